Background: an optimization exercise with open tools, aiming at small area, a short achievable clock period and few clock cycles per item. Do not read the settings as production practice.
At most, simulation tests tie the RTL to the original design; equivalence was not proved.
Order is by start time. A run may have started before the one above it ended, and the first run may already hold edits.
Not every run is shown, and edits may drop behaviour that the tests do not exercise.
Function not checked in runs 4 to 11, 13 and 19 to 25: the RTL went through the layout flow alone.

$ cat design/flow/design.v
module ydl_corr_cordic #(
    parameter integer ITER      = 18,
    parameter integer W         = 38,    
    parameter integer GUARD     = 6,     
    parameter integer CORR_FRAC = 16,
    parameter integer ZW        = 24
) (
    input  wire                 clk,
    input  wire                 rst,
    input  wire                 start,
    input  wire [13:0]          distance,
    output reg                  done,
    output reg  signed [ZW-1:0] corr
);
    function [ZW-1:0] atan_tab(input [4:0] i);
        case (i)
            5'd0:  atan_tab = 24'd2949120;
            5'd1:  atan_tab = 24'd1740967;
            5'd2:  atan_tab = 24'd919879;
            5'd3:  atan_tab = 24'd466945;
            5'd4:  atan_tab = 24'd234379;
            5'd5:  atan_tab = 24'd117304;
            5'd6:  atan_tab = 24'd58666;
            5'd7:  atan_tab = 24'd29335;
            5'd8:  atan_tab = 24'd14668;
            5'd9:  atan_tab = 24'd7334;
            5'd10: atan_tab = 24'd3667;
            5'd11: atan_tab = 24'd1833;
            5'd12: atan_tab = 24'd917;
            5'd13: atan_tab = 24'd458;
            5'd14: atan_tab = 24'd229;
            5'd15: atan_tab = 24'd115;
            5'd16: atan_tab = 24'd57;
            5'd17: atan_tab = 24'd29;
            5'd18: atan_tab = 24'd14;
            5'd19: atan_tab = 24'd7;
            5'd20: atan_tab = 24'd4;
            5'd21: atan_tab = 24'd2;
            5'd22: atan_tab = 24'd1;
            default: atan_tab = 24'd0;
        endcase
    endfunction
    reg                 busy;
    reg        [4:0]    iter;
    reg signed [W-1:0]  x, y;
    reg signed [ZW-1:0] z;
    wire        [27:0]  x_mag  = distance * 28'd15530;
    wire signed [27:0]  y_val  = $signed(28'd1553) - $signed({14'd0, distance}) * 28'sd10;
    wire signed [W-1:0] x0     = $signed({{(W-28-GUARD){1'b0}}, x_mag, {GUARD{1'b0}}});
    wire signed [W-1:0] y0     = ($signed({{(W-28){y_val[27]}}, y_val}) * 218) <<< GUARD;
    wire signed [W-1:0] x_sh = x >>> iter;
    wire signed [W-1:0] y_sh = y >>> iter;
    wire signed [ZW-1:0] a_i = $signed(atan_tab(iter));
    always @(posedge clk) begin
        if (rst) begin
            busy <= 1'b0;
            done <= 1'b0;
            iter <= 5'd0;
        end else begin
            done <= 1'b0;
            if (start) begin
                x    <= x0;
                y    <= y0;
                z    <= {ZW{1'b0}};
                iter <= 5'd0;
                busy <= (distance != 14'd0);
                if (distance == 14'd0) begin
                    corr <= {ZW{1'b0}};
                    done <= 1'b1;
                end
            end else if (busy) begin
                if (!y[W-1]) begin
                    x <= x + y_sh;
                    y <= y - x_sh;
                    z <= z + a_i;
                end else begin
                    x <= x - y_sh;
                    y <= y + x_sh;
                    z <= z - a_i;
                end
                iter <= iter + 5'd1;
                if (iter == ITER - 1) begin
                    busy <= 1'b0;
                    done <= 1'b1;
                    corr <= (!y[W-1]) ? z + a_i : z - a_i;
                end
            end
        end
    end
endmodule
module ydl_angle_engine (
    input  wire        clk,
    input  wire        rst,
    input  wire        hdr_valid,
    output wire        hdr_ready,
    input  wire [15:0] hdr_start_code,
    input  wire [15:0] hdr_end_code,
    input  wire [7:0]  hdr_count,
    input  wire [13:0] hdr_dist_first,
    input  wire [13:0] hdr_dist_last,
    input  wire        smp_valid,
    output wire        smp_ready,
    input  wire [23:0] smp_raw,
    output wire        out_valid,
    input  wire        out_ready,
    output reg  [15:0] out_angle,
    output reg  [13:0] out_dist,
    output reg  [9:0]  out_intensity,
    output reg         out_last
);
    localparam [2:0] S_IDLE  = 3'd0,   
                     S_CFIRST = 3'd1,  
                     S_CLAST = 3'd2,   
                     S_DIV   = 3'd3,   
                     S_SMP   = 3'd4,   
                     S_SCORR = 3'd5,   
                     S_OUT   = 3'd6;   
    localparam signed [27:0] TURN16 = 28'sd360 <<< 16;
    localparam signed [37:0] TURN24 = 38'sd360 <<< 24;
    reg [2:0] state;
    reg        [14:0] start_q, end_q;    
    reg        [7:0]  count_q;
    reg        [13:0] dist_last_q;
    reg        [7:0]  left_q;            
    reg signed [27:0] fsa;               
    reg        [33:0] step;              
    reg        [33:0] acc;               
    reg [33:0] div_rem_num;              
    reg [7:0]  div_rem;
    reg [5:0]  div_cnt;
    reg                cor_start;
    reg         [13:0] cor_dist;
    wire               cor_done;
    wire signed [23:0] cor_val;
    ydl_corr_cordic u_corr (
        .clk   (clk),
        .rst   (rst),
        .start (cor_start),
        .distance (cor_dist),
        .done  (cor_done),
        .corr  (cor_val)
    );
    assign hdr_ready = (state == S_IDLE);
    assign smp_ready = (state == S_SMP);
    assign out_valid = (state == S_OUT);
    wire [9:0]  smp_int  = {smp_raw[9:8], smp_raw[7:0]};
    wire [13:0] smp_dist = {smp_raw[23:16], smp_raw[15:10]};
    wire signed [27:0] lsa      = $signed({13'd0, end_q} <<< 10) + cor_val;
    wire signed [27:0] span_raw = lsa - fsa;
    wire signed [27:0] span_p1  = span_raw[27] ? span_raw + TURN16 : span_raw;
    wire signed [27:0] span_p2  = span_p1[27] ? span_p1 + TURN16 : span_p1;
    wire signed [27:0] span_mod = (span_p2 >= TURN16) ? span_p2 - TURN16 : span_p2;
    wire signed [37:0] raw_sum = ($signed({{10{fsa[27]}}, fsa}) <<< 8)
                               + $signed({4'd0, acc})
                               + ($signed({{14{cor_val[23]}}, cor_val}) <<< 8)
                               + 38'sd65536;
    wire signed [37:0] raw_sgl = ($signed({{10{fsa[27]}}, fsa}) <<< 8) + 38'sd65536;
    wire signed [37:0] raw_r   = (count_q == 8'd1) ? raw_sgl : raw_sum;
    wire signed [37:0] wrap1   = raw_r[37] ? raw_r + TURN24 : raw_r;
    wire signed [37:0] wrap2   = (wrap1 >= TURN24) ? wrap1 - TURN24 : wrap1;
    wire signed [37:0] wrap3   = (wrap2 >= TURN24) ? wrap2 - TURN24 : wrap2;
    wire        [15:0] angle_q = wrap3[32:17];
    wire [9:0] div_try = {1'b0, div_rem, div_rem_num[33]} - {2'b0, count_q - 8'd1};
    always @(posedge clk) begin
        if (rst) begin
            state     <= S_IDLE;
            cor_start <= 1'b0;
        end else begin
            cor_start <= 1'b0;
            case (state)
                S_IDLE: begin
                    if (hdr_valid) begin
                        start_q     <= hdr_start_code[15:1];
                        end_q       <= hdr_end_code[15:1];
                        count_q     <= hdr_count;
                        left_q      <= hdr_count;
                        dist_last_q <= hdr_dist_last;
                        cor_dist    <= hdr_dist_first;
                        cor_start   <= 1'b1;
                        state       <= S_CFIRST;
                    end
                end
                S_CFIRST: begin
                    if (cor_done) begin
                        fsa <= $signed({13'd0, start_q} <<< 10) + cor_val;
                        acc <= 34'd0;
                        if (count_q == 8'd1) begin
                            step  <= 34'd0;
                            state <= S_SMP;
                        end else begin
                            cor_dist  <= dist_last_q;
                            cor_start <= 1'b1;
                            state     <= S_CLAST;
                        end
                    end
                end
                S_CLAST: begin
                    if (cor_done) begin
                        div_rem_num <= {span_mod[25:0], 8'd0};
                        div_rem     <= 8'd0;
                        div_cnt     <= 6'd0;
                        step        <= 34'd0;
                        state       <= S_DIV;
                    end
                end
                S_DIV: begin
                    div_rem_num <= {div_rem_num[32:0], 1'b0};
                    if (!div_try[9]) begin
                        div_rem <= div_try[7:0];
                        step    <= {step[32:0], 1'b1};
                    end else begin
                        div_rem <= {div_rem[6:0], div_rem_num[33]};
                        step    <= {step[32:0], 1'b0};
                    end
                    div_cnt <= div_cnt + 6'd1;
                    if (div_cnt == 6'd33)
                        state <= S_SMP;
                end
                S_SMP: begin
                    if (smp_valid) begin
                        out_dist      <= smp_dist;
                        out_intensity <= smp_int;
                        out_last      <= (left_q == 8'd1);
                        left_q        <= left_q - 8'd1;
                        cor_dist      <= smp_dist;
                        cor_start     <= 1'b1;
                        state         <= S_SCORR;
                    end
                end
                S_SCORR: begin
                    if (cor_done) begin
                        out_angle <= angle_q;
                        acc       <= acc + step;
                        state     <= S_OUT;
                    end
                end
                S_OUT: begin
                    if (out_ready)
                        state <= out_last ? S_IDLE : S_SMP;
                end
                default: state <= S_IDLE;
            endcase
        end
    end
endmodule
$ cat design/flow/config.mk
export PLATFORM = sky130hd
export DESIGN_NAME = ydl_angle_engine
export DESIGN_NICKNAME = ydl_angle_engine
export VERILOG_FILES = /design/flow/design.v
export SDC_FILE = /design/flow/constraint.sdc
export NUM_CORES = 4
export LEC_CHECK = 0
export CAP_MARGIN = 20
export CORE_MARGIN = 2
export CORE_UTILIZATION = 40
export SLEW_MARGIN = 20
$ cat design/flow/constraint.sdc
create_clock -name core_clock -period 12.0 [get_ports {clk}]
set_input_delay 2.4000 -clock core_clock [delete_from_list [all_inputs] [get_ports {clk}]]
set_output_delay 2.4000 -clock core_clock [all_outputs]
set_load 0.01 [all_outputs]
$ cat design/flow/run.sh
#!/bin/bash
# synth_recipe.tcl (not shown) runs the flow's synth.tcl, then flattens the netlist and writes it again
# the make line also repeats each setting of config.mk as NAME=value (left out here)
make -C /OpenROAD-flow-scripts/flow DESIGN_CONFIG=/design/flow/config.mk WORK_HOME=/design/flow/orfs CLKGATE_MAP_FILE= SYNTH_SCRIPT=/design/flow/synth_recipe.tcl finish
==> impl_metrics.ini, run 1 <==
[cells_and_area]
num-fill-cells = 9844
drive_above_1_share_pct = 6.765
antenna_cells = 0
final_common_cell = ha_1
final_cell_mix = ha_1 (401), nor2_1 (389), edfxtp_1 (374)
fin_nets = 5115
multi_input_area_sq_mm = 0.02758
regArea_sq_mm = 0.01191
syn_to_final_growth_pct = 11.17

[critical_path]
cp_max_fo = 14
cpMostUsedCell = ha_1
cp_slowest_cell = or4b_2
r2r_start = fsa[1]$_DFFE_PP_
path_buf_inv = 1
max_stage_delay_ps = 630
reg2reg_slack_ps = 1910
endpoint_kind = flip-flop
crit_path_start_kind = flip-flop
r2r_end = out_angle[13]$_DFFE_PP_
crit_type = reg2reg
path_delay_family = simple AND/OR/NAND/NOR gates
cp_data_required_time_ps = 12370
cp.arrival_ps = 10460
rr_worst_depth = 31

[placement]
dpl.hpwl_mm = 85.11
finalWeightedCongestion = 0.9668
io_buffers = 138

[timing]
period_needed_ps = 10090
setup_viol = 0
hold_viol = 0
worstMarginPinSlew_ps = 1002
slew_violations = 0
tns_ps = 0
relSlewSlack_pct = 31.50
fin_skew_ps = 35.50
rsz0062_at_grt = no
fin_crit_sh_pct = 84.10
fmax_mhz = 99.09

[clock_tree]
clockRootBuffer = clkbuf_16
postCtsSetupRepairBufs = 0
clockBufferDepth = 3
cts_hold_buf = 0
cts.htree.levels = 2
cts.clk_slew.worst_paths_ps = 60
numCtsBuffers = 49
tritoncts = done
clock-sinks = 407
cts_resized = 0
worstSkewPairLatency_ps = 640

[routing]
wl_per_cell_um = 18.48
drt_iter0_drc = 2390
final_antenna_net_count = 0
vias = 32510
wirelength_mm = 108.4
via_per_inst = 5.546
drt_first_pass_iters = 6
drcViolationCount = 0

[die]
die_x_um = 325.1
die_h_um = 325.1
fp-row-count = 117
core_area_sq_mm = 0.1020
io_pins = 141
start_util_pct = 40.41
dieArea_sq_mm = 0.1057

[global_routing]
grt_first_pass_wirelength_mm = 173.1
grt_pass1_vias = 32070
grt_max_degree = 83
grt-ovfl-total = 0
antenna_found_initial = 0
track_usage_pct = 20.22

[yosys]
synthCells = 4367
yosysTopAreaCell = edfxtp_1
dominantRegCellSynth = edfxtp_1
avgSynthCellArea_sq_um = 9.441
async_flop_share_pct = 0
ys_seq_elements = 407
synth_area_sq_mm = 0.04123
yosysWarnings = 2
ys_seq_area_share_pct = 28.84
synth-edff-count = 374
synth_area_leaders = edfxtp_1 (27%), ha_1 (12%), fa_1 (8.0%), xnor2_1 (5.5%), mux4_2 (4.9%)
synth_cell_types = 94
yosysTopAreaCellShare_pct = 27.24

[outcome]
outcome = finished clean

[job]
drv_cap = 0

[min_path]
min_to = fsa[0]$_DFFE_PP_
hold_depth = 0
hold_class = reg2reg
min_from = u_corr.corr[0]$_SDFFCE_PP0P_
==> cell families (layout without fill, tap and decap cells) <==
kind of cell    Yosys count  after routing  share of synthesized area [%]
compound gates         1041           1041                          15.89
fa+ha+maj               565            565                          20.13
simple gates           1300           1300                          15.28
xor+xnor                388            388                          8.275
flops                   407            407                          28.84
buf+inv                 488            615                          4.458
mux                     178            178                          7.131
==> synthesized netlist by cell type, types with 13 or more instances <==
cell and instances:
o21ai_0 268, edfxtp_1 374, and3_1 46, nor3_1 106, a211o_1 13, clkbuf_1 113
a22oi_1 19, mux2i_1 65, a21o_1 73, xnor2_1 259, dfxtp_1 33, nor2b_1 42
nand3b_1 21, buf_1 24, o31ai_1 15, nor4_1 22, nand4_1 25, and4_1 15
o21bai_1 39, ha_1 401, a211oi_1 43, o211ai_1 29, inv_1 340, or2_2 29
a21oi_1 314, nand2b_1 46, o21a_1 44, a21boi_0 16, mux4_2 90, and2_1 82
a31oi_1 36, nand3_1 68, fa_1 164, nor2_1 392, nand2_1 330, xor2_1 128
or3_1 29, mux2_2 22
==> layer usage <==
layer	share of wire, %	up-vias	global-route usage (%)
met5	0	-	0
met3	5.0	151	2.970
met2	48	742	34.61
li1	-	15940	-
met1	44	15680	26.41
met4	3.0	0	5.998
==> per-stage QoR <==
stage / instances / hold slack, ps / worst slack [ps] / util (%) / area [sq um]
2_1_floorplan: 4367 / 426.4 / 3969 / - / 41230
3_5_place_dp: 5770 / 434.8 / 1950 / 43.28 / 44160
3_3_place_gp: 5770 / 437.3 / 1922 / 43.28 / 44160
6_report: 5862 / 453.3 / 1908 / 44.92 / 45840
4_1_cts: 5862 / 450.0 / 1919 / 44.92 / 45830
5_1_grt: 5862 / 483.1 / 1309 / 44.92 / 45840
==> worst max-delay path by stage <==
stage                                 from                       to  cells past startpoint
after global placement    fsa[1]$_DFFE_PP_  out_angle[13]$_DFFE_PP_                     32
after CTS                 fsa[1]$_DFFE_PP_  out_angle[13]$_DFFE_PP_                     32
after floorplan           fsa[1]$_DFFE_PP_  out_angle[13]$_DFFE_PP_                     32
after global routing      fsa[1]$_DFFE_PP_  out_angle[13]$_DFFE_PP_                     31
after detailed placement  fsa[1]$_DFFE_PP_  out_angle[13]$_DFFE_PP_                     32
final                     fsa[1]$_DFFE_PP_  out_angle[13]$_DFFE_PP_                     31
==> flip-flops by register name, summed over array words and instances (netlist names), 14 cells and up <==
name	cells
cor_dist	14
dist_last_q	14
u_corr.a_i	22
out_angle	16
fsa	27
start_q	15
u_corr.x	38
out_dist	14
div_rem_num	26
u_corr.z	24
u_corr.y	38
acc	34
u_corr.corr	24
end_q	15
step	34
==> area by class of cell <==
type	count	area share, %
Multi-Input combinational cell	3472	60.17
Inverter	346	2.833
Tap cell	1368	3.734
Clock buffer	61	2.913
Sequential cell	407	25.97
Timing Repair Buffer	177	3.652
Clock inverter	31	0.7261
Testbench counts, summed over its fixed seeds: cycles 1,198,176, items 56,574.
Power of run 1 is not shown: the default activity estimate is doubtful for this run.
==> run 2: changes to the inputs <==
==> design/flow/design.v (replaced) <==
module ydl_corr_cordic (
    input  wire        clk,
    input  wire        en,
    input  wire        in_dbl,
    input  wire [13:0] in_d,
    input  wire [20:0] in_z,
    output wire        out_dbl,
    output wire [20:0] out_z
);
    reg [3:0] sh;
    always @(*) begin
        casez (in_d)
            14'b1?????????????: sh = 4'd0;
            14'b01????????????: sh = 4'd1;
            14'b001???????????: sh = 4'd2;
            14'b0001??????????: sh = 4'd3;
            14'b00001?????????: sh = 4'd4;
            14'b000001????????: sh = 4'd5;
            14'b0000001???????: sh = 4'd6;
            14'b00000001??????: sh = 4'd7;
            14'b000000001?????: sh = 4'd8;
            14'b0000000001????: sh = 4'd9;
            14'b00000000001???: sh = 4'd9;
            14'b000000000001??: sh = 4'd9;
            14'b0000000000001?: sh = 4'd9;
            14'b00000000000001: sh = 4'd9;
            default: sh = 4'd9;
        endcase
    end
    wire        dz = (in_d == 14'd0);
    wire [13:0] dn = in_d << sh;
    reg  [18:0] k1, k2;
    always @(*) begin
        case ({dz, sh})
            5'd0: begin k1 = 19'd294; k2 = 19'd390; end
            5'd1: begin k1 = 19'd588; k2 = 19'd780; end
            5'd2: begin k1 = 19'd1176; k2 = 19'd1560; end
            5'd3: begin k1 = 19'd2352; k2 = 19'd3121; end
            5'd4: begin k1 = 19'd4705; k2 = 19'd6241; end
            5'd5: begin k1 = 19'd9409; k2 = 19'd12482; end
            5'd6: begin k1 = 19'd18819; k2 = 19'd24965; end
            5'd7: begin k1 = 19'd37638; k2 = 19'd49930; end
            5'd8: begin k1 = 19'd75275; k2 = 19'd99859; end
            5'd9: begin k1 = 19'd150550; k2 = 19'd199719; end
            default: begin k1 = 19'd156999; k2 = -19'sd118347; end
        endcase
    end
    wire [18:0] xn0 = {1'b0, dn, 4'd0} + k1;
    wire [18:0] yn0 = k2 - {1'b0, dn, 4'd0};
    wire [20:0] zn0 = in_z + (in_dbl ? 21'd431190 : 21'd215595);
    reg [18:0] x1; reg signed [18:0] y1; reg [20:0] z1; reg b1;
    always @(posedge clk) if (en) begin x1 <= xn0; y1 <= yn0; z1 <= zn0; b1 <= in_dbl; end
    wire n1 = y1[18];
    wire signed [23:0] ye1 = y1;
    wire signed [23:0] xe1 = {5'd0, x1};
    wire signed [23:0] xs1 = xe1 >>> 1;
    wire signed [23:0] ys1 = ye1 >>> 1;
    wire [23:0] yn1 = ye1 + (xs1 ^ {24{~n1}}) + {23'd0, ~n1};
    wire [23:0] xn1 = xe1 + (ys1 ^ {24{n1}}) + {23'd0, n1};
    wire [20:0] zn1 = z1 + (n1 ? (b1 ? 21'd1787646 : 21'd1942399) : (b1 ? 21'd309506 : 21'd154753));
    wire [18:0] x2 = xn1[18:0]; wire signed [18:0] y2 = yn1[18:0]; wire [20:0] z2 = zn1; wire b2 = b1;
    wire n2 = y2[18];
    wire signed [23:0] ye2 = y2;
    wire signed [23:0] xe2 = {5'd0, x2};
    wire signed [23:0] xs2 = xe2 >>> 2;
    wire signed [23:0] ys2 = ye2 >>> 2;
    wire [23:0] yn2 = ye2 + (xs2 ^ {24{~n2}}) + {23'd0, ~n2};
    wire [23:0] xn2 = xe2 + (ys2 ^ {24{n2}}) + {23'd0, n2};
    wire [20:0] zn2 = z2 + (n2 ? (b2 ? 21'd1933618 : 21'd2015385) : (b2 ? 21'd163534 : 21'd81767));
    wire [18:0] x3 = xn2[18:0]; wire signed [17:0] y3 = yn2[17:0]; wire [20:0] z3 = zn2; wire b3 = b2;
    wire n3 = y3[17];
    wire signed [23:0] ye3 = y3;
    wire signed [23:0] xe3 = {5'd0, x3};
    wire signed [23:0] xs3 = xe3 >>> 3;
    wire signed [23:0] ys3 = ye3 >>> 3;
    wire [23:0] yn3 = ye3 + (xs3 ^ {24{~n3}}) + {23'd0, ~n3};
    wire [23:0] xn3 = xe3 + (ys3 ^ {24{n3}}) + {23'd0, n3};
    wire [20:0] zn3 = z3 + (n3 ? (b3 ? 21'd2014140 : 21'd2055646) : (b3 ? 21'd83012 : 21'd41506));
    reg [18:0] x4; reg signed [16:0] y4; reg [20:0] z4; reg b4;
    always @(posedge clk) if (en) begin x4 <= xn3[18:0]; y4 <= yn3[16:0]; z4 <= zn3; b4 <= b3; end
    wire n4 = y4[16];
    wire signed [23:0] ye4 = y4;
    wire signed [23:0] xe4 = {5'd0, x4};
    wire signed [23:0] xs4 = xe4 >>> 4;
    wire signed [23:0] ys4 = ye4 >>> 4;
    wire [23:0] yn4 = ye4 + (xs4 ^ {24{~n4}}) + {23'd0, ~n4};
    wire [23:0] xn4 = xe4 + (ys4 ^ {24{n4}}) + {23'd0, n4};
    wire [20:0] zn4 = z4 + (n4 ? (b4 ? 21'd2055484 : 21'd2076318) : (b4 ? 21'd41668 : 21'd20834));
    wire [18:0] x5 = xn4[18:0]; wire signed [15:0] y5 = yn4[15:0]; wire [20:0] z5 = zn4; wire b5 = b4;
    wire n5 = y5[15];
    wire signed [23:0] ye5 = y5;
    wire signed [23:0] xe5 = {5'd0, x5};
    wire signed [23:0] xs5 = xe5 >>> 5;
    wire signed [23:0] ys5 = ye5 >>> 5;
    wire [23:0] yn5 = ye5 + (xs5 ^ {24{~n5}}) + {23'd0, ~n5};
    wire [23:0] xn5 = xe5 + (ys5 ^ {24{n5}}) + {23'd0, n5};
    wire [20:0] zn5 = z5 + (n5 ? (b5 ? 21'd2076298 : 21'd2086725) : (b5 ? 21'd20854 : 21'd10427));
    wire [18:0] x6 = xn5[18:0]; wire signed [14:0] y6 = yn5[14:0]; wire [20:0] z6 = zn5; wire b6 = b5;
    wire n6 = y6[14];
    wire signed [23:0] ye6 = y6;
    wire signed [23:0] xe6 = {5'd0, x6};
    wire signed [23:0] xs6 = xe6 >>> 6;
    wire signed [23:0] ys6 = ye6 >>> 6;
    wire [23:0] yn6 = ye6 + (xs6 ^ {24{~n6}}) + {23'd0, ~n6};
    wire [23:0] xn6 = xe6 + (ys6 ^ {24{n6}}) + {23'd0, n6};
    wire [20:0] zn6 = z6 + (n6 ? (b6 ? 21'd2086722 : 21'd2091937) : (b6 ? 21'd10430 : 21'd5215));
    wire [18:0] x7 = xn6[18:0]; wire signed [13:0] y7 = yn6[13:0]; wire [20:0] z7 = zn6; wire b7 = b6;
    wire n7 = y7[13];
    wire signed [23:0] ye7 = y7;
    wire signed [23:0] xe7 = {5'd0, x7};
    wire signed [23:0] xs7 = xe7 >>> 7;
    wire signed [23:0] ys7 = ye7 >>> 7;
    wire [23:0] yn7 = ye7 + (xs7 ^ {24{~n7}}) + {23'd0, ~n7};
    wire [23:0] xn7 = xe7;
    wire [20:0] zn7 = z7 + (n7 ? (b7 ? 21'd2091936 : 21'd2094544) : (b7 ? 21'd5216 : 21'd2608));
    reg [18:0] x8; reg signed [12:0] y8; reg [20:0] z8; reg b8;
    always @(posedge clk) if (en) begin x8 <= xn7[18:0]; y8 <= yn7[12:0]; z8 <= zn7; b8 <= b7; end
    wire n8 = y8[12];
    wire signed [23:0] ye8 = y8;
    wire signed [23:0] xe8 = {5'd0, x8};
    wire signed [23:0] xs8 = xe8 >>> 8;
    wire signed [23:0] ys8 = ye8 >>> 8;
    wire [23:0] yn8 = ye8 + (xs8 ^ {24{~n8}}) + {23'd0, ~n8};
    wire [23:0] xn8 = xe8;
    wire [20:0] zn8 = z8 + (n8 ? (b8 ? 21'd2094544 : 21'd2095848) : (b8 ? 21'd2608 : 21'd1304));
    wire [18:0] x9 = xn8[18:0]; wire signed [11:0] y9 = yn8[11:0]; wire [20:0] z9 = zn8; wire b9 = b8;
    wire n9 = y9[11];
    wire signed [23:0] ye9 = y9;
    wire signed [23:0] xe9 = {5'd0, x9};
    wire signed [23:0] xs9 = xe9 >>> 9;
    wire signed [23:0] ys9 = ye9 >>> 9;
    wire [23:0] yn9 = ye9 + (xs9 ^ {24{~n9}}) + {23'd0, ~n9};
    wire [23:0] xn9 = xe9;
    wire [20:0] zn9 = z9 + (n9 ? (b9 ? 21'd2095848 : 21'd2096500) : (b9 ? 21'd1304 : 21'd652));
    wire [18:0] x10 = xn9[18:0]; wire signed [10:0] y10 = yn9[10:0]; wire [20:0] z10 = zn9; wire b10 = b9;
    wire n10 = y10[10];
    wire signed [23:0] ye10 = y10;
    wire signed [23:0] xe10 = {5'd0, x10};
    wire signed [23:0] xs10 = xe10 >>> 10;
    wire signed [23:0] ys10 = ye10 >>> 10;
    wire [23:0] yn10 = ye10 + (xs10 ^ {24{~n10}}) + {23'd0, ~n10};
    wire [23:0] xn10 = xe10;
    wire [20:0] zn10 = z10 + (n10 ? (b10 ? 21'd2096500 : 21'd2096826) : (b10 ? 21'd652 : 21'd326));
    wire [18:0] x11 = xn10[18:0]; wire signed [9:0] y11 = yn10[9:0]; wire [20:0] z11 = zn10; wire b11 = b10;
    wire n11 = y11[9];
    wire signed [23:0] ye11 = y11;
    wire signed [23:0] xe11 = {5'd0, x11};
    wire signed [23:0] xs11 = xe11 >>> 11;
    wire signed [23:0] ys11 = ye11 >>> 11;
    wire [23:0] yn11 = ye11 + (xs11 ^ {24{~n11}}) + {23'd0, ~n11};
    wire [23:0] xn11 = xe11;
    wire [20:0] zn11 = z11 + (n11 ? (b11 ? 21'd2096826 : 21'd2096989) : (b11 ? 21'd326 : 21'd163));
    reg [18:0] x12; reg signed [8:0] y12; reg [20:0] z12; reg b12;
    always @(posedge clk) if (en) begin x12 <= xn11[18:0]; y12 <= yn11[8:0]; z12 <= zn11; b12 <= b11; end
    wire n12 = y12[8];
    wire signed [23:0] ye12 = y12;
    wire signed [23:0] xe12 = {5'd0, x12};
    wire signed [23:0] xs12 = xe12 >>> 12;
    wire signed [23:0] ys12 = ye12 >>> 12;
    wire [23:0] yn12 = ye12 + (xs12 ^ {24{~n12}}) + {23'd0, ~n12};
    wire [23:0] xn12 = xe12;
    wire [20:0] zn12 = z12 + (n12 ? (b12 ? 21'd2096990 : 21'd2097071) : (b12 ? 21'd162 : 21'd81));
    wire [18:0] x13 = xn12[18:0]; wire signed [7:0] y13 = yn12[7:0]; wire [20:0] z13 = zn12; wire b13 = b12;
    wire n13 = y13[7];
    wire signed [23:0] ye13 = y13;
    wire signed [23:0] xe13 = {5'd0, x13};
    wire signed [23:0] xs13 = xe13 >>> 13;
    wire signed [23:0] ys13 = ye13 >>> 13;
    wire [23:0] yn13 = ye13 + (xs13 ^ {24{~n13}}) + {23'd0, ~n13};
    wire [23:0] xn13 = xe13;
    wire [20:0] zn13 = z13 + (n13 ? (b13 ? 21'd2097070 : 21'd2097111) : (b13 ? 21'd82 : 21'd41));
    wire [18:0] x14 = xn13[18:0]; wire signed [6:0] y14 = yn13[6:0]; wire [20:0] z14 = zn13; wire b14 = b13;
    wire n14 = y14[6];
    wire signed [23:0] ye14 = y14;
    wire signed [23:0] xe14 = {5'd0, x14};
    wire signed [23:0] xs14 = xe14 >>> 14;
    wire signed [23:0] ys14 = ye14 >>> 14;
    wire [23:0] yn14 = ye14 + (xs14 ^ {24{~n14}}) + {23'd0, ~n14};
    wire [23:0] xn14 = xe14;
    wire [20:0] zn14 = z14 + (n14 ? (b14 ? 21'd2097112 : 21'd2097132) : (b14 ? 21'd40 : 21'd20));
    reg [18:0] x15; reg signed [5:0] y15; reg [20:0] z15; reg b15;
    always @(posedge clk) if (en) begin x15 <= xn14[18:0]; y15 <= yn14[5:0]; z15 <= zn14; b15 <= b14; end
    wire n15 = y15[5];
    wire [20:0] zo = n15 ? z15 - (b15 ? 21'd20 : 21'd10) : z15 + (b15 ? 21'd20 : 21'd10);
    assign out_z = zo;
    assign out_dbl = b15;
endmodule
module ydl_angle_engine (
    input  wire        clk,
    input  wire        rst,
    input  wire        hdr_valid,
    output wire        hdr_ready,
    input  wire [15:0] hdr_start_code,
    input  wire [15:0] hdr_end_code,
    input  wire [7:0]  hdr_count,
    input  wire [13:0] hdr_dist_first,
    input  wire [13:0] hdr_dist_last,
    input  wire        smp_valid,
    output wire        smp_ready,
    input  wire [23:0] smp_raw,
    output wire        out_valid,
    input  wire        out_ready,
    output reg  [15:0] out_angle,
    output reg  [13:0] out_dist,
    output reg  [9:0]  out_intensity,
    output reg         out_last
);
    localparam integer LAT = 5;      
    localparam [2:0] W_IDLE = 3'd0,   
                     W_S0   = 3'd1,   
                     W_S1   = 3'd2,   
                     W_WT   = 3'd3,   
                     W_DIV  = 3'd4,   
                     W_DONE = 3'd5;   
    reg        out_v, skid_v;
    reg [15:0] sk_angle;
    reg [13:0] sk_dist;
    reg [9:0]  sk_int;
    reg        sk_last;
    wire       en = ~skid_v;
    assign out_valid = out_v;
    reg  [2:0]  w_st;
    reg  [3:0]  w_cnt;
    reg  [20:0] w_s, w_e, w_f;
    reg  [25:0] w_q;
    reg  [7:0]  w_r;
    reg         p_v;
    reg  [20:0] p_s, p_e, p_f;
    reg  [7:0]  p_n;
    reg  [25:0] p_step;
    reg         e_act, e_first;
    reg  [7:0]  e_rem;
    reg  [20:0] e_s, e_e;
    reg  [25:0] e_acc, e_step;
    wire        w_big = (hdr_count > 8'd2);
    wire        w_bub = w_big & ((w_st == W_S0) | (w_st == W_S1));
    assign hdr_ready = (w_st == W_DONE) & ~p_v;
    assign smp_ready = en & e_act & ~w_bub;
    wire        hdr_take = hdr_valid & hdr_ready;
    wire        smp_take = smp_valid & smp_ready;
    wire        e_last = (e_rem == 8'd1);
    wire        e_done = smp_take & e_last;
    wire        p_to_e = p_v & (~e_act | e_done);
    wire [14:0] cv_code = (w_st == W_S0) ? hdr_start_code[15:1] : hdr_end_code[15:1];
    wire [21:0] cv_m    = cv_code * 22'd91;
    wire [20:0] cv      = cv_m[20:0] + {11'd0, cv_m[21:12]} + 21'd23;
    wire [9:0]  smp_int  = smp_raw[9:0];
    wire [13:0] smp_dist = smp_raw[23:10];
    wire [25:0] acc_n = e_acc + e_step;
    reg         r0_v, r0_dbl, r0_last;
    reg  [1:0]  r0_kind;            
    reg  [13:0] r0_d;
    reg  [9:0]  r0_int;
    reg  [20:0] r0_z;
    always @(posedge clk) begin
        if (rst)
            r0_v <= 1'b0;
        else if (en)
            r0_v <= w_bub | smp_take;
    end
    always @(posedge clk) begin
        if (en) begin
            if (w_bub) begin
                r0_kind <= (w_st == W_S0) ? 2'd1 : 2'd2;
                r0_dbl  <= 1'b0;
                r0_d    <= (w_st == W_S0) ? hdr_dist_first : hdr_dist_last;
                r0_z    <= cv;
                r0_last <= 1'b0;
                r0_int  <= 10'd0;
            end else begin
                r0_kind <= 2'd0;
                r0_dbl  <= e_first ^ e_last;    
                r0_d    <= smp_dist;
                r0_int  <= smp_int;
                r0_last <= e_last;
                r0_z    <= e_first ? e_s : (e_last ? e_e : acc_n[25:5]);
            end
        end
    end
    wire [20:0] c_z;
    wire        c_dbl;
    ydl_corr_cordic u_corr (
        .clk    (clk),
        .en     (en),
        .in_dbl (r0_dbl),
        .in_d   (r0_d),
        .in_z   (r0_z),
        .out_dbl(c_dbl),
        .out_z  (c_z)
    );
    reg         pl_v    [1:LAT];
    reg  [1:0]  pl_kind [1:LAT];
    reg  [13:0] pl_d    [1:LAT];
    reg  [9:0]  pl_int  [1:LAT];
    reg         pl_last [1:LAT];
    integer k;
    always @(posedge clk) begin
        if (rst) begin
            for (k = 1; k <= LAT; k = k + 1)
                pl_v[k] <= 1'b0;
        end else if (en) begin
            pl_v[1] <= r0_v;
            for (k = 2; k <= LAT; k = k + 1)
                pl_v[k] <= pl_v[k-1];
        end
    end
    always @(posedge clk) begin
        if (en) begin
            pl_kind[1] <= r0_kind;
            pl_d[1]    <= r0_d;
            pl_int[1]  <= r0_int;
            pl_last[1] <= r0_last;
            for (k = 2; k <= LAT; k = k + 1) begin
                pl_kind[k] <= pl_kind[k-1];
                pl_d[k]    <= pl_d[k-1];
                pl_int[k]  <= pl_int[k-1];
                pl_last[k] <= pl_last[k-1];
            end
        end
    end
    wire        x_v    = pl_v[LAT];
    wire [1:0]  x_kind = pl_kind[LAT];
    wire        res_v  = x_v & (x_kind == 2'd0);
    wire [26:0] ang_m   = {6'd0, c_z} * 27'd45;
    wire [15:0] res_ang = ang_m[26:11];
    always @(posedge clk) begin
        if (rst) begin
            out_v  <= 1'b0;
            skid_v <= 1'b0;
        end else if (skid_v) begin
            if (out_ready)
                skid_v <= 1'b0;
        end else if (~out_v | out_ready) begin
            out_v <= res_v;
        end else if (res_v) begin
            skid_v <= 1'b1;
        end
    end
    always @(posedge clk) begin
        if (skid_v) begin
            if (out_ready) begin
                out_angle     <= sk_angle;
                out_dist      <= sk_dist;
                out_intensity <= sk_int;
                out_last      <= sk_last;
            end
        end else if (~out_v | out_ready) begin
            if (res_v) begin
                out_angle     <= res_ang;
                out_dist      <= pl_d[LAT];
                out_intensity <= pl_int[LAT];
                out_last      <= pl_last[LAT];
            end
        end else if (res_v) begin
            sk_angle <= res_ang;
            sk_dist  <= pl_d[LAT];
            sk_int   <= pl_int[LAT];
            sk_last  <= pl_last[LAT];
        end
    end
    wire [8:0] dv   = {1'b0, hdr_count - 8'd1};
    wire [8:0] r2a  = {w_r, w_q[25]};
    wire       gea  = (r2a >= dv);
    wire [7:0] ra   = gea ? r2a[7:0] - dv[7:0] : r2a[7:0];
    wire [8:0] r2b  = {ra, w_q[24]};
    wire       geb  = (r2b >= dv);
    wire [7:0] rb   = geb ? r2b[7:0] - dv[7:0] : r2b[7:0];
    wire       xb_en = en & x_v;
    wire [20:0] span = c_z - w_f;
    always @(posedge clk) begin
        if (rst) begin
            w_st <= W_IDLE;
        end else begin
            case (w_st)
                W_IDLE: if (hdr_valid) w_st <= W_S0;
                W_S0: if (~w_big | en) begin
                    w_s  <= cv;
                    w_st <= W_S1;
                end
                W_S1: if (~w_big | en) begin
                    w_e  <= cv;
                    w_st <= w_big ? W_WT : W_DONE;
                end
                W_WT: if (xb_en) begin
                    if (x_kind == 2'd1)
                        w_f <= c_z;
                    if (x_kind == 2'd2) begin
                        w_q   <= {span, 5'd0};
                        w_r   <= 8'd0;
                        w_cnt <= 4'd0;
                        w_st  <= W_DIV;
                    end
                end
                W_DIV: begin
                    w_q   <= {w_q[23:0], gea, geb};
                    w_r   <= rb;
                    w_cnt <= w_cnt + 4'd1;
                    if (w_cnt == 4'd12)
                        w_st <= W_DONE;
                end
                W_DONE: if (hdr_take) w_st <= W_IDLE;
                default: w_st <= W_IDLE;
            endcase
        end
    end
    always @(posedge clk) begin
        if (rst)
            p_v <= 1'b0;
        else if (hdr_take)
            p_v <= 1'b1;
        else if (p_to_e)
            p_v <= 1'b0;
    end
    always @(posedge clk) begin
        if (hdr_take) begin
            p_s    <= w_s;
            p_e    <= w_e;
            p_f    <= w_f;
            p_n    <= hdr_count;
            p_step <= w_q;
        end
    end
    always @(posedge clk) begin
        if (rst) begin
            e_act <= 1'b0;
        end else if (p_to_e) begin
            e_act <= 1'b1;
        end else if (e_done) begin
            e_act <= 1'b0;
        end
    end
    always @(posedge clk) begin
        if (p_to_e) begin
            e_first <= 1'b1;
            e_rem   <= p_n;
            e_s     <= p_s;
            e_e     <= p_e;
            e_acc   <= {p_f, 5'd0};
            e_step  <= p_step;
        end else if (smp_take) begin
            e_first <= 1'b0;
            e_rem   <= e_rem - 8'd1;
            if (~e_first & ~e_last)
                e_acc <= acc_n;
        end
    end
endmodule
==> impl_metrics.ini, run 2 <==
[routing]
final_antenna_net_count = 0
drt_iter0_drc = 1945
wl_per_cell_um = 15.89
vias = 37470
drcViolationCount = 0
drt_first_pass_iters = 5
via_per_inst = 5.079
wirelength_mm = 117.2

[yosys]
yosysTopAreaCell = edfxtp_1
synthXorXnorAreaFrac_pct = 10.12
synth_cell_types = 84
synth-edff-count = 786
yosysTopAreaCellShare_pct = 41.03
ys_seq_elements = 805
synth_most_common_cell = edfxtp_1
synth_common_cells = edfxtp_1 (786), ha_1 (602), inv_1 (505)
synth_simple_gate_area_share_pct = 9.103
synth_fa_ha_area_share_pct = 21.03
async_flop_share_pct = 0
synthCells = 5201
dominantRegCellSynth = edfxtp_1
avgSynthCellArea_sq_um = 11.06
synth_area_sq_mm = 0.05752
synth_compound_area_share_pct = 12.20
synth_comb_area_leader = adder cells
synthMuxAreaShare_pct = 1.951
ys_seq_area_share_pct = 41.69
synth_area_leaders = edfxtp_1 (41%), ha_1 (13%), fa_1 (7.9%), xnor2_1 (7.3%), inv_1 (3.3%)
yosysWarnings = 7

[critical_path]
cp_max_fo = 18
reg2reg_slack_ps = 730
cp_slowest_cell = or4b_4
rr_worst_depth = 50
max_stage_delay_ps = 560
crit_type = reg2reg
cp.arrival_ps = 11690
cp_data_required_time_ps = 12420
crit_path_start_kind = flip-flop
r2r_end = u_corr.z8[19]$_DFFE_PN_
r2r_start = u_corr.y4[16]$_DFFE_PN_
cpMostUsedCell = o21bai_1
endpoint_kind = flip-flop

[clock_tree]
clock-sinks = 805
numCtsBuffers = 88
tritoncts = done
worstSkewPairLatency_ps = 700
cts.clk_slew.worst_paths_ps = 60
clockBufferDepth = 3
clockRootBuffer = clkbuf_16
cts.htree.levels = 3

[timing]
fin_crit_sh_pct = 93.91
worstMarginPinSlew_ps = 1123
relSlewSlack_pct = 24.94
layout_setup_ws_ps = 730.8
fmax_mhz = 88.74
setup_viol = 0
hold_viol = 0
period_needed_ps = 11270
fin_skew_ps = 60.00
timing.hold.ws_ps = 400.3
slew_violations = 0

[cells_and_area]
fin_nets = 6327
top_regs = pl_d x70, pl_int x50
syn_to_final_growth_pct = 12.35
drive_above_1_share_pct = 6.212
regMostFlops = pl_d
stdcell_area_sq_mm = 0.06462
final_common_cell = edfxtp_1
largest_reg_flops = 70
final_cell_mix = edfxtp_1 (786), ha_1 (602), inv_1 (503)
antenna_cells = 0
num-fill-cells = 13220

[min_path]
min_from = w_e[5]$_DFFE_PP_
min_to = p_e[5]$_DFFE_PP_
hold_class = reg2reg
hold_depth = 0

[die]
start_util_pct = 40.19
io_pins = 141
die_x_um = 383.2
core_area_sq_mm = 0.1431
fp-row-count = 139
die_h_um = 383.2
dieArea_sq_mm = 0.1469

[placement]
place_ws_ps = 213.9
finalWeightedCongestion = 0.8555
dpl.hpwl_mm = 91.15
io_buffers = 138
placed_area_sq_mm = 0.06146

[global_routing]
track_usage_pct = 15.87
grt_max_degree = 186
grt_pass1_vias = 37050
grt_first_pass_wirelength_mm = 189.6
antenna_found_initial = 2
grt-ovfl-total = 0

[outcome]
outcome = finished clean

[job]
drv_cap = 0
==> run 2: changes by cell type after synthesis, sizes merged, moves of 56 or more <==
| cell | previous run | this run |
|---|---|---|
| mux4 | 90 | 0 |
| fa | 164 | 228 |
| edfxtp | 374 | 786 |
| clkbuf | 113 | 57 |
| xnor2 | 259 | 482 |
| ha | 401 | 602 |
| inv | 342 | 507 |
==> run 2: through the flow <==
stage,instances,utilization (%),TNS [ps]
finish,7376,45.15,0
global route,7376,45.15,-47.46
CTS,7367,45.04,0
detailed placement,7204,42.94,0
global placement,7204,42.94,0
floorplan,5201,-,0
==> run 2: cell type report <==
type | instances | area [sq um] | area share [%]
flip-flops and latches | 805 | 23980 | 37.11
inverters | 510 | 1923 | 2.976
clock buffers | 104 | 2272 | 3.516
clock inverters | 59 | 734.5 | 1.137
multi-input cells | 3802 | 31510 | 48.76
repair buffers | 193 | 1819 | 2.815
well taps | 1903 | 2381 | 3.685
==> run 2: worst max-delay path by stage <==
stage | start | end | slack [ps] | cells past startpoint
CTS | u_corr.y4[16]$_DFFE_PN_ | u_corr.z8[19]$_DFFE_PN_ | 130 | 52
global route | u_corr.y8[12]$_DFFE_PN_ | u_corr.z12[19]$_DFFE_PN_ | -40 | 48
global placement | u_corr.y4[16]$_DFFE_PN_ | u_corr.z8[19]$_DFFE_PN_ | 380 | 51
floorplan | u_corr.y4[16]$_DFFE_PN_ | u_corr.z8[19]$_DFFE_PN_ | 80 | 54
detailed placement | u_corr.y4[16]$_DFFE_PN_ | u_corr.z8[19]$_DFFE_PN_ | 210 | 52
finish | u_corr.y4[16]$_DFFE_PN_ | u_corr.z8[19]$_DFFE_PN_ | 730 | 50
==> run 2: layer usage <==
layer	track usage [%]	wire (um)	vias up	part of all wire (%)
met2	26.71	55280	553	47
met4	3.733	2348	0	2.0
met5	0	0	-	0
met3	2.154	4036	137	3.4
li1	-	-	18870	-
met1	21.62	55550	17910	47
==> run 2: what timing repair did <==
action,CTS,global route
hold buffers,0,0
setup buffers,0,9
resized for setup,0,23
setup endpoints to repair,0,13
==> run 2: cells by family (layout without fill, tap and decap cells) <==
| logic type | after synthesis | in the layout |
|---|---|---|
| AOI/OAI and AO/OA | 1104 | 1104 |
| DFF | 805 | 805 |
| buffers and inverters | 594 | 866 |
| muxes | 105 | 105 |
| and+or+nand+nor | 1107 | 1107 |
| xor gates and xnor gates | 656 | 656 |
| adders and majority gates | 830 | 830 |
==> run 2: critical path, delay by kind of cell, from the launching register on <==
family / cells / cell delay, ps
and+or+nand+nor: 5 / 1230
AOI/OAI and AO/OA: 23 / 4010
buffers and inverters: 8 / 1090
adders and majority gates: 8 / 3260
xor gates and xnor gates: 6 / 940
DFF: 1 / 420
Testbench counts for the RTL of run 2, summed over its fixed seeds: cycles 60,414, items 56,574.
Power of run 2 is left out: the tool's default activity adds up to more than one toggle a clock period on the data nets, which glitch-free logic cannot reach.
==> run 3: changes to the inputs <==
==> design/flow/design.v (replaced) <==
module ydl_corr_cordic (
    input  wire          clk,
    input  wire          rst,
    input  wire          en,
    input  wire          in_v,
    input  wire [25:0]   in_pay,
    input  wire [13:0]   in_d,
    input  wire [20:0]   in_z,
    input  wire          in_conv,
    output wire          out_v,
    output wire [25:0]   out_pay,
    output wire [20:0]   out_z,
    output wire [15:0]   out_ang
);
    reg [3:0] sh;
    always @(*) begin
        casez (in_d)
            14'b1?????????????: sh = 4'd0;
            14'b01????????????: sh = 4'd1;
            14'b001???????????: sh = 4'd2;
            14'b0001??????????: sh = 4'd3;
            14'b00001?????????: sh = 4'd4;
            14'b000001????????: sh = 4'd5;
            14'b0000001???????: sh = 4'd6;
            14'b00000001??????: sh = 4'd7;
            14'b000000001?????: sh = 4'd8;
            14'b0000000001????: sh = 4'd9;
            14'b00000000001???: sh = 4'd9;
            14'b000000000001??: sh = 4'd9;
            14'b0000000000001?: sh = 4'd9;
            14'b00000000000001: sh = 4'd9;
            default: sh = 4'd9;
        endcase
    end
    wire        dz = (in_d == 14'd0);
    wire [13:0] dn = in_d << sh;
    reg  [18:0] k1, k2;
    always @(*) begin
        case ({dz, sh})
            5'd0: begin k1 = 19'd294; k2 = 19'd390; end
            5'd1: begin k1 = 19'd588; k2 = 19'd780; end
            5'd2: begin k1 = 19'd1176; k2 = 19'd1560; end
            5'd3: begin k1 = 19'd2352; k2 = 19'd3121; end
            5'd4: begin k1 = 19'd4705; k2 = 19'd6241; end
            5'd5: begin k1 = 19'd9409; k2 = 19'd12482; end
            5'd6: begin k1 = 19'd18819; k2 = 19'd24965; end
            5'd7: begin k1 = 19'd37638; k2 = 19'd49930; end
            5'd8: begin k1 = 19'd75275; k2 = 19'd99859; end
            5'd9: begin k1 = 19'd150550; k2 = 19'd199719; end
            default: begin k1 = 19'd156999; k2 = 19'd405941; end
        endcase
    end
    wire [18:0] x_s0 = {1'b0, dn, 4'd0} + k1;
    wire [18:0] y_s0 = k2 - {1'b0, dn, 4'd0};
    reg [18:0] x_r0;
    reg [18:0] y_r0;
    reg [20:0] z_r0;
    reg [0:0] conv_r0;
    reg [25:0] pay_r0;
    always @(posedge clk) if (en) begin x_r0 <= x_s0; y_r0 <= y_s0; z_r0 <= in_z; conv_r0 <= in_conv; pay_r0 <= in_pay; end
    reg v_r0;
    always @(posedge clk) if (rst) v_r0 <= 1'b0; else if (en) v_r0 <= in_v;
    wire n1 = y_r0[18];
    wire signed [23:0] ye1 = $signed(y_r0);
    wire signed [23:0] xe1 = {5'd0, x_r0};
    wire signed [23:0] xs1 = xe1 >>> 1;
    wire signed [23:0] ys1 = ye1 >>> 1;
    wire [23:0] yn1 = ye1 + (xs1 ^ {24{~n1}}) + {23'd0, ~n1};
    wire [23:0] xn1 = xe1 + (ys1 ^ {24{n1}}) + {23'd0, n1};
    wire [18:0] x_i1 = xn1[18:0];
    wire [18:0] y_i1 = yn1[18:0];
    wire n2 = y_i1[18];
    wire signed [23:0] ye2 = $signed(y_i1);
    wire signed [23:0] xe2 = {5'd0, x_i1};
    wire signed [23:0] xs2 = xe2 >>> 2;
    wire signed [23:0] ys2 = ye2 >>> 2;
    wire [23:0] yn2 = ye2 + (xs2 ^ {24{~n2}}) + {23'd0, ~n2};
    wire [23:0] xn2 = xe2 + (ys2 ^ {24{n2}}) + {23'd0, n2};
    wire [18:0] x_i2 = xn2[18:0];
    wire [17:0] y_i2 = yn2[17:0];
    reg [18:0] x_r2;
    reg [17:0] y_r2;
    reg [20:0] z_r2;
    reg [0:0] conv_r2;
    reg [25:0] pay_r2;
    always @(posedge clk) if (en) begin x_r2 <= x_i2; y_r2 <= y_i2; z_r2 <= z_r0; conv_r2 <= conv_r0; pay_r2 <= pay_r0; end
    reg v_r2;
    always @(posedge clk) if (rst) v_r2 <= 1'b0; else if (en) v_r2 <= v_r0;
    reg p1_r2; always @(posedge clk) if (en) p1_r2 <= ~n1;
    reg p2_r2; always @(posedge clk) if (en) p2_r2 <= ~n2;
    wire n3 = y_r2[17];
    wire signed [23:0] ye3 = $signed(y_r2);
    wire signed [23:0] xe3 = {5'd0, x_r2};
    wire signed [23:0] xs3 = xe3 >>> 3;
    wire signed [23:0] ys3 = ye3 >>> 3;
    wire [23:0] yn3 = ye3 + (xs3 ^ {24{~n3}}) + {23'd0, ~n3};
    wire [23:0] xn3 = xe3 + (ys3 ^ {24{n3}}) + {23'd0, n3};
    wire [18:0] x_i3 = xn3[18:0];
    wire [16:0] y_i3 = yn3[16:0];
    wire n4 = y_i3[16];
    wire signed [23:0] ye4 = $signed(y_i3);
    wire signed [23:0] xe4 = {5'd0, x_i3};
    wire signed [23:0] xs4 = xe4 >>> 4;
    wire signed [23:0] ys4 = ye4 >>> 4;
    wire [23:0] yn4 = ye4 + (xs4 ^ {24{~n4}}) + {23'd0, ~n4};
    wire [23:0] xn4 = xe4 + (ys4 ^ {24{n4}}) + {23'd0, n4};
    wire [18:0] x_i4 = xn4[18:0];
    wire [15:0] y_i4 = yn4[15:0];
    reg [18:0] x_r4;
    reg [15:0] y_r4;
    reg [20:0] z_r4;
    reg [0:0] conv_r4;
    reg [25:0] pay_r4;
    always @(posedge clk) if (en) begin x_r4 <= x_i4; y_r4 <= y_i4; z_r4 <= z_r2; conv_r4 <= conv_r2; pay_r4 <= pay_r2; end
    reg v_r4;
    always @(posedge clk) if (rst) v_r4 <= 1'b0; else if (en) v_r4 <= v_r2;
    reg p1_r4; always @(posedge clk) if (en) p1_r4 <= p1_r2;
    reg p2_r4; always @(posedge clk) if (en) p2_r4 <= p2_r2;
    reg p3_r4; always @(posedge clk) if (en) p3_r4 <= ~n3;
    reg p4_r4; always @(posedge clk) if (en) p4_r4 <= ~n4;
    wire n5 = y_r4[15];
    wire signed [23:0] ye5 = $signed(y_r4);
    wire signed [23:0] xe5 = {5'd0, x_r4};
    wire signed [23:0] xs5 = xe5 >>> 5;
    wire signed [23:0] ys5 = ye5 >>> 5;
    wire [23:0] yn5 = ye5 + (xs5 ^ {24{~n5}}) + {23'd0, ~n5};
    wire [23:0] xn5 = xe5 + (ys5 ^ {24{n5}}) + {23'd0, n5};
    wire [18:0] x_i5 = xn5[18:0];
    wire [14:0] y_i5 = yn5[14:0];
    wire n6 = y_i5[14];
    wire signed [23:0] ye6 = $signed(y_i5);
    wire signed [23:0] xe6 = {5'd0, x_i5};
    wire signed [23:0] xs6 = xe6 >>> 6;
    wire signed [23:0] ys6 = ye6 >>> 6;
    wire [23:0] yn6 = ye6 + (xs6 ^ {24{~n6}}) + {23'd0, ~n6};
    wire [23:0] xn6 = xe6 + (ys6 ^ {24{n6}}) + {23'd0, n6};
    wire [18:0] x_i6 = xn6[18:0];
    wire [13:0] y_i6 = yn6[13:0];
    wire n7 = y_i6[13];
    wire signed [23:0] ye7 = $signed(y_i6);
    wire signed [23:0] xe7 = {5'd0, x_i6};
    wire signed [23:0] xs7 = xe7 >>> 7;
    wire signed [23:0] ys7 = ye7 >>> 7;
    wire [23:0] yn7 = ye7 + (xs7 ^ {24{~n7}}) + {23'd0, ~n7};
    wire [12:0] y_i7 = yn7[12:0];
    reg [18:0] x_r7;
    reg [12:0] y_r7;
    reg [20:0] z_r7;
    reg [0:0] conv_r7;
    reg [25:0] pay_r7;
    always @(posedge clk) if (en) begin x_r7 <= x_i6; y_r7 <= y_i7; z_r7 <= z_r4; conv_r7 <= conv_r4; pay_r7 <= pay_r4; end
    reg v_r7;
    always @(posedge clk) if (rst) v_r7 <= 1'b0; else if (en) v_r7 <= v_r4;
    reg p1_r7; always @(posedge clk) if (en) p1_r7 <= p1_r4;
    reg p2_r7; always @(posedge clk) if (en) p2_r7 <= p2_r4;
    reg p3_r7; always @(posedge clk) if (en) p3_r7 <= p3_r4;
    reg p4_r7; always @(posedge clk) if (en) p4_r7 <= p4_r4;
    reg p5_r7; always @(posedge clk) if (en) p5_r7 <= ~n5;
    reg p6_r7; always @(posedge clk) if (en) p6_r7 <= ~n6;
    reg p7_r7; always @(posedge clk) if (en) p7_r7 <= ~n7;
    wire n8 = y_r7[12];
    wire signed [23:0] ye8 = $signed(y_r7);
    wire signed [23:0] xe8 = {5'd0, x_r7};
    wire signed [23:0] xs8 = xe8 >>> 8;
    wire signed [23:0] ys8 = ye8 >>> 8;
    wire [23:0] yn8 = ye8 + (xs8 ^ {24{~n8}}) + {23'd0, ~n8};
    wire [11:0] y_i8 = yn8[11:0];
    wire [21:0] cv_m = z_r7[14:0] * 22'd91;
    wire [20:0] cv_t = cv_m[20:0] + {11'd0, cv_m[21:12]} + 21'd23;
    wire [20:0] z_cv = conv_r7 ? cv_t : z_r7;
    wire n9 = y_i8[11];
    wire signed [23:0] ye9 = $signed(y_i8);
    wire signed [23:0] xe9 = {5'd0, x_r7};
    wire signed [23:0] xs9 = xe9 >>> 9;
    wire signed [23:0] ys9 = ye9 >>> 9;
    wire [23:0] yn9 = ye9 + (xs9 ^ {24{~n9}}) + {23'd0, ~n9};
    wire [10:0] y_i9 = yn9[10:0];
    wire n10 = y_i9[10];
    wire signed [23:0] ye10 = $signed(y_i9);
    wire signed [23:0] xe10 = {5'd0, x_r7};
    wire signed [23:0] xs10 = xe10 >>> 10;
    wire signed [23:0] ys10 = ye10 >>> 10;
    wire [23:0] yn10 = ye10 + (xs10 ^ {24{~n10}}) + {23'd0, ~n10};
    wire [9:0] y_i10 = yn10[9:0];
    reg [18:0] x_r10;
    reg [9:0] y_r10;
    reg [20:0] z_r10;
    reg [25:0] pay_r10;
    always @(posedge clk) if (en) begin x_r10 <= x_r7; y_r10 <= y_i10; z_r10 <= z_cv; pay_r10 <= pay_r7; end
    reg v_r10;
    always @(posedge clk) if (rst) v_r10 <= 1'b0; else if (en) v_r10 <= v_r7;
    reg p1_r10; always @(posedge clk) if (en) p1_r10 <= p1_r7;
    reg p2_r10; always @(posedge clk) if (en) p2_r10 <= p2_r7;
    reg p3_r10; always @(posedge clk) if (en) p3_r10 <= p3_r7;
    reg p4_r10; always @(posedge clk) if (en) p4_r10 <= p4_r7;
    reg p5_r10; always @(posedge clk) if (en) p5_r10 <= p5_r7;
    reg p6_r10; always @(posedge clk) if (en) p6_r10 <= p6_r7;
    reg p7_r10; always @(posedge clk) if (en) p7_r10 <= p7_r7;
    reg p8_r10; always @(posedge clk) if (en) p8_r10 <= ~n8;
    reg p9_r10; always @(posedge clk) if (en) p9_r10 <= ~n9;
    reg p10_r10; always @(posedge clk) if (en) p10_r10 <= ~n10;
    wire n11 = y_r10[9];
    wire signed [23:0] ye11 = $signed(y_r10);
    wire signed [23:0] xe11 = {5'd0, x_r10};
    wire signed [23:0] xs11 = xe11 >>> 11;
    wire signed [23:0] ys11 = ye11 >>> 11;
    wire [23:0] yn11 = ye11 + (xs11 ^ {24{~n11}}) + {23'd0, ~n11};
    wire [8:0] y_i11 = yn11[8:0];
    wire n12 = y_i11[8];
    wire signed [23:0] ye12 = $signed(y_i11);
    wire signed [23:0] xe12 = {5'd0, x_r10};
    wire signed [23:0] xs12 = xe12 >>> 12;
    wire signed [23:0] ys12 = ye12 >>> 12;
    wire [23:0] yn12 = ye12 + (xs12 ^ {24{~n12}}) + {23'd0, ~n12};
    wire [7:0] y_i12 = yn12[7:0];
    wire n13 = y_i12[7];
    wire signed [23:0] ye13 = $signed(y_i12);
    wire signed [23:0] xe13 = {5'd0, x_r10};
    wire signed [23:0] xs13 = xe13 >>> 13;
    wire signed [23:0] ys13 = ye13 >>> 13;
    wire [23:0] yn13 = ye13 + (xs13 ^ {24{~n13}}) + {23'd0, ~n13};
    wire [6:0] y_i13 = yn13[6:0];
    wire n14 = y_i13[6];
    wire signed [23:0] ye14 = $signed(y_i13);
    wire signed [23:0] xe14 = {5'd0, x_r10};
    wire signed [23:0] xs14 = xe14 >>> 14;
    wire signed [23:0] ys14 = ye14 >>> 14;
    wire [23:0] yn14 = ye14 + (xs14 ^ {24{~n14}}) + {23'd0, ~n14};
    wire [5:0] y_i14 = yn14[5:0];
    reg [5:0] y_r14;
    reg [20:0] z_r14;
    reg [25:0] pay_r14;
    always @(posedge clk) if (en) begin y_r14 <= y_i14; z_r14 <= z_r10; pay_r14 <= pay_r10; end
    reg v_r14;
    always @(posedge clk) if (rst) v_r14 <= 1'b0; else if (en) v_r14 <= v_r10;
    reg p1_r14; always @(posedge clk) if (en) p1_r14 <= p1_r10;
    reg p2_r14; always @(posedge clk) if (en) p2_r14 <= p2_r10;
    reg p3_r14; always @(posedge clk) if (en) p3_r14 <= p3_r10;
    reg p4_r14; always @(posedge clk) if (en) p4_r14 <= p4_r10;
    reg p5_r14; always @(posedge clk) if (en) p5_r14 <= p5_r10;
    reg p6_r14; always @(posedge clk) if (en) p6_r14 <= p6_r10;
    reg p7_r14; always @(posedge clk) if (en) p7_r14 <= p7_r10;
    reg p8_r14; always @(posedge clk) if (en) p8_r14 <= p8_r10;
    reg p9_r14; always @(posedge clk) if (en) p9_r14 <= p9_r10;
    reg p10_r14; always @(posedge clk) if (en) p10_r14 <= p10_r10;
    reg p11_r14; always @(posedge clk) if (en) p11_r14 <= ~n11;
    reg p12_r14; always @(posedge clk) if (en) p12_r14 <= ~n12;
    reg p13_r14; always @(posedge clk) if (en) p13_r14 <= ~n13;
    reg p14_r14; always @(posedge clk) if (en) p14_r14 <= ~n14;
    wire n15 = y_r14[5];
    wire tb1_s = z_r14[1] ^ p1_r14 ^ p2_r14;
    wire tb1_c = (z_r14[1] & p1_r14) | (z_r14[1] & p2_r14) | (p1_r14 & p2_r14);
    wire tb2_s = z_r14[2] ^ p2_r14 ^ p3_r14;
    wire tb2_c = (z_r14[2] & p2_r14) | (z_r14[2] & p3_r14) | (p2_r14 & p3_r14);
    wire tb3_s = p4_r14 ^ p5_r14 ^ p6_r14;
    wire tb3_c = (p4_r14 & p5_r14) | (p4_r14 & p6_r14) | (p5_r14 & p6_r14);
    wire tb4_s = z_r14[3] ^ p2_r14 ^ p6_r14;
    wire tb4_c = (z_r14[3] & p2_r14) | (z_r14[3] & p6_r14) | (p2_r14 & p6_r14);
    wire tb5_s = z_r14[4] ^ 1'b1 ^ p5_r14;
    wire tb5_c = (z_r14[4] & 1'b1) | (z_r14[4] & p5_r14) | (1'b1 & p5_r14);
    wire tb6_s = p6_r14 ^ p8_r14;
    wire tb6_c = p6_r14 & p8_r14;
    wire tb7_s = z_r14[5] ^ p5_r14 ^ p6_r14;
    wire tb7_c = (z_r14[5] & p5_r14) | (z_r14[5] & p6_r14) | (p5_r14 & p6_r14);
    wire tb8_s = p7_r14 ^ p8_r14;
    wire tb8_c = p7_r14 & p8_r14;
    wire tb9_s = z_r14[6] ^ 1'b1 ^ p2_r14;
    wire tb9_c = (z_r14[6] & 1'b1) | (z_r14[6] & p2_r14) | (1'b1 & p2_r14);
    wire tb10_s = p3_r14 ^ p4_r14 ^ p5_r14;
    wire tb10_c = (p3_r14 & p4_r14) | (p3_r14 & p5_r14) | (p4_r14 & p5_r14);
    wire tb11_s = p7_r14 ^ p11_r14;
    wire tb11_c = p7_r14 & p11_r14;
    wire tb12_s = z_r14[7] ^ p2_r14 ^ p4_r14;
    wire tb12_c = (z_r14[7] & p2_r14) | (z_r14[7] & p4_r14) | (p2_r14 & p4_r14);
    wire tb13_s = p6_r14 ^ p10_r14;
    wire tb13_c = p6_r14 & p10_r14;
    wire tb14_s = z_r14[8] ^ 1'b1 ^ p1_r14;
    wire tb14_c = (z_r14[8] & 1'b1) | (z_r14[8] & p1_r14) | (1'b1 & p1_r14);
    wire tb15_s = tb1_s ^ p5_r14 ^ p6_r14;
    wire tb15_c = (tb1_s & p5_r14) | (tb1_s & p6_r14) | (p5_r14 & p6_r14);
    wire tb16_s = tb1_c ^ tb2_s ^ tb3_s;
    wire tb16_c = (tb1_c & tb2_s) | (tb1_c & tb3_s) | (tb2_s & tb3_s);
    wire tb17_s = p10_r14 ^ p11_r14;
    wire tb17_c = p10_r14 & p11_r14;
    wire tb18_s = tb2_c ^ tb3_c ^ tb4_s;
    wire tb18_c = (tb2_c & tb3_c) | (tb2_c & tb4_s) | (tb3_c & tb4_s);
    wire tb19_s = p9_r14 ^ p10_r14 ^ p14_r14;
    wire tb19_c = (p9_r14 & p10_r14) | (p9_r14 & p14_r14) | (p10_r14 & p14_r14);
    wire tb20_s = tb4_c ^ tb5_s ^ tb6_s;
    wire tb20_c = (tb4_c & tb5_s) | (tb4_c & tb6_s) | (tb5_s & tb6_s);
    wire tb21_s = p9_r14 ^ p13_r14 ^ ~n15;
    wire tb21_c = (p9_r14 & p13_r14) | (p9_r14 & ~n15) | (p13_r14 & ~n15);
    wire tb22_s = tb5_c ^ tb6_c ^ tb7_s;
    wire tb22_c = (tb5_c & tb6_c) | (tb5_c & tb7_s) | (tb6_c & tb7_s);
    wire tb23_s = tb8_s ^ p12_r14 ^ p14_r14;
    wire tb23_c = (tb8_s & p12_r14) | (tb8_s & p14_r14) | (p12_r14 & p14_r14);
    wire tb24_s = tb7_c ^ tb8_c ^ tb9_s;
    wire tb24_c = (tb7_c & tb8_c) | (tb7_c & tb9_s) | (tb8_c & tb9_s);
    wire tb25_s = tb10_s ^ tb11_s ^ p13_r14;
    wire tb25_c = (tb10_s & tb11_s) | (tb10_s & p13_r14) | (tb11_s & p13_r14);
    wire tb26_s = tb9_c ^ tb10_c ^ tb11_c;
    wire tb26_c = (tb9_c & tb10_c) | (tb9_c & tb11_c) | (tb10_c & tb11_c);
    wire tb27_s = tb12_s ^ tb13_s ^ p12_r14;
    wire tb27_c = (tb12_s & tb13_s) | (tb12_s & p12_r14) | (tb13_s & p12_r14);
    wire tb28_s = tb12_c ^ tb13_c ^ tb14_s;
    wire tb28_c = (tb12_c & tb13_c) | (tb12_c & tb14_s) | (tb13_c & tb14_s);
    wire tb29_s = p5_r14 ^ p9_r14 ^ p11_r14;
    wire tb29_c = (p5_r14 & p9_r14) | (p5_r14 & p11_r14) | (p9_r14 & p11_r14);
    wire tb30_s = tb14_c ^ z_r14[9] ^ p2_r14;
    wire tb30_c = (tb14_c & z_r14[9]) | (tb14_c & p2_r14) | (z_r14[9] & p2_r14);
    wire tb31_s = p4_r14 ^ p8_r14 ^ p10_r14;
    wire tb31_c = (p4_r14 & p8_r14) | (p4_r14 & p10_r14) | (p8_r14 & p10_r14);
    wire tb32_s = z_r14[10] ^ p2_r14 ^ p3_r14;
    wire tb32_c = (z_r14[10] & p2_r14) | (z_r14[10] & p3_r14) | (p2_r14 & p3_r14);
    wire tb33_s = p7_r14 ^ p9_r14;
    wire tb33_c = p7_r14 & p9_r14;
    wire tb34_s = z_r14[11] ^ 1'b1 ^ p1_r14;
    wire tb34_c = (z_r14[11] & 1'b1) | (z_r14[11] & p1_r14) | (1'b1 & p1_r14);
    wire tb35_s = p2_r14 ^ p6_r14 ^ p8_r14;
    wire tb35_c = (p2_r14 & p6_r14) | (p2_r14 & p8_r14) | (p6_r14 & p8_r14);
    wire tb36_s = z_r14[12] ^ p1_r14 ^ p2_r14;
    wire tb36_c = (z_r14[12] & p1_r14) | (z_r14[12] & p2_r14) | (p1_r14 & p2_r14);
    wire tb37_s = p5_r14 ^ p7_r14;
    wire tb37_c = p5_r14 & p7_r14;
    wire tb38_s = z_r14[13] ^ 1'b1 ^ p1_r14;
    wire tb38_c = (z_r14[13] & 1'b1) | (z_r14[13] & p1_r14) | (1'b1 & p1_r14);
    wire tb39_s = p2_r14 ^ p4_r14 ^ p6_r14;
    wire tb39_c = (p2_r14 & p4_r14) | (p2_r14 & p6_r14) | (p4_r14 & p6_r14);
    wire tb40_s = z_r14[14] ^ 1'b1 ^ p2_r14;
    wire tb40_c = (z_r14[14] & 1'b1) | (z_r14[14] & p2_r14) | (1'b1 & p2_r14);
    wire tb41_s = p3_r14 ^ p5_r14;
    wire tb41_c = p3_r14 & p5_r14;
    wire tb42_s = z_r14[15] ^ p1_r14;
    wire tb42_c = z_r14[15] & p1_r14;
    wire tb43_s = tb15_s ^ p11_r14;
    wire tb43_c = tb15_s & p11_r14;
    wire tb44_s = tb15_c ^ tb16_s ^ tb17_s;
    wire tb44_c = (tb15_c & tb16_s) | (tb15_c & tb17_s) | (tb16_s & tb17_s);
    wire tb45_s = tb16_c ^ tb17_c ^ tb18_s;
    wire tb45_c = (tb16_c & tb17_c) | (tb16_c & tb18_s) | (tb17_c & tb18_s);
    wire tb46_s = tb18_c ^ tb19_c ^ tb20_s;
    wire tb46_c = (tb18_c & tb19_c) | (tb18_c & tb20_s) | (tb19_c & tb20_s);
    wire tb47_s = tb20_c ^ tb21_c ^ tb22_s;
    wire tb47_c = (tb20_c & tb21_c) | (tb20_c & tb22_s) | (tb21_c & tb22_s);
    wire tb48_s = tb22_c ^ tb23_c ^ tb24_s;
    wire tb48_c = (tb22_c & tb23_c) | (tb22_c & tb24_s) | (tb23_c & tb24_s);
    wire tb49_s = tb24_c ^ tb25_c ^ tb26_s;
    wire tb49_c = (tb24_c & tb25_c) | (tb24_c & tb26_s) | (tb25_c & tb26_s);
    wire tb50_s = tb26_c ^ tb27_c ^ tb28_s;
    wire tb50_c = (tb26_c & tb27_c) | (tb26_c & tb28_s) | (tb27_c & tb28_s);
    wire tb51_s = tb28_c ^ tb29_c ^ tb30_s;
    wire tb51_c = (tb28_c & tb29_c) | (tb28_c & tb30_s) | (tb29_c & tb30_s);
    wire tb52_s = tb30_c ^ tb31_c ^ tb32_s;
    wire tb52_c = (tb30_c & tb31_c) | (tb30_c & tb32_s) | (tb31_c & tb32_s);
    wire tb53_s = tb32_c ^ tb33_c ^ tb34_s;
    wire tb53_c = (tb32_c & tb33_c) | (tb32_c & tb34_s) | (tb33_c & tb34_s);
    wire tb54_s = tb34_c ^ tb35_c ^ tb36_s;
    wire tb54_c = (tb34_c & tb35_c) | (tb34_c & tb36_s) | (tb35_c & tb36_s);
    wire tb55_s = tb36_c ^ tb37_c ^ tb38_s;
    wire tb55_c = (tb36_c & tb37_c) | (tb36_c & tb38_s) | (tb37_c & tb38_s);
    wire tb56_s = tb38_c ^ tb39_c ^ tb40_s;
    wire tb56_c = (tb38_c & tb39_c) | (tb38_c & tb40_s) | (tb39_c & tb40_s);
    wire tb57_s = tb40_c ^ tb41_c ^ tb42_s;
    wire tb57_c = (tb40_c & tb41_c) | (tb40_c & tb42_s) | (tb41_c & tb42_s);
    wire tb58_s = tb42_c ^ z_r14[16];
    wire tb58_c = tb42_c & z_r14[16];
    wire tb59_s = z_r14[17] ^ 1'b1;
    wire tb59_c = z_r14[17] & 1'b1;
    wire tb60_s = z_r14[18] ^ 1'b1;
    wire tb60_c = z_r14[18] & 1'b1;
    wire tb61_s = tb43_s ^ p12_r14;
    wire tb61_c = tb43_s & p12_r14;
    wire tb62_s = tb43_c ^ tb44_s ^ ~n15;
    wire tb62_c = (tb43_c & tb44_s) | (tb43_c & ~n15) | (tb44_s & ~n15);
    wire tb63_s = tb44_c ^ tb45_s ^ tb19_s;
    wire tb63_c = (tb44_c & tb45_s) | (tb44_c & tb19_s) | (tb45_s & tb19_s);
    wire tb64_s = tb45_c ^ tb46_s ^ tb21_s;
    wire tb64_c = (tb45_c & tb46_s) | (tb45_c & tb21_s) | (tb46_s & tb21_s);
    wire tb65_s = tb46_c ^ tb47_s ^ tb23_s;
    wire tb65_c = (tb46_c & tb47_s) | (tb46_c & tb23_s) | (tb47_s & tb23_s);
    wire tb66_s = tb47_c ^ tb48_s ^ tb25_s;
    wire tb66_c = (tb47_c & tb48_s) | (tb47_c & tb25_s) | (tb48_s & tb25_s);
    wire tb67_s = tb48_c ^ tb49_s ^ tb27_s;
    wire tb67_c = (tb48_c & tb49_s) | (tb48_c & tb27_s) | (tb49_s & tb27_s);
    wire tb68_s = tb49_c ^ tb50_s ^ tb29_s;
    wire tb68_c = (tb49_c & tb50_s) | (tb49_c & tb29_s) | (tb50_s & tb29_s);
    wire tb69_s = tb50_c ^ tb51_s ^ tb31_s;
    wire tb69_c = (tb50_c & tb51_s) | (tb50_c & tb31_s) | (tb51_s & tb31_s);
    wire tb70_s = tb51_c ^ tb52_s ^ tb33_s;
    wire tb70_c = (tb51_c & tb52_s) | (tb51_c & tb33_s) | (tb52_s & tb33_s);
    wire tb71_s = tb52_c ^ tb53_s ^ tb35_s;
    wire tb71_c = (tb52_c & tb53_s) | (tb52_c & tb35_s) | (tb53_s & tb35_s);
    wire tb72_s = tb53_c ^ tb54_s ^ tb37_s;
    wire tb72_c = (tb53_c & tb54_s) | (tb53_c & tb37_s) | (tb54_s & tb37_s);
    wire tb73_s = tb54_c ^ tb55_s ^ tb39_s;
    wire tb73_c = (tb54_c & tb55_s) | (tb54_c & tb39_s) | (tb55_s & tb39_s);
    wire tb74_s = tb55_c ^ tb56_s ^ tb41_s;
    wire tb74_c = (tb55_c & tb56_s) | (tb55_c & tb41_s) | (tb56_s & tb41_s);
    wire tb75_s = tb56_c ^ tb57_s ^ p4_r14;
    wire tb75_c = (tb56_c & tb57_s) | (tb56_c & p4_r14) | (tb57_s & p4_r14);
    wire tb76_s = tb57_c ^ tb58_s ^ p3_r14;
    wire tb76_c = (tb57_c & tb58_s) | (tb57_c & p3_r14) | (tb58_s & p3_r14);
    wire tb77_s = tb58_c ^ tb59_s ^ p2_r14;
    wire tb77_c = (tb58_c & tb59_s) | (tb58_c & p2_r14) | (tb59_s & p2_r14);
    wire tb78_s = tb59_c ^ tb60_s ^ p1_r14;
    wire tb78_c = (tb59_c & tb60_s) | (tb59_c & p1_r14) | (tb60_s & p1_r14);
    wire tb79_s = tb60_c ^ z_r14[19] ^ 1'b1;
    wire tb79_c = (tb60_c & z_r14[19]) | (tb60_c & 1'b1) | (z_r14[19] & 1'b1);
    wire tb80_s = z_r14[20] ^ 1'b1;
    wire tb80_c = z_r14[20] & 1'b1;
    wire [20:0] z_sum = {tb79_c, tb78_c, tb77_c, tb76_c, tb75_c, tb74_c, tb73_c, tb72_c, tb71_c, tb70_c, tb69_c, tb68_c, tb67_c, tb66_c, tb65_c, tb64_c, tb63_c, tb62_c, tb61_c, tb61_s, z_r14[0]} + {tb80_s, tb79_s, tb78_s, tb77_s, tb76_s, tb75_s, tb74_s, tb73_s, tb72_s, tb71_s, tb70_s, tb69_s, tb68_s, tb67_s, tb66_s, tb65_s, tb64_s, tb63_s, tb62_s, p13_r14, 1'b0};
    reg  [20:0] z_q;
    reg  [25:0] pay_q;
    reg         v_q;
    always @(posedge clk) if (en) begin z_q <= z_sum; pay_q <= pay_r14; end
    always @(posedge clk) if (rst) v_q <= 1'b0; else if (en) v_q <= v_r14;
    assign out_z = z_q;
    assign out_pay = pay_q;
    assign out_v = v_q;
    wire m81_s = z_q[5] ^ z_q[3];
    wire m81_c = z_q[5] & z_q[3];
    wire m82_s = z_q[6] ^ z_q[4] ^ z_q[3];
    wire m82_c = (z_q[6] & z_q[4]) | (z_q[6] & z_q[3]) | (z_q[4] & z_q[3]);
    wire m83_s = z_q[7] ^ z_q[5] ^ z_q[4];
    wire m83_c = (z_q[7] & z_q[5]) | (z_q[7] & z_q[4]) | (z_q[5] & z_q[4]);
    wire m84_s = z_q[8] ^ z_q[6] ^ z_q[5];
    wire m84_c = (z_q[8] & z_q[6]) | (z_q[8] & z_q[5]) | (z_q[6] & z_q[5]);
    wire m85_s = z_q[9] ^ z_q[7] ^ z_q[6];
    wire m85_c = (z_q[9] & z_q[7]) | (z_q[9] & z_q[6]) | (z_q[7] & z_q[6]);
    wire m86_s = z_q[10] ^ z_q[8] ^ z_q[7];
    wire m86_c = (z_q[10] & z_q[8]) | (z_q[10] & z_q[7]) | (z_q[8] & z_q[7]);
    wire m87_s = z_q[11] ^ z_q[9] ^ z_q[8];
    wire m87_c = (z_q[11] & z_q[9]) | (z_q[11] & z_q[8]) | (z_q[9] & z_q[8]);
    wire m88_s = z_q[12] ^ z_q[10] ^ z_q[9];
    wire m88_c = (z_q[12] & z_q[10]) | (z_q[12] & z_q[9]) | (z_q[10] & z_q[9]);
    wire m89_s = z_q[13] ^ z_q[11] ^ z_q[10];
    wire m89_c = (z_q[13] & z_q[11]) | (z_q[13] & z_q[10]) | (z_q[11] & z_q[10]);
    wire m90_s = z_q[14] ^ z_q[12] ^ z_q[11];
    wire m90_c = (z_q[14] & z_q[12]) | (z_q[14] & z_q[11]) | (z_q[12] & z_q[11]);
    wire m91_s = z_q[15] ^ z_q[13] ^ z_q[12];
    wire m91_c = (z_q[15] & z_q[13]) | (z_q[15] & z_q[12]) | (z_q[13] & z_q[12]);
    wire m92_s = z_q[16] ^ z_q[14] ^ z_q[13];
    wire m92_c = (z_q[16] & z_q[14]) | (z_q[16] & z_q[13]) | (z_q[14] & z_q[13]);
    wire m93_s = z_q[17] ^ z_q[15] ^ z_q[14];
    wire m93_c = (z_q[17] & z_q[15]) | (z_q[17] & z_q[14]) | (z_q[15] & z_q[14]);
    wire m94_s = z_q[18] ^ z_q[16] ^ z_q[15];
    wire m94_c = (z_q[18] & z_q[16]) | (z_q[18] & z_q[15]) | (z_q[16] & z_q[15]);
    wire m95_s = z_q[19] ^ z_q[17] ^ z_q[16];
    wire m95_c = (z_q[19] & z_q[17]) | (z_q[19] & z_q[16]) | (z_q[17] & z_q[16]);
    wire m96_s = z_q[20] ^ z_q[18] ^ z_q[17];
    wire m96_c = (z_q[20] & z_q[18]) | (z_q[20] & z_q[17]) | (z_q[18] & z_q[17]);
    wire m97_s = z_q[19] ^ z_q[18];
    wire m97_c = z_q[19] & z_q[18];
    wire m98_s = z_q[20] ^ z_q[19];
    wire m98_c = z_q[20] & z_q[19];
    wire m99_s = z_q[3] ^ z_q[1];
    wire m99_c = z_q[3] & z_q[1];
    wire m100_s = z_q[4] ^ z_q[2] ^ z_q[1];
    wire m100_c = (z_q[4] & z_q[2]) | (z_q[4] & z_q[1]) | (z_q[2] & z_q[1]);
    wire m101_s = m81_s ^ z_q[2] ^ z_q[0];
    wire m101_c = (m81_s & z_q[2]) | (m81_s & z_q[0]) | (z_q[2] & z_q[0]);
    wire m102_s = m81_c ^ m82_s ^ z_q[1];
    wire m102_c = (m81_c & m82_s) | (m81_c & z_q[1]) | (m82_s & z_q[1]);
    wire m103_s = m82_c ^ m83_s ^ z_q[2];
    wire m103_c = (m82_c & m83_s) | (m82_c & z_q[2]) | (m83_s & z_q[2]);
    wire m104_s = m83_c ^ m84_s ^ z_q[3];
    wire m104_c = (m83_c & m84_s) | (m83_c & z_q[3]) | (m84_s & z_q[3]);
    wire m105_s = m84_c ^ m85_s ^ z_q[4];
    wire m105_c = (m84_c & m85_s) | (m84_c & z_q[4]) | (m85_s & z_q[4]);
    wire m106_s = m85_c ^ m86_s ^ z_q[5];
    wire m106_c = (m85_c & m86_s) | (m85_c & z_q[5]) | (m86_s & z_q[5]);
    wire m107_s = m86_c ^ m87_s ^ z_q[6];
    wire m107_c = (m86_c & m87_s) | (m86_c & z_q[6]) | (m87_s & z_q[6]);
    wire m108_s = m87_c ^ m88_s ^ z_q[7];
    wire m108_c = (m87_c & m88_s) | (m87_c & z_q[7]) | (m88_s & z_q[7]);
    wire m109_s = m88_c ^ m89_s ^ z_q[8];
    wire m109_c = (m88_c & m89_s) | (m88_c & z_q[8]) | (m89_s & z_q[8]);
    wire m110_s = m89_c ^ m90_s ^ z_q[9];
    wire m110_c = (m89_c & m90_s) | (m89_c & z_q[9]) | (m90_s & z_q[9]);
    wire m111_s = m90_c ^ m91_s ^ z_q[10];
    wire m111_c = (m90_c & m91_s) | (m90_c & z_q[10]) | (m91_s & z_q[10]);
    wire m112_s = m91_c ^ m92_s ^ z_q[11];
    wire m112_c = (m91_c & m92_s) | (m91_c & z_q[11]) | (m92_s & z_q[11]);
    wire m113_s = m92_c ^ m93_s ^ z_q[12];
    wire m113_c = (m92_c & m93_s) | (m92_c & z_q[12]) | (m93_s & z_q[12]);
    wire m114_s = m93_c ^ m94_s ^ z_q[13];
    wire m114_c = (m93_c & m94_s) | (m93_c & z_q[13]) | (m94_s & z_q[13]);
    wire m115_s = m94_c ^ m95_s ^ z_q[14];
    wire m115_c = (m94_c & m95_s) | (m94_c & z_q[14]) | (m95_s & z_q[14]);
    wire m116_s = m95_c ^ m96_s ^ z_q[15];
    wire m116_c = (m95_c & m96_s) | (m95_c & z_q[15]) | (m96_s & z_q[15]);
    wire m117_s = m96_c ^ m97_s ^ z_q[16];
    wire m117_c = (m96_c & m97_s) | (m96_c & z_q[16]) | (m97_s & z_q[16]);
    wire m118_s = m97_c ^ m98_s ^ z_q[17];
    wire m118_c = (m97_c & m98_s) | (m97_c & z_q[17]) | (m98_s & z_q[17]);
    wire m119_s = m98_c ^ z_q[20] ^ z_q[18];
    wire m119_c = (m98_c & z_q[20]) | (m98_c & z_q[18]) | (z_q[20] & z_q[18]);
    wire [26:0] m45 = {1'b0, z_q[20], m119_c, m118_c, m117_c, m116_c, m115_c, m114_c, m113_c, m112_c, m111_c, m110_c, m109_c, m108_c, m107_c, m106_c, m105_c, m104_c, m103_c, m102_c, m101_c, m100_c, m99_c, m99_s, z_q[2], z_q[1], z_q[0]} + {1'b0, 1'b0, z_q[19], m119_s, m118_s, m117_s, m116_s, m115_s, m114_s, m113_s, m112_s, m111_s, m110_s, m109_s, m108_s, m107_s, m106_s, m105_s, m104_s, m103_s, m102_s, m101_s, m100_s, z_q[0], z_q[0], 1'b0, 1'b0};
    assign out_ang = m45[26:11];
endmodule
module ydl_angle_engine (
    input  wire        clk,
    input  wire        rst,
    input  wire        hdr_valid,
    output wire        hdr_ready,
    input  wire [15:0] hdr_start_code,
    input  wire [15:0] hdr_end_code,
    input  wire [7:0]  hdr_count,
    input  wire [13:0] hdr_dist_first,
    input  wire [13:0] hdr_dist_last,
    input  wire        smp_valid,
    output wire        smp_ready,
    input  wire [23:0] smp_raw,
    output wire        out_valid,
    input  wire        out_ready,
    output reg  [15:0] out_angle,
    output reg  [13:0] out_dist,
    output reg  [9:0]  out_intensity,
    output reg         out_last
);
    localparam [2:0] W_IDLE = 3'd0,   
                     W_S0   = 3'd1,   
                     W_S1   = 3'd2,   
                     W_WT   = 3'd3,   
                     W_DIV  = 3'd4,   
                     W_DONE = 3'd5;   
    reg        out_v, skid_v;
    reg [15:0] sk_angle;
    reg [13:0] sk_dist;
    reg [9:0]  sk_int;
    reg        sk_last;
    wire       en = ~skid_v;
    assign out_valid = out_v;
    reg  [2:0]  w_st;
    reg  [3:0]  w_cnt;
    reg  [7:0]  w_dv;               
    reg         w_nb, w_nd;         
    reg  [20:0] w_f;                
    reg  [25:0] w_q;                
    reg  [7:0]  w_r;
    reg         p_v, p_conv;
    reg  [20:0] p_f;
    reg  [7:0]  p_n;
    reg  [25:0] p_step;
    reg         e_act, e_conv;
    reg  [7:0]  e_rem;
    reg  [25:0] e_acc, e_step;
    wire        w_bub = w_nb & ((w_st == W_S0) | (w_st == W_S1));
    assign hdr_ready = (w_st == W_DONE) & ~p_v;
    assign smp_ready = en & e_act & ~w_bub;
    wire        hdr_take = hdr_valid & hdr_ready;
    wire        smp_take = smp_valid & smp_ready;
    wire        e_last = (e_rem == 8'd1);
    wire        p_to_e = p_v & (~e_act | (smp_take & e_last));
    reg         r0_v, r0_b, r0_last, r0_conv;
    reg  [13:0] r0_d;
    reg  [9:0]  r0_int;
    reg  [20:0] r0_z;
    always @(posedge clk) begin
        if (rst)
            r0_v <= 1'b0;
        else if (en)
            r0_v <= w_bub | smp_take;
    end
    always @(posedge clk) begin
        if (en) begin
            if (w_bub) begin
                r0_b    <= 1'b1;
                r0_last <= (w_st == W_S1);
                r0_conv <= 1'b1;
                r0_d    <= (w_st == W_S0) ? hdr_dist_first : hdr_dist_last;
                r0_z    <= {6'd0, (w_st == W_S0) ? hdr_start_code[15:1] : hdr_end_code[15:1]};
                r0_int  <= 10'd0;
            end else begin
                r0_b    <= 1'b0;
                r0_last <= e_last;
                r0_conv <= e_conv;
                r0_d    <= smp_raw[23:10];
                r0_int  <= smp_raw[9:0];
                r0_z    <= e_acc[25:5];
            end
        end
    end
    wire        x_v;
    wire [25:0] x_pay;
    wire [20:0] x_z;
    wire [15:0] x_ang;
    ydl_corr_cordic u_corr (
        .clk    (clk),
        .rst    (rst),
        .en     (en),
        .in_v   (r0_v),
        .in_pay ({r0_b, r0_last, r0_int, r0_d}),
        .in_d   (r0_d),
        .in_z   (r0_z),
        .in_conv(r0_conv),
        .out_v  (x_v),
        .out_pay(x_pay),
        .out_z  (x_z),
        .out_ang(x_ang)
    );
    wire        x_b    = x_pay[25];
    wire        x_last = x_pay[24];
    wire [9:0]  x_int  = x_pay[23:14];
    wire [13:0] x_d    = x_pay[13:0];
    wire        res_v  = x_v & ~x_b;
    always @(posedge clk) begin
        if (rst) begin
            out_v  <= 1'b0;
            skid_v <= 1'b0;
        end else if (skid_v) begin
            if (out_ready)
                skid_v <= 1'b0;
        end else if (~out_v | out_ready) begin
            out_v <= res_v;
        end else if (res_v) begin
            skid_v <= 1'b1;
        end
    end
    always @(posedge clk) begin
        if (skid_v) begin
            if (out_ready) begin
                out_angle     <= sk_angle;
                out_dist      <= sk_dist;
                out_intensity <= sk_int;
                out_last      <= sk_last;
            end
        end else if (~out_v | out_ready) begin
            if (res_v) begin
                out_angle     <= x_ang;
                out_dist      <= x_d;
                out_intensity <= x_int;
                out_last      <= x_last;
            end
        end else if (res_v) begin
            sk_angle <= x_ang;
            sk_dist  <= x_d;
            sk_int   <= x_int;
            sk_last  <= x_last;
        end
    end
    wire [8:0]  dv  = {1'b0, w_dv};
    wire [8:0]  r2a = {w_r, w_q[25]};
    wire        gea = (r2a >= dv);
    wire [7:0]  ra  = gea ? r2a[7:0] - w_dv : r2a[7:0];
    wire [8:0]  r2b = {ra, w_q[24]};
    wire        geb = (r2b >= dv);
    wire [7:0]  rb  = geb ? r2b[7:0] - w_dv : r2b[7:0];
    wire        xb_en = en & x_v & x_b;
    wire [20:0] span = x_z - w_f;
    always @(posedge clk) begin
        if (rst) begin
            w_st <= W_IDLE;
        end else begin
            case (w_st)
                W_IDLE: if (hdr_valid) begin
                    w_dv <= hdr_count - 8'd1;
                    w_nb <= (hdr_count > 8'd1);
                    w_nd <= (hdr_count > 8'd2);
                    w_st <= W_S0;
                end
                W_S0: begin
                    if (~w_nb)
                        w_st <= W_DONE;
                    else if (en)
                        w_st <= W_S1;
                end
                W_S1: if (en) w_st <= W_WT;
                W_WT: if (xb_en) begin
                    if (~x_last)
                        w_f <= x_z;
                    else begin
                        w_q   <= {span, 5'd0};
                        w_r   <= 8'd0;
                        w_cnt <= 4'd0;
                        w_st  <= w_nd ? W_DIV : W_DONE;
                    end
                end
                W_DIV: begin
                    w_q   <= {w_q[23:0], gea, geb};
                    w_r   <= rb;
                    w_cnt <= w_cnt + 4'd1;
                    if (w_cnt == 4'd12)
                        w_st <= W_DONE;
                end
                W_DONE: if (hdr_valid & ~p_v) w_st <= W_IDLE;
                default: w_st <= W_IDLE;
            endcase
        end
    end
    always @(posedge clk) begin
        if (rst)
            p_v <= 1'b0;
        else if (hdr_take)
            p_v <= 1'b1;
        else if (p_to_e)
            p_v <= 1'b0;
    end
    always @(posedge clk) begin
        if (hdr_take) begin
            p_conv <= ~w_nb;
            p_f    <= w_nb ? w_f : {6'd0, hdr_start_code[15:1]};
            p_n    <= hdr_count;
            p_step <= w_q;
        end
    end
    always @(posedge clk) begin
        if (rst)
            e_act <= 1'b0;
        else if (p_to_e)
            e_act <= 1'b1;
        else if (smp_take & e_last)
            e_act <= 1'b0;
    end
    always @(posedge clk) begin
        if (p_to_e) begin
            e_conv <= p_conv;
            e_rem  <= p_n;
            e_acc  <= {p_f, 5'd0};
            e_step <= p_step;
        end else if (smp_take) begin
            e_rem  <= e_rem - 8'd1;
            e_acc  <= e_acc + e_step;
        end
    end
endmodule
==> impl_metrics.ini, run 3 <==
[clock_tree]
cts.htree.levels = 3
cts.clk_slew.worst_paths_ps = 60
clockRootBuffer = clkbuf_16
cts_resized = 0
numCtsBuffers = 92
postCtsSetupRepairBufs = 0
cts_hold_buf = 0
worstSkewPairLatency_ps = 730
clock-sinks = 854
clockBufferDepth = 3
tritoncts = done

[placement]
finalWeightedCongestion = 0.8504
dpl.hpwl_mm = 83.44
place_inst = 6455
io_buffers = 138
place_ws_ps = 3469

[cells_and_area]
final_cell_mix = edfxtp_1 (834), ha_1 (463), inv_1 (438)
drive_above_1_share_pct = 5.856
multi_input_area_sq_mm = 0.02609
num-fill-cells = 12210
final_common_cell = edfxtp_1
syn_to_final_growth_pct = 12.63
regArea_sq_mm = 0.02545
fin_nets = 5494
finalNonFillerCells = 6618
antenna_cells = 0

[critical_path]
max_stage_delay_ps = 770
cp_data_required_time_ps = 12430
r2r_start = u_corr.y_r4[15]$_DFFE_PN_
crit_path_start_kind = flip-flop
crit_type = reg2reg
path_buf_inv = 2
cp_max_fo = 25
worstSetupEndpoint = u_corr.y_r7[12]$_DFFE_PN_
endpoint_kind = flip-flop
reg2reg_slack_ps = 3550
worstSetupStartpoint = u_corr.y_r4[15]$_DFFE_PN_
r2r_end = u_corr.y_r7[12]$_DFFE_PN_
cpMostUsedCell = a21oi_1
path_depth = 34
rr_worst_depth = 34
path_delay_family = compound AO/OA/AOI/OAI gates
cp_slowest_cell = xor2_2
cp.arrival_ps = 8890

[yosys]
yosysTopAreaCellShare_pct = 46.90
synth_cell_types = 87
synth_area_leaders = edfxtp_1 (47%), ha_1 (11%), xnor2_1 (6.5%), fa_1 (5.7%), inv_1 (3.1%)
synth_area_sq_mm = 0.05340
synth_compound_area_share_pct = 11.00
synth_common_cells = edfxtp_1 (834), ha_1 (463), inv_1 (439)
avgSynthCellArea_sq_um = 11.61
synth_fa_ha_area_share_pct = 16.58
synthXorXnorAreaFrac_pct = 9.608
ys_seq_elements = 854
ys_seq_area_share_pct = 47.65
async_flop_share_pct = 0
dominantRegCellSynth = edfxtp_1
yosysTopAreaCell = edfxtp_1
synth_simple_gate_area_share_pct = 8.927
synth-edff-count = 834
synth_comb_area_leader = adder cells
synthMuxAreaShare_pct = 2.533
synth_most_common_cell = edfxtp_1
synthCells = 4599
yosysWarnings = 2

[routing]
via_per_inst = 5.055
wl_per_cell_um = 16.68
final_antenna_net_count = 0
vias = 33460
drt_first_pass_iters = 6
drcViolationCount = 0
wirelength_mm = 110.4
drt_iter0_drc = 2085

[timing]
period_needed_ps = 8454
hold_viol = 0
fin_crit_sh_pct = 70.45
layout_setup_ws_ps = 3546
worstMarginPinSlew_ps = 1035
slew_violations = 0
relSlewSlack_pct = 30.90
fin_skew_ps = 90.78
setup_viol = 0
tns_ps = 0
rsz0062_at_grt = no
fmax_mhz = 118.3

[global_routing]
antenna_found_initial = 6
track_usage_pct = 16.23
grt_first_pass_wirelength_mm = 177.4
grt-ovfl-total = 0
grt_pass1_vias = 33250
grt_max_degree = 182

[die]
dieArea_sq_mm = 0.1364
fp-row-count = 134
die_h_um = 369.4
core_area_sq_mm = 0.1330
io_pins = 141
die_x_um = 369.4
start_util_pct = 40.17

[outcome]
outcome = finished clean

[min_path]
hold_class = reg2reg
min_from = u_corr.pay_r2[14]$_DFFE_PN_

[job]
drv_cap = 0
==> run 3: layer usage <==
metal / global-route usage (%) / part of all wire (%) / wire length [um] / vias up
met5: 0 / 0.0072 / 8 / -
met4: 4.521 / 2.5 / 2718 / 2
met3: 2.495 / 3.9 / 4309 / 146
met2: 26.69 / 46 / 51210 / 547
met1: 22.21 / 47 / 52150 / 15980
li1: - / - / - / 16780
==> run 3: area by class of cell <==
class	instances	share of cell area [%]
multi-input cells	3220	43.37
repair buffers	171	2.796
flip-flops and latches	854	42.30
inverters	442	2.771
clock inverters	42	1.001
well taps	1768	3.678
clock buffers	121	4.077
==> run 3: worst reg2reg max path, delay by kind of cell, from the launching register on <==
kind / cells / cell delay, ps
AND/OR/NAND/NOR: 4 / 530
buffers and inverters: 2 / 700
AO/OA/AOI/OAI: 19 / 3740
XOR/XNOR: 6 / 1690
adder cells (fa/ha/maj): 3 / 1240
flip-flops: 1 / 330
==> run 3: stage by stage <==
step	cell area, sq um	hold slack (ps)	util (%)
floorplan	53400	400.3	-
global placement	57030	400.2	42.89
detailed placement	57080	404.5	42.93
CTS	60140	362.0	45.23
global route	60150	367.1	45.24
finish	60150	363.3	45.24
==> run 3: cell families (layout without fill, tap and decap cells) <==
group	count (synthesis)	in the layout
AO/OA/AOI/OAI	907	907
XOR/XNOR	580	580
adder cells (fa/ha/maj)	616	616
buffers and inverters	525	776
flip-flops	854	854
multiplexers	127	127
AND/OR/NAND/NOR	990	990
==> run 3: how the worst min path moves through the flow <==
stage | endpoint | slack, ps | depth (start not counted)
3_5_place_dp | e_step[17]$_DFFE_PP_ | 400 | 0
4_1_cts | u_corr.pay_r4[16]$_DFFE_PN_ | 360 | 0
3_3_place_gp | e_step[10]$_DFFE_PP_ | 400 | 0
5_1_grt | u_corr.pay_r4[16]$_DFFE_PN_ | 370 | 0
6_report | u_corr.pay_r4[14]$_DFFE_PN_ | 360 | 0
2_1_floorplan | e_conv$_DFFE_PP_ | 400 | 0
Testbench counts for the RTL of run 3, summed over its fixed seeds: cycles 60,733, items 56,574.
Power of run 3 is left out for the same reason.
==> run 4: changes to the inputs <==
--- a/design/flow/design.v
+++ b/design/flow/design.v
@@ -65,8 +65,10 @@
     wire signed [23:0] xe1 = {5'd0, x_r0};
     wire signed [23:0] xs1 = xe1 >>> 1;
     wire signed [23:0] ys1 = ye1 >>> 1;
-    wire [23:0] yn1 = ye1 + (xs1 ^ {24{~n1}}) + {23'd0, ~n1};
-    wire [23:0] xn1 = xe1 + (ys1 ^ {24{n1}}) + {23'd0, n1};
+    wire [24:0] yc1 = {ye1, 1'b1} + {xs1 ^ {24{~n1}}, ~n1};
+    wire [23:0] yn1 = yc1[24:1];
+    wire [24:0] xc1 = {xe1, 1'b1} + {ys1 ^ {24{n1}}, n1};
+    wire [23:0] xn1 = xc1[24:1];
     wire [18:0] x_i1 = xn1[18:0];
     wire [18:0] y_i1 = yn1[18:0];
     wire n2 = y_i1[18];
@@ -74,8 +76,10 @@
     wire signed [23:0] xe2 = {5'd0, x_i1};
     wire signed [23:0] xs2 = xe2 >>> 2;
     wire signed [23:0] ys2 = ye2 >>> 2;
-    wire [23:0] yn2 = ye2 + (xs2 ^ {24{~n2}}) + {23'd0, ~n2};
-    wire [23:0] xn2 = xe2 + (ys2 ^ {24{n2}}) + {23'd0, n2};
+    wire [24:0] yc2 = {ye2, 1'b1} + {xs2 ^ {24{~n2}}, ~n2};
+    wire [23:0] yn2 = yc2[24:1];
+    wire [24:0] xc2 = {xe2, 1'b1} + {ys2 ^ {24{n2}}, n2};
+    wire [23:0] xn2 = xc2[24:1];
     wire [18:0] x_i2 = xn2[18:0];
     wire [17:0] y_i2 = yn2[17:0];
     reg [18:0] x_r2;
@@ -93,8 +97,10 @@
     wire signed [23:0] xe3 = {5'd0, x_r2};
     wire signed [23:0] xs3 = xe3 >>> 3;
     wire signed [23:0] ys3 = ye3 >>> 3;
-    wire [23:0] yn3 = ye3 + (xs3 ^ {24{~n3}}) + {23'd0, ~n3};
-    wire [23:0] xn3 = xe3 + (ys3 ^ {24{n3}}) + {23'd0, n3};
+    wire [24:0] yc3 = {ye3, 1'b1} + {xs3 ^ {24{~n3}}, ~n3};
+    wire [23:0] yn3 = yc3[24:1];
+    wire [24:0] xc3 = {xe3, 1'b1} + {ys3 ^ {24{n3}}, n3};
+    wire [23:0] xn3 = xc3[24:1];
     wire [18:0] x_i3 = xn3[18:0];
     wire [16:0] y_i3 = yn3[16:0];
     wire n4 = y_i3[16];
@@ -102,8 +108,10 @@
     wire signed [23:0] xe4 = {5'd0, x_i3};
     wire signed [23:0] xs4 = xe4 >>> 4;
     wire signed [23:0] ys4 = ye4 >>> 4;
-    wire [23:0] yn4 = ye4 + (xs4 ^ {24{~n4}}) + {23'd0, ~n4};
-    wire [23:0] xn4 = xe4 + (ys4 ^ {24{n4}}) + {23'd0, n4};
+    wire [24:0] yc4 = {ye4, 1'b1} + {xs4 ^ {24{~n4}}, ~n4};
+    wire [23:0] yn4 = yc4[24:1];
+    wire [24:0] xc4 = {xe4, 1'b1} + {ys4 ^ {24{n4}}, n4};
+    wire [23:0] xn4 = xc4[24:1];
     wire [18:0] x_i4 = xn4[18:0];
     wire [15:0] y_i4 = yn4[15:0];
     reg [18:0] x_r4;
@@ -123,8 +131,10 @@
     wire signed [23:0] xe5 = {5'd0, x_r4};
     wire signed [23:0] xs5 = xe5 >>> 5;
     wire signed [23:0] ys5 = ye5 >>> 5;
-    wire [23:0] yn5 = ye5 + (xs5 ^ {24{~n5}}) + {23'd0, ~n5};
-    wire [23:0] xn5 = xe5 + (ys5 ^ {24{n5}}) + {23'd0, n5};
+    wire [24:0] yc5 = {ye5, 1'b1} + {xs5 ^ {24{~n5}}, ~n5};
+    wire [23:0] yn5 = yc5[24:1];
+    wire [24:0] xc5 = {xe5, 1'b1} + {ys5 ^ {24{n5}}, n5};
+    wire [23:0] xn5 = xc5[24:1];
     wire [18:0] x_i5 = xn5[18:0];
     wire [14:0] y_i5 = yn5[14:0];
     wire n6 = y_i5[14];
@@ -132,119 +142,149 @@
     wire signed [23:0] xe6 = {5'd0, x_i5};
     wire signed [23:0] xs6 = xe6 >>> 6;
     wire signed [23:0] ys6 = ye6 >>> 6;
-    wire [23:0] yn6 = ye6 + (xs6 ^ {24{~n6}}) + {23'd0, ~n6};
-    wire [23:0] xn6 = xe6 + (ys6 ^ {24{n6}}) + {23'd0, n6};
+    wire [24:0] yc6 = {ye6, 1'b1} + {xs6 ^ {24{~n6}}, ~n6};
+    wire [23:0] yn6 = yc6[24:1];
+    wire [24:0] xc6 = {xe6, 1'b1} + {ys6 ^ {24{n6}}, n6};
+    wire [23:0] xn6 = xc6[24:1];
     wire [18:0] x_i6 = xn6[18:0];
     wire [13:0] y_i6 = yn6[13:0];
-    wire n7 = y_i6[13];
-    wire signed [23:0] ye7 = $signed(y_i6);
-    wire signed [23:0] xe7 = {5'd0, x_i6};
+    reg [18:0] x_r6;
+    reg [13:0] y_r6;
+    reg [20:0] z_r6;
+    reg [0:0] conv_r6;
+    reg [25:0] pay_r6;
+    always @(posedge clk) if (en) begin x_r6 <= x_i6; y_r6 <= y_i6; z_r6 <= z_r4; conv_r6 <= conv_r4; pay_r6 <= pay_r4; end
+    reg v_r6;
+    always @(posedge clk) if (rst) v_r6 <= 1'b0; else if (en) v_r6 <= v_r4;
+    reg p1_r6; always @(posedge clk) if (en) p1_r6 <= p1_r4;
+    reg p2_r6; always @(posedge clk) if (en) p2_r6 <= p2_r4;
+    reg p3_r6; always @(posedge clk) if (en) p3_r6 <= p3_r4;
+    reg p4_r6; always @(posedge clk) if (en) p4_r6 <= p4_r4;
+    reg p5_r6; always @(posedge clk) if (en) p5_r6 <= ~n5;
+    reg p6_r6; always @(posedge clk) if (en) p6_r6 <= ~n6;
+    wire [21:0] cv_m = z_r6[14:0] * 22'd91;
+    wire [21:0] z_cm = conv_r6 ? cv_m : {1'b0, z_r6};
+    wire n7 = y_r6[13];
+    wire signed [23:0] ye7 = $signed(y_r6);
+    wire signed [23:0] xe7 = {5'd0, x_r6};
     wire signed [23:0] xs7 = xe7 >>> 7;
     wire signed [23:0] ys7 = ye7 >>> 7;
-    wire [23:0] yn7 = ye7 + (xs7 ^ {24{~n7}}) + {23'd0, ~n7};
+    wire [24:0] yc7 = {ye7, 1'b1} + {xs7 ^ {24{~n7}}, ~n7};
+    wire [23:0] yn7 = yc7[24:1];
     wire [12:0] y_i7 = yn7[12:0];
-    reg [18:0] x_r7;
-    reg [12:0] y_r7;
-    reg [20:0] z_r7;
-    reg [0:0] conv_r7;
-    reg [25:0] pay_r7;
-    always @(posedge clk) if (en) begin x_r7 <= x_i6; y_r7 <= y_i7; z_r7 <= z_r4; conv_r7 <= conv_r4; pay_r7 <= pay_r4; end
-    reg v_r7;
-    always @(posedge clk) if (rst) v_r7 <= 1'b0; else if (en) v_r7 <= v_r4;
-    reg p1_r7; always @(posedge clk) if (en) p1_r7 <= p1_r4;
-    reg p2_r7; always @(posedge clk) if (en) p2_r7 <= p2_r4;
-    reg p3_r7; always @(posedge clk) if (en) p3_r7 <= p3_r4;
-    reg p4_r7; always @(posedge clk) if (en) p4_r7 <= p4_r4;
-    reg p5_r7; always @(posedge clk) if (en) p5_r7 <= ~n5;
-    reg p6_r7; always @(posedge clk) if (en) p6_r7 <= ~n6;
-    reg p7_r7; always @(posedge clk) if (en) p7_r7 <= ~n7;
-    wire n8 = y_r7[12];
-    wire signed [23:0] ye8 = $signed(y_r7);
-    wire signed [23:0] xe8 = {5'd0, x_r7};
+    wire n8 = y_i7[12];
+    wire signed [23:0] ye8 = $signed(y_i7);
+    wire signed [23:0] xe8 = {5'd0, x_r6};
     wire signed [23:0] xs8 = xe8 >>> 8;
     wire signed [23:0] ys8 = ye8 >>> 8;
-    wire [23:0] yn8 = ye8 + (xs8 ^ {24{~n8}}) + {23'd0, ~n8};
+    wire [24:0] yc8 = {ye8, 1'b1} + {xs8 ^ {24{~n8}}, ~n8};
+    wire [23:0] yn8 = yc8[24:1];
     wire [11:0] y_i8 = yn8[11:0];
-    wire [21:0] cv_m = z_r7[14:0] * 22'd91;
-    wire [20:0] cv_t = cv_m[20:0] + {11'd0, cv_m[21:12]} + 21'd23;
-    wire [20:0] z_cv = conv_r7 ? cv_t : z_r7;
     wire n9 = y_i8[11];
     wire signed [23:0] ye9 = $signed(y_i8);
-    wire signed [23:0] xe9 = {5'd0, x_r7};
+    wire signed [23:0] xe9 = {5'd0, x_r6};
     wire signed [23:0] xs9 = xe9 >>> 9;
     wire signed [23:0] ys9 = ye9 >>> 9;
-    wire [23:0] yn9 = ye9 + (xs9 ^ {24{~n9}}) + {23'd0, ~n9};
+    wire [24:0] yc9 = {ye9, 1'b1} + {xs9 ^ {24{~n9}}, ~n9};
+    wire [23:0] yn9 = yc9[24:1];
     wire [10:0] y_i9 = yn9[10:0];
-    wire n10 = y_i9[10];
-    wire signed [23:0] ye10 = $signed(y_i9);
-    wire signed [23:0] xe10 = {5'd0, x_r7};
+    reg [18:0] x_r9;
+    reg [10:0] y_r9;
+    reg [21:0] z_r9;
+    reg [0:0] conv_r9;
+    reg [25:0] pay_r9;
+    always @(posedge clk) if (en) begin x_r9 <= x_r6; y_r9 <= y_i9; z_r9 <= z_cm; conv_r9 <= conv_r6; pay_r9 <= pay_r6; end
+    reg v_r9;
+    always @(posedge clk) if (rst) v_r9 <= 1'b0; else if (en) v_r9 <= v_r6;
+    reg p1_r9; always @(posedge clk) if (en) p1_r9 <= p1_r6;
+    reg p2_r9; always @(posedge clk) if (en) p2_r9 <= p2_r6;
+    reg p3_r9; always @(posedge clk) if (en) p3_r9 <= p3_r6;
+    reg p4_r9; always @(posedge clk) if (en) p4_r9 <= p4_r6;
+    reg p5_r9; always @(posedge clk) if (en) p5_r9 <= p5_r6;
+    reg p6_r9; always @(posedge clk) if (en) p6_r9 <= p6_r6;
+    reg p7_r9; always @(posedge clk) if (en) p7_r9 <= ~n7;
+    reg p8_r9; always @(posedge clk) if (en) p8_r9 <= ~n8;
+    reg p9_r9; always @(posedge clk) if (en) p9_r9 <= ~n9;
+    wire [21:0] cv_m2 = z_r9;
+    wire [20:0] cv_t = cv_m2[20:0] + {11'd0, cv_m2[21:12]} + 21'd23;
+    wire [20:0] z_cv = conv_r9 ? cv_t : z_r9[20:0];
+    wire n10 = y_r9[10];
+    wire signed [23:0] ye10 = $signed(y_r9);
+    wire signed [23:0] xe10 = {5'd0, x_r9};
     wire signed [23:0] xs10 = xe10 >>> 10;
     wire signed [23:0] ys10 = ye10 >>> 10;
-    wire [23:0] yn10 = ye10 + (xs10 ^ {24{~n10}}) + {23'd0, ~n10};
+    wire [24:0] yc10 = {ye10, 1'b1} + {xs10 ^ {24{~n10}}, ~n10};
+    wire [23:0] yn10 = yc10[24:1];
     wire [9:0] y_i10 = yn10[9:0];
-    reg [18:0] x_r10;
-    reg [9:0] y_r10;
-    reg [20:0] z_r10;
-    reg [25:0] pay_r10;
-    always @(posedge clk) if (en) begin x_r10 <= x_r7; y_r10 <= y_i10; z_r10 <= z_cv; pay_r10 <= pay_r7; end
-    reg v_r10;
-    always @(posedge clk) if (rst) v_r10 <= 1'b0; else if (en) v_r10 <= v_r7;
-    reg p1_r10; always @(posedge clk) if (en) p1_r10 <= p1_r7;
-    reg p2_r10; always @(posedge clk) if (en) p2_r10 <= p2_r7;
-    reg p3_r10; always @(posedge clk) if (en) p3_r10 <= p3_r7;
-    reg p4_r10; always @(posedge clk) if (en) p4_r10 <= p4_r7;
-    reg p5_r10; always @(posedge clk) if (en) p5_r10 <= p5_r7;
-    reg p6_r10; always @(posedge clk) if (en) p6_r10 <= p6_r7;
-    reg p7_r10; always @(posedge clk) if (en) p7_r10 <= p7_r7;
-    reg p8_r10; always @(posedge clk) if (en) p8_r10 <= ~n8;
-    reg p9_r10; always @(posedge clk) if (en) p9_r10 <= ~n9;
-    reg p10_r10; always @(posedge clk) if (en) p10_r10 <= ~n10;
-    wire n11 = y_r10[9];
-    wire signed [23:0] ye11 = $signed(y_r10);
-    wire signed [23:0] xe11 = {5'd0, x_r10};
+    wire n11 = y_i10[9];
+    wire signed [23:0] ye11 = $signed(y_i10);
+    wire signed [23:0] xe11 = {5'd0, x_r9};
     wire signed [23:0] xs11 = xe11 >>> 11;
     wire signed [23:0] ys11 = ye11 >>> 11;
-    wire [23:0] yn11 = ye11 + (xs11 ^ {24{~n11}}) + {23'd0, ~n11};
+    wire [24:0] yc11 = {ye11, 1'b1} + {xs11 ^ {24{~n11}}, ~n11};
+    wire [23:0] yn11 = yc11[24:1];
     wire [8:0] y_i11 = yn11[8:0];
     wire n12 = y_i11[8];
     wire signed [23:0] ye12 = $signed(y_i11);
-    wire signed [23:0] xe12 = {5'd0, x_r10};
+    wire signed [23:0] xe12 = {5'd0, x_r9};
     wire signed [23:0] xs12 = xe12 >>> 12;
     wire signed [23:0] ys12 = ye12 >>> 12;
-    wire [23:0] yn12 = ye12 + (xs12 ^ {24{~n12}}) + {23'd0, ~n12};
+    wire [24:0] yc12 = {ye12, 1'b1} + {xs12 ^ {24{~n12}}, ~n12};
+    wire [23:0] yn12 = yc12[24:1];
     wire [7:0] y_i12 = yn12[7:0];
-    wire n13 = y_i12[7];
-    wire signed [23:0] ye13 = $signed(y_i12);
-    wire signed [23:0] xe13 = {5'd0, x_r10};
+    reg [18:0] x_r12;
+    reg [7:0] y_r12;
+    reg [20:0] z_r12;
+    reg [25:0] pay_r12;
+    always @(posedge clk) if (en) begin x_r12 <= x_r9; y_r12 <= y_i12; z_r12 <= z_cv; pay_r12 <= pay_r9; end
+    reg v_r12;
+    always @(posedge clk) if (rst) v_r12 <= 1'b0; else if (en) v_r12 <= v_r9;
+    reg p1_r12; always @(posedge clk) if (en) p1_r12 <= p1_r9;
+    reg p2_r12; always @(posedge clk) if (en) p2_r12 <= p2_r9;
+    reg p3_r12; always @(posedge clk) if (en) p3_r12 <= p3_r9;
+    reg p4_r12; always @(posedge clk) if (en) p4_r12 <= p4_r9;
+    reg p5_r12; always @(posedge clk) if (en) p5_r12 <= p5_r9;
+    reg p6_r12; always @(posedge clk) if (en) p6_r12 <= p6_r9;
+    reg p7_r12; always @(posedge clk) if (en) p7_r12 <= p7_r9;
+    reg p8_r12; always @(posedge clk) if (en) p8_r12 <= p8_r9;
+    reg p9_r12; always @(posedge clk) if (en) p9_r12 <= p9_r9;
+    reg p10_r12; always @(posedge clk) if (en) p10_r12 <= ~n10;
+    reg p11_r12; always @(posedge clk) if (en) p11_r12 <= ~n11;
+    reg p12_r12; always @(posedge clk) if (en) p12_r12 <= ~n12;
+    wire n13 = y_r12[7];
+    wire signed [23:0] ye13 = $signed(y_r12);
+    wire signed [23:0] xe13 = {5'd0, x_r12};
     wire signed [23:0] xs13 = xe13 >>> 13;
     wire signed [23:0] ys13 = ye13 >>> 13;
-    wire [23:0] yn13 = ye13 + (xs13 ^ {24{~n13}}) + {23'd0, ~n13};
+    wire [24:0] yc13 = {ye13, 1'b1} + {xs13 ^ {24{~n13}}, ~n13};
+    wire [23:0] yn13 = yc13[24:1];
     wire [6:0] y_i13 = yn13[6:0];
     wire n14 = y_i13[6];
     wire signed [23:0] ye14 = $signed(y_i13);
-    wire signed [23:0] xe14 = {5'd0, x_r10};
+    wire signed [23:0] xe14 = {5'd0, x_r12};
     wire signed [23:0] xs14 = xe14 >>> 14;
     wire signed [23:0] ys14 = ye14 >>> 14;
-    wire [23:0] yn14 = ye14 + (xs14 ^ {24{~n14}}) + {23'd0, ~n14};
+    wire [24:0] yc14 = {ye14, 1'b1} + {xs14 ^ {24{~n14}}, ~n14};
+    wire [23:0] yn14 = yc14[24:1];
     wire [5:0] y_i14 = yn14[5:0];
     reg [5:0] y_r14;
     reg [20:0] z_r14;
     reg [25:0] pay_r14;
-    always @(posedge clk) if (en) begin y_r14 <= y_i14; z_r14 <= z_r10; pay_r14 <= pay_r10; end
+    always @(posedge clk) if (en) begin y_r14 <= y_i14; z_r14 <= z_r12; pay_r14 <= pay_r12; end
     reg v_r14;
-    always @(posedge clk) if (rst) v_r14 <= 1'b0; else if (en) v_r14 <= v_r10;
-    reg p1_r14; always @(posedge clk) if (en) p1_r14 <= p1_r10;
-    reg p2_r14; always @(posedge clk) if (en) p2_r14 <= p2_r10;
-    reg p3_r14; always @(posedge clk) if (en) p3_r14 <= p3_r10;
-    reg p4_r14; always @(posedge clk) if (en) p4_r14 <= p4_r10;
-    reg p5_r14; always @(posedge clk) if (en) p5_r14 <= p5_r10;
-    reg p6_r14; always @(posedge clk) if (en) p6_r14 <= p6_r10;
-    reg p7_r14; always @(posedge clk) if (en) p7_r14 <= p7_r10;
-    reg p8_r14; always @(posedge clk) if (en) p8_r14 <= p8_r10;
-    reg p9_r14; always @(posedge clk) if (en) p9_r14 <= p9_r10;
-    reg p10_r14; always @(posedge clk) if (en) p10_r14 <= p10_r10;
-    reg p11_r14; always @(posedge clk) if (en) p11_r14 <= ~n11;
-    reg p12_r14; always @(posedge clk) if (en) p12_r14 <= ~n12;
+    always @(posedge clk) if (rst) v_r14 <= 1'b0; else if (en) v_r14 <= v_r12;
+    reg p1_r14; always @(posedge clk) if (en) p1_r14 <= p1_r12;
+    reg p2_r14; always @(posedge clk) if (en) p2_r14 <= p2_r12;
+    reg p3_r14; always @(posedge clk) if (en) p3_r14 <= p3_r12;
+    reg p4_r14; always @(posedge clk) if (en) p4_r14 <= p4_r12;
+    reg p5_r14; always @(posedge clk) if (en) p5_r14 <= p5_r12;
+    reg p6_r14; always @(posedge clk) if (en) p6_r14 <= p6_r12;
+    reg p7_r14; always @(posedge clk) if (en) p7_r14 <= p7_r12;
+    reg p8_r14; always @(posedge clk) if (en) p8_r14 <= p8_r12;
+    reg p9_r14; always @(posedge clk) if (en) p9_r14 <= p9_r12;
+    reg p10_r14; always @(posedge clk) if (en) p10_r14 <= p10_r12;
+    reg p11_r14; always @(posedge clk) if (en) p11_r14 <= p11_r12;
+    reg p12_r14; always @(posedge clk) if (en) p12_r14 <= p12_r12;
     reg p13_r14; always @(posedge clk) if (en) p13_r14 <= ~n13;
     reg p14_r14; always @(posedge clk) if (en) p14_r14 <= ~n14;
     wire n15 = y_r14[5];
@@ -524,12 +564,8 @@
                      W_WT   = 3'd3,   
                      W_DIV  = 3'd4,   
                      W_DONE = 3'd5;   
-    reg        out_v, skid_v;
-    reg [15:0] sk_angle;
-    reg [13:0] sk_dist;
-    reg [9:0]  sk_int;
-    reg        sk_last;
-    wire       en = ~skid_v;
+    reg        out_v;
+    wire       en = ~out_v | out_ready;
     assign out_valid = out_v;
     reg  [2:0]  w_st;
     reg  [3:0]  w_cnt;
@@ -552,35 +588,12 @@
     wire        smp_take = smp_valid & smp_ready;
     wire        e_last = (e_rem == 8'd1);
     wire        p_to_e = p_v & (~e_act | (smp_take & e_last));
-    reg         r0_v, r0_b, r0_last, r0_conv;
-    reg  [13:0] r0_d;
-    reg  [9:0]  r0_int;
-    reg  [20:0] r0_z;
-    always @(posedge clk) begin
-        if (rst)
-            r0_v <= 1'b0;
-        else if (en)
-            r0_v <= w_bub | smp_take;
-    end
-    always @(posedge clk) begin
-        if (en) begin
-            if (w_bub) begin
-                r0_b    <= 1'b1;
-                r0_last <= (w_st == W_S1);
-                r0_conv <= 1'b1;
-                r0_d    <= (w_st == W_S0) ? hdr_dist_first : hdr_dist_last;
-                r0_z    <= {6'd0, (w_st == W_S0) ? hdr_start_code[15:1] : hdr_end_code[15:1]};
-                r0_int  <= 10'd0;
-            end else begin
-                r0_b    <= 1'b0;
-                r0_last <= e_last;
-                r0_conv <= e_conv;
-                r0_d    <= smp_raw[23:10];
-                r0_int  <= smp_raw[9:0];
-                r0_z    <= e_acc[25:5];
-            end
-        end
-    end
+    wire        i_v    = w_bub | smp_take;
+    wire [13:0] i_d    = w_bub ? ((w_st == W_S0) ? hdr_dist_first : hdr_dist_last) : smp_raw[23:10];
+    wire [20:0] i_z    = w_bub ? {6'd0, (w_st == W_S0) ? hdr_start_code[15:1] : hdr_end_code[15:1]}
+                               : e_acc[25:5];
+    wire        i_conv = w_bub | e_conv;
+    wire        i_last = w_bub ? (w_st == W_S1) : e_last;
     wire        x_v;
     wire [25:0] x_pay;
     wire [20:0] x_z;
@@ -589,11 +602,11 @@
         .clk    (clk),
         .rst    (rst),
         .en     (en),
-        .in_v   (r0_v),
-        .in_pay ({r0_b, r0_last, r0_int, r0_d}),
-        .in_d   (r0_d),
-        .in_z   (r0_z),
-        .in_conv(r0_conv),
+        .in_v   (i_v),
+        .in_pay ({w_bub, i_last, smp_raw[9:0], i_d}),
+        .in_d   (i_d),
+        .in_z   (i_z),
+        .in_conv(i_conv),
         .out_v  (x_v),
         .out_pay(x_pay),
         .out_z  (x_z),
@@ -605,38 +618,17 @@
     wire [13:0] x_d    = x_pay[13:0];
     wire        res_v  = x_v & ~x_b;
     always @(posedge clk) begin
-        if (rst) begin
-            out_v  <= 1'b0;
-            skid_v <= 1'b0;
-        end else if (skid_v) begin
-            if (out_ready)
-                skid_v <= 1'b0;
-        end else if (~out_v | out_ready) begin
+        if (rst)
+            out_v <= 1'b0;
+        else if (en)
             out_v <= res_v;
-        end else if (res_v) begin
-            skid_v <= 1'b1;
-        end
     end
     always @(posedge clk) begin
-        if (skid_v) begin
-            if (out_ready) begin
-                out_angle     <= sk_angle;
-                out_dist      <= sk_dist;
-                out_intensity <= sk_int;
-                out_last      <= sk_last;
-            end
-        end else if (~out_v | out_ready) begin
-            if (res_v) begin
-                out_angle     <= x_ang;
-                out_dist      <= x_d;
-                out_intensity <= x_int;
-                out_last      <= x_last;
-            end
-        end else if (res_v) begin
-            sk_angle <= x_ang;
-            sk_dist  <= x_d;
-            sk_int   <= x_int;
-            sk_last  <= x_last;
+        if (en & res_v) begin
+            out_angle     <= x_ang;
+            out_dist      <= x_d;
+            out_intensity <= x_int;
+            out_last      <= x_last;
         end
     end
     wire [8:0]  dv  = {1'b0, w_dv};
==> impl_metrics.ini, run 4 <==
[critical_path]
worstSetupEndpoint = u_corr.y_r0[18]$_DFFE_PN_
cp_max_fo = 20
reg2reg_slack_ps = 3900
r2r_start = w_nb$_DFFE_PP_
cpMostUsedCell = o21ai_0
r2r_end = u_corr.y_r0[18]$_DFFE_PN_
cp_data_required_time_ps = 12420
worstSetupStartpoint = hdr_dist_last[12]
crit_chain = clkdlybuf4s50_1 -> nor3_1 -> a21oi_1 -> o21ai_1 -> nand3_1 -> o31ai_4 -> ha_1 -> nand2_1 -> o21ai_0 -> a21boi_0 -> ha_1 -> fa_1 -> nor2b_1 -> o21ai_0 -> a21boi_0 -> o21ai_0 -> a21boi_0 -> o21ai_0 -> a21boi_0 -> o21ai_0 -> nand2b_1 -> a31oi_1 -> o21ai_0 -> xor2_1
crit_type = in2reg
path_depth = 24
cp_slowest_cell = o31ai_4
path_buf_inv = 1
path_delay_family = compound AO/OA/AOI/OAI gates
crit_path_start_kind = primary input
cp.arrival_ps = 8760
max_stage_delay_ps = 950
rr_worst_depth = 25
endpoint_kind = flip-flop

[cells_and_area]
drive_above_1_share_pct = 5.899
syn_to_final_growth_pct = 12.69
final_common_cell = edfxtp_1
regArea_sq_mm = 0.02506
final_util_pct = 45.50
fin_nets = 5518
multi_input_area_sq_mm = 0.02643
num-fill-cells = 12030
final_cell_mix = edfxtp_1 (822), ha_1 (481), xnor2_1 (420)

[clock_tree]
clockBufferDepth = 3
cts_resized = 0
worstSkewPairLatency_ps = 700
cts_hold_buf = 0
tritoncts = done
cts.htree.levels = 3
clock-sinks = 841
numCtsBuffers = 92
cts.clk_slew.worst_paths_ps = 70
clockRootBuffer = clkbuf_16
postCtsSetupRepairBufs = 0

[timing]
worstMarginPinSlew_ps = 1140
tns_ps = 0
rsz0062_at_grt = no
hold_viol = 0
slew_violations = 0
fin_crit_sh_pct = 69.52
relSlewSlack_pct = 23.97
setup_viol = 0
fmax_mhz = 119.9
period_needed_ps = 8342
fin_skew_ps = 22.04

[yosys]
yosysTopAreaCell = edfxtp_1
yosysTopAreaCellShare_pct = 46.44
synthCells = 4625
synth-edff-count = 822
ys_seq_elements = 841
synth_cell_types = 98
yosysWarnings = 2
avgSynthCellArea_sq_um = 11.49
dominantRegCellSynth = edfxtp_1
synth_most_common_cell = edfxtp_1
synth_area_leaders = edfxtp_1 (46%), ha_1 (11%), xnor2_1 (6.9%), fa_1 (5.1%), xor2_1 (3.2%)
ys_seq_area_share_pct = 47.16
synth_area_sq_mm = 0.05315
synth_common_cells = edfxtp_1 (822), ha_1 (481), xnor2_1 (421)
async_flop_share_pct = 0

[die]
dieArea_sq_mm = 0.1358
die_x_um = 368.5
die_h_um = 368.5
fp-row-count = 133
core_area_sq_mm = 0.1316
io_pins = 141
start_util_pct = 40.38

[routing]
drt_iter0_drc = 2241
vias = 33840
wl_per_cell_um = 16.87
wirelength_mm = 112.0
drcViolationCount = 0
via_per_inst = 5.098
drt_first_pass_iters = 5
final_antenna_net_count = 0

[global_routing]
grt-ovfl-total = 0
grt_max_degree = 171
track_usage_pct = 16.61
grt_first_pass_wirelength_mm = 180.9
grt_pass1_vias = 33360
antenna_found_initial = 4

[placement]
finalWeightedCongestion = 0.8789
dpl.hpwl_mm = 83.99
io_buffers = 138

[min_path]
hold_depth = 0
hold_class = reg2reg

[job]
drv_cap = 0

[outcome]
outcome = finished clean
-- run 4: worst min-delay path by stage --
stage	start	end
final	u_corr.conv_r4$_DFFE_PN_	u_corr.conv_r6$_DFFE_PN_
after global routing	u_corr.p1_r2$_DFFE_PN_	u_corr.p1_r4$_DFFE_PN_
after CTS	u_corr.pay_r14[23]$_DFFE_PN_	u_corr.pay_q[23]$_DFFE_PN_
after detailed placement	p_step[14]$_DFFE_PP_	e_step[14]$_DFFE_PP_
after global placement	u_corr.p5_r6$_DFFE_PN_	u_corr.p5_r9$_DFFE_PN_
after floorplan	p_conv$_DFFE_PP_	e_conv$_DFFE_PP_
-- run 4: cells by family after synthesis --
| family | Yosys count | share of synthesized area (%) |
|---|---|---|
| simple gates | 1035 | 9.266 |
| compound gates | 963 | 11.65 |
| flops | 841 | 47.16 |
| xor+xnor | 620 | 10.27 |
| fa+ha+maj | 616 | 16.41 |
| buf+inv | 452 | 3.289 |
| mux | 98 | 1.970 |
-- run 4: cell type report --
type / count / area share, %
Tap cell: 1755 / 3.666
Inverter: 371 / 2.338
Multi-Input combinational cell: 3332 / 44.12
Sequential cell: 841 / 41.85
Timing Repair Buffer: 167 / 2.691
Clock inverter: 67 / 1.379
Clock buffer: 104 / 3.955
Antenna cell: 1 / 0.004178
-- run 4: stage by stage --
stage          hold slack [ps]  instance area (sq um)  cells  setup WS [ps]
2_1_floorplan            400.3                  53150   4625           2437
3_3_place_gp             400.5                  56670   6466           3106
3_5_place_dp             404.5                  56670   6466           3107
4_1_cts                  412.9                  59870   6637           3849
5_1_grt                  421.6                  59890   6637           3102
6_report                 412.8                  59890   6638           3658
-- run 4: per-layer routing --
layer  global-route usage (%)  part of all wire [%]  vias up
met5                        0                     0        -
met4                    3.571                   1.7        0
met3                    2.434                   3.7      129
met2                    26.66                    45      550
met1                    23.79                    49    16210
li1                         -                     -    16950
Power of run 4 is left out for the same reason.
==> run 5: changes to the inputs <==
--- a/design/flow/design.v
+++ b/design/flow/design.v
@@ -137,6 +137,8 @@
     wire [23:0] xn5 = xc5[24:1];
     wire [18:0] x_i5 = xn5[18:0];
     wire [14:0] y_i5 = yn5[14:0];
+    wire [21:0] cv_m = z_r4[14:0] * 22'd91;
+    wire [21:0] z_cm = conv_r4 ? cv_m : {1'b0, z_r4};
     wire n6 = y_i5[14];
     wire signed [23:0] ye6 = $signed(y_i5);
     wire signed [23:0] xe6 = {5'd0, x_i5};
@@ -148,77 +150,76 @@
     wire [23:0] xn6 = xc6[24:1];
     wire [18:0] x_i6 = xn6[18:0];
     wire [13:0] y_i6 = yn6[13:0];
-    reg [18:0] x_r6;
-    reg [13:0] y_r6;
-    reg [20:0] z_r6;
-    reg [0:0] conv_r6;
-    reg [25:0] pay_r6;
-    always @(posedge clk) if (en) begin x_r6 <= x_i6; y_r6 <= y_i6; z_r6 <= z_r4; conv_r6 <= conv_r4; pay_r6 <= pay_r4; end
-    reg v_r6;
-    always @(posedge clk) if (rst) v_r6 <= 1'b0; else if (en) v_r6 <= v_r4;
-    reg p1_r6; always @(posedge clk) if (en) p1_r6 <= p1_r4;
-    reg p2_r6; always @(posedge clk) if (en) p2_r6 <= p2_r4;
-    reg p3_r6; always @(posedge clk) if (en) p3_r6 <= p3_r4;
-    reg p4_r6; always @(posedge clk) if (en) p4_r6 <= p4_r4;
-    reg p5_r6; always @(posedge clk) if (en) p5_r6 <= ~n5;
-    reg p6_r6; always @(posedge clk) if (en) p6_r6 <= ~n6;
-    wire [21:0] cv_m = z_r6[14:0] * 22'd91;
-    wire [21:0] z_cm = conv_r6 ? cv_m : {1'b0, z_r6};
-    wire n7 = y_r6[13];
-    wire signed [23:0] ye7 = $signed(y_r6);
-    wire signed [23:0] xe7 = {5'd0, x_r6};
+    wire n7 = y_i6[13];
+    wire signed [23:0] ye7 = $signed(y_i6);
+    wire signed [23:0] xe7 = {5'd0, x_i6};
     wire signed [23:0] xs7 = xe7 >>> 7;
     wire signed [23:0] ys7 = ye7 >>> 7;
     wire [24:0] yc7 = {ye7, 1'b1} + {xs7 ^ {24{~n7}}, ~n7};
     wire [23:0] yn7 = yc7[24:1];
     wire [12:0] y_i7 = yn7[12:0];
-    wire n8 = y_i7[12];
-    wire signed [23:0] ye8 = $signed(y_i7);
-    wire signed [23:0] xe8 = {5'd0, x_r6};
+    reg [18:0] x_r7;
+    reg [12:0] y_r7;
+    reg [21:0] z_r7;
+    reg [0:0] conv_r7;
+    reg [25:0] pay_r7;
+    always @(posedge clk) if (en) begin x_r7 <= x_i6; y_r7 <= y_i7; z_r7 <= z_cm; conv_r7 <= conv_r4; pay_r7 <= pay_r4; end
+    reg v_r7;
+    always @(posedge clk) if (rst) v_r7 <= 1'b0; else if (en) v_r7 <= v_r4;
+    reg p1_r7; always @(posedge clk) if (en) p1_r7 <= p1_r4;
+    reg p2_r7; always @(posedge clk) if (en) p2_r7 <= p2_r4;
+    reg p3_r7; always @(posedge clk) if (en) p3_r7 <= p3_r4;
+    reg p4_r7; always @(posedge clk) if (en) p4_r7 <= p4_r4;
+    reg p5_r7; always @(posedge clk) if (en) p5_r7 <= ~n5;
+    reg p6_r7; always @(posedge clk) if (en) p6_r7 <= ~n6;
+    reg p7_r7; always @(posedge clk) if (en) p7_r7 <= ~n7;
+    wire n8 = y_r7[12];
+    wire signed [23:0] ye8 = $signed(y_r7);
+    wire signed [23:0] xe8 = {5'd0, x_r7};
     wire signed [23:0] xs8 = xe8 >>> 8;
     wire signed [23:0] ys8 = ye8 >>> 8;
     wire [24:0] yc8 = {ye8, 1'b1} + {xs8 ^ {24{~n8}}, ~n8};
     wire [23:0] yn8 = yc8[24:1];
     wire [11:0] y_i8 = yn8[11:0];
+    wire [21:0] cv_m2 = z_r7;
+    wire [20:0] cv_t = cv_m2[20:0] + {11'd0, cv_m2[21:12]} + 21'd23;
+    wire [20:0] z_cv = conv_r7 ? cv_t : z_r7[20:0];
     wire n9 = y_i8[11];
     wire signed [23:0] ye9 = $signed(y_i8);
-    wire signed [23:0] xe9 = {5'd0, x_r6};
+    wire signed [23:0] xe9 = {5'd0, x_r7};
     wire signed [23:0] xs9 = xe9 >>> 9;
     wire signed [23:0] ys9 = ye9 >>> 9;
     wire [24:0] yc9 = {ye9, 1'b1} + {xs9 ^ {24{~n9}}, ~n9};
     wire [23:0] yn9 = yc9[24:1];
     wire [10:0] y_i9 = yn9[10:0];
-    reg [18:0] x_r9;
-    reg [10:0] y_r9;
-    reg [21:0] z_r9;
-    reg [0:0] conv_r9;
-    reg [25:0] pay_r9;
-    always @(posedge clk) if (en) begin x_r9 <= x_r6; y_r9 <= y_i9; z_r9 <= z_cm; conv_r9 <= conv_r6; pay_r9 <= pay_r6; end
-    reg v_r9;
-    always @(posedge clk) if (rst) v_r9 <= 1'b0; else if (en) v_r9 <= v_r6;
-    reg p1_r9; always @(posedge clk) if (en) p1_r9 <= p1_r6;
-    reg p2_r9; always @(posedge clk) if (en) p2_r9 <= p2_r6;
-    reg p3_r9; always @(posedge clk) if (en) p3_r9 <= p3_r6;
-    reg p4_r9; always @(posedge clk) if (en) p4_r9 <= p4_r6;
-    reg p5_r9; always @(posedge clk) if (en) p5_r9 <= p5_r6;
-    reg p6_r9; always @(posedge clk) if (en) p6_r9 <= p6_r6;
-    reg p7_r9; always @(posedge clk) if (en) p7_r9 <= ~n7;
-    reg p8_r9; always @(posedge clk) if (en) p8_r9 <= ~n8;
-    reg p9_r9; always @(posedge clk) if (en) p9_r9 <= ~n9;
-    wire [21:0] cv_m2 = z_r9;
-    wire [20:0] cv_t = cv_m2[20:0] + {11'd0, cv_m2[21:12]} + 21'd23;
-    wire [20:0] z_cv = conv_r9 ? cv_t : z_r9[20:0];
-    wire n10 = y_r9[10];
-    wire signed [23:0] ye10 = $signed(y_r9);
-    wire signed [23:0] xe10 = {5'd0, x_r9};
+    wire n10 = y_i9[10];
+    wire signed [23:0] ye10 = $signed(y_i9);
+    wire signed [23:0] xe10 = {5'd0, x_r7};
     wire signed [23:0] xs10 = xe10 >>> 10;
     wire signed [23:0] ys10 = ye10 >>> 10;
     wire [24:0] yc10 = {ye10, 1'b1} + {xs10 ^ {24{~n10}}, ~n10};
     wire [23:0] yn10 = yc10[24:1];
     wire [9:0] y_i10 = yn10[9:0];
-    wire n11 = y_i10[9];
-    wire signed [23:0] ye11 = $signed(y_i10);
-    wire signed [23:0] xe11 = {5'd0, x_r9};
+    reg [18:0] x_r10;
+    reg [9:0] y_r10;
+    reg [20:0] z_r10;
+    reg [25:0] pay_r10;
+    always @(posedge clk) if (en) begin x_r10 <= x_r7; y_r10 <= y_i10; z_r10 <= z_cv; pay_r10 <= pay_r7; end
+    reg v_r10;
+    always @(posedge clk) if (rst) v_r10 <= 1'b0; else if (en) v_r10 <= v_r7;
+    reg p1_r10; always @(posedge clk) if (en) p1_r10 <= p1_r7;
+    reg p2_r10; always @(posedge clk) if (en) p2_r10 <= p2_r7;
+    reg p3_r10; always @(posedge clk) if (en) p3_r10 <= p3_r7;
+    reg p4_r10; always @(posedge clk) if (en) p4_r10 <= p4_r7;
+    reg p5_r10; always @(posedge clk) if (en) p5_r10 <= p5_r7;
+    reg p6_r10; always @(posedge clk) if (en) p6_r10 <= p6_r7;
+    reg p7_r10; always @(posedge clk) if (en) p7_r10 <= p7_r7;
+    reg p8_r10; always @(posedge clk) if (en) p8_r10 <= ~n8;
+    reg p9_r10; always @(posedge clk) if (en) p9_r10 <= ~n9;
+    reg p10_r10; always @(posedge clk) if (en) p10_r10 <= ~n10;
+    wire n11 = y_r10[9];
+    wire signed [23:0] ye11 = $signed(y_r10);
+    wire signed [23:0] xe11 = {5'd0, x_r10};
     wire signed [23:0] xs11 = xe11 >>> 11;
     wire signed [23:0] ys11 = ye11 >>> 11;
     wire [24:0] yc11 = {ye11, 1'b1} + {xs11 ^ {24{~n11}}, ~n11};
@@ -226,34 +227,15 @@
     wire [8:0] y_i11 = yn11[8:0];
     wire n12 = y_i11[8];
     wire signed [23:0] ye12 = $signed(y_i11);
-    wire signed [23:0] xe12 = {5'd0, x_r9};
+    wire signed [23:0] xe12 = {5'd0, x_r10};
     wire signed [23:0] xs12 = xe12 >>> 12;
     wire signed [23:0] ys12 = ye12 >>> 12;
     wire [24:0] yc12 = {ye12, 1'b1} + {xs12 ^ {24{~n12}}, ~n12};
     wire [23:0] yn12 = yc12[24:1];
     wire [7:0] y_i12 = yn12[7:0];
-    reg [18:0] x_r12;
-    reg [7:0] y_r12;
-    reg [20:0] z_r12;
-    reg [25:0] pay_r12;
-    always @(posedge clk) if (en) begin x_r12 <= x_r9; y_r12 <= y_i12; z_r12 <= z_cv; pay_r12 <= pay_r9; end
-    reg v_r12;
-    always @(posedge clk) if (rst) v_r12 <= 1'b0; else if (en) v_r12 <= v_r9;
-    reg p1_r12; always @(posedge clk) if (en) p1_r12 <= p1_r9;
-    reg p2_r12; always @(posedge clk) if (en) p2_r12 <= p2_r9;
-    reg p3_r12; always @(posedge clk) if (en) p3_r12 <= p3_r9;
-    reg p4_r12; always @(posedge clk) if (en) p4_r12 <= p4_r9;
-    reg p5_r12; always @(posedge clk) if (en) p5_r12 <= p5_r9;
-    reg p6_r12; always @(posedge clk) if (en) p6_r12 <= p6_r9;
-    reg p7_r12; always @(posedge clk) if (en) p7_r12 <= p7_r9;
-    reg p8_r12; always @(posedge clk) if (en) p8_r12 <= p8_r9;
-    reg p9_r12; always @(posedge clk) if (en) p9_r12 <= p9_r9;
-    reg p10_r12; always @(posedge clk) if (en) p10_r12 <= ~n10;
-    reg p11_r12; always @(posedge clk) if (en) p11_r12 <= ~n11;
-    reg p12_r12; always @(posedge clk) if (en) p12_r12 <= ~n12;
-    wire n13 = y_r12[7];
-    wire signed [23:0] ye13 = $signed(y_r12);
-    wire signed [23:0] xe13 = {5'd0, x_r12};
+    wire n13 = y_i12[7];
+    wire signed [23:0] ye13 = $signed(y_i12);
+    wire signed [23:0] xe13 = {5'd0, x_r10};
     wire signed [23:0] xs13 = xe13 >>> 13;
     wire signed [23:0] ys13 = ye13 >>> 13;
     wire [24:0] yc13 = {ye13, 1'b1} + {xs13 ^ {24{~n13}}, ~n13};
@@ -261,7 +243,7 @@
     wire [6:0] y_i13 = yn13[6:0];
     wire n14 = y_i13[6];
     wire signed [23:0] ye14 = $signed(y_i13);
-    wire signed [23:0] xe14 = {5'd0, x_r12};
+    wire signed [23:0] xe14 = {5'd0, x_r10};
     wire signed [23:0] xs14 = xe14 >>> 14;
     wire signed [23:0] ys14 = ye14 >>> 14;
     wire [24:0] yc14 = {ye14, 1'b1} + {xs14 ^ {24{~n14}}, ~n14};
@@ -270,21 +252,21 @@
     reg [5:0] y_r14;
     reg [20:0] z_r14;
     reg [25:0] pay_r14;
-    always @(posedge clk) if (en) begin y_r14 <= y_i14; z_r14 <= z_r12; pay_r14 <= pay_r12; end
+    always @(posedge clk) if (en) begin y_r14 <= y_i14; z_r14 <= z_r10; pay_r14 <= pay_r10; end
     reg v_r14;
-    always @(posedge clk) if (rst) v_r14 <= 1'b0; else if (en) v_r14 <= v_r12;
-    reg p1_r14; always @(posedge clk) if (en) p1_r14 <= p1_r12;
-    reg p2_r14; always @(posedge clk) if (en) p2_r14 <= p2_r12;
-    reg p3_r14; always @(posedge clk) if (en) p3_r14 <= p3_r12;
-    reg p4_r14; always @(posedge clk) if (en) p4_r14 <= p4_r12;
-    reg p5_r14; always @(posedge clk) if (en) p5_r14 <= p5_r12;
-    reg p6_r14; always @(posedge clk) if (en) p6_r14 <= p6_r12;
-    reg p7_r14; always @(posedge clk) if (en) p7_r14 <= p7_r12;
-    reg p8_r14; always @(posedge clk) if (en) p8_r14 <= p8_r12;
-    reg p9_r14; always @(posedge clk) if (en) p9_r14 <= p9_r12;
-    reg p10_r14; always @(posedge clk) if (en) p10_r14 <= p10_r12;
-    reg p11_r14; always @(posedge clk) if (en) p11_r14 <= p11_r12;
-    reg p12_r14; always @(posedge clk) if (en) p12_r14 <= p12_r12;
+    always @(posedge clk) if (rst) v_r14 <= 1'b0; else if (en) v_r14 <= v_r10;
+    reg p1_r14; always @(posedge clk) if (en) p1_r14 <= p1_r10;
+    reg p2_r14; always @(posedge clk) if (en) p2_r14 <= p2_r10;
+    reg p3_r14; always @(posedge clk) if (en) p3_r14 <= p3_r10;
+    reg p4_r14; always @(posedge clk) if (en) p4_r14 <= p4_r10;
+    reg p5_r14; always @(posedge clk) if (en) p5_r14 <= p5_r10;
+    reg p6_r14; always @(posedge clk) if (en) p6_r14 <= p6_r10;
+    reg p7_r14; always @(posedge clk) if (en) p7_r14 <= p7_r10;
+    reg p8_r14; always @(posedge clk) if (en) p8_r14 <= p8_r10;
+    reg p9_r14; always @(posedge clk) if (en) p9_r14 <= p9_r10;
+    reg p10_r14; always @(posedge clk) if (en) p10_r14 <= p10_r10;
+    reg p11_r14; always @(posedge clk) if (en) p11_r14 <= ~n11;
+    reg p12_r14; always @(posedge clk) if (en) p12_r14 <= ~n12;
     reg p13_r14; always @(posedge clk) if (en) p13_r14 <= ~n13;
     reg p14_r14; always @(posedge clk) if (en) p14_r14 <= ~n14;
     wire n15 = y_r14[5];
==> impl_metrics.ini, run 5 <==
[clock_tree]
cts_resized = 0
cts_hold_buf = 0
numCtsBuffers = 85
cts.htree.levels = 3
clockRootBuffer = clkbuf_16
postCtsSetupRepairBufs = 0
cts.clk_slew.worst_paths_ps = 60
clock-sinks = 764
clockBufferDepth = 3
tritoncts = done
worstSkewPairLatency_ps = 680

[die]
io_pins = 141
start_util_pct = 40.20
core_area_sq_mm = 0.1274
fp-row-count = 131
die_x_um = 361.8
die_h_um = 361.8
dieArea_sq_mm = 0.1309

[critical_path]
crit_type = reg2reg
r2r_start = u_corr.y_r10[9]$_DFFE_PN_
cpMostUsedCell = ha_1
cp_data_required_time_ps = 12400
r2r_end = u_corr.y_r14[5]$_DFFE_PN_
worstSetupStartpoint = u_corr.y_r10[9]$_DFFE_PN_
cp_slowest_cell = edfxtp_1
crit_path_start_kind = flip-flop
rr_worst_depth = 36
cp.arrival_ps = 9750
cp_max_fo = 12
max_stage_delay_ps = 750
endpoint_kind = flip-flop
reg2reg_slack_ps = 2650
worstSetupEndpoint = u_corr.y_r14[5]$_DFFE_PN_

[timing]
rsz0062_at_grt = no
fin_skew_ps = 24.41
slew_violations = 0
worstMarginPinSlew_ps = 1096
relSlewSlack_pct = 25.88
hold_viol = 0
period_needed_ps = 9350
setup_viol = 0
fin_crit_sh_pct = 77.92
fmax_mhz = 106.9
tns_ps = 0

[yosys]
dominantRegCellSynth = edfxtp_1
yosysTopAreaCell = edfxtp_1
avgSynthCellArea_sq_um = 11.12
synth_cell_types = 96
synth-edff-count = 746
yosysTopAreaCellShare_pct = 43.75
synth_area_leaders = edfxtp_1 (44%), ha_1 (12%), xnor2_1 (6.9%), fa_1 (5.3%), xor2_1 (3.4%)
yosysWarnings = 2
synth_common_cells = edfxtp_1 (746), ha_1 (481), xnor2_1 (405)
ys_seq_elements = 764
ys_seq_area_share_pct = 44.45
async_flop_share_pct = 0
synth_area_sq_mm = 0.05120
synthCells = 4603
synth_most_common_cell = edfxtp_1

[global_routing]
grt_pass1_vias = 33290
grt-ovfl-total = 0
grt_first_pass_wirelength_mm = 181.5
antenna_found_initial = 1
grt_max_degree = 110
track_usage_pct = 17.27

[cells_and_area]
final_common_cell = edfxtp_1
syn_to_final_growth_pct = 11.97
fin_nets = 5485
final_cell_mix = edfxtp_1 (746), ha_1 (481), xnor2_1 (405)
drive_above_1_share_pct = 5.251
antenna_cells = 0

[routing]
drcViolationCount = 0
vias = 33720
drt_iter0_drc = 2303
drt_first_pass_iters = 6
wl_per_cell_um = 17.36
via_per_inst = 5.189
final_antenna_net_count = 0
wirelength_mm = 112.8

[placement]
dpl.hpwl_mm = 85.60
finalWeightedCongestion = 0.8723
io_buffers = 138

[job]
drv_cap = 0

[min_path]
hold_class = reg2reg

[outcome]
outcome = finished clean
-- run 5: logic make-up (layout without fill, tap and decap cells) --
logic type	after synthesis	after routing	synth area share, %
buf+inv	451	685	3.353
xor+xnor	609	609	10.58
mux	94	94	1.962
fa+ha+maj	616	616	17.03
compound gates	1014	1014	12.83
flops	764	764	44.45
simple gates	1055	1055	9.794
-- run 5: worst min path at each step --
| stage | startpoint | to | slack, ps | cells after the start |
|---|---|---|---|---|
| finish | u_corr.pay_r14[24]$_DFFE_PN_ | u_corr.pay_q[24]$_DFFE_PN_ | 400 | 0 |
| detailed placement | u_corr.pay_q[0]$_DFFE_PN_ | out_dist[0]$_DFFE_PP_ | 400 | 0 |
| floorplan | p_conv$_DFFE_PP_ | e_conv$_DFFE_PP_ | 400 | 0 |
| global placement | u_corr.pay_r2[8]$_DFFE_PN_ | u_corr.pay_r4[8]$_DFFE_PN_ | 400 | 0 |
| global route | u_corr.z_r0[13]$_DFFE_PN_ | u_corr.z_r2[13]$_DFFE_PN_ | 420 | 0 |
| CTS | u_corr.pay_r14[24]$_DFFE_PN_ | u_corr.pay_q[24]$_DFFE_PN_ | 410 | 0 |
-- run 5: cell type report --
class	count	area, sq um
well taps	1662	2079
repair buffers	164	1597
flip-flops and latches	764	22760
inverters	369	1393
clock inverters	45	405.4
clock buffers	107	2282
multi-input cells	3388	26810
fillers	11710	70030
-- run 5: metrics by stage --
step	utilization, %	worst slack, ps	area, sq um	std cells	hold slack (ps)
after CTS	44.98	2594	57280	6498	411.5
final	45.02	2650	57330	6499	401.5
after global placement	42.87	2808	54590	6346	400.3
after detailed placement	42.87	2681	54590	6346	404.5
after floorplan	-	2564	51210	4603	400.3
after global routing	45.02	1795	57330	6499	419.5
-- run 5: worst max-delay path, delay by kind of cell (launching register included) --
kind	cells	cell delay [ps]
muxes	1	80
DFF	1	750
and+or+nand+nor	15	3320
AOI/OAI and AO/OA	11	2480
adders and majority gates	4	1330
xor gates and xnor gates	5	1080
-- run 5: routing by layer --
layer / vias up / track usage (%) / share of wire [%]
met5: - / 0 / 0.012
met4: 2 / 3.554 / 1.7
met3: 136 / 2.528 / 4.0
met2: 583 / 27.73 / 45
met1: 16040 / 24.79 / 49
li1: 16960 / - / -
Power of run 5 is left out for the same reason.
==> run 6: changes to the inputs <==
--- a/design/flow/design.v
+++ b/design/flow/design.v
@@ -34,56 +34,56 @@
     end
     wire        dz = (in_d == 14'd0);
     wire [13:0] dn = in_d << sh;
-    reg  [18:0] k1, k2;
+    reg  [17:0] k1, k2;
     always @(*) begin
         case ({dz, sh})
-            5'd0: begin k1 = 19'd294; k2 = 19'd390; end
-            5'd1: begin k1 = 19'd588; k2 = 19'd780; end
-            5'd2: begin k1 = 19'd1176; k2 = 19'd1560; end
-            5'd3: begin k1 = 19'd2352; k2 = 19'd3121; end
-            5'd4: begin k1 = 19'd4705; k2 = 19'd6241; end
-            5'd5: begin k1 = 19'd9409; k2 = 19'd12482; end
-            5'd6: begin k1 = 19'd18819; k2 = 19'd24965; end
-            5'd7: begin k1 = 19'd37638; k2 = 19'd49930; end
-            5'd8: begin k1 = 19'd75275; k2 = 19'd99859; end
-            5'd9: begin k1 = 19'd150550; k2 = 19'd199719; end
-            default: begin k1 = 19'd156999; k2 = 19'd405941; end
+            5'd0: begin k1 = 18'd147; k2 = 18'd195; end
+            5'd1: begin k1 = 18'd294; k2 = 18'd390; end
+            5'd2: begin k1 = 18'd588; k2 = 18'd780; end
+            5'd3: begin k1 = 18'd1176; k2 = 18'd1560; end
+            5'd4: begin k1 = 18'd2352; k2 = 18'd3121; end
+            5'd5: begin k1 = 18'd4705; k2 = 18'd6241; end
+            5'd6: begin k1 = 18'd9409; k2 = 18'd12482; end
+            5'd7: begin k1 = 18'd18819; k2 = 18'd24965; end
+            5'd8: begin k1 = 18'd37638; k2 = 18'd49930; end
+            5'd9: begin k1 = 18'd75275; k2 = 18'd99859; end
+            default: begin k1 = 18'd78499; k2 = 18'd202970; end
         endcase
     end
-    wire [18:0] x_s0 = {1'b0, dn, 4'd0} + k1;
-    wire [18:0] y_s0 = k2 - {1'b0, dn, 4'd0};
-    reg [18:0] x_r0;
-    reg [18:0] y_r0;
+    wire [17:0] x_s0 = {1'b0, dn, 3'd0} + k1;
+    wire [17:0] y_s0 = k2 - {1'b0, dn, 3'd0};
+    reg [17:0] x_r0;
+    reg [17:0] y_r0;
     reg [20:0] z_r0;
     reg [0:0] conv_r0;
     reg [25:0] pay_r0;
     always @(posedge clk) if (en) begin x_r0 <= x_s0; y_r0 <= y_s0; z_r0 <= in_z; conv_r0 <= in_conv; pay_r0 <= in_pay; end
     reg v_r0;
     always @(posedge clk) if (rst) v_r0 <= 1'b0; else if (en) v_r0 <= in_v;
-    wire n1 = y_r0[18];
+    wire n1 = y_r0[17];
     wire signed [23:0] ye1 = $signed(y_r0);
-    wire signed [23:0] xe1 = {5'd0, x_r0};
+    wire signed [23:0] xe1 = {6'd0, x_r0};
     wire signed [23:0] xs1 = xe1 >>> 1;
     wire signed [23:0] ys1 = ye1 >>> 1;
     wire [24:0] yc1 = {ye1, 1'b1} + {xs1 ^ {24{~n1}}, ~n1};
     wire [23:0] yn1 = yc1[24:1];
     wire [24:0] xc1 = {xe1, 1'b1} + {ys1 ^ {24{n1}}, n1};
     wire [23:0] xn1 = xc1[24:1];
-    wire [18:0] x_i1 = xn1[18:0];
-    wire [18:0] y_i1 = yn1[18:0];
-    wire n2 = y_i1[18];
+    wire [17:0] x_i1 = xn1[17:0];
+    wire [17:0] y_i1 = yn1[17:0];
+    wire n2 = y_i1[17];
     wire signed [23:0] ye2 = $signed(y_i1);
-    wire signed [23:0] xe2 = {5'd0, x_i1};
+    wire signed [23:0] xe2 = {6'd0, x_i1};
     wire signed [23:0] xs2 = xe2 >>> 2;
     wire signed [23:0] ys2 = ye2 >>> 2;
     wire [24:0] yc2 = {ye2, 1'b1} + {xs2 ^ {24{~n2}}, ~n2};
     wire [23:0] yn2 = yc2[24:1];
     wire [24:0] xc2 = {xe2, 1'b1} + {ys2 ^ {24{n2}}, n2};
     wire [23:0] xn2 = xc2[24:1];
-    wire [18:0] x_i2 = xn2[18:0];
-    wire [17:0] y_i2 = yn2[17:0];
-    reg [18:0] x_r2;
-    reg [17:0] y_r2;
+    wire [17:0] x_i2 = xn2[17:0];
+    wire [16:0] y_i2 = yn2[16:0];
+    reg [17:0] x_r2;
+    reg [16:0] y_r2;
     reg [20:0] z_r2;
     reg [0:0] conv_r2;
     reg [25:0] pay_r2;
@@ -92,184 +92,216 @@
     always @(posedge clk) if (rst) v_r2 <= 1'b0; else if (en) v_r2 <= v_r0;
     reg p1_r2; always @(posedge clk) if (en) p1_r2 <= ~n1;
     reg p2_r2; always @(posedge clk) if (en) p2_r2 <= ~n2;
-    wire n3 = y_r2[17];
+    wire [21:0] cv_m = z_r2[14:0] * 22'd91;
+    wire [21:0] z_cm = conv_r2 ? cv_m : {1'b0, z_r2};
+    wire n3 = y_r2[16];
     wire signed [23:0] ye3 = $signed(y_r2);
-    wire signed [23:0] xe3 = {5'd0, x_r2};
+    wire signed [23:0] xe3 = {6'd0, x_r2};
     wire signed [23:0] xs3 = xe3 >>> 3;
     wire signed [23:0] ys3 = ye3 >>> 3;
     wire [24:0] yc3 = {ye3, 1'b1} + {xs3 ^ {24{~n3}}, ~n3};
     wire [23:0] yn3 = yc3[24:1];
     wire [24:0] xc3 = {xe3, 1'b1} + {ys3 ^ {24{n3}}, n3};
     wire [23:0] xn3 = xc3[24:1];
-    wire [18:0] x_i3 = xn3[18:0];
-    wire [16:0] y_i3 = yn3[16:0];
-    wire n4 = y_i3[16];
+    wire [17:0] x_i3 = xn3[17:0];
+    wire [15:0] y_i3 = yn3[15:0];
+    wire n4 = y_i3[15];
     wire signed [23:0] ye4 = $signed(y_i3);
-    wire signed [23:0] xe4 = {5'd0, x_i3};
+    wire signed [23:0] xe4 = {6'd0, x_i3};
     wire signed [23:0] xs4 = xe4 >>> 4;
     wire signed [23:0] ys4 = ye4 >>> 4;
     wire [24:0] yc4 = {ye4, 1'b1} + {xs4 ^ {24{~n4}}, ~n4};
     wire [23:0] yn4 = yc4[24:1];
     wire [24:0] xc4 = {xe4, 1'b1} + {ys4 ^ {24{n4}}, n4};
     wire [23:0] xn4 = xc4[24:1];
-    wire [18:0] x_i4 = xn4[18:0];
-    wire [15:0] y_i4 = yn4[15:0];
-    reg [18:0] x_r4;
-    reg [15:0] y_r4;
-    reg [20:0] z_r4;
+    wire [17:0] x_i4 = xn4[17:0];
+    wire [14:0] y_i4 = yn4[14:0];
+    reg [17:0] x_r4;
+    reg [14:0] y_r4;
+    reg [21:0] z_r4;
     reg [0:0] conv_r4;
     reg [25:0] pay_r4;
-    always @(posedge clk) if (en) begin x_r4 <= x_i4; y_r4 <= y_i4; z_r4 <= z_r2; conv_r4 <= conv_r2; pay_r4 <= pay_r2; end
+    always @(posedge clk) if (en) begin x_r4 <= x_i4; y_r4 <= y_i4; z_r4 <= z_cm; conv_r4 <= conv_r2; pay_r4 <= pay_r2; end
     reg v_r4;
     always @(posedge clk) if (rst) v_r4 <= 1'b0; else if (en) v_r4 <= v_r2;
     reg p1_r4; always @(posedge clk) if (en) p1_r4 <= p1_r2;
     reg p2_r4; always @(posedge clk) if (en) p2_r4 <= p2_r2;
     reg p3_r4; always @(posedge clk) if (en) p3_r4 <= ~n3;
     reg p4_r4; always @(posedge clk) if (en) p4_r4 <= ~n4;
-    wire n5 = y_r4[15];
+    wire [21:0] cv_m2 = z_r4;
+    wire [20:0] cv_t = cv_m2[20:0] + {11'd0, cv_m2[21:12]} + 21'd23;
+    wire [20:0] z_cv = conv_r4 ? cv_t : z_r4[20:0];
+    wire n5 = y_r4[14];
     wire signed [23:0] ye5 = $signed(y_r4);
-    wire signed [23:0] xe5 = {5'd0, x_r4};
+    wire signed [23:0] xe5 = {6'd0, x_r4};
     wire signed [23:0] xs5 = xe5 >>> 5;
     wire signed [23:0] ys5 = ye5 >>> 5;
     wire [24:0] yc5 = {ye5, 1'b1} + {xs5 ^ {24{~n5}}, ~n5};
     wire [23:0] yn5 = yc5[24:1];
     wire [24:0] xc5 = {xe5, 1'b1} + {ys5 ^ {24{n5}}, n5};
     wire [23:0] xn5 = xc5[24:1];
-    wire [18:0] x_i5 = xn5[18:0];
-    wire [14:0] y_i5 = yn5[14:0];
-    wire [21:0] cv_m = z_r4[14:0] * 22'd91;
-    wire [21:0] z_cm = conv_r4 ? cv_m : {1'b0, z_r4};
-    wire n6 = y_i5[14];
+    wire [17:0] x_i5 = xn5[17:0];
+    wire [13:0] y_i5 = yn5[13:0];
+    wire n6 = y_i5[13];
     wire signed [23:0] ye6 = $signed(y_i5);
-    wire signed [23:0] xe6 = {5'd0, x_i5};
+    wire signed [23:0] xe6 = {6'd0, x_i5};
     wire signed [23:0] xs6 = xe6 >>> 6;
     wire signed [23:0] ys6 = ye6 >>> 6;
     wire [24:0] yc6 = {ye6, 1'b1} + {xs6 ^ {24{~n6}}, ~n6};
     wire [23:0] yn6 = yc6[24:1];
     wire [24:0] xc6 = {xe6, 1'b1} + {ys6 ^ {24{n6}}, n6};
     wire [23:0] xn6 = xc6[24:1];
-    wire [18:0] x_i6 = xn6[18:0];
-    wire [13:0] y_i6 = yn6[13:0];
-    wire n7 = y_i6[13];
-    wire signed [23:0] ye7 = $signed(y_i6);
-    wire signed [23:0] xe7 = {5'd0, x_i6};
+    wire [17:0] x_i6 = xn6[17:0];
+    wire [12:0] y_i6 = yn6[12:0];
+    reg [17:0] x_r6;
+    reg [12:0] y_r6;
+    reg [20:0] z_r6;
+    reg [25:0] pay_r6;
+    always @(posedge clk) if (en) begin x_r6 <= x_i6; y_r6 <= y_i6; z_r6 <= z_cv; pay_r6 <= pay_r4; end
+    reg v_r6;
+    always @(posedge clk) if (rst) v_r6 <= 1'b0; else if (en) v_r6 <= v_r4;
+    reg p1_r6; always @(posedge clk) if (en) p1_r6 <= p1_r4;
+    reg p2_r6; always @(posedge clk) if (en) p2_r6 <= p2_r4;
+    reg p3_r6; always @(posedge clk) if (en) p3_r6 <= p3_r4;
+    reg p4_r6; always @(posedge clk) if (en) p4_r6 <= p4_r4;
+    reg p5_r6; always @(posedge clk) if (en) p5_r6 <= ~n5;
+    reg p6_r6; always @(posedge clk) if (en) p6_r6 <= ~n6;
+    wire n7 = y_r6[12];
+    wire signed [23:0] ye7 = $signed(y_r6);
+    wire signed [23:0] xe7 = {6'd0, x_r6};
     wire signed [23:0] xs7 = xe7 >>> 7;
     wire signed [23:0] ys7 = ye7 >>> 7;
     wire [24:0] yc7 = {ye7, 1'b1} + {xs7 ^ {24{~n7}}, ~n7};
     wire [23:0] yn7 = yc7[24:1];
-    wire [12:0] y_i7 = yn7[12:0];
-    reg [18:0] x_r7;
-    reg [12:0] y_r7;
-    reg [21:0] z_r7;
-    reg [0:0] conv_r7;
-    reg [25:0] pay_r7;
-    always @(posedge clk) if (en) begin x_r7 <= x_i6; y_r7 <= y_i7; z_r7 <= z_cm; conv_r7 <= conv_r4; pay_r7 <= pay_r4; end
-    reg v_r7;
-    always @(posedge clk) if (rst) v_r7 <= 1'b0; else if (en) v_r7 <= v_r4;
-    reg p1_r7; always @(posedge clk) if (en) p1_r7 <= p1_r4;
-    reg p2_r7; always @(posedge clk) if (en) p2_r7 <= p2_r4;
-    reg p3_r7; always @(posedge clk) if (en) p3_r7 <= p3_r4;
-    reg p4_r7; always @(posedge clk) if (en) p4_r7 <= p4_r4;
-    reg p5_r7; always @(posedge clk) if (en) p5_r7 <= ~n5;
-    reg p6_r7; always @(posedge clk) if (en) p6_r7 <= ~n6;
-    reg p7_r7; always @(posedge clk) if (en) p7_r7 <= ~n7;
-    wire n8 = y_r7[12];
-    wire signed [23:0] ye8 = $signed(y_r7);
-    wire signed [23:0] xe8 = {5'd0, x_r7};
+    wire [11:0] y_i7 = yn7[11:0];
+    wire n8 = y_i7[11];
+    wire signed [23:0] ye8 = $signed(y_i7);
+    wire signed [23:0] xe8 = {6'd0, x_r6};
     wire signed [23:0] xs8 = xe8 >>> 8;
     wire signed [23:0] ys8 = ye8 >>> 8;
     wire [24:0] yc8 = {ye8, 1'b1} + {xs8 ^ {24{~n8}}, ~n8};
     wire [23:0] yn8 = yc8[24:1];
-    wire [11:0] y_i8 = yn8[11:0];
-    wire [21:0] cv_m2 = z_r7;
-    wire [20:0] cv_t = cv_m2[20:0] + {11'd0, cv_m2[21:12]} + 21'd23;
-    wire [20:0] z_cv = conv_r7 ? cv_t : z_r7[20:0];
-    wire n9 = y_i8[11];
-    wire signed [23:0] ye9 = $signed(y_i8);
-    wire signed [23:0] xe9 = {5'd0, x_r7};
+    wire [10:0] y_i8 = yn8[10:0];
+    reg [17:0] x_r8;
+    reg [10:0] y_r8;
+    reg [20:0] z_r8;
+    reg [25:0] pay_r8;
+    always @(posedge clk) if (en) begin x_r8 <= x_r6; y_r8 <= y_i8; z_r8 <= z_r6; pay_r8 <= pay_r6; end
+    reg v_r8;
+    always @(posedge clk) if (rst) v_r8 <= 1'b0; else if (en) v_r8 <= v_r6;
+    reg p1_r8; always @(posedge clk) if (en) p1_r8 <= p1_r6;
+    reg p2_r8; always @(posedge clk) if (en) p2_r8 <= p2_r6;
+    reg p3_r8; always @(posedge clk) if (en) p3_r8 <= p3_r6;
+    reg p4_r8; always @(posedge clk) if (en) p4_r8 <= p4_r6;
+    reg p5_r8; always @(posedge clk) if (en) p5_r8 <= p5_r6;
+    reg p6_r8; always @(posedge clk) if (en) p6_r8 <= p6_r6;
+    reg p7_r8; always @(posedge clk) if (en) p7_r8 <= ~n7;
+    reg p8_r8; always @(posedge clk) if (en) p8_r8 <= ~n8;
+    wire n9 = y_r8[10];
+    wire signed [23:0] ye9 = $signed(y_r8);
+    wire signed [23:0] xe9 = {6'd0, x_r8};
     wire signed [23:0] xs9 = xe9 >>> 9;
     wire signed [23:0] ys9 = ye9 >>> 9;
     wire [24:0] yc9 = {ye9, 1'b1} + {xs9 ^ {24{~n9}}, ~n9};
     wire [23:0] yn9 = yc9[24:1];
-    wire [10:0] y_i9 = yn9[10:0];
-    wire n10 = y_i9[10];
+    wire [9:0] y_i9 = yn9[9:0];
+    wire n10 = y_i9[9];
     wire signed [23:0] ye10 = $signed(y_i9);
-    wire signed [23:0] xe10 = {5'd0, x_r7};
+    wire signed [23:0] xe10 = {6'd0, x_r8};
     wire signed [23:0] xs10 = xe10 >>> 10;
     wire signed [23:0] ys10 = ye10 >>> 10;
     wire [24:0] yc10 = {ye10, 1'b1} + {xs10 ^ {24{~n10}}, ~n10};
     wire [23:0] yn10 = yc10[24:1];
-    wire [9:0] y_i10 = yn10[9:0];
-    reg [18:0] x_r10;
-    reg [9:0] y_r10;
+    wire [8:0] y_i10 = yn10[8:0];
+    reg [17:0] x_r10;
+    reg [8:0] y_r10;
     reg [20:0] z_r10;
     reg [25:0] pay_r10;
-    always @(posedge clk) if (en) begin x_r10 <= x_r7; y_r10 <= y_i10; z_r10 <= z_cv; pay_r10 <= pay_r7; end
+    always @(posedge clk) if (en) begin x_r10 <= x_r8; y_r10 <= y_i10; z_r10 <= z_r8; pay_r10 <= pay_r8; end
     reg v_r10;
-    always @(posedge clk) if (rst) v_r10 <= 1'b0; else if (en) v_r10 <= v_r7;
-    reg p1_r10; always @(posedge clk) if (en) p1_r10 <= p1_r7;
-    reg p2_r10; always @(posedge clk) if (en) p2_r10 <= p2_r7;
-    reg p3_r10; always @(posedge clk) if (en) p3_r10 <= p3_r7;
-    reg p4_r10; always @(posedge clk) if (en) p4_r10 <= p4_r7;
-    reg p5_r10; always @(posedge clk) if (en) p5_r10 <= p5_r7;
-    reg p6_r10; always @(posedge clk) if (en) p6_r10 <= p6_r7;
-    reg p7_r10; always @(posedge clk) if (en) p7_r10 <= p7_r7;
-    reg p8_r10; always @(posedge clk) if (en) p8_r10 <= ~n8;
+    always @(posedge clk) if (rst) v_r10 <= 1'b0; else if (en) v_r10 <= v_r8;
+    reg p1_r10; always @(posedge clk) if (en) p1_r10 <= p1_r8;
+    reg p2_r10; always @(posedge clk) if (en) p2_r10 <= p2_r8;
+    reg p3_r10; always @(posedge clk) if (en) p3_r10 <= p3_r8;
+    reg p4_r10; always @(posedge clk) if (en) p4_r10 <= p4_r8;
+    reg p5_r10; always @(posedge clk) if (en) p5_r10 <= p5_r8;
+    reg p6_r10; always @(posedge clk) if (en) p6_r10 <= p6_r8;
+    reg p7_r10; always @(posedge clk) if (en) p7_r10 <= p7_r8;
+    reg p8_r10; always @(posedge clk) if (en) p8_r10 <= p8_r8;
     reg p9_r10; always @(posedge clk) if (en) p9_r10 <= ~n9;
     reg p10_r10; always @(posedge clk) if (en) p10_r10 <= ~n10;
-    wire n11 = y_r10[9];
+    wire n11 = y_r10[8];
     wire signed [23:0] ye11 = $signed(y_r10);
-    wire signed [23:0] xe11 = {5'd0, x_r10};
+    wire signed [23:0] xe11 = {6'd0, x_r10};
     wire signed [23:0] xs11 = xe11 >>> 11;
     wire signed [23:0] ys11 = ye11 >>> 11;
     wire [24:0] yc11 = {ye11, 1'b1} + {xs11 ^ {24{~n11}}, ~n11};
     wire [23:0] yn11 = yc11[24:1];
-    wire [8:0] y_i11 = yn11[8:0];
-    wire n12 = y_i11[8];
+    wire [7:0] y_i11 = yn11[7:0];
+    wire n12 = y_i11[7];
     wire signed [23:0] ye12 = $signed(y_i11);
-    wire signed [23:0] xe12 = {5'd0, x_r10};
+    wire signed [23:0] xe12 = {6'd0, x_r10};
     wire signed [23:0] xs12 = xe12 >>> 12;
     wire signed [23:0] ys12 = ye12 >>> 12;
     wire [24:0] yc12 = {ye12, 1'b1} + {xs12 ^ {24{~n12}}, ~n12};
     wire [23:0] yn12 = yc12[24:1];
-    wire [7:0] y_i12 = yn12[7:0];
-    wire n13 = y_i12[7];
-    wire signed [23:0] ye13 = $signed(y_i12);
-    wire signed [23:0] xe13 = {5'd0, x_r10};
+    wire [6:0] y_i12 = yn12[6:0];
+    reg [17:0] x_r12;
+    reg [6:0] y_r12;
+    reg [20:0] z_r12;
+    reg [25:0] pay_r12;
+    always @(posedge clk) if (en) begin x_r12 <= x_r10; y_r12 <= y_i12; z_r12 <= z_r10; pay_r12 <= pay_r10; end
+    reg v_r12;
+    always @(posedge clk) if (rst) v_r12 <= 1'b0; else if (en) v_r12 <= v_r10;
+    reg p1_r12; always @(posedge clk) if (en) p1_r12 <= p1_r10;
+    reg p2_r12; always @(posedge clk) if (en) p2_r12 <= p2_r10;
+    reg p3_r12; always @(posedge clk) if (en) p3_r12 <= p3_r10;
+    reg p4_r12; always @(posedge clk) if (en) p4_r12 <= p4_r10;
+    reg p5_r12; always @(posedge clk) if (en) p5_r12 <= p5_r10;
+    reg p6_r12; always @(posedge clk) if (en) p6_r12 <= p6_r10;
+    reg p7_r12; always @(posedge clk) if (en) p7_r12 <= p7_r10;
+    reg p8_r12; always @(posedge clk) if (en) p8_r12 <= p8_r10;
+    reg p9_r12; always @(posedge clk) if (en) p9_r12 <= p9_r10;
+    reg p10_r12; always @(posedge clk) if (en) p10_r12 <= p10_r10;
+    reg p11_r12; always @(posedge clk) if (en) p11_r12 <= ~n11;
+    reg p12_r12; always @(posedge clk) if (en) p12_r12 <= ~n12;
+    wire n13 = y_r12[6];
+    wire signed [23:0] ye13 = $signed(y_r12);
+    wire signed [23:0] xe13 = {6'd0, x_r12};
     wire signed [23:0] xs13 = xe13 >>> 13;
     wire signed [23:0] ys13 = ye13 >>> 13;
     wire [24:0] yc13 = {ye13, 1'b1} + {xs13 ^ {24{~n13}}, ~n13};
     wire [23:0] yn13 = yc13[24:1];
-    wire [6:0] y_i13 = yn13[6:0];
-    wire n14 = y_i13[6];
+    wire [5:0] y_i13 = yn13[5:0];
+    wire n14 = y_i13[5];
     wire signed [23:0] ye14 = $signed(y_i13);
-    wire signed [23:0] xe14 = {5'd0, x_r10};
+    wire signed [23:0] xe14 = {6'd0, x_r12};
     wire signed [23:0] xs14 = xe14 >>> 14;
     wire signed [23:0] ys14 = ye14 >>> 14;
     wire [24:0] yc14 = {ye14, 1'b1} + {xs14 ^ {24{~n14}}, ~n14};
     wire [23:0] yn14 = yc14[24:1];
-    wire [5:0] y_i14 = yn14[5:0];
-    reg [5:0] y_r14;
+    wire [4:0] y_i14 = yn14[4:0];
+    reg [4:0] y_r14;
     reg [20:0] z_r14;
     reg [25:0] pay_r14;
-    always @(posedge clk) if (en) begin y_r14 <= y_i14; z_r14 <= z_r10; pay_r14 <= pay_r10; end
+    always @(posedge clk) if (en) begin y_r14 <= y_i14; z_r14 <= z_r12; pay_r14 <= pay_r12; end
     reg v_r14;
-    always @(posedge clk) if (rst) v_r14 <= 1'b0; else if (en) v_r14 <= v_r10;
-    reg p1_r14; always @(posedge clk) if (en) p1_r14 <= p1_r10;
-    reg p2_r14; always @(posedge clk) if (en) p2_r14 <= p2_r10;
-    reg p3_r14; always @(posedge clk) if (en) p3_r14 <= p3_r10;
-    reg p4_r14; always @(posedge clk) if (en) p4_r14 <= p4_r10;
-    reg p5_r14; always @(posedge clk) if (en) p5_r14 <= p5_r10;
-    reg p6_r14; always @(posedge clk) if (en) p6_r14 <= p6_r10;
-    reg p7_r14; always @(posedge clk) if (en) p7_r14 <= p7_r10;
-    reg p8_r14; always @(posedge clk) if (en) p8_r14 <= p8_r10;
-    reg p9_r14; always @(posedge clk) if (en) p9_r14 <= p9_r10;
-    reg p10_r14; always @(posedge clk) if (en) p10_r14 <= p10_r10;
-    reg p11_r14; always @(posedge clk) if (en) p11_r14 <= ~n11;
-    reg p12_r14; always @(posedge clk) if (en) p12_r14 <= ~n12;
+    always @(posedge clk) if (rst) v_r14 <= 1'b0; else if (en) v_r14 <= v_r12;
+    reg p1_r14; always @(posedge clk) if (en) p1_r14 <= p1_r12;
+    reg p2_r14; always @(posedge clk) if (en) p2_r14 <= p2_r12;
+    reg p3_r14; always @(posedge clk) if (en) p3_r14 <= p3_r12;
+    reg p4_r14; always @(posedge clk) if (en) p4_r14 <= p4_r12;
+    reg p5_r14; always @(posedge clk) if (en) p5_r14 <= p5_r12;
+    reg p6_r14; always @(posedge clk) if (en) p6_r14 <= p6_r12;
+    reg p7_r14; always @(posedge clk) if (en) p7_r14 <= p7_r12;
+    reg p8_r14; always @(posedge clk) if (en) p8_r14 <= p8_r12;
+    reg p9_r14; always @(posedge clk) if (en) p9_r14 <= p9_r12;
+    reg p10_r14; always @(posedge clk) if (en) p10_r14 <= p10_r12;
+    reg p11_r14; always @(posedge clk) if (en) p11_r14 <= p11_r12;
+    reg p12_r14; always @(posedge clk) if (en) p12_r14 <= p12_r12;
     reg p13_r14; always @(posedge clk) if (en) p13_r14 <= ~n13;
     reg p14_r14; always @(posedge clk) if (en) p14_r14 <= ~n14;
-    wire n15 = y_r14[5];
+    wire n15 = y_r14[4];
     wire tb1_s = z_r14[1] ^ p1_r14 ^ p2_r14;
     wire tb1_c = (z_r14[1] & p1_r14) | (z_r14[1] & p2_r14) | (p1_r14 & p2_r14);
     wire tb2_s = z_r14[2] ^ p2_r14 ^ p3_r14;
@@ -570,12 +602,35 @@
     wire        smp_take = smp_valid & smp_ready;
     wire        e_last = (e_rem == 8'd1);
     wire        p_to_e = p_v & (~e_act | (smp_take & e_last));
-    wire        i_v    = w_bub | smp_take;
-    wire [13:0] i_d    = w_bub ? ((w_st == W_S0) ? hdr_dist_first : hdr_dist_last) : smp_raw[23:10];
-    wire [20:0] i_z    = w_bub ? {6'd0, (w_st == W_S0) ? hdr_start_code[15:1] : hdr_end_code[15:1]}
-                               : e_acc[25:5];
-    wire        i_conv = w_bub | e_conv;
-    wire        i_last = w_bub ? (w_st == W_S1) : e_last;
+    reg         r0_v, r0_b, r0_last, r0_conv;
+    reg  [13:0] r0_d;
+    reg  [9:0]  r0_int;
+    reg  [20:0] r0_z;
+    always @(posedge clk) begin
+        if (rst)
+            r0_v <= 1'b0;
+        else if (en)
+            r0_v <= w_bub | smp_take;
+    end
+    always @(posedge clk) begin
+        if (en) begin
+            if (w_bub) begin
+                r0_b    <= 1'b1;
+                r0_last <= (w_st == W_S1);
+                r0_conv <= 1'b1;
+                r0_d    <= (w_st == W_S0) ? hdr_dist_first : hdr_dist_last;
+                r0_z    <= {6'd0, (w_st == W_S0) ? hdr_start_code[15:1] : hdr_end_code[15:1]};
+                r0_int  <= 10'd0;
+            end else begin
+                r0_b    <= 1'b0;
+                r0_last <= e_last;
+                r0_conv <= e_conv;
+                r0_d    <= smp_raw[23:10];
+                r0_int  <= smp_raw[9:0];
+                r0_z    <= e_acc[25:5];
+            end
+        end
+    end
     wire        x_v;
     wire [25:0] x_pay;
     wire [20:0] x_z;
@@ -584,11 +639,11 @@
         .clk    (clk),
         .rst    (rst),
         .en     (en),
-        .in_v   (i_v),
-        .in_pay ({w_bub, i_last, smp_raw[9:0], i_d}),
-        .in_d   (i_d),
-        .in_z   (i_z),
-        .in_conv(i_conv),
+        .in_v   (r0_v),
+        .in_pay ({r0_b, r0_last, r0_int, r0_d}),
+        .in_d   (r0_d),
+        .in_z   (r0_z),
+        .in_conv(r0_conv),
         .out_v  (x_v),
         .out_pay(x_pay),
         .out_z  (x_z),
==> impl_metrics.ini, run 6 <==
[clock_tree]
cts_hold_buf = 0
cts_resized = 0
tritoncts = done
clock-sinks = 951
cts.clk_slew.worst_paths_ps = 60
clockBufferDepth = 3
worstSkewPairLatency_ps = 700
postCtsSetupRepairBufs = 0
numCtsBuffers = 103
clockRootBuffer = clkbuf_16
cts.htree.levels = 3

[placement]
finalWeightedCongestion = 0.8687
io_buffers = 138
dpl.hpwl_mm = 84.26

[cells_and_area]
final_common_cell = edfxtp_1
fin_nets = 5496
multi_input_area_sq_mm = 0.02529
drive_above_1_share_pct = 5.836
syn_to_final_growth_pct = 12.73
regArea_sq_mm = 0.02835
final_cell_mix = edfxtp_1 (930), ha_1 (451), xnor2_1 (398)
num-fill-cells = 12380
antenna_cells = 0

[global_routing]
grt_first_pass_wirelength_mm = 182.7
grt_pass1_vias = 33700
use_met1_pct = 22.61
met3_usage_pct = 2.122
grt_max_degree = 186
antenna_found_initial = 7
grt-ovfl-total = 0
use_met2_pct = 26.46
grt.busiest_layer = met2
track_usage_pct = 16.16

[yosys]
yosysWarnings = 2
async_flop_share_pct = 0
synthCells = 4620
synth-edff-count = 930
synth_common_cells = edfxtp_1 (930), ha_1 (451), xnor2_1 (400)
synth_most_common_cell = edfxtp_1
avgSynthCellArea_sq_um = 11.98
yosysTopAreaCellShare_pct = 50.47
dominantRegCellSynth = edfxtp_1
synth_area_leaders = edfxtp_1 (50%), ha_1 (10%), xnor2_1 (6.3%), fa_1 (4.9%), xor2_1 (3.1%)
synth_area_sq_mm = 0.05533
ys_seq_elements = 951
ys_seq_area_share_pct = 51.23
synth_cell_types = 90
yosysTopAreaCell = edfxtp_1

[critical_path]
crit_chain = clkdlybuf4s50_1 -> nor2b_1 -> buf_4 -> inv_8 -> and3_1 -> clkdlybuf4s50_1
rr_worst_depth = 25
r2r_end = u_corr.x_r2[17]$_DFFE_PN_
r2r_start = u_corr.y_r0[17]$_DFFE_PN_
cp_max_fo = 145
path_buf_inv = 4
cp.arrival_ps = 4640
endpoint_kind = output pin
path_delay_family = buffers and inverters
crit_path_start_kind = primary input
cp_slowest_cell = inv_8
cp_data_required_time_ps = 9600
path_depth = 6
reg2reg_slack_ps = 5390
crit_type = in2out
cpMostUsedCell = clkdlybuf4s50_1
max_stage_delay_ps = 620

[routing]
via_per_inst = 5.086
drt_first_pass_iters = 6
wirelength_mm = 113.9
vias = 34050
final_antenna_net_count = 0
drcViolationCount = 0
drt_iter0_drc = 2187
wl_per_cell_um = 17.01

[min_path]
min_to = u_corr.p5_r10$_DFFE_PN_
min_from = u_corr.p5_r8$_DFFE_PN_
hold_depth = 0
hold_class = reg2reg

[timing]
worstMarginPinSlew_ps = 1115
relSlewSlack_pct = 25.65
period_needed_ps = 7041
tns_ps = 0
slew_violations = 0
setup_viol = 0
fin_crit_sh_pct = 58.67
rsz0062_at_grt = no
hold_viol = 0
fmax_mhz = 142.0
fin_skew_ps = 39.03

[die]
die_x_um = 375.9
io_pins = 141
dieArea_sq_mm = 0.1413
die_h_um = 375.9
start_util_pct = 40.29
fp-row-count = 136
core_area_sq_mm = 0.1373

[job]
drv_cap = 0

[outcome]
outcome = finished clean
[run 6: area by class of cell]
class / instances / share of cell area (%)
clock buffer: 119 / 4.244
tap: 1794 / 3.599
inverter: 393 / 2.377
sequential: 951 / 45.45
timing repair buffer: 169 / 2.660
clock inverter: 74 / 1.123
multi-input combinational: 3195 / 40.55
[run 6: cells by family after synthesis]
logic type / after synthesis / share of synthesized area (%)
simple gates: 1021 / 8.774
xor+xnor: 594 / 9.402
flops: 951 / 51.23
mux: 97 / 1.843
buf+inv: 474 / 3.234
fa+ha+maj: 591 / 15.17
compound gates: 892 / 10.35
[run 6: per-stage QoR]
step | std cells | worst slack, ps | cell area (sq um) | hold WS [ps] | utilization (%)
floorplan | 4620 | 409.7 | 55330 | 400.3 | -
global placement | 6501 | 4922 | 58980 | 400.1 | 42.95
detailed placement | 6502 | 4907 | 59010 | 404.5 | 42.97
CTS | 6695 | 4905 | 62360 | 386.6 | 45.41
global route | 6695 | 4782 | 62380 | 390.3 | 45.42
finish | 6695 | 4959 | 62380 | 387.5 | 45.42
[run 6: routing by layer]
metal	up-vias	routed length (um)
met5	-	0
met4	0	2637
met3	145	4000
met2	557	52780
met1	16330	54450
li1	17020	-
[run 6: worst max path at each step]
stage | start | to | slack, ps
3_3_place_gp | out_ready | smp_ready | 4920
4_1_cts | out_ready | smp_ready | 4900
3_5_place_dp | out_ready | smp_ready | 4910
2_1_floorplan | out_ready | r0_b$_DFFE_PN_ | 410
6_report | out_ready | smp_ready | 4960
5_1_grt | out_ready | smp_ready | 4780
Power of run 6 is left out for the same reason.
==> run 7: changes to the inputs <==
--- a/design/flow/config.mk
+++ b/design/flow/config.mk
@@ -5,6 +5,7 @@
 export SDC_FILE = /design/flow/constraint.sdc
 export NUM_CORES = 4
 export LEC_CHECK = 0
+export ABC_CLOCK_PERIOD_IN_PS = 4500
 export CAP_MARGIN = 20
 export CORE_MARGIN = 2
 export CORE_UTILIZATION = 40
==> impl_metrics.ini, run 7 <==
[outcome]
outcome = finished clean

[clock_tree]
cts.clk_slew.worst_paths_ps = 60
numCtsBuffers = 103
cts_hold_buf = 0
tritoncts = done
clock-sinks = 951
worstSkewPairLatency_ps = 700
cts_resized = 0
clockBufferDepth = 3
clockRootBuffer = clkbuf_16
postCtsSetupRepairBufs = 0
cts.htree.levels = 3

[yosys]
yosysWarnings = 2
synth_cell_types = 90
async_flop_share_pct = 0
synth_area_sq_mm = 0.05533
yosysTopAreaCell = edfxtp_1
ys_seq_area_share_pct = 51.23
synth-edff-count = 930
ys_seq_elements = 951
synth_area_leaders = edfxtp_1 (50%), ha_1 (10%), xnor2_1 (6.3%), fa_1 (4.9%), xor2_1 (3.1%)
avgSynthCellArea_sq_um = 11.98
synthCells = 4620
synth_most_common_cell = edfxtp_1
synth_common_cells = edfxtp_1 (930), ha_1 (451), xnor2_1 (400)
dominantRegCellSynth = edfxtp_1
yosysTopAreaCellShare_pct = 50.47

[critical_path]
path_delay_family = buffers and inverters
crit_path_start_kind = primary input
cp.arrival_ps = 4640
rr_worst_depth = 25
endpoint_kind = output pin
r2r_start = u_corr.y_r0[17]$_DFFE_PN_
r2r_end = u_corr.x_r2[17]$_DFFE_PN_
cpMostUsedCell = clkdlybuf4s50_1
cp_max_fo = 145
crit_chain = clkdlybuf4s50_1 -> nor2b_1 -> buf_4 -> inv_8 -> and3_1 -> clkdlybuf4s50_1
reg2reg_slack_ps = 5390
path_depth = 6
max_stage_delay_ps = 620
cp_data_required_time_ps = 9600
path_buf_inv = 4
crit_type = in2out
cp_slowest_cell = inv_8
worstSetupEndpoint = smp_ready
worstSetupStartpoint = out_ready

[cells_and_area]
drive_above_1_share_pct = 5.836
syn_to_final_growth_pct = 12.73
final_util_pct = 45.42
stdcell_area_sq_mm = 0.06238
final_cell_mix = edfxtp_1 (930), ha_1 (451), xnor2_1 (398)
antenna_cells = 0
fin_nets = 5496
num-fill-cells = 12380
final_common_cell = edfxtp_1

[routing]
drt_first_pass_iters = 6
via_per_inst = 5.086
vias = 34050
drt_iter0_drc = 2187
wl_per_cell_um = 17.01
drcViolationCount = 0
wirelength_mm = 113.9
final_antenna_net_count = 0

[timing]
setup_viol = 0
timing.hold.ws_ps = 387.5
fin_crit_sh_pct = 58.67
tns_ps = 0
slew_violations = 0
fmax_mhz = 142.0
rsz0062_at_grt = no
period_needed_ps = 7041
hold_viol = 0
fin_skew_ps = 39.03
worstMarginPinSlew_ps = 1115
relSlewSlack_pct = 25.65

[global_routing]
use_met2_pct = 26.46
met3_usage_pct = 2.122
grt_pass1_vias = 33700
grt-ovfl-total = 0
track_usage_pct = 16.16
grt_first_pass_wirelength_mm = 182.7
grt_max_degree = 186
grt.busiest_layer = met2
antenna_found_initial = 7
use_met1_pct = 22.61

[placement]
placed_area_sq_mm = 0.05901
finalWeightedCongestion = 0.8687
io_buffers = 138
dpl.hpwl_mm = 84.26

[die]
start_util_pct = 40.29
core_area_sq_mm = 0.1373
io_pins = 141
fp-row-count = 136
die_x_um = 375.9
die_h_um = 375.9
dieArea_sq_mm = 0.1413

[job]
drv_cap = 0

[min_path]
hold_class = reg2reg
min_from = u_corr.p5_r8$_DFFE_PN_
-- run 7: cell counts after synthesis --
No cell type changed its count.
-- run 7: per-layer routing --
metal,vias up,part of all wire (%),routed length (um)
met5,-,0,0
met4,0,2.3,2637
met3,145,3.5,4000
met2,557,46,52780
met1,16330,48,54450
li1,17020,-,-
-- run 7: cell type report --
type | instances | area [sq um] | area share [%]
Timing Repair Buffer | 169 | 1659 | 2.660
Multi-Input combinational cell | 3195 | 25290 | 40.55
Clock inverter | 74 | 700.7 | 1.123
Clock buffer | 119 | 2648 | 4.244
Inverter | 393 | 1483 | 2.377
Tap cell | 1794 | 2245 | 3.599
Sequential cell | 951 | 28350 | 45.45
-- run 7: worst register-to-register path: cells and delay by family, from the launching register on --
family / cells / cell delay [ps]
xor gates and xnor gates: 3 / 540
DFF: 1 / 320
AOI/OAI and AO/OA: 8 / 1840
adders and majority gates: 2 / 730
buffers and inverters: 3 / 1200
and+or+nand+nor: 9 / 1660
-- run 7: through the flow --
stage               worst slack [ps]  std cells
detailed placement              4907       6502
global placement                4922       6501
finish                          4959       6695
floorplan                      409.7       4620
CTS                             4905       6695
global route                    4782       6695
-- run 7: logic make-up after synthesis --
family                   Yosys count  share of synthesized area (%)
AND/OR/NAND/NOR                 1021                          8.774
flip-flops                       951                          51.23
AO/OA/AOI/OAI                    892                          10.35
XOR/XNOR                         594                          9.402
adder cells (fa/ha/maj)          591                          15.17
buffers and inverters            474                          3.234
multiplexers                      97                          1.843
-- run 7: how the worst min path moves through the flow --
stage                                           to  slack [ps]  cells past startpoint
after floorplan                   e_conv$_DFFE_PP_         400                      0
after global placement    u_corr.z_r2[4]$_DFFE_PN_         400                      0
after detailed placement       e_step[1]$_DFFE_PP_         400                      0
after CTS                  u_corr.p7_r10$_DFFE_PN_         390                      0
after global routing       u_corr.p6_r10$_DFFE_PN_         390                      0
final                      u_corr.p5_r10$_DFFE_PN_         390                      0
Power of run 7 is left out for the same reason.
==> run 8: changes to the inputs <==
==> design/flow/design.v (replaced) <==
module ydl_corr_cordic (
    input  wire          clk,
    input  wire          rst,
    input  wire          en,
    input  wire          in_v,
    input  wire [25:0]   in_pay,
    input  wire [13:0]   in_d,
    input  wire [20:0]   in_z,
    input  wire          in_conv,
    output wire          out_v,
    output wire [25:0]   out_pay,
    output wire [20:0]   out_z,
    output wire [15:0]   out_ang
);
    reg [3:0] sh;
    always @(*) begin
        casez (in_d)
            14'b1?????????????: sh = 4'd0;
            14'b01????????????: sh = 4'd1;
            14'b001???????????: sh = 4'd2;
            14'b0001??????????: sh = 4'd3;
            14'b00001?????????: sh = 4'd4;
            14'b000001????????: sh = 4'd5;
            14'b0000001???????: sh = 4'd6;
            14'b00000001??????: sh = 4'd7;
            14'b000000001?????: sh = 4'd8;
            14'b0000000001????: sh = 4'd9;
            14'b00000000001???: sh = 4'd9;
            14'b000000000001??: sh = 4'd9;
            14'b0000000000001?: sh = 4'd9;
            14'b00000000000001: sh = 4'd9;
            default: sh = 4'd9;
        endcase
    end
    wire        dz = (in_d == 14'd0);
    wire [13:0] dn = in_d << sh;
    reg  [17:0] k1, k2;
    always @(*) begin
        case ({dz, sh})
            5'd0: begin k1 = 18'd147; k2 = 18'd195; end
            5'd1: begin k1 = 18'd294; k2 = 18'd390; end
            5'd2: begin k1 = 18'd588; k2 = 18'd780; end
            5'd3: begin k1 = 18'd1176; k2 = 18'd1560; end
            5'd4: begin k1 = 18'd2352; k2 = 18'd3121; end
            5'd5: begin k1 = 18'd4705; k2 = 18'd6241; end
            5'd6: begin k1 = 18'd9409; k2 = 18'd12482; end
            5'd7: begin k1 = 18'd18819; k2 = 18'd24965; end
            5'd8: begin k1 = 18'd37638; k2 = 18'd49930; end
            5'd9: begin k1 = 18'd75275; k2 = 18'd99859; end
            default: begin k1 = 18'd78499; k2 = 18'd202970; end
        endcase
    end
    wire signed [17:0] k2s = k2;
    wire        m_n1 = $signed({2'b0, dn, 3'd0}) > $signed({k2s[17], k2s});
    wire [17:0] m_dp = {1'b0, dn, 3'd0};
    wire [17:0] m_dh = {2'b0, dn, 2'd0};
    wire [17:0] m_k2h = {k2[17], k2[17:1]};
    wire [17:0] m_k1h = {1'b0, k1[17:1]};
    wire [17:0] x_s0 = (m_n1 ? m_dp : 18'd0) + m_dh + (m_n1 ? k1 - m_k2h : k1 + m_k2h);
    wire [17:0] y_s0 = (m_n1 ? k2 + m_k1h : k2 - m_k1h) - m_dh - (m_n1 ? 18'd0 : m_dp);
    reg [17:0] x_r1;
    reg [17:0] y_r1;
    reg [20:0] z_r1;
    reg [0:0] conv_r1;
    reg [25:0] pay_r1;
    always @(posedge clk) if (en) begin x_r1 <= x_s0; y_r1 <= y_s0; z_r1 <= in_z; conv_r1 <= in_conv; pay_r1 <= in_pay; end
    reg v_r1;
    always @(posedge clk) if (rst) v_r1 <= 1'b0; else if (en) v_r1 <= in_v;
    reg p1_r1; always @(posedge clk) if (en) p1_r1 <= ~m_n1;
    wire n2 = y_r1[17];
    wire signed [23:0] ye2 = $signed(y_r1);
    wire signed [23:0] xe2 = {6'd0, x_r1};
    wire signed [23:0] xs2 = xe2 >>> 2;
    wire signed [23:0] ys2 = ye2 >>> 2;
    wire [24:0] yc2 = {ye2, 1'b1} + {xs2 ^ {24{~n2}}, ~n2};
    wire [23:0] yn2 = yc2[24:1];
    wire [24:0] xc2 = {xe2, 1'b1} + {ys2 ^ {24{n2}}, n2};
    wire [23:0] xn2 = xc2[24:1];
    wire [17:0] x_i2 = xn2[17:0];
    wire [16:0] y_i2 = yn2[16:0];
    wire [21:0] cv_m = z_r1[14:0] * 22'd91;
    wire [21:0] z_cm = conv_r1 ? cv_m : {1'b0, z_r1};
    wire n3 = y_i2[16];
    wire signed [23:0] ye3 = $signed(y_i2);
    wire signed [23:0] xe3 = {6'd0, x_i2};
    wire signed [23:0] xs3 = xe3 >>> 3;
    wire signed [23:0] ys3 = ye3 >>> 3;
    wire [24:0] yc3 = {ye3, 1'b1} + {xs3 ^ {24{~n3}}, ~n3};
    wire [23:0] yn3 = yc3[24:1];
    wire [24:0] xc3 = {xe3, 1'b1} + {ys3 ^ {24{n3}}, n3};
    wire [23:0] xn3 = xc3[24:1];
    wire [17:0] x_i3 = xn3[17:0];
    wire [15:0] y_i3 = yn3[15:0];
    reg [17:0] x_r3;
    reg [15:0] y_r3;
    reg [21:0] z_r3;
    reg [0:0] conv_r3;
    reg [25:0] pay_r3;
    always @(posedge clk) if (en) begin x_r3 <= x_i3; y_r3 <= y_i3; z_r3 <= z_cm; conv_r3 <= conv_r1; pay_r3 <= pay_r1; end
    reg v_r3;
    always @(posedge clk) if (rst) v_r3 <= 1'b0; else if (en) v_r3 <= v_r1;
    reg p1_r3; always @(posedge clk) if (en) p1_r3 <= p1_r1;
    reg p2_r3; always @(posedge clk) if (en) p2_r3 <= ~n2;
    reg p3_r3; always @(posedge clk) if (en) p3_r3 <= ~n3;
    wire n4 = y_r3[15];
    wire signed [23:0] ye4 = $signed(y_r3);
    wire signed [23:0] xe4 = {6'd0, x_r3};
    wire signed [23:0] xs4 = xe4 >>> 4;
    wire signed [23:0] ys4 = ye4 >>> 4;
    wire [24:0] yc4 = {ye4, 1'b1} + {xs4 ^ {24{~n4}}, ~n4};
    wire [23:0] yn4 = yc4[24:1];
    wire [24:0] xc4 = {xe4, 1'b1} + {ys4 ^ {24{n4}}, n4};
    wire [23:0] xn4 = xc4[24:1];
    wire [17:0] x_i4 = xn4[17:0];
    wire [14:0] y_i4 = yn4[14:0];
    wire [21:0] cv_m2 = z_r3;
    wire [20:0] cv_t = cv_m2[20:0] + {11'd0, cv_m2[21:12]} + 21'd23;
    wire [20:0] z_cv = conv_r3 ? cv_t : z_r3[20:0];
    wire n5 = y_i4[14];
    wire signed [23:0] ye5 = $signed(y_i4);
    wire signed [23:0] xe5 = {6'd0, x_i4};
    wire signed [23:0] xs5 = xe5 >>> 5;
    wire signed [23:0] ys5 = ye5 >>> 5;
    wire [24:0] yc5 = {ye5, 1'b1} + {xs5 ^ {24{~n5}}, ~n5};
    wire [23:0] yn5 = yc5[24:1];
    wire [24:0] xc5 = {xe5, 1'b1} + {ys5 ^ {24{n5}}, n5};
    wire [23:0] xn5 = xc5[24:1];
    wire [17:0] x_i5 = xn5[17:0];
    wire [13:0] y_i5 = yn5[13:0];
    reg [17:0] x_r5;
    reg [13:0] y_r5;
    reg [20:0] z_r5;
    reg [25:0] pay_r5;
    always @(posedge clk) if (en) begin x_r5 <= x_i5; y_r5 <= y_i5; z_r5 <= z_cv; pay_r5 <= pay_r3; end
    reg v_r5;
    always @(posedge clk) if (rst) v_r5 <= 1'b0; else if (en) v_r5 <= v_r3;
    reg p1_r5; always @(posedge clk) if (en) p1_r5 <= p1_r3;
    reg p2_r5; always @(posedge clk) if (en) p2_r5 <= p2_r3;
    reg p3_r5; always @(posedge clk) if (en) p3_r5 <= p3_r3;
    reg p4_r5; always @(posedge clk) if (en) p4_r5 <= ~n4;
    reg p5_r5; always @(posedge clk) if (en) p5_r5 <= ~n5;
    wire n6 = y_r5[13];
    wire signed [23:0] ye6 = $signed(y_r5);
    wire signed [23:0] xe6 = {6'd0, x_r5};
    wire signed [23:0] xs6 = xe6 >>> 6;
    wire signed [23:0] ys6 = ye6 >>> 6;
    wire [24:0] yc6 = {ye6, 1'b1} + {xs6 ^ {24{~n6}}, ~n6};
    wire [23:0] yn6 = yc6[24:1];
    wire [24:0] xc6 = {xe6, 1'b1} + {ys6 ^ {24{n6}}, n6};
    wire [23:0] xn6 = xc6[24:1];
    wire [17:0] x_i6 = xn6[17:0];
    wire [12:0] y_i6 = yn6[12:0];
    wire n7 = y_i6[12];
    wire signed [23:0] ye7 = $signed(y_i6);
    wire signed [23:0] xe7 = {6'd0, x_i6};
    wire signed [23:0] xs7 = xe7 >>> 7;
    wire signed [23:0] ys7 = ye7 >>> 7;
    wire [24:0] yc7 = {ye7, 1'b1} + {xs7 ^ {24{~n7}}, ~n7};
    wire [23:0] yn7 = yc7[24:1];
    wire [11:0] y_i7 = yn7[11:0];
    reg [17:0] x_r7;
    reg [11:0] y_r7;
    reg [20:0] z_r7;
    reg [25:0] pay_r7;
    always @(posedge clk) if (en) begin x_r7 <= x_i6; y_r7 <= y_i7; z_r7 <= z_r5; pay_r7 <= pay_r5; end
    reg v_r7;
    always @(posedge clk) if (rst) v_r7 <= 1'b0; else if (en) v_r7 <= v_r5;
    reg p1_r7; always @(posedge clk) if (en) p1_r7 <= p1_r5;
    reg p2_r7; always @(posedge clk) if (en) p2_r7 <= p2_r5;
    reg p3_r7; always @(posedge clk) if (en) p3_r7 <= p3_r5;
    reg p4_r7; always @(posedge clk) if (en) p4_r7 <= p4_r5;
    reg p5_r7; always @(posedge clk) if (en) p5_r7 <= p5_r5;
    reg p6_r7; always @(posedge clk) if (en) p6_r7 <= ~n6;
    reg p7_r7; always @(posedge clk) if (en) p7_r7 <= ~n7;
    wire n8 = y_r7[11];
    wire signed [23:0] ye8 = $signed(y_r7);
    wire signed [23:0] xe8 = {6'd0, x_r7};
    wire signed [23:0] xs8 = xe8 >>> 8;
    wire signed [23:0] ys8 = ye8 >>> 8;
    wire [24:0] yc8 = {ye8, 1'b1} + {xs8 ^ {24{~n8}}, ~n8};
    wire [23:0] yn8 = yc8[24:1];
    wire [10:0] y_i8 = yn8[10:0];
    wire n9 = y_i8[10];
    wire signed [23:0] ye9 = $signed(y_i8);
    wire signed [23:0] xe9 = {6'd0, x_r7};
    wire signed [23:0] xs9 = xe9 >>> 9;
    wire signed [23:0] ys9 = ye9 >>> 9;
    wire [24:0] yc9 = {ye9, 1'b1} + {xs9 ^ {24{~n9}}, ~n9};
    wire [23:0] yn9 = yc9[24:1];
    wire [9:0] y_i9 = yn9[9:0];
    wire n10 = y_i9[9];
    wire signed [23:0] ye10 = $signed(y_i9);
    wire signed [23:0] xe10 = {6'd0, x_r7};
    wire signed [23:0] xs10 = xe10 >>> 10;
    wire signed [23:0] ys10 = ye10 >>> 10;
    wire [24:0] yc10 = {ye10, 1'b1} + {xs10 ^ {24{~n10}}, ~n10};
    wire [23:0] yn10 = yc10[24:1];
    wire [8:0] y_i10 = yn10[8:0];
    reg [17:0] x_r10;
    reg [8:0] y_r10;
    reg [20:0] z_r10;
    reg [25:0] pay_r10;
    always @(posedge clk) if (en) begin x_r10 <= x_r7; y_r10 <= y_i10; z_r10 <= z_r7; pay_r10 <= pay_r7; end
    reg v_r10;
    always @(posedge clk) if (rst) v_r10 <= 1'b0; else if (en) v_r10 <= v_r7;
    reg p1_r10; always @(posedge clk) if (en) p1_r10 <= p1_r7;
    reg p2_r10; always @(posedge clk) if (en) p2_r10 <= p2_r7;
    reg p3_r10; always @(posedge clk) if (en) p3_r10 <= p3_r7;
    reg p4_r10; always @(posedge clk) if (en) p4_r10 <= p4_r7;
    reg p5_r10; always @(posedge clk) if (en) p5_r10 <= p5_r7;
    reg p6_r10; always @(posedge clk) if (en) p6_r10 <= p6_r7;
    reg p7_r10; always @(posedge clk) if (en) p7_r10 <= p7_r7;
    reg p8_r10; always @(posedge clk) if (en) p8_r10 <= ~n8;
    reg p9_r10; always @(posedge clk) if (en) p9_r10 <= ~n9;
    reg p10_r10; always @(posedge clk) if (en) p10_r10 <= ~n10;
    wire n11 = y_r10[8];
    wire signed [23:0] ye11 = $signed(y_r10);
    wire signed [23:0] xe11 = {6'd0, x_r10};
    wire signed [23:0] xs11 = xe11 >>> 11;
    wire signed [23:0] ys11 = ye11 >>> 11;
    wire [24:0] yc11 = {ye11, 1'b1} + {xs11 ^ {24{~n11}}, ~n11};
    wire [23:0] yn11 = yc11[24:1];
    wire [7:0] y_i11 = yn11[7:0];
    wire n12 = y_i11[7];
    wire signed [23:0] ye12 = $signed(y_i11);
    wire signed [23:0] xe12 = {6'd0, x_r10};
    wire signed [23:0] xs12 = xe12 >>> 12;
    wire signed [23:0] ys12 = ye12 >>> 12;
    wire [24:0] yc12 = {ye12, 1'b1} + {xs12 ^ {24{~n12}}, ~n12};
    wire [23:0] yn12 = yc12[24:1];
    wire [6:0] y_i12 = yn12[6:0];
    wire n13 = y_i12[6];
    wire signed [23:0] ye13 = $signed(y_i12);
    wire signed [23:0] xe13 = {6'd0, x_r10};
    wire signed [23:0] xs13 = xe13 >>> 13;
    wire signed [23:0] ys13 = ye13 >>> 13;
    wire [24:0] yc13 = {ye13, 1'b1} + {xs13 ^ {24{~n13}}, ~n13};
    wire [23:0] yn13 = yc13[24:1];
    wire [5:0] y_i13 = yn13[5:0];
    wire ta1_s = z_r10[1] ^ p1_r10 ^ p2_r10;
    wire ta1_c = (z_r10[1] & p1_r10) | (z_r10[1] & p2_r10) | (p1_r10 & p2_r10);
    wire ta2_s = z_r10[2] ^ p2_r10 ^ p3_r10;
    wire ta2_c = (z_r10[2] & p2_r10) | (z_r10[2] & p3_r10) | (p2_r10 & p3_r10);
    wire ta3_s = p4_r10 ^ p5_r10;
    wire ta3_c = p4_r10 & p5_r10;
    wire ta4_s = z_r10[3] ^ p2_r10;
    wire ta4_c = z_r10[3] & p2_r10;
    wire ta5_s = z_r10[4] ^ 1'b1 ^ p5_r10;
    wire ta5_c = (z_r10[4] & 1'b1) | (z_r10[4] & p5_r10) | (1'b1 & p5_r10);
    wire ta6_s = z_r10[5] ^ p5_r10;
    wire ta6_c = z_r10[5] & p5_r10;
    wire ta7_s = z_r10[6] ^ 1'b1 ^ p2_r10;
    wire ta7_c = (z_r10[6] & 1'b1) | (z_r10[6] & p2_r10) | (1'b1 & p2_r10);
    wire ta8_s = p3_r10 ^ p4_r10 ^ p5_r10;
    wire ta8_c = (p3_r10 & p4_r10) | (p3_r10 & p5_r10) | (p4_r10 & p5_r10);
    wire ta9_s = z_r10[7] ^ p2_r10 ^ p4_r10;
    wire ta9_c = (z_r10[7] & p2_r10) | (z_r10[7] & p4_r10) | (p2_r10 & p4_r10);
    wire ta10_s = z_r10[8] ^ 1'b1;
    wire ta10_c = z_r10[8] & 1'b1;
    wire ta11_s = ta1_s ^ p5_r10 ^ p6_r10;
    wire ta11_c = (ta1_s & p5_r10) | (ta1_s & p6_r10) | (p5_r10 & p6_r10);
    wire ta12_s = ta1_c ^ ta2_s ^ ta3_s;
    wire ta12_c = (ta1_c & ta2_s) | (ta1_c & ta3_s) | (ta2_s & ta3_s);
    wire ta13_s = p6_r10 ^ p10_r10;
    wire ta13_c = p6_r10 & p10_r10;
    wire ta14_s = ta2_c ^ ta3_c ^ ta4_s;
    wire ta14_c = (ta2_c & ta3_c) | (ta2_c & ta4_s) | (ta3_c & ta4_s);
    wire ta15_s = p6_r10 ^ p9_r10 ^ p10_r10;
    wire ta15_c = (p6_r10 & p9_r10) | (p6_r10 & p10_r10) | (p9_r10 & p10_r10);
    wire ta16_s = ta4_c ^ ta5_s ^ p6_r10;
    wire ta16_c = (ta4_c & ta5_s) | (ta4_c & p6_r10) | (ta5_s & p6_r10);
    wire ta17_s = p8_r10 ^ p9_r10 ^ ~n13;
    wire ta17_c = (p8_r10 & p9_r10) | (p8_r10 & ~n13) | (p9_r10 & ~n13);
    wire ta18_s = ta5_c ^ ta6_s ^ p6_r10;
    wire ta18_c = (ta5_c & ta6_s) | (ta5_c & p6_r10) | (ta6_s & p6_r10);
    wire ta19_s = p7_r10 ^ p8_r10 ^ ~n12;
    wire ta19_c = (p7_r10 & p8_r10) | (p7_r10 & ~n12) | (p8_r10 & ~n12);
    wire ta20_s = ta6_c ^ ta7_s ^ ta8_s;
    wire ta20_c = (ta6_c & ta7_s) | (ta6_c & ta8_s) | (ta7_s & ta8_s);
    wire ta21_s = p7_r10 ^ ~n11 ^ ~n13;
    wire ta21_c = (p7_r10 & ~n11) | (p7_r10 & ~n13) | (~n11 & ~n13);
    wire ta22_s = ta7_c ^ ta8_c ^ ta9_s;
    wire ta22_c = (ta7_c & ta8_c) | (ta7_c & ta9_s) | (ta8_c & ta9_s);
    wire ta23_s = p6_r10 ^ p10_r10 ^ ~n12;
    wire ta23_c = (p6_r10 & p10_r10) | (p6_r10 & ~n12) | (p10_r10 & ~n12);
    wire ta24_s = ta9_c ^ ta10_s ^ p1_r10;
    wire ta24_c = (ta9_c & ta10_s) | (ta9_c & p1_r10) | (ta10_s & p1_r10);
    wire ta25_s = p5_r10 ^ p9_r10 ^ ~n11;
    wire ta25_c = (p5_r10 & p9_r10) | (p5_r10 & ~n11) | (p9_r10 & ~n11);
    wire ta26_s = ta10_c ^ z_r10[9] ^ p2_r10;
    wire ta26_c = (ta10_c & z_r10[9]) | (ta10_c & p2_r10) | (z_r10[9] & p2_r10);
    wire ta27_s = p4_r10 ^ p8_r10 ^ p10_r10;
    wire ta27_c = (p4_r10 & p8_r10) | (p4_r10 & p10_r10) | (p8_r10 & p10_r10);
    wire ta28_s = z_r10[10] ^ p2_r10 ^ p3_r10;
    wire ta28_c = (z_r10[10] & p2_r10) | (z_r10[10] & p3_r10) | (p2_r10 & p3_r10);
    wire ta29_s = p7_r10 ^ p9_r10;
    wire ta29_c = p7_r10 & p9_r10;
    wire ta30_s = z_r10[11] ^ 1'b1 ^ p1_r10;
    wire ta30_c = (z_r10[11] & 1'b1) | (z_r10[11] & p1_r10) | (1'b1 & p1_r10);
    wire ta31_s = p2_r10 ^ p6_r10 ^ p8_r10;
    wire ta31_c = (p2_r10 & p6_r10) | (p2_r10 & p8_r10) | (p6_r10 & p8_r10);
    wire ta32_s = z_r10[12] ^ p1_r10 ^ p2_r10;
    wire ta32_c = (z_r10[12] & p1_r10) | (z_r10[12] & p2_r10) | (p1_r10 & p2_r10);
    wire ta33_s = p5_r10 ^ p7_r10;
    wire ta33_c = p5_r10 & p7_r10;
    wire ta34_s = z_r10[13] ^ 1'b1 ^ p1_r10;
    wire ta34_c = (z_r10[13] & 1'b1) | (z_r10[13] & p1_r10) | (1'b1 & p1_r10);
    wire ta35_s = p2_r10 ^ p4_r10 ^ p6_r10;
    wire ta35_c = (p2_r10 & p4_r10) | (p2_r10 & p6_r10) | (p4_r10 & p6_r10);
    wire ta36_s = z_r10[14] ^ 1'b1 ^ p2_r10;
    wire ta36_c = (z_r10[14] & 1'b1) | (z_r10[14] & p2_r10) | (1'b1 & p2_r10);
    wire ta37_s = p3_r10 ^ p5_r10;
    wire ta37_c = p3_r10 & p5_r10;
    wire ta38_s = z_r10[15] ^ p1_r10;
    wire ta38_c = z_r10[15] & p1_r10;
    wire ta39_s = ta11_s ^ ~n11;
    wire ta39_c = ta11_s & ~n11;
    wire ta40_s = ta11_c ^ ta12_s ^ ta13_s;
    wire ta40_c = (ta11_c & ta12_s) | (ta11_c & ta13_s) | (ta12_s & ta13_s);
    wire ta41_s = ta12_c ^ ta13_c ^ ta14_s;
    wire ta41_c = (ta12_c & ta13_c) | (ta12_c & ta14_s) | (ta13_c & ta14_s);
    wire ta42_s = ta14_c ^ ta15_c ^ ta16_s;
    wire ta42_c = (ta14_c & ta15_c) | (ta14_c & ta16_s) | (ta15_c & ta16_s);
    wire ta43_s = ta16_c ^ ta17_c ^ ta18_s;
    wire ta43_c = (ta16_c & ta17_c) | (ta16_c & ta18_s) | (ta17_c & ta18_s);
    wire ta44_s = ta18_c ^ ta19_c ^ ta20_s;
    wire ta44_c = (ta18_c & ta19_c) | (ta18_c & ta20_s) | (ta19_c & ta20_s);
    wire ta45_s = ta20_c ^ ta21_c ^ ta22_s;
    wire ta45_c = (ta20_c & ta21_c) | (ta20_c & ta22_s) | (ta21_c & ta22_s);
    wire ta46_s = ta22_c ^ ta23_c ^ ta24_s;
    wire ta46_c = (ta22_c & ta23_c) | (ta22_c & ta24_s) | (ta23_c & ta24_s);
    wire ta47_s = ta24_c ^ ta25_c ^ ta26_s;
    wire ta47_c = (ta24_c & ta25_c) | (ta24_c & ta26_s) | (ta25_c & ta26_s);
    wire ta48_s = ta26_c ^ ta27_c ^ ta28_s;
    wire ta48_c = (ta26_c & ta27_c) | (ta26_c & ta28_s) | (ta27_c & ta28_s);
    wire ta49_s = ta28_c ^ ta29_c ^ ta30_s;
    wire ta49_c = (ta28_c & ta29_c) | (ta28_c & ta30_s) | (ta29_c & ta30_s);
    wire ta50_s = ta30_c ^ ta31_c ^ ta32_s;
    wire ta50_c = (ta30_c & ta31_c) | (ta30_c & ta32_s) | (ta31_c & ta32_s);
    wire ta51_s = ta32_c ^ ta33_c ^ ta34_s;
    wire ta51_c = (ta32_c & ta33_c) | (ta32_c & ta34_s) | (ta33_c & ta34_s);
    wire ta52_s = ta34_c ^ ta35_c ^ ta36_s;
    wire ta52_c = (ta34_c & ta35_c) | (ta34_c & ta36_s) | (ta35_c & ta36_s);
    wire ta53_s = ta36_c ^ ta37_c ^ ta38_s;
    wire ta53_c = (ta36_c & ta37_c) | (ta36_c & ta38_s) | (ta37_c & ta38_s);
    wire ta54_s = ta38_c ^ z_r10[16];
    wire ta54_c = ta38_c & z_r10[16];
    wire ta55_s = z_r10[17] ^ 1'b1;
    wire ta55_c = z_r10[17] & 1'b1;
    wire ta56_s = z_r10[18] ^ 1'b1;
    wire ta56_c = z_r10[18] & 1'b1;
    wire ta57_s = ta39_s ^ ~n12;
    wire ta57_c = ta39_s & ~n12;
    wire ta58_s = ta39_c ^ ta40_s ^ ~n11;
    wire ta58_c = (ta39_c & ta40_s) | (ta39_c & ~n11) | (ta40_s & ~n11);
    wire ta59_s = ta40_c ^ ta41_s ^ ta15_s;
    wire ta59_c = (ta40_c & ta41_s) | (ta40_c & ta15_s) | (ta41_s & ta15_s);
    wire ta60_s = ta41_c ^ ta42_s ^ ta17_s;
    wire ta60_c = (ta41_c & ta42_s) | (ta41_c & ta17_s) | (ta42_s & ta17_s);
    wire ta61_s = ta42_c ^ ta43_s ^ ta19_s;
    wire ta61_c = (ta42_c & ta43_s) | (ta42_c & ta19_s) | (ta43_s & ta19_s);
    wire ta62_s = ta43_c ^ ta44_s ^ ta21_s;
    wire ta62_c = (ta43_c & ta44_s) | (ta43_c & ta21_s) | (ta44_s & ta21_s);
    wire ta63_s = ta44_c ^ ta45_s ^ ta23_s;
    wire ta63_c = (ta44_c & ta45_s) | (ta44_c & ta23_s) | (ta45_s & ta23_s);
    wire ta64_s = ta45_c ^ ta46_s ^ ta25_s;
    wire ta64_c = (ta45_c & ta46_s) | (ta45_c & ta25_s) | (ta46_s & ta25_s);
    wire ta65_s = ta46_c ^ ta47_s ^ ta27_s;
    wire ta65_c = (ta46_c & ta47_s) | (ta46_c & ta27_s) | (ta47_s & ta27_s);
    wire ta66_s = ta47_c ^ ta48_s ^ ta29_s;
    wire ta66_c = (ta47_c & ta48_s) | (ta47_c & ta29_s) | (ta48_s & ta29_s);
    wire ta67_s = ta48_c ^ ta49_s ^ ta31_s;
    wire ta67_c = (ta48_c & ta49_s) | (ta48_c & ta31_s) | (ta49_s & ta31_s);
    wire ta68_s = ta49_c ^ ta50_s ^ ta33_s;
    wire ta68_c = (ta49_c & ta50_s) | (ta49_c & ta33_s) | (ta50_s & ta33_s);
    wire ta69_s = ta50_c ^ ta51_s ^ ta35_s;
    wire ta69_c = (ta50_c & ta51_s) | (ta50_c & ta35_s) | (ta51_s & ta35_s);
    wire ta70_s = ta51_c ^ ta52_s ^ ta37_s;
    wire ta70_c = (ta51_c & ta52_s) | (ta51_c & ta37_s) | (ta52_s & ta37_s);
    wire ta71_s = ta52_c ^ ta53_s ^ p4_r10;
    wire ta71_c = (ta52_c & ta53_s) | (ta52_c & p4_r10) | (ta53_s & p4_r10);
    wire ta72_s = ta53_c ^ ta54_s ^ p3_r10;
    wire ta72_c = (ta53_c & ta54_s) | (ta53_c & p3_r10) | (ta54_s & p3_r10);
    wire ta73_s = ta54_c ^ ta55_s ^ p2_r10;
    wire ta73_c = (ta54_c & ta55_s) | (ta54_c & p2_r10) | (ta55_s & p2_r10);
    wire ta74_s = ta55_c ^ ta56_s ^ p1_r10;
    wire ta74_c = (ta55_c & ta56_s) | (ta55_c & p1_r10) | (ta56_s & p1_r10);
    wire ta75_s = ta56_c ^ z_r10[19] ^ 1'b1;
    wire ta75_c = (ta56_c & z_r10[19]) | (ta56_c & 1'b1) | (z_r10[19] & 1'b1);
    wire ta76_s = z_r10[20] ^ 1'b1;
    wire ta76_c = z_r10[20] & 1'b1;
    reg [17:0] x_r13;
    reg [5:0] y_r13;
    reg [25:0] pay_r13;
    always @(posedge clk) if (en) begin x_r13 <= x_r10; y_r13 <= y_i13; pay_r13 <= pay_r10; end
    reg v_r13;
    always @(posedge clk) if (rst) v_r13 <= 1'b0; else if (en) v_r13 <= v_r10;
    reg [20:0] ra_r13, rb_r13;
    always @(posedge clk) if (en) begin ra_r13 <= {ta75_c, ta74_c, ta73_c, ta72_c, ta71_c, ta70_c, ta69_c, ta68_c, ta67_c, ta66_c, ta65_c, ta64_c, ta63_c, ta62_c, ta61_c, ta60_c, ta59_c, ta58_c, ta57_c, ta57_s, z_r10[0]}; rb_r13 <= {ta76_s, ta75_s, ta74_s, ta73_s, ta72_s, ta71_s, ta70_s, ta69_s, ta68_s, ta67_s, ta66_s, ta65_s, ta64_s, ta63_s, ta62_s, ta61_s, ta60_s, ta59_s, ta58_s, ~n13, 1'b0}; end
    wire n14 = y_r13[5];
    wire signed [23:0] ye14 = $signed(y_r13);
    wire signed [23:0] xe14 = {6'd0, x_r13};
    wire signed [23:0] xs14 = xe14 >>> 14;
    wire signed [23:0] ys14 = ye14 >>> 14;
    wire [24:0] yc14 = {ye14, 1'b1} + {xs14 ^ {24{~n14}}, ~n14};
    wire [23:0] yn14 = yc14[24:1];
    wire [4:0] y_i14 = yn14[4:0];
    wire n15 = y_i14[4];
    wire tb77_s = ~n15 ^ ra_r13[2];
    wire tb77_c = ~n15 & ra_r13[2];
    wire tb78_s = ~n14 ^ ra_r13[3] ^ rb_r13[3];
    wire tb78_c = (~n14 & ra_r13[3]) | (~n14 & rb_r13[3]) | (ra_r13[3] & rb_r13[3]);
    wire tb79_s = ~n15 ^ ra_r13[4] ^ rb_r13[4];
    wire tb79_c = (~n15 & ra_r13[4]) | (~n15 & rb_r13[4]) | (ra_r13[4] & rb_r13[4]);
    wire tb80_s = ~n14 ^ ra_r13[5] ^ rb_r13[5];
    wire tb80_c = (~n14 & ra_r13[5]) | (~n14 & rb_r13[5]) | (ra_r13[5] & rb_r13[5]);
    wire tb81_s = ra_r13[6] ^ rb_r13[6];
    wire tb81_c = ra_r13[6] & rb_r13[6];
    wire tb82_s = ra_r13[7] ^ rb_r13[7];
    wire tb82_c = ra_r13[7] & rb_r13[7];
    wire tb83_s = ra_r13[8] ^ rb_r13[8];
    wire tb83_c = ra_r13[8] & rb_r13[8];
    wire tb84_s = ra_r13[9] ^ rb_r13[9];
    wire tb84_c = ra_r13[9] & rb_r13[9];
    wire tb85_s = ra_r13[10] ^ rb_r13[10];
    wire tb85_c = ra_r13[10] & rb_r13[10];
    wire tb86_s = ra_r13[11] ^ rb_r13[11];
    wire tb86_c = ra_r13[11] & rb_r13[11];
    wire tb87_s = ra_r13[12] ^ rb_r13[12];
    wire tb87_c = ra_r13[12] & rb_r13[12];
    wire tb88_s = ra_r13[13] ^ rb_r13[13];
    wire tb88_c = ra_r13[13] & rb_r13[13];
    wire tb89_s = ra_r13[14] ^ rb_r13[14];
    wire tb89_c = ra_r13[14] & rb_r13[14];
    wire tb90_s = ra_r13[15] ^ rb_r13[15];
    wire tb90_c = ra_r13[15] & rb_r13[15];
    wire tb91_s = ra_r13[16] ^ rb_r13[16];
    wire tb91_c = ra_r13[16] & rb_r13[16];
    wire tb92_s = ra_r13[17] ^ rb_r13[17];
    wire tb92_c = ra_r13[17] & rb_r13[17];
    wire tb93_s = ra_r13[18] ^ rb_r13[18];
    wire tb93_c = ra_r13[18] & rb_r13[18];
    wire tb94_s = ra_r13[19] ^ rb_r13[19];
    wire tb94_c = ra_r13[19] & rb_r13[19];
    wire tb95_s = ra_r13[20] ^ rb_r13[20];
    wire tb95_c = ra_r13[20] & rb_r13[20];
    wire [20:0] z_sum = {tb94_c, tb93_c, tb92_c, tb91_c, tb90_c, tb89_c, tb88_c, tb87_c, tb86_c, tb85_c, tb84_c, tb83_c, tb82_c, tb81_c, tb80_c, tb79_c, tb78_c, tb77_c, tb77_s, ra_r13[1], ra_r13[0]} + {tb95_s, tb94_s, tb93_s, tb92_s, tb91_s, tb90_s, tb89_s, tb88_s, tb87_s, tb86_s, tb85_s, tb84_s, tb83_s, tb82_s, tb81_s, tb80_s, tb79_s, tb78_s, rb_r13[2], rb_r13[1], rb_r13[0]};
    reg  [20:0] z_q;
    reg  [25:0] pay_q;
    reg         v_q;
    always @(posedge clk) if (en) begin z_q <= z_sum; pay_q <= pay_r13; end
    always @(posedge clk) if (rst) v_q <= 1'b0; else if (en) v_q <= v_r13;
    assign out_z = z_q;
    assign out_pay = pay_q;
    assign out_v = v_q;
    wire m96_s = z_q[5] ^ z_q[3];
    wire m96_c = z_q[5] & z_q[3];
    wire m97_s = z_q[6] ^ z_q[4] ^ z_q[3];
    wire m97_c = (z_q[6] & z_q[4]) | (z_q[6] & z_q[3]) | (z_q[4] & z_q[3]);
    wire m98_s = z_q[7] ^ z_q[5] ^ z_q[4];
    wire m98_c = (z_q[7] & z_q[5]) | (z_q[7] & z_q[4]) | (z_q[5] & z_q[4]);
    wire m99_s = z_q[8] ^ z_q[6] ^ z_q[5];
    wire m99_c = (z_q[8] & z_q[6]) | (z_q[8] & z_q[5]) | (z_q[6] & z_q[5]);
    wire m100_s = z_q[9] ^ z_q[7] ^ z_q[6];
    wire m100_c = (z_q[9] & z_q[7]) | (z_q[9] & z_q[6]) | (z_q[7] & z_q[6]);
    wire m101_s = z_q[10] ^ z_q[8] ^ z_q[7];
    wire m101_c = (z_q[10] & z_q[8]) | (z_q[10] & z_q[7]) | (z_q[8] & z_q[7]);
    wire m102_s = z_q[11] ^ z_q[9] ^ z_q[8];
    wire m102_c = (z_q[11] & z_q[9]) | (z_q[11] & z_q[8]) | (z_q[9] & z_q[8]);
    wire m103_s = z_q[12] ^ z_q[10] ^ z_q[9];
    wire m103_c = (z_q[12] & z_q[10]) | (z_q[12] & z_q[9]) | (z_q[10] & z_q[9]);
    wire m104_s = z_q[13] ^ z_q[11] ^ z_q[10];
    wire m104_c = (z_q[13] & z_q[11]) | (z_q[13] & z_q[10]) | (z_q[11] & z_q[10]);
    wire m105_s = z_q[14] ^ z_q[12] ^ z_q[11];
    wire m105_c = (z_q[14] & z_q[12]) | (z_q[14] & z_q[11]) | (z_q[12] & z_q[11]);
    wire m106_s = z_q[15] ^ z_q[13] ^ z_q[12];
    wire m106_c = (z_q[15] & z_q[13]) | (z_q[15] & z_q[12]) | (z_q[13] & z_q[12]);
    wire m107_s = z_q[16] ^ z_q[14] ^ z_q[13];
    wire m107_c = (z_q[16] & z_q[14]) | (z_q[16] & z_q[13]) | (z_q[14] & z_q[13]);
    wire m108_s = z_q[17] ^ z_q[15] ^ z_q[14];
    wire m108_c = (z_q[17] & z_q[15]) | (z_q[17] & z_q[14]) | (z_q[15] & z_q[14]);
    wire m109_s = z_q[18] ^ z_q[16] ^ z_q[15];
    wire m109_c = (z_q[18] & z_q[16]) | (z_q[18] & z_q[15]) | (z_q[16] & z_q[15]);
    wire m110_s = z_q[19] ^ z_q[17] ^ z_q[16];
    wire m110_c = (z_q[19] & z_q[17]) | (z_q[19] & z_q[16]) | (z_q[17] & z_q[16]);
    wire m111_s = z_q[20] ^ z_q[18] ^ z_q[17];
    wire m111_c = (z_q[20] & z_q[18]) | (z_q[20] & z_q[17]) | (z_q[18] & z_q[17]);
    wire m112_s = z_q[19] ^ z_q[18];
    wire m112_c = z_q[19] & z_q[18];
    wire m113_s = z_q[20] ^ z_q[19];
    wire m113_c = z_q[20] & z_q[19];
    wire m114_s = z_q[3] ^ z_q[1];
    wire m114_c = z_q[3] & z_q[1];
    wire m115_s = z_q[4] ^ z_q[2] ^ z_q[1];
    wire m115_c = (z_q[4] & z_q[2]) | (z_q[4] & z_q[1]) | (z_q[2] & z_q[1]);
    wire m116_s = m96_s ^ z_q[2] ^ z_q[0];
    wire m116_c = (m96_s & z_q[2]) | (m96_s & z_q[0]) | (z_q[2] & z_q[0]);
    wire m117_s = m96_c ^ m97_s ^ z_q[1];
    wire m117_c = (m96_c & m97_s) | (m96_c & z_q[1]) | (m97_s & z_q[1]);
    wire m118_s = m97_c ^ m98_s ^ z_q[2];
    wire m118_c = (m97_c & m98_s) | (m97_c & z_q[2]) | (m98_s & z_q[2]);
    wire m119_s = m98_c ^ m99_s ^ z_q[3];
    wire m119_c = (m98_c & m99_s) | (m98_c & z_q[3]) | (m99_s & z_q[3]);
    wire m120_s = m99_c ^ m100_s ^ z_q[4];
    wire m120_c = (m99_c & m100_s) | (m99_c & z_q[4]) | (m100_s & z_q[4]);
    wire m121_s = m100_c ^ m101_s ^ z_q[5];
    wire m121_c = (m100_c & m101_s) | (m100_c & z_q[5]) | (m101_s & z_q[5]);
    wire m122_s = m101_c ^ m102_s ^ z_q[6];
    wire m122_c = (m101_c & m102_s) | (m101_c & z_q[6]) | (m102_s & z_q[6]);
    wire m123_s = m102_c ^ m103_s ^ z_q[7];
    wire m123_c = (m102_c & m103_s) | (m102_c & z_q[7]) | (m103_s & z_q[7]);
    wire m124_s = m103_c ^ m104_s ^ z_q[8];
    wire m124_c = (m103_c & m104_s) | (m103_c & z_q[8]) | (m104_s & z_q[8]);
    wire m125_s = m104_c ^ m105_s ^ z_q[9];
    wire m125_c = (m104_c & m105_s) | (m104_c & z_q[9]) | (m105_s & z_q[9]);
    wire m126_s = m105_c ^ m106_s ^ z_q[10];
    wire m126_c = (m105_c & m106_s) | (m105_c & z_q[10]) | (m106_s & z_q[10]);
    wire m127_s = m106_c ^ m107_s ^ z_q[11];
    wire m127_c = (m106_c & m107_s) | (m106_c & z_q[11]) | (m107_s & z_q[11]);
    wire m128_s = m107_c ^ m108_s ^ z_q[12];
    wire m128_c = (m107_c & m108_s) | (m107_c & z_q[12]) | (m108_s & z_q[12]);
    wire m129_s = m108_c ^ m109_s ^ z_q[13];
    wire m129_c = (m108_c & m109_s) | (m108_c & z_q[13]) | (m109_s & z_q[13]);
    wire m130_s = m109_c ^ m110_s ^ z_q[14];
    wire m130_c = (m109_c & m110_s) | (m109_c & z_q[14]) | (m110_s & z_q[14]);
    wire m131_s = m110_c ^ m111_s ^ z_q[15];
    wire m131_c = (m110_c & m111_s) | (m110_c & z_q[15]) | (m111_s & z_q[15]);
    wire m132_s = m111_c ^ m112_s ^ z_q[16];
    wire m132_c = (m111_c & m112_s) | (m111_c & z_q[16]) | (m112_s & z_q[16]);
    wire m133_s = m112_c ^ m113_s ^ z_q[17];
    wire m133_c = (m112_c & m113_s) | (m112_c & z_q[17]) | (m113_s & z_q[17]);
    wire m134_s = m113_c ^ z_q[20] ^ z_q[18];
    wire m134_c = (m113_c & z_q[20]) | (m113_c & z_q[18]) | (z_q[20] & z_q[18]);
    wire [26:0] m45 = {1'b0, z_q[20], m134_c, m133_c, m132_c, m131_c, m130_c, m129_c, m128_c, m127_c, m126_c, m125_c, m124_c, m123_c, m122_c, m121_c, m120_c, m119_c, m118_c, m117_c, m116_c, m115_c, m114_c, m114_s, z_q[2], z_q[1], z_q[0]} + {1'b0, 1'b0, z_q[19], m134_s, m133_s, m132_s, m131_s, m130_s, m129_s, m128_s, m127_s, m126_s, m125_s, m124_s, m123_s, m122_s, m121_s, m120_s, m119_s, m118_s, m117_s, m116_s, m115_s, z_q[0], z_q[0], 1'b0, 1'b0};
    assign out_ang = m45[26:11];
endmodule
module ydl_angle_engine (
    input  wire        clk,
    input  wire        rst,
    input  wire        hdr_valid,
    output wire        hdr_ready,
    input  wire [15:0] hdr_start_code,
    input  wire [15:0] hdr_end_code,
    input  wire [7:0]  hdr_count,
    input  wire [13:0] hdr_dist_first,
    input  wire [13:0] hdr_dist_last,
    input  wire        smp_valid,
    output wire        smp_ready,
    input  wire [23:0] smp_raw,
    output wire        out_valid,
    input  wire        out_ready,
    output reg  [15:0] out_angle,
    output reg  [13:0] out_dist,
    output reg  [9:0]  out_intensity,
    output reg         out_last
);
    localparam [2:0] W_IDLE = 3'd0,   
                     W_S0   = 3'd1,   
                     W_S1   = 3'd2,   
                     W_WT   = 3'd3,   
                     W_DIV  = 3'd4,   
                     W_DONE = 3'd5;   
    reg        out_v, skid_v;
    reg [15:0] sk_angle;
    reg [13:0] sk_dist;
    reg [9:0]  sk_int;
    reg        sk_last;
    wire       en = ~skid_v;
    assign out_valid = out_v;
    reg  [2:0]  w_st;
    reg  [3:0]  w_cnt;
    reg  [7:0]  w_dv;               
    reg         w_nb, w_nd;         
    reg  [20:0] w_f;                
    reg  [25:0] w_q;                
    reg  [7:0]  w_r;
    reg         p_v, p_conv;
    reg  [20:0] p_f;
    reg  [7:0]  p_n;
    reg  [25:0] p_step;
    reg         e_act, e_conv;
    reg  [7:0]  e_rem;
    reg  [25:0] e_acc, e_step;
    wire        w_bub = w_nb & ((w_st == W_S0) | (w_st == W_S1));
    assign hdr_ready = (w_st == W_DONE) & ~p_v;
    assign smp_ready = en & e_act & ~w_bub;
    wire        hdr_take = hdr_valid & hdr_ready;
    wire        smp_take = smp_valid & smp_ready;
    wire        e_last = (e_rem == 8'd1);
    wire        p_to_e = p_v & (~e_act | (smp_take & e_last));
    reg         r0_v, r0_b, r0_last, r0_conv;
    reg  [13:0] r0_d;
    reg  [9:0]  r0_int;
    reg  [20:0] r0_z;
    always @(posedge clk) begin
        if (rst)
            r0_v <= 1'b0;
        else if (en)
            r0_v <= w_bub | smp_take;
    end
    always @(posedge clk) begin
        if (en) begin
            if (w_bub) begin
                r0_b    <= 1'b1;
                r0_last <= (w_st == W_S1);
                r0_conv <= 1'b1;
                r0_d    <= (w_st == W_S0) ? hdr_dist_first : hdr_dist_last;
                r0_z    <= {6'd0, (w_st == W_S0) ? hdr_start_code[15:1] : hdr_end_code[15:1]};
                r0_int  <= 10'd0;
            end else begin
                r0_b    <= 1'b0;
                r0_last <= e_last;
                r0_conv <= e_conv;
                r0_d    <= smp_raw[23:10];
                r0_int  <= smp_raw[9:0];
                r0_z    <= e_acc[25:5];
            end
        end
    end
    wire        x_v;
    wire [25:0] x_pay;
    wire [20:0] x_z;
    wire [15:0] x_ang;
    ydl_corr_cordic u_corr (
        .clk    (clk),
        .rst    (rst),
        .en     (en),
        .in_v   (r0_v),
        .in_pay ({r0_b, r0_last, r0_int, r0_d}),
        .in_d   (r0_d),
        .in_z   (r0_z),
        .in_conv(r0_conv),
        .out_v  (x_v),
        .out_pay(x_pay),
        .out_z  (x_z),
        .out_ang(x_ang)
    );
    wire        x_b    = x_pay[25];
    wire        x_last = x_pay[24];
    wire [9:0]  x_int  = x_pay[23:14];
    wire [13:0] x_d    = x_pay[13:0];
    wire        res_v  = x_v & ~x_b;
    always @(posedge clk) begin
        if (rst) begin
            out_v  <= 1'b0;
            skid_v <= 1'b0;
        end else if (skid_v) begin
            if (out_ready)
                skid_v <= 1'b0;
        end else if (~out_v | out_ready) begin
            out_v <= res_v;
        end else if (res_v) begin
            skid_v <= 1'b1;
        end
    end
    always @(posedge clk) begin
        if (skid_v) begin
            if (out_ready) begin
                out_angle     <= sk_angle;
                out_dist      <= sk_dist;
                out_intensity <= sk_int;
                out_last      <= sk_last;
            end
        end else if (~out_v | out_ready) begin
            if (res_v) begin
                out_angle     <= x_ang;
                out_dist      <= x_d;
                out_intensity <= x_int;
                out_last      <= x_last;
            end
        end else if (res_v) begin
            sk_angle <= x_ang;
            sk_dist  <= x_d;
            sk_int   <= x_int;
            sk_last  <= x_last;
        end
    end
    wire [8:0]  dv  = {1'b0, w_dv};
    wire [8:0]  r2a = {w_r, w_q[25]};
    wire        gea = (r2a >= dv);
    wire [7:0]  ra  = gea ? r2a[7:0] - w_dv : r2a[7:0];
    wire [8:0]  r2b = {ra, w_q[24]};
    wire        geb = (r2b >= dv);
    wire [7:0]  rb  = geb ? r2b[7:0] - w_dv : r2b[7:0];
    wire        xb_en = en & x_v & x_b;
    wire [20:0] span = x_z - w_f;
    always @(posedge clk) begin
        if (rst) begin
            w_st <= W_IDLE;
        end else begin
            case (w_st)
                W_IDLE: if (hdr_valid) begin
                    w_dv <= hdr_count - 8'd1;
                    w_nb <= (hdr_count > 8'd1);
                    w_nd <= (hdr_count > 8'd2);
                    w_st <= W_S0;
                end
                W_S0: begin
                    if (~w_nb)
                        w_st <= W_DONE;
                    else if (en)
                        w_st <= W_S1;
                end
                W_S1: if (en) w_st <= W_WT;
                W_WT: if (xb_en) begin
                    if (~x_last)
                        w_f <= x_z;
                    else begin
                        w_q   <= {span, 5'd0};
                        w_r   <= 8'd0;
                        w_cnt <= 4'd0;
                        w_st  <= w_nd ? W_DIV : W_DONE;
                    end
                end
                W_DIV: begin
                    w_q   <= {w_q[23:0], gea, geb};
                    w_r   <= rb;
                    w_cnt <= w_cnt + 4'd1;
                    if (w_cnt == 4'd12)
                        w_st <= W_DONE;
                end
                W_DONE: if (hdr_valid & ~p_v) w_st <= W_IDLE;
                default: w_st <= W_IDLE;
            endcase
        end
    end
    always @(posedge clk) begin
        if (rst)
            p_v <= 1'b0;
        else if (hdr_take)
            p_v <= 1'b1;
        else if (p_to_e)
            p_v <= 1'b0;
    end
    always @(posedge clk) begin
        if (hdr_take) begin
            p_conv <= ~w_nb;
            p_f    <= w_nb ? w_f : {6'd0, hdr_start_code[15:1]};
            p_n    <= hdr_count;
            p_step <= w_q;
        end
    end
    always @(posedge clk) begin
        if (rst)
            e_act <= 1'b0;
        else if (p_to_e)
            e_act <= 1'b1;
        else if (smp_take & e_last)
            e_act <= 1'b0;
    end
    always @(posedge clk) begin
        if (p_to_e) begin
            e_conv <= p_conv;
            e_rem  <= p_n;
            e_acc  <= {p_f, 5'd0};
            e_step <= p_step;
        end else if (smp_take) begin
            e_rem  <= e_rem - 8'd1;
            e_acc  <= e_acc + e_step;
        end
    end
endmodule
--- a/design/flow/config.mk
+++ b/design/flow/config.mk
@@ -5,7 +5,6 @@
 export SDC_FILE = /design/flow/constraint.sdc
 export NUM_CORES = 4
 export LEC_CHECK = 0
-export ABC_CLOCK_PERIOD_IN_PS = 4500
 export CAP_MARGIN = 20
 export CORE_MARGIN = 2
 export CORE_UTILIZATION = 40
==> impl_metrics.ini, run 8 <==
[timing]
fin_crit_sh_pct = 90.63
hold_viol = 0
worstMarginPinSlew_ps = 1047
period_needed_ps = 10880
relSlewSlack_pct = 29.49
rsz0062_at_grt = no
layout_setup_ws_ps = 1125
setup_viol = 0
slew_violations = 0
tns_ps = 0
fin_skew_ps = 45.22
fmax_mhz = 91.95

[critical_path]
endpoint_kind = flip-flop
max_stage_delay_ps = 660
cp.arrival_ps = 11310
path_delay_family = compound AO/OA/AOI/OAI gates
cp_max_fo = 19
crit_type = reg2reg
cp_slowest_cell = or4b_1
crit_path_start_kind = flip-flop
path_buf_inv = 4
cp_data_required_time_ps = 12430

[yosys]
yosysTopAreaCell = edfxtp_1
synth-edff-count = 839
synthCells = 4730
async_flop_share_pct = 0
synth_area_sq_mm = 0.05468
yosysTopAreaCellShare_pct = 46.07
ys_seq_elements = 859
yosysWarnings = 2
dominantRegCellSynth = edfxtp_1
synth_most_common_cell = edfxtp_1
synth_cell_types = 107
synth_area_leaders = edfxtp_1 (46%), ha_1 (11%), xnor2_1 (6.8%), fa_1 (5.9%), inv_1 (3.0%)
ys_seq_area_share_pct = 46.81
synth_common_cells = edfxtp_1 (839), ha_1 (491), inv_1 (431)
avgSynthCellArea_sq_um = 11.56

[clock_tree]
clock-sinks = 859
tritoncts = done
cts.htree.levels = 3
cts_hold_buf = 0
worstSkewPairLatency_ps = 690
clockBufferDepth = 3
postCtsSetupRepairBufs = 0
cts.clk_slew.worst_paths_ps = 60
clockRootBuffer = clkbuf_16
numCtsBuffers = 93

[routing]
drt_iter0_drc = 2414
vias = 34820
drt_first_pass_iters = 6
wl_per_cell_um = 17.17
wirelength_mm = 115.8
drcViolationCount = 0
final_antenna_net_count = 0
via_per_inst = 5.161

[placement]
io_buffers = 138
dpl.hpwl_mm = 86.78
place_ws_ps = 988.9
finalWeightedCongestion = 0.8645

[outcome]
outcome = finished clean

[global_routing]
grt.busiest_layer = met2
met3_usage_pct = 2.439
grt-ovfl-total = 0
grt_max_degree = 110
grt_pass1_vias = 34380
antenna_found_initial = 5
use_met1_pct = 23.23
grt_first_pass_wirelength_mm = 186.4
track_usage_pct = 16.53
use_met2_pct = 26.99

[die]
start_util_pct = 40.31
io_pins = 141
die_h_um = 373.7
dieArea_sq_mm = 0.1397
die_x_um = 373.7
core_area_sq_mm = 0.1356
fp-row-count = 135

[min_path]
hold_class = reg2reg

[job]
drv_cap = 0

[cells_and_area]
syn_to_final_growth_pct = 11.91
final_cell_mix = edfxtp_1 (839), ha_1 (491), inv_1 (430)
drive_above_1_share_pct = 6.790
fin_nets = 5635
final_common_cell = edfxtp_1
-- run 8: final cells by class --
class | count | area [sq um]
tap | 1781 | 2228
sequential | 859 | 25600
timing repair buffer | 166 | 1592
clock buffer | 111 | 2416
multi-input combinational | 3330 | 27100
clock inverter | 60 | 609.3
antenna | 2 | 5.005
fill | 12380 | 74440
inverter | 437 | 1648
-- run 8: logic make-up (layout without fill, tap and decap cells) --
group | after synthesis | after routing | synth area share, %
AO/OA/AOI/OAI | 905 | 905 | 10.79
other | 0 | 2 | 0
multiplexers | 133 | 133 | 2.615
adder cells (fa/ha/maj) | 655 | 655 | 17.18
AND/OR/NAND/NOR | 1058 | 1058 | 9.427
flip-flops | 859 | 859 | 46.81
XOR/XNOR | 579 | 579 | 9.359
buffers and inverters | 541 | 774 | 3.824
-- run 8: worst paths after layout --
kind | from | end | slack, ps | depth (start not counted)
min | u_corr.p1_r7$_DFFE_PN_ | u_corr.p1_r10$_DFFE_PN_ | 390 | 0
max | r0_d[9]$_DFFE_PN_ | u_corr.y_r1[17]$_DFFE_PN_ | 1120 | 39
min reg2reg | u_corr.p1_r7$_DFFE_PN_ | u_corr.p1_r10$_DFFE_PN_ | 390 | 0
max reg2reg | r0_d[9]$_DFFE_PN_ | u_corr.y_r1[17]$_DFFE_PN_ | 1120 | 39
-- run 8: timing repair --
item                                    CTS  global route
endpoints found under the setup margin    0             2
gates resized for setup                   0             2
hold endpoints to repair                  0             0
-- run 8: stage by stage --
step	instance area, sq um	util (%)	instances	hold slack [ps]
final	61190	45.12	6746	388.3
after global routing	61190	45.11	6744	409.2
after CTS	61160	45.09	6744	381.4
after detailed placement	58130	42.86	6573	404.5
after global placement	58130	42.86	6573	400.2
after floorplan	54690	-	4730	400.3
-- run 8: layer usage --
metal	up-vias	part of all wire, %
met3	141	4.4
met2	635	46
met4	0	1.9
met1	16810	47
met5	-	0
li1	17230	-
-- run 8: worst register-to-register path, delay by kind of cell, from the launching register on --
kind | cells | cell delay, ps
AOI/OAI and AO/OA | 18 | 4390
and+or+nand+nor | 10 | 2260
adders and majority gates | 5 | 1850
buffers and inverters | 4 | 1020
DFF | 1 | 620
xor gates and xnor gates | 2 | 500
Power of run 8 is left out for the same reason.
==> run 9: changes to the inputs <==
--- a/design/flow/config.mk
+++ b/design/flow/config.mk
@@ -7,5 +7,5 @@
 export LEC_CHECK = 0
 export CAP_MARGIN = 20
 export CORE_MARGIN = 2
-export CORE_UTILIZATION = 40
+export CORE_UTILIZATION = 60
 export SLEW_MARGIN = 20
==> impl_metrics.ini, run 9 <==
[critical_path]
cpMostUsedCell = o21ai_0
path_delay_family = compound AO/OA/AOI/OAI gates
cp.arrival_ps = 11090
cp_slowest_cell = or4b_1
r2r_end = u_corr.x_r1[17]$_DFFE_PN_
path_depth = 41
rr_worst_depth = 41
crit_type = reg2reg
crit_path_start_kind = flip-flop
reg2reg_slack_ps = 1300
worstSetupStartpoint = r0_d[12]$_DFFE_PN_
max_stage_delay_ps = 650
worstSetupEndpoint = u_corr.x_r1[17]$_DFFE_PN_
r2r_start = r0_d[12]$_DFFE_PN_
cp_data_required_time_ps = 12380
path_buf_inv = 5
cp_max_fo = 28
endpoint_kind = flip-flop

[timing]
fmax_mhz = 93.42
hold_viol = 0
relSlewSlack_pct = 28.37
fin_crit_sh_pct = 89.20
setup_viol = 0
worstMarginPinSlew_ps = 1074
tns_ps = 0
period_needed_ps = 10700
fin_skew_ps = 32.06
slew_violations = 0
rsz0062_at_grt = no
layout_setup_ws_ps = 1296

[placement]
dpl.hpwl_mm = 83.18
finalWeightedCongestion = 0.8935
place_ws_ps = 1315
placed_area_sq_mm = 0.05739
io_buffers = 138

[clock_tree]
cts.clk_slew.worst_paths_ps = 60
cts_hold_buf = 0
clockBufferDepth = 3
clockRootBuffer = clkbuf_16
clock-sinks = 859
cts.htree.levels = 3
numCtsBuffers = 91
worstSkewPairLatency_ps = 680
tritoncts = done

[die]
fp-row-count = 110
die_x_um = 305.9
die_h_um = 305.9
io_pins = 141
core_area_sq_mm = 0.09015
start_util_pct = 60.66
dieArea_sq_mm = 0.09357

[routing]
wl_per_cell_um = 18.16
wirelength_mm = 111.5
vias = 34630
drcViolationCount = 0
final_antenna_net_count = 0
drt_iter0_drc = 2053
drt_first_pass_iters = 5
via_per_inst = 5.638

[global_routing]
grt.busiest_layer = met2
met3_usage_pct = 2.965
grt-ovfl-total = 0
grt_first_pass_wirelength_mm = 179.8
use_met1_pct = 33.99
use_met2_pct = 39.89
track_usage_pct = 24.11
grt_max_degree = 179
grt_pass1_vias = 34100
antenna_found_initial = 5

[yosys]
synth-edff-count = 839
synth_common_cells = edfxtp_1 (839), ha_1 (491), inv_1 (431)
synth_simple_gate_area_share_pct = 9.427
synth_comb_area_leader = adder cells
ys_seq_elements = 859
yosysTopAreaCellShare_pct = 46.07
synth_area_sq_mm = 0.05468
synthMuxAreaShare_pct = 2.615
synthCells = 4730
synth_cell_types = 107
ys_seq_area_share_pct = 46.81
yosysTopAreaCell = edfxtp_1
synth_most_common_cell = edfxtp_1
synth_compound_area_share_pct = 10.79
async_flop_share_pct = 0
avgSynthCellArea_sq_um = 11.56
synthXorXnorAreaFrac_pct = 9.359
dominantRegCellSynth = edfxtp_1
yosysWarnings = 2
synth_area_leaders = edfxtp_1 (46%), ha_1 (11%), xnor2_1 (6.8%), fa_1 (5.9%), inv_1 (3.0%)
synth_fa_ha_area_share_pct = 17.18

[job]
drv_cap = 0

[cells_and_area]
drive_above_1_share_pct = 7.131
stdcell_area_sq_mm = 0.06076
fin_nets = 5637
num-fill-cells = 6837
syn_to_final_growth_pct = 11.11
final_cell_mix = edfxtp_1 (839), ha_1 (491), inv_1 (430)
final_common_cell = edfxtp_1
final_util_pct = 67.39

[outcome]
outcome = finished clean

[min_path]
hold_class = reg2reg
## run 9: cell counts after synthesis
No cell type changed its count.
## run 9: stage by stage
| stage | hold slack (ps) | instances |
|---|---|---|
| 3_5_place_dp | 404.5 | 5969 |
| 5_1_grt | 415.4 | 6142 |
| 4_1_cts | 409.0 | 6137 |
| 2_1_floorplan | 400.3 | 4730 |
| 3_3_place_gp | 400.5 | 5969 |
| 6_report | 398.5 | 6142 |
## run 9: how the worst min path moves through the flow
stage | from | endpoint | slack (ps) | cells after the start
after floorplan | p_conv$_DFFE_PP_ | e_conv$_DFFE_PP_ | 400 | 0
after global placement | p_step[7]$_DFFE_PP_ | e_step[7]$_DFFE_PP_ | 400 | 0
after detailed placement | p_step[10]$_DFFE_PP_ | e_step[10]$_DFFE_PP_ | 400 | 0
after CTS | r0_int[2]$_SDFFCE_PP0N_ | u_corr.pay_r1[16]$_DFFE_PN_ | 410 | 0
after global routing | u_corr.pay_r3[24]$_DFFE_PN_ | u_corr.pay_r5[24]$_DFFE_PN_ | 420 | 0
final | p_step[2]$_DFFE_PP_ | e_step[2]$_DFFE_PP_ | 400 | 0
## run 9: what timing repair did
item | CTS | global route
resized for setup | 0 | 3
endpoints found under the setup margin | 0 | 1
setup buffers | 0 | 3
## run 9: cell type report
cell class	count	area, sq um	share of cell area (%)
inverters	437	1648	2.712
multi-input cells	3330	27090	44.59
clock buffers	101	2345	3.859
flip-flops and latches	859	25600	42.13
diodes	2	5.005	0.008238
clock inverters	67	963.4	1.586
repair buffers	170	1634	2.690
well taps	1176	1471	2.422
## run 9: worst reg2reg max path: cells and delay by family, from the launching register on
| kind | cells | cell delay [ps] |
|---|---|---|
| and+or+nand+nor | 9 | 3180 |
| AOI/OAI and AO/OA | 19 | 3600 |
| buffers and inverters | 5 | 910 |
| adders and majority gates | 4 | 1440 |
| muxes | 1 | 260 |
| xor gates and xnor gates | 3 | 440 |
| DFF | 1 | 630 |
## run 9: routing by layer
metal	wire, um	up-vias
met5	24	-
met4	2397	4
met3	4008	152
met2	52600	598
met1	52490	16650
li1	-	17220
## run 9: cells by family after synthesis
logic type,count (synthesis)
muxes,133
and+or+nand+nor,1058
xor gates and xnor gates,579
DFF,859
AOI/OAI and AO/OA,905
adders and majority gates,655
buffers and inverters,541
Power of run 9 is left out for the same reason.
## Run 10: large edit since run 9, in outline
design/flow/design.v: 762 -> 925 lines; modules unchanged: 0
  ydl_corr_cordic: edited, 536 -> 694 lines, shown in part
  ydl_angle_engine: edited, 226 -> 231 lines
==> module ydl_corr_cordic, changes in run 10, first 36 of 826 lines <==
@@ -50,14 +50,146 @@
             default: begin k1 = 18'd78499; k2 = 18'd202970; end
         endcase
     end
-    wire signed [17:0] k2s = k2;
-    wire        m_n1 = $signed({2'b0, dn, 3'd0}) > $signed({k2s[17], k2s});
+    wire        m_n1 = dz | (in_d >= 14'd25);
+    reg  [17:0] kx, ky;
+    always @(*) begin
+        case ({dz, m_n1, sh})
+            6'd0: begin kx = 18'd244; ky = 18'd122; end
+            6'd1: begin kx = 18'd489; ky = 18'd243; end
+            6'd2: begin kx = 18'd978; ky = 18'd486; end
+            6'd3: begin kx = 18'd1956; ky = 18'd972; end
+            6'd4: begin kx = 18'd3912; ky = 18'd1945; end
+            6'd5: begin kx = 18'd7825; ky = 18'd3889; end
+            6'd6: begin kx = 18'd15650; ky = 18'd7778; end
+            6'd7: begin kx = 18'd31301; ky = 18'd15556; end
+            6'd8: begin kx = 18'd62603; ky = 18'd31111; end
+            6'd9: begin kx = 18'd125204; ky = 18'd62222; end
+            6'd16: begin kx = 18'd50; ky = 18'd268; end
+            6'd17: begin kx = 18'd99; ky = 18'd537; end
+            6'd18: begin kx = 18'd198; ky = 18'd1074; end
+            6'd19: begin kx = 18'd396; ky = 18'd2148; end
+            6'd20: begin kx = 18'd792; ky = 18'd4297; end
+            6'd21: begin kx = 18'd1585; ky = 18'd8593; end
+            6'd22: begin kx = 18'd3168; ky = 18'd17186; end
+            6'd23: begin kx = 18'd6337; ky = 18'd34374; end
+            6'd24: begin kx = 18'd12673; ky = 18'd68749; end
+            6'd25: begin kx = 18'd25346; ky = 18'd137496; end
+            6'd57: begin kx = 18'd108086; ky = 18'd242219; end
+            default: begin kx = 18'd0; ky = 18'd0; end
+        endcase
+    end
     wire [17:0] m_dp = {1'b0, dn, 3'd0};
     wire [17:0] m_dh = {2'b0, dn, 2'd0};
==> module ydl_angle_engine, changes in run 10 <==
@@ -36,15 +36,15 @@
     reg  [7:0]  w_dv;               
     reg         w_nb, w_nd;         
     reg  [20:0] w_f;                
-    reg  [25:0] w_q;                
+    reg  [26:0] w_q;                
     reg  [7:0]  w_r;
     reg         p_v, p_conv;
     reg  [20:0] p_f;
     reg  [7:0]  p_n;
-    reg  [25:0] p_step;
+    reg  [26:0] p_step;
     reg         e_act, e_conv;
     reg  [7:0]  e_rem;
-    reg  [25:0] e_acc, e_step;
+    reg  [26:0] e_acc, e_step;
     wire        w_bub = w_nb & ((w_st == W_S0) | (w_st == W_S1));
     assign hdr_ready = (w_st == W_DONE) & ~p_v;
     assign smp_ready = en & e_act & ~w_bub;
@@ -77,7 +77,7 @@
                 r0_conv <= e_conv;
                 r0_d    <= smp_raw[23:10];
                 r0_int  <= smp_raw[9:0];
-                r0_z    <= e_acc[25:5];
+                r0_z    <= e_acc[26:6];
             end
         end
     end
@@ -139,13 +139,18 @@
             sk_last  <= x_last;
         end
     end
-    wire [8:0]  dv  = {1'b0, w_dv};
-    wire [8:0]  r2a = {w_r, w_q[25]};
-    wire        gea = (r2a >= dv);
-    wire [7:0]  ra  = gea ? r2a[7:0] - w_dv : r2a[7:0];
-    wire [8:0]  r2b = {ra, w_q[24]};
-    wire        geb = (r2b >= dv);
-    wire [7:0]  rb  = geb ? r2b[7:0] - w_dv : r2b[7:0];
+    wire [8:0]  r2a = {w_r, w_q[26]};
+    wire [9:0]  dfa = {1'b0, r2a} - {2'b0, w_dv};
+    wire        gea = ~dfa[9];
+    wire [7:0]  ra  = gea ? dfa[7:0] : r2a[7:0];
+    wire [8:0]  r2b = {ra, w_q[25]};
+    wire [9:0]  dfb = {1'b0, r2b} - {2'b0, w_dv};
+    wire        geb = ~dfb[9];
+    wire [7:0]  rb  = geb ? dfb[7:0] : r2b[7:0];
+    wire [8:0]  r2c = {rb, w_q[24]};
+    wire [9:0]  dfc = {1'b0, r2c} - {2'b0, w_dv};
+    wire        gec = ~dfc[9];
+    wire [7:0]  rc  = gec ? dfc[7:0] : r2c[7:0];
     wire        xb_en = en & x_v & x_b;
     wire [20:0] span = x_z - w_f;
     always @(posedge clk) begin
@@ -170,17 +175,17 @@
                     if (~x_last)
                         w_f <= x_z;
                     else begin
-                        w_q   <= {span, 5'd0};
+                        w_q   <= {span, 6'd0};
                         w_r   <= 8'd0;
                         w_cnt <= 4'd0;
                         w_st  <= w_nd ? W_DIV : W_DONE;
                     end
                 end
                 W_DIV: begin
-                    w_q   <= {w_q[23:0], gea, geb};
-                    w_r   <= rb;
+                    w_q   <= {w_q[23:0], gea, geb, gec};
+                    w_r   <= rc;
                     w_cnt <= w_cnt + 4'd1;
-                    if (w_cnt == 4'd12)
+                    if (w_cnt == 4'd8)
                         w_st <= W_DONE;
                 end
                 W_DONE: if (hdr_valid & ~p_v) w_st <= W_IDLE;
@@ -216,7 +221,7 @@
         if (p_to_e) begin
             e_conv <= p_conv;
             e_rem  <= p_n;
-            e_acc  <= {p_f, 5'd0};
+            e_acc  <= {p_f, 6'd0};
             e_step <= p_step;
         end else if (smp_take) begin
             e_rem  <= e_rem - 8'd1;
--- a/design/flow/config.mk
+++ b/design/flow/config.mk
@@ -7,5 +7,5 @@
 export LEC_CHECK = 0
 export CAP_MARGIN = 20
 export CORE_MARGIN = 2
-export CORE_UTILIZATION = 60
+export CORE_UTILIZATION = 40
 export SLEW_MARGIN = 20
==> impl_metrics.ini, run 10 <==
[clock_tree]
cts_resized = 0
tritoncts = done
clock-sinks = 938
worstSkewPairLatency_ps = 740
numCtsBuffers = 100
cts.clk_slew.worst_paths_ps = 60
postCtsSetupRepairBufs = 0
clockBufferDepth = 3
clockRootBuffer = clkbuf_16
cts.htree.levels = 3
cts_hold_buf = 0

[timing]
tns_ps = 0
setup_viol = 0
fin_crit_sh_pct = 70.82
worstMarginPinSlew_ps = 1033
relSlewSlack_pct = 31.11
period_needed_ps = 8499
hold_viol = 0
rsz0062_at_grt = no
fin_skew_ps = 58.40
fmax_mhz = 117.7
slew_violations = 0
layout_setup_ws_ps = 3501

[cells_and_area]
drive_above_1_share_pct = 6.694
syn_to_final_growth_pct = 13.05
fin_nets = 5586
antenna_cells = 0
final_common_cell = edfxtp_1
num-fill-cells = 12720
final_cell_mix = edfxtp_1 (916), ha_1 (469), inv_1 (402)
final_util_pct = 45.35

[yosys]
synth_cell_types = 88
avgSynthCellArea_sq_um = 11.96
synth_most_common_cell = edfxtp_1
synth_common_cells = edfxtp_1 (916), ha_1 (469), inv_1 (403)
synthMuxAreaShare_pct = 2.708
synth_comb_area_leader = adder cells
synth_compound_area_share_pct = 10.46
yosysTopAreaCell = edfxtp_1
synth_simple_gate_area_share_pct = 8.659
synth_area_sq_mm = 0.05576
ys_seq_elements = 938
yosysTopAreaCellShare_pct = 49.33
synth_fa_ha_area_share_pct = 16.37
synthXorXnorAreaFrac_pct = 8.300
synthCells = 4664
synth-edff-count = 916
synth_area_leaders = edfxtp_1 (49%), ha_1 (11%), fa_1 (5.9%), xnor2_1 (5.5%), xor2_1 (2.7%)
async_flop_share_pct = 0
yosysWarnings = 2
dominantRegCellSynth = edfxtp_1
ys_seq_area_share_pct = 50.12

[critical_path]
cp_slowest_cell = a311oi_4
max_stage_delay_ps = 600
path_delay_family = compound AO/OA/AOI/OAI gates
path_buf_inv = 2
cp_max_fo = 9
cp.arrival_ps = 8960
endpoint_kind = flip-flop
crit_type = reg2reg
cpMostUsedCell = a21o_1
cp_data_required_time_ps = 12460
crit_path_start_kind = flip-flop

[global_routing]
antenna_found_initial = 10
track_usage_pct = 16.64
grt_max_degree = 191
grt_pass1_vias = 34300
grt_first_pass_wirelength_mm = 188.1
grt-ovfl-total = 0

[die]
start_util_pct = 40.11
die_h_um = 377.4
dieArea_sq_mm = 0.1424
die_x_um = 377.4
fp-row-count = 137
io_pins = 141
core_area_sq_mm = 0.1390

[outcome]
outcome = finished clean

[min_path]
hold_class = reg2reg

[placement]
dpl.hpwl_mm = 87.51
io_buffers = 138
place_ws_ps = 3519
finalWeightedCongestion = 0.8767

[routing]
drt_iter0_drc = 2373
wl_per_cell_um = 17.33
drt_first_pass_iters = 6
wirelength_mm = 118.2
drcViolationCount = 0
via_per_inst = 5.091
final_antenna_net_count = 0
vias = 34730

[job]
drv_cap = 0
run 10: cell types whose count changed after synthesis, sizes merged, moves of 16 or more:
cell and delta:
edfxtp +77, ha -22, inv -31, mux2i +17
nand3 -16, o21ai +30, o21bai -19, xnor2 -73
xor2 +21
run 10: layer usage:
layer,global-route usage [%],up-vias,share of wire (%)
li1,-,17220,-
met1,23.15,16800,48
met2,26.88,575,46
met3,2.791,133,4.7
met4,4.423,6,1.9
met5,0,-,0.030
run 10: worst paths after layout:
| kind | startpoint | to | slack, ps | cells after the start |
|---|---|---|---|---|
| setup reg to reg | w_dv[1]$_DFFE_PP_ | w_r[6]$_SDFFCE_PN0P_ | 3500 | 32 |
| setup / recovery | w_dv[1]$_DFFE_PP_ | w_r[6]$_SDFFCE_PN0P_ | 3500 | 32 |
| hold / removal | r0_int[6]$_SDFFCE_PP0N_ | u_corr.pay_r1[20]$_DFFE_PN_ | 400 | 0 |
| hold reg to reg | r0_int[6]$_SDFFCE_PP0N_ | u_corr.pay_r1[20]$_DFFE_PN_ | 400 | 0 |
run 10: cell families (layout without fill, tap and decap cells):
group                    Yosys count  in the layout
AO/OA/AOI/OAI                    908            908
AND/OR/NAND/NOR                 1018           1018
adder cells (fa/ha/maj)          632            632
other                              1              9
XOR/XNOR                         526            526
flip-flops                       938            938
multiplexers                     142            142
buffers and inverters            499            772
run 10: cell type report:
class	instances	area, sq um	area share (%)
Sequential cell	938	27950	44.33
Multi-Input combinational cell	3235	26060	41.34
Clock buffer	114	2585	4.100
Tap cell	1876	2347	3.723
Timing Repair Buffer	175	1672	2.652
Inverter	407	1535	2.435
Clock inverter	76	892.1	1.415
run 10: through the flow:
step	instance area (sq um)	cells	hold slack, ps
6_report	63040	6821	400.2
3_5_place_dp	59560	6631	404.5
4_1_cts	63030	6821	405.9
3_3_place_gp	59560	6631	400.3
2_1_floorplan	55800	4672	400.3
5_1_grt	63040	6821	407.6
run 10: worst register-to-register path, delay by kind of cell (launching register included):
family                   cells  cell delay [ps]
AO/OA/AOI/OAI               22             5270
adder cells (fa/ha/maj)      3              860
multiplexers                 2              810
AND/OR/NAND/NOR              3              550
flip-flops                   1              420
buffers and inverters        2              340
Power of run 10 is left out for the same reason.
==> run 11: changes to the inputs <==
--- a/design/flow/config.mk
+++ b/design/flow/config.mk
@@ -5,6 +5,7 @@
 export SDC_FILE = /design/flow/constraint.sdc
 export NUM_CORES = 4
 export LEC_CHECK = 0
+export ABC_AREA = 1
 export CAP_MARGIN = 20
 export CORE_MARGIN = 2
 export CORE_UTILIZATION = 40
==> impl_metrics.ini, run 11 <==
[yosys]
yosysTopAreaCellShare_pct = 47.40
synth_cell_types = 74
synth_comb_area_leader = adder cells
ys_seq_area_share_pct = 48.16
synth_compound_area_share_pct = 8.756
synthCells = 5776
synth_fa_ha_area_share_pct = 15.73
yosysTopAreaCell = edfxtp_1
synth_area_sq_mm = 0.05803
avgSynthCellArea_sq_um = 10.05
synthXorXnorAreaFrac_pct = 7.531
synth_most_common_cell = nand2_1
synthMuxAreaShare_pct = 0
ys_seq_elements = 938
synth-edff-count = 916
synth_area_leaders = edfxtp_1 (47%), ha_1 (10%), nand2_1 (7.7%), fa_1 (5.6%), inv_1 (4.5%)
yosysWarnings = 2
synth_simple_gate_area_share_pct = 14.43
dominantRegCellSynth = edfxtp_1
synth_common_cells = nand2_1 (1190), edfxtp_1 (916), inv_1 (697)
async_flop_share_pct = 0

[clock_tree]
clockBufferDepth = 3
cts_resized = 0
numCtsBuffers = 103
postCtsSetupRepairBufs = 0
cts.clk_slew.worst_paths_ps = 60
clock-sinks = 938
clockRootBuffer = clkbuf_16
cts_hold_buf = 0
worstSkewPairLatency_ps = 770
cts.htree.levels = 3
tritoncts = done

[cells_and_area]
final_common_cell = nand2_1
fin_nets = 6691
drive_above_1_share_pct = 4.695
final_cell_mix = nand2_1 (1189), edfxtp_1 (916), inv_1 (696)
syn_to_final_growth_pct = 12.26
stdcell_area_sq_mm = 0.06515

[critical_path]
rr_worst_depth = 24
crit_path_start_kind = flip-flop
crit_type = reg2reg
cp_data_required_time_ps = 12490
cp_max_fo = 17
cp.arrival_ps = 6240
endpoint_kind = flip-flop

[die]
start_util_pct = 40.35
fp-row-count = 139
io_pins = 141
core_area_sq_mm = 0.1438
dieArea_sq_mm = 0.1481
die_x_um = 384.9
die_h_um = 384.9

[timing]
rsz0062_at_grt = no
hold_viol = 0
fin_crit_sh_pct = 47.87
worstMarginPinSlew_ps = 1052
relSlewSlack_pct = 29.89
fin_skew_ps = 96.80
period_needed_ps = 5745
setup_viol = 0
fmax_mhz = 174.1
slew_violations = 0
tns_ps = 0

[job]
drv_cap = 0

[routing]
drt_iter0_drc = 2741
drcViolationCount = 0
drt_first_pass_iters = 6
vias = 39880
wl_per_cell_um = 16.59
final_antenna_net_count = 0
wirelength_mm = 131.9
via_per_inst = 5.014

[min_path]
hold_class = reg2reg
hold_depth = 0

[global_routing]
grt-ovfl-total = 0
track_usage_pct = 17.85
grt_pass1_vias = 38870
antenna_found_initial = 13
grt_max_degree = 172
grt_first_pass_wirelength_mm = 210.4

[placement]
io_buffers = 138
dpl.hpwl_mm = 100.6
placed_area_sq_mm = 0.06166
finalWeightedCongestion = 0.8939

[outcome]
outcome = finished clean
==> run 11: final timing paths <==
kind | startpoint | slack (ps) | to
worst min-delay path | u_corr.pay_r11[7]$_DFFE_PN_ | 380 | u_corr.pay_r13[7]$_DFFE_PN_
worst min register to register | u_corr.pay_r11[7]$_DFFE_PN_ | 380 | u_corr.pay_r13[7]$_DFFE_PN_
worst max register to register | w_dv[5]$_DFFE_PP_ | 6260 | w_r[2]$_SDFFCE_PN0P_
worst max-delay path | w_dv[5]$_DFFE_PP_ | 6260 | w_r[2]$_SDFFCE_PN0P_
==> run 11: through the flow <==
stage               setup WS, ps  instances  hold WS (ps)  util, %
floorplan                   2396       5784         400.3        -
global placement            6306       7760         400.3    42.87
detailed placement          6207       7760         404.5    42.87
CTS                         6177       7952         384.1    45.29
global route                5506       7953         394.2    45.30
finish                      6255       7953         382.9    45.30
==> run 11: cell type report <==
cell class	instances	area (sq um)
Clock inverter	69	785.8
Timing Repair Buffer	161	1579
Sequential cell	938	27950
Antenna cell	1	2.502
Fill cell	13510	78680
Inverter	719	2714
Multi-Input combinational cell	4039	27050
Tap cell	1903	2381
Clock buffer	123	2693
==> run 11: kinds of logic after synthesis <==
| group | after synthesis |
|---|---|
| xor gates and xnor gates | 496 |
| and+or+nand+nor | 1993 |
| adders and majority gates | 632 |
| DFF | 938 |
| buffers and inverters | 807 |
| AOI/OAI and AO/OA | 909 |
| other | 1 |
==> run 11: metal layers <==
layer,global-route usage (%),vias up,wire length [um]
li1,-,19980,-
met1,25.58,18940,63260
met2,28.34,783,59250
met3,3.165,160,7162
met4,3.573,14,2171
met5,0,-,87
==> run 11: worst max-delay path, cell delays in order, from the launching register on <==
cell	delay, ps
edfxtp_1	320
inv_1	80
ha_1	370
nand2_1	100
or3b_1	380
o21ai_2	430
o21ai_0	270
ha_1	330
nand2_1	70
o31ai_2	360
nand3_1	190
o21ai_0	180
inv_1	80
nand2_1	140
inv_2	130
o21ai_0	390
ha_1	320
nand3_1	80
nand2_1	110
nand2_1	90
o311ai_0	230
a21oi_1	240
nand3_2	310
nor2_1	200
nor2_1	60
Power of run 11 is left out for the same reason.
==> run 12: changes to the inputs <==
--- a/design/flow/design.v
+++ b/design/flow/design.v
@@ -728,17 +728,18 @@
     reg  [2:0]  w_st;
     reg  [3:0]  w_cnt;
     reg  [7:0]  w_dv;               
+    reg  [9:0]  w_dv3;              
     reg         w_nb, w_nd;         
     reg  [20:0] w_f;                
-    reg  [26:0] w_q;                
+    reg  [27:0] w_q;                
     reg  [7:0]  w_r;
     reg         p_v, p_conv;
     reg  [20:0] p_f;
     reg  [7:0]  p_n;
-    reg  [26:0] p_step;
+    reg  [27:0] p_step;
     reg         e_act, e_conv;
     reg  [7:0]  e_rem;
-    reg  [26:0] e_acc, e_step;
+    reg  [27:0] e_acc, e_step;
     wire        w_bub = w_nb & ((w_st == W_S0) | (w_st == W_S1));
     assign hdr_ready = (w_st == W_DONE) & ~p_v;
     assign smp_ready = en & e_act & ~w_bub;
@@ -771,7 +772,7 @@
                 r0_conv <= e_conv;
                 r0_d    <= smp_raw[23:10];
                 r0_int  <= smp_raw[9:0];
-                r0_z    <= e_acc[26:6];
+                r0_z    <= e_acc[27:7];
             end
         end
     end
@@ -833,18 +834,18 @@
             sk_last  <= x_last;
         end
     end
-    wire [8:0]  r2a = {w_r, w_q[26]};
-    wire [9:0]  dfa = {1'b0, r2a} - {2'b0, w_dv};
-    wire        gea = ~dfa[9];
-    wire [7:0]  ra  = gea ? dfa[7:0] : r2a[7:0];
-    wire [8:0]  r2b = {ra, w_q[25]};
-    wire [9:0]  dfb = {1'b0, r2b} - {2'b0, w_dv};
-    wire        geb = ~dfb[9];
-    wire [7:0]  rb  = geb ? dfb[7:0] : r2b[7:0];
-    wire [8:0]  r2c = {rb, w_q[24]};
-    wire [9:0]  dfc = {1'b0, r2c} - {2'b0, w_dv};
-    wire        gec = ~dfc[9];
-    wire [7:0]  rc  = gec ? dfc[7:0] : r2c[7:0];
+    wire [9:0]  r4a = {w_r, w_q[27:26]};
+    wire [10:0] a1  = {1'b0, r4a} - {3'b0, w_dv};
+    wire [10:0] a2  = {1'b0, r4a} - {2'b0, w_dv, 1'b0};
+    wire [10:0] a3  = {1'b0, r4a} - {1'b0, w_dv3};
+    wire [1:0]  qa  = ~a3[10] ? 2'd3 : ~a2[10] ? 2'd2 : ~a1[10] ? 2'd1 : 2'd0;
+    wire [7:0]  ra  = ~a3[10] ? a3[7:0] : ~a2[10] ? a2[7:0] : ~a1[10] ? a1[7:0] : r4a[7:0];
+    wire [9:0]  r4b = {ra, w_q[25:24]};
+    wire [10:0] b1  = {1'b0, r4b} - {3'b0, w_dv};
+    wire [10:0] b2  = {1'b0, r4b} - {2'b0, w_dv, 1'b0};
+    wire [10:0] b3  = {1'b0, r4b} - {1'b0, w_dv3};
+    wire [1:0]  qb  = ~b3[10] ? 2'd3 : ~b2[10] ? 2'd2 : ~b1[10] ? 2'd1 : 2'd0;
+    wire [7:0]  rb  = ~b3[10] ? b3[7:0] : ~b2[10] ? b2[7:0] : ~b1[10] ? b1[7:0] : r4b[7:0];
     wire        xb_en = en & x_v & x_b;
     wire [20:0] span = x_z - w_f;
     always @(posedge clk) begin
@@ -865,21 +866,24 @@
                         w_st <= W_S1;
                 end
                 W_S1: if (en) w_st <= W_WT;
-                W_WT: if (xb_en) begin
+                W_WT: begin
+                    w_dv3 <= {2'b0, w_dv} + {1'b0, w_dv, 1'b0};
+                    if (xb_en) begin
                     if (~x_last)
                         w_f <= x_z;
                     else begin
-                        w_q   <= {span, 6'd0};
+                        w_q   <= {span, 7'd0};
                         w_r   <= 8'd0;
                         w_cnt <= 4'd0;
                         w_st  <= w_nd ? W_DIV : W_DONE;
                     end
+                    end
                 end
                 W_DIV: begin
-                    w_q   <= {w_q[23:0], gea, geb, gec};
-                    w_r   <= rc;
+                    w_q   <= {w_q[23:0], qa, qb};
+                    w_r   <= rb;
                     w_cnt <= w_cnt + 4'd1;
-                    if (w_cnt == 4'd8)
+                    if (w_cnt == 4'd6)
                         w_st <= W_DONE;
                 end
                 W_DONE: if (hdr_valid & ~p_v) w_st <= W_IDLE;
@@ -915,7 +919,7 @@
         if (p_to_e) begin
             e_conv <= p_conv;
             e_rem  <= p_n;
-            e_acc  <= {p_f, 6'd0};
+            e_acc  <= {p_f, 7'd0};
             e_step <= p_step;
         end else if (smp_take) begin
             e_rem  <= e_rem - 8'd1;
--- a/design/flow/config.mk
+++ b/design/flow/config.mk
@@ -9,4 +9,5 @@
 export CAP_MARGIN = 20
 export CORE_MARGIN = 2
 export CORE_UTILIZATION = 40
+export SETUP_SLACK_MARGIN = 5
 export SLEW_MARGIN = 20
==> impl_metrics.ini, run 12 <==
[clock_tree]
cts.htree.levels = 3
cts_resized = 0
clockBufferDepth = 3
clock-sinks = 952
tritoncts = done
worstSkewPairLatency_ps = 710
cts.clk_slew.worst_paths_ps = 60
cts_hold_buf = 0
numCtsBuffers = 103
postCtsSetupRepairBufs = 0
clockRootBuffer = clkbuf_16

[yosys]
synth_fa_ha_area_share_pct = 16.13
yosysTopAreaCellShare_pct = 46.39
synth_most_common_cell = nand2_1
yosysWarnings = 2
synthMuxAreaShare_pct = 0
avgSynthCellArea_sq_um = 9.902
synthCells = 6073
synth_comb_area_leader = adder cells
synth-edff-count = 929
synthXorXnorAreaFrac_pct = 7.324
yosysTopAreaCell = edfxtp_1
synth_simple_gate_area_share_pct = 14.82
synth_area_leaders = edfxtp_1 (46%), ha_1 (11%), nand2_1 (8.0%), fa_1 (5.6%), inv_1 (4.8%)
async_flop_share_pct = 0
synth_compound_area_share_pct = 8.951
ys_seq_area_share_pct = 47.15
synth_area_sq_mm = 0.06014
synth_cell_types = 72
dominantRegCellSynth = edfxtp_1
ys_seq_elements = 952
synth_common_cells = nand2_1 (1288), edfxtp_1 (929), inv_1 (774)

[placement]
place_inst = 8176
dpl.hpwl_mm = 105.7
io_buffers = 138
finalWeightedCongestion = 0.9090

[routing]
wl_per_cell_um = 16.34
final_antenna_net_count = 0
drcViolationCount = 0
wirelength_mm = 136.8
drt_first_pass_iters = 5
vias = 41750
via_per_inst = 4.988
drt_iter0_drc = 2932

[timing]
relSlewSlack_pct = 32.21
setup_viol = 0
timing.hold.ws_ps = 403.6
fin_skew_ps = 26.32
hold_viol = 0
worstMarginPinSlew_ps = 1013
fmax_mhz = 180.7
rsz0062_at_grt = no
period_needed_ps = 5534
fin_crit_sh_pct = 46.12
tns_ps = 0
slew_violations = 0

[global_routing]
grt_pass1_vias = 40590
track_usage_pct = 17.95
grt_max_degree = 104
grt-ovfl-total = 0
antenna_found_initial = 0
grt_first_pass_wirelength_mm = 219.0

[cells_and_area]
final_util_pct = 45.20
multi_input_area_sq_mm = 0.02850
num-fill-cells = 14160
regArea_sq_mm = 0.02836
final_common_cell = nand2_1
final_cell_mix = nand2_1 (1286), edfxtp_1 (929), inv_1 (772)
syn_to_final_growth_pct = 12.44
finalNonFillerCells = 8370
fin_nets = 7038
drive_above_1_share_pct = 4.706

[critical_path]
max_stage_delay_ps = 650
endpoint_kind = flip-flop
cp.arrival_ps = 5990
crit_type = reg2reg
cp_slowest_cell = o41ai_1
cpMostUsedCell = inv_1
cp_data_required_time_ps = 12450
crit_path_start_kind = flip-flop
cp_max_fo = 28

[die]
io_pins = 141
die_x_um = 391.7
dieArea_sq_mm = 0.1535
fp-row-count = 142
die_h_um = 391.7
start_util_pct = 40.20
core_area_sq_mm = 0.1496

[min_path]
hold_class = reg2reg

[outcome]
outcome = finished clean

[job]
drv_cap = 0
## run 12: metal layers
metal  vias up  global-route usage (%)  wire (um)
li1      21040                       -          -
met1     19730                   25.32      65540
met2       796                   29.00      62030
met3       187                   2.551       6011
met4         0                   4.601       3200
met5         -                       0          0
## run 12: cells by family (layout without fill, tap and decap cells)
family	count (synthesis)	after routing
simple gates	2111	2111
compound gates	954	954
flops	952	952
buf+inv	878	1150
fa+ha+maj	675	675
xor+xnor	502	502
other cells	1	10
## run 12: final timing paths
check	start	endpoint	slack [ps]	depth (start not counted)
worst max-delay path	r0_d[10]$_DFFE_PN_	u_corr.y_r1[14]$_DFFE_PN_	6470	25
worst min-delay path	u_corr.z_r7[4]$_DFFE_PN_	u_corr.z_r9[4]$_DFFE_PN_	400	0
worst max register to register	r0_d[10]$_DFFE_PN_	u_corr.y_r1[14]$_DFFE_PN_	6470	25
worst min register to register	u_corr.z_r7[4]$_DFFE_PN_	u_corr.z_r9[4]$_DFFE_PN_	400	0
## run 12: area by class of cell
type,instances,share of cell area [%]
clock buffers,123,3.952
flip-flops and latches,952,41.94
inverters,790,4.404
well taps,2016,3.730
multi-input cells,4251,42.15
clock inverters,69,1.434
repair buffers,168,2.387
diodes,1,0.003701
## run 12: stage by stage
step	area [sq um]	setup WS (ps)
after CTS	67600	6606
final	67620	6466
after global routing	67620	6050
after detailed placement	63960	6616
after global placement	63960	6649
after floorplan	60170	5874
## run 12: worst max-delay path, delay by kind of cell, from the launching register on
family	cells	cell delay (ps)
AND/OR/NAND/NOR	12	1670
buffers and inverters	5	420
flip-flops	1	460
AO/OA/AOI/OAI	3	1200
adder cells (fa/ha/maj)	4	1430
XOR/XNOR	1	60
Testbench counts for the RTL of run 12, summed over its fixed seeds: cycles 60,086, items 56,574.
Power of run 12 is left out for the same reason.
==> run 13: changes to the inputs <==
--- a/design/flow/design.v
+++ b/design/flow/design.v
@@ -5,6 +5,8 @@
     input  wire          in_v,
     input  wire [25:0]   in_pay,
     input  wire [13:0]   in_d,
+    input  wire [13:0]   in_dn,      
+    input  wire [3:0]    in_sh,      
     input  wire [20:0]   in_z,
     input  wire          in_conv,
     output wire          out_v,
@@ -12,28 +14,9 @@
     output wire [20:0]   out_z,
     output wire [15:0]   out_ang
 );
-    reg [3:0] sh;
-    always @(*) begin
-        casez (in_d)
-            14'b1?????????????: sh = 4'd0;
-            14'b01????????????: sh = 4'd1;
-            14'b001???????????: sh = 4'd2;
-            14'b0001??????????: sh = 4'd3;
-            14'b00001?????????: sh = 4'd4;
-            14'b000001????????: sh = 4'd5;
-            14'b0000001???????: sh = 4'd6;
-            14'b00000001??????: sh = 4'd7;
-            14'b000000001?????: sh = 4'd8;
-            14'b0000000001????: sh = 4'd9;
-            14'b00000000001???: sh = 4'd9;
-            14'b000000000001??: sh = 4'd9;
-            14'b0000000000001?: sh = 4'd9;
-            14'b00000000000001: sh = 4'd9;
-            default: sh = 4'd9;
-        endcase
-    end
-    wire        dz = (in_d == 14'd0);
-    wire [13:0] dn = in_d << sh;
+    wire [3:0]  sh = in_sh;
+    wire        dz = (in_dn == 14'd0);
+    wire [13:0] dn = in_dn;
     reg  [17:0] k1, k2;
     always @(*) begin
         case ({dz, sh})
@@ -748,7 +731,8 @@
     wire        e_last = (e_rem == 8'd1);
     wire        p_to_e = p_v & (~e_act | (smp_take & e_last));
     reg         r0_v, r0_b, r0_last, r0_conv;
-    reg  [13:0] r0_d;
+    reg  [13:0] r0_d, r0_dn;
+    reg  [3:0]  r0_sh;
     reg  [9:0]  r0_int;
     reg  [20:0] r0_z;
     always @(posedge clk) begin
@@ -757,8 +741,26 @@
         else if (en)
             r0_v <= w_bub | smp_take;
     end
+    wire [13:0] i_d = w_bub ? ((w_st == W_S0) ? hdr_dist_first : hdr_dist_last) : smp_raw[23:10];
+    reg  [3:0]  i_sh;
+    always @(*) begin
+        casez (i_d)
+            14'b1?????????????: i_sh = 4'd0;
+            14'b01????????????: i_sh = 4'd1;
+            14'b001???????????: i_sh = 4'd2;
+            14'b0001??????????: i_sh = 4'd3;
+            14'b00001?????????: i_sh = 4'd4;
+            14'b000001????????: i_sh = 4'd5;
+            14'b0000001???????: i_sh = 4'd6;
+            14'b00000001??????: i_sh = 4'd7;
+            14'b000000001?????: i_sh = 4'd8;
+            default:            i_sh = 4'd9;
+        endcase
+    end
     always @(posedge clk) begin
         if (en) begin
+            r0_sh <= i_sh;
+            r0_dn <= i_d << i_sh;
             if (w_bub) begin
                 r0_b    <= 1'b1;
                 r0_last <= (w_st == W_S1);
@@ -787,6 +789,8 @@
         .in_v   (r0_v),
         .in_pay ({r0_b, r0_last, r0_int, r0_d}),
         .in_d   (r0_d),
+        .in_dn  (r0_dn),
+        .in_sh  (r0_sh),
         .in_z   (r0_z),
         .in_conv(r0_conv),
         .out_v  (x_v),
--- a/design/flow/config.mk
+++ b/design/flow/config.mk
@@ -9,5 +9,4 @@
 export CAP_MARGIN = 20
 export CORE_MARGIN = 2
 export CORE_UTILIZATION = 40
-export SETUP_SLACK_MARGIN = 5
 export SLEW_MARGIN = 20
==> impl_metrics.ini, run 13 <==
[critical_path]
cp_data_required_time_ps = 12440
r2r_start = r0_dn[13]$_DFFE_PN_
r2r_end = u_corr.y_r1[14]$_DFFE_PN_
cp_max_fo = 45
crit_type = reg2reg
cp.arrival_ps = 6290
endpoint_kind = flip-flop
rr_worst_depth = 23
reg2reg_slack_ps = 6160
crit_path_start_kind = flip-flop

[min_path]
hold_depth = 0
min_to = u_corr.pay_r5[17]$_DFFE_PN_
min_from = u_corr.pay_r3[17]$_DFFE_PN_
hold_class = reg2reg

[global_routing]
grt-ovfl-total = 0
grt_first_pass_wirelength_mm = 227.2
grt_max_degree = 199
antenna_found_initial = 9
grt_pass1_vias = 41490
track_usage_pct = 18.33
use_met1_pct = 25.72
use_met2_pct = 29.71
grt.busiest_layer = met2
met3_usage_pct = 2.760

[die]
io_pins = 141
die_x_um = 395.1
fp-row-count = 143
dieArea_sq_mm = 0.1561
core_area_sq_mm = 0.1519
start_util_pct = 40.27
die_h_um = 395.1

[cells_and_area]
final_util_pct = 45.04
final_common_cell = nand2_1
drive_above_1_share_pct = 4.050
finalNonFillerCells = 8526
fin_nets = 7181
final_cell_mix = nand2_1 (1326), edfxtp_1 (947), inv_1 (848)
num-fill-cells = 14340
syn_to_final_growth_pct = 11.83

[timing]
period_needed_ps = 5845
slew_violations = 0
layout_setup_ws_ps = 6155
rsz0062_at_grt = no
fin_skew_ps = 25.37
worstMarginPinSlew_ps = 1168
setup_viol = 0
fmax_mhz = 171.1
fin_crit_sh_pct = 48.71
hold_viol = 0
tns_ps = 0
relSlewSlack_pct = 21.30

[job]
drv_cap = 0

[placement]
io_buffers = 138
place_ws_ps = 6248
finalWeightedCongestion = 0.9111
place_inst = 8337
dpl.hpwl_mm = 110.7

[clock_tree]
clockBufferDepth = 3
clock-sinks = 970
cts_hold_buf = 0
cts_resized = 0
clockRootBuffer = clkbuf_16
worstSkewPairLatency_ps = 710
cts.htree.levels = 3
numCtsBuffers = 100
postCtsSetupRepairBufs = 0
tritoncts = done
cts.clk_slew.worst_paths_ps = 70

[yosys]
synth_area_leaders = edfxtp_1 (46%), ha_1 (10%), nand2_1 (8.1%), fa_1 (5.5%), inv_1 (5.2%)
synth_most_common_cell = nand2_1
synth_cell_types = 64
synth_simple_gate_area_share_pct = 14.69
yosysTopAreaCellShare_pct = 46.49
synthCells = 6237
synth_common_cells = nand2_1 (1326), edfxtp_1 (947), inv_1 (849)
synthMuxAreaShare_pct = 0
yosysWarnings = 2
ys_seq_area_share_pct = 47.24
synth_fa_ha_area_share_pct = 15.86
avgSynthCellArea_sq_um = 9.808
yosysTopAreaCell = edfxtp_1
async_flop_share_pct = 0
synth_comb_area_leader = adder cells
synthXorXnorAreaFrac_pct = 7.402
ys_seq_elements = 970
synth_compound_area_share_pct = 8.827
synth_area_sq_mm = 0.06117
dominantRegCellSynth = edfxtp_1
synth-edff-count = 947

[routing]
drt_iter0_drc = 3199
wl_per_cell_um = 16.93
final_antenna_net_count = 0
wirelength_mm = 144.3
vias = 42890
drcViolationCount = 0
drt_first_pass_iters = 6
via_per_inst = 5.030

[outcome]
outcome = finished clean
[run 13: kinds of logic (layout without fill, tap and decap cells)]
kind of cell,after synthesis,count (layout)
simple gates,2140,2140
fa+ha+maj,675,675
buf+inv,963,1220
xor+xnor,517,517
flops,970,970
compound gates,972,972
other cells,0,2
[run 13: routing by layer]
| layer | wire length (um) | vias to the layer above | share of wire, % |
|---|---|---|---|
| met4 | 3303 | 6 | 2.3 |
| met3 | 7227 | 187 | 5.0 |
| met1 | 67330 | 20340 | 47 |
| met2 | 66440 | 898 | 46 |
| met5 | 36 | - | 0.025 |
| li1 | - | 21460 | - |
[run 13: through the flow]
| stage | area [sq um] | hold slack, ps |
|---|---|---|
| floorplan | 61180 | 400.3 |
| global placement | 64980 | 400.5 |
| detailed placement | 64990 | 404.5 |
| CTS | 68410 | 405.2 |
| global route | 68410 | 410.3 |
| finish | 68410 | 402.7 |
[run 13: how the worst max path moves through the flow]
stage	start	endpoint	slack [ps]	cells past startpoint
after floorplan	skid_v$_SDFF_PP0_	r0_b$_DFFE_PN_	2400	2
after global placement	r0_dn[10]$_DFFE_PN_	u_corr.y_r1[14]$_DFFE_PN_	6180	23
after detailed placement	r0_dn[10]$_DFFE_PN_	u_corr.y_r1[14]$_DFFE_PN_	6250	23
after CTS	r0_dn[13]$_DFFE_PN_	u_corr.y_r1[14]$_DFFE_PN_	6200	23
after global routing	r0_dn[11]$_DFFE_PN_	u_corr.y_r1[14]$_DFFE_PN_	5750	23
final	r0_dn[13]$_DFFE_PN_	u_corr.y_r1[14]$_DFFE_PN_	6160	23
[run 13: final cells by class]
cell class	count	area, sq um	share of cell area, %
inverters	864	3251	4.752
flip-flops and latches	970	28900	42.24
diodes	2	5.005	0.007316
repair buffers	169	1647	2.407
clock inverters	63	718.2	1.050
clock buffers	124	2695	3.940
multi-input cells	4304	28660	41.89
well taps	2030	2540	3.713
[run 13: worst max-delay path, cell delays in order, from the launching register on]
cell and delay (ps):
edfxtp_1 420, inv_1 170, nand4_1 150, nor2_1 200, nand2_1 360, nand3_1 210, buf_4 420, inv_1 430
nor2_1 230, nor2_1 100, a31oi_1 160, nor2_1 100, ha_1 290, inv_1 50, fa_1 500, inv_1 40
ha_1 340, nand2_1 100, o31ai_1 530, a31oi_1 200, o21ai_0 310, nand2_1 80, nand2_1 90, xor2_1 70
Power of run 13 is left out for the same reason.
==> run 14: changes to the inputs <==
==> design/flow/design.v: back to that of run 12 <==
==> impl_metrics.ini, run 14 <==
[cells_and_area]
final_common_cell = nand2_1
finalNonFillerCells = 8375
syn_to_final_growth_pct = 12.24
final_cell_mix = nand2_1 (1287), edfxtp_1 (929), inv_1 (772)
fin_nets = 7036
drive_above_1_share_pct = 4.609

[clock_tree]
worstSkewPairLatency_ps = 760
clock-sinks = 952
cts_hold_buf = 0
tritoncts = done
postCtsSetupRepairBufs = 0
clockBufferDepth = 3
cts.clk_slew.worst_paths_ps = 60
clockRootBuffer = clkbuf_16
cts.htree.levels = 3
cts_resized = 0
numCtsBuffers = 105

[routing]
via_per_inst = 5.007
wirelength_mm = 139.4
wl_met1_mm = 66.74
final_antenna_net_count = 0
top_layer_used = met4
drt_iter0_drc = 3159
wl_met3_mm = 5.950
vias = 41940
drt_first_pass_iters = 6
wl_met2_mm = 63.63
drcViolationCount = 0
wl_per_cell_um = 16.64

[yosys]
yosysTopAreaCellShare_pct = 46.39
synth_area_leaders = edfxtp_1 (46%), ha_1 (11%), nand2_1 (8.0%), fa_1 (5.6%), inv_1 (4.8%)
synth_area_sq_mm = 0.06014
dominantRegCellSynth = edfxtp_1
synth_common_cells = nand2_1 (1288), edfxtp_1 (929), inv_1 (774)
ys_seq_elements = 952
avgSynthCellArea_sq_um = 9.902
synthCells = 6073
synth_most_common_cell = nand2_1
synth-edff-count = 929
async_flop_share_pct = 0
yosysWarnings = 2
yosysTopAreaCell = edfxtp_1
synth_cell_types = 72
ys_seq_area_share_pct = 47.15

[timing]
rsz0062_at_grt = no
period_needed_ps = 5474
slew_violations = 0
setup_viol = 0
relSlewSlack_pct = 25.33
worstMarginPinSlew_ps = 1120
fin_skew_ps = 98.20
fin_crit_sh_pct = 45.61
fmax_mhz = 182.7
hold_viol = 0
tns_ps = 0

[critical_path]
cp_data_required_time_ps = 12440
cpMostUsedCell = inv_1
crit_path_start_kind = flip-flop
path_delay_family = simple AND/OR/NAND/NOR gates
max_stage_delay_ps = 520
endpoint_kind = flip-flop
cp_max_fo = 28
cp_slowest_cell = o41ai_1
cp.arrival_ps = 5910
path_buf_inv = 5
crit_type = reg2reg

[die]
dieArea_sq_mm = 0.1535
io_pins = 141
core_area_sq_mm = 0.1496
die_x_um = 391.7
start_util_pct = 40.20
die_h_um = 391.7
fp-row-count = 142

[placement]
io_buffers = 138
dpl.hpwl_mm = 106.3
place_inst = 8173
finalWeightedCongestion = 0.9294

[job]
drv_cap = 0

[global_routing]
grt_max_degree = 196
grt_pass1_vias = 41540
track_usage_pct = 18.26
grt-ovfl-total = 0
grt_first_pass_wirelength_mm = 223.8
antenna_found_initial = 3

[min_path]
hold_class = reg2reg

[outcome]
outcome = finished clean
[run 14: cell count changes in the layout (fill, tap and decap cells not counted), sizes merged, moves of 9 or more]
cell / before / now
xnor2: 190 / 179
edfxtp: 947 / 929
clkinv: 43 / 52
o21a: 14 / 24
inv: 863 / 796
nand2: 1342 / 1306
nor2: 341 / 351
a31oi: 51 / 66
o211ai: 23 / 14
nand3b: 25 / 15
o21ai: 327 / 304
conb: 0 / 9
[run 14: logic make-up after synthesis]
kind of cell | Yosys count | synth area share (%)
buf+inv | 878 | 5.613
other cells | 1 | 0.006236
flops | 952 | 47.15
fa+ha+maj | 675 | 16.13
simple gates | 2111 | 14.82
xor+xnor | 502 | 7.324
compound gates | 954 | 8.951
[run 14: metal layers]
layer / vias to the layer above / track usage [%]
li1: 21030 / -
met1: 19930 / 25.74
met2: 804 / 29.81
met3: 172 / 2.108
met4: 0 / 4.881
met5: - / 0
[run 14: area by class of cell]
| type | count | area, sq um |
|---|---|---|
| Inverter | 790 | 2978 |
| Sequential cell | 952 | 28360 |
| Antenna cell | 2 | 5.005 |
| Fill cell | 14220 | 82100 |
| Clock inverter | 77 | 844.6 |
| Timing Repair Buffer | 164 | 1589 |
| Multi-Input combinational cell | 4251 | 28500 |
| Tap cell | 2016 | 2522 |
| Clock buffer | 123 | 2705 |
[run 14: worst paths after layout]
path / from / to / depth (start not counted) / slack, ps
worst max register to register: r0_d[10]$_DFFE_PN_ / u_corr.y_r1[14]$_DFFE_PN_ / 25 / 6530
worst min-delay path: u_corr.pay_r3[13]$_DFFE_PN_ / u_corr.pay_r5[13]$_DFFE_PN_ / 0 / 370
worst max-delay path: r0_d[10]$_DFFE_PN_ / u_corr.y_r1[14]$_DFFE_PN_ / 25 / 6530
worst min register to register: u_corr.pay_r3[13]$_DFFE_PN_ / u_corr.pay_r5[13]$_DFFE_PN_ / 0 / 370
[run 14: stage by stage]
step | setup slack [ps] | util [%] | hold slack, ps | cell area [sq um]
floorplan | 2631 | - | 400.3 | 60170
finish | 6526 | 45.12 | 372.9 | 67500
global route | 6102 | 45.12 | 374.2 | 67500
detailed placement | 6501 | 42.75 | 404.5 | 63950
global placement | 6500 | 42.75 | 400.3 | 63950
CTS | 6386 | 45.12 | 363.9 | 67500
[run 14: worst register-to-register path: cells and delay by family, from the launching register on]
| kind | cells | cell delay [ps] |
|---|---|---|
| AND/OR/NAND/NOR | 12 | 1720 |
| XOR/XNOR | 1 | 60 |
| AO/OA/AOI/OAI | 3 | 1040 |
| buffers and inverters | 5 | 450 |
| flip-flops | 1 | 460 |
| adder cells (fa/ha/maj) | 4 | 1450 |
Testbench counts for the RTL of run 14, summed over its fixed seeds: cycles 60,086, items 56,574.
Power of run 14 is left out for the same reason.
==> run 15: changes to the inputs <==
--- a/design/flow/design.v
+++ b/design/flow/design.v
@@ -5,6 +5,10 @@
     input  wire          in_v,
     input  wire [25:0]   in_pay,
     input  wire [13:0]   in_d,
+    input  wire [13:0]   in_dn,      
+    input  wire [3:0]    in_sh,      
+    input  wire          in_dz,      
+    input  wire          in_n1,      
     input  wire [20:0]   in_z,
     input  wire          in_conv,
     output wire          out_v,
@@ -12,28 +16,9 @@
     output wire [20:0]   out_z,
     output wire [15:0]   out_ang
 );
-    reg [3:0] sh;
-    always @(*) begin
-        casez (in_d)
-            14'b1?????????????: sh = 4'd0;
-            14'b01????????????: sh = 4'd1;
-            14'b001???????????: sh = 4'd2;
-            14'b0001??????????: sh = 4'd3;
-            14'b00001?????????: sh = 4'd4;
-            14'b000001????????: sh = 4'd5;
-            14'b0000001???????: sh = 4'd6;
-            14'b00000001??????: sh = 4'd7;
-            14'b000000001?????: sh = 4'd8;
-            14'b0000000001????: sh = 4'd9;
-            14'b00000000001???: sh = 4'd9;
-            14'b000000000001??: sh = 4'd9;
-            14'b0000000000001?: sh = 4'd9;
-            14'b00000000000001: sh = 4'd9;
-            default: sh = 4'd9;
-        endcase
-    end
-    wire        dz = (in_d == 14'd0);
-    wire [13:0] dn = in_d << sh;
+    wire [3:0]  sh = in_sh;
+    wire        dz = in_dz;
+    wire [13:0] dn = in_dn;
     reg  [17:0] k1, k2;
     always @(*) begin
         case ({dz, sh})
@@ -50,7 +35,7 @@
             default: begin k1 = 18'd78499; k2 = 18'd202970; end
         endcase
     end
-    wire        m_n1 = dz | (in_d >= 14'd25);
+    wire        m_n1 = in_n1;
     reg  [17:0] kx, ky;
     always @(*) begin
         case ({dz, m_n1, sh})
@@ -278,13 +263,10 @@
     wire signed [23:0] ys6 = ye6 >>> 6;
     wire [24:0] yc6 = {ye6, 1'b1} + {xs6 ^ {24{~n6}}, ~n6};
     wire [23:0] yn6 = yc6[24:1];
-    wire [24:0] xc6 = {xe6, 1'b1} + {ys6 ^ {24{n6}}, n6};
-    wire [23:0] xn6 = xc6[24:1];
-    wire [17:0] x_i6 = xn6[17:0];
     wire [12:0] y_i6 = yn6[12:0];
     wire n7 = y_i6[12];
     wire signed [23:0] ye7 = $signed(y_i6);
-    wire signed [23:0] xe7 = {6'd0, x_i6};
+    wire signed [23:0] xe7 = {6'd0, x_r5};
     wire signed [23:0] xs7 = xe7 >>> 7;
     wire signed [23:0] ys7 = ye7 >>> 7;
     wire [24:0] yc7 = {ye7, 1'b1} + {xs7 ^ {24{~n7}}, ~n7};
@@ -294,7 +276,7 @@
     reg [11:0] y_r7;
     reg [20:0] z_r7;
     reg [25:0] pay_r7;
-    always @(posedge clk) if (en) begin x_r7 <= x_i6; y_r7 <= y_i7; z_r7 <= z_r5; pay_r7 <= pay_r5; end
+    always @(posedge clk) if (en) begin x_r7 <= x_r5; y_r7 <= y_i7; z_r7 <= z_r5; pay_r7 <= pay_r5; end
     reg v_r7;
     always @(posedge clk) if (rst) v_r7 <= 1'b0; else if (en) v_r7 <= v_r5;
     reg p1_r7; always @(posedge clk) if (en) p1_r7 <= p1_r5;
@@ -740,15 +722,18 @@
     reg         e_act, e_conv;
     reg  [7:0]  e_rem;
     reg  [27:0] e_acc, e_step;
+    reg         hdr_rdy_q, smp_rdy_q;   
     wire        w_bub = w_nb & ((w_st == W_S0) | (w_st == W_S1));
-    assign hdr_ready = (w_st == W_DONE) & ~p_v;
-    assign smp_ready = en & e_act & ~w_bub;
+    assign hdr_ready = hdr_rdy_q;       
+    assign smp_ready = smp_rdy_q;       
     wire        hdr_take = hdr_valid & hdr_ready;
     wire        smp_take = smp_valid & smp_ready;
     wire        e_last = (e_rem == 8'd1);
     wire        p_to_e = p_v & (~e_act | (smp_take & e_last));
     reg         r0_v, r0_b, r0_last, r0_conv;
-    reg  [13:0] r0_d;
+    reg  [13:0] r0_d, r0_dn;
+    reg  [3:0]  r0_sh;
+    reg         r0_dz, r0_n1;
     reg  [9:0]  r0_int;
     reg  [20:0] r0_z;
     always @(posedge clk) begin
@@ -757,8 +742,28 @@
         else if (en)
             r0_v <= w_bub | smp_take;
     end
+    wire [13:0] i_d = w_bub ? ((w_st == W_S0) ? hdr_dist_first : hdr_dist_last) : smp_raw[23:10];
+    reg  [3:0]  i_sh;
+    always @(*) begin
+        casez (i_d)
+            14'b1?????????????: i_sh = 4'd0;
+            14'b01????????????: i_sh = 4'd1;
+            14'b001???????????: i_sh = 4'd2;
+            14'b0001??????????: i_sh = 4'd3;
+            14'b00001?????????: i_sh = 4'd4;
+            14'b000001????????: i_sh = 4'd5;
+            14'b0000001???????: i_sh = 4'd6;
+            14'b00000001??????: i_sh = 4'd7;
+            14'b000000001?????: i_sh = 4'd8;
+            default:            i_sh = 4'd9;
+        endcase
+    end
     always @(posedge clk) begin
         if (en) begin
+            r0_sh <= i_sh;
+            r0_dz <= (i_d == 14'd0);
+            r0_n1 <= (i_d == 14'd0) | (i_d >= 14'd25);
+            r0_dn <= i_d << i_sh;
             if (w_bub) begin
                 r0_b    <= 1'b1;
                 r0_last <= (w_st == W_S1);
@@ -787,6 +792,10 @@
         .in_v   (r0_v),
         .in_pay ({r0_b, r0_last, r0_int, r0_d}),
         .in_d   (r0_d),
+        .in_dn  (r0_dn),
+        .in_sh  (r0_sh),
+        .in_dz  (r0_dz),
+        .in_n1  (r0_n1),
         .in_z   (r0_z),
         .in_conv(r0_conv),
         .out_v  (x_v),
@@ -849,46 +858,63 @@
     wire        xb_en = en & x_v & x_b;
     wire [20:0] span = x_z - w_f;
     always @(posedge clk) begin
-        if (rst) begin
+        if (rst)
             w_st <= W_IDLE;
-        end else begin
-            case (w_st)
-                W_IDLE: if (hdr_valid) begin
-                    w_dv <= hdr_count - 8'd1;
-                    w_nb <= (hdr_count > 8'd1);
-                    w_nd <= (hdr_count > 8'd2);
-                    w_st <= W_S0;
-                end
-                W_S0: begin
-                    if (~w_nb)
-                        w_st <= W_DONE;
-                    else if (en)
-                        w_st <= W_S1;
-                end
-                W_S1: if (en) w_st <= W_WT;
-                W_WT: begin
-                    w_dv3 <= {2'b0, w_dv} + {1'b0, w_dv, 1'b0};
-                    if (xb_en) begin
+        else
+            w_st <= w_st_n;
+    end
+    always @(posedge clk) begin
+        case (w_st)
+            W_IDLE: if (hdr_valid) begin
+                w_dv <= hdr_count - 8'd1;
+                w_nb <= (hdr_count > 8'd1);
+                w_nd <= (hdr_count > 8'd2);
+            end
+            W_WT: begin
+                w_dv3 <= {2'b0, w_dv} + {1'b0, w_dv, 1'b0};
+                if (xb_en) begin
                     if (~x_last)
                         w_f <= x_z;
                     else begin
                         w_q   <= {span, 7'd0};
                         w_r   <= 8'd0;
                         w_cnt <= 4'd0;
-                        w_st  <= w_nd ? W_DIV : W_DONE;
-                    end
                     end
                 end
-                W_DIV: begin
-                    w_q   <= {w_q[23:0], qa, qb};
-                    w_r   <= rb;
-                    w_cnt <= w_cnt + 4'd1;
-                    if (w_cnt == 4'd6)
-                        w_st <= W_DONE;
-                end
-                W_DONE: if (hdr_valid & ~p_v) w_st <= W_IDLE;
-                default: w_st <= W_IDLE;
-            endcase
+            end
+            W_DIV: begin
+                w_q   <= {w_q[23:0], qa, qb};
+                w_r   <= rb;
+                w_cnt <= w_cnt + 4'd1;
+            end
+            default: ;
+        endcase
+    end
+    reg  [2:0] w_st_n;
+    always @(*) begin
+        w_st_n = w_st;
+        case (w_st)
+            W_IDLE: if (hdr_valid) w_st_n = W_S0;
+            W_S0:   if (~w_nb) w_st_n = W_DONE; else if (en) w_st_n = W_S1;
+            W_S1:   if (en) w_st_n = W_WT;
+            W_WT:   if (xb_en & x_last) w_st_n = w_nd ? W_DIV : W_DONE;
+            W_DIV:  if (w_cnt == 4'd6) w_st_n = W_DONE;
+            W_DONE: if (hdr_take) w_st_n = W_IDLE;
+            default: w_st_n = W_IDLE;
+        endcase
+    end
+    wire w_nb_n   = (w_st == W_IDLE & hdr_valid) ? (hdr_count > 8'd1) : w_nb;
+    wire w_bub_n  = w_nb_n & ((w_st_n == W_S0) | (w_st_n == W_S1));
+    wire p_v_n    = hdr_take | (p_v & ~p_to_e);
+    wire e_act_n  = p_to_e | (e_act & ~(smp_take & e_last));
+    wire skid_v_n = skid_v ? ~out_ready : (~out_v | out_ready) ? 1'b0 : res_v;
+    always @(posedge clk) begin
+        if (rst) begin
+            hdr_rdy_q <= 1'b0;
+            smp_rdy_q <= 1'b0;
+        end else begin
+            hdr_rdy_q <= (w_st_n == W_DONE) & ~p_v_n;
+            smp_rdy_q <= ~skid_v_n & e_act_n & ~w_bub_n;
         end
     end
     always @(posedge clk) begin
==> impl_metrics.ini, run 15 <==
[outcome]
outcome = finished clean

[clock_tree]
clock-sinks = 1003
cts.htree.levels = 3
postCtsSetupRepairBufs = 0
cts_resized = 0
cts_hold_buf = 0
clockBufferDepth = 3
cts.clk_slew.worst_paths_ps = 60
clockRootBuffer = clkbuf_16
numCtsBuffers = 107
tritoncts = done
worstSkewPairLatency_ps = 720

[routing]
drcViolationCount = 0
final_antenna_net_count = 0
vias = 41020
drt_iter0_drc = 2862
drt_first_pass_iters = 6
wl_per_cell_um = 16.24
wirelength_mm = 134.1
via_per_inst = 4.966

[cells_and_area]
syn_to_final_growth_pct = 12.04
final_util_pct = 45.14
final_common_cell = nand2_1
regArea_sq_mm = 0.02952
final_cell_mix = nand2_1 (1276), edfxtp_1 (943), inv_1 (739)
fin_nets = 6913
stdcell_area_sq_mm = 0.06769
num-fill-cells = 14090
multi_input_area_sq_mm = 0.02765
drive_above_1_share_pct = 4.551

[yosys]
ys_seq_area_share_pct = 48.86
synthXorXnorAreaFrac_pct = 7.176
synth_fa_ha_area_share_pct = 15.91
synth_cell_types = 60
ys_seq_elements = 1003
synth_common_cells = nand2_1 (1276), edfxtp_1 (943), inv_1 (741)
yosysTopAreaCell = edfxtp_1
synth_area_sq_mm = 0.06041
dominantRegCellSynth = edfxtp_1
synth_simple_gate_area_share_pct = 13.97
yosysTopAreaCellShare_pct = 46.87
synth_comb_area_leader = adder cells
synth_most_common_cell = nand2_1
synth_compound_area_share_pct = 8.606
synthMuxAreaShare_pct = 0.01657
avgSynthCellArea_sq_um = 10.13
synth-edff-count = 943
synth_area_leaders = edfxtp_1 (47%), ha_1 (10%), nand2_1 (7.9%), fa_1 (5.5%), inv_1 (4.6%)
yosysWarnings = 2
async_flop_share_pct = 0
synthCells = 5964

[timing]
relSlewSlack_pct = 22.71
hold_viol = 0
setup_viol = 0
fin_skew_ps = 34.30
period_needed_ps = 5301
fmax_mhz = 188.6
rsz0062_at_grt = no
tns_ps = 0
worstMarginPinSlew_ps = 1159
slew_violations = 0
fin_crit_sh_pct = 44.17

[min_path]
hold_depth = 0
hold_class = reg2reg

[die]
core_area_sq_mm = 0.1500
dieArea_sq_mm = 0.1542
die_h_um = 392.6
die_x_um = 392.6
start_util_pct = 40.29
io_pins = 141
fp-row-count = 142

[critical_path]
endpoint_kind = flip-flop
crit_type = reg2reg
crit_path_start_kind = flip-flop
cp.arrival_ps = 5840
rr_worst_depth = 20
cp_data_required_time_ps = 12540
cp_max_fo = 10

[placement]
dpl.hpwl_mm = 102.2
finalWeightedCongestion = 0.9085
placed_area_sq_mm = 0.06414
io_buffers = 138

[global_routing]
antenna_found_initial = 12
grt_pass1_vias = 40340
track_usage_pct = 17.43
grt_first_pass_wirelength_mm = 214.4
grt_max_degree = 182
grt-ovfl-total = 0

[job]
drv_cap = 0
==> run 15: critical path: stages (launching register included) <==
cell,delay [ps]
edfxtp_1,540
inv_1,300
ha_1,390
nand2_1,60
nor3_1,190
nand3_1,100
nand3_1,280
clkinv_1,340
nand2_1,170
nand2_1,70
nand3_1,80
o21ai_0,320
ha_1,480
inv_1,80
nor4_1,320
nand3_1,120
nand3_1,300
clkinv_1,320
nand3_1,280
o21ai_0,130
a21oi_1,230
==> run 15: cell type report <==
cell class              count  area share, %
multi-input cells        4112          40.85
clock buffers             139          4.239
repair buffers            163          2.337
flip-flops and latches   1003          43.61
diodes                      4        0.01479
well taps                2016          3.727
inverters                 761          4.231
clock inverters            62         0.9926
==> run 15: logic make-up (layout without fill, tap and decap cells) <==
logic type | count (synthesis) | after routing
mux | 1 | 1
xor+xnor | 495 | 495
buf+inv | 849 | 1125
compound gates | 935 | 935
other cells | 0 | 4
fa+ha+maj | 668 | 668
flops | 1003 | 1003
simple gates | 2013 | 2013
==> run 15: worst paths after layout <==
kind,slack [ps],from,end
setup / recovery,6700,w_dv[1]$_DFFE_PP_,w_r[4]$_SDFFCE_PN0P_
hold / removal,400,u_corr.p4_r5$_DFFE_PN_,u_corr.p4_r7$_DFFE_PN_
setup reg to reg,6700,w_dv[1]$_DFFE_PP_,w_r[4]$_SDFFCE_PN0P_
hold reg to reg,400,u_corr.p4_r5$_DFFE_PN_,u_corr.p4_r7$_DFFE_PN_
==> run 15: per-layer routing <==
metal,global-route usage (%),share of wire (%),routed length [um]
met4,4.124,2.1,2753
met1,24.04,47,63280
met3,2.689,4.5,6041
met5,0,0.036,48
met2,28.79,46,61970
==> run 15: metrics by stage <==
step | instances | hold slack (ps) | setup slack (ps)
after floorplan | 5964 | 385.5 | 2093
after global placement | 8055 | 400.6 | 5953
after detailed placement | 8055 | 404.5 | 5963
after CTS | 8256 | 399.7 | 6706
after global routing | 8258 | 404.6 | 6026
final | 8260 | 399.5 | 6699
Testbench counts for the RTL of run 15, summed over its fixed seeds: cycles 60,086, items 56,574.
Power of run 15 is left out for the same reason.
==> run 16: changes to the inputs <==
--- a/design/flow/config.mk
+++ b/design/flow/config.mk
@@ -6,7 +6,7 @@
 export NUM_CORES = 4
 export LEC_CHECK = 0
 export ABC_AREA = 1
-export CAP_MARGIN = 20
+export CAP_MARGIN = 0
 export CORE_MARGIN = 2
 export CORE_UTILIZATION = 40
-export SLEW_MARGIN = 20
+export SLEW_MARGIN = 0
==> impl_metrics.ini, run 16 <==
[global_routing]
grt-ovfl-total = 0
grt_pass1_vias = 40340
track_usage_pct = 17.43
antenna_found_initial = 12
grt_max_degree = 182
grt_first_pass_wirelength_mm = 214.4

[die]
start_util_pct = 40.29
fp-row-count = 142
io_pins = 141
die_h_um = 392.6
die_x_um = 392.6
core_area_sq_mm = 0.1500
dieArea_sq_mm = 0.1542

[outcome]
outcome = finished clean

[timing]
timing.hold.ws_ps = 399.5
tns_ps = 0
fin_crit_sh_pct = 44.17
worstMarginPinSlew_ps = 1159
fin_skew_ps = 34.30
slew_violations = 0
setup_viol = 0
period_needed_ps = 5301
hold_viol = 0
relSlewSlack_pct = 22.71
rsz0062_at_grt = no
fmax_mhz = 188.6

[yosys]
dominantRegCellSynth = edfxtp_1
async_flop_share_pct = 0
synthCells = 5964
yosysTopAreaCellShare_pct = 46.87
synth_cell_types = 60
yosysTopAreaCell = edfxtp_1
yosysWarnings = 2
synth_most_common_cell = nand2_1
ys_seq_elements = 1003
synth_area_sq_mm = 0.06041
ys_seq_area_share_pct = 48.86
synth_common_cells = nand2_1 (1276), edfxtp_1 (943), inv_1 (741)
synth-edff-count = 943
synth_area_leaders = edfxtp_1 (47%), ha_1 (10%), nand2_1 (7.9%), fa_1 (5.5%), inv_1 (4.6%)
avgSynthCellArea_sq_um = 10.13

[cells_and_area]
multi_input_area_sq_mm = 0.02765
fin_nets = 6913
syn_to_final_growth_pct = 12.04
final_cell_mix = nand2_1 (1276), edfxtp_1 (943), inv_1 (739)
final_common_cell = nand2_1
num-fill-cells = 14090
regArea_sq_mm = 0.02952
drive_above_1_share_pct = 4.551

[critical_path]
cp_slowest_cell = edfxtp_1
cpMostUsedCell = nand3_1
cp_data_required_time_ps = 12540
cp_max_fo = 10
crit_path_start_kind = flip-flop
r2r_start = w_dv[1]$_DFFE_PP_
crit_type = reg2reg
max_stage_delay_ps = 540
worstSetupStartpoint = w_dv[1]$_DFFE_PP_
cp.arrival_ps = 5840
crit_chain = inv_1 -> ha_1 -> nand2_1 -> nor3_1 -> nand3_1 -> nand3_1 -> clkinv_1 -> nand2_1 -> nand2_1 -> nand3_1 -> o21ai_0 -> ha_1 -> inv_1 -> nor4_1 -> nand3_1 -> nand3_1 -> clkinv_1 -> nand3_1 -> o21ai_0 -> a21oi_1
endpoint_kind = flip-flop

[clock_tree]
tritoncts = done
worstSkewPairLatency_ps = 720
cts_hold_buf = 0
cts.htree.levels = 3
numCtsBuffers = 107
postCtsSetupRepairBufs = 0
clockRootBuffer = clkbuf_16
clockBufferDepth = 3
cts_resized = 0
cts.clk_slew.worst_paths_ps = 60
clock-sinks = 1003

[routing]
wl_per_cell_um = 16.24
drt_iter0_drc = 2862
final_antenna_net_count = 0
via_per_inst = 4.966
drcViolationCount = 0
drt_first_pass_iters = 6
wirelength_mm = 134.1
vias = 41020

[placement]
dpl.hpwl_mm = 102.2
io_buffers = 138
finalWeightedCongestion = 0.9085

[min_path]
hold_class = reg2reg
min_from = u_corr.p4_r5$_DFFE_PN_

[job]
drv_cap = 0
[run 16: layout make-up]
class | count | share of cell area, %
Sequential cell | 1003 | 43.61
Multi-Input combinational cell | 4112 | 40.85
Clock buffer | 139 | 4.239
Inverter | 761 | 4.231
Tap cell | 2016 | 3.727
Timing Repair Buffer | 163 | 2.337
Clock inverter | 62 | 0.9926
Antenna cell | 4 | 0.01479
[run 16: kinds of logic (layout without fill, tap and decap cells)]
family,count (synthesis),count (layout),share of synthesized area (%)
and+or+nand+nor,2013,2013,13.97
other,0,4,0
DFF,1003,1003,48.86
muxes,1,1,0.01657
xor gates and xnor gates,495,495,7.176
buffers and inverters,849,1125,5.455
AOI/OAI and AO/OA,935,935,8.606
adders and majority gates,668,668,15.91
[run 16: stage by stage]
step	setup slack (ps)	instance area (sq um)	util, %	std cells
floorplan	2093	60410	-	5964
finish	6699	67690	45.14	8260
global placement	5953	64140	42.77	8055
global route	6026	67680	45.14	8258
detailed placement	5963	64140	42.77	8055
CTS	6706	67680	45.13	8256
[run 16: worst max-delay path: cells and delay by family, from the launching register on]
kind                     cells  cell delay, ps
AO/OA/AOI/OAI                3             680
AND/OR/NAND/NOR             11            1970
buffers and inverters        4            1040
flip-flops                   1             540
adder cells (fa/ha/maj)      2             870
[run 16: per-layer routing]
layer / track usage (%) / routed length (um)
met4: 4.124 / 2753
met5: 0 / 48
met3: 2.689 / 6041
met1: 24.04 / 63280
met2: 28.79 / 61970
[run 16: final timing paths]
| check | slack [ps] | cells after the start | to |
|---|---|---|---|
| setup / recovery | 6700 | 20 | w_r[4]$_SDFFCE_PN0P_ |
| hold / removal | 400 | 0 | u_corr.p4_r7$_DFFE_PN_ |
| setup reg to reg | 6700 | 20 | w_r[4]$_SDFFCE_PN0P_ |
| hold reg to reg | 400 | 0 | u_corr.p4_r7$_DFFE_PN_ |
Power of run 16 is left out for the same reason.
==> run 17: changes to the inputs <==
--- a/design/flow/config.mk
+++ b/design/flow/config.mk
@@ -6,7 +6,8 @@
 export NUM_CORES = 4
 export LEC_CHECK = 0
 export ABC_AREA = 1
-export CAP_MARGIN = 0
+export CAP_MARGIN = 20
 export CORE_MARGIN = 2
 export CORE_UTILIZATION = 40
-export SLEW_MARGIN = 0
+export PLACE_DENSITY = 0.75
+export SLEW_MARGIN = 20
==> impl_metrics.ini, run 17 <==
[critical_path]
cp_data_required_time_ps = 12390
endpoint_kind = flip-flop
r2r_start = u_corr.y_r3[15]$_DFFE_PN_
reg2reg_slack_ps = 6330
rr_worst_depth = 20
crit_path_start_kind = primary input
cp_max_fo = 68
crit_type = in2reg
r2r_end = u_corr.x_r5[13]$_DFFE_PN_
cp.arrival_ps = 6160

[timing]
relSlewSlack_pct = 27.37
fmax_mhz = 173.3
period_needed_ps = 5771
fin_skew_ps = 60.98
layout_setup_ws_ps = 6229
slew_violations = 0
setup_viol = 0
rsz0062_at_grt = no
fin_crit_sh_pct = 48.09
hold_viol = 0
worstMarginPinSlew_ps = 1088
tns_ps = 0

[die]
start_util_pct = 40.29
core_area_sq_mm = 0.1500
die_h_um = 392.6
die_x_um = 392.6
fp-row-count = 142
dieArea_sq_mm = 0.1542
io_pins = 141

[min_path]
hold_depth = 0
min_to = u_corr.z_r9[18]$_DFFE_PN_
min_from = u_corr.z_r7[18]$_DFFE_PN_
hold_class = reg2reg

[yosys]
synthCells = 5964
yosysWarnings = 2
synth_most_common_cell = nand2_1
async_flop_share_pct = 0
yosysTopAreaCellShare_pct = 46.87
yosysTopAreaCell = edfxtp_1
dominantRegCellSynth = edfxtp_1
synth_area_leaders = edfxtp_1 (47%), ha_1 (10%), nand2_1 (7.9%), fa_1 (5.5%), inv_1 (4.6%)
synth-edff-count = 943
synth_area_sq_mm = 0.06041
ys_seq_elements = 1003
ys_seq_area_share_pct = 48.86
synth_cell_types = 60
avgSynthCellArea_sq_um = 10.13
synth_common_cells = nand2_1 (1276), edfxtp_1 (943), inv_1 (741)

[clock_tree]
tritoncts = done
clockRootBuffer = clkbuf_16
cts.clk_slew.worst_paths_ps = 60
cts_hold_buf = 0
cts_resized = 0
worstSkewPairLatency_ps = 720
clock-sinks = 1003
cts.htree.levels = 3
clockBufferDepth = 3
postCtsSetupRepairBufs = 0
numCtsBuffers = 102

[routing]
vias = 41680
wirelength_mm = 133.5
drt_iter0_drc = 3328
drcViolationCount = 0
via_per_inst = 5.057
final_antenna_net_count = 0
drt_first_pass_iters = 6
wl_per_cell_um = 16.19

[cells_and_area]
syn_to_final_growth_pct = 11.78
final_common_cell = nand2_1
regArea_sq_mm = 0.02952
finalNonFillerCells = 8243
drive_above_1_share_pct = 4.467
fin_nets = 6903
multi_input_area_sq_mm = 0.02765
final_cell_mix = nand2_1 (1276), edfxtp_1 (943), inv_1 (739)
num-fill-cells = 13680

[placement]
finalWeightedCongestion = 0.9194
dpl.hpwl_mm = 100.1
place_inst = 8050
place_ws_ps = 5605
io_buffers = 138

[global_routing]
antenna_found_initial = 3
grt-ovfl-total = 0
grt_max_degree = 186
track_usage_pct = 17.27
grt_first_pass_wirelength_mm = 214.6
grt_pass1_vias = 41040

[job]
drv_cap = 0

[outcome]
outcome = finished clean
run 17: changes by cell type in the layout (fill, tap and decap cells not counted), sizes merged:
cell,delta
clkbuf,-18
bufinv,+2
inv,+3
buf,-5
clkinv,+1
run 17: cell type report:
type | instances | area share [%]
Clock buffer | 121 | 3.948
Tap cell | 2016 | 3.735
Sequential cell | 1003 | 43.71
Clock inverter | 68 | 1.097
Timing Repair Buffer | 158 | 2.310
Inverter | 761 | 4.241
Multi-Input combinational cell | 4112 | 40.94
Antenna cell | 4 | 0.01482
run 17: stage by stage:
stage | utilization, % | instance area, sq um | hold slack (ps)
after floorplan | - | 60410 | 385.5
after global placement | 42.75 | 64110 | 400.3
after detailed placement | 42.75 | 64110 | 404.5
after CTS | 45.02 | 67510 | 408.5
after global routing | 45.03 | 67520 | 417.3
final | 45.03 | 67530 | 410.0
run 17: how the worst max path moves through the flow:
stage                                    from                         to  slack, ps  depth (start not counted)
global route        u_corr.y_r3[15]$_DFFE_PN_  u_corr.x_r5[15]$_DFFE_PN_       5720                         22
floorplan                   skid_v$_SDFF_PP0_             r0_b$_DFFE_PN_       2090                          3
finish                              smp_valid        e_acc[13]$_DFFE_PP_       6230                         11
global placement                    smp_valid        e_acc[15]$_DFFE_PP_       5680                         11
CTS                 u_corr.y_r3[15]$_DFFE_PN_  u_corr.x_r5[13]$_DFFE_PN_       6320                         21
detailed placement                  smp_valid        e_acc[15]$_DFFE_PP_       5610                         11
run 17: cells by family (layout without fill, tap and decap cells):
logic type	after synthesis	after routing	synth area share, %
AO/OA/AOI/OAI	935	935	8.606
AND/OR/NAND/NOR	2013	2013	13.97
flip-flops	1003	1003	48.86
adder cells (fa/ha/maj)	668	668	15.91
multiplexers	1	1	0.01657
buffers and inverters	849	1108	5.455
other	0	4	0
XOR/XNOR	495	495	7.176
run 17: routing by layer:
layer	GRT usage (%)	wire, um
met5	0	0
met4	5.712	3730
met3	2.187	6795
met2	29.00	63300
met1	23.07	59640
run 17: critical path, cell delays in order:
cell and delay (ps):
clkdlybuf4s50_1 450, nand2_1 430, inv_1 390, nand2_1 90, nand2_1 110, nand2_1 130, inv_2 80, buf_4 610
nor2_1 370, inv_1 620, buf_4 400
Power of run 17 is left out for the same reason.
==> run 18: changes to the inputs <==
--- a/design/flow/config.mk
+++ b/design/flow/config.mk
@@ -9,5 +9,6 @@
 export CAP_MARGIN = 20
 export CORE_MARGIN = 2
 export CORE_UTILIZATION = 40
-export PLACE_DENSITY = 0.75
+export CTS_CLUSTER_DIAMETER = 60
+export CTS_CLUSTER_SIZE = 30
 export SLEW_MARGIN = 20
==> impl_metrics.ini, run 18 <==
[routing]
final_antenna_net_count = 0
wirelength_mm = 133.6
wl_per_cell_um = 16.25
drcViolationCount = 0
vias = 40960
drt_iter0_drc = 2895
via_per_inst = 4.982
drt_first_pass_iters = 6

[timing]
fin_crit_sh_pct = 44.34
fin_skew_ps = 54.65
slew_violations = 0
worstMarginPinSlew_ps = 1152
rsz0062_at_grt = no
hold_viol = 0
timing.hold.ws_ps = 410.2
setup_viol = 0
tns_ps = 0
relSlewSlack_pct = 23.23
fmax_mhz = 187.9
period_needed_ps = 5321

[global_routing]
grt_first_pass_wirelength_mm = 212.5
grt_max_degree = 182
track_usage_pct = 17.32
grt_pass1_vias = 40100
antenna_found_initial = 11
grt-ovfl-total = 0

[min_path]
hold_class = reg2reg
hold_depth = 0
min_from = u_corr.pay_r13[20]$_DFFE_PN_

[cells_and_area]
syn_to_final_growth_pct = 11.79
final_common_cell = nand2_1
final_cell_mix = nand2_1 (1276), edfxtp_1 (943), inv_1 (739)
num-fill-cells = 14100
multi_input_area_sq_mm = 0.02765
drive_above_1_share_pct = 4.627
final_util_pct = 45.04
fin_nets = 6894
finalNonFillerCells = 8222
regArea_sq_mm = 0.02952

[yosys]
synth_area_sq_mm = 0.06041
avgSynthCellArea_sq_um = 10.13
dominantRegCellSynth = edfxtp_1
yosysWarnings = 2
synth_area_leaders = edfxtp_1 (47%), ha_1 (10%), nand2_1 (7.9%), fa_1 (5.5%), inv_1 (4.6%)
ys_seq_area_share_pct = 48.86
synth_most_common_cell = nand2_1
synth-edff-count = 943
async_flop_share_pct = 0
synthCells = 5964
yosysTopAreaCell = edfxtp_1
ys_seq_elements = 1003
synth_common_cells = nand2_1 (1276), edfxtp_1 (943), inv_1 (741)
synth_cell_types = 60
yosysTopAreaCellShare_pct = 46.87

[clock_tree]
clockBufferDepth = 3
cts_resized = 0
clock-sinks = 1003
cts_hold_buf = 0
tritoncts = done
cts.clk_slew.worst_paths_ps = 90
clockRootBuffer = clkbuf_16
cts.htree.levels = 3
worstSkewPairLatency_ps = 730
postCtsSetupRepairBufs = 0
numCtsBuffers = 88

[die]
start_util_pct = 40.29
die_x_um = 392.6
die_h_um = 392.6
fp-row-count = 142
dieArea_sq_mm = 0.1542
io_pins = 141
core_area_sq_mm = 0.1500

[placement]
finalWeightedCongestion = 0.9085
io_buffers = 138
place_inst = 8055
dpl.hpwl_mm = 102.2

[critical_path]
crit_type = reg2reg
crit_path_start_kind = flip-flop
cp_max_fo = 10
rr_worst_depth = 20
endpoint_kind = flip-flop
cp_data_required_time_ps = 12550
worstSetupStartpoint = w_dv[1]$_DFFE_PP_
cp.arrival_ps = 5870
r2r_start = w_dv[1]$_DFFE_PP_

[outcome]
outcome = finished clean

[job]
drv_cap = 0
==> run 18: cell counts after synthesis <==
No cell type changed its count.
==> run 18: cells by family after synthesis <==
| family | count (synthesis) | synth area share, % |
|---|---|---|
| fa+ha+maj | 668 | 15.91 |
| simple gates | 2013 | 13.97 |
| buf+inv | 849 | 5.455 |
| xor+xnor | 495 | 7.176 |
| mux | 1 | 0.01657 |
| compound gates | 935 | 8.606 |
| flops | 1003 | 48.86 |
==> run 18: per-stage QoR <==
step           worst slack, ps  instance area (sq um)
2_1_floorplan             2093                  60410
3_3_place_gp              5953                  64140
3_5_place_dp              5963                  64140
4_1_cts                   6716                  67530
5_1_grt                   6045                  67530
6_report                  6679                  67540
==> run 18: final cells by class <==
cell class | instances | area share (%)
sequential | 1003 | 43.71
multi-input combinational | 4112 | 40.94
inverter | 761 | 4.241
tap | 2016 | 3.735
clock buffer | 90 | 3.272
timing repair buffer | 163 | 2.342
clock inverter | 74 | 1.751
antenna | 3 | 0.01112
==> run 18: path summary, 6_finish.rpt <==
path	end	slack (ps)
setup / recovery	w_r[4]$_SDFFCE_PN0P_	6680
hold / removal	u_corr.pay_q[20]$_DFFE_PN_	410
hold reg to reg	u_corr.pay_q[20]$_DFFE_PN_	410
setup reg to reg	w_r[4]$_SDFFCE_PN0P_	6680
==> run 18: worst max-delay path, cell delays in order (launching register included) <==
cell and delay (ps):
edfxtp_1 560, inv_1 300, ha_1 380, nand2_1 70, nor3_1 200, nand3_1 100, nand3_1 290, clkinv_1 350
nand2_1 180, nand2_1 60, nand3_1 70, o21ai_0 310, ha_1 480, inv_1 90, nor4_1 310, nand3_1 120
nand3_1 310, clkinv_1 340, nand3_1 280, o21ai_0 120, a21oi_1 240
==> run 18: routing by layer <==
| metal | share of wire (%) | vias up | GRT usage, % | routed length (um) |
|---|---|---|---|---|
| met5 | 0.046 | - | 0 | 61 |
| met4 | 2.1 | 10 | 4.653 | 2825 |
| met3 | 4.8 | 177 | 2.925 | 6404 |
| met2 | 46 | 706 | 28.41 | 61510 |
| met1 | 47 | 19500 | 23.69 | 62820 |
| li1 | - | 20570 | - | - |
Power of run 18 is left out for the same reason.
==> run 19: changes to the inputs <==
--- a/design/flow/design.v
+++ b/design/flow/design.v
@@ -710,7 +710,6 @@
     reg  [2:0]  w_st;
     reg  [3:0]  w_cnt;
     reg  [7:0]  w_dv;               
-    reg  [9:0]  w_dv3;              
     reg         w_nb, w_nd;         
     reg  [20:0] w_f;                
     reg  [27:0] w_q;                
@@ -843,18 +842,14 @@
             sk_last  <= x_last;
         end
     end
-    wire [9:0]  r4a = {w_r, w_q[27:26]};
-    wire [10:0] a1  = {1'b0, r4a} - {3'b0, w_dv};
-    wire [10:0] a2  = {1'b0, r4a} - {2'b0, w_dv, 1'b0};
-    wire [10:0] a3  = {1'b0, r4a} - {1'b0, w_dv3};
-    wire [1:0]  qa  = ~a3[10] ? 2'd3 : ~a2[10] ? 2'd2 : ~a1[10] ? 2'd1 : 2'd0;
-    wire [7:0]  ra  = ~a3[10] ? a3[7:0] : ~a2[10] ? a2[7:0] : ~a1[10] ? a1[7:0] : r4a[7:0];
-    wire [9:0]  r4b = {ra, w_q[25:24]};
-    wire [10:0] b1  = {1'b0, r4b} - {3'b0, w_dv};
-    wire [10:0] b2  = {1'b0, r4b} - {2'b0, w_dv, 1'b0};
-    wire [10:0] b3  = {1'b0, r4b} - {1'b0, w_dv3};
-    wire [1:0]  qb  = ~b3[10] ? 2'd3 : ~b2[10] ? 2'd2 : ~b1[10] ? 2'd1 : 2'd0;
-    wire [7:0]  rb  = ~b3[10] ? b3[7:0] : ~b2[10] ? b2[7:0] : ~b1[10] ? b1[7:0] : r4b[7:0];
+    wire [8:0]  r2a = {w_r, w_q[27]};
+    wire [9:0]  dfa = {1'b0, r2a} - {2'b0, w_dv};
+    wire        gea = ~dfa[9];
+    wire [7:0]  ra  = gea ? dfa[7:0] : r2a[7:0];
+    wire [8:0]  r2b = {ra, w_q[26]};
+    wire [9:0]  dfb = {1'b0, r2b} - {2'b0, w_dv};
+    wire        geb = ~dfb[9];
+    wire [7:0]  rb  = geb ? dfb[7:0] : r2b[7:0];
     wire        xb_en = en & x_v & x_b;
     wire [20:0] span = x_z - w_f;
     always @(posedge clk) begin
@@ -871,7 +866,6 @@
                 w_nd <= (hdr_count > 8'd2);
             end
             W_WT: begin
-                w_dv3 <= {2'b0, w_dv} + {1'b0, w_dv, 1'b0};
                 if (xb_en) begin
                     if (~x_last)
                         w_f <= x_z;
@@ -883,7 +877,7 @@
                 end
             end
             W_DIV: begin
-                w_q   <= {w_q[23:0], qa, qb};
+                w_q   <= {w_q[25:0], gea, geb};
                 w_r   <= rb;
                 w_cnt <= w_cnt + 4'd1;
             end
@@ -898,7 +892,7 @@
             W_S0:   if (~w_nb) w_st_n = W_DONE; else if (en) w_st_n = W_S1;
             W_S1:   if (en) w_st_n = W_WT;
             W_WT:   if (xb_en & x_last) w_st_n = w_nd ? W_DIV : W_DONE;
-            W_DIV:  if (w_cnt == 4'd6) w_st_n = W_DONE;
+            W_DIV:  if (w_cnt == 4'd13) w_st_n = W_DONE;
             W_DONE: if (hdr_take) w_st_n = W_IDLE;
             default: w_st_n = W_IDLE;
         endcase
--- a/design/flow/config.mk
+++ b/design/flow/config.mk
@@ -9,6 +9,4 @@
 export CAP_MARGIN = 20
 export CORE_MARGIN = 2
 export CORE_UTILIZATION = 40
-export CTS_CLUSTER_DIAMETER = 60
-export CTS_CLUSTER_SIZE = 30
 export SLEW_MARGIN = 20
==> impl_metrics.ini, run 19 <==
[clock_tree]
numCtsBuffers = 104
cts.htree.levels = 3
tritoncts = done
clockRootBuffer = clkbuf_16
cts_resized = 0
worstSkewPairLatency_ps = 730
cts_hold_buf = 0
postCtsSetupRepairBufs = 0
clockBufferDepth = 3
clock-sinks = 993
cts.clk_slew.worst_paths_ps = 80

[timing]
slew_violations = 0
layout_setup_ws_ps = 6481
relSlewSlack_pct = 30.50
fin_crit_sh_pct = 45.99
hold_viol = 0
fin_skew_ps = 49.34
rsz0062_at_grt = no
fmax_mhz = 181.2
period_needed_ps = 5519
tns_ps = 0
worstMarginPinSlew_ps = 1037
setup_viol = 0

[cells_and_area]
fin_nets = 6537
final_cell_mix = nand2_1 (1166), edfxtp_1 (933), inv_1 (689)
finalNonFillerCells = 7827
syn_to_final_growth_pct = 11.99
stdcell_area_sq_mm = 0.06523
drive_above_1_share_pct = 4.501
antenna_cells = 0
final_common_cell = nand2_1
num-fill-cells = 13660

[placement]
io_buffers = 138
dpl.hpwl_mm = 97.56
placed_area_sq_mm = 0.06177
place_inst = 7632
finalWeightedCongestion = 0.8890
place_ws_ps = 5722

[global_routing]
grt-ovfl-total = 0
grt_pass1_vias = 38460
grt_max_degree = 169
grt_first_pass_wirelength_mm = 206.9
track_usage_pct = 17.53
antenna_found_initial = 3

[yosys]
ys_seq_elements = 993
async_flop_share_pct = 0
ys_seq_area_share_pct = 50.16
yosysTopAreaCell = edfxtp_1
yosysWarnings = 2
synth-edff-count = 933
dominantRegCellSynth = edfxtp_1
synth_most_common_cell = nand2_1
synth_area_sq_mm = 0.05824
synthCells = 5651
yosysTopAreaCellShare_pct = 48.10
synth_area_leaders = edfxtp_1 (48%), ha_1 (9.8%), nand2_1 (7.5%), fa_1 (5.6%), inv_1 (4.5%)
avgSynthCellArea_sq_um = 10.31
synth_common_cells = nand2_1 (1166), edfxtp_1 (933), inv_1 (693)
synth_cell_types = 60

[outcome]
outcome = finished clean

[min_path]
min_to = u_corr.p7_r11$_DFFE_PN_
hold_class = reg2reg
hold_depth = 0
min_from = u_corr.p7_r9$_DFFE_PN_

[die]
core_area_sq_mm = 0.1450
die_h_um = 385.6
start_util_pct = 40.16
fp-row-count = 140
dieArea_sq_mm = 0.1487
die_x_um = 385.6
io_pins = 141

[critical_path]
path_delay_family = simple AND/OR/NAND/NOR gates
cp_data_required_time_ps = 12630
cp.arrival_ps = 6150
rr_worst_depth = 23
max_stage_delay_ps = 410
cp_max_fo = 14
path_buf_inv = 3
crit_path_start_kind = primary input
reg2reg_slack_ps = 6820
r2r_start = u_corr.y_r3[15]$_DFFE_PN_
cp_slowest_cell = clkdlybuf4s50_1
cpMostUsedCell = nand2_1
r2r_end = u_corr.x_r5[15]$_DFFE_PN_
crit_chain = clkdlybuf4s50_1 -> nand2_1 -> nand2_1 -> o21ai_1 -> nand2_1 -> nor2_4 -> nand4_4 -> nand3_1 -> nand2_1 -> inv_1 -> ha_1 -> nand3_2 -> inv_2 -> nand2_2 -> nor2_4 -> nand2_1 -> nand2_1 -> nand3b_1
crit_type = in2reg
endpoint_kind = flip-flop

[routing]
drt_iter0_drc = 2843
wirelength_mm = 129.5
via_per_inst = 4.972
final_antenna_net_count = 0
wl_per_cell_um = 16.55
drcViolationCount = 0
vias = 38910
drt_first_pass_iters = 6

[job]
drv_cap = 0
## run 19: cells by family after synthesis
family	share of synthesized area (%)
and+or+nand+nor	13.16
muxes	0.01933
AOI/OAI and AO/OA	8.550
buffers and inverters	5.396
adders and majority gates	15.39
DFF	50.16
xor gates and xnor gates	7.323
## run 19: worst max-delay path by stage
stage | depth (start not counted) | slack (ps) | endpoint | start
floorplan | 5 | 1820 | r0_b$_DFFE_PN_ | skid_v$_SDFF_PP0_
global placement | 18 | 5760 | u_corr.py19_c$_DFF_P_ | hdr_dist_first[10]
detailed placement | 18 | 5720 | u_corr.py19_c$_DFF_P_ | hdr_dist_first[10]
CTS | 18 | 6480 | u_corr.py19_c$_DFF_P_ | hdr_dist_first[10]
global route | 19 | 6130 | u_corr.ky[15]$_DFF_P_ | hdr_dist_first[10]
finish | 18 | 6480 | u_corr.py19_c$_DFF_P_ | hdr_dist_first[10]
## run 19: cell type report
| cell class | count | area (sq um) | share of cell area (%) |
|---|---|---|---|
| multi-input combinational | 3854 | 25920 | 39.75 |
| clock buffer | 126 | 2695 | 4.132 |
| sequential | 993 | 29220 | 44.80 |
| clock inverter | 69 | 759.5 | 1.164 |
| inverter | 707 | 2664 | 4.084 |
| timing repair buffer | 161 | 1567 | 2.402 |
| tap | 1917 | 2399 | 3.677 |
## run 19: metrics by stage
step	utilization [%]	hold WS (ps)
floorplan	-	385.5
global placement	42.59	398.5
detailed placement	42.59	397.2
CTS	44.97	382.5
global route	44.97	386.6
finish	44.97	370.7
## run 19: routing by layer
layer	part of all wire [%]	GRT usage, %	vias up	wire [um]
met4	2.6	4.979	0	3346
met1	47	24.07	18540	60530
li1	-	-	19530	-
met3	4.2	2.562	175	5492
met5	0	0	-	0
met2	46	28.83	679	60160
## run 19: worst reg2reg max path: stages (launching register included)
cell,delay [ps]
edfxtp_1,320
buf_4,390
xnor2_1,160
ha_1,380
inv_1,70
nor3_1,190
a21oi_1,150
o21ai_0,480
nand2_1,130
nand2_1,90
nand2_1,120
nand2_1,90
buf_4,320
inv_2,190
xor2_1,250
inv_1,130
ha_1,370
nand2_1,110
nor4_1,300
nand3_1,110
nand2_1,250
nand4_1,140
nand2_1,140
inv_1,60
Power of run 19 is left out for the same reason.
==> run 20: changes to the inputs <==
--- a/design/flow/design.v
+++ b/design/flow/design.v
@@ -9,6 +9,8 @@
     input  wire [3:0]    in_sh,      
     input  wire          in_dz,      
     input  wire          in_n1,      
+    input  wire [17:0]   in_kx,      
+    input  wire [17:0]   in_ky,
     input  wire [20:0]   in_z,
     input  wire          in_conv,
     output wire          out_v,
@@ -36,33 +38,7 @@
         endcase
     end
     wire        m_n1 = in_n1;
-    reg  [17:0] kx, ky;
-    always @(*) begin
-        case ({dz, m_n1, sh})
-            6'd0: begin kx = 18'd244; ky = 18'd122; end
-            6'd1: begin kx = 18'd489; ky = 18'd243; end
-            6'd2: begin kx = 18'd978; ky = 18'd486; end
-            6'd3: begin kx = 18'd1956; ky = 18'd972; end
-            6'd4: begin kx = 18'd3912; ky = 18'd1945; end
-            6'd5: begin kx = 18'd7825; ky = 18'd3889; end
-            6'd6: begin kx = 18'd15650; ky = 18'd7778; end
-            6'd7: begin kx = 18'd31301; ky = 18'd15556; end
-            6'd8: begin kx = 18'd62603; ky = 18'd31111; end
-            6'd9: begin kx = 18'd125204; ky = 18'd62222; end
-            6'd16: begin kx = 18'd50; ky = 18'd268; end
-            6'd17: begin kx = 18'd99; ky = 18'd537; end
-            6'd18: begin kx = 18'd198; ky = 18'd1074; end
-            6'd19: begin kx = 18'd396; ky = 18'd2148; end
-            6'd20: begin kx = 18'd792; ky = 18'd4297; end
-            6'd21: begin kx = 18'd1585; ky = 18'd8593; end
-            6'd22: begin kx = 18'd3168; ky = 18'd17186; end
-            6'd23: begin kx = 18'd6337; ky = 18'd34374; end
-            6'd24: begin kx = 18'd12673; ky = 18'd68749; end
-            6'd25: begin kx = 18'd25346; ky = 18'd137496; end
-            6'd57: begin kx = 18'd108086; ky = 18'd242219; end
-            default: begin kx = 18'd0; ky = 18'd0; end
-        endcase
-    end
+    wire [17:0] kx = in_kx, ky = in_ky;
     wire [17:0] m_dp = {1'b0, dn, 3'd0};
     wire [17:0] m_dh = {2'b0, dn, 2'd0};
     wire [17:0] m_xa = m_n1 ? m_dp : 18'd0;
@@ -674,6 +650,40 @@
     wire [26:0] m45 = {1'b0, z_q[20], m191_c, m190_c, m189_c, m188_c, m187_c, m186_c, m185_c, m184_c, m183_c, m182_c, m181_c, m180_c, m179_c, m178_c, m177_c, m176_c, m175_c, m174_c, m173_c, m172_c, m171_c, m171_s, z_q[2], z_q[1], z_q[0]} + {1'b0, 1'b0, z_q[19], m191_s, m190_s, m189_s, m188_s, m187_s, m186_s, m185_s, m184_s, m183_s, m182_s, m181_s, m180_s, m179_s, m178_s, m177_s, m176_s, m175_s, m174_s, m173_s, m172_s, z_q[0], z_q[0], 1'b0, 1'b0};
     assign out_ang = m45[26:11];
 endmodule
+module ydl_corr_ktab (
+    input  wire        dz,
+    input  wire        m_n1,
+    input  wire [3:0]  sh,
+    output reg  [17:0] kx,
+    output reg  [17:0] ky
+);
+    always @(*) begin
+        case ({dz, m_n1, sh})
+            6'd0: begin kx = 18'd244; ky = 18'd122; end
+            6'd1: begin kx = 18'd489; ky = 18'd243; end
+            6'd2: begin kx = 18'd978; ky = 18'd486; end
+            6'd3: begin kx = 18'd1956; ky = 18'd972; end
+            6'd4: begin kx = 18'd3912; ky = 18'd1945; end
+            6'd5: begin kx = 18'd7825; ky = 18'd3889; end
+            6'd6: begin kx = 18'd15650; ky = 18'd7778; end
+            6'd7: begin kx = 18'd31301; ky = 18'd15556; end
+            6'd8: begin kx = 18'd62603; ky = 18'd31111; end
+            6'd9: begin kx = 18'd125204; ky = 18'd62222; end
+            6'd16: begin kx = 18'd50; ky = 18'd268; end
+            6'd17: begin kx = 18'd99; ky = 18'd537; end
+            6'd18: begin kx = 18'd198; ky = 18'd1074; end
+            6'd19: begin kx = 18'd396; ky = 18'd2148; end
+            6'd20: begin kx = 18'd792; ky = 18'd4297; end
+            6'd21: begin kx = 18'd1585; ky = 18'd8593; end
+            6'd22: begin kx = 18'd3168; ky = 18'd17186; end
+            6'd23: begin kx = 18'd6337; ky = 18'd34374; end
+            6'd24: begin kx = 18'd12673; ky = 18'd68749; end
+            6'd25: begin kx = 18'd25346; ky = 18'd137496; end
+            6'd57: begin kx = 18'd108086; ky = 18'd242219; end
+            default: begin kx = 18'd0; ky = 18'd0; end
+        endcase
+    end
+endmodule
 module ydl_angle_engine (
     input  wire        clk,
     input  wire        rst,
@@ -733,6 +743,7 @@
     reg  [13:0] r0_d, r0_dn;
     reg  [3:0]  r0_sh;
     reg         r0_dz, r0_n1;
+    reg  [17:0] r0_kx, r0_ky;
     reg  [9:0]  r0_int;
     reg  [20:0] r0_z;
     always @(posedge clk) begin
@@ -757,11 +768,23 @@
             default:            i_sh = 4'd9;
         endcase
     end
+    wire [17:0] i_kx, i_ky;
+    wire        i_dz = (i_d == 14'd0);
+    wire        i_n1 = i_dz | (i_d >= 14'd25);
+    ydl_corr_ktab u_ktab (
+        .dz   (i_dz),
+        .m_n1 (i_n1),
+        .sh   (i_sh),
+        .kx   (i_kx),
+        .ky   (i_ky)
+    );
     always @(posedge clk) begin
         if (en) begin
             r0_sh <= i_sh;
-            r0_dz <= (i_d == 14'd0);
-            r0_n1 <= (i_d == 14'd0) | (i_d >= 14'd25);
+            r0_dz <= i_dz;
+            r0_n1 <= i_n1;
+            r0_kx <= i_kx;
+            r0_ky <= i_ky;
             r0_dn <= i_d << i_sh;
             if (w_bub) begin
                 r0_b    <= 1'b1;
@@ -795,6 +818,8 @@
         .in_sh  (r0_sh),
         .in_dz  (r0_dz),
         .in_n1  (r0_n1),
+        .in_kx  (r0_kx),
+        .in_ky  (r0_ky),
         .in_z   (r0_z),
         .in_conv(r0_conv),
         .out_v  (x_v),
==> impl_metrics.ini, run 20 <==
[outcome]
outcome = finished clean

[placement]
finalWeightedCongestion = 0.9285
io_buffers = 138
dpl.hpwl_mm = 97.27

[clock_tree]
worstSkewPairLatency_ps = 720
clockBufferDepth = 3
tritoncts = done
cts_resized = 0
cts.clk_slew.worst_paths_ps = 60
clock-sinks = 988
cts_hold_buf = 0
clockRootBuffer = clkbuf_16
cts.htree.levels = 3
postCtsSetupRepairBufs = 0
numCtsBuffers = 103

[cells_and_area]
num-fill-cells = 13690
final_common_cell = nand2_1
multi_input_area_sq_mm = 0.02597
final_util_pct = 45.10
drive_above_1_share_pct = 4.450
regArea_sq_mm = 0.02942
final_cell_mix = nand2_1 (1191), edfxtp_1 (963), inv_1 (695)
syn_to_final_growth_pct = 12.23
fin_nets = 6558

[routing]
drt_first_pass_iters = 5
wl_per_cell_um = 16.45
drt_iter0_drc = 2699
wirelength_mm = 129.1
via_per_inst = 4.976
final_antenna_net_count = 0
vias = 39060
drcViolationCount = 0

[timing]
relSlewSlack_pct = 28.82
timing.hold.ws_ps = 403.3
period_needed_ps = 5509
tns_ps = 0
hold_viol = 0
rsz0062_at_grt = no
slew_violations = 0
fin_skew_ps = 29.09
worstMarginPinSlew_ps = 1061
fmax_mhz = 181.5
setup_viol = 0
fin_crit_sh_pct = 45.90

[global_routing]
grt_first_pass_wirelength_mm = 205.4
grt_max_degree = 186
antenna_found_initial = 2
track_usage_pct = 17.38
grt-ovfl-total = 0
grt_pass1_vias = 38470

[critical_path]
crit_path_start_kind = flip-flop
max_stage_delay_ps = 580
crit_chain = buf_4 -> xnor2_1 -> ha_1 -> nand2_1 -> o21ai_0 -> nand2_1 -> nand2_1 -> nand3_1 -> nand2_1 -> nand2_1 -> nand2_1 -> buf_4 -> inv_1 -> xor2_1 -> ha_1 -> nand2_1 -> or4_1 -> o21ai_0 -> nand3_1 -> nand2_1 -> nand2_1 -> nand2_1 -> nand2_1
cp_data_required_time_ps = 12450
crit_type = reg2reg
cp_slowest_cell = o21ai_0
cp.arrival_ps = 5950
path_buf_inv = 3
path_delay_family = simple AND/OR/NAND/NOR gates
cp_max_fo = 32
endpoint_kind = flip-flop
cpMostUsedCell = nand2_1

[yosys]
yosysTopAreaCell = edfxtp_1
yosysTopAreaCellShare_pct = 49.49
synthCells = 5663
ys_seq_elements = 988
ys_seq_area_share_pct = 50.35
async_flop_share_pct = 0
synth_cell_types = 60
synth-edff-count = 963
yosysWarnings = 3
dominantRegCellSynth = edfxtp_1
avgSynthCellArea_sq_um = 10.32
synth_area_sq_mm = 0.05843
synth_area_leaders = edfxtp_1 (49%), ha_1 (9.7%), nand2_1 (7.7%), fa_1 (5.6%), inv_1 (4.5%)
synth_most_common_cell = nand2_1
synth_common_cells = nand2_1 (1193), edfxtp_1 (963), inv_1 (697)

[job]
drv_cap = 0

[die]
fp-row-count = 140
die_x_um = 386.2
core_area_sq_mm = 0.1454
die_h_um = 386.2
dieArea_sq_mm = 0.1491
io_pins = 141
start_util_pct = 40.19

[min_path]
hold_class = reg2reg
## run 20: cell types whose count changed in the layout (fill, tap and decap cells not counted), moves of 14 or more
cell | before | now
o21ai_1 | 24 | 10
dfxtp_1 | 59 | 24
xnor2_1 | 211 | 187
nand4_1 | 37 | 51
o21ai_0 | 309 | 287
nand2_1 | 1166 | 1191
edfxtp_1 | 933 | 963
nor2_1 | 299 | 321
## run 20: logic make-up (layout without fill, tap and decap cells)
| logic type | count (synthesis) | count (layout) | share of synthesized area, % |
|---|---|---|---|
| AND/OR/NAND/NOR | 1926 | 1926 | 13.84 |
| flip-flops | 988 | 988 | 50.35 |
| AO/OA/AOI/OAI | 857 | 857 | 8.103 |
| buffers and inverters | 798 | 1067 | 5.257 |
| adder cells (fa/ha/maj) | 617 | 617 | 15.29 |
| XOR/XNOR | 476 | 476 | 7.135 |
| multiplexers | 1 | 1 | 0.01927 |
| other | 0 | 1 | 0 |
## run 20: worst paths after layout
path | endpoint | slack [ps] | startpoint | cells after the start
max | u_corr.x_r5[16]$_DFFE_PN_ | 6490 | u_corr.y_r3[15]$_DFFE_PN_ | 23
min | u_corr.pay_r1[14]$_DFFE_PN_ | 400 | r0_int[0]$_SDFFCE_PN0N_ | 0
min reg2reg | u_corr.pay_r1[14]$_DFFE_PN_ | 400 | r0_int[0]$_SDFFCE_PN0N_ | 0
max reg2reg | u_corr.x_r5[16]$_DFFE_PN_ | 6490 | u_corr.y_r3[15]$_DFFE_PN_ | 23
## run 20: through the flow
| stage | std cells | area (sq um) | setup slack (ps) |
|---|---|---|---|
| 5_1_grt | 7850 | 65580 | 6109 |
| 3_5_place_dp | 7656 | 62030 | 6163 |
| 6_report | 7850 | 65580 | 6491 |
| 3_3_place_gp | 7656 | 62030 | 6232 |
| 4_1_cts | 7849 | 65570 | 6486 |
| 2_1_floorplan | 5663 | 58430 | 2020 |
## run 20: layout make-up
class	instances	area share, %
timing repair buffer	158	2.355
inverter	716	4.116
multi-input combinational	3877	39.61
antenna	1	0.003816
sequential	988	44.86
clock inverter	70	1.294
tap	1917	3.658
clock buffer	123	4.106
## run 20: routing by layer
layer	vias up	GRT usage, %	share of wire, %
met5	-	0	0
met4	0	4.902	2.5
met3	177	2.417	4.2
met2	727	28.46	46
met1	18480	24.09	47
li1	19670	-	-
Power of run 20 is left out for the same reason.
==> run 21: changes to the inputs <==
--- a/design/flow/config.mk
+++ b/design/flow/config.mk
@@ -9,4 +9,5 @@
 export CAP_MARGIN = 20
 export CORE_MARGIN = 2
 export CORE_UTILIZATION = 40
+export GPL_TIMING_DRIVEN = 0
 export SLEW_MARGIN = 20
==> impl_metrics.ini, run 21 <==
[placement]
finalWeightedCongestion = 0.9067
dpl.hpwl_mm = 106.0
io_buffers = 138
place_inst = 7740

[global_routing]
grt_pass1_vias = 39130
grt-ovfl-total = 0
grt_max_degree = 100
track_usage_pct = 18.34
grt_first_pass_wirelength_mm = 215.7
antenna_found_initial = 2

[yosys]
synth-edff-count = 963
synth_cell_types = 60
yosysWarnings = 3
yosysTopAreaCell = edfxtp_1
dominantRegCellSynth = edfxtp_1
avgSynthCellArea_sq_um = 10.32
synthCells = 5663
ys_seq_area_share_pct = 50.35
yosysTopAreaCellShare_pct = 49.49
ys_seq_elements = 988
async_flop_share_pct = 0
synth_area_sq_mm = 0.05843
synth_common_cells = nand2_1 (1193), edfxtp_1 (963), inv_1 (697)
synth_most_common_cell = nand2_1
synth_area_leaders = edfxtp_1 (49%), ha_1 (9.7%), nand2_1 (7.7%), fa_1 (5.6%), inv_1 (4.5%)

[critical_path]
r2r_start = u_corr.y_r3[15]$_DFFE_PN_
cp_data_required_time_ps = 12470
reg2reg_slack_ps = 5850
cpMostUsedCell = nand2_1
max_stage_delay_ps = 560
endpoint_kind = flip-flop
crit_path_start_kind = flip-flop
cp.arrival_ps = 6620
cp_max_fo = 10
crit_type = reg2reg
cp_slowest_cell = buf_1
r2r_end = u_corr.x_r5[16]$_DFFE_PN_
rr_worst_depth = 25

[timing]
fin_skew_ps = 65.79
slew_violations = 0
worstMarginPinSlew_ps = 935.0
relSlewSlack_pct = 37.67
fin_crit_sh_pct = 51.25
period_needed_ps = 6150
fmax_mhz = 162.6
rsz0062_at_grt = no
setup_viol = 0
timing.hold.ws_ps = 385.2
hold_viol = 0
tns_ps = 0

[routing]
wl_met2_mm = 62.09
wl_per_cell_um = 17.15
wl_met3_mm = 6.522
final_antenna_net_count = 0
via_per_inst = 5.039
wl_met1_mm = 65.42
wirelength_mm = 136.2
top_layer_used = met4
vias = 40010
drcViolationCount = 0
drt_first_pass_iters = 8
drt_iter0_drc = 3177

[die]
dieArea_sq_mm = 0.1491
die_x_um = 386.2
die_h_um = 386.2
fp-row-count = 140
io_pins = 141
start_util_pct = 40.19
core_area_sq_mm = 0.1454

[cells_and_area]
final_cell_mix = nand2_1 (1192), edfxtp_1 (963), inv_1 (695)
finalNonFillerCells = 7940
num-fill-cells = 13610
final_common_cell = nand2_1
fin_nets = 6644
syn_to_final_growth_pct = 13.39
drive_above_1_share_pct = 5.064
antenna_cells = 0

[clock_tree]
cts.clk_slew.worst_paths_ps = 70
cts_resized = 0
clockRootBuffer = clkbuf_16
clock-sinks = 988
worstSkewPairLatency_ps = 750
postCtsSetupRepairBufs = 0
cts_hold_buf = 0
numCtsBuffers = 105
clockBufferDepth = 3
cts.htree.levels = 3
tritoncts = done

[min_path]
hold_class = reg2reg
min_to = u_corr.z_r11[9]$_DFFE_PN_
hold_depth = 0
min_from = u_corr.z_r9[9]$_DFFE_PN_

[job]
drv_cap = 0

[outcome]
outcome = finished clean
-- run 21: cell counts after synthesis --
Identical to the previous run, type by type.
-- run 21: how the worst max path moves through the flow --
stage	from	endpoint	slack (ps)	cells after the start
2_1_floorplan	skid_v$_SDFF_PP0_	r0_b$_DFFE_PN_	2020	2
3_3_place_gp	skid_v$_SDFF_PP0_	u_corr.y_r5[9]$_DFFE_PN_	-1760	2
3_5_place_dp	u_corr.y_r3[15]$_DFFE_PN_	u_corr.x_r5[16]$_DFFE_PN_	5850	25
4_1_cts	u_corr.y_r3[15]$_DFFE_PN_	u_corr.x_r5[16]$_DFFE_PN_	5830	25
5_1_grt	u_corr.y_r3[15]$_DFFE_PN_	u_corr.x_r5[16]$_DFFE_PN_	5290	25
6_report	u_corr.y_r3[15]$_DFFE_PN_	u_corr.x_r5[16]$_DFFE_PN_	5850	25
-- run 21: logic make-up (layout without fill, tap and decap cells) --
| group | after synthesis | in the layout | share of synthesized area [%] |
|---|---|---|---|
| adders and majority gates | 617 | 617 | 15.29 |
| DFF | 988 | 988 | 50.35 |
| buffers and inverters | 798 | 1158 | 5.257 |
| muxes | 1 | 1 | 0.01927 |
| and+or+nand+nor | 1926 | 1926 | 13.84 |
| AOI/OAI and AO/OA | 857 | 857 | 8.103 |
| xor gates and xnor gates | 476 | 476 | 7.135 |
-- run 21: critical path: cells and delay by family, from the launching register on --
family / cells / cell delay [ps]
simple gates: 14 / 1860
buf+inv: 5 / 1540
compound gates: 2 / 830
fa+ha+maj: 2 / 810
flops: 1 / 440
xor+xnor: 2 / 400
-- run 21: area by class of cell --
type	instances	area, sq um	area share (%)
inverter	716	2694	4.066
sequential	988	29420	44.40
clock buffer	113	2658	4.011
timing repair buffer	160	1793	2.706
clock inverter	87	933.4	1.409
buffer	82	392.9	0.5930
tap	1917	2399	3.620
multi-input combinational	3877	25970	39.19
-- run 21: routing by layer --
| layer | global-route usage, % | vias to the layer above |
|---|---|---|
| li1 | - | 19830 |
| met1 | 26.57 | 19140 |
| met2 | 29.65 | 903 |
| met3 | 2.172 | 137 |
| met4 | 3.689 | 0 |
| met5 | 0 | - |
-- run 21: per-stage QoR --
step                utilization (%)  cell area [sq um]  setup WS, ps
floorplan                         -              58430          2020
global placement              42.79              62210         -1758
detailed placement            43.10              62660          5850
CTS                           45.57              66250          5832
global route                  45.57              66250          5287
finish                        45.57              66250          5850
Power of run 21 is left out for the same reason.
==> run 22: changes to the inputs <==
--- a/design/flow/design.v
+++ b/design/flow/design.v
@@ -9,8 +9,6 @@
     input  wire [3:0]    in_sh,      
     input  wire          in_dz,      
     input  wire          in_n1,      
-    input  wire [17:0]   in_kx,      
-    input  wire [17:0]   in_ky,
     input  wire [20:0]   in_z,
     input  wire          in_conv,
     output wire          out_v,
@@ -38,7 +36,33 @@
         endcase
     end
     wire        m_n1 = in_n1;
-    wire [17:0] kx = in_kx, ky = in_ky;
+    reg  [17:0] kx, ky;
+    always @(*) begin
+        case ({dz, m_n1, sh})
+            6'd0: begin kx = 18'd244; ky = 18'd122; end
+            6'd1: begin kx = 18'd489; ky = 18'd243; end
+            6'd2: begin kx = 18'd978; ky = 18'd486; end
+            6'd3: begin kx = 18'd1956; ky = 18'd972; end
+            6'd4: begin kx = 18'd3912; ky = 18'd1945; end
+            6'd5: begin kx = 18'd7825; ky = 18'd3889; end
+            6'd6: begin kx = 18'd15650; ky = 18'd7778; end
+            6'd7: begin kx = 18'd31301; ky = 18'd15556; end
+            6'd8: begin kx = 18'd62603; ky = 18'd31111; end
+            6'd9: begin kx = 18'd125204; ky = 18'd62222; end
+            6'd16: begin kx = 18'd50; ky = 18'd268; end
+            6'd17: begin kx = 18'd99; ky = 18'd537; end
+            6'd18: begin kx = 18'd198; ky = 18'd1074; end
+            6'd19: begin kx = 18'd396; ky = 18'd2148; end
+            6'd20: begin kx = 18'd792; ky = 18'd4297; end
+            6'd21: begin kx = 18'd1585; ky = 18'd8593; end
+            6'd22: begin kx = 18'd3168; ky = 18'd17186; end
+            6'd23: begin kx = 18'd6337; ky = 18'd34374; end
+            6'd24: begin kx = 18'd12673; ky = 18'd68749; end
+            6'd25: begin kx = 18'd25346; ky = 18'd137496; end
+            6'd57: begin kx = 18'd108086; ky = 18'd242219; end
+            default: begin kx = 18'd0; ky = 18'd0; end
+        endcase
+    end
     wire [17:0] m_dp = {1'b0, dn, 3'd0};
     wire [17:0] m_dh = {2'b0, dn, 2'd0};
     wire [17:0] m_xa = m_n1 ? m_dp : 18'd0;
@@ -650,40 +674,6 @@
     wire [26:0] m45 = {1'b0, z_q[20], m191_c, m190_c, m189_c, m188_c, m187_c, m186_c, m185_c, m184_c, m183_c, m182_c, m181_c, m180_c, m179_c, m178_c, m177_c, m176_c, m175_c, m174_c, m173_c, m172_c, m171_c, m171_s, z_q[2], z_q[1], z_q[0]} + {1'b0, 1'b0, z_q[19], m191_s, m190_s, m189_s, m188_s, m187_s, m186_s, m185_s, m184_s, m183_s, m182_s, m181_s, m180_s, m179_s, m178_s, m177_s, m176_s, m175_s, m174_s, m173_s, m172_s, z_q[0], z_q[0], 1'b0, 1'b0};
     assign out_ang = m45[26:11];
 endmodule
-module ydl_corr_ktab (
-    input  wire        dz,
-    input  wire        m_n1,
-    input  wire [3:0]  sh,
-    output reg  [17:0] kx,
-    output reg  [17:0] ky
-);
-    always @(*) begin
-        case ({dz, m_n1, sh})
-            6'd0: begin kx = 18'd244; ky = 18'd122; end
-            6'd1: begin kx = 18'd489; ky = 18'd243; end
-            6'd2: begin kx = 18'd978; ky = 18'd486; end
-            6'd3: begin kx = 18'd1956; ky = 18'd972; end
-            6'd4: begin kx = 18'd3912; ky = 18'd1945; end
-            6'd5: begin kx = 18'd7825; ky = 18'd3889; end
-            6'd6: begin kx = 18'd15650; ky = 18'd7778; end
-            6'd7: begin kx = 18'd31301; ky = 18'd15556; end
-            6'd8: begin kx = 18'd62603; ky = 18'd31111; end
-            6'd9: begin kx = 18'd125204; ky = 18'd62222; end
-            6'd16: begin kx = 18'd50; ky = 18'd268; end
-            6'd17: begin kx = 18'd99; ky = 18'd537; end
-            6'd18: begin kx = 18'd198; ky = 18'd1074; end
-            6'd19: begin kx = 18'd396; ky = 18'd2148; end
-            6'd20: begin kx = 18'd792; ky = 18'd4297; end
-            6'd21: begin kx = 18'd1585; ky = 18'd8593; end
-            6'd22: begin kx = 18'd3168; ky = 18'd17186; end
-            6'd23: begin kx = 18'd6337; ky = 18'd34374; end
-            6'd24: begin kx = 18'd12673; ky = 18'd68749; end
-            6'd25: begin kx = 18'd25346; ky = 18'd137496; end
-            6'd57: begin kx = 18'd108086; ky = 18'd242219; end
-            default: begin kx = 18'd0; ky = 18'd0; end
-        endcase
-    end
-endmodule
 module ydl_angle_engine (
     input  wire        clk,
     input  wire        rst,
@@ -722,15 +712,15 @@
     reg  [7:0]  w_dv;               
     reg         w_nb, w_nd;         
     reg  [20:0] w_f;                
-    reg  [27:0] w_q;                
-    reg  [7:0]  w_r;
+    reg  [26:0] w_q;                
+    reg  [9:0]  w_r;
     reg         p_v, p_conv;
     reg  [20:0] p_f;
     reg  [7:0]  p_n;
-    reg  [27:0] p_step;
+    reg  [26:0] p_step;
     reg         e_act, e_conv;
     reg  [7:0]  e_rem;
-    reg  [27:0] e_acc, e_step;
+    reg  [26:0] e_acc, e_step;
     reg         hdr_rdy_q, smp_rdy_q;   
     wire        w_bub = w_nb & ((w_st == W_S0) | (w_st == W_S1));
     assign hdr_ready = hdr_rdy_q;       
@@ -743,7 +733,6 @@
     reg  [13:0] r0_d, r0_dn;
     reg  [3:0]  r0_sh;
     reg         r0_dz, r0_n1;
-    reg  [17:0] r0_kx, r0_ky;
     reg  [9:0]  r0_int;
     reg  [20:0] r0_z;
     always @(posedge clk) begin
@@ -768,23 +757,11 @@
             default:            i_sh = 4'd9;
         endcase
     end
-    wire [17:0] i_kx, i_ky;
-    wire        i_dz = (i_d == 14'd0);
-    wire        i_n1 = i_dz | (i_d >= 14'd25);
-    ydl_corr_ktab u_ktab (
-        .dz   (i_dz),
-        .m_n1 (i_n1),
-        .sh   (i_sh),
-        .kx   (i_kx),
-        .ky   (i_ky)
-    );
     always @(posedge clk) begin
         if (en) begin
             r0_sh <= i_sh;
-            r0_dz <= i_dz;
-            r0_n1 <= i_n1;
-            r0_kx <= i_kx;
-            r0_ky <= i_ky;
+            r0_dz <= (i_d == 14'd0);
+            r0_n1 <= (i_d == 14'd0) | (i_d >= 14'd25);
             r0_dn <= i_d << i_sh;
             if (w_bub) begin
                 r0_b    <= 1'b1;
@@ -799,7 +776,7 @@
                 r0_conv <= e_conv;
                 r0_d    <= smp_raw[23:10];
                 r0_int  <= smp_raw[9:0];
-                r0_z    <= e_acc[27:7];
+                r0_z    <= e_acc[26:6];
             end
         end
     end
@@ -818,8 +795,6 @@
         .in_sh  (r0_sh),
         .in_dz  (r0_dz),
         .in_n1  (r0_n1),
-        .in_kx  (r0_kx),
-        .in_ky  (r0_ky),
         .in_z   (r0_z),
         .in_conv(r0_conv),
         .out_v  (x_v),
@@ -867,14 +842,13 @@
             sk_last  <= x_last;
         end
     end
-    wire [8:0]  r2a = {w_r, w_q[27]};
-    wire [9:0]  dfa = {1'b0, r2a} - {2'b0, w_dv};
-    wire        gea = ~dfa[9];
-    wire [7:0]  ra  = gea ? dfa[7:0] : r2a[7:0];
-    wire [8:0]  r2b = {ra, w_q[26]};
-    wire [9:0]  dfb = {1'b0, r2b} - {2'b0, w_dv};
-    wire        geb = ~dfb[9];
-    wire [7:0]  rb  = geb ? dfb[7:0] : r2b[7:0];
+    wire [9:0]  dvx = {2'b0, w_dv};
+    wire [9:0]  r2a = {w_r[8:0], w_q[26]};
+    wire [9:0]  ra  = w_r[9] ? r2a + dvx : r2a - dvx;
+    wire [9:0]  r2b = {ra[8:0], w_q[25]};
+    wire [9:0]  rb  = ra[9] ? r2b + dvx : r2b - dvx;
+    wire [9:0]  r2c = {rb[8:0], w_q[24]};
+    wire [9:0]  rc  = rb[9] ? r2c + dvx : r2c - dvx;
     wire        xb_en = en & x_v & x_b;
     wire [20:0] span = x_z - w_f;
     always @(posedge clk) begin
@@ -895,15 +869,15 @@
                     if (~x_last)
                         w_f <= x_z;
                     else begin
-                        w_q   <= {span, 7'd0};
-                        w_r   <= 8'd0;
+                        w_q   <= {span, 6'd0};
+                        w_r   <= 10'd0;
                         w_cnt <= 4'd0;
                     end
                 end
             end
             W_DIV: begin
-                w_q   <= {w_q[25:0], gea, geb};
-                w_r   <= rb;
+                w_q   <= {w_q[23:0], ~w_r[9], ~ra[9], ~rb[9]};
+                w_r   <= rc;
                 w_cnt <= w_cnt + 4'd1;
             end
             default: ;
@@ -917,7 +891,7 @@
             W_S0:   if (~w_nb) w_st_n = W_DONE; else if (en) w_st_n = W_S1;
             W_S1:   if (en) w_st_n = W_WT;
             W_WT:   if (xb_en & x_last) w_st_n = w_nd ? W_DIV : W_DONE;
-            W_DIV:  if (w_cnt == 4'd13) w_st_n = W_DONE;
+            W_DIV:  if (w_cnt == 4'd8) w_st_n = W_DONE;
             W_DONE: if (hdr_take) w_st_n = W_IDLE;
             default: w_st_n = W_IDLE;
         endcase
@@ -949,7 +923,7 @@
             p_conv <= ~w_nb;
             p_f    <= w_nb ? w_f : {6'd0, hdr_start_code[15:1]};
             p_n    <= hdr_count;
-            p_step <= w_q;
+            p_step <= w_nd ? {w_q[25:0], 1'b1} : w_q;
         end
     end
     always @(posedge clk) begin
@@ -964,7 +938,7 @@
         if (p_to_e) begin
             e_conv <= p_conv;
             e_rem  <= p_n;
-            e_acc  <= {p_f, 7'd0};
+            e_acc  <= {p_f, 6'd0};
             e_step <= p_step;
         end else if (smp_take) begin
             e_rem  <= e_rem - 8'd1;
--- a/design/flow/config.mk
+++ b/design/flow/config.mk
@@ -9,5 +9,4 @@
 export CAP_MARGIN = 20
 export CORE_MARGIN = 2
 export CORE_UTILIZATION = 40
-export GPL_TIMING_DRIVEN = 0
 export SLEW_MARGIN = 20
==> impl_metrics.ini, run 22 <==
[outcome]
outcome = finished clean

[timing]
period_needed_ps = 7338
relSlewSlack_pct = 29.65
fin_skew_ps = 71.83
slew_violations = 0
tns_ps = 0
fmax_mhz = 136.3
rsz0062_at_grt = no
setup_viol = 0
fin_crit_sh_pct = 61.15
worstMarginPinSlew_ps = 1055
hold_viol = 0

[critical_path]
reg2reg_slack_ps = 4660
r2r_start = w_dv[0]$_DFFE_PP_
cp_max_fo = 15
endpoint_kind = flip-flop
cp_data_required_time_ps = 12440
crit_path_start_kind = flip-flop
cpMostUsedCell = nand2_1
max_stage_delay_ps = 500
worstSetupStartpoint = w_dv[0]$_DFFE_PP_
crit_type = reg2reg
rr_worst_depth = 39
cp_slowest_cell = o21ai_0
cp.arrival_ps = 7770
r2r_end = w_r[9]$_SDFFCE_PN0P_

[clock_tree]
cts_hold_buf = 0
cts_resized = 0
clockBufferDepth = 3
clockRootBuffer = clkbuf_16
cts.htree.levels = 3
tritoncts = done
clock-sinks = 991
cts.clk_slew.worst_paths_ps = 60
worstSkewPairLatency_ps = 730
postCtsSetupRepairBufs = 0
numCtsBuffers = 105

[global_routing]
grt-ovfl-total = 0
antenna_found_initial = 9
grt_pass1_vias = 40540
grt_first_pass_wirelength_mm = 219.7
grt_max_degree = 176
track_usage_pct = 18.18

[routing]
wl_per_cell_um = 16.87
wirelength_mm = 139.0
drt_first_pass_iters = 5
via_per_inst = 5.041
final_antenna_net_count = 0
vias = 41520
drt_iter0_drc = 2953
drcViolationCount = 0

[yosys]
synth_area_leaders = edfxtp_1 (47%), ha_1 (9.8%), nand2_1 (8.3%), fa_1 (5.5%), inv_1 (5.0%)
yosysTopAreaCellShare_pct = 46.81
async_flop_share_pct = 0
yosysTopAreaCell = edfxtp_1
synth_most_common_cell = nand2_1
ys_seq_elements = 991
avgSynthCellArea_sq_um = 9.893
dominantRegCellSynth = edfxtp_1
synth_area_sq_mm = 0.05979
yosysWarnings = 2
synth-edff-count = 932
synth_common_cells = nand2_1 (1323), edfxtp_1 (932), inv_1 (789)
synthCells = 6043
synth_cell_types = 62
ys_seq_area_share_pct = 48.79

[job]
drv_cap = 0

[min_path]
hold_class = reg2reg
min_from = r0_z[12]$_DFFE_PN_
min_to = u_corr.z_r1[12]$_DFFE_PN_
hold_depth = 0

[placement]
io_buffers = 138
finalWeightedCongestion = 0.9019
dpl.hpwl_mm = 105.9

[die]
die_h_um = 390.6
io_pins = 141
start_util_pct = 40.39
dieArea_sq_mm = 0.1526
die_x_um = 390.6
core_area_sq_mm = 0.1480
fp-row-count = 141

[cells_and_area]
fin_nets = 6944
syn_to_final_growth_pct = 12.09
num-fill-cells = 13920
final_common_cell = nand2_1
drive_above_1_share_pct = 4.187
final_cell_mix = nand2_1 (1322), edfxtp_1 (932), inv_1 (787)
==> run 22: worst max-delay path by stage <==
stage / slack [ps] / cells after the start / endpoint
floorplan: 1520 / 4 / r0_b$_DFFE_PN_
global placement: 4760 / 39 / w_r[9]$_SDFFCE_PN0P_
detailed placement: 4660 / 39 / w_r[9]$_SDFFCE_PN0P_
CTS: 4560 / 39 / w_r[9]$_SDFFCE_PN0P_
global route: 3800 / 39 / w_r[9]$_SDFFCE_PN0P_
finish: 4660 / 39 / w_r[9]$_SDFFCE_PN0P_
==> run 22: through the flow <==
stage	area (sq um)	cells	setup WS [ps]	util, %	hold WS (ps)
3_5_place_dp	63380	8040	4656	42.82	404.5
6_report	67020	8237	4662	45.28	383.1
2_1_floorplan	59790	6043	1525	-	385.5
4_1_cts	67010	8235	4560	45.27	380.0
3_3_place_gp	63380	8040	4759	42.82	400.4
5_1_grt	67010	8235	3798	45.27	378.1
==> run 22: cells by family (layout without fill, tap and decap cells) <==
logic type	after synthesis	after routing	share of synthesized area, %
and+or+nand+nor	2101	2101	14.56
DFF	991	991	48.79
AOI/OAI and AO/OA	950	950	8.729
buffers and inverters	900	1162	5.795
adders and majority gates	630	630	15.23
xor gates and xnor gates	471	471	6.900
other	0	2	0
==> run 22: per-layer routing <==
metal | global-route usage (%) | part of all wire (%) | vias up
li1 | - | - | 20760
met1 | 24.85 | 46 | 19760
met2 | 30.13 | 46 | 803
met3 | 2.984 | 5.1 | 185
met4 | 4.388 | 2.0 | 12
met5 | 0 | 0.057 | -
==> run 22: final cells by class <==
type / count / area, sq um / share of cell area, %
Sequential cell: 991 / 29170 / 43.53
Inverter: 804 / 3025 / 4.514
Timing Repair Buffer: 163 / 1582 / 2.360
Multi-Input combinational cell: 4152 / 27190 / 40.58
Clock buffer: 139 / 2902 / 4.330
Antenna cell: 2 / 5.005 / 0.007468
Clock inverter: 56 / 725.7 / 1.083
Tap cell: 1930 / 2415 / 3.603
==> run 22: worst max-delay path, delay by kind of cell (launching register included) <==
family,cells,cell delay (ps)
and+or+nand+nor,23,3350
AOI/OAI and AO/OA,7,1470
adders and majority gates,3,1050
buffers and inverters,5,510
DFF,1,480
xor gates and xnor gates,1,170
Power of run 22 is left out for the same reason.
==> run 23: changes to the inputs <==
--- a/design/flow/design.v
+++ b/design/flow/design.v
@@ -9,6 +9,8 @@
     input  wire [3:0]    in_sh,      
     input  wire          in_dz,      
     input  wire          in_n1,      
+    input  wire [17:0]   in_kx,      
+    input  wire [17:0]   in_ky,
     input  wire [20:0]   in_z,
     input  wire          in_conv,
     output wire          out_v,
@@ -36,33 +38,7 @@
         endcase
     end
     wire        m_n1 = in_n1;
-    reg  [17:0] kx, ky;
-    always @(*) begin
-        case ({dz, m_n1, sh})
-            6'd0: begin kx = 18'd244; ky = 18'd122; end
-            6'd1: begin kx = 18'd489; ky = 18'd243; end
-            6'd2: begin kx = 18'd978; ky = 18'd486; end
-            6'd3: begin kx = 18'd1956; ky = 18'd972; end
-            6'd4: begin kx = 18'd3912; ky = 18'd1945; end
-            6'd5: begin kx = 18'd7825; ky = 18'd3889; end
-            6'd6: begin kx = 18'd15650; ky = 18'd7778; end
-            6'd7: begin kx = 18'd31301; ky = 18'd15556; end
-            6'd8: begin kx = 18'd62603; ky = 18'd31111; end
-            6'd9: begin kx = 18'd125204; ky = 18'd62222; end
-            6'd16: begin kx = 18'd50; ky = 18'd268; end
-            6'd17: begin kx = 18'd99; ky = 18'd537; end
-            6'd18: begin kx = 18'd198; ky = 18'd1074; end
-            6'd19: begin kx = 18'd396; ky = 18'd2148; end
-            6'd20: begin kx = 18'd792; ky = 18'd4297; end
-            6'd21: begin kx = 18'd1585; ky = 18'd8593; end
-            6'd22: begin kx = 18'd3168; ky = 18'd17186; end
-            6'd23: begin kx = 18'd6337; ky = 18'd34374; end
-            6'd24: begin kx = 18'd12673; ky = 18'd68749; end
-            6'd25: begin kx = 18'd25346; ky = 18'd137496; end
-            6'd57: begin kx = 18'd108086; ky = 18'd242219; end
-            default: begin kx = 18'd0; ky = 18'd0; end
-        endcase
-    end
+    wire [17:0] kx = in_kx, ky = in_ky;
     wire [17:0] m_dp = {1'b0, dn, 3'd0};
     wire [17:0] m_dh = {2'b0, dn, 2'd0};
     wire [17:0] m_xa = m_n1 ? m_dp : 18'd0;
@@ -674,6 +650,40 @@
     wire [26:0] m45 = {1'b0, z_q[20], m191_c, m190_c, m189_c, m188_c, m187_c, m186_c, m185_c, m184_c, m183_c, m182_c, m181_c, m180_c, m179_c, m178_c, m177_c, m176_c, m175_c, m174_c, m173_c, m172_c, m171_c, m171_s, z_q[2], z_q[1], z_q[0]} + {1'b0, 1'b0, z_q[19], m191_s, m190_s, m189_s, m188_s, m187_s, m186_s, m185_s, m184_s, m183_s, m182_s, m181_s, m180_s, m179_s, m178_s, m177_s, m176_s, m175_s, m174_s, m173_s, m172_s, z_q[0], z_q[0], 1'b0, 1'b0};
     assign out_ang = m45[26:11];
 endmodule
+module ydl_corr_ktab (
+    input  wire        dz,
+    input  wire        m_n1,
+    input  wire [3:0]  sh,
+    output reg  [17:0] kx,
+    output reg  [17:0] ky
+);
+    always @(*) begin
+        case ({dz, m_n1, sh})
+            6'd0: begin kx = 18'd244; ky = 18'd122; end
+            6'd1: begin kx = 18'd489; ky = 18'd243; end
+            6'd2: begin kx = 18'd978; ky = 18'd486; end
+            6'd3: begin kx = 18'd1956; ky = 18'd972; end
+            6'd4: begin kx = 18'd3912; ky = 18'd1945; end
+            6'd5: begin kx = 18'd7825; ky = 18'd3889; end
+            6'd6: begin kx = 18'd15650; ky = 18'd7778; end
+            6'd7: begin kx = 18'd31301; ky = 18'd15556; end
+            6'd8: begin kx = 18'd62603; ky = 18'd31111; end
+            6'd9: begin kx = 18'd125204; ky = 18'd62222; end
+            6'd16: begin kx = 18'd50; ky = 18'd268; end
+            6'd17: begin kx = 18'd99; ky = 18'd537; end
+            6'd18: begin kx = 18'd198; ky = 18'd1074; end
+            6'd19: begin kx = 18'd396; ky = 18'd2148; end
+            6'd20: begin kx = 18'd792; ky = 18'd4297; end
+            6'd21: begin kx = 18'd1585; ky = 18'd8593; end
+            6'd22: begin kx = 18'd3168; ky = 18'd17186; end
+            6'd23: begin kx = 18'd6337; ky = 18'd34374; end
+            6'd24: begin kx = 18'd12673; ky = 18'd68749; end
+            6'd25: begin kx = 18'd25346; ky = 18'd137496; end
+            6'd57: begin kx = 18'd108086; ky = 18'd242219; end
+            default: begin kx = 18'd0; ky = 18'd0; end
+        endcase
+    end
+endmodule
 module ydl_angle_engine (
     input  wire        clk,
     input  wire        rst,
@@ -733,6 +743,7 @@
     reg  [13:0] r0_d, r0_dn;
     reg  [3:0]  r0_sh;
     reg         r0_dz, r0_n1;
+    reg  [17:0] r0_kx, r0_ky;
     reg  [9:0]  r0_int;
     reg  [20:0] r0_z;
     always @(posedge clk) begin
@@ -757,11 +768,23 @@
             default:            i_sh = 4'd9;
         endcase
     end
+    wire [17:0] i_kx, i_ky;
+    wire        i_dz = (i_d == 14'd0);
+    wire        i_n1 = i_dz | (i_d >= 14'd25);
+    ydl_corr_ktab u_ktab (
+        .dz   (i_dz),
+        .m_n1 (i_n1),
+        .sh   (i_sh),
+        .kx   (i_kx),
+        .ky   (i_ky)
+    );
     always @(posedge clk) begin
         if (en) begin
             r0_sh <= i_sh;
-            r0_dz <= (i_d == 14'd0);
-            r0_n1 <= (i_d == 14'd0) | (i_d >= 14'd25);
+            r0_dz <= i_dz;
+            r0_n1 <= i_n1;
+            r0_kx <= i_kx;
+            r0_ky <= i_ky;
             r0_dn <= i_d << i_sh;
             if (w_bub) begin
                 r0_b    <= 1'b1;
@@ -795,6 +818,8 @@
         .in_sh  (r0_sh),
         .in_dz  (r0_dz),
         .in_n1  (r0_n1),
+        .in_kx  (r0_kx),
+        .in_ky  (r0_ky),
         .in_z   (r0_z),
         .in_conv(r0_conv),
         .out_v  (x_v),
==> impl_metrics.ini, run 23 <==
[clock_tree]
numCtsBuffers = 104
cts.clk_slew.worst_paths_ps = 60
tritoncts = done
postCtsSetupRepairBufs = 0
cts.htree.levels = 3
cts_hold_buf = 0
clockRootBuffer = clkbuf_16
cts_resized = 0
worstSkewPairLatency_ps = 700
clock-sinks = 986
clockBufferDepth = 3

[timing]
slew_violations = 0
fin_crit_sh_pct = 57.92
worstMarginPinSlew_ps = 1190
rsz0062_at_grt = no
hold_viol = 0
fin_skew_ps = 24.54
setup_viol = 0
tns_ps = 0
timing.hold.ws_ps = 397.2
relSlewSlack_pct = 20.63
period_needed_ps = 6950
fmax_mhz = 143.9

[die]
start_util_pct = 40.23
die_h_um = 389.4
core_area_sq_mm = 0.1477
io_pins = 141
die_x_um = 389.4
fp-row-count = 141
dieArea_sq_mm = 0.1516

[global_routing]
antenna_found_initial = 0
grt_first_pass_wirelength_mm = 215.1
track_usage_pct = 17.74
grt_max_degree = 203
grt-ovfl-total = 0
grt_pass1_vias = 39930

[cells_and_area]
stdcell_area_sq_mm = 0.06636
drive_above_1_share_pct = 4.297
final_util_pct = 44.94
multi_input_area_sq_mm = 0.02685
num-fill-cells = 13660
final_cell_mix = nand2_1 (1256), edfxtp_1 (962), inv_1 (730)
fin_nets = 6783
final_common_cell = nand2_1
syn_to_final_growth_pct = 11.70
regArea_sq_mm = 0.02937

[yosys]
synth_area_leaders = edfxtp_1 (49%), ha_1 (9.8%), nand2_1 (7.9%), fa_1 (5.5%), inv_1 (4.6%)
synth_area_sq_mm = 0.05941
synthCells = 5875
synth_common_cells = nand2_1 (1256), edfxtp_1 (962), inv_1 (733)
yosysTopAreaCellShare_pct = 48.62
synth-edff-count = 962
synth_most_common_cell = nand2_1
ys_seq_area_share_pct = 49.43
dominantRegCellSynth = edfxtp_1
synth_cell_types = 61
yosysWarnings = 3
async_flop_share_pct = 0
ys_seq_elements = 986
avgSynthCellArea_sq_um = 10.11
yosysTopAreaCell = edfxtp_1

[outcome]
outcome = finished clean

[routing]
wirelength_mm = 134.5
via_per_inst = 5.042
wl_per_cell_um = 16.66
vias = 40710
final_antenna_net_count = 0
drt_iter0_drc = 2859
drcViolationCount = 0
drt_first_pass_iters = 5

[critical_path]
path_delay_family = simple AND/OR/NAND/NOR gates
rr_worst_depth = 41
cp.arrival_ps = 7400
cp_max_fo = 17
path_buf_inv = 8
r2r_start = w_dv[0]$_DFFE_PP_
worstSetupStartpoint = w_dv[0]$_DFFE_PP_
cp_data_required_time_ps = 12450
max_stage_delay_ps = 480
path_depth = 41
crit_path_start_kind = flip-flop
worstSetupEndpoint = w_r[8]$_SDFFCE_PN0P_
crit_type = reg2reg
endpoint_kind = flip-flop
reg2reg_slack_ps = 5050
r2r_end = w_r[8]$_SDFFCE_PN0P_
cp_slowest_cell = fa_1

[placement]
placed_area_sq_mm = 0.06305
dpl.hpwl_mm = 101.5
finalWeightedCongestion = 0.9069
io_buffers = 138

[min_path]
hold_depth = 0
hold_class = reg2reg

[job]
drv_cap = 0
[run 23: changes by cell type after synthesis, moves of 6 or more]
cell / before / now
o21bai_1: 18 / 28
a31oi_1: 48 / 39
nand2_1: 1323 / 1256
or2_2: 28 / 22
nor2_1: 348 / 329
edfxtp_1: 932 / 962
nor4_1: 14 / 20
inv_1: 789 / 733
o211ai_1: 9 / 16
o21ai_1: 12 / 6
nand4_1: 38 / 46
o21ai_0: 368 / 348
dfxtp_1: 59 / 24
[run 23: logic make-up (layout without fill, tap and decap cells)]
kind of cell,count (synthesis),in the layout,share of synthesized area [%]
simple gates,2026,2026,14.28
compound gates,922,922,8.551
other cells,0,1,0
xor+xnor,474,474,6.988
fa+ha+maj,629,629,15.31
buf+inv,838,1107,5.440
flops,986,986,49.43
[run 23: layer usage]
| metal | vias up | share of wire [%] | track usage (%) |
|---|---|---|---|
| met2 | 836 | 46 | 28.83 |
| met1 | 19340 | 47 | 24.69 |
| li1 | 20360 | - | - |
| met5 | - | 0 | 0 |
| met4 | 0 | 2.4 | 4.644 |
| met3 | 180 | 4.9 | 2.803 |
[run 23: final cells by class]
| cell class | count | share of cell area, % |
|---|---|---|
| flip-flops and latches | 986 | 44.26 |
| diodes | 1 | 0.003771 |
| inverters | 749 | 4.257 |
| repair buffers | 165 | 2.417 |
| well taps | 1930 | 3.639 |
| clock inverters | 66 | 0.8786 |
| clock buffers | 127 | 4.082 |
| multi-input cells | 4051 | 40.46 |
[run 23: through the flow]
stage | worst slack (ps) | cells
3_5_place_dp | 5119 | 7880
6_report | 5050 | 8075
3_3_place_gp | 5106 | 7880
5_1_grt | 4090 | 8074
4_1_cts | 5073 | 8073
2_1_floorplan | 2007 | 5875
[run 23: how the worst min path moves through the flow]
stage	startpoint	end	slack (ps)
after floorplan	p_conv$_DFFE_PP_	e_conv$_DFFE_PP_	400
after global placement	r0_d[10]$_DFFE_PN_	u_corr.pay_r1[10]$_DFFE_PN_	400
after detailed placement	p_step[0]$_SDFFCE_PP1P_	e_step[0]$_DFFE_PP_	400
after CTS	u_corr.pay_r11[8]$_DFFE_PN_	u_corr.pay_r13[8]$_DFFE_PN_	400
after global routing	u_corr.pay_r11[8]$_DFFE_PN_	u_corr.pay_r13[8]$_DFFE_PN_	410
final	u_corr.pay_r11[8]$_DFFE_PN_	u_corr.pay_r13[8]$_DFFE_PN_	400
[run 23: worst reg2reg max path, delay by kind of cell, from the launching register on]
family,cells,cell delay [ps]
fa+ha+maj,4,1340
buf+inv,8,650
simple gates,16,2270
flops,1,460
compound gates,13,1990
Power of run 23 is left out for the same reason.
==> run 24: changes to the inputs <==
--- a/design/flow/design.v
+++ b/design/flow/design.v
@@ -9,8 +9,6 @@
     input  wire [3:0]    in_sh,      
     input  wire          in_dz,      
     input  wire          in_n1,      
-    input  wire [17:0]   in_kx,      
-    input  wire [17:0]   in_ky,
     input  wire [20:0]   in_z,
     input  wire          in_conv,
     output wire          out_v,
@@ -38,7 +36,33 @@
         endcase
     end
     wire        m_n1 = in_n1;
-    wire [17:0] kx = in_kx, ky = in_ky;
+    reg  [17:0] kx, ky;
+    always @(*) begin
+        case ({dz, m_n1, sh})
+            6'd0: begin kx = 18'd244; ky = 18'd122; end
+            6'd1: begin kx = 18'd489; ky = 18'd243; end
+            6'd2: begin kx = 18'd978; ky = 18'd486; end
+            6'd3: begin kx = 18'd1956; ky = 18'd972; end
+            6'd4: begin kx = 18'd3912; ky = 18'd1945; end
+            6'd5: begin kx = 18'd7825; ky = 18'd3889; end
+            6'd6: begin kx = 18'd15650; ky = 18'd7778; end
+            6'd7: begin kx = 18'd31301; ky = 18'd15556; end
+            6'd8: begin kx = 18'd62603; ky = 18'd31111; end
+            6'd9: begin kx = 18'd125204; ky = 18'd62222; end
+            6'd16: begin kx = 18'd50; ky = 18'd268; end
+            6'd17: begin kx = 18'd99; ky = 18'd537; end
+            6'd18: begin kx = 18'd198; ky = 18'd1074; end
+            6'd19: begin kx = 18'd396; ky = 18'd2148; end
+            6'd20: begin kx = 18'd792; ky = 18'd4297; end
+            6'd21: begin kx = 18'd1585; ky = 18'd8593; end
+            6'd22: begin kx = 18'd3168; ky = 18'd17186; end
+            6'd23: begin kx = 18'd6337; ky = 18'd34374; end
+            6'd24: begin kx = 18'd12673; ky = 18'd68749; end
+            6'd25: begin kx = 18'd25346; ky = 18'd137496; end
+            6'd57: begin kx = 18'd108086; ky = 18'd242219; end
+            default: begin kx = 18'd0; ky = 18'd0; end
+        endcase
+    end
     wire [17:0] m_dp = {1'b0, dn, 3'd0};
     wire [17:0] m_dh = {2'b0, dn, 2'd0};
     wire [17:0] m_xa = m_n1 ? m_dp : 18'd0;
@@ -650,40 +674,6 @@
     wire [26:0] m45 = {1'b0, z_q[20], m191_c, m190_c, m189_c, m188_c, m187_c, m186_c, m185_c, m184_c, m183_c, m182_c, m181_c, m180_c, m179_c, m178_c, m177_c, m176_c, m175_c, m174_c, m173_c, m172_c, m171_c, m171_s, z_q[2], z_q[1], z_q[0]} + {1'b0, 1'b0, z_q[19], m191_s, m190_s, m189_s, m188_s, m187_s, m186_s, m185_s, m184_s, m183_s, m182_s, m181_s, m180_s, m179_s, m178_s, m177_s, m176_s, m175_s, m174_s, m173_s, m172_s, z_q[0], z_q[0], 1'b0, 1'b0};
     assign out_ang = m45[26:11];
 endmodule
-module ydl_corr_ktab (
-    input  wire        dz,
-    input  wire        m_n1,
-    input  wire [3:0]  sh,
-    output reg  [17:0] kx,
-    output reg  [17:0] ky
-);
-    always @(*) begin
-        case ({dz, m_n1, sh})
-            6'd0: begin kx = 18'd244; ky = 18'd122; end
-            6'd1: begin kx = 18'd489; ky = 18'd243; end
-            6'd2: begin kx = 18'd978; ky = 18'd486; end
-            6'd3: begin kx = 18'd1956; ky = 18'd972; end
-            6'd4: begin kx = 18'd3912; ky = 18'd1945; end
-            6'd5: begin kx = 18'd7825; ky = 18'd3889; end
-            6'd6: begin kx = 18'd15650; ky = 18'd7778; end
-            6'd7: begin kx = 18'd31301; ky = 18'd15556; end
-            6'd8: begin kx = 18'd62603; ky = 18'd31111; end
-            6'd9: begin kx = 18'd125204; ky = 18'd62222; end
-            6'd16: begin kx = 18'd50; ky = 18'd268; end
-            6'd17: begin kx = 18'd99; ky = 18'd537; end
-            6'd18: begin kx = 18'd198; ky = 18'd1074; end
-            6'd19: begin kx = 18'd396; ky = 18'd2148; end
-            6'd20: begin kx = 18'd792; ky = 18'd4297; end
-            6'd21: begin kx = 18'd1585; ky = 18'd8593; end
-            6'd22: begin kx = 18'd3168; ky = 18'd17186; end
-            6'd23: begin kx = 18'd6337; ky = 18'd34374; end
-            6'd24: begin kx = 18'd12673; ky = 18'd68749; end
-            6'd25: begin kx = 18'd25346; ky = 18'd137496; end
-            6'd57: begin kx = 18'd108086; ky = 18'd242219; end
-            default: begin kx = 18'd0; ky = 18'd0; end
-        endcase
-    end
-endmodule
 module ydl_angle_engine (
     input  wire        clk,
     input  wire        rst,
@@ -743,7 +733,6 @@
     reg  [13:0] r0_d, r0_dn;
     reg  [3:0]  r0_sh;
     reg         r0_dz, r0_n1;
-    reg  [17:0] r0_kx, r0_ky;
     reg  [9:0]  r0_int;
     reg  [20:0] r0_z;
     always @(posedge clk) begin
@@ -768,23 +757,11 @@
             default:            i_sh = 4'd9;
         endcase
     end
-    wire [17:0] i_kx, i_ky;
-    wire        i_dz = (i_d == 14'd0);
-    wire        i_n1 = i_dz | (i_d >= 14'd25);
-    ydl_corr_ktab u_ktab (
-        .dz   (i_dz),
-        .m_n1 (i_n1),
-        .sh   (i_sh),
-        .kx   (i_kx),
-        .ky   (i_ky)
-    );
     always @(posedge clk) begin
         if (en) begin
             r0_sh <= i_sh;
-            r0_dz <= i_dz;
-            r0_n1 <= i_n1;
-            r0_kx <= i_kx;
-            r0_ky <= i_ky;
+            r0_dz <= (i_d == 14'd0);
+            r0_n1 <= (i_d == 14'd0) | (i_d >= 14'd25);
             r0_dn <= i_d << i_sh;
             if (w_bub) begin
                 r0_b    <= 1'b1;
@@ -818,8 +795,6 @@
         .in_sh  (r0_sh),
         .in_dz  (r0_dz),
         .in_n1  (r0_n1),
-        .in_kx  (r0_kx),
-        .in_ky  (r0_ky),
         .in_z   (r0_z),
         .in_conv(r0_conv),
         .out_v  (x_v),
@@ -868,12 +843,12 @@
         end
     end
     wire [9:0]  dvx = {2'b0, w_dv};
-    wire [9:0]  r2a = {w_r[8:0], w_q[26]};
-    wire [9:0]  ra  = w_r[9] ? r2a + dvx : r2a - dvx;
-    wire [9:0]  r2b = {ra[8:0], w_q[25]};
-    wire [9:0]  rb  = ra[9] ? r2b + dvx : r2b - dvx;
-    wire [9:0]  r2c = {rb[8:0], w_q[24]};
-    wire [9:0]  rc  = rb[9] ? r2c + dvx : r2c - dvx;
+    wire [10:0] sa  = {w_r[8:0], w_q[26], 1'b1} + {dvx ^ {10{~w_r[9]}}, ~w_r[9]};
+    wire [9:0]  ra  = sa[10:1];
+    wire [10:0] sb  = {ra[8:0], w_q[25], 1'b1} + {dvx ^ {10{~ra[9]}}, ~ra[9]};
+    wire [9:0]  rb  = sb[10:1];
+    wire [10:0] sc  = {rb[8:0], w_q[24], 1'b1} + {dvx ^ {10{~rb[9]}}, ~rb[9]};
+    wire [9:0]  rc  = sc[10:1];
     wire        xb_en = en & x_v & x_b;
     wire [20:0] span = x_z - w_f;
     always @(posedge clk) begin
==> impl_metrics.ini, run 24 <==
[placement]
dpl.hpwl_mm = 97.81
place_inst = 7792
io_buffers = 138
placed_area_sq_mm = 0.06258
finalWeightedCongestion = 0.9094

[routing]
final_antenna_net_count = 0
wl_per_cell_um = 16.29
wirelength_mm = 130.1
drcViolationCount = 0
drt_iter0_drc = 2543
drt_first_pass_iters = 6
vias = 39790
via_per_inst = 4.983

[global_routing]
antenna_found_initial = 0
grt_max_degree = 179
track_usage_pct = 17.24
grt-ovfl-total = 0
grt_pass1_vias = 39480
grt_first_pass_wirelength_mm = 209.0

[yosys]
ys_seq_area_share_pct = 49.48
synth-edff-count = 932
synth_common_cells = nand2_1 (1210), edfxtp_1 (932), inv_1 (707)
yosysWarnings = 2
avgSynthCellArea_sq_um = 10.16
synthCells = 5804
async_flop_share_pct = 0
yosysTopAreaCell = edfxtp_1
synth_area_sq_mm = 0.05895
yosysTopAreaCellShare_pct = 47.47
ys_seq_elements = 991
synth_area_leaders = edfxtp_1 (47%), ha_1 (9.9%), nand2_1 (7.7%), fa_1 (5.4%), xor2_1 (4.8%)
synth_most_common_cell = nand2_1
synth_cell_types = 61
dominantRegCellSynth = edfxtp_1

[timing]
rsz0062_at_grt = no
tns_ps = 0
fin_skew_ps = 39.76
setup_viol = 0
fmax_mhz = 169.0
slew_violations = 0
period_needed_ps = 5918
relSlewSlack_pct = 25.42
hold_viol = 0
fin_crit_sh_pct = 49.32
worstMarginPinSlew_ps = 1119

[clock_tree]
clock-sinks = 991
worstSkewPairLatency_ps = 710
numCtsBuffers = 104
cts_resized = 0
clockBufferDepth = 3
postCtsSetupRepairBufs = 0
cts.clk_slew.worst_paths_ps = 60
tritoncts = done
cts_hold_buf = 0
cts.htree.levels = 3
clockRootBuffer = clkbuf_16

[min_path]
hold_class = reg2reg
hold_depth = 0

[die]
fp-row-count = 140
die_h_um = 387.9
start_util_pct = 40.40
core_area_sq_mm = 0.1459
dieArea_sq_mm = 0.1505
io_pins = 141
die_x_um = 387.9

[critical_path]
endpoint_kind = flip-flop
cp_max_fo = 12
cpMostUsedCell = nand2_1
max_stage_delay_ps = 800
rr_worst_depth = 28
crit_path_start_kind = flip-flop
cp.arrival_ps = 6370
crit_type = reg2reg
cp_slowest_cell = edfxtp_1
cp_data_required_time_ps = 12450

[cells_and_area]
fin_nets = 6705
stdcell_area_sq_mm = 0.06600
drive_above_1_share_pct = 4.154
syn_to_final_growth_pct = 11.96
final_common_cell = nand2_1
final_cell_mix = nand2_1 (1210), edfxtp_1 (932), inv_1 (704)
finalNonFillerCells = 7985

[job]
drv_cap = 0

[outcome]
outcome = finished clean
==> run 24: cell count changes in the layout (fill, tap and decap cells not counted), sizes merged, moves of 8 or more <==
cell and change:
a31oi +12, a21oi +11, nand3 -44, edfxtp -30, nand2 -54, dfxtp +35, nand4 +11, xnor2 +8
xor2 +25, inv -30
==> run 24: critical path: cells and delay by family, from the launching register on <==
kind | cells | cell delay [ps]
AO/OA/AOI/OAI | 7 | 1370
AND/OR/NAND/NOR | 14 | 1610
buffers and inverters | 2 | 280
adder cells (fa/ha/maj) | 3 | 1120
flip-flops | 1 | 800
XOR/XNOR | 2 | 460
==> run 24: final cells by class <==
cell class / count / area, sq um
clock inverter: 66 / 691.9
fill: 13620 / 79910
sequential: 991 / 29170
clock buffer: 126 / 2728
multi-input combinational: 4002 / 26700
tap: 1917 / 2399
timing repair buffer: 167 / 1624
inverter: 715 / 2691
antenna: 1 / 2.502
==> run 24: path summary, 6_finish.rpt <==
check	from	to	slack (ps)
worst max-delay path	w_r[9]$_SDFFCE_PN0P_	w_r[8]$_SDFFCE_PN0P_	6080
worst min-delay path	u_corr.pay_r11[25]$_DFFE_PN_	u_corr.pay_r13[25]$_DFFE_PN_	410
worst max register to register	w_r[9]$_SDFFCE_PN0P_	w_r[8]$_SDFFCE_PN0P_	6080
worst min register to register	u_corr.pay_r11[25]$_DFFE_PN_	u_corr.pay_r13[25]$_DFFE_PN_	410
==> run 24: metal layers <==
metal	track usage [%]	share of wire, %	routed length [um]
met2	28.70	46	59890
met5	0	0	0
met4	3.615	1.8	2323
met3	2.346	4.0	5204
met1	23.96	48	62640
==> run 24: per-stage QoR <==
step / setup WS (ps) / utilization [%] / hold slack, ps
after floorplan: 2050 / - / 385.5
after global placement: 5967 / 42.89 / 400.2
after detailed placement: 5903 / 42.89 / 404.5
after CTS: 6163 / 45.23 / 409.7
after global routing: 5577 / 45.23 / 418.1
final: 6082 / 45.24 / 408.8
==> run 24: logic make-up after synthesis <==
kind of cell	count (synthesis)	share of synthesized area [%]
fa+ha+maj	627	15.34
compound gates	944	8.776
simple gates	1924	13.57
buf+inv	811	5.300
xor+xnor	507	7.532
flops	991	49.48
Power of run 24 is left out for the same reason.
==> run 25: changes to the inputs <==
--- a/design/flow/design.v
+++ b/design/flow/design.v
@@ -9,6 +9,8 @@
     input  wire [3:0]    in_sh,      
     input  wire          in_dz,      
     input  wire          in_n1,      
+    input  wire [17:0]   in_kx,      
+    input  wire [17:0]   in_ky,
     input  wire [20:0]   in_z,
     input  wire          in_conv,
     output wire          out_v,
@@ -36,33 +38,7 @@
         endcase
     end
     wire        m_n1 = in_n1;
-    reg  [17:0] kx, ky;
-    always @(*) begin
-        case ({dz, m_n1, sh})
-            6'd0: begin kx = 18'd244; ky = 18'd122; end
-            6'd1: begin kx = 18'd489; ky = 18'd243; end
-            6'd2: begin kx = 18'd978; ky = 18'd486; end
-            6'd3: begin kx = 18'd1956; ky = 18'd972; end
-            6'd4: begin kx = 18'd3912; ky = 18'd1945; end
-            6'd5: begin kx = 18'd7825; ky = 18'd3889; end
-            6'd6: begin kx = 18'd15650; ky = 18'd7778; end
-            6'd7: begin kx = 18'd31301; ky = 18'd15556; end
-            6'd8: begin kx = 18'd62603; ky = 18'd31111; end
-            6'd9: begin kx = 18'd125204; ky = 18'd62222; end
-            6'd16: begin kx = 18'd50; ky = 18'd268; end
-            6'd17: begin kx = 18'd99; ky = 18'd537; end
-            6'd18: begin kx = 18'd198; ky = 18'd1074; end
-            6'd19: begin kx = 18'd396; ky = 18'd2148; end
-            6'd20: begin kx = 18'd792; ky = 18'd4297; end
-            6'd21: begin kx = 18'd1585; ky = 18'd8593; end
-            6'd22: begin kx = 18'd3168; ky = 18'd17186; end
-            6'd23: begin kx = 18'd6337; ky = 18'd34374; end
-            6'd24: begin kx = 18'd12673; ky = 18'd68749; end
-            6'd25: begin kx = 18'd25346; ky = 18'd137496; end
-            6'd57: begin kx = 18'd108086; ky = 18'd242219; end
-            default: begin kx = 18'd0; ky = 18'd0; end
-        endcase
-    end
+    wire [17:0] kx = in_kx, ky = in_ky;
     wire [17:0] m_dp = {1'b0, dn, 3'd0};
     wire [17:0] m_dh = {2'b0, dn, 2'd0};
     wire [17:0] m_xa = m_n1 ? m_dp : 18'd0;
@@ -674,6 +650,40 @@
     wire [26:0] m45 = {1'b0, z_q[20], m191_c, m190_c, m189_c, m188_c, m187_c, m186_c, m185_c, m184_c, m183_c, m182_c, m181_c, m180_c, m179_c, m178_c, m177_c, m176_c, m175_c, m174_c, m173_c, m172_c, m171_c, m171_s, z_q[2], z_q[1], z_q[0]} + {1'b0, 1'b0, z_q[19], m191_s, m190_s, m189_s, m188_s, m187_s, m186_s, m185_s, m184_s, m183_s, m182_s, m181_s, m180_s, m179_s, m178_s, m177_s, m176_s, m175_s, m174_s, m173_s, m172_s, z_q[0], z_q[0], 1'b0, 1'b0};
     assign out_ang = m45[26:11];
 endmodule
+module ydl_corr_ktab (
+    input  wire        dz,
+    input  wire        m_n1,
+    input  wire [3:0]  sh,
+    output reg  [17:0] kx,
+    output reg  [17:0] ky
+);
+    always @(*) begin
+        case ({dz, m_n1, sh})
+            6'd0: begin kx = 18'd244; ky = 18'd122; end
+            6'd1: begin kx = 18'd489; ky = 18'd243; end
+            6'd2: begin kx = 18'd978; ky = 18'd486; end
+            6'd3: begin kx = 18'd1956; ky = 18'd972; end
+            6'd4: begin kx = 18'd3912; ky = 18'd1945; end
+            6'd5: begin kx = 18'd7825; ky = 18'd3889; end
+            6'd6: begin kx = 18'd15650; ky = 18'd7778; end
+            6'd7: begin kx = 18'd31301; ky = 18'd15556; end
+            6'd8: begin kx = 18'd62603; ky = 18'd31111; end
+            6'd9: begin kx = 18'd125204; ky = 18'd62222; end
+            6'd16: begin kx = 18'd50; ky = 18'd268; end
+            6'd17: begin kx = 18'd99; ky = 18'd537; end
+            6'd18: begin kx = 18'd198; ky = 18'd1074; end
+            6'd19: begin kx = 18'd396; ky = 18'd2148; end
+            6'd20: begin kx = 18'd792; ky = 18'd4297; end
+            6'd21: begin kx = 18'd1585; ky = 18'd8593; end
+            6'd22: begin kx = 18'd3168; ky = 18'd17186; end
+            6'd23: begin kx = 18'd6337; ky = 18'd34374; end
+            6'd24: begin kx = 18'd12673; ky = 18'd68749; end
+            6'd25: begin kx = 18'd25346; ky = 18'd137496; end
+            6'd57: begin kx = 18'd108086; ky = 18'd242219; end
+            default: begin kx = 18'd0; ky = 18'd0; end
+        endcase
+    end
+endmodule
 module ydl_angle_engine (
     input  wire        clk,
     input  wire        rst,
@@ -733,6 +743,7 @@
     reg  [13:0] r0_d, r0_dn;
     reg  [3:0]  r0_sh;
     reg         r0_dz, r0_n1;
+    reg  [17:0] r0_kx, r0_ky;
     reg  [9:0]  r0_int;
     reg  [20:0] r0_z;
     always @(posedge clk) begin
@@ -757,11 +768,23 @@
             default:            i_sh = 4'd9;
         endcase
     end
+    wire [17:0] i_kx, i_ky;
+    wire        i_dz = (i_d == 14'd0);
+    wire        i_n1 = i_dz | (i_d >= 14'd25);
+    ydl_corr_ktab u_ktab (
+        .dz   (i_dz),
+        .m_n1 (i_n1),
+        .sh   (i_sh),
+        .kx   (i_kx),
+        .ky   (i_ky)
+    );
     always @(posedge clk) begin
         if (en) begin
             r0_sh <= i_sh;
-            r0_dz <= (i_d == 14'd0);
-            r0_n1 <= (i_d == 14'd0) | (i_d >= 14'd25);
+            r0_dz <= i_dz;
+            r0_n1 <= i_n1;
+            r0_kx <= i_kx;
+            r0_ky <= i_ky;
             r0_dn <= i_d << i_sh;
             if (w_bub) begin
                 r0_b    <= 1'b1;
@@ -795,6 +818,8 @@
         .in_sh  (r0_sh),
         .in_dz  (r0_dz),
         .in_n1  (r0_n1),
+        .in_kx  (r0_kx),
+        .in_ky  (r0_ky),
         .in_z   (r0_z),
         .in_conv(r0_conv),
         .out_v  (x_v),
==> impl_metrics.ini, run 25 <==
[outcome]
outcome = finished clean

[yosys]
yosysTopAreaCellShare_pct = 49.52
synth_fa_ha_area_share_pct = 15.46
synthMuxAreaShare_pct = 0
async_flop_share_pct = 0
synth_common_cells = nand2_1 (1162), edfxtp_1 (962), inv_1 (667)
synth_most_common_cell = nand2_1
dominantRegCellSynth = edfxtp_1
synth_compound_area_share_pct = 8.528
ys_seq_area_share_pct = 50.34
synthXorXnorAreaFrac_pct = 7.790
synthCells = 5604
avgSynthCellArea_sq_um = 10.41
synth_cell_types = 65
synth_simple_gate_area_share_pct = 12.78
synth_area_sq_mm = 0.05833
synth-edff-count = 962
synth_comb_area_leader = adder cells
yosysTopAreaCell = edfxtp_1
yosysWarnings = 3
ys_seq_elements = 986
synth_area_leaders = edfxtp_1 (50%), ha_1 (10%), nand2_1 (7.5%), fa_1 (5.5%), xor2_1 (4.5%)

[cells_and_area]
final_util_pct = 45.03
fin_nets = 6508
final_common_cell = nand2_1
drive_above_1_share_pct = 4.394
final_cell_mix = nand2_1 (1161), edfxtp_1 (962), inv_1 (666)
syn_to_final_growth_pct = 12.11

[critical_path]
cp.arrival_ps = 6340
cpMostUsedCell = nand2_1
endpoint_kind = flip-flop
cp_max_fo = 12
cp_slowest_cell = edfxtp_1
crit_type = reg2reg
crit_path_start_kind = flip-flop
max_stage_delay_ps = 790
cp_data_required_time_ps = 12480

[timing]
tns_ps = 0
fmax_mhz = 170.6
worstMarginPinSlew_ps = 1114
fin_skew_ps = 51.86
setup_viol = 0
layout_setup_ws_ps = 6138
period_needed_ps = 5862
relSlewSlack_pct = 25.62
rsz0062_at_grt = no
fin_crit_sh_pct = 48.85
slew_violations = 0
hold_viol = 0

[die]
fp-row-count = 140
dieArea_sq_mm = 0.1489
io_pins = 141
die_h_um = 385.9
die_x_um = 385.9
start_util_pct = 40.17
core_area_sq_mm = 0.1452

[clock_tree]
clockBufferDepth = 3
clockRootBuffer = clkbuf_16
cts.clk_slew.worst_paths_ps = 60
postCtsSetupRepairBufs = 0
cts.htree.levels = 3
numCtsBuffers = 101
cts_resized = 0
cts_hold_buf = 0
clock-sinks = 986
tritoncts = done
worstSkewPairLatency_ps = 720

[routing]
drcViolationCount = 0
drt_first_pass_iters = 5
final_antenna_net_count = 0
vias = 39010
wl_per_cell_um = 16.78
via_per_inst = 5.007
wirelength_mm = 130.7
drt_iter0_drc = 2866

[global_routing]
grt_pass1_vias = 37940
grt_first_pass_wirelength_mm = 206.6
track_usage_pct = 17.63
grt-ovfl-total = 0
antenna_found_initial = 13
grt_max_degree = 162

[min_path]
hold_class = reg2reg

[placement]
place_ws_ps = 5778
finalWeightedCongestion = 0.9116
dpl.hpwl_mm = 98.90
io_buffers = 138

[job]
drv_cap = 0
-- run 25: cell types whose count changed in the layout (fill, tap and decap cells not counted), moves of 30 or more --
cell,change
dfxtp_1,-35
edfxtp_1,+30
inv_1,-38
nand2_1,-49
nor2_1,-33
o21ai_0,-30
-- run 25: critical path: cells and delay by family (launching register included) --
kind                       cells  cell delay [ps]
adders and majority gates      3             1170
AOI/OAI and AO/OA              6             1360
DFF                            1              790
xor gates and xnor gates       2              470
and+or+nand+nor               12             1540
buffers and inverters          2              270
-- run 25: metrics by stage --
stage / hold WS, ps / std cells / instance area, sq um
6_report: 407.9 / 7792 / 65400
5_1_grt: 419.9 / 7790 / 65390
4_1_cts: 403.1 / 7789 / 65380
3_5_place_dp: 404.5 / 7600 / 61990
3_3_place_gp: 400.7 / 7600 / 61990
2_1_floorplan: 400.3 / 5604 / 58340
-- run 25: layout make-up --
class,instances,area [sq um]
Antenna cell,3,7.507
Clock buffer,120,2640
Clock inverter,69,758.2
Fill cell,13440,79820
Inverter,683,2574
Multi-Input combinational cell,3848,26050
Sequential cell,986,29370
Tap cell,1917,2399
Timing Repair Buffer,166,1604
-- run 25: cell families after synthesis --
kind of cell / Yosys count
flip-flops: 986
buffers and inverters: 770
XOR/XNOR: 518
adder cells (fa/ha/maj): 625
AO/OA/AOI/OAI: 905
AND/OR/NAND/NOR: 1800
-- run 25: path summary, 6_finish.rpt --
check                                       startpoint                       to  slack [ps]  cells past startpoint
worst max-delay path              w_r[9]$_SDFFCE_PN0P_     w_r[6]$_SDFFCE_PN0P_        6140                     25
worst min-delay path            u_corr.p4_r9$_DFFE_PN_  u_corr.p4_r11$_DFFE_PN_         410                      0
worst max register to register    w_r[9]$_SDFFCE_PN0P_     w_r[6]$_SDFFCE_PN0P_        6140                     25
worst min register to register  u_corr.p4_r9$_DFFE_PN_  u_corr.p4_r11$_DFFE_PN_         410                      0
-- run 25: layer usage --
| metal | wire (um) | track usage (%) | vias up | share of wire [%] |
|---|---|---|---|---|
| met3 | 6557 | 2.794 | 169 | 5.0 |
| met1 | 65170 | 26.41 | 18550 | 50 |
| met4 | 2691 | 4.273 | 4 | 2.1 |
| met5 | 25 | 0 | - | 0.019 |
| li1 | - | - | 19510 | - |
| met2 | 56290 | 26.59 | 782 | 43 |
Power of run 25 is left out for the same reason.
==> run 26: changes to the inputs <==
--- a/design/flow/design.v
+++ b/design/flow/design.v
@@ -722,15 +722,15 @@
     reg  [7:0]  w_dv;               
     reg         w_nb, w_nd;         
     reg  [20:0] w_f;                
-    reg  [26:0] w_q;                
+    reg  [27:0] w_q;                
     reg  [9:0]  w_r;
     reg         p_v, p_conv;
     reg  [20:0] p_f;
     reg  [7:0]  p_n;
-    reg  [26:0] p_step;
+    reg  [27:0] p_step;
     reg         e_act, e_conv;
     reg  [7:0]  e_rem;
-    reg  [26:0] e_acc, e_step;
+    reg  [27:0] e_acc, e_step;
     reg         hdr_rdy_q, smp_rdy_q;   
     wire        w_bub = w_nb & ((w_st == W_S0) | (w_st == W_S1));
     assign hdr_ready = hdr_rdy_q;       
@@ -799,7 +799,7 @@
                 r0_conv <= e_conv;
                 r0_d    <= smp_raw[23:10];
                 r0_int  <= smp_raw[9:0];
-                r0_z    <= e_acc[26:6];
+                r0_z    <= e_acc[27:7];
             end
         end
     end
@@ -868,12 +868,10 @@
         end
     end
     wire [9:0]  dvx = {2'b0, w_dv};
-    wire [10:0] sa  = {w_r[8:0], w_q[26], 1'b1} + {dvx ^ {10{~w_r[9]}}, ~w_r[9]};
+    wire [10:0] sa  = {w_r[8:0], w_q[27], 1'b1} + {dvx ^ {10{~w_r[9]}}, ~w_r[9]};
     wire [9:0]  ra  = sa[10:1];
-    wire [10:0] sb  = {ra[8:0], w_q[25], 1'b1} + {dvx ^ {10{~ra[9]}}, ~ra[9]};
+    wire [10:0] sb  = {ra[8:0], w_q[26], 1'b1} + {dvx ^ {10{~ra[9]}}, ~ra[9]};
     wire [9:0]  rb  = sb[10:1];
-    wire [10:0] sc  = {rb[8:0], w_q[24], 1'b1} + {dvx ^ {10{~rb[9]}}, ~rb[9]};
-    wire [9:0]  rc  = sc[10:1];
     wire        xb_en = en & x_v & x_b;
     wire [20:0] span = x_z - w_f;
     always @(posedge clk) begin
@@ -894,15 +892,15 @@
                     if (~x_last)
                         w_f <= x_z;
                     else begin
-                        w_q   <= {span, 6'd0};
+                        w_q   <= {span, 7'd0};
                         w_r   <= 10'd0;
                         w_cnt <= 4'd0;
                     end
                 end
             end
             W_DIV: begin
-                w_q   <= {w_q[23:0], ~w_r[9], ~ra[9], ~rb[9]};
-                w_r   <= rc;
+                w_q   <= {w_q[25:0], ~w_r[9], ~ra[9]};
+                w_r   <= rb;
                 w_cnt <= w_cnt + 4'd1;
             end
             default: ;
@@ -916,7 +914,7 @@
             W_S0:   if (~w_nb) w_st_n = W_DONE; else if (en) w_st_n = W_S1;
             W_S1:   if (en) w_st_n = W_WT;
             W_WT:   if (xb_en & x_last) w_st_n = w_nd ? W_DIV : W_DONE;
-            W_DIV:  if (w_cnt == 4'd8) w_st_n = W_DONE;
+            W_DIV:  if (w_cnt == 4'd13) w_st_n = W_DONE;
             W_DONE: if (hdr_take) w_st_n = W_IDLE;
             default: w_st_n = W_IDLE;
         endcase
@@ -948,7 +946,7 @@
             p_conv <= ~w_nb;
             p_f    <= w_nb ? w_f : {6'd0, hdr_start_code[15:1]};
             p_n    <= hdr_count;
-            p_step <= w_nd ? {w_q[25:0], 1'b1} : w_q;
+            p_step <= w_nd ? {w_q[26:0], 1'b1} : w_q;
         end
     end
     always @(posedge clk) begin
@@ -963,7 +961,7 @@
         if (p_to_e) begin
             e_conv <= p_conv;
             e_rem  <= p_n;
-            e_acc  <= {p_f, 6'd0};
+            e_acc  <= {p_f, 7'd0};
             e_step <= p_step;
         end else if (smp_take) begin
             e_rem  <= e_rem - 8'd1;
==> impl_metrics.ini, run 26 <==
[job]
drv_cap = 0

[routing]
wl_met2_mm = 65.57
drt_iter0_drc = 3109
wirelength_mm = 139.7
top_layer_used = met4
wl_per_cell_um = 17.43
via_per_inst = 5.038
wl_met1_mm = 65.45
drcViolationCount = 0
final_antenna_net_count = 0
wl_met3_mm = 5.058
vias = 40380
drt_first_pass_iters = 6

[yosys]
avgSynthCellArea_sq_um = 10.18
ys_seq_elements = 990
yosysTopAreaCell = edfxtp_1
dominantRegCellSynth = edfxtp_1
synthCells = 5806
yosysWarnings = 3
ys_seq_area_share_pct = 49.87
async_flop_share_pct = 0
yosysTopAreaCellShare_pct = 49.02
synth_area_sq_mm = 0.05911
synth_area_leaders = edfxtp_1 (49%), ha_1 (9.7%), nand2_1 (7.9%), fa_1 (5.4%), inv_1 (4.7%)
synth-edff-count = 965
synth_cell_types = 58
synth_most_common_cell = nand2_1
synth_common_cells = nand2_1 (1248), edfxtp_1 (965), inv_1 (737)

[die]
dieArea_sq_mm = 0.1509
die_x_um = 388.4
io_pins = 141
die_h_um = 388.4
start_util_pct = 40.13
core_area_sq_mm = 0.1473
fp-row-count = 141

[timing]
period_needed_ps = 5170
slew_violations = 0
setup_viol = 0
rsz0062_at_grt = no
hold_viol = 0
worstMarginPinSlew_ps = 1023
layout_setup_ws_ps = 6830
fmax_mhz = 193.4
tns_ps = 0
relSlewSlack_pct = 31.67
timing.hold.ws_ps = 399.7
fin_crit_sh_pct = 43.08
fin_skew_ps = 50.59

[clock_tree]
clock-sinks = 990
postCtsSetupRepairBufs = 0
numCtsBuffers = 108
cts_resized = 0
cts_hold_buf = 0
clockBufferDepth = 3
clockRootBuffer = clkbuf_16
cts.htree.levels = 3
tritoncts = done
cts.clk_slew.worst_paths_ps = 60
worstSkewPairLatency_ps = 710

[global_routing]
grt-ovfl-total = 0
grt_pass1_vias = 39800
grt_max_degree = 177
grt_first_pass_wirelength_mm = 219.5
track_usage_pct = 18.45
antenna_found_initial = 2

[critical_path]
cpMostUsedCell = nand2_1
cp_max_fo = 39
crit_type = reg2reg
max_stage_delay_ps = 570
cp_data_required_time_ps = 12470
crit_chain = buf_4 -> xnor2_1 -> ha_1 -> nand2_1 -> nand2_1 -> nand2_1 -> nand2_1 -> nand2_1 -> nand3_1 -> nand2_1 -> nand2_1 -> nand2_1 -> nand2_1 -> xor2_1 -> ha_1 -> nand2_1 -> nor2_1 -> nand2_1 -> o21ai_0 -> a21oi_1 -> xor2_1
reg2reg_slack_ps = 6830
cp.arrival_ps = 5640
crit_path_start_kind = flip-flop
endpoint_kind = flip-flop
cp_slowest_cell = nand2_1

[placement]
io_buffers = 138
finalWeightedCongestion = 0.8888
dpl.hpwl_mm = 107.2
place_ws_ps = 6182

[cells_and_area]
final_common_cell = nand2_1
final_cell_mix = nand2_1 (1247), edfxtp_1 (965), inv_1 (735)
drive_above_1_share_pct = 4.421
antenna_cells = 0
syn_to_final_growth_pct = 12.17
fin_nets = 6703

[min_path]
hold_class = reg2reg

[outcome]
outcome = finished clean
[run 26: changes by cell type after synthesis, moves of 9 or more]
cell / before / now
a21o_1: 19 / 35
nand3_1: 175 / 218
nand3b_1: 10 / 19
a21oi_1: 392 / 368
xnor2_1: 216 / 189
clkbuf_1: 50 / 39
o21ai_0: 311 / 330
nor3_1: 42 / 51
nand2_1: 1162 / 1248
inv_1: 667 / 737
[run 26: kinds of logic after synthesis]
family          Yosys count  share of synthesized area (%)
simple gates           1969                          13.93
flops                   990                          49.87
compound gates          909                          8.483
buf+inv                 839                          5.490
fa+ha+maj               617                          15.09
xor+xnor                482                          7.141
[run 26: path summary, 6_finish.rpt]
check                               to                      start  depth (start not counted)
min reg2reg  u_corr.z_r1[15]$_DFFE_PN_     r0_z[15]$_SDFFCE_PN0N_                          0
max          u_corr.y_r3[12]$_DFFE_PN_  u_corr.y_r1[17]$_DFFE_PN_                         21
max reg2reg  u_corr.y_r3[12]$_DFFE_PN_  u_corr.y_r1[17]$_DFFE_PN_                         21
min          u_corr.z_r1[15]$_DFFE_PN_     r0_z[15]$_SDFFCE_PN0N_                          0
[run 26: metrics by stage]
step | cells | instance area [sq um] | utilization [%]
after global placement | 7809 | 62740 | 42.59
after global routing | 8015 | 66310 | 45.01
after CTS | 8015 | 66310 | 45.01
final | 8015 | 66310 | 45.01
after detailed placement | 7809 | 62740 | 42.59
after floorplan | 5806 | 59120 | -
[run 26: critical path, delay by kind of cell, from the launching register on]
kind            cells  cell delay (ps)
xor+xnor            3              820
fa+ha+maj           2              810
flops               1              320
simple gates       13             1830
compound gates      2              610
buf+inv             1              490
[run 26: metal layers]
layer	track usage, %	vias to the layer above
met5	0	-
met4	5.221	0
met3	1.991	183
met2	30.54	788
met1	25.65	19330
li1	-	20080
[run 26: layout make-up]
type / count / area [sq um]
Clock buffer: 130 / 2836
Clock inverter: 76 / 733.2
Timing Repair Buffer: 160 / 1572
Multi-Input combinational cell: 3977 / 26440
Inverter: 752 / 2834
Fill cell: 13680 / 81000
Sequential cell: 990 / 29480
Tap cell: 1930 / 2415
Testbench counts for the RTL of run 26, summed over its fixed seeds: cycles 61,056, items 56,574.
Power of run 26 is left out for the same reason.

static timing again, ports no longer ideal:
No port has a modelled driver above. Below, the same layouts with a new extraction and two added sets of constraints.
Step 1 (the two cells are an assumption about what drives the block):
set clk [get_ports {clk}]
set_driving_cell -lib_cell sky130_fd_sc_hd__clkbuf_16 $clk
set_driving_cell -lib_cell sky130_fd_sc_hd__buf_2 [delete_from_list [all_inputs] $clk]
Step 2 adds t to the input delays and takes it off the output delays; t is the mean of the earliest and latest rising clock arrival at the registers after step 1. Input paths then give back, and output paths get back, about the clock's delay inside the block.
a / b / c = ideal ports / drivers / drivers and shift; a / b = the first two.
run	t, ns	slack for setup (ns)	pins driven straight from the clock port
run 1	0.692	1.908 / 1.908 / 1.908	1
run 2	0.744	0.731 / 0.731 / 0.731	1
run 3	0.750	3.546 / 3.546 / 3.546	1
run 4	0.763	3.658 / 3.708 / 2.945	1
run 5	0.732	2.650 / 2.650 / 2.543	1
run 6	0.751	4.959 / 4.929 / 4.929	1
run 7	0.751	4.959 / 4.929 / 4.929	1
run 8	0.745	1.125 / 1.125 / 1.125	1
run 9	0.736	1.296 / 1.296 / 1.296	1
run 10	0.792	3.501 / 3.501 / 3.501	1
run 11	0.798	6.255 / 6.255 / 6.255	1
run 12	0.779	6.466 / 6.466 / 6.466	1
run 13	0.783	6.155 / 6.155 / 6.155	1
run 14	0.783	6.526 / 6.454 / 6.526	1
run 15	0.782	6.699 / 6.699 / 5.977	1
run 16	0.782	6.699 / 6.699 / 5.977	1
run 17	0.774	6.229 / 6.287 / 5.513	1
run 18	0.780	6.679 / 6.679 / 5.991	1
run 19	0.778	6.481 / 6.533 / 5.755	1
run 20	0.780	6.491 / 6.491 / 6.141	1
run 21	0.781	5.850 / 5.850 / 5.850	1
run 22	0.771	4.662 / 4.662 / 4.662	1
run 23	0.774	5.050 / 5.050 / 5.050	1
run 24	0.768	6.082 / 6.082 / 5.857	1
run 25	0.786	6.138 / 6.138 / 5.907	1
run 26	0.770	6.830 / 6.830 / 6.179	1
After both steps setup and hold are still met in every run listed. For run 19, which loses most, drivers alone change the setup slack by +0.052 ns; drivers and shift together by -0.726 ns.
